This design comes from an exercise in tuning for small area, a short achievable clock period and few clock cycles on the open sky130 flow, not from production work.
RTL that was checked went through simulation tests only; none was proved equivalent to the original.
Runs are listed by start time; runs that overlapped did not see each other's results, and the first one shown may already differ from the original design.
Not every run is shown, and edits may drop behaviour that the tests do not exercise.
Function not checked in runs 2 to 5, 7 to 14, 31 to 33, 36 to 38, 41, 45, 48, 50 and 51: the RTL went through the layout flow alone.
Power and IR drop assume default switching activity.

### flow/design.v
module bdm_codec (
    input  wire         clk,
    input  wire         rst,
    input  wire         req_valid,
    output wire         req_ready,
    input  wire [7:0]   req,
    input  wire [7:0]   p0,
    input  wire [7:0]   p1,
    input  wire [39:0]  hdr,
    input  wire [8:0]   din_len,
    input  wire         din_valid,
    output wire         din_ready,
    input  wire [7:0]   din_data,
    output wire         dout_valid,
    input  wire         dout_ready,
    output wire [7:0]   dout_data,
    output wire         dout_last,
    output wire         done,
    output wire [3:0]   st,
    output wire [2:0]   cls,
    output wire [7:0]   rb,
    output wire         rf,
    output wire [7:0]   opc,
    output wire [7:0]   ctl,
    output wire [7:0]   len,
    output wire [191:0] fld,
    output wire [7:0]   fv
);
    localparam [3:0] OP_XFOLD  = 4'h1,
                     OP_CSUM   = 4'h2,
                     OP_VERIFY = 4'h3,
                     OP_ENCODE = 4'h4,
                     OP_DECODE = 4'h5,
                     OP_BUILD  = 4'h6,
                     OP_PARSE  = 4'h7,
                     OP_ACLR   = 4'h8,
                     OP_AFEED  = 4'h9;
    localparam [3:0] ST_OK        = 4'h0,
                     ST_EMPTY     = 4'h1,
                     ST_TRUNC     = 4'h2,
                     ST_CHECKSUM  = 4'h3,
                     ST_LENGTH    = 4'h4,
                     ST_UNEXP_OPC = 4'h5,
                     ST_PAY_SHORT = 4'h6,
                     ST_TOO_LONG  = 4'h7,
                     ST_ILL_OP    = 4'h8,
                     ST_ILL_ENT   = 4'h9;
    localparam [3:0] ENT_PWR_GET  = 4'h0,
                     ENT_PWR_SET  = 4'h1,
                     ENT_SRC_GET  = 4'h2,
                     ENT_SRC_SET  = 4'h3,
                     ENT_VOL_GET  = 4'h4,
                     ENT_VOL_SET  = 4'h5,
                     ENT_PFMT_GET = 4'h6,
                     ENT_PFMT_SET = 4'h7,
                     ENT_VID_GET  = 4'h8,
                     ENT_TEMP_GET = 4'h9,
                     ENT_PIP_GET  = 4'hA,
                     ENT_SER_GET  = 4'hB;
    localparam [8:0] MAX_LEN = 9'd261;
    localparam integer SLOT_PWR   = 0,
                       SLOT_SRC_T = 1,
                       SLOT_SRC_N = 2,
                       SLOT_VOL   = 3,
                       SLOT_PFMT  = 4,
                       SLOT_BRI   = 5,
                       SLOT_CON   = 6,
                       SLOT_SHP   = 7,
                       SLOT_TEMP  = 8,
                       SLOT_PIP   = 9,
                       SLOT_SER   = 10;
    function [7:0] wop;
        input [3:0] e;
        begin
            case (e)
                ENT_PWR_GET:  wop = 8'h19;
                ENT_PWR_SET:  wop = 8'h18;
                ENT_SRC_GET:  wop = 8'hAD;
                ENT_SRC_SET:  wop = 8'hAC;
                ENT_VOL_GET:  wop = 8'h45;
                ENT_VOL_SET:  wop = 8'h44;
                ENT_PFMT_GET: wop = 8'h3B;
                ENT_PFMT_SET: wop = 8'h3A;
                ENT_VID_GET:  wop = 8'h33;
                ENT_TEMP_GET: wop = 8'h2F;
                ENT_PIP_GET:  wop = 8'h85;
                ENT_SER_GET:  wop = 8'h15;
                default:      wop = 8'h00;
            endcase
        end
    endfunction
    function is_get;
        input [3:0] e;
        begin
            is_get = (e == ENT_PWR_GET) || (e == ENT_SRC_GET) || (e == ENT_VOL_GET) ||
                     (e == ENT_PFMT_GET) || (e == ENT_VID_GET) || (e == ENT_TEMP_GET) ||
                     (e == ENT_PIP_GET) || (e == ENT_SER_GET);
        end
    endfunction
    function [7:0] body_len;
        input [3:0] e;
        begin
            if (e == ENT_SRC_SET)
                body_len = 8'd7;
            else if (is_get(e))
                body_len = 8'd3;
            else
                body_len = 8'd4;
        end
    endfunction
    function [7:0] min_reply_len;
        input [3:0] e;
        begin
            case (e)
                ENT_SRC_GET: min_reply_len = 8'd4;
                ENT_VID_GET: min_reply_len = 8'd5;
                ENT_SER_GET: min_reply_len = 8'd16;
                default:     min_reply_len = 8'd3;
            endcase
        end
    endfunction
    function [7:0] group_bit;
        input [3:0] e;
        begin
            case (e)
                ENT_PWR_GET:  group_bit = 8'h01;
                ENT_SRC_GET:  group_bit = 8'h02;
                ENT_VOL_GET:  group_bit = 8'h04;
                ENT_PFMT_GET: group_bit = 8'h08;
                ENT_VID_GET:  group_bit = 8'h10;
                ENT_TEMP_GET: group_bit = 8'h20;
                ENT_PIP_GET:  group_bit = 8'h40;
                ENT_SER_GET:  group_bit = 8'h80;
                default:      group_bit = 8'h00;
            endcase
        end
    endfunction
    function [2:0] class_of;
        input [3:0] s;
        begin
            case (s)
                ST_OK:                              class_of = 3'd0;
                ST_EMPTY, ST_TRUNC, ST_LENGTH:      class_of = 3'd1;
                ST_CHECKSUM:                        class_of = 3'd2;
                ST_UNEXP_OPC, ST_PAY_SHORT:         class_of = 3'd3;
                default:                            class_of = 3'd4;
            endcase
        end
    endfunction
    localparam [2:0] S_IDLE     = 3'd0,
                     S_DISPATCH = 3'd1,
                     S_HDR      = 3'd2,
                     S_DATA     = 3'd3,
                     S_CSUM     = 3'd4,
                     S_BUILD    = 3'd5,
                     S_EVAL     = 3'd6,
                     S_DONE     = 3'd7;
    reg [2:0]   state;
    reg [3:0]   op_q;
    reg [3:0]   ent_q;
    reg [7:0]   p0_q;
    reg [7:0]   p1_q;
    reg [39:0]  hdr_q;
    reg [8:0]   n_q;
    reg [8:0]   cnt;         
    reg [7:0]   x_all;       
    reg [7:0]   x_prev;      
    reg [7:0]   b_len;       
    reg [7:0]   b_ctl;       
    reg [7:0]   b_opc;       
    reg [7:0]   acc;
    reg [3:0]   st_q;
    reg [7:0]   rb_q;
    reg         rf_q;
    reg [7:0]   opc_q;
    reg [7:0]   ctl_q;
    reg [7:0]   len_q;
    reg [191:0] fld_q;
    reg [7:0]   fv_q;
    wire [7:0] hdr_byte = hdr_q[cnt[2:0]*8 +: 8];
    reg  [7:0] build_byte;
    wire [7:0] build_frame_len = body_len(ent_q) + 8'd7;
    always @(*) begin
        build_byte = 8'h00;
        case (cnt[3:0])
            4'd0: build_byte = 8'hA6;
            4'd1: build_byte = 8'h01;
            4'd2: build_byte = 8'h00;
            4'd3: build_byte = 8'h00;
            4'd4: build_byte = 8'h00;
            4'd5: build_byte = body_len(ent_q);
            4'd6: build_byte = 8'h01;
            4'd7: build_byte = wop(ent_q);
            4'd8: build_byte = is_get(ent_q) ? 8'h00 : p0_q;
            4'd9: build_byte = (ent_q == ENT_SRC_SET) ? p1_q : 8'h00;
            4'd10: build_byte = (ent_q == ENT_SRC_SET) ? 8'h01 : 8'h00;
            default: build_byte = 8'h00;
        endcase
    end
    wire build_is_csum = (cnt[7:0] == build_frame_len - 8'd1);
    wire in_data = (state == S_DATA);
    wire enc_pass = (op_q == OP_ENCODE);
    assign req_ready  = (state == S_IDLE);
    assign din_ready  = in_data && (enc_pass ? dout_ready : 1'b1);
    assign dout_valid = (state == S_HDR) || (state == S_CSUM) || (state == S_BUILD) ||
                        (in_data && enc_pass && din_valid);
    assign dout_data  = (state == S_HDR)   ? hdr_byte :
                        (state == S_CSUM)  ? x_all :
                        (state == S_BUILD) ? (build_is_csum ? x_all : build_byte) :
                        din_data;
    assign dout_last  = (state == S_CSUM) || ((state == S_BUILD) && build_is_csum);
    wire din_fire  = din_valid && din_ready;
    wire dout_fire = dout_valid && dout_ready;
    reg [3:0] eval_st;
    always @(*) begin
        eval_st = ST_OK;
        if (op_q == OP_DECODE || op_q == OP_PARSE) begin
            if (n_q == 9'd0)
                eval_st = ST_EMPTY;
            else if (n_q < 9'd7)
                eval_st = ST_TRUNC;
            else if (x_all != 8'h00)
                eval_st = ST_CHECKSUM;
            else if (b_len < 8'd2 || n_q != {1'b0, b_len} + 9'd6)
                eval_st = ST_LENGTH;
            else if (op_q == OP_PARSE && is_get(ent_q) && b_opc != wop(ent_q))
                eval_st = ST_UNEXP_OPC;
            else if (op_q == OP_PARSE && is_get(ent_q) && b_len < min_reply_len(ent_q))
                eval_st = ST_PAY_SHORT;
        end
    end
    integer j;
    always @(posedge clk) begin
        if (rst) begin
            state <= S_IDLE;
            acc   <= 8'h00;
            cnt   <= 9'd0;
        end else begin
            case (state)
                S_IDLE: begin
                    if (req_valid) begin
                        op_q   <= req[3:0];
                        ent_q  <= req[7:4];
                        p0_q   <= p0;
                        p1_q   <= p1;
                        hdr_q  <= hdr;
                        n_q    <= din_len;
                        cnt    <= 9'd0;
                        x_all  <= 8'h00;
                        x_prev <= 8'h00;
                        b_len  <= 8'h00;
                        b_ctl  <= 8'h00;
                        b_opc  <= 8'h00;
                        st_q   <= ST_OK;
                        rb_q   <= 8'h00;
                        rf_q   <= 1'b0;
                        opc_q  <= 8'h00;
                        ctl_q  <= 8'h00;
                        len_q  <= 8'h00;
                        fld_q  <= 192'd0;
                        fv_q   <= 8'h00;
                        state  <= S_DISPATCH;
                    end
                end
                S_DISPATCH: begin
                    if (op_q == 4'h0 || op_q > OP_AFEED) begin
                        st_q  <= ST_ILL_OP;
                        state <= S_DONE;
                    end else if ((op_q == OP_BUILD || op_q == OP_PARSE) && ent_q > ENT_SER_GET) begin
                        st_q  <= ST_ILL_ENT;
                        state <= S_DONE;
                    end else if (op_q == OP_ACLR) begin
                        acc   <= 8'h00;
                        rb_q  <= 8'h00;
                        state <= S_DONE;
                    end else if (op_q == OP_AFEED) begin
                        acc   <= acc ^ p0_q;
                        rb_q  <= acc ^ p0_q;
                        state <= S_DONE;
                    end else if (op_q == OP_BUILD) begin
                        state <= S_BUILD;
                    end else if (op_q == OP_ENCODE) begin
                        if (n_q > MAX_LEN - 9'd6) begin
                            st_q  <= ST_TOO_LONG;
                            state <= S_DONE;
                        end else begin
                            state <= S_HDR;
                        end
                    end else begin
                        if (n_q > MAX_LEN) begin
                            st_q  <= ST_TOO_LONG;
                            state <= S_DONE;
                        end else if (n_q == 9'd0) begin
                            state <= S_EVAL;
                        end else begin
                            state <= S_DATA;
                        end
                    end
                end
                S_HDR: begin
                    if (dout_fire) begin
                        x_all <= x_all ^ hdr_byte;
                        if (cnt == 9'd4) begin
                            cnt   <= 9'd0;
                            state <= (n_q == 9'd0) ? S_CSUM : S_DATA;
                        end else begin
                            cnt <= cnt + 9'd1;
                        end
                    end
                end
                S_DATA: begin
                    if (din_fire) begin
                        x_prev <= x_all;
                        x_all  <= x_all ^ din_data;
                        if (cnt == 9'd4) b_len <= din_data;
                        if (cnt == 9'd5) b_ctl <= din_data;
                        if (cnt == 9'd6) b_opc <= din_data;
                        if (op_q == OP_PARSE && cnt >= 9'd7 && cnt <= 9'd20) begin
                            case (ent_q)
                                ENT_PWR_GET:
                                    if (cnt == 9'd7) fld_q[SLOT_PWR*8 +: 8] <= din_data;
                                ENT_SRC_GET: begin
                                    if (cnt == 9'd7) fld_q[SLOT_SRC_T*8 +: 8] <= din_data;
                                    if (cnt == 9'd8) fld_q[SLOT_SRC_N*8 +: 8] <= din_data;
                                end
                                ENT_VOL_GET:
                                    if (cnt == 9'd7) fld_q[SLOT_VOL*8 +: 8] <= din_data;
                                ENT_PFMT_GET:
                                    if (cnt == 9'd7) fld_q[SLOT_PFMT*8 +: 8] <= {6'd0, din_data[1:0]};
                                ENT_VID_GET: begin
                                    if (cnt == 9'd7) fld_q[SLOT_BRI*8 +: 8] <= din_data;
                                    if (cnt == 9'd8) fld_q[SLOT_CON*8 +: 8] <= din_data;
                                    if (cnt == 9'd9) fld_q[SLOT_SHP*8 +: 8] <= din_data;
                                end
                                ENT_TEMP_GET:
                                    if (cnt == 9'd7) fld_q[SLOT_TEMP*8 +: 8] <= din_data;
                                ENT_PIP_GET:
                                    if (cnt == 9'd7) fld_q[SLOT_PIP*8 +: 8] <= din_data;
                                ENT_SER_GET:
                                    for (j = 0; j < 14; j = j + 1)
                                        if (cnt == 9'd7 + j[8:0])
                                            fld_q[(SLOT_SER + j)*8 +: 8] <= din_data;
                                default: ;
                            endcase
                        end
                        if (cnt == n_q - 9'd1) begin
                            cnt   <= 9'd0;
                            state <= enc_pass ? S_CSUM : S_EVAL;
                        end else begin
                            cnt <= cnt + 9'd1;
                        end
                    end
                end
                S_CSUM: begin
                    if (dout_fire)
                        state <= S_DONE;
                end
                S_BUILD: begin
                    if (dout_fire) begin
                        x_all <= x_all ^ build_byte;
                        if (build_is_csum) begin
                            cnt   <= 9'd0;
                            state <= S_DONE;
                        end else begin
                            cnt <= cnt + 9'd1;
                        end
                    end
                end
                S_EVAL: begin
                    st_q <= eval_st;
                    case (op_q)
                        OP_XFOLD:  rb_q <= x_all;
                        OP_CSUM:   rb_q <= x_prev;
                        OP_VERIFY: rf_q <= (n_q != 9'd0) && (x_all == 8'h00);
                        default: ;
                    endcase
                    if (op_q == OP_DECODE || op_q == OP_PARSE) begin
                        if (eval_st == ST_OK) begin
                            opc_q <= b_opc;
                            ctl_q <= b_ctl;
                            len_q <= b_len;
                            if (op_q == OP_PARSE)
                                fv_q <= group_bit(ent_q);
                        end else begin
                            fld_q <= 192'd0;
                        end
                    end
                    state <= S_DONE;
                end
                S_DONE: begin
                    state <= S_IDLE;
                end
                default: state <= S_IDLE;
            endcase
        end
    end
    assign done = (state == S_DONE);
    assign st   = st_q;
    assign cls  = class_of(st_q);
    assign rb   = rb_q;
    assign rf   = rf_q;
    assign opc  = opc_q;
    assign ctl  = ctl_q;
    assign len  = len_q;
    assign fld  = fld_q;
    assign fv   = fv_q;
endmodule
### flow/run.sh
#!/bin/bash
# synth_recipe.tcl (not shown) runs the flow's synth.tcl, then flattens the netlist and writes it again
# the make line also repeats each setting of config.mk as NAME=value (left out here)
make -C /OpenROAD-flow-scripts/flow DESIGN_CONFIG=/design/flow/config.mk WORK_HOME=/design/flow/orfs CLKGATE_MAP_FILE= SYNTH_SCRIPT=/design/flow/synth_recipe.tcl finish
### flow/config.mk
export PLATFORM = sky130hd
export DESIGN_NAME = bdm_codec
export DESIGN_NICKNAME = bdm_codec
export VERILOG_FILES = /design/flow/design.v
export SDC_FILE = /design/flow/constraint.sdc
export NUM_CORES = 4
export LEC_CHECK = 0
export CAP_MARGIN = 20
export CORE_MARGIN = 2
export CORE_UTILIZATION = 40
export SLEW_MARGIN = 20
### flow/constraint.sdc
create_clock -name core_clock -period 6.0 [get_ports {clk}]
set_input_delay 1.2000 -clock core_clock [delete_from_list [all_inputs] [get_ports {clk}]]
set_output_delay 1.2000 -clock core_clock [all_outputs]
set_load 0.01 [all_outputs]
==> results.toml, run 1 <==
[power_and_ir_drop]
p_seq_share_pct = 46.0
clockPowerShare_pct = 29.7
ir_drop_uv = 218.6
p_leak_nw = 7.261
powerDensity_nw_per_um2 = 383.5
p_sw_share_pct = 30.07
comb_power_share_pct = 24.4
netSwitchingPower_mw = 2.399
p_int_mw = 5.578

[cts]
clockBufferDepth = 3
cts_resized = 0
clock_latency_ns = 0.57
post_cts_buffers = 0
clockRootBuffer = "clkbuf_16"
cts_tree = "done"
hold_buffers = 0
numClockSinks = 380
clk_pin_slew_ns = 0.06
h-tree-depth = 2
numCtsBuffers = 40

[timing]
rsz0062_at_grt = "false"
fmax_mhz = 200.5
fin_crit_sh_pct = 83.12
skew_ns = 0.01380
fin_ws_ns = 1.013
slew_headroom_pct = 27.63
setup-violations-final = 0
hold_violations = 0
tightest_slew_ns = 1.086
tns_ns = 0
finalCriticalPeriod_ns = 4.987
finalMaxSlewViolations = 0

[route]
vias = 10777
dr.first_iter.drc_count = 905
drc_errors = 0
dr.pass1.iters = 5
via_per_inst = 5.356
wl_per_cell_microns = 22.88
wl_microns = 46040
ant_nets = 0

[worst_setup_path]
critPathRequiredTime_ns = 4.80
regToRegSetupSlack_ns = 1.77
reg2reg_to = "fld_q[1]$_DFFE_PP_"
worst-path-max-fanout = 15
cp-end-kind = "output port"
startpoint_type = "flop"
cp-endpoint = "dout_data[6]"
crit_type = "flop to output port"
reg2regPathDepth = 8
r2r-start = "state[1]$_SDFFE_PP0P_"
crit_start = "ent_q[3]$_DFFE_PP_"
crit_arrival_ns = 3.79

[layout]
nets = 1571
diodes = 0
drive_gt1_share_pct = 6.225
syn_to_final_growth_pct = 32.33

[logic_synthesis]
seq_area_frac_synth_pct = 70.30
synthCells = 1138
synth_area_sq_um = 15720
synthArstFlopShare_pct = 0
avgSynthCellArea_sq_um = 13.81
ys.warnings.count = 1
synth_cell_type_count = 82
ys_seq_elements = 380
synth_edf_count = 344
synth_ff_type = "edfxtp_1"

[floorplan]
rows = 72
die_area_sq_um = 40900
dieWidth_microns = 202.2
die_h_microns = 202.2
core_area_sq_um = 38740
ios = 339
start_util_pct = 40.58

[placement]
io_buffers = 332
pre_cts_ws_ns = 1.628
gp_congestion = 0.8820
hpwl_microns = 32810

[global_route]
grt_max_degree = 61
grt_pass1_vias = 10413
grt_pass1_wl_microns = 67490
overflow = 0
antenna_found_initial = 1
grt_use_total_pct = 22.25

[job]
cap_violations = 0

[status]
status = "timing/DRC/antenna clean"

[hold_path]
hold_class = "flop to flop"
[power by group through the flow]
stage | logic (mW) | clock network, mW | registers (mW)
finish | 1.94 | 2.37 | 3.67
global placement | 1.93 | 0 | 3.72
global route | 2.08 | 2.52 | 3.71
detailed placement | 1.94 | 0 | 3.72
CTS | 1.95 | 2.41 | 3.67
floorplan | 0.933 | 0 | 3.70
[stage by stage]
| stage | utilization, % | power (mW) | instances | instance area (sq um) | hold WS [ns] |
|---|---|---|---|---|---|
| 2_1_floorplan | - | 4.634 | 1143 | 15740 | 0.4697 |
| 3_3_place_gp | 50.45 | 5.646 | 1941 | 19540 | 0.4768 |
| 3_5_place_dp | 50.45 | 5.664 | 1941 | 19540 | 0.4878 |
| 4_1_cts | 53.68 | 8.027 | 2011 | 20790 | 0.4885 |
| 5_1_grt | 53.70 | 8.306 | 2012 | 20800 | 0.5132 |
| 6_report | 53.70 | 7.976 | 2012 | 20800 | 0.4925 |
[synth_stat cells (19+ instances only)]
cell      count  share of area [%]
inv_1        20               0.48
ha_1         19                1.5
and3_1       23               0.92
dfxtp_1      36                4.6
o21ai_0      35                1.1
nor3_1       22               0.70
a21oi_1      70                2.2
nand3_1      21               0.67
xnor2_1      35                2.0
o22ai_1      20               0.80
nand2_1      50                1.2
nor2_1       96                2.3
and2_1       36                1.4
edfxtp_1    344                 66
clkbuf_1     46                1.1
mux2i_1      22                1.4
[critical path: stages (launching register included)]
cell,delay (ns)
edfxtp_1,0.59
nor2_1,0.52
o21ai_0,0.15
a2111o_1,0.51
and2_1,0.29
o2bb2ai_1,0.19
a221oi_1,0.33
a21o_1,0.12
clkdlybuf4s50_1,0.53
[per-layer routing]
layer / share of wire [%] / GRT usage [%] / vias up
li1: - / - / 4936
met1: 41 / 29.44 / 5269
met2: 48 / 36.30 / 493
met3: 7.4 / 4.579 / 77
met4: 3.4 / 8.316 / 2
met5: 0.028 / 0 / -
[cell families after synthesis]
kind of cell,count (synthesis),share of synthesized area [%]
adder cells (fa/ha/maj),19,1.512
AND/OR/NAND/NOR,347,11.73
flip-flops,380,70.30
buffers and inverters,89,2.404
other,1,0.02386
AO/OA/AOI/OAI,228,9.640
multiplexers,28,1.831
XOR/XNOR,46,2.563
[cells in the final DEF, fill, tap and decap left out, types with 11 or more instances in the layout]
cell               n
dfxtp_1           36
a21oi_1           70
inv_1             20
nand2_1           50
buf_4             14
xnor2_1           35
nand3b_1          11
nand2b_1          16
nor3_1            22
mux2i_1           22
nor2b_1           17
a21o_1            14
clkdlybuf4s50_1  332
nand3_1           21
ha_1              19
o22ai_1           20
clkbuf_16         41
edfxtp_1         344
nor2_1            96
and3_1            17
xor2_1            11
o21ai_0           35
and2_1            36
[how the worst min path moves through the flow]
| stage | slack, ns | depth (start not counted) | endpoint |
|---|---|---|---|
| floorplan | 0.47 | 2 | acc[0]$_SDFFE_PP0P_ |
| global placement | 0.48 | 2 | acc[0]$_SDFFE_PP0P_ |
| detailed placement | 0.49 | 1 | fv_q[4]$_SDFFCE_PN0P_ |
| CTS | 0.49 | 1 | fv_q[4]$_SDFFCE_PN0P_ |
| global route | 0.51 | 1 | fv_q[0]$_SDFFCE_PN0P_ |
| finish | 0.49 | 1 | fv_q[4]$_SDFFCE_PN0P_ |
[sequential cells by signal (all words and copies together), names as in the netlist, 9 cells and up, named ones only]
signal and flops:
cnt 9, fld_q 186, hdr_q 40, n_q 9
[area by class of cell]
cell class / instances / area (sq um)
clock buffers: 47 / 1049
clock inverters: 23 / 202.7
fillers: 3228 / 17940
inverters: 24 / 90.09
multi-input cells: 674 / 4333
flip-flops and latches: 380 / 11050
well taps: 518 / 648.1
repair buffers: 346 / 3428
Testbench counts, summed over its fixed seeds: cycles 32,739.
==> run 2: changes to the inputs <==
==> flow/design.v (replaced) <==
module bdm_codec (
    input  wire         clk,
    input  wire         rst,
    input  wire         req_valid,
    output wire         req_ready,
    input  wire [7:0]   req,
    input  wire [7:0]   p0,
    input  wire [7:0]   p1,
    input  wire [39:0]  hdr,
    input  wire [8:0]   din_len,
    input  wire         din_valid,
    output wire         din_ready,
    input  wire [7:0]   din_data,
    output wire         dout_valid,
    input  wire         dout_ready,
    output wire [7:0]   dout_data,
    output wire         dout_last,
    output wire         done,
    output wire [3:0]   st,
    output wire [2:0]   cls,
    output wire [7:0]   rb,
    output wire         rf,
    output wire [7:0]   opc,
    output wire [7:0]   ctl,
    output wire [7:0]   len,
    output wire [191:0] fld,
    output wire [7:0]   fv
);
    localparam [3:0] ST_OK        = 4'h0,
                     ST_EMPTY     = 4'h1,
                     ST_TRUNC     = 4'h2,
                     ST_CHECKSUM  = 4'h3,
                     ST_LENGTH    = 4'h4,
                     ST_UNEXP_OPC = 4'h5,
                     ST_PAY_SHORT = 4'h6,
                     ST_TOO_LONG  = 4'h7,
                     ST_ILL_OP    = 4'h8,
                     ST_ILL_ENT   = 4'h9;
    reg         rr;          
    reg         dr;          
    reg         dv;          
    reg         dl;          
    reg  [7:0]  dd;          
    reg         dn;          
    reg         k_din;       
    reg         k_csum;
    reg         k_verify;
    reg         k_frame;     
    reg         k_pget;      
    reg         k_ser;       
    reg         k_enc_hdr;   
    reg         k_enc_dat;   
    reg         k_enc_cs;    
    reg         k_build;     
    reg         skv;         
    reg  [3:0]  ent;
    reg  [8:0]  rem;         
    reg         lastf;       
    reg  [4:0]  c;           
    reg  [7:0]  m;           
    reg  [7:0]  x;           
    reg  [7:0]  acc;
    reg         lenbad;      
    reg  [7:0]  r_ctl;
    reg  [7:0]  r_opc;
    reg  [7:0]  b [0:13];
    reg  [3:0]  st_q;
    reg  [2:0]  cls_q;
    reg         rf_q;
    reg         rbsel;
    reg         okd;         
    reg  [7:0]  gf;          
    reg  [7:0] e_wop;
    reg  [7:0] e_grp;
    always @(*) begin
        case (ent)
            4'h0: begin e_wop = 8'h19; e_grp = 8'h01; end
            4'h1: begin e_wop = 8'h18; e_grp = 8'h00; end
            4'h2: begin e_wop = 8'hAD; e_grp = 8'h02; end
            4'h3: begin e_wop = 8'hAC; e_grp = 8'h00; end
            4'h4: begin e_wop = 8'h45; e_grp = 8'h04; end
            4'h5: begin e_wop = 8'h44; e_grp = 8'h00; end
            4'h6: begin e_wop = 8'h3B; e_grp = 8'h08; end
            4'h7: begin e_wop = 8'h3A; e_grp = 8'h00; end
            4'h8: begin e_wop = 8'h33; e_grp = 8'h10; end
            4'h9: begin e_wop = 8'h2F; e_grp = 8'h20; end
            4'hA: begin e_wop = 8'h85; e_grp = 8'h40; end
            4'hB: begin e_wop = 8'h15; e_grp = 8'h80; end
            default: begin e_wop = 8'h00; e_grp = 8'h00; end
        endcase
    end
    wire e_get = (e_grp != 8'h00);
    wire e_src = (ent == 4'h3);
    wire [3:0] rop = req[3:0];
    wire [3:0] ren = req[7:4];
    wire take = req_valid && rr;
    wire op_din   = (rop == 4'h1) || (rop == 4'h2) || (rop == 4'h3) ||
                    (rop == 4'h5) || (rop == 4'h7);
    wire ill_op   = (rop == 4'h0) || (rop > 4'h9);
    wire ill_ent  = ((rop == 4'h6) || (rop == 4'h7)) && (ren > 4'hB);
    wire too_long = (op_din && (din_len > 9'd261)) || ((rop == 4'h4) && (din_len > 9'd255));
    wire n_zero   = (din_len == 9'd0);
    wire frame_op = (rop == 4'h5) || (rop == 4'h7);
    wire r_get    = (ren == 4'h0) || (ren == 4'h2) || (ren == 4'h4) || (ren == 4'h6) ||
                    (ren == 4'h8) || (ren == 4'h9) || (ren == 4'hA) || (ren == 4'hB);
    reg [3:0] st_take;
    reg [2:0] cls_take;
    always @(*) begin
        if (ill_op)                              begin st_take = ST_ILL_OP;   cls_take = 3'd4; end
        else if (ill_ent)                        begin st_take = ST_ILL_ENT;  cls_take = 3'd4; end
        else if (too_long)                       begin st_take = ST_TOO_LONG; cls_take = 3'd4; end
        else if (frame_op && n_zero)             begin st_take = ST_EMPTY;    cls_take = 3'd1; end
        else if (frame_op && (din_len < 9'd7))   begin st_take = ST_TRUNC;    cls_take = 3'd1; end
        else                                     begin st_take = ST_OK;       cls_take = 3'd0; end
    end
    wire fail_take = ill_op || ill_ent || too_long;
    wire go_din    = op_din && !fail_take && !n_zero;
    wire go_enc    = (rop == 4'h4) && !too_long;
    wire go_build  = (rop == 4'h6) && !ill_ent;
    wire zero_len  = !(go_din || go_enc || go_build);
    wire [7:0] acc_fed = acc ^ p0;
    wire din_fire = din_valid && dr;
    wire adv      = !dv || dout_ready;               
    wire out_end  = dv && dout_ready && dl;          
    wire [4:0] c1 = (c == 5'd31) ? c : c + 5'd1;
    reg  [7:0] bbyte;
    always @(*) begin
        case (c[3:0])
            4'd1:    bbyte = 8'h01;
            4'd5:    bbyte = e_src ? 8'h07 : (e_get ? 8'h03 : 8'h04);
            4'd6:    bbyte = 8'h01;
            4'd7:    bbyte = e_wop;
            4'd8:    bbyte = e_get ? 8'h00 : r_ctl;
            4'd9:    bbyte = e_src ? r_opc : 8'h00;
            4'd10:   bbyte = e_src ? 8'h01 : 8'h00;
            default: bbyte = 8'h00;
        endcase
    end
    wire b_cs = (c[3:0] == (e_src ? 4'd13 : (e_get ? 4'd9 : 4'd10)));
    reg  [7:0] hbyte;
    always @(*) begin
        case (c[1:0])
            2'd1:    hbyte = b[0];
            2'd2:    hbyte = b[1];
            2'd3:    hbyte = b[2];
            default: hbyte = r_ctl;
        endcase
    end
    wire cs_ok   = (x == din_data);
    wire opbad   = (r_opc != e_wop);
    reg  pshort;
    always @(*) begin
        case (ent)
            4'h2:    pshort = (m < 8'd4);
            4'h8:    pshort = (m < 8'd5);
            4'hB:    pshort = (m < 8'd16);
            default: pshort = (m < 8'd3);
        endcase
    end
    wire trunc  = (st_q == ST_TRUNC);
    wire fin_ok = !trunc && cs_ok && !lenbad && !(k_pget && (opbad || pshort));
    reg [3:0] st_fin;
    reg [2:0] cls_fin;
    always @(*) begin
        if (trunc)                   begin st_fin = ST_TRUNC;     cls_fin = 3'd1; end
        else if (!cs_ok)             begin st_fin = ST_CHECKSUM;  cls_fin = 3'd2; end
        else if (lenbad)             begin st_fin = ST_LENGTH;    cls_fin = 3'd1; end
        else if (k_pget && opbad)    begin st_fin = ST_UNEXP_OPC; cls_fin = 3'd3; end
        else if (k_pget && pshort)   begin st_fin = ST_PAY_SHORT; cls_fin = 3'd3; end
        else                         begin st_fin = ST_OK;        cls_fin = 3'd0; end
    end
    wire din_end = k_din && din_fire && lastf;       
    wire ser_clr = take || (din_end && !fin_ok);
    wire [7:0] dz = din_data & {8{!ser_clr}};
    integer i;
    always @(posedge clk) begin
        if (rst) begin
            rr        <= 1'b1;
            dr        <= 1'b0;
            dv        <= 1'b0;
            dn        <= 1'b0;
            k_din     <= 1'b0;
            k_enc_hdr <= 1'b0;
            k_enc_dat <= 1'b0;
            k_enc_cs  <= 1'b0;
            k_build   <= 1'b0;
            skv       <= 1'b0;
            acc       <= 8'h00;
        end else begin
            dn <= 1'b0;
            if (take) begin
                rr        <= zero_len;
                dn        <= zero_len;
                dr        <= go_din;
                k_din     <= go_din;
                k_csum    <= (rop == 4'h2);
                k_verify  <= (rop == 4'h3);
                k_frame   <= frame_op;
                k_pget    <= (rop == 4'h7) && r_get;
                k_ser     <= (rop == 4'h7) && (ren == 4'hB);
                k_enc_hdr <= go_enc;
                k_enc_dat <= 1'b0;
                k_enc_cs  <= 1'b0;
                k_build   <= go_build;
                skv       <= 1'b0;
                ent       <= ren;
                rem       <= din_len;
                lastf     <= (din_len == 9'd1);
                m         <= din_len[7:0] - 8'd6;
                c         <= (go_enc || go_build) ? 5'd1 : 5'd0;
                dv        <= go_enc || go_build;
                dl        <= 1'b0;
                dd        <= go_enc ? hdr[7:0] : 8'hA6;
                x         <= (rop == 4'h9) ? acc_fed :
                             go_enc ? hdr[7:0] :
                             go_build ? 8'hA6 : 8'h00;
                if (rop == 4'h8) acc <= 8'h00;
                if (rop == 4'h9) acc <= acc_fed;
                st_q      <= st_take;
                cls_q     <= cls_take;
                rf_q      <= 1'b0;
                rbsel     <= (rop == 4'h1) || (rop == 4'h2) || (rop == 4'h9);
                okd       <= 1'b0;
                gf        <= 8'h00;
                b[0]      <= hdr[15:8];
                b[1]      <= hdr[23:16];
                b[2]      <= hdr[31:24];
                r_ctl     <= go_enc ? hdr[39:32] : p0;
                r_opc     <= p1;
            end
            for (i = 3; i < 14; i = i + 1)
                if (ser_clr || (k_ser && din_fire && c == i + 7))
                    b[i] <= dz;
            if (k_din && din_fire) begin
                c     <= c1;
                rem   <= rem - 9'd1;
                lastf <= (rem == 9'd2);
                if (!(k_csum && lastf)) x <= x ^ din_data;
                if (c == 5'd4) lenbad <= (din_data < 8'd2) || (din_data != m);
                if (c == 5'd5) r_ctl <= din_data;
                if (c == 5'd6) r_opc <= din_data;
                if (c == 5'd7) b[0] <= din_data;
                if (c == 5'd8) b[1] <= din_data;
                if (c == 5'd9) b[2] <= din_data;
                if (lastf) begin
                    dr    <= 1'b0;
                    k_din <= 1'b0;
                    dn    <= 1'b1;
                    rr    <= 1'b1;
                    rf_q  <= k_verify && cs_ok;
                    if (k_frame) begin
                        st_q  <= st_fin;
                        cls_q <= cls_fin;
                        okd   <= fin_ok;
                        gf    <= fin_ok ? (e_grp & {8{k_pget}}) : 8'h00;
                    end
                end
            end
            if (k_enc_hdr && adv) begin
                dd <= hbyte;
                x  <= x ^ hbyte;
                c  <= c1;
                if (c == 5'd4) begin
                    k_enc_hdr <= 1'b0;
                    if (rem == 9'd0) begin
                        k_enc_cs <= 1'b1;
                    end else begin
                        k_enc_dat <= 1'b1;
                        dr        <= 1'b1;
                    end
                end
            end
            if (k_enc_dat) begin
                if (din_fire) begin
                    rem   <= rem - 9'd1;
                    lastf <= (rem == 9'd2);
                    x     <= x ^ din_data;
                    if (adv) begin
                        dd <= din_data;
                        dv <= 1'b1;
                    end else begin
                        r_opc <= din_data;
                        skv   <= 1'b1;
                        dr    <= 1'b0;
                    end
                    if (lastf) begin
                        dr <= 1'b0;
                        if (adv) begin
                            k_enc_dat <= 1'b0;
                            k_enc_cs  <= 1'b1;
                        end
                    end
                end else if (skv && adv) begin
                    dd  <= r_opc;
                    dv  <= 1'b1;
                    skv <= 1'b0;
                    if (rem == 9'd0) begin
                        k_enc_dat <= 1'b0;
                        k_enc_cs  <= 1'b1;
                    end else begin
                        dr <= 1'b1;
                    end
                end else if (adv) begin
                    dv <= 1'b0;
                end
            end
            if (k_enc_cs && adv) begin
                dd       <= x;
                dv       <= 1'b1;
                dl       <= 1'b1;
                k_enc_cs <= 1'b0;
            end
            if (k_build && adv) begin
                c <= c1;
                if (b_cs) begin
                    dd      <= x;
                    dl      <= 1'b1;
                    k_build <= 1'b0;
                end else begin
                    dd <= bbyte;
                    x  <= x ^ bbyte;
                end
            end
            if (out_end) begin
                dv <= 1'b0;
                dl <= 1'b0;
                dn <= 1'b1;
                rr <= 1'b1;
            end
        end
    end
    assign req_ready  = rr;
    assign din_ready  = dr;
    assign dout_valid = dv;
    assign dout_data  = dd;
    assign dout_last  = dl;
    assign done       = dn;
    assign st         = st_q;
    assign cls        = cls_q;
    assign rb         = x & {8{rbsel}};
    assign rf         = rf_q;
    assign opc        = r_opc & {8{okd}};
    assign ctl        = r_ctl & {8{okd}};
    assign len        = m & {8{okd}};
    assign fv         = gf;
    assign fld[  7:  0] = b[0] & {8{gf[0]}};                  
    assign fld[ 15:  8] = b[0] & {8{gf[1]}};                  
    assign fld[ 23: 16] = b[1] & {8{gf[1]}};                  
    assign fld[ 31: 24] = b[0] & {8{gf[2]}};                  
    assign fld[ 39: 32] = {6'd0, b[0][1:0] & {2{gf[3]}}};     
    assign fld[ 47: 40] = b[0] & {8{gf[4]}};                  
    assign fld[ 55: 48] = b[1] & {8{gf[4]}};                  
    assign fld[ 63: 56] = b[2] & {8{gf[4]}};                  
    assign fld[ 71: 64] = b[0] & {8{gf[5]}};                  
    assign fld[ 79: 72] = b[0] & {8{gf[6]}};                  
    assign fld[ 87: 80] = b[0] & {8{gf[7]}};                  
    assign fld[ 95: 88] = b[1] & {8{gf[7]}};                  
    assign fld[103: 96] = b[2] & {8{gf[7]}};                  
    genvar g;
    generate
        for (g = 3; g < 14; g = g + 1) begin : g_ser
            assign fld[80 + 8*g +: 8] = b[g];                 
        end
    endgenerate
endmodule
==> results.toml, run 2 <==
[logic_synthesis]
synth_area_sq_um = 12900
seq_area_frac_synth_pct = 50.91
synth-simple-area-share_pct = 21.18
synth-xor-area-share_pct = 2.784
ys_seq_elements = 230
synth_cell_type_count = 74
muxShareOfSynthArea_pct = 3.046
ys.warnings.count = 2
synthArstFlopShare_pct = 0
synth_ff_type = "edfxtp_1"
synthCells = 1277
yosysMostFrequentCell = "edfxtp_1"
synth_edf_count = 196
yosys-top-cells-count = "edfxtp_1, and2_1, nand2_1, nor2_1"
ys_top_cells_by_area = "edfxtp_1, and2_1, dfxtp_1"
avgSynthCellArea_sq_um = 10.10
synth_fa_ha_area_share_pct = 1.552
synth_area_leader_cell = "edfxtp_1"
post-synth-top-area-fraction_pct = 45.63
synth_compound_area_share_pct = 16.72
synth_comb_area_leader = "simple AND/OR/NAND/NOR gates"

[cts]
h-tree-depth = 1
post_cts_buffers = 0
cts_resized = 0
hold_buffers = 0
clockRootBuffer = "clkbuf_16"
numCtsBuffers = 25
numClockSinks = 230
clk_pin_slew_ns = 0.06
clockBufferDepth = 3
cts_tree = "done"
clock_latency_ns = 0.54

[worst_setup_path]
crit_arrival_ns = 4.20
critPathRequiredTime_ns = 6.16
worst-path-max-fanout = 16
startpoint_type = "input pin"
cp-end-kind = "flop"
crit_type = "input pin to flop"

[global_route]
grt_pass1_vias = 10945
grt_use_total_pct = 27.85
antenna_found_initial = 1
grt_max_degree = 80
overflow = 0
grt_pass1_wl_microns = 70730

[placement]
hpwl_microns = 35680
dp.cells = 1939
pre_cts_ws_ns = 1.473
io_buffers = 332
gp_congestion = 0.9278
place_area_sq_um = 16460

[layout]
fill_cells = 2830
fin_util_pct = 54.77
fin_area_sq_um = 17330
mostFrequentLayoutCells = "clkdlybuf4s50_1, edfxtp_1, and2_1"
nets = 1666
diodes = 0
largest_reg_flops = 112
largestRegisters = "b: 112 flops, rem: 9 flops"
syn_to_final_growth_pct = 34.34
mostFrequentLayoutCell = "clkdlybuf4s50_1"
top_register = "b"
final_cells = 1984
drive_gt1_share_pct = 4.488

[floorplan]
die_area_sq_um = 33700
ios = 339
core_area_sq_um = 31640
start_util_pct = 40.77
die_h_microns = 183.6
dieWidth_microns = 183.6
rows = 65

[timing]
holdWs_ns = 0.4980
fin_ws_ns = 1.964
hold_violations = 0
slew_headroom_pct = 24.12
finalCriticalPeriod_ns = 4.036
finalMaxSlewViolations = 0
tightest_slew_ns = 1.128
tns_ns = 0
skew_ns = 0.009628
fmax_mhz = 247.8
setup-violations-final = 0
fin_crit_sh_pct = 67.26
rsz0062_at_grt = "false"

[route]
dr.first_iter.drc_count = 1328
dr.pass1.iters = 6
via_per_inst = 5.892
drc_errors = 0
vias = 11689
wl_per_cell_microns = 24.25
wl_microns = 48110
ant_nets = 0

[power_and_ir_drop]
powerDensity_nw_per_um2 = 256.8
power_mw = 4.451
p_leak_nw = 6.224
ir_drop_uv = 182.0

[job]
cap_violations = 0

[status]
status = "timing/DRC/antenna clean"

[hold_path]
hold_class = "flop to flop"
-- run 2: cell count changes after synthesis, moves of 15 or more --
cell	before	now
clkbuf_1	46	65
a31oi_1	6	21
nand2_1	50	104
mux2i_1	22	37
and2_1	36	146
xor2_1	11	29
edfxtp_1	344	196
o21ai_0	35	75
xnor2_1	35	12
-- run 2: cell type report --
| class | instances | area (sq um) | share of cell area, % |
|---|---|---|---|
| Clock buffer | 30 | 685.7 | 3.957 |
| Clock inverter | 15 | 181.4 | 1.047 |
| Inverter | 26 | 98.84 | 0.5704 |
| Multi-Input combinational cell | 936 | 5868 | 33.87 |
| Sequential cell | 230 | 6566 | 37.89 |
| Tap cell | 402 | 503.0 | 2.903 |
| Timing Repair Buffer | 345 | 3425 | 19.76 |
-- run 2: per-layer routing --
metal  global-route usage, %  vias up  wire [microns]  part of all wire (%)
li1                        -     5320               -                     -
met4                   8.864        0            1549                   3.2
met3                   3.546       88            3894                   8.1
met2                   47.34      635           23050                    48
met5                       0        -               0                     0
met1                   37.02     5646           19610                    41
-- run 2: worst max-delay path, cell delays in order --
cell	delay, ns
clkdlybuf4s50_1	0.60
and2_1	0.51
nand2_1	0.15
nor4_1	0.88
a21oi_1	0.16
a21oi_1	0.69
-- run 2: cells by family after synthesis --
group                    count (synthesis)
AO/OA/AOI/OAI                          323
XOR/XNOR                                41
flip-flops                             230
AND/OR/NAND/NOR                        511
adder cells (fa/ha/maj)                 16
buffers and inverters                  116
multiplexers                            39
other                                    1
-- run 2: final timing paths --
kind                       startpoint                  end  slack, ns  cells past startpoint
hold / removal    acc[1]$_SDFFE_PP0P_  acc[1]$_SDFFE_PP0P_       0.50                      1
setup / recovery            din_valid    b[6][7]$_DFFE_PP_       1.96                      6
setup reg to reg   r_opc[1]$_DFFE_PN_   b[12][0]$_DFFE_PP_       2.50                      6
hold reg to reg   acc[1]$_SDFFE_PP0P_  acc[1]$_SDFFE_PP0P_       0.50                      1
-- run 2: power breakdown --
part | switching, mW | internal, mW | leakage, nW
Combinational | 0.419 | 0.399 | 3.64
Sequential | 0.143 | 1.87 | 2.16
Clock | 0.663 | 0.954 | 0.423
==> run 3: changes to the inputs <==
--- a/flow/config.mk
+++ b/flow/config.mk
@@ -10,2 +10,3 @@
 export CORE_UTILIZATION = 40
+export SETUP_SLACK_MARGIN = 3.5
 export SLEW_MARGIN = 20
==> results.toml, run 3 <==
[logic_synthesis]
avgSynthCellArea_sq_um = 10.10
post-synth-top-area-fraction_pct = 45.63
synthCells = 1277
synth_ff_type = "edfxtp_1"
synthArstFlopShare_pct = 0
seq_area_frac_synth_pct = 50.91
ys_top_cells_by_area = "edfxtp_1, and2_1, dfxtp_1"
synth_area_sq_um = 12900
synth_edf_count = 196
synth_area_leader_cell = "edfxtp_1"
synth_cell_type_count = 74
yosysMostFrequentCell = "edfxtp_1"
yosys-top-cells-count = "edfxtp_1, and2_1, nand2_1, nor2_1"
ys.warnings.count = 2
ys_seq_elements = 230

[layout]
largestRegisters = "b: 112 flops, rem: 9 flops"
fill_cells = 2572
largest_reg_flops = 112
syn_to_final_growth_pct = 57.38
drive_gt1_share_pct = 37.77
mostFrequentLayoutCells = "edfxtp_1, buf_6, buf_4"
nets = 1862
mostFrequentLayoutCell = "edfxtp_1"
top_register = "b"

[cts]
post_cts_buffers = 133
numClockSinks = 230
clockBufferDepth = 3
clockRootBuffer = "clkbuf_16"
numCtsBuffers = 25
clock_latency_ns = 0.54
cts_tree = "done"
hold_buffers = 0
cts_resized = 905
clk_pin_slew_ns = 0.07
h-tree-depth = 1

[timing]
hold_violations = 0
setup-violations-final = 0
fin_ws_ns = 3.180
finalMaxSlewViolations = 0
skew_ns = 0.02186
fmax_mhz = 354.6
finalCriticalPeriod_ns = 2.820
fin_crit_sh_pct = 47.00
rsz0062_at_grt = "true"
tightest_slew_ns = 0.8984
slew_headroom_pct = 40.10
tns_ns = 0

[route]
dr.first_iter.drc_count = 1413
drc_errors = 0
wl_microns = 55200
ant_nets = 0
vias = 12872
wl_per_cell_microns = 25.28
dr.pass1.iters = 9
via_per_inst = 5.896

[worst_setup_path]
crit_arrival_ns = 1.62
regToRegSetupSlack_ns = 3.43
startpoint_type = "flop"
cp-end-kind = "output port"
critPathRequiredTime_ns = 4.80
crit_type = "flop to output port"
worst-path-max-fanout = 5

[power_and_ir_drop]
p_leak_nw = 8.215
ir_drop_uv = 194.6
powerDensity_nw_per_um2 = 237.6

[floorplan]
rows = 65
core_area_sq_um = 31640
die_area_sq_um = 33700
die_h_microns = 183.6
start_util_pct = 40.77
dieWidth_microns = 183.6
ios = 339

[global_route]
grt_max_degree = 63
overflow = 0
antenna_found_initial = 1
grt_pass1_wl_microns = 77890
grt_pass1_vias = 12053
grt_use_total_pct = 30.94

[status]
status = "timing/DRC/antenna clean"

[placement]
hpwl_microns = 36170
gp_congestion = 0.9293
pre_cts_ws_ns = 1.591
io_buffers = 332

[hold_path]
hold_class = "flop to flop"

[job]
cap_violations = 0
-- run 3: final timing paths --
check                      startpoint             endpoint  cells after the start
setup reg to reg       c[1]$_DFFE_PP_       x[3]$_DFFE_PN_                      7
setup / recovery      gf[7]$_DFFE_PN_             fld[101]                      5
hold reg to reg   acc[6]$_SDFFE_PP0P_  acc[6]$_SDFFE_PP0P_                      1
hold / removal    acc[6]$_SDFFE_PP0P_  acc[6]$_SDFFE_PP0P_                      1
-- run 3: area by class of cell --
type                    instances  area [sq um]  share of cell area, %
diodes                          2         5.005                0.02465
multi-input cells             941          7086                  34.91
flip-flops and latches        230          6575                  32.39
repair buffers                536          5120                  25.22
clock inverters                20         270.3                  1.331
well taps                     402         503.0                  2.478
clock buffers                  26         639.4                  3.150
inverters                      26         101.3                 0.4993
-- run 3: power breakdown --
part / leakage (nW) / internal [mW] / switching, mW
clock: 0.425 / 1.01 / 0.694
combinational: 5.62 / 0.563 / 0.582
sequential: 2.17 / 1.87 / 0.107
total: 8.22 / 3.44 / 1.38
-- run 3: critical path: stages (launching register included) --
cell and delay [ns]:
edfxtp_1 0.43, buf_6 0.15, buf_6 0.13, buf_6 0.11
and2_4 0.15, buf_6 0.11
-- run 3: per-layer routing --
metal | part of all wire [%] | GRT usage, % | vias to the layer above
li1 | - | - | 5737
met1 | 39 | 39.83 | 6279
met2 | 48 | 52.06 | 719
met3 | 7.7 | 4.239 | 137
met4 | 5.0 | 13.63 | 0
met5 | 0 | 0 | -
-- run 3: through the flow --
| stage | area [sq um] | hold slack (ns) | instances | utilization, % | power, mW |
|---|---|---|---|---|---|
| global route | 20300 | 0.5193 | 2182 | 64.16 | 4.966 |
| global placement | 16840 | 0.4703 | 1937 | 53.23 | 2.890 |
| CTS | 18980 | 0.4962 | 2123 | 59.98 | 4.678 |
| finish | 20300 | 0.4937 | 2183 | 64.16 | 4.822 |
| detailed placement | 16840 | 0.4863 | 1937 | 53.23 | 2.893 |
| floorplan | 13420 | 0.4573 | 1282 | - | 2.434 |
-- run 3: cells by family after synthesis --
group | after synthesis | share of synthesized area (%)
AND/OR/NAND/NOR | 511 | 21.18
AO/OA/AOI/OAI | 323 | 16.72
flip-flops | 230 | 50.91
buffers and inverters | 116 | 3.783
XOR/XNOR | 41 | 2.784
multiplexers | 39 | 3.046
adder cells (fa/ha/maj) | 16 | 1.552
other | 1 | 0.02907
==> run 4: changes to the inputs <==
==> flow/flow/run.sh (new file) <==
#!/bin/bash
set -euo pipefail
export BUFFER_PORTS_ARGS="-buffer_cell sky130_fd_sc_hd__buf_1"
bash standard.sh > standard.log 2>&1
==> flow/standard.sh (new file) <==
#!/bin/bash
# synth_recipe.tcl (not shown) runs the flow's synth.tcl, then flattens the netlist and writes it again
# the make line also repeats each setting of config.mk as NAME=value (left out here)
make -C /OpenROAD-flow-scripts/flow DESIGN_CONFIG=/design/flow/config.mk WORK_HOME=/design/flow/orfs CLKGATE_MAP_FILE= SYNTH_SCRIPT=/design/flow/synth_recipe.tcl "${@:-finish}"
removed: flow/run.sh
==> results.toml, run 4 <==
[global_route]
grt_max_degree = 42
overflow = 0
grt_pass1_wl_microns = 74290
grt_use_total_pct = 29.36
antenna_found_initial = 0
grt_pass1_vias = 11669

[logic_synthesis]
yosysMostFrequentCell = "edfxtp_1"
synth_area_sq_um = 12900
synth_ff_type = "edfxtp_1"
yosys-top-cells-count = "edfxtp_1, and2_1, nand2_1, nor2_1"
avgSynthCellArea_sq_um = 10.10
synth_area_leader_cell = "edfxtp_1"
post-synth-top-area-fraction_pct = 45.63
synthArstFlopShare_pct = 0
seq_area_frac_synth_pct = 50.91
ys_seq_elements = 230
synth_edf_count = 196
ys.warnings.count = 2
synthCells = 1277
synth_cell_type_count = 74
ys_top_cells_by_area = "edfxtp_1, and2_1, dfxtp_1"

[route]
dr.first_iter.drc_count = 1317
vias = 12631
wl_per_cell_microns = 24.87
via_per_inst = 5.978
wl_microns = 52550
dr.pass1.iters = 6
drc_errors = 0
ant_nets = 0

[placement]
gp_congestion = 0.9443
hpwl_microns = 34380
place_area_sq_um = 14790
dp.cells = 1940
pre_cts_ws_ns = 1.855
io_buffers = 332

[cts]
hold_buffers = 0
h-tree-depth = 1
numClockSinks = 230
clock_latency_ns = 0.54
clockBufferDepth = 3
clockRootBuffer = "clkbuf_16"
clk_pin_slew_ns = 0.06
numCtsBuffers = 26
cts_tree = "done"

[timing]
setup-violations-final = 0
slew_headroom_pct = 43.56
finalCriticalPeriod_ns = 2.703
fin_ws_ns = 3.297
tns_ns = 0
finalMaxSlewViolations = 0
rsz0062_at_grt = "true"
skew_ns = 0.02000
fmax_mhz = 370.0
holdWs_ns = 0.4910
fin_crit_sh_pct = 45.04
tightest_slew_ns = 0.8465
hold_violations = 0

[worst_setup_path]
crit_arrival_ns = 1.50
reg2reg_to = "dd[1]$_DFFE_PN_"
critPathRequiredTime_ns = 4.80
regToRegSetupSlack_ns = 3.48
cp-end-kind = "output port"
r2r-start = "c[0]$_DFFE_PP_"
crit_type = "flop to output port"
worst-path-max-fanout = 13
startpoint_type = "flop"
reg2regPathDepth = 8

[job]
cap_violations = 0

[hold_path]
whs_endpoint = "acc[4]$_SDFFE_PP0P_"
hold_class = "flop to flop"
hp-start = "acc[4]$_SDFFE_PP0P_"
whs_path_depth = 1

[layout]
syn_to_final_growth_pct = 38.03
top_register = "b"
nets = 1793
mostFrequentLayoutCells = "buf_1, edfxtp_1, and2_1"
fin_area_sq_um = 17800
fin_util_pct = 56.28
largestRegisters = "b: 112 flops, rem: 9 flops"
largest_reg_flops = 112
fill_cells = 2774
drive_gt1_share_pct = 24.68
mostFrequentLayoutCell = "buf_1"
final_cells = 2113

[floorplan]
die_h_microns = 183.6
rows = 65
dieWidth_microns = 183.6
core_area_sq_um = 31640
start_util_pct = 40.77
die_area_sq_um = 33700
ios = 339

[status]
status = "timing/DRC/antenna clean"

[power_and_ir_drop]
p_leak_nw = 6.601
ir_drop_uv = 187.5
power_mw = 4.501
powerDensity_nw_per_um2 = 252.8
[run 4: cell counts after synthesis]
No cell type changed its count.
[run 4: cells by family (layout without fill, tap and decap cells)]
kind of cell,count (synthesis),in the layout,share of synthesized area (%)
adders and majority gates,16,16,1.552
muxes,39,39,3.046
buffers and inverters,116,535,3.783
other,1,7,0.02907
AOI/OAI and AO/OA,323,324,16.72
DFF,230,230,50.91
xor gates and xnor gates,41,41,2.784
and+or+nand+nor,511,519,21.18
[run 4: critical path, stage by stage, from the launching register on]
cell	delay, ns
edfxtp_1	0.45
buf_12	0.19
and2_1	0.19
buf_1	0.14
[run 4: how the worst max path moves through the flow]
stage / slack [ns] / from / endpoint
global placement: 1.99 / din_data[2] / b[6][5]$_DFFE_PP_
CTS: 3.32 / gf[7]$_DFFE_PN_ / fld[82]
finish: 3.30 / okd$_DFFE_PN_ / len[5]
global route: 3.26 / gf[7]$_DFFE_PN_ / fld[100]
floorplan: 3.05 / rst / b[0][0]$_DFFE_PN_
detailed placement: 1.86 / din_data[2] / b[5][5]$_DFFE_PP_
[run 4: layout make-up]
type	instances	area [sq um]	share of cell area, %
diodes	1	2.502	0.01405
well taps	402	503.0	2.825
multi-input cells	945	6893	38.71
inverters	26	101.3	0.5692
clock inverters	14	157.7	0.8855
flip-flops and latches	230	6569	36.89
clock buffers	33	686.9	3.858
repair buffers	462	2892	16.24
[run 4: per-layer routing]
metal / vias up / track usage, % / wire length [microns]
met5: - / 0 / 0
met4: 0 / 14.88 / 2801
met3: 123 / 4.021 / 4306
met2: 766 / 49.27 / 25390
met1: 6141 / 37.14 / 20050
li1: 5601 / - / -
[run 4: report_power, final]
group	switching (mW)	total, mW	internal [mW]
Sequential	0.114	1.99	1.87
Combinational	0.536	0.928	0.391
Clock	0.649	1.59	0.938
Total	1.30	4.50	3.20
[run 4: what timing repair did]
item / CTS / global route
setup buffers: 90 / 24
endpoints found under the setup margin: 415 / 333
gates resized for setup: 121 / 230
pin swaps: 27 / 44
gates cloned: 8 / 3
==> run 5: changes to the inputs <==
--- a/flow/design.v
+++ b/flow/design.v
@@ -55,2 +55,4 @@
     reg         skv;         
+    reg         k_trunc;     
+    reg         k_xsel;      
     reg  [3:0]  ent;
@@ -159,3 +161,3 @@
     end
-    wire trunc  = (st_q == ST_TRUNC);
+    wire trunc  = k_trunc;
     wire fin_ok = !trunc && cs_ok && !lenbad && !(k_pget && (opbad || pshort));
@@ -174,2 +176,11 @@
     wire [7:0] dz = din_data & {8{!ser_clr}};
+    wire [7:0] x_cs = x ^ (dv ? dd : 8'h00);
+    always @(posedge clk) begin
+        st_q  <= take ? st_take : (din_end && k_frame) ? st_fin : ST_OK;
+        cls_q <= take ? cls_take : (din_end && k_frame) ? cls_fin : 3'd0;
+        rf_q  <= din_end && k_verify && cs_ok;
+        rbsel <= (take && (rop == 4'h9)) || (din_end && k_xsel);
+        okd   <= din_end && k_frame && fin_ok;
+        gf    <= (din_end && k_pget && fin_ok) ? e_grp : 8'h00;
+    end
     integer i;
@@ -209,17 +220,11 @@
                 m         <= din_len[7:0] - 8'd6;
-                c         <= (go_enc || go_build) ? 5'd1 : 5'd0;
+                c         <= ((rop == 4'h4) || (rop == 4'h6)) ? 5'd1 : 5'd0;
                 dv        <= go_enc || go_build;
                 dl        <= 1'b0;
-                dd        <= go_enc ? hdr[7:0] : 8'hA6;
-                x         <= (rop == 4'h9) ? acc_fed :
-                             go_enc ? hdr[7:0] :
-                             go_build ? 8'hA6 : 8'h00;
+                dd        <= (rop == 4'h4) ? hdr[7:0] : 8'hA6;
+                x         <= (rop == 4'h9) ? acc_fed : 8'h00;
                 if (rop == 4'h8) acc <= 8'h00;
                 if (rop == 4'h9) acc <= acc_fed;
-                st_q      <= st_take;
-                cls_q     <= cls_take;
-                rf_q      <= 1'b0;
-                rbsel     <= (rop == 4'h1) || (rop == 4'h2) || (rop == 4'h9);
-                okd       <= 1'b0;
-                gf        <= 8'h00;
+                k_trunc   <= frame_op && (din_len < 9'd7);
+                k_xsel    <= (rop == 4'h1) || (rop == 4'h2);
                 b[0]      <= hdr[15:8];
@@ -249,9 +254,2 @@
                     rr    <= 1'b1;
-                    rf_q  <= k_verify && cs_ok;
-                    if (k_frame) begin
-                        st_q  <= st_fin;
-                        cls_q <= cls_fin;
-                        okd   <= fin_ok;
-                        gf    <= fin_ok ? (e_grp & {8{k_pget}}) : 8'h00;
-                    end
                 end
@@ -260,3 +258,2 @@
                 dd <= hbyte;
-                x  <= x ^ hbyte;
                 c  <= c1;
@@ -276,3 +273,2 @@
                     lastf <= (rem == 9'd2);
-                    x     <= x ^ din_data;
                     if (adv) begin
@@ -307,3 +303,3 @@
             if (k_enc_cs && adv) begin
-                dd       <= x;
+                dd       <= x_cs;
                 dv       <= 1'b1;
@@ -315,3 +311,3 @@
                 if (b_cs) begin
-                    dd      <= x;
+                    dd      <= x_cs;
                     dl      <= 1'b1;
@@ -320,5 +316,6 @@
                     dd <= bbyte;
-                    x  <= x ^ bbyte;
                 end
             end
+            if ((k_enc_hdr || k_enc_dat || k_enc_cs || k_build) && dv && dout_ready)
+                x <= x_cs;
             if (out_end) begin
==> flow/run.sh (new file) <==
#!/bin/bash
# synth_recipe.tcl (not shown) runs the flow's synth.tcl, then flattens the netlist and writes it again
# the make line also repeats each setting of config.mk as NAME=value (left out here)
make -C /OpenROAD-flow-scripts/flow DESIGN_CONFIG=/design/flow/config.mk WORK_HOME=/design/flow/orfs CLKGATE_MAP_FILE= SYNTH_SCRIPT=/design/flow/synth_recipe.tcl finish
removed: flow/flow/run.sh
removed: flow/standard.sh
==> results.toml, run 5 <==
[route]
vias = 12800
top_layer = "met5"
wl_met2_microns = 26700
wl_per_cell_microns = 25.27
via_per_inst = 5.789
wl_microns = 55870
wl_met1_microns = 21430
drc_errors = 0
dr.pass1.iters = 6
dr.first_iter.drc_count = 1429
wl_met3_microns = 4518
ant_nets = 0

[placement]
place_area_sq_um = 16620
hpwl_microns = 37000
io_buffers = 332
gp_congestion = 0.9516

[worst_setup_path]
r2r-start = "x[7]$_DFFE_PN_"
crit_arrival_ns = 3.18
reg2reg_to = "b[13][4]$_DFFE_PP_"
worst-path-max-fanout = 8
worst-path-buf-inv = 2
critPathRequiredTime_ns = 6.42
crit_chain = "buf_12 > xnor2_4 > nand4_1 > or3_4 > a2111o_4 > a211oi_4 > buf_4"
max_stage_delay_ns = 0.58
startpoint_type = "input pin"
cp-end-kind = "flop"
crit_start = "din_data[7]"
cp-endpoint = "b[13][4]$_DFFE_PP_"
cp_slowest_cell = "a2111o_4"
regToRegSetupSlack_ns = 3.34
path_delay_family = "compound AO/OA/AOI/OAI gates"
crit_type = "input pin to flop"
reg2regPathDepth = 7
cp_num_cells = 7

[timing]
holdWs_ns = 0.4855
rsz0062_at_grt = "true"
setup-violations-final = 0
tightest_slew_ns = 0.7115
tns_ns = 0
slew_headroom_pct = 52.50
skew_ns = 0.009520
fin_crit_sh_pct = 46.13
finalCriticalPeriod_ns = 2.768
fmax_mhz = 361.3
hold_violations = 0
finalMaxSlewViolations = 0

[global_route]
grt_pass1_wl_microns = 79010
overflow = 0
grt_use_total_pct = 31.85
met1_usage_pct = 39.29
use_met2_pct = 54.13
antenna_found_initial = 4
grtUsageMet3_pct = 5.588
grt_pass1_vias = 12203
grt_max_degree = 72
grt.busiest_layer = "met2"

[floorplan]
start_util_pct = 40.56
die_area_sq_um = 33360
die_h_microns = 182.6
ios = 339
core_area_sq_um = 31470
rows = 65
dieWidth_microns = 182.6

[power_and_ir_drop]
powerDensity_nw_per_um2 = 215.0
p_int_mw = 3.138
clockPowerShare_pct = 36.1
p_seq_share_pct = 44.5
p_sw_share_pct = 28.12
netSwitchingPower_mw = 1.228
p_leak_nw = 8.284
comb_power_share_pct = 19.4
ir_drop_uv = 235.4

[cts]
cts_resized = 959
clockBufferDepth = 3
hold_buffers = 0
post_cts_buffers = 161
clk_pin_slew_ns = 0.06
clock_latency_ns = 0.55
h-tree-depth = 1
cts_tree = "done"
clockRootBuffer = "clkbuf_16"
numClockSinks = 232
numCtsBuffers = 26

[logic_synthesis]
synth_area_leader_cell = "edfxtp_1"
synthArstFlopShare_pct = 0
synth_cell_type_count = 83
post-synth-top-area-fraction_pct = 42.34
yosys-top-cells-count = "edfxtp_1, and2_1, nand2_1, nor2_1, clkbuf_1"
synth_area_sq_um = 12760
ys.warnings.count = 2
synth_ff_type = "edfxtp_1"
ys_seq_elements = 232
yosysMostFrequentCell = "edfxtp_1"
avgSynthCellArea_sq_um = 9.911
seq_area_frac_synth_pct = 50.50
synth_edf_count = 180
synthCells = 1288
ys_top_cells_by_area = "edfxtp_1, dfxtp_1, and2_1"

[layout]
drive_gt1_share_pct = 36.47
top_register = "b"
fin_area_sq_um = 20300
fin_util_pct = 64.51
largest_reg_flops = 112
mostFrequentLayoutCells = "edfxtp_1, buf_6, nand2_1"
largestRegisters = "b: 112 flops, rem: 9 flops"
nets = 1889
syn_to_final_growth_pct = 59.06
fill_cells = 2579

[job]
cap_violations = 0

[status]
status = "timing/DRC/antenna clean"

[hold_path]
hold_class = "flop to flop"
run 5: cell count changes in the layout (fill, tap and decap cells not counted), moves of 26 or more:
cell / before / now
a31oi_1: 21 / 47
and2_1: 105 / 28
and2_4: 41 / 113
buf_1: 265 / 0
buf_4: 85 / 129
buf_6: 74 / 180
clkdlybuf4s50_1: 0 / 59
dlygate4sd2_1: 0 / 112
nand2_1: 97 / 133
o21ai_0: 63 / 37
run 5: through the flow:
stage	worst slack [ns]	power, mW	cells
2_1_floorplan	2.710	2.291	1293
3_3_place_gp	1.631	2.600	1949
3_5_place_dp	1.604	2.604	1949
4_1_cts	3.275	4.303	2163
5_1_grt	3.204	4.487	2211
6_report	3.232	4.366	2211
run 5: area by class of cell:
cell class | instances | area, sq um | area share [%]
diodes | 2 | 5.005 | 0.02465
clock buffers | 32 | 715.7 | 3.525
clock inverters | 16 | 126.4 | 0.6224
inverters | 37 | 146.4 | 0.7210
multi-input cells | 935 | 6818 | 33.58
flip-flops and latches | 232 | 6486 | 31.95
well taps | 402 | 503.0 | 2.477
repair buffers | 555 | 5503 | 27.10
run 5: power groups by stage:
stage / clock network [mW] / registers, mW / logic, mW
after floorplan: 0 / 1.97 / 0.323
after global placement: 0 / 2.02 / 0.580
after global routing: 1.65 / 1.95 / 0.889
final: 1.58 / 1.94 / 0.847
after detailed placement: 0 / 2.02 / 0.585
after CTS: 1.59 / 1.94 / 0.776
run 5: worst min-delay path by stage:
stage,start,endpoint,slack [ns],cells past startpoint
global placement,acc[7]$_SDFFE_PP0P_,acc[7]$_SDFFE_PP0P_,0.48,2
CTS,e_grp[7]$_SDFF_PP0_,gf[7]$_SDFF_PN0_,0.49,1
global route,e_grp[7]$_SDFF_PP0_,gf[7]$_SDFF_PN0_,0.51,1
finish,e_grp[7]$_SDFF_PP0_,gf[7]$_SDFF_PN0_,0.49,1
floorplan,k_xsel$_DFFE_PP_,rbsel$_DFF_P_,0.42,2
detailed placement,e_grp[2]$_SDFF_PP0_,gf[2]$_SDFF_PN0_,0.49,1
run 5: cells by family (layout without fill, tap and decap cells):
logic type               Yosys count  in the layout  synth area share (%)
multiplexers                      14             14                 1.147
other                              1              8               0.02938
AND/OR/NAND/NOR                  549            551                 22.81
XOR/XNOR                          46             46                 3.156
flip-flops                       232            232                 50.50
buffers and inverters            128            640                 4.244
adder cells (fa/ha/maj)           16             16                 1.568
AO/OA/AOI/OAI                    302            302                 16.55
==> run 6: changes to the inputs <==
--- a/flow/design.v
+++ b/flow/design.v
@@ -45,7 +45,2 @@
     reg         k_din;       
-    reg         k_csum;
-    reg         k_verify;
-    reg         k_frame;     
-    reg         k_pget;      
-    reg         k_ser;       
     reg         k_enc_hdr;   
@@ -55,3 +50,7 @@
     reg         skv;         
-    reg         k_trunc;     
+    reg         k_csum;
+    reg         k_verify;
+    reg         k_frame;     
+    reg         k_pget;      
+    reg         k_ser;       
     reg         k_xsel;      
@@ -64,3 +63,6 @@
     reg  [7:0]  acc;
-    reg         lenbad;      
+    reg         f_trunc;     
+    reg         f_len;       
+    reg         f_pshort;    
+    reg         f_opc;       
     reg  [7:0]  r_ctl;
@@ -76,2 +78,3 @@
     reg  [7:0] e_grp;
+    reg  [7:0] e_minl;        
     always @(*) begin
@@ -92,2 +95,8 @@
         endcase
+        case (ent)
+            4'h2:    e_minl = 8'd4;
+            4'h8:    e_minl = 8'd5;
+            4'hB:    e_minl = 8'd16;
+            default: e_minl = 8'd3;
+        endcase
     end
@@ -114,3 +123,2 @@
         else if (frame_op && n_zero)             begin st_take = ST_EMPTY;    cls_take = 3'd1; end
-        else if (frame_op && (din_len < 9'd7))   begin st_take = ST_TRUNC;    cls_take = 3'd1; end
         else                                     begin st_take = ST_OK;       cls_take = 3'd0; end
@@ -150,15 +158,6 @@
     end
-    wire cs_ok   = (x == din_data);
-    wire opbad   = (r_opc != e_wop);
-    reg  pshort;
-    always @(*) begin
-        case (ent)
-            4'h2:    pshort = (m < 8'd4);
-            4'h8:    pshort = (m < 8'd5);
-            4'hB:    pshort = (m < 8'd16);
-            default: pshort = (m < 8'd3);
-        endcase
-    end
-    wire trunc  = k_trunc;
-    wire fin_ok = !trunc && cs_ok && !lenbad && !(k_pget && (opbad || pshort));
+    wire [7:0] x_cs = x ^ (dv ? dd : 8'h00);
+    wire cs_ok  = (x == din_data);
+    wire pre_ok = !f_trunc && !f_len && !f_opc && !f_pshort;
+    wire fin_ok = pre_ok && cs_ok;
     reg [3:0] st_fin;
@@ -166,13 +165,13 @@
     always @(*) begin
-        if (trunc)                   begin st_fin = ST_TRUNC;     cls_fin = 3'd1; end
-        else if (!cs_ok)             begin st_fin = ST_CHECKSUM;  cls_fin = 3'd2; end
-        else if (lenbad)             begin st_fin = ST_LENGTH;    cls_fin = 3'd1; end
-        else if (k_pget && opbad)    begin st_fin = ST_UNEXP_OPC; cls_fin = 3'd3; end
-        else if (k_pget && pshort)   begin st_fin = ST_PAY_SHORT; cls_fin = 3'd3; end
-        else                         begin st_fin = ST_OK;        cls_fin = 3'd0; end
+        if (f_trunc)          begin st_fin = ST_TRUNC;     cls_fin = 3'd1; end
+        else if (!cs_ok)      begin st_fin = ST_CHECKSUM;  cls_fin = 3'd2; end
+        else if (f_len)       begin st_fin = ST_LENGTH;    cls_fin = 3'd1; end
+        else if (f_opc)       begin st_fin = ST_UNEXP_OPC; cls_fin = 3'd3; end
+        else if (f_pshort)    begin st_fin = ST_PAY_SHORT; cls_fin = 3'd3; end
+        else                  begin st_fin = ST_OK;        cls_fin = 3'd0; end
     end
     wire din_end = k_din && din_fire && lastf;       
-    wire ser_clr = take || (din_end && !fin_ok);
-    wire [7:0] dz = din_data & {8{!ser_clr}};
-    wire [7:0] x_cs = x ^ (dv ? dd : 8'h00);
+    wire       capw = k_din && k_ser && !lastf;
+    wire [7:0] bz   = din_data & {8{capw}};
+    wire       bclr = take || (din_end && !fin_ok);
     always @(posedge clk) begin
@@ -201,2 +200,27 @@
             dn <= 1'b0;
+            if (rr) begin
+                k_csum   <= (rop == 4'h2);
+                k_verify <= (rop == 4'h3);
+                k_frame  <= frame_op;
+                k_pget   <= (rop == 4'h7) && r_get;
+                k_ser    <= (rop == 4'h7) && (ren == 4'hB);
+                k_xsel   <= (rop == 4'h1) || (rop == 4'h2);
+                ent      <= ren;
+                rem      <= din_len;
+                lastf    <= (din_len == 9'd1);
+                m        <= din_len[7:0] - 8'd6;
+                c        <= ((rop == 4'h4) || (rop == 4'h6)) ? 5'd1 : 5'd0;
+                dl       <= 1'b0;
+                dd       <= (rop == 4'h4) ? hdr[7:0] : 8'hA6;
+                x        <= (rop == 4'h9) ? acc_fed : 8'h00;
+                f_trunc  <= frame_op && (din_len < 9'd7);
+                f_len    <= 1'b0;
+                f_pshort <= 1'b0;
+                f_opc    <= 1'b0;
+                b[0]     <= hdr[15:8];
+                b[1]     <= hdr[23:16];
+                b[2]     <= hdr[31:24];
+                r_ctl    <= (rop == 4'h4) ? hdr[39:32] : p0;
+                r_opc    <= p1;
+            end
             if (take) begin
@@ -206,34 +230,11 @@
                 k_din     <= go_din;
-                k_csum    <= (rop == 4'h2);
-                k_verify  <= (rop == 4'h3);
-                k_frame   <= frame_op;
-                k_pget    <= (rop == 4'h7) && r_get;
-                k_ser     <= (rop == 4'h7) && (ren == 4'hB);
                 k_enc_hdr <= go_enc;
-                k_enc_dat <= 1'b0;
-                k_enc_cs  <= 1'b0;
                 k_build   <= go_build;
-                skv       <= 1'b0;
-                ent       <= ren;
-                rem       <= din_len;
-                lastf     <= (din_len == 9'd1);
-                m         <= din_len[7:0] - 8'd6;
-                c         <= ((rop == 4'h4) || (rop == 4'h6)) ? 5'd1 : 5'd0;
                 dv        <= go_enc || go_build;
-                dl        <= 1'b0;
-                dd        <= (rop == 4'h4) ? hdr[7:0] : 8'hA6;
-                x         <= (rop == 4'h9) ? acc_fed : 8'h00;
                 if (rop == 4'h8) acc <= 8'h00;
                 if (rop == 4'h9) acc <= acc_fed;
-                k_trunc   <= frame_op && (din_len < 9'd7);
-                k_xsel    <= (rop == 4'h1) || (rop == 4'h2);
-                b[0]      <= hdr[15:8];
-                b[1]      <= hdr[23:16];
-                b[2]      <= hdr[31:24];
-                r_ctl     <= go_enc ? hdr[39:32] : p0;
-                r_opc     <= p1;
             end
             for (i = 3; i < 14; i = i + 1)
-                if (ser_clr || (k_ser && din_fire && c == i + 7))
-                    b[i] <= dz;
+                if (bclr || (k_ser && din_fire && c == i + 7))
+                    b[i] <= bz;
             if (k_din && din_fire) begin
@@ -243,3 +244,7 @@
                 if (!(k_csum && lastf)) x <= x ^ din_data;
-                if (c == 5'd4) lenbad <= (din_data < 8'd2) || (din_data != m);
+                if (c == 5'd4) begin
+                    f_len    <= (din_data < 8'd2) || (din_data != m);
+                    f_pshort <= k_pget && (m < e_minl);
+                end
+                if (c == 5'd6) f_opc <= k_pget && (din_data != e_wop);
                 if (c == 5'd5) r_ctl <= din_data;
==> flow/flow/run.sh (new file) <==
#!/bin/bash
set -euo pipefail
export BUFFER_PORTS_ARGS="-buffer_cell sky130_fd_sc_hd__buf_1"
bash standard.sh > standard.log 2>&1
==> flow/standard.sh (new file) <==
#!/bin/bash
# synth_recipe.tcl (not shown) runs the flow's synth.tcl, then flattens the netlist and writes it again
# the make line also repeats each setting of config.mk as NAME=value (left out here)
make -C /OpenROAD-flow-scripts/flow DESIGN_CONFIG=/design/flow/config.mk WORK_HOME=/design/flow/orfs CLKGATE_MAP_FILE= SYNTH_SCRIPT=/design/flow/synth_recipe.tcl "${@:-finish}"
removed: flow/run.sh
==> results.toml, run 6 <==
[status]
status = "timing/DRC/antenna clean"

[logic_synthesis]
avgSynthCellArea_sq_um = 10.33
yosys-top-cells-count = "edfxtp_1, and2_1, nor2_1, nand2_1, a21oi_1"
synth_area_leader_cell = "edfxtp_1"
ys_seq_elements = 234
synth_edf_count = 182
post-synth-top-area-fraction_pct = 43.16
seq_area_frac_synth_pct = 51.38
synthCells = 1226
synth_cell_type_count = 80
synth_area_sq_um = 12660
ys_top_cells_by_area = "edfxtp_1, dfxtp_1, and2_1"
synthArstFlopShare_pct = 0
yosysMostFrequentCell = "edfxtp_1"
ys.warnings.count = 2
synth_ff_type = "edfxtp_1"

[cts]
cts_tree = "done"
h-tree-depth = 1
clockRootBuffer = "clkbuf_16"
clockBufferDepth = 3
numClockSinks = 234
clock_latency_ns = 0.54
numCtsBuffers = 26
clk_pin_slew_ns = 0.06

[timing]
tightest_slew_ns = 0.9244
fin_ws_ns = 3.410
holdWs_ns = 0.4427
skew_ns = 0.01117
rsz0062_at_grt = "true"
fmax_mhz = 386.1
finalMaxSlewViolations = 0
hold_violations = 0
fin_crit_sh_pct = 43.16
finalCriticalPeriod_ns = 2.590
setup-violations-final = 0
tns_ns = 0
slew_headroom_pct = 38.15

[worst_setup_path]
worst-path-max-fanout = 8
reg2regPathDepth = 7
reg2reg_to = "dd[5]$_DFFE_PN_"
cp_num_cells = 2
critPathRequiredTime_ns = 4.80
cp_slowest_cell = "edfxtp_1"
cp-end-kind = "output port"
r2r-start = "c[1]$_DFFE_PP_"
crit_arrival_ns = 1.39
crit_chain = "and2_1 > clkbuf_2"
max_stage_delay_ns = 0.52
worst-path-buf-inv = 1
regToRegSetupSlack_ns = 3.48
path_delay_family = "flip-flops"
crit_type = "flop to output port"
startpoint_type = "flop"
crit_start = "b[0][3]$_DFFE_PN_"
cp-endpoint = "fld[27]"

[power_and_ir_drop]
netSwitchingPower_mw = 1.090
p_sw_share_pct = 26.17
power_mw = 4.165
p_seq_share_pct = 46.3
clockPowerShare_pct = 40.1
p_leak_nw = 6.791
comb_power_share_pct = 13.5
ir_drop_uv = 193.5
p_int_mw = 3.075
powerDensity_nw_per_um2 = 238.7

[placement]
place_area_sq_um = 14440
hpwl_microns = 31900
io_buffers = 332
gp_congestion = 0.9222
pre_cts_ws_ns = 1.743
dp.cells = 1896

[global_route]
overflow = 0
grt_pass1_wl_microns = 67430
grt_pass1_vias = 10813
grt_use_total_pct = 26.81
grt_max_degree = 64
antenna_found_initial = 1

[layout]
drive_gt1_share_pct = 26.19
largest_reg_flops = 112
mostFrequentLayoutCells = "buf_1, edfxtp_1, buf_4"
fin_util_pct = 55.57
fill_cells = 2742
nets = 1750
top_register = "b"
largestRegisters = "b: 112 flops, rem: 9 flops"
syn_to_final_growth_pct = 37.78
final_cells = 2068
mostFrequentLayoutCell = "buf_1"
fin_area_sq_um = 17450

[route]
wl_per_cell_microns = 22.93
drc_errors = 0
via_per_inst = 5.628
ant_nets = 0
wl_microns = 47410
vias = 11638
dr.first_iter.drc_count = 1123
dr.pass1.iters = 5

[floorplan]
core_area_sq_um = 31390
start_util_pct = 40.33
die_h_microns = 181.9
die_area_sq_um = 33090
dieWidth_microns = 181.9
rows = 65
ios = 339

[hold_path]
hold_class = "flop to flop"

[job]
cap_violations = 0
[run 6: changes by cell type after synthesis, sizes merged, moves of 11 or more]
cell    delta
a21o      +13
nand3     -14
nor2      +15
a31oi     -15
a211oi    -11
and2      +14
mux2i     +46
nand2     -52
nor3      -14
[run 6: power by group through the flow]
stage / clock network (mW) / registers, mW / logic (mW)
after floorplan: 0 / 1.95 / 0.271
after global placement: 0 / 1.98 / 0.427
after detailed placement: 0 / 1.99 / 0.432
after CTS: 1.68 / 1.93 / 0.526
after global routing: 1.74 / 1.94 / 0.601
final: 1.67 / 1.93 / 0.563
[run 6: how the worst min path moves through the flow]
stage                              from                to  cells after the start
floorplan              k_xsel$_DFFE_PP_     rbsel$_DFF_P_                      2
global placement       k_xsel$_DFFE_PP_     rbsel$_DFF_P_                      2
detailed placement     k_xsel$_DFFE_PP_     rbsel$_DFF_P_                      2
CTS                    k_xsel$_DFFE_PP_     rbsel$_DFF_P_                      2
global route        e_grp[1]$_SDFF_PP0_  gf[1]$_SDFF_PN0_                      1
finish                 k_xsel$_DFFE_PP_     rbsel$_DFF_P_                      2
[run 6: per-layer routing]
| layer | routed length, microns | global-route usage [%] | part of all wire, % |
|---|---|---|---|
| met1 | 19040 | 34.29 | 40 |
| met2 | 23450 | 46.19 | 49 |
| met4 | 1850 | 10.84 | 3.9 |
| met3 | 3059 | 3.349 | 6.5 |
| met5 | 10 | 0 | 0.021 |
[run 6: kinds of logic after synthesis]
| logic type | synth area share [%] |
|---|---|
| muxes | 4.437 |
| other | 0.02962 |
| DFF | 51.38 |
| xor gates and xnor gates | 2.974 |
| adders and majority gates | 1.877 |
| and+or+nand+nor | 21.20 |
| AOI/OAI and AO/OA | 14.28 |
| buffers and inverters | 3.824 |
[run 6: final cells by class]
class                           count  area [sq um]  area share, %
Sequential cell                   234          6535          37.46
Clock inverter                     13         183.9          1.054
Clock buffer                       35         704.4          4.038
Inverter                           33         127.6         0.7315
Antenna cell                        1         2.502        0.01434
Tap cell                          402         503.0          2.883
Timing Repair inverter              1         5.005        0.02869
Multi-Input combinational cell    884          6356          36.43
Timing Repair Buffer              465          3028          17.36
[run 6: timing repair]
action | CTS | global route
resized for setup | 136 | 240
pin swaps | 17 | 22
hold endpoints to repair | 0 | 0
cloned | 2 | 7
setup buffers | 80 | 34
setup endpoints to repair | 336 | 279
hold buffers | 0 | 0
Testbench counts for the RTL of run 6, summed over its fixed seeds: cycles 26,777.
==> run 7: changes to the inputs <==
--- a/flow/design.v
+++ b/flow/design.v
@@ -76,28 +76,11 @@
     reg  [7:0]  gf;          
-    reg  [7:0] e_wop;
-    reg  [7:0] e_grp;
-    reg  [7:0] e_minl;        
-    always @(*) begin
-        case (ent)
-            4'h0: begin e_wop = 8'h19; e_grp = 8'h01; end
-            4'h1: begin e_wop = 8'h18; e_grp = 8'h00; end
-            4'h2: begin e_wop = 8'hAD; e_grp = 8'h02; end
-            4'h3: begin e_wop = 8'hAC; e_grp = 8'h00; end
-            4'h4: begin e_wop = 8'h45; e_grp = 8'h04; end
-            4'h5: begin e_wop = 8'h44; e_grp = 8'h00; end
-            4'h6: begin e_wop = 8'h3B; e_grp = 8'h08; end
-            4'h7: begin e_wop = 8'h3A; e_grp = 8'h00; end
-            4'h8: begin e_wop = 8'h33; e_grp = 8'h10; end
-            4'h9: begin e_wop = 8'h2F; e_grp = 8'h20; end
-            4'hA: begin e_wop = 8'h85; e_grp = 8'h40; end
-            4'hB: begin e_wop = 8'h15; e_grp = 8'h80; end
-            default: begin e_wop = 8'h00; e_grp = 8'h00; end
-        endcase
-        case (ent)
-            4'h2:    e_minl = 8'd4;
-            4'h8:    e_minl = 8'd5;
-            4'hB:    e_minl = 8'd16;
-            default: e_minl = 8'd3;
-        endcase
-    end
+    wire [15:0] eh = 16'd1 << ent;           
+    wire [7:0] e_grp = {eh[11], eh[10], eh[9], eh[8], eh[6], eh[4], eh[2], eh[0]};
+    wire [7:0] e_wop = ({8{eh[0]}}  & 8'h19) | ({8{eh[1]}}  & 8'h18) |
+                       ({8{eh[2]}}  & 8'hAD) | ({8{eh[3]}}  & 8'hAC) |
+                       ({8{eh[4]}}  & 8'h45) | ({8{eh[5]}}  & 8'h44) |
+                       ({8{eh[6]}}  & 8'h3B) | ({8{eh[7]}}  & 8'h3A) |
+                       ({8{eh[8]}}  & 8'h33) | ({8{eh[9]}}  & 8'h2F) |
+                       ({8{eh[10]}} & 8'h85) | ({8{eh[11]}} & 8'h15);
+    wire [7:0] e_minl = eh[2] ? 8'd4 : eh[8] ? 8'd5 : eh[11] ? 8'd16 : 8'd3;
     wire e_get = (e_grp != 8'h00);
@@ -184,3 +167,3 @@
     end
-    integer i;
+    wire skid_out = k_enc_dat && !din_fire && skv && adv;    
     always @(posedge clk) begin
@@ -200,27 +183,2 @@
             dn <= 1'b0;
-            if (rr) begin
-                k_csum   <= (rop == 4'h2);
-                k_verify <= (rop == 4'h3);
-                k_frame  <= frame_op;
-                k_pget   <= (rop == 4'h7) && r_get;
-                k_ser    <= (rop == 4'h7) && (ren == 4'hB);
-                k_xsel   <= (rop == 4'h1) || (rop == 4'h2);
-                ent      <= ren;
-                rem      <= din_len;
-                lastf    <= (din_len == 9'd1);
-                m        <= din_len[7:0] - 8'd6;
-                c        <= ((rop == 4'h4) || (rop == 4'h6)) ? 5'd1 : 5'd0;
-                dl       <= 1'b0;
-                dd       <= (rop == 4'h4) ? hdr[7:0] : 8'hA6;
-                x        <= (rop == 4'h9) ? acc_fed : 8'h00;
-                f_trunc  <= frame_op && (din_len < 9'd7);
-                f_len    <= 1'b0;
-                f_pshort <= 1'b0;
-                f_opc    <= 1'b0;
-                b[0]     <= hdr[15:8];
-                b[1]     <= hdr[23:16];
-                b[2]     <= hdr[31:24];
-                r_ctl    <= (rop == 4'h4) ? hdr[39:32] : p0;
-                r_opc    <= p1;
-            end
             if (take) begin
@@ -236,38 +194,15 @@
             end
-            for (i = 3; i < 14; i = i + 1)
-                if (bclr || (k_ser && din_fire && c == i + 7))
-                    b[i] <= bz;
-            if (k_din && din_fire) begin
-                c     <= c1;
-                rem   <= rem - 9'd1;
-                lastf <= (rem == 9'd2);
-                if (!(k_csum && lastf)) x <= x ^ din_data;
-                if (c == 5'd4) begin
-                    f_len    <= (din_data < 8'd2) || (din_data != m);
-                    f_pshort <= k_pget && (m < e_minl);
-                end
-                if (c == 5'd6) f_opc <= k_pget && (din_data != e_wop);
-                if (c == 5'd5) r_ctl <= din_data;
-                if (c == 5'd6) r_opc <= din_data;
-                if (c == 5'd7) b[0] <= din_data;
-                if (c == 5'd8) b[1] <= din_data;
-                if (c == 5'd9) b[2] <= din_data;
-                if (lastf) begin
-                    dr    <= 1'b0;
-                    k_din <= 1'b0;
-                    dn    <= 1'b1;
-                    rr    <= 1'b1;
-                end
-            end
-            if (k_enc_hdr && adv) begin
-                dd <= hbyte;
-                c  <= c1;
-                if (c == 5'd4) begin
-                    k_enc_hdr <= 1'b0;
-                    if (rem == 9'd0) begin
-                        k_enc_cs <= 1'b1;
-                    end else begin
-                        k_enc_dat <= 1'b1;
-                        dr        <= 1'b1;
-                    end
+            if (din_end) begin
+                dr    <= 1'b0;
+                k_din <= 1'b0;
+                dn    <= 1'b1;
+                rr    <= 1'b1;
+            end
+            if (k_enc_hdr && adv && c == 5'd4) begin
+                k_enc_hdr <= 1'b0;
+                if (rem == 9'd0) begin
+                    k_enc_cs <= 1'b1;
+                end else begin
+                    k_enc_dat <= 1'b1;
+                    dr        <= 1'b1;
                 end
@@ -276,11 +211,7 @@
                 if (din_fire) begin
-                    rem   <= rem - 9'd1;
-                    lastf <= (rem == 9'd2);
                     if (adv) begin
-                        dd <= din_data;
                         dv <= 1'b1;
                     end else begin
-                        r_opc <= din_data;
-                        skv   <= 1'b1;
-                        dr    <= 1'b0;
+                        skv <= 1'b1;
+                        dr  <= 1'b0;
                     end
@@ -294,3 +225,2 @@
                 end else if (skv && adv) begin
-                    dd  <= r_opc;
                     dv  <= 1'b1;
@@ -308,22 +238,9 @@
             if (k_enc_cs && adv) begin
-                dd       <= x_cs;
                 dv       <= 1'b1;
-                dl       <= 1'b1;
                 k_enc_cs <= 1'b0;
             end
-            if (k_build && adv) begin
-                c <= c1;
-                if (b_cs) begin
-                    dd      <= x_cs;
-                    dl      <= 1'b1;
-                    k_build <= 1'b0;
-                end else begin
-                    dd <= bbyte;
-                end
-            end
-            if ((k_enc_hdr || k_enc_dat || k_enc_cs || k_build) && dv && dout_ready)
-                x <= x_cs;
+            if (k_build && adv && b_cs)
+                k_build <= 1'b0;
             if (out_end) begin
                 dv <= 1'b0;
-                dl <= 1'b0;
                 dn <= 1'b1;
@@ -333,2 +250,75 @@
     end
+    integer i;
+    always @(posedge clk) begin
+        if (rr) begin
+            k_csum   <= (rop == 4'h2);
+            k_verify <= (rop == 4'h3);
+            k_frame  <= frame_op;
+            k_pget   <= (rop == 4'h7) && r_get;
+            k_ser    <= (rop == 4'h7) && (ren == 4'hB);
+            k_xsel   <= (rop == 4'h1) || (rop == 4'h2);
+            ent      <= ren;
+            rem      <= din_len;
+            lastf    <= (din_len == 9'd1);
+            m        <= din_len[7:0] - 8'd6;
+            c        <= ((rop == 4'h4) || (rop == 4'h6)) ? 5'd1 : 5'd0;
+            dl       <= 1'b0;
+            dd       <= (rop == 4'h4) ? hdr[7:0] : 8'hA6;
+            x        <= (rop == 4'h9) ? acc_fed : 8'h00;
+            f_trunc  <= frame_op && (din_len < 9'd7);
+            f_len    <= 1'b0;
+            f_pshort <= 1'b0;
+            f_opc    <= 1'b0;
+            b[0]     <= hdr[15:8];
+            b[1]     <= hdr[23:16];
+            b[2]     <= hdr[31:24];
+            r_ctl    <= (rop == 4'h4) ? hdr[39:32] : p0;
+            r_opc    <= p1;
+        end
+        for (i = 3; i < 14; i = i + 1)
+            if (bclr || (k_ser && din_fire && c == i + 7))
+                b[i] <= bz;
+        if (k_din && din_fire) begin
+            c     <= c1;
+            rem   <= rem - 9'd1;
+            lastf <= (rem == 9'd2);
+            if (!(k_csum && lastf)) x <= x ^ din_data;
+            if (c == 5'd4) begin
+                f_len    <= (din_data < 8'd2) || (din_data != m);
+                f_pshort <= k_pget && (m < e_minl);
+            end
+            if (c == 5'd6) f_opc <= k_pget && (din_data != e_wop);
+            if (c == 5'd5) r_ctl <= din_data;
+            if (c == 5'd6) r_opc <= din_data;
+            if (c == 5'd7) b[0] <= din_data;
+            if (c == 5'd8) b[1] <= din_data;
+            if (c == 5'd9) b[2] <= din_data;
+        end
+        if (k_enc_hdr && adv) begin
+            dd <= hbyte;
+            c  <= c1;
+        end
+        if (k_enc_dat && din_fire) begin
+            rem   <= rem - 9'd1;
+            lastf <= (rem == 9'd2);
+            if (adv) dd <= din_data;
+            else     r_opc <= din_data;
+        end
+        if (skid_out) dd <= r_opc;
+        if (k_enc_cs && adv) begin
+            dd <= x_cs;
+            dl <= 1'b1;
+        end
+        if (k_build && adv) begin
+            c <= c1;
+            if (b_cs) begin
+                dd <= x_cs;
+                dl <= 1'b1;
+            end else begin
+                dd <= bbyte;
+            end
+        end
+        if ((k_enc_hdr || k_enc_dat || k_enc_cs || k_build) && dv && dout_ready)
+            x <= x_cs;
+    end
     assign req_ready  = rr;
==> results.toml, run 7 <==
[floorplan]
die_area_sq_um = 30540
dieWidth_microns = 174.8
core_area_sq_um = 28700
start_util_pct = 40.63
rows = 62
ios = 339
die_h_microns = 174.8

[worst_setup_path]
crit_type = "flop to output port"
crit_arrival_ns = 1.42
crit_chain = "buf_6 > buf_6 > and2_1 > clkbuf_2"
critPathRequiredTime_ns = 4.80
startpoint_type = "flop"
r2r-start = "c[1]$_DFFE_PP_"
cp-end-kind = "output port"
reg2reg_to = "dd[6]$_DFF_P_"
timing.critical_path.mode_cell = "buf_6"
worst-path-max-fanout = 5
path_delay_family = "flip-flops"
cp_num_cells = 4
cp_slowest_cell = "dfxtp_4"
reg2regPathDepth = 7
worst-path-buf-inv = 3
regToRegSetupSlack_ns = 3.57
max_stage_delay_ns = 0.42

[cts]
hold_buffers = 0
cts_tree = "done"
clock_latency_ns = 0.53
h-tree-depth = 1
numClockSinks = 218
clockRootBuffer = "clkbuf_16"
clk_pin_slew_ns = 0.06
numCtsBuffers = 24
clockBufferDepth = 3

[hold_path]
whs_endpoint = "rbsel$_DFF_P_"
hold_class = "flop to flop"
hp-start = "k_xsel$_DFFE_PP_"
whs_path_depth = 1

[logic_synthesis]
seq_area_frac_synth_pct = 47.89
synth_area_leader_cell = "edfxtp_1"
synthCells = 1203
avgSynthCellArea_sq_um = 9.694
ys_seq_elements = 218
synth_area_sq_um = 11660
ys.warnings.count = 2
synth_edf_count = 122
post-synth-top-area-fraction_pct = 31.41
synth_cell_type_count = 86
yosysMostFrequentCell = "and2_1"
ys_top_cells_by_area = "edfxtp_1, dfxtp_1, and2_1"
yosys-top-cells-count = "and2_1, edfxtp_1, nand2_1, dfxtp_1, o21ai_0"
synthArstFlopShare_pct = 0
synth_ff_type = "edfxtp_1"

[timing]
skew_ns = 0.01272
hold_violations = 0
fmax_mhz = 381.3
setup-violations-final = 0
rsz0062_at_grt = "true"
finalMaxSlewViolations = 0
finalCriticalPeriod_ns = 2.623
tns_ns = 0
slew_headroom_pct = 31.91
fin_crit_sh_pct = 43.71
tightest_slew_ns = 1.021

[status]
status = "timing/DRC/antenna clean"

[power_and_ir_drop]
p_seq_share_pct = 46.2
power_mw = 3.877
p_sw_share_pct = 26.83
clockPowerShare_pct = 42.0
netSwitchingPower_mw = 1.040
ir_drop_uv = 248.7
p_leak_nw = 6.143
comb_power_share_pct = 11.8
p_int_mw = 2.837
powerDensity_nw_per_um2 = 248.3

[global_route]
grt_max_degree = 55
use_met2_pct = 45.24
grt_pass1_wl_microns = 63390
grt_pass1_vias = 10139
grtUsageMet3_pct = 4.547
met1_usage_pct = 36.91
overflow = 0
antenna_found_initial = 0
grt_use_total_pct = 27.31
grt.busiest_layer = "met2"

[placement]
dp.cells = 1850
hpwl_microns = 30530
gp_congestion = 0.9686
io_buffers = 332

[layout]
syn_to_final_growth_pct = 33.91
top_register = "b"
final_cells = 1938
largest_reg_flops = 112
diodes = 0
nets = 1634
drive_gt1_share_pct = 22.27
mostFrequentLayoutCells = "buf_1, edfxtp_1, nand2_1"
mostFrequentLayoutCell = "buf_1"
largestRegisters = "b: 112 flops, rem: 9 flops"
fin_util_pct = 54.41

[route]
ant_nets = 0
vias = 10838
via_per_inst = 5.592
dr.pass1.iters = 6
dr.first_iter.drc_count = 1065
wl_microns = 44100
drc_errors = 0
wl_per_cell_microns = 22.76

[job]
cap_violations = 0
run 7: routing by layer:
metal | share of wire (%) | wire length (microns) | vias to the layer above
met4 | 2.7 | 1177 | 0
met1 | 42 | 18670 | 5242
met2 | 48 | 21020 | 522
met3 | 7.3 | 3237 | 68
met5 | 0 | 0 | -
li1 | - | - | 5006
run 7: layout make-up:
type                       instances  area (sq um)
fill                            2643         13090
multi-input combinational        882          6048
sequential                       218          5672
timing repair buffer             385          2444
clock buffer                      29         683.2
tap                              384         480.5
clock inverter                    15         196.4
inverter                          25         93.84
run 7: cell families after synthesis:
kind of cell	Yosys count	synth area share (%)
multiplexers	46	3.959
buffers and inverters	108	4.034
XOR/XNOR	49	3.680
flip-flops	218	47.89
other	1	0.03215
AND/OR/NAND/NOR	488	22.63
adder cells (fa/ha/maj)	12	1.287
AO/OA/AOI/OAI	281	16.49
run 7: repair_timing:
item / in CTS / in global routing
gates resized for setup: 210 / 175
endpoints found under the hold margin: 0 / 0
pin swaps: 11 / 8
gates cloned: 4 / 2
setup buffers: 22 / 16
endpoints found under the setup margin: 295 / 258
run 7: power groups by stage:
stage                     sequential, mW  clock, mW  combinational, mW
final                               1.79       1.63              0.457
after global routing                1.80       1.70              0.492
after CTS                           1.79       1.65              0.432
after detailed placement            1.82          0              0.409
after global placement              1.82          0              0.405
after floorplan                     1.77          0              0.274
run 7: how the worst max path moves through the flow:
stage	start	to	slack, ns
global placement	din_data[1]	b[13][0]$_DFFE_PP_	2.18
finish	gf[4]$_SDFF_PN0_	fld[63]	3.38
detailed placement	din_data[4]	b[13][1]$_DFFE_PP_	2.15
floorplan	din_data[7]	b[12][0]$_DFFE_PP_	3.38
CTS	gf[4]$_SDFF_PN0_	fld[55]	3.36
global route	gf[4]$_SDFF_PN0_	fld[63]	3.34
run 7: worst register-to-register path: stages (launching register included):
cell and delay [ns]:
edfxtp_1 0.47, inv_1 0.16, ha_4 0.27, a222oi_1 0.59, mux2i_1 0.20, a221oi_2 0.34
a22o_1 0.18, o221ai_2 0.08
run 7: through the flow:
stage / instance area (sq um) / setup slack, ns / hold WS (ns)
6_report: 15620 / 3.377 / 0.4472
5_1_grt: 15620 / 3.343 / 0.4908
4_1_cts: 14910 / 3.357 / 0.4514
3_5_place_dp: 13200 / 2.147 / 0.4367
3_3_place_gp: 13200 / 2.177 / 0.4293
2_1_floorplan: 11810 / 3.383 / 0.4195
==> run 8: changes to the inputs <==
--- a/flow/design.v
+++ b/flow/design.v
@@ -60,3 +60,3 @@
     reg  [4:0]  c;           
-    reg  [7:0]  m;           
+    reg  [7:0]  mn;          
     reg  [7:0]  x;           
@@ -67,5 +67,9 @@
     reg         f_opc;       
-    reg  [7:0]  r_ctl;
-    reg  [7:0]  r_opc;
-    reg  [7:0]  b [0:13];
+    reg  [7:0]  r_ctln;
+    reg  [7:0]  r_opcn;
+    reg  [7:0]  bn [0:2];
+    reg  [7:0]  b [3:13];
+    wire [7:0]  r_ctl = ~r_ctln;
+    wire [7:0]  r_opc = ~r_opcn;
+    wire [7:0]  m     = ~mn;
     reg  [3:0]  st_q;
@@ -74,4 +78,4 @@
     reg         rbsel;
-    reg         okd;         
-    reg  [7:0]  gf;          
+    reg         okdn;        
+    reg  [7:0]  gfn;         
     wire [15:0] eh = 16'd1 << ent;           
@@ -135,5 +139,5 @@
         case (c[1:0])
-            2'd1:    hbyte = b[0];
-            2'd2:    hbyte = b[1];
-            2'd3:    hbyte = b[2];
+            2'd1:    hbyte = ~bn[0];
+            2'd2:    hbyte = ~bn[1];
+            2'd3:    hbyte = ~bn[2];
             default: hbyte = r_ctl;
@@ -164,4 +168,4 @@
         rbsel <= (take && (rop == 4'h9)) || (din_end && k_xsel);
-        okd   <= din_end && k_frame && fin_ok;
-        gf    <= (din_end && k_pget && fin_ok) ? e_grp : 8'h00;
+        okdn  <= !(din_end && k_frame && fin_ok);
+        gfn   <= ~((din_end && k_pget && fin_ok) ? e_grp : 8'h00);
     end
@@ -262,3 +266,3 @@
             lastf    <= (din_len == 9'd1);
-            m        <= din_len[7:0] - 8'd6;
+            mn       <= ~(din_len[7:0] - 8'd6);
             c        <= ((rop == 4'h4) || (rop == 4'h6)) ? 5'd1 : 5'd0;
@@ -271,7 +275,7 @@
             f_opc    <= 1'b0;
-            b[0]     <= hdr[15:8];
-            b[1]     <= hdr[23:16];
-            b[2]     <= hdr[31:24];
-            r_ctl    <= (rop == 4'h4) ? hdr[39:32] : p0;
-            r_opc    <= p1;
+            bn[0]    <= ~hdr[15:8];
+            bn[1]    <= ~hdr[23:16];
+            bn[2]    <= ~hdr[31:24];
+            r_ctln   <= ~((rop == 4'h4) ? hdr[39:32] : p0);
+            r_opcn   <= ~p1;
         end
@@ -290,7 +294,7 @@
             if (c == 5'd6) f_opc <= k_pget && (din_data != e_wop);
-            if (c == 5'd5) r_ctl <= din_data;
-            if (c == 5'd6) r_opc <= din_data;
-            if (c == 5'd7) b[0] <= din_data;
-            if (c == 5'd8) b[1] <= din_data;
-            if (c == 5'd9) b[2] <= din_data;
+            if (c == 5'd5) r_ctln <= ~din_data;
+            if (c == 5'd6) r_opcn <= ~din_data;
+            if (c == 5'd7) bn[0]  <= ~din_data;
+            if (c == 5'd8) bn[1]  <= ~din_data;
+            if (c == 5'd9) bn[2]  <= ~din_data;
         end
@@ -304,3 +308,3 @@
             if (adv) dd <= din_data;
-            else     r_opc <= din_data;
+            else     r_opcn <= ~din_data;
         end
@@ -333,19 +337,19 @@
     assign rf         = rf_q;
-    assign opc        = r_opc & {8{okd}};
-    assign ctl        = r_ctl & {8{okd}};
-    assign len        = m & {8{okd}};
-    assign fv         = gf;
-    assign fld[  7:  0] = b[0] & {8{gf[0]}};                  
-    assign fld[ 15:  8] = b[0] & {8{gf[1]}};                  
-    assign fld[ 23: 16] = b[1] & {8{gf[1]}};                  
-    assign fld[ 31: 24] = b[0] & {8{gf[2]}};                  
-    assign fld[ 39: 32] = {6'd0, b[0][1:0] & {2{gf[3]}}};     
-    assign fld[ 47: 40] = b[0] & {8{gf[4]}};                  
-    assign fld[ 55: 48] = b[1] & {8{gf[4]}};                  
-    assign fld[ 63: 56] = b[2] & {8{gf[4]}};                  
-    assign fld[ 71: 64] = b[0] & {8{gf[5]}};                  
-    assign fld[ 79: 72] = b[0] & {8{gf[6]}};                  
-    assign fld[ 87: 80] = b[0] & {8{gf[7]}};                  
-    assign fld[ 95: 88] = b[1] & {8{gf[7]}};                  
-    assign fld[103: 96] = b[2] & {8{gf[7]}};                  
+    assign opc        = ~(r_opcn | {8{okdn}});
+    assign ctl        = ~(r_ctln | {8{okdn}});
+    assign len        = ~(mn | {8{okdn}});
+    assign fv         = ~gfn;
+    assign fld[  7:  0] = ~(bn[0] | {8{gfn[0]}});                
+    assign fld[ 15:  8] = ~(bn[0] | {8{gfn[1]}});                
+    assign fld[ 23: 16] = ~(bn[1] | {8{gfn[1]}});                
+    assign fld[ 31: 24] = ~(bn[0] | {8{gfn[2]}});                
+    assign fld[ 39: 32] = {6'd0, ~(bn[0][1:0] | {2{gfn[3]}})};   
+    assign fld[ 47: 40] = ~(bn[0] | {8{gfn[4]}});                
+    assign fld[ 55: 48] = ~(bn[1] | {8{gfn[4]}});                
+    assign fld[ 63: 56] = ~(bn[2] | {8{gfn[4]}});                
+    assign fld[ 71: 64] = ~(bn[0] | {8{gfn[5]}});                
+    assign fld[ 79: 72] = ~(bn[0] | {8{gfn[6]}});                
+    assign fld[ 87: 80] = ~(bn[0] | {8{gfn[7]}});                
+    assign fld[ 95: 88] = ~(bn[1] | {8{gfn[7]}});                
+    assign fld[103: 96] = ~(bn[2] | {8{gfn[7]}});                
     genvar g;
@@ -353,3 +357,3 @@
         for (g = 3; g < 14; g = g + 1) begin : g_ser
-            assign fld[80 + 8*g +: 8] = b[g];                 
+            assign fld[80 + 8*g +: 8] = b[g];                    
         end
==> results.toml, run 8 <==
[status]
status = "timing/DRC/antenna clean"

[route]
via_per_inst = 5.681
vias = 11276
ant_nets = 0
wl_microns = 44060
dr.pass1.iters = 6
dr.first_iter.drc_count = 1155
drc_errors = 0
wl_per_cell_microns = 22.20

[floorplan]
start_util_pct = 40.79
dieWidth_microns = 172.6
die_area_sq_um = 29770
core_area_sq_um = 27860
ios = 339
die_h_microns = 172.6
rows = 61

[logic_synthesis]
synth-xor-area-share_pct = 3.314
yosysMostFrequentCell = "nor2_1"
avgSynthCellArea_sq_um = 8.990
seq_area_frac_synth_pct = 49.15
synth-simple-area-share_pct = 22.42
muxShareOfSynthArea_pct = 1.244
ys.warnings.count = 3
synth_area_sq_um = 11360
synthCells = 1264
synth_compound_area_share_pct = 17.43
synth_edf_count = 122
synth_cell_type_count = 77
synthArstFlopShare_pct = 0
ys_seq_elements = 218
synth_area_leader_cell = "edfxtp_1"
ys_top_cells_by_area = "edfxtp_1, dfxtp_1, nor2_1"
synth_comb_area_leader = "simple AND/OR/NAND/NOR gates"
synth_fa_ha_area_share_pct = 1.321
yosys-top-cells-count = "nor2_1, nand2_1, edfxtp_1, dfxtp_1, clkbuf_1"
synth_ff_type = "edfxtp_1"
post-synth-top-area-fraction_pct = 32.24

[timing]
finalCriticalPeriod_ns = 2.570
rsz0062_at_grt = "true"
hold_violations = 0
tightest_slew_ns = 0.9643
fmax_mhz = 389.2
setup-violations-final = 0
skew_ns = 0.01202
tns_ns = 0
slew_headroom_pct = 35.72
holdWs_ns = 0.5090
fin_crit_sh_pct = 42.83
finalMaxSlewViolations = 0

[power_and_ir_drop]
p_seq_share_pct = 47.0
clockPowerShare_pct = 38.0
p_leak_nw = 5.809
powerDensity_nw_per_um2 = 256.4
netSwitchingPower_mw = 1.117
p_sw_share_pct = 28.80
ir_drop_uv = 180.0
comb_power_share_pct = 15.0
p_int_mw = 2.761

[layout]
syn_to_final_growth_pct = 33.10
largest_reg_flops = 88
fin_area_sq_um = 15120
diodes = 0
fill_cells = 2532
nets = 1688
top_register = "b"
mostFrequentLayoutCells = "buf_1, nor2_1, edfxtp_1"
drive_gt1_share_pct = 18.36
largestRegisters = "b: 88 flops, bn: 24 flops, rem: 9 flops"
mostFrequentLayoutCell = "buf_1"

[hold_path]
hold_class = "flop to flop"

[cts]
clk_pin_slew_ns = 0.07
cts_tree = "done"
numClockSinks = 218
clockRootBuffer = "clkbuf_16"
numCtsBuffers = 23
hold_buffers = 0
clock_latency_ns = 0.53
h-tree-depth = 1
clockBufferDepth = 3

[global_route]
grt_use_total_pct = 27.77
overflow = 0
antenna_found_initial = 0
grt_pass1_vias = 10267
grt_pass1_wl_microns = 63690
grt_max_degree = 47

[worst_setup_path]
worst-path-max-fanout = 6
regToRegSetupSlack_ns = 3.54
crit_arrival_ns = 1.37
crit_type = "flop to output port"
startpoint_type = "flop"
critPathRequiredTime_ns = 4.80
cp-end-kind = "output port"

[placement]
gp_congestion = 0.9487
place_area_sq_um = 12900
io_buffers = 332
hpwl_microns = 30690

[job]
cap_violations = 0
[run 8: changes by cell type after synthesis, moves of 25 or more]
cell      delta
nor2_1     +135
clkbuf_1    +35
mux2i_1     -32
a21oi_1     +31
o211ai_1    +25
and2_1     -123
[run 8: through the flow]
step                power, mW  util [%]  cells  worst slack, ns
floorplan               2.110         -   1269            3.152
global placement        2.311     46.31   1884            1.528
detailed placement      2.315     46.31   1884            1.432
CTS                     3.835     51.74   1959            3.401
global route            4.008     54.29   1985            3.401
finish                  3.878     54.29   1985            3.430
[run 8: timing repair]
| action | in CTS | in global routing |
|---|---|---|
| setup buffers | 29 | 25 |
| resized for setup | 115 | 168 |
| setup endpoints to repair | 282 | 200 |
| gates cloned | 4 | 1 |
| pin swaps | 3 | 16 |
[run 8: path summary, 6_finish.rpt]
path / end / cells past startpoint / from
setup / recovery: opc[4] / 3 / okdn$_DFF_P_
hold / removal: acc[7]$_SDFFE_PP0P_ / 2 / acc[7]$_SDFFE_PP0P_
setup reg to reg: dd[3]$_DFF_P_ / 5 / ent[1]$_DFFE_PP_
hold reg to reg: acc[7]$_SDFFE_PP0P_ / 2 / acc[7]$_SDFFE_PP0P_
[run 8: area by class of cell]
class | instances | area, sq um | area share (%)
multi-input cells | 906 | 5802 | 38.36
flip-flops and latches | 218 | 5632 | 37.24
repair buffers | 404 | 2288 | 15.13
clock buffers | 32 | 649.4 | 4.294
well taps | 378 | 473.0 | 3.127
inverters | 37 | 146.4 | 0.9679
clock inverters | 10 | 133.9 | 0.8852
[run 8: logic make-up (layout without fill, tap and decap cells)]
logic type,Yosys count,in the layout
AO/OA/AOI/OAI,300,300
XOR/XNOR,43,43
adder cells (fa/ha/maj),12,12
buffers and inverters,145,483
flip-flops,218,218
multiplexers,14,14
other,1,6
AND/OR/NAND/NOR,531,531
[run 8: metal layers]
metal	up-vias	global-route usage, %	part of all wire [%]
met2	664	45.78	47
met5	-	0	0
met4	0	7.158	2.7
li1	5173	-	-
met1	5357	37.49	42
met3	82	5.475	8.8
[run 8: worst max-delay path, stage by stage (launching register included)]
cell     delay [ns]
dfxtp_4        0.45
buf_12         0.19
nor2_1         0.05
buf_2          0.15
[run 8: power by group through the flow]
stage                     logic [mW]  registers [mW]  clock network (mW)
after floorplan                0.322            1.79                   0
after global placement         0.458            1.85                   0
after detailed placement       0.462            1.85                   0
after CTS                      0.535            1.81                1.49
after global routing           0.624            1.83                1.55
final                          0.583            1.82                1.47
==> run 9: changes to the inputs <==
--- a/flow/design.v
+++ b/flow/design.v
@@ -60,3 +60,3 @@
     reg  [4:0]  c;           
-    reg  [7:0]  mn;          
+    reg  [7:0]  m;           
     reg  [7:0]  x;           
@@ -67,9 +67,6 @@
     reg         f_opc;       
-    reg  [7:0]  r_ctln;
-    reg  [7:0]  r_opcn;
+    reg  [7:0]  r_ctl;
+    reg  [7:0]  r_opc;
     reg  [7:0]  bn [0:2];
     reg  [7:0]  b [3:13];
-    wire [7:0]  r_ctl = ~r_ctln;
-    wire [7:0]  r_opc = ~r_opcn;
-    wire [7:0]  m     = ~mn;
     reg  [3:0]  st_q;
@@ -77,4 +74,2 @@
     reg         rf_q;
-    reg         rbsel;
-    reg         okdn;        
     reg  [7:0]  gfn;         
@@ -167,4 +162,2 @@
         rf_q  <= din_end && k_verify && cs_ok;
-        rbsel <= (take && (rop == 4'h9)) || (din_end && k_xsel);
-        okdn  <= !(din_end && k_frame && fin_ok);
         gfn   <= ~((din_end && k_pget && fin_ok) ? e_grp : 8'h00);
@@ -266,3 +259,3 @@
             lastf    <= (din_len == 9'd1);
-            mn       <= ~(din_len[7:0] - 8'd6);
+            m        <= (go_din && frame_op) ? din_len[7:0] - 8'd6 : 8'h00;
             c        <= ((rop == 4'h4) || (rop == 4'h6)) ? 5'd1 : 5'd0;
@@ -278,4 +271,4 @@
             bn[2]    <= ~hdr[31:24];
-            r_ctln   <= ~((rop == 4'h4) ? hdr[39:32] : p0);
-            r_opcn   <= ~p1;
+            r_ctl    <= go_enc ? hdr[39:32] : go_build ? p0 : 8'h00;
+            r_opc    <= go_build ? p1 : 8'h00;
         end
@@ -288,3 +281,5 @@
             lastf <= (rem == 9'd2);
-            if (!(k_csum && lastf)) x <= x ^ din_data;
+            if (!lastf)       x <= x ^ din_data;
+            else if (!k_xsel) x <= 8'h00;
+            else if (!k_csum) x <= x ^ din_data;
             if (c == 5'd4) begin
@@ -294,4 +289,4 @@
             if (c == 5'd6) f_opc <= k_pget && (din_data != e_wop);
-            if (c == 5'd5) r_ctln <= ~din_data;
-            if (c == 5'd6) r_opcn <= ~din_data;
+            if (c == 5'd5 && k_frame) r_ctl <= din_data;
+            if (c == 5'd6 && k_frame) r_opc <= din_data;
             if (c == 5'd7) bn[0]  <= ~din_data;
@@ -308,3 +303,3 @@
             if (adv) dd <= din_data;
-            else     r_opcn <= ~din_data;
+            else     r_opc <= din_data;
         end
@@ -324,4 +319,13 @@
         end
-        if ((k_enc_hdr || k_enc_dat || k_enc_cs || k_build) && dv && dout_ready)
+        if ((k_enc_hdr || k_enc_dat || k_enc_cs || k_build || dl) && dv && dout_ready)
             x <= x_cs;
+        if (din_end && !(k_frame && fin_ok)) begin
+            r_ctl <= 8'h00;
+            r_opc <= 8'h00;
+            m     <= 8'h00;
+        end
+        if (out_end) begin
+            r_ctl <= 8'h00;
+            r_opc <= 8'h00;
+        end
     end
@@ -335,7 +339,7 @@
     assign cls        = cls_q;
-    assign rb         = x & {8{rbsel}};
+    assign rb         = x;
     assign rf         = rf_q;
-    assign opc        = ~(r_opcn | {8{okdn}});
-    assign ctl        = ~(r_ctln | {8{okdn}});
-    assign len        = ~(mn | {8{okdn}});
+    assign opc        = r_opc;
+    assign ctl        = r_ctl;
+    assign len        = m;
     assign fv         = ~gfn;
==> results.toml, run 9 <==
[global_route]
grt_pass1_vias = 9697
grt_use_total_pct = 26.81
grt_max_degree = 54
antenna_found_initial = 0
overflow = 0
grt_pass1_wl_microns = 59570

[logic_synthesis]
synth_cell_type_count = 83
synthArstFlopShare_pct = 0
post-synth-top-area-fraction_pct = 30.48
yosysMostFrequentCell = "nor2_1"
avgSynthCellArea_sq_um = 9.107
yosys-top-cells-count = "nor2_1, edfxtp_1, nand2_1, dfxtp_1, o21ai_0"
ys_seq_elements = 216
ys.warnings.count = 3
ys_top_cells_by_area = "edfxtp_1, dfxtp_1, nor2_1"
synth_ff_type = "edfxtp_1"
seq_area_frac_synth_pct = 48.67
synth_area_sq_um = 11230
synth_area_leader_cell = "edfxtp_1"
synth_edf_count = 114
synthCells = 1233

[power_and_ir_drop]
powerDensity_nw_per_um2 = 247.2
p_seq_share_pct = 46.6
comb_power_share_pct = 13.2
ir_drop_uv = 209.2
p_leak_nw = 5.485
p_sw_share_pct = 27.59
power_mw = 3.711
clockPowerShare_pct = 40.2
p_int_mw = 2.687
netSwitchingPower_mw = 1.024

[worst_setup_path]
crit_type = "input pin to flop"
startpoint_type = "input pin"
critPathRequiredTime_ns = 6.27
r2r-start = "c[0]$_DFFE_PP_"
crit_start = "din_data[2]"
worst-path-max-fanout = 19
cp-end-kind = "flop"
crit_arrival_ns = 2.87

[hold_path]
hp-start = "skv$_SDFFE_PP0P_"
hold_class = "flop to flop"

[cts]
numCtsBuffers = 24
clockRootBuffer = "clkbuf_16"
h-tree-depth = 1
cts_tree = "done"
clock_latency_ns = 0.54
clk_pin_slew_ns = 0.06
numClockSinks = 216
hold_buffers = 0
clockBufferDepth = 3

[route]
wl_microns = 42890
wl_per_cell_microns = 21.85
ant_nets = 0
dr.pass1.iters = 6
vias = 11211
via_per_inst = 5.711
drc_errors = 0
dr.first_iter.drc_count = 1258

[floorplan]
die_h_microns = 171.6
ios = 339
rows = 61
start_util_pct = 40.53
core_area_sq_um = 27710
dieWidth_microns = 171.6
die_area_sq_um = 29430

[placement]
io_buffers = 332
hpwl_microns = 29110
pre_cts_ws_ns = 1.866
gp_congestion = 0.9118
dp.cells = 1860
place_area_sq_um = 12860

[timing]
finalMaxSlewViolations = 0
finalCriticalPeriod_ns = 2.595
holdWs_ns = 0.5190
hold_violations = 0
tightest_slew_ns = 0.9571
rsz0062_at_grt = "true"
setup-violations-final = 0
skew_ns = 0.02668
fmax_mhz = 385.4
fin_crit_sh_pct = 43.24
fin_ws_ns = 3.405
tns_ns = 0
slew_headroom_pct = 36.20

[layout]
drive_gt1_share_pct = 19.68
syn_to_final_growth_pct = 33.69
top_register = "b"
mostFrequentLayoutCells = "buf_1, nor2_1, edfxtp_1"
fin_area_sq_um = 15010
mostFrequentLayoutCell = "buf_1"
final_cells = 1963
diodes = 0
regArea_sq_um = 5499
fill_cells = 2580
largestRegisters = "b: 88 flops, bn: 24 flops, rem: 9 flops"
largest_reg_flops = 88
nets = 1665
fin_util_pct = 54.19
multi_input_area_sq_um = 5876

[job]
cap_violations = 0

[status]
status = "timing/DRC/antenna clean"
## run 9: cell count changes in the layout (fill, tap and decap cells not counted), moves of 18 or more
cell / delta
o211ai_1: -18
a21oi_1: -44
o21ai_0: +29
buf_2: -24
a221oi_1: +20
buf_1: +20
## run 9: cell families after synthesis
| kind of cell | Yosys count | synth area share (%) |
|---|---|---|
| and+or+nand+nor | 487 | 20.48 |
| AOI/OAI and AO/OA | 316 | 19.52 |
| DFF | 216 | 48.67 |
| buffers and inverters | 142 | 5.148 |
| xor gates and xnor gates | 43 | 3.354 |
| muxes | 16 | 1.460 |
| adders and majority gates | 12 | 1.337 |
| other | 1 | 0.03339 |
## run 9: per-layer routing
layer	global-route usage (%)	vias up	wire length [microns]
li1	-	5103	-
met1	36.87	5289	17420
met2	43.27	714	19810
met3	4.441	105	4179
met4	8.327	0	1478
met5	0	-	0
## run 9: layout make-up
type | count | area share, %
multi-input cells | 881 | 39.14
flip-flops and latches | 216 | 36.63
repair buffers | 403 | 14.58
clock buffers | 31 | 4.375
well taps | 378 | 3.150
inverters | 41 | 1.192
clock inverters | 13 | 0.9418
## run 9: what timing repair did
item,4_1_cts,5_1_grt
setup endpoints to repair,249,218
gates resized for setup,103,142
cloned,4,2
pin swaps,12,26
setup buffers,31,22
## run 9: final timing paths
path | end | cells past startpoint | slack, ns
max | b[13][6]$_DFFE_PP_ | 9 | 3.41
min | skv$_SDFFE_PP0P_ | 2 | 0.52
max reg2reg | r_opc[0]$_SDFF_PP0_ | 8 | 3.50
min reg2reg | skv$_SDFFE_PP0P_ | 2 | 0.52
## run 9: worst max-delay path, stage by stage
cell and delay, ns:
buf_1 0.13, buf_12 0.20, nor2b_4 0.06, a2111oi_4 0.34, nand4_4 0.21, nor3_4 0.21
o21ai_4 0.11, buf_6 0.18, o21bai_4 0.23
## run 9: power by group through the flow
stage | registers [mW] | logic, mW | clock network, mW
6_report | 1.73 | 0.490 | 1.49
5_1_grt | 1.74 | 0.525 | 1.57
2_1_floorplan | 1.73 | 0.268 | 0
3_5_place_dp | 1.76 | 0.395 | 0
3_3_place_gp | 1.76 | 0.390 | 0
4_1_cts | 1.72 | 0.453 | 1.51
==> run 10: changes to the inputs <==
--- a/flow/config.mk
+++ b/flow/config.mk
@@ -10,3 +10,3 @@
 export CORE_UTILIZATION = 40
-export SETUP_SLACK_MARGIN = 3.5
+export SETUP_SLACK_MARGIN = 4.5
 export SLEW_MARGIN = 20
==> results.toml, run 10 <==
[worst_setup_path]
crit_chain = "buf_1 > buf_6 > buf_4 > nand2b_1 > o2111a_1 > nand4_4 > nor3_4 > o21ai_4 > buf_4 > a21o_4"
crit_type = "input pin to flop"
critPathRequiredTime_ns = 6.29
worst-path-buf-inv = 4
cp_slowest_cell = "nor3_4"
path_delay_family = "compound AO/OA/AOI/OAI gates"
regToRegSetupSlack_ns = 3.70
reg2regPathDepth = 9
r2r-start = "c[0]$_DFFE_PP_"
startpoint_type = "input pin"
crit_arrival_ns = 2.89
timing.critical_path.mode_cell = "buf_4"
worst-path-max-fanout = 8
max_stage_delay_ns = 0.27
reg2reg_to = "r_opc[3]$_SDFF_PP0_"
cp-end-kind = "flop"

[cts]
numClockSinks = 216
clockRootBuffer = "clkbuf_16"
clock_latency_ns = 0.54
cts_tree = "done"
h-tree-depth = 1
clockBufferDepth = 3
clk_pin_slew_ns = 0.06
numCtsBuffers = 24
hold_buffers = 0

[placement]
place_area_sq_um = 14110
gp_congestion = 0.9375
hpwl_microns = 30360
io_buffers = 332

[power_and_ir_drop]
power_mw = 3.837
powerDensity_nw_per_um2 = 193.2
ir_drop_uv = 226.2
p_leak_nw = 7.700

[layout]
fin_area_sq_um = 19860
largestRegisters = "b: 88 flops, bn: 24 flops, rem: 9 flops"
drive_gt1_share_pct = 55.15
mostFrequentLayoutCells = "buf_6, buf_4, nor2_4"
fill_cells = 1996
syn_to_final_growth_pct = 76.88
nets = 1849
diodes = 0
mostFrequentLayoutCell = "buf_6"
largest_reg_flops = 88
top_register = "b"

[hold_path]
whs_endpoint = "skv$_SDFFE_PP0P_"
hold_class = "flop to flop"
whs_path_depth = 2
hp-start = "skv$_SDFFE_PP0P_"

[timing]
tns_ns = 0
setup-violations-final = 0
skew_ns = 0.01702
slew_headroom_pct = 41.57
rsz0062_at_grt = "true"
finalMaxSlewViolations = 0
finalCriticalPeriod_ns = 2.600
tightest_slew_ns = 0.8698
fin_crit_sh_pct = 43.33
fmax_mhz = 384.7
hold_violations = 0

[logic_synthesis]
ys.warnings.count = 3
avgSynthCellArea_sq_um = 9.107
yosysMostFrequentCell = "nor2_1"
synth_compound_area_share_pct = 19.52
synthCells = 1233
synth-xor-area-share_pct = 3.354
synth_edf_count = 114
ys_top_cells_by_area = "edfxtp_1, dfxtp_1, nor2_1"
synth-simple-area-share_pct = 20.48
synth_area_leader_cell = "edfxtp_1"
synth_cell_type_count = 83
synth_ff_type = "edfxtp_1"
muxShareOfSynthArea_pct = 1.460
post-synth-top-area-fraction_pct = 30.48
synth_area_sq_um = 11230
synth_comb_area_leader = "simple AND/OR/NAND/NOR gates"
synthArstFlopShare_pct = 0
synth_fa_ha_area_share_pct = 1.337
yosys-top-cells-count = "nor2_1, edfxtp_1, nand2_1, dfxtp_1, o21ai_0"
ys_seq_elements = 216
seq_area_frac_synth_pct = 48.67

[route]
wl_microns = 50340
dr.pass1.iters = 5
wl_per_cell_microns = 23.46
vias = 12503
via_per_inst = 5.826
drc_errors = 0
ant_nets = 0
dr.first_iter.drc_count = 1655

[status]
status = "timing/DRC/antenna clean"

[floorplan]
rows = 61
die_area_sq_um = 29430
die_h_microns = 171.6
ios = 339
core_area_sq_um = 27710
dieWidth_microns = 171.6
start_util_pct = 40.53

[job]
cap_violations = 0

[global_route]
overflow = 0
antenna_found_initial = 0
grt_pass1_wl_microns = 69540
grt_pass1_vias = 11460
grt_use_total_pct = 31.41
grt_max_degree = 85
## run 10: cell type report
class	count	area, sq um	area share [%]
Multi-Input combinational cell	888	7571	38.12
Sequential cell	216	5693	28.66
Timing Repair Buffer	580	5194	26.15
Clock buffer	32	650.6	3.276
Tap cell	378	473.0	2.381
Inverter	41	200.2	1.008
Clock inverter	11	81.33	0.4094
## run 10: kinds of logic after synthesis
kind of cell | count (synthesis)
flops | 216
buf+inv | 142
simple gates | 487
other cells | 1
mux | 16
compound gates | 316
xor+xnor | 43
fa+ha+maj | 12
## run 10: layer usage
metal	track usage, %	up-vias	share of wire, %
met5	0	-	0
met4	13.30	0	4.5
met3	6.397	156	9.8
met2	50.58	852	47
met1	41.07	5987	39
li1	-	5508	-
## run 10: power by group
part,switching (mW),total [mW],internal [mW]
clock,0.607,1.37,0.766
combinational,0.408,0.737,0.329
sequential,0.105,1.73,1.62
total,1.12,3.84,2.72
## run 10: worst min-delay path: stages, from the launching register on
cell	delay (ns)
dfxtp_1	0.34
nand2_1	0.07
a21oi_1	0.05
## run 10: worst max path at each step
stage	end	start	slack, ns	depth (start not counted)
6_report	b[11][7]$_DFFE_PP_	din_data[0]	3.40	10
5_1_grt	b[13][2]$_DFFE_PP_	din_data[6]	3.35	9
4_1_cts	fld[91]	gfn[7]$_DFF_P_	3.43	3
3_5_place_dp	r_opc[2]$_SDFF_PP0_	din_data[4]	2.26	8
3_3_place_gp	r_opc[5]$_SDFF_PP0_	din_data[4]	2.37	8
2_1_floorplan	m[2]$_SDFFE_PP0P_	din_len[6]	3.17	6
## run 10: through the flow
stage               hold slack, ns  worst slack, ns  util (%)  std cells
finish                      0.5184            3.400     71.69       2146
global route                0.5485            3.354     71.69       2146
CTS                         0.4997            3.434     66.16       2095
detailed placement          0.4874            2.256     50.93       1863
global placement            0.4884            2.371     50.91       1863
floorplan                   0.4704            3.169         -       1238
## run 10: what timing repair did
action | CTS | global route
pin swaps | 92 | 85
gates resized for setup | 525 | 318
endpoints found under the setup margin | 568 | 479
setup buffers | 177 | 46
gates cloned | 12 | 5
==> run 11: changes to the inputs <==
--- a/flow/config.mk
+++ b/flow/config.mk
@@ -10,3 +10,4 @@
 export CORE_UTILIZATION = 40
-export SETUP_SLACK_MARGIN = 4.5
+export CTS_BUF_LIST = sky130_fd_sc_hd__clkbuf_8
+export SETUP_SLACK_MARGIN = 3.5
 export SLEW_MARGIN = 20
==> results.toml, run 11 <==
[power_and_ir_drop]
p_comb_mw = 0.490
power_mw = 3.550
clockPowerShare_pct = 37.5
p_clk_mw = 1.33
p_seq_share_pct = 48.7
powerDensity_nw_per_um2 = 238.1
p_int_mw = 2.539
ir_drop_uv = 99.98
netSwitchingPower_mw = 1.011
comb_power_share_pct = 13.8
p_sw_share_pct = 28.47
power.group.top = "registers"
powerSeq_mw = 1.73
p_leak_nw = 5.532

[cts]
h-tree-depth = 2
clockBufferDepth = 3
clk_pin_slew_ns = 0.06
clock_latency_ns = 0.55
clockRootBuffer = "clkbuf_8"
numCtsBuffers = 38
numClockSinks = 216
hold_buffers = 0
cts_tree = "done"

[logic_synthesis]
post-synth-top-area-fraction_pct = 30.48
yosys-top-cells-count = "nor2_1, edfxtp_1, nand2_1, dfxtp_1, o21ai_0"
ys_top_cells_by_area = "edfxtp_1, dfxtp_1, nor2_1"
synth_area_leader_cell = "edfxtp_1"
synth_area_sq_um = 11230
synth_ff_type = "edfxtp_1"
synthArstFlopShare_pct = 0
seq_area_frac_synth_pct = 48.67
synth_cell_type_count = 83
yosysMostFrequentCell = "nor2_1"
synth_edf_count = 114
synthCells = 1233
avgSynthCellArea_sq_um = 9.107
ys.warnings.count = 3
ys_seq_elements = 216

[global_route]
antenna_found_initial = 0
grt_pass1_wl_microns = 59330
overflow = 0
grt_pass1_vias = 9630
grt_max_degree = 54
grt_use_total_pct = 26.89

[timing]
fmax_mhz = 386.6
tightest_slew_ns = 0.9907
rsz0062_at_grt = "true"
slew_headroom_pct = 33.95
fin_crit_sh_pct = 43.11
tns_ns = 0
setup-violations-final = 0
skew_ns = 0.02932
hold_violations = 0
finalCriticalPeriod_ns = 2.587
finalMaxSlewViolations = 0

[status]
status = "timing/DRC/antenna clean"

[placement]
io_buffers = 332
gp_congestion = 0.9118
hpwl_microns = 29110
dp.cells = 1860

[worst_setup_path]
cp_slowest_cell = "a2111oi_4"
worst-path-buf-inv = 4
critPathRequiredTime_ns = 6.28
crit_arrival_ns = 2.87
timing.critical_path.mode_cell = "buf_6"
path_delay_family = "compound AO/OA/AOI/OAI gates"
worst-path-max-fanout = 8
crit_type = "input pin to flop"
max_stage_delay_ns = 0.38
crit_chain = "buf_1 > buf_6 > clkinvlp_4 > a2111oi_4 > nand4_4 > nor3_4 > o21ai_4 > buf_6 > o21bai_4"
regToRegSetupSlack_ns = 3.56
cp-end-kind = "flop"
startpoint_type = "input pin"

[route]
drc_errors = 0
ant_nets = 0
wl_per_cell_microns = 21.58
wl_microns = 42880
vias = 11200
dr.pass1.iters = 6
via_per_inst = 5.637
dr.first_iter.drc_count = 1287

[layout]
syn_to_final_growth_pct = 32.78
mostFrequentLayoutCell = "buf_1"
drive_gt1_share_pct = 19.95
nets = 1680
largest_reg_flops = 88
largestRegisters = "b: 88 flops, bn: 24 flops, rem: 9 flops"
final_cells = 1987
fin_util_pct = 53.82
top_register = "b"
diodes = 0
mostFrequentLayoutCells = "buf_1, nor2_1, edfxtp_1"

[floorplan]
die_h_microns = 171.6
rows = 61
die_area_sq_um = 29430
start_util_pct = 40.53
core_area_sq_um = 27710
ios = 339
dieWidth_microns = 171.6

[hold_path]
hold_class = "flop to flop"

[job]
cap_violations = 0
-- run 11: final cells by class --
type	instances	area (sq um)
clock buffer	44	605.6
timing repair buffer	404	2156
fill	2594	12790
tap	378	473.0
clock inverter	23	138.9
multi-input combinational	881	5861
inverter	41	176.4
sequential	216	5500
-- run 11: layer usage --
layer | share of wire, % | track usage (%)
met4 | 3.6 | 9.322
met1 | 42 | 36.92
met5 | 0 | 0
met3 | 8.6 | 4.579
met2 | 46 | 42.90
-- run 11: worst register-to-register path, stage by stage, from the launching register on --
cell and delay [ns]:
edfxtp_1 0.47, buf_4 0.17, ha_1 0.22, buf_4 0.24
nor2b_1 0.17, o41ai_1 0.52, o21ai_0 0.14, o22ai_1 0.16
a21o_1 0.13, o221ai_1 0.10
-- run 11: timing repair --
| item | CTS | global route |
|---|---|---|
| endpoints found under the hold margin | 0 | 0 |
| gates resized for setup | 102 | 131 |
| endpoints found under the setup margin | 255 | 225 |
| gates cloned | 4 | 2 |
| setup buffers | 25 | 29 |
| pin swaps | 9 | 25 |
-- run 11: per-stage QoR --
stage	setup WS (ns)	hold WS [ns]	cell area (sq um)
2_1_floorplan	3.169	0.4362	11530
3_3_place_gp	1.980	0.4849	12860
3_5_place_dp	1.866	0.5052	12860
4_1_cts	3.403	0.5156	14220
5_1_grt	3.399	0.5441	14910
6_report	3.413	0.5174	14910
-- run 11: final timing paths --
path                                          start                   to  cells past startpoint
worst min register to register  acc[3]$_SDFFE_PP0P_  acc[3]$_SDFFE_PP0P_                      2
worst min-delay path            acc[3]$_SDFFE_PP0P_  acc[3]$_SDFFE_PP0P_                      2
worst max register to register       c[1]$_DFFE_PP_        dd[6]$_DFF_P_                      9
worst max-delay path                    din_data[4]   b[13][1]$_DFFE_PP_                      9
-- run 11: logic make-up (layout without fill, tap and decap cells) --
family | after synthesis | in the layout | share of synthesized area (%)
AOI/OAI and AO/OA | 316 | 316 | 19.52
adders and majority gates | 12 | 12 | 1.337
and+or+nand+nor | 487 | 488 | 20.48
muxes | 16 | 16 | 1.460
buffers and inverters | 142 | 512 | 5.148
DFF | 216 | 216 | 48.67
xor gates and xnor gates | 43 | 43 | 3.354
other | 1 | 6 | 0.03339
==> run 12: changes to the inputs <==
--- a/flow/design.v
+++ b/flow/design.v
@@ -50,2 +50,3 @@
     reg         skv;         
+    reg         k_clr;       
     reg         k_csum;
@@ -155,8 +156,8 @@
     wire din_end = k_din && din_fire && lastf;       
-    wire       capw = k_din && k_ser && !lastf;
-    wire [7:0] bz   = din_data & {8{capw}};
-    wire       bclr = take || (din_end && !fin_ok);
+    wire fail_end = din_end && k_frame && !fin_ok;
+    wire [7:0] bz   = din_data & {8{k_din}};
+    wire       bclr = rr || k_clr;
     always @(posedge clk) begin
-        st_q  <= take ? st_take : (din_end && k_frame) ? st_fin : ST_OK;
-        cls_q <= take ? cls_take : (din_end && k_frame) ? cls_fin : 3'd0;
+        st_q  <= take ? st_take : (din_end && k_frame) ? st_fin : k_clr ? st_q : ST_OK;
+        cls_q <= take ? cls_take : (din_end && k_frame) ? cls_fin : k_clr ? cls_q : 3'd0;
         rf_q  <= din_end && k_verify && cs_ok;
@@ -177,5 +178,7 @@
             skv       <= 1'b0;
+            k_clr     <= 1'b0;
             acc       <= 8'h00;
         end else begin
-            dn <= 1'b0;
+            dn    <= 1'b0;
+            k_clr <= fail_end;
             if (take) begin
@@ -194,4 +197,10 @@
                 k_din <= 1'b0;
-                dn    <= 1'b1;
-                rr    <= 1'b1;
+                if (!fail_end) begin
+                    dn <= 1'b1;
+                    rr <= 1'b1;
+                end
+            end
+            if (k_clr) begin
+                dn <= 1'b1;
+                rr <= 1'b1;
             end
@@ -321,3 +330,3 @@
             x <= x_cs;
-        if (din_end && !(k_frame && fin_ok)) begin
+        if (k_clr) begin
             r_ctl <= 8'h00;
==> results.toml, run 12 <==
[cts]
clockRootBuffer = "clkbuf_8"
h-tree-depth = 2
clockBufferDepth = 3
clk_pin_slew_ns = 0.07
numCtsBuffers = 37
numClockSinks = 217
cts_tree = "done"
post_cts_buffers = 9
clock_latency_ns = 0.56
cts_resized = 68
hold_buffers = 0

[placement]
hpwl_microns = 30410
dp.cells = 1860
io_buffers = 332
gp_congestion = 0.9820

[power_and_ir_drop]
ir_drop_uv = 138.6
netSwitchingPower_mw = 0.9654
p_leak_nw = 5.566
p_comb_mw = 0.389
powerSeq_mw = 1.74
powerDensity_nw_per_um2 = 239.2
p_int_mw = 2.521
p_clk_mw = 1.36
p_seq_share_pct = 49.8
comb_power_share_pct = 11.2
p_sw_share_pct = 27.69
clockPowerShare_pct = 39.1
power.group.top = "registers"

[timing]
skew_ns = 0.02986
tns_ns = 0
finalMaxSlewViolations = 0
fmax_mhz = 387.8
setup-violations-final = 0
tightest_slew_ns = 0.8898
finalCriticalPeriod_ns = 2.578
slew_headroom_pct = 40.68
rsz0062_at_grt = "true"
fin_crit_sh_pct = 42.97
hold_violations = 0

[worst_setup_path]
crit_type = "flop to output port"
cp_num_cells = 3
cp-endpoint = "fld[95]"
cp-end-kind = "output port"
max_stage_delay_ns = 0.44
worst-path-max-fanout = 7
crit_arrival_ns = 1.38
path_delay_family = "flip-flops"
worst-path-buf-inv = 2
critPathRequiredTime_ns = 4.80
regToRegSetupSlack_ns = 3.47
r2r-start = "c[3]$_DFFE_PP_"
reg2reg_to = "dd[0]$_DFF_P_"
startpoint_type = "flop"
cp_slowest_cell = "dfxtp_4"
crit_start = "gfn[7]$_DFF_P_"
reg2regPathDepth = 5
crit_chain = "buf_12 > nor2_1 > buf_2"

[logic_synthesis]
synth_area_sq_um = 11360
synth_cell_type_count = 81
seq_area_frac_synth_pct = 48.91
synth_edf_count = 121
avgSynthCellArea_sq_um = 9.174
synthCells = 1238
ys_top_cells_by_area = "edfxtp_1, dfxtp_1, nor2_1"
post-synth-top-area-fraction_pct = 31.99
yosys-top-cells-count = "nor2_1, nand2_1, edfxtp_1, dfxtp_1, clkbuf_1"
synth_ff_type = "edfxtp_1"
yosysMostFrequentCell = "nor2_1"
synth_area_leader_cell = "edfxtp_1"
ys_seq_elements = 217
synthArstFlopShare_pct = 0
ys.warnings.count = 3

[layout]
multi_input_area_sq_um = 5609
diodes = 0
top_register = "b"
mostFrequentLayoutCells = "buf_1, nor2_1, nand2_1"
largestRegisters = "b: 88 flops, bn: 24 flops, rem: 9 flops"
drive_gt1_share_pct = 16.40
syn_to_final_growth_pct = 28.32
fill_cells = 2648
nets = 1654
final_cells = 1957
mostFrequentLayoutCell = "buf_1"
regArea_sq_um = 5598
largest_reg_flops = 88

[route]
dr.first_iter.drc_count = 1382
wl_per_cell_microns = 22.70
dr.pass1.iters = 8
drc_errors = 0
ant_nets = 0
vias = 11368
wl_microns = 44430
via_per_inst = 5.809

[hold_path]
hold_class = "flop to flop"

[job]
cap_violations = 0

[floorplan]
rows = 61
die_area_sq_um = 29760
dieWidth_microns = 172.5
core_area_sq_um = 27860
die_h_microns = 172.5
start_util_pct = 40.77
ios = 339

[global_route]
grt_pass1_wl_microns = 63560
grt_pass1_vias = 10321
antenna_found_initial = 0
grt_use_total_pct = 27.60
grt_max_degree = 39
overflow = 0

[status]
status = "timing/DRC/antenna clean"
==> run 12: cell types whose count changed after synthesis, sizes merged, moves of 11 or more <==
cell	change
nand2b	+16
nand3	+17
o21ai	-14
o211ai	+24
nor3	-19
a21o	-12
a211oi	-11
nor2	-33
nand2	+25
==> run 12: how the worst min path moves through the flow <==
stage,endpoint,cells after the start,from,slack (ns)
final,rf_q$_DFF_P_,1,k_verify$_DFFE_PP_,0.47
after global routing,rf_q$_DFF_P_,1,k_verify$_DFFE_PP_,0.49
after CTS,rf_q$_DFF_P_,1,k_verify$_DFFE_PP_,0.48
after detailed placement,rf_q$_DFF_P_,1,k_verify$_DFFE_PP_,0.46
after global placement,rf_q$_DFF_P_,1,k_verify$_DFFE_PP_,0.47
after floorplan,rf_q$_DFF_P_,1,k_verify$_DFFE_PP_,0.44
==> run 12: logic make-up after synthesis <==
logic type | after synthesis | synth area share, %
AO/OA/AOI/OAI | 303 | 18.49
XOR/XNOR | 45 | 3.470
adder cells (fa/ha/maj) | 12 | 1.322
buffers and inverters | 142 | 5.090
flip-flops | 217 | 48.91
multiplexers | 10 | 0.8814
other | 1 | 0.03302
AND/OR/NAND/NOR | 508 | 21.80
==> run 12: cell type report <==
type | count | share of cell area [%]
clock inverter | 23 | 1.322
sequential | 217 | 38.41
multi-input combinational | 884 | 38.49
timing repair buffer | 378 | 13.86
tap | 378 | 3.245
inverter | 38 | 0.9959
clock buffer | 39 | 3.683
==> run 12: per-layer routing <==
layer / share of wire, % / vias up / routed length (microns) / GRT usage (%)
li1: - / 5125 / - / -
met1: 41 / 5378 / 18160 / 37.27
met2: 47 / 735 / 20670 / 44.24
met3: 8.7 / 130 / 3883 / 5.018
met4: 3.8 / 0 / 1708 / 10.19
met5: 0 / - / 0 / 0
==> run 12: through the flow <==
step / hold WS (ns) / setup WS, ns / utilization [%] / area (sq um) / power, mW
after global routing: 0.4879 / 3.317 / 52.32 / 14570 / 3.604
after global placement: 0.4676 / 2.462 / 46.06 / 12830 / 2.104
after detailed placement: 0.4633 / 2.427 / 46.06 / 12830 / 2.107
final: 0.4652 / 3.422 / 52.32 / 14570 / 3.486
after floorplan: 0.4433 / 3.209 / - / 11530 / 1.953
after CTS: 0.4762 / 3.431 / 49.69 / 13840 / 3.467
==> run 13: changes to the inputs <==
--- a/flow/config.mk
+++ b/flow/config.mk
@@ -11,3 +11,3 @@
 export CTS_BUF_LIST = sky130_fd_sc_hd__clkbuf_8
-export SETUP_SLACK_MARGIN = 3.5
+export SETUP_SLACK_MARGIN = 4.0
 export SLEW_MARGIN = 20
==> results.toml, run 13 <==
[logic_synthesis]
synth_area_sq_um = 11360
ys.warnings.count = 3
yosys-top-cells-count = "nor2_1, nand2_1, edfxtp_1, dfxtp_1, clkbuf_1"
synthCells = 1238
yosysMostFrequentCell = "nor2_1"
ys_seq_elements = 217
seq_area_frac_synth_pct = 48.91
synth_area_leader_cell = "edfxtp_1"
synthArstFlopShare_pct = 0
synth_edf_count = 121
avgSynthCellArea_sq_um = 9.174
ys_top_cells_by_area = "edfxtp_1, dfxtp_1, nor2_1"
synth_cell_type_count = 81
post-synth-top-area-fraction_pct = 31.99
synth_ff_type = "edfxtp_1"

[layout]
top_register = "b"
largestRegisters = "b: 88 flops, bn: 24 flops, rem: 9 flops"
diodes = 0
syn_to_final_growth_pct = 59.28
mostFrequentLayoutCell = "buf_4"
drive_gt1_share_pct = 50.03
nets = 1809
largest_reg_flops = 88
mostFrequentLayoutCells = "buf_4, edfxtp_1, buf_6"
fin_util_pct = 64.94

[cts]
clk_pin_slew_ns = 0.07
clockBufferDepth = 3
cts_tree = "done"
clockRootBuffer = "clkbuf_8"
hold_buffers = 0
numClockSinks = 217
numCtsBuffers = 38
clock_latency_ns = 0.57
h-tree-depth = 2

[worst_setup_path]
crit_type = "flop to output port"
worst-path-max-fanout = 12
startpoint_type = "flop"
crit_arrival_ns = 1.36
r2r-start = "rr$_SDFF_PP1_"
cp-end-kind = "output port"
critPathRequiredTime_ns = 4.80
crit_start = "gfn[4]$_DFF_P_"

[timing]
slew_headroom_pct = 43.94
finalMaxSlewViolations = 0
skew_ns = 0.02028
rsz0062_at_grt = "true"
finalCriticalPeriod_ns = 2.556
fmax_mhz = 391.3
hold_violations = 0
tns_ns = 0
fin_crit_sh_pct = 42.60
tightest_slew_ns = 0.8409
setup-violations-final = 0

[route]
drc_errors = 0
via_per_inst = 5.844
dr.first_iter.drc_count = 1613
dr.pass1.iters = 5
ant_nets = 0
wl_per_cell_microns = 23.45
vias = 12383
wl_microns = 49690

[power_and_ir_drop]
ir_drop_uv = 126.6
powerDensity_nw_per_um2 = 198.8
p_int_mw = 2.537
p_seq_share_pct = 47.6
p_sw_share_pct = 29.46
clockPowerShare_pct = 36.2
comb_power_share_pct = 16.2
netSwitchingPower_mw = 1.059
p_leak_nw = 7.579

[global_route]
grt_pass1_wl_microns = 69200
overflow = 0
grt_max_degree = 37
grt_use_total_pct = 30.17
grt_pass1_vias = 11137
antenna_found_initial = 0

[hold_path]
hp-start = "acc[7]$_SDFFE_PP0P_"
hold_class = "flop to flop"

[floorplan]
rows = 61
die_area_sq_um = 29760
die_h_microns = 172.5
start_util_pct = 40.77
ios = 339
core_area_sq_um = 27860
dieWidth_microns = 172.5

[status]
status = "timing/DRC/antenna clean"

[placement]
gp_congestion = 0.9636
io_buffers = 332
hpwl_microns = 30800

[job]
cap_violations = 0
run 13: cell counts after synthesis:
Identical to the previous run, type by type.
run 13: layout make-up:
class                           instances  area, sq um
Clock buffer                           42        578.1
Clock inverter                         28        131.4
Timing Repair Buffer                  530         4172
Sequential cell                       217         5768
Tap cell                              378        473.0
Fill cell                            2214         9768
Multi-Input combinational cell        886         6817
Inverter                               38        151.4
run 13: final timing paths:
path	end	slack [ns]	cells past startpoint
setup / recovery	fld[43]	3.44	3
hold / removal	acc[7]$_SDFFE_PP0P_	0.52	2
setup reg to reg	m[3]$_SDFFE_PP0P_	3.78	6
hold reg to reg	acc[7]$_SDFFE_PP0P_	0.52	2
run 13: repair_timing:
item,in CTS,in global routing
gates cloned,2,4
endpoints found under the setup margin,467,348
resized for setup,490,360
endpoints found under the hold margin,0,0
setup buffers,138,48
pin swaps,45,78
run 13: through the flow:
stage | power (mW) | setup slack, ns | hold slack [ns] | std cells | cell area (sq um)
6_report | 3.596 | 3.444 | 0.5190 | 2119 | 18090
5_1_grt | 3.714 | 3.414 | 0.5433 | 2119 | 18090
4_1_cts | 3.519 | 3.488 | 0.4999 | 2067 | 16480
3_5_place_dp | 2.130 | 2.049 | 0.4763 | 1857 | 13320
3_3_place_gp | 2.128 | 2.134 | 0.4627 | 1857 | 13320
2_1_floorplan | 1.978 | 3.210 | 0.4576 | 1243 | 12270
run 13: cells by family (layout without fill, tap and decap cells):
kind of cell | after synthesis | count (layout) | synth area share [%]
xor gates and xnor gates | 45 | 45 | 3.470
adders and majority gates | 12 | 12 | 1.322
AOI/OAI and AO/OA | 303 | 303 | 18.49
DFF | 217 | 217 | 48.91
buffers and inverters | 142 | 638 | 5.090
and+or+nand+nor | 508 | 510 | 21.80
muxes | 10 | 10 | 0.8814
other | 1 | 6 | 0.03302
run 13: layer usage:
layer  routed length [microns]  GRT usage [%]
met2                     23800          49.28
met4                      2322          12.14
met5                         0              0
met3                      4542          6.344
met1                     19030          39.05
run 13: power groups by stage:
stage / logic (mW) / registers, mW / clock network [mW]
6_report: 0.583 / 1.71 / 1.30
5_1_grt: 0.611 / 1.72 / 1.39
4_1_cts: 0.503 / 1.70 / 1.31
3_5_place_dp: 0.366 / 1.76 / 0
3_3_place_gp: 0.364 / 1.76 / 0
2_1_floorplan: 0.238 / 1.74 / 0
run 13: critical path, stage by stage (launching register included):
cell and delay (ns):
dfxtp_4 0.38, buf_12 0.15, nor2_1 0.11, buf_2 0.15
==> run 14: changes to the inputs <==
--- a/flow/config.mk
+++ b/flow/config.mk
@@ -11,3 +11,3 @@
 export CTS_BUF_LIST = sky130_fd_sc_hd__clkbuf_8
-export SETUP_SLACK_MARGIN = 4.0
+export SETUP_SLACK_MARGIN = 3.0
 export SLEW_MARGIN = 20
==> results.toml, run 14 <==
[worst_setup_path]
startpoint_type = "input pin"
critPathRequiredTime_ns = 6.42
crit_chain = "buf_1 > buf_4 > inv_1 > a2111o_1 > nor4_4 > nand2_2 > or4_1"
crit_arrival_ns = 3.27
worst-path-max-fanout = 17
cp_slowest_cell = "nor4_4"
crit_type = "input pin to flop"
regToRegSetupSlack_ns = 3.32
max_stage_delay_ns = 0.62
cp-end-kind = "flop"

[layout]
diodes = 0
fill_cells = 2770
syn_to_final_growth_pct = 19.53
largest_reg_flops = 88
final_cells = 1935
mostFrequentLayoutCell = "buf_1"
nets = 1627
fin_area_sq_um = 13580
multi_input_area_sq_um = 5258
largestRegisters = "b: 88 flops, bn: 24 flops, rem: 9 flops"
top_register = "b"
mostFrequentLayoutCells = "buf_1, nor2_1, nand2_1"
drive_gt1_share_pct = 6.294
regArea_sq_um = 5559

[cts]
cts_tree = "done"
numClockSinks = 217
clk_pin_slew_ns = 0.06
numCtsBuffers = 38
h-tree-depth = 2
clock_latency_ns = 0.56
clockBufferDepth = 3
clockRootBuffer = "clkbuf_8"

[logic_synthesis]
ys.warnings.count = 3
synth_edf_count = 121
avgSynthCellArea_sq_um = 9.174
synth_area_leader_cell = "edfxtp_1"
ys_seq_elements = 217
synthArstFlopShare_pct = 0
ys_top_cells_by_area = "edfxtp_1, dfxtp_1, nor2_1"
synth_ff_type = "edfxtp_1"
yosysMostFrequentCell = "nor2_1"
seq_area_frac_synth_pct = 48.91
post-synth-top-area-fraction_pct = 31.99
synthCells = 1238
synth_area_sq_um = 11360
synth_cell_type_count = 81
yosys-top-cells-count = "nor2_1, nand2_1, edfxtp_1, dfxtp_1, clkbuf_1"

[route]
vias = 11062
drc_errors = 0
dr.first_iter.drc_count = 1245
wl_per_cell_microns = 21.62
ant_nets = 0
via_per_inst = 5.717
dr.pass1.iters = 7
wl_microns = 41830

[timing]
fin_crit_sh_pct = 47.50
slew_headroom_pct = 41.32
hold_violations = 0
rsz0062_at_grt = "false"
fmax_mhz = 350.9
tightest_slew_ns = 0.8802
setup-violations-final = 0
tns_ns = 0
finalCriticalPeriod_ns = 2.850
skew_ns = 0.02963
finalMaxSlewViolations = 0

[placement]
hpwl_microns = 30190
io_buffers = 332
dp.cells = 1865
place_area_sq_um = 12780
gp_congestion = 1.008

[global_route]
antenna_found_initial = 0
overflow = 0
grt_max_degree = 90
grt_pass1_wl_microns = 62490
grt_use_total_pct = 26.92
grt_pass1_vias = 10090

[power_and_ir_drop]
comb_power_share_pct = 10.1
p_leak_nw = 5.090
p_seq_share_pct = 50.1
clockPowerShare_pct = 39.8
p_int_mw = 2.496
ir_drop_uv = 158.1
p_sw_share_pct = 27.80
powerDensity_nw_per_um2 = 254.6
netSwitchingPower_mw = 0.9610

[floorplan]
die_h_microns = 172.5
dieWidth_microns = 172.5
die_area_sq_um = 29760
core_area_sq_um = 27860
ios = 339
rows = 61
start_util_pct = 40.77

[hold_path]
hold_class = "flop to flop"

[status]
status = "timing/DRC/antenna clean"

[job]
cap_violations = 0
==> run 14: per-stage QoR <==
step	setup slack, ns	power (mW)	utilization (%)	hold WS, ns
6_report	3.150	3.457	48.73	0.4809
5_1_grt	3.040	3.586	48.73	0.4901
4_1_cts	3.019	3.473	48.67	0.4800
3_5_place_dp	2.333	2.103	45.87	0.4549
3_3_place_gp	2.368	2.101	45.85	0.4445
2_1_floorplan	3.072	1.945	-	0.4433
==> run 14: what timing repair did <==
item / in CTS / in global routing
hold buffers: 0 / 0
pin swaps: 1 / 0
setup endpoints to repair: 39 / 18
gates cloned: 0 / 0
hold endpoints to repair: 0 / 0
setup buffers: 2 / 0
gates resized for setup: 3 / 3
==> run 14: cell families after synthesis <==
logic type	count (synthesis)	synth area share (%)
DFF	217	48.91
AOI/OAI and AO/OA	303	18.49
and+or+nand+nor	508	21.80
adders and majority gates	12	1.322
other	1	0.03302
muxes	10	0.8814
xor gates and xnor gates	45	3.470
buffers and inverters	142	5.090
==> run 14: power by group through the flow <==
| stage | sequential [mW] | combinational (mW) | clock, mW |
|---|---|---|---|
| 2_1_floorplan | 1.74 | 0.207 | 0 |
| 3_3_place_gp | 1.76 | 0.342 | 0 |
| 3_5_place_dp | 1.76 | 0.344 | 0 |
| 4_1_cts | 1.73 | 0.346 | 1.40 |
| 5_1_grt | 1.74 | 0.380 | 1.47 |
| 6_report | 1.73 | 0.351 | 1.38 |
==> run 14: metal layers <==
metal	wire (microns)	GRT usage, %
met2	19530	43.04
met1	17750	37.49
met4	1029	7.728
met3	3513	4.664
met5	0	0
==> run 14: path summary, 6_finish.rpt <==
kind,from,endpoint,depth (start not counted)
setup / recovery,din_data[3],gfn[5]$_DFF_P_,7
hold / removal,k_verify$_DFFE_PP_,rf_q$_DFF_P_,1
setup reg to reg,ent[3]$_DFFE_PP_,dd[1]$_DFF_P_,7
hold reg to reg,k_verify$_DFFE_PP_,rf_q$_DFF_P_,1
==> run 14: area by class of cell <==
type                       count  area share (%)
multi-input combinational    884           38.73
tap                          378           3.484
sequential                   217           40.95
timing repair buffer         350           10.19
clock buffer                  41           4.157
inverter                      38           1.051
clock inverter                27           1.438
==> run 14: worst max-delay path: cells and delay by family <==
| kind | cells | cell delay (ns) |
|---|---|---|
| compound gates | 1 | 0.42 |
| buf+inv | 3 | 0.47 |
| simple gates | 3 | 1.18 |
==> run 15: changes to the inputs <==
--- a/flow/design.v
+++ b/flow/design.v
@@ -61,2 +61,3 @@
     reg  [4:0]  c;           
+    reg  [3:0]  cb;          
     reg  [7:0]  m;           
@@ -118,5 +119,6 @@
     wire [4:0] c1 = (c == 5'd31) ? c : c + 5'd1;
+    wire [3:0] cb1 = cb + 4'd1;
     reg  [7:0] bbyte;
     always @(*) begin
-        case (c[3:0])
+        case (cb)
             4'd1:    bbyte = 8'h01;
@@ -131,6 +133,6 @@
     end
-    wire b_cs = (c[3:0] == (e_src ? 4'd13 : (e_get ? 4'd9 : 4'd10)));
+    wire b_cs = (cb == (e_src ? 4'd13 : (e_get ? 4'd9 : 4'd10)));
     reg  [7:0] hbyte;
     always @(*) begin
-        case (c[1:0])
+        case (cb[1:0])
             2'd1:    hbyte = ~bn[0];
@@ -206,3 +208,3 @@
             end
-            if (k_enc_hdr && adv && c == 5'd4) begin
+            if (k_enc_hdr && adv && cb == 4'd4) begin
                 k_enc_hdr <= 1'b0;
@@ -269,3 +271,4 @@
             m        <= (go_din && frame_op) ? din_len[7:0] - 8'd6 : 8'h00;
-            c        <= ((rop == 4'h4) || (rop == 4'h6)) ? 5'd1 : 5'd0;
+            c        <= 5'd0;
+            cb       <= 4'd1;
             dl       <= 1'b0;
@@ -306,3 +309,3 @@
             dd <= hbyte;
-            c  <= c1;
+            cb <= cb1;
         end
@@ -320,3 +323,3 @@
         if (k_build && adv) begin
-            c <= c1;
+            cb <= cb1;
             if (b_cs) begin
--- a/flow/config.mk
+++ b/flow/config.mk
@@ -11,3 +11,3 @@
 export CTS_BUF_LIST = sky130_fd_sc_hd__clkbuf_8
-export SETUP_SLACK_MARGIN = 3.0
+export SETUP_SLACK_MARGIN = 3.7
 export SLEW_MARGIN = 20
==> results.toml, run 15 <==
[logic_synthesis]
synthArstFlopShare_pct = 0
synth_edf_count = 125
yosys-top-cells-count = "nor2_1, edfxtp_1, nand2_1, dfxtp_1, o21ai_0"
yosysMostFrequentCell = "nor2_1"
synth_ff_type = "edfxtp_1"
ys_top_cells_by_area = "edfxtp_1, dfxtp_1, nor2_1"
seq_area_frac_synth_pct = 50.08
synthCells = 1218
avgSynthCellArea_sq_um = 9.305
synth_area_leader_cell = "edfxtp_1"
post-synth-top-area-fraction_pct = 33.12
synth_area_sq_um = 11330
ys.warnings.count = 3
ys_seq_elements = 221
synth_cell_type_count = 80

[timing]
skew_ns = 0.02702
hold_violations = 0
finalCriticalPeriod_ns = 2.514
finalMaxSlewViolations = 0
slew_headroom_pct = 44.96
fmax_mhz = 397.8
tns_ns = 0
fin_ws_ns = 3.486
tightest_slew_ns = 0.8257
rsz0062_at_grt = "true"
fin_crit_sh_pct = 41.90
holdWs_ns = 0.4761
setup-violations-final = 0

[worst_setup_path]
reg2regPathDepth = 7
cp-end-kind = "output port"
crit_type = "flop to output port"
reg2reg_to = "dd[1]$_DFF_P_"
startpoint_type = "flop"
r2r-start = "cb[1]$_DFFE_PP_"
worst-path-max-fanout = 13
crit_arrival_ns = 1.31
regToRegSetupSlack_ns = 3.74
critPathRequiredTime_ns = 4.80

[hold_path]
whs_path_depth = 1
hp-start = "k_verify$_DFFE_PP_"
hold_class = "flop to flop"
whs_endpoint = "rf_q$_DFF_P_"

[global_route]
grt_use_total_pct = 27.15
antenna_found_initial = 0
overflow = 0
grt_pass1_vias = 10083
grt_max_degree = 78
grt_pass1_wl_microns = 60860

[power_and_ir_drop]
clockPowerShare_pct = 40.4
netSwitchingPower_mw = 1.065
powerDensity_nw_per_um2 = 237.1
p_int_mw = 2.759
ir_drop_uv = 139.4
p_sw_share_pct = 27.86
p_seq_share_pct = 46.4
power_mw = 3.824
p_leak_nw = 6.815
comb_power_share_pct = 13.2

[placement]
io_buffers = 332
hpwl_microns = 29210
pre_cts_ws_ns = 2.272
dp.cells = 1849
place_area_sq_um = 12940
gp_congestion = 0.9446

[floorplan]
die_area_sq_um = 29700
die_h_microns = 172.3
core_area_sq_um = 27860
rows = 61
start_util_pct = 40.68
dieWidth_microns = 172.3
ios = 339

[layout]
mostFrequentLayoutCells = "nor2_1, buf_2, edfxtp_1"
syn_to_final_growth_pct = 42.28
largest_reg_flops = 88
final_cells = 2026
largestRegisters = "b: 88 flops, bn: 24 flops, rem: 9 flops"
diodes = 0
mostFrequentLayoutCell = "nor2_1"
drive_gt1_share_pct = 37.26
fin_util_pct = 57.88
fin_area_sq_um = 16130
top_register = "b"
nets = 1719

[route]
wl_microns = 44050
dr.pass1.iters = 7
dr.first_iter.drc_count = 1075
drc_errors = 0
via_per_inst = 5.671
vias = 11490
ant_nets = 0
wl_per_cell_microns = 21.74

[cts]
clk_pin_slew_ns = 0.06
h-tree-depth = 2
clock_latency_ns = 0.57
clockRootBuffer = "clkbuf_8"
clockBufferDepth = 3
numClockSinks = 221
numCtsBuffers = 41
cts_tree = "done"

[status]
status = "timing/DRC/antenna clean"

[job]
cap_violations = 0
## run 15: area by class of cell
cell class                 instances  area, sq um
inverter                          40        160.2
fill                            2410        11730
clock inverter                    31        247.7
timing repair buffer             443         2898
sequential                       221         5881
multi-input combinational        868         5847
clock buffer                      45        619.3
tap                              378        473.0
## run 15: worst max path at each step
stage,from,endpoint,slack [ns],cells after the start
3_3_place_gp,din_data[1],gfn[1]$_DFF_P_,2.32,6
2_1_floorplan,din_len[6],k_din$_SDFFE_PP0P_,3.14,5
6_report,gfn[7]$_DFF_P_,fld[87],3.49,3
5_1_grt,gfn[2]$_DFF_P_,fld[25],3.42,3
4_1_cts,gfn[4]$_DFF_P_,fld[63],3.46,2
3_5_place_dp,din_data[6],gfn[3]$_DFF_P_,2.27,6
## run 15: power by group through the flow
stage          sequential [mW]  clock [mW]  combinational (mW)
2_1_floorplan             1.80           0               0.233
3_3_place_gp              1.83           0               0.372
3_5_place_dp              1.83           0               0.375
4_1_cts                   1.77        1.56               0.433
5_1_grt                   1.78        1.64               0.544
6_report                  1.78        1.54               0.506
## run 15: routing by layer
layer,vias up,GRT usage (%),share of wire (%)
li1,5236,-,-
met1,5468,37.63,42
met2,681,42.36,47
met3,105,5.333,9.3
met4,0,9.573,2.5
met5,-,0,0
## run 15: timing repair
action	in CTS	in global routing
pin swaps	25	27
hold buffers	0	0
gates resized for setup	307	355
endpoints found under the setup margin	279	339
cloned	0	1
setup buffers	44	56
## run 15: worst max-delay path: stages, from the launching register on
cell and delay, ns:
dfxtp_4 0.36, buf_12 0.15, nor2_1 0.11, buf_2 0.14
## run 15: cell families (layout without fill, tap and decap cells)
| family | Yosys count | count (layout) | share of synthesized area [%] |
|---|---|---|---|
| AO/OA/AOI/OAI | 289 | 289 | 17.43 |
| XOR/XNOR | 48 | 48 | 3.709 |
| adder cells (fa/ha/maj) | 18 | 18 | 1.987 |
| buffers and inverters | 134 | 559 | 4.659 |
| flip-flops | 221 | 221 | 50.08 |
| multiplexers | 7 | 7 | 0.7507 |
| other | 1 | 6 | 0.03309 |
| AND/OR/NAND/NOR | 500 | 500 | 21.35 |
Testbench counts for the RTL of run 15, summed over its fixed seeds: cycles 26,864.
==> run 16: changes to the inputs <==
--- a/flow/config.mk
+++ b/flow/config.mk
@@ -11,3 +11,3 @@
 export CTS_BUF_LIST = sky130_fd_sc_hd__clkbuf_8
-export SETUP_SLACK_MARGIN = 3.7
+export SETUP_SLACK_MARGIN = 3.5
 export SLEW_MARGIN = 20
==> results.toml, run 16 <==
[status]
status = "timing/DRC/antenna clean"

[logic_synthesis]
synth_cell_type_count = 80
synthArstFlopShare_pct = 0
avgSynthCellArea_sq_um = 9.305
synth_area_sq_um = 11330
seq_area_frac_synth_pct = 50.08
yosys-top-cells-count = "nor2_1, edfxtp_1, nand2_1, dfxtp_1, o21ai_0"
yosysMostFrequentCell = "nor2_1"
post-synth-top-area-fraction_pct = 33.12
ys_top_cells_by_area = "edfxtp_1, dfxtp_1, nor2_1"
ys_seq_elements = 221
synthCells = 1218
synth_edf_count = 125
synth_area_leader_cell = "edfxtp_1"
synth_ff_type = "edfxtp_1"
ys.warnings.count = 3

[timing]
fin_crit_sh_pct = 42.33
rsz0062_at_grt = "true"
tightest_slew_ns = 0.9063
hold_violations = 0
skew_ns = 0.02733
setup-violations-final = 0
fmax_mhz = 393.7
finalMaxSlewViolations = 0
finalCriticalPeriod_ns = 2.540
fin_ws_ns = 3.460
slew_headroom_pct = 39.30
holdWs_ns = 0.4842
tns_ns = 0

[cts]
numClockSinks = 221
h-tree-depth = 2
clockBufferDepth = 3
clock_latency_ns = 0.55
numCtsBuffers = 40
clockRootBuffer = "clkbuf_8"
cts_tree = "done"
clk_pin_slew_ns = 0.06

[global_route]
grt_use_total_pct = 25.67
grt_pass1_wl_microns = 57510
antenna_found_initial = 0
grt_max_degree = 78
grt_pass1_vias = 9560
overflow = 0

[route]
dr.pass1.iters = 5
dr.first_iter.drc_count = 1111
ant_nets = 0
via_per_inst = 5.581
vias = 10878
drc_errors = 0
wl_per_cell_microns = 20.72
wl_microns = 40380

[worst_setup_path]
cp-end-kind = "flop"
regToRegSetupSlack_ns = 3.46
critPathRequiredTime_ns = 6.44
crit_chain = "inv_1 > ha_1 > inv_1 > o22ai_1 > o311ai_0 > a41oi_1 > a32o_1"
cp_slowest_cell = "o311ai_0"
crit_type = "flop to flop"
r2r-start = "cb[1]$_DFFE_PP_"
timing.critical_path.mode_cell = "inv_1"
crit_arrival_ns = 2.98
max_stage_delay_ns = 0.73
reg2reg_to = "dd[1]$_DFF_P_"
worst-path-max-fanout = 10
reg2regPathDepth = 7
startpoint_type = "flop"

[floorplan]
die_h_microns = 172.3
dieWidth_microns = 172.3
die_area_sq_um = 29700
start_util_pct = 40.68
rows = 61
core_area_sq_um = 27860
ios = 339

[layout]
syn_to_final_growth_pct = 24.65
mostFrequentLayoutCell = "buf_1"
diodes = 0
mostFrequentLayoutCells = "buf_1, nor2_1, edfxtp_1"
drive_gt1_share_pct = 12.79
nets = 1643
largestRegisters = "b: 88 flops, bn: 24 flops, rem: 9 flops"
top_register = "b"
largest_reg_flops = 88
fill_cells = 2637

[placement]
hpwl_microns = 28800
gp_congestion = 0.9859
io_buffers = 332
pre_cts_ws_ns = 2.297

[power_and_ir_drop]
p_leak_nw = 5.483
powerDensity_nw_per_um2 = 256.2
ir_drop_uv = 159.4

[hold_path]
hold_class = "flop to flop"
whs_endpoint = "rf_q$_DFF_P_"
hp-start = "k_verify$_DFFE_PP_"
whs_path_depth = 1

[job]
cap_violations = 0
run 16: worst max-delay path by stage:
stage	from	endpoint	slack [ns]
finish	cb[1]$_DFFE_PP_	dd[1]$_DFF_P_	3.46
detailed placement	din_data[1]	gfn[4]$_DFF_P_	2.30
global route	cb[1]$_DFFE_PP_	dd[1]$_DFF_P_	3.43
CTS	din_valid	b[10][3]$_DFFE_PP_	3.42
global placement	din_data[1]	gfn[1]$_DFF_P_	2.34
floorplan	din_len[6]	k_din$_SDFFE_PP0P_	3.14
run 16: cells by family after synthesis:
group	after synthesis	synth area share, %
AND/OR/NAND/NOR	500	21.35
AO/OA/AOI/OAI	289	17.43
flip-flops	221	50.08
buffers and inverters	134	4.659
XOR/XNOR	48	3.709
adder cells (fa/ha/maj)	18	1.987
multiplexers	7	0.7507
other	1	0.03309
run 16: where the power goes:
group	internal (mW)	switching, mW	total (mW)
clock network	0.774	0.649	1.42
registers	1.70	0.101	1.80
logic	0.143	0.256	0.399
run 16: worst max-delay path: cells and delay by family, from the launching register on:
kind / cells / cell delay, ns
flops: 1 / 0.45
buf+inv: 2 / 0.32
compound gates: 4 / 1.37
fa+ha+maj: 1 / 0.30
run 16: final cells by class:
type,count,area (sq um),share of cell area [%]
Tap cell,378,473.0,3.348
Clock buffer,44,605.6,4.287
Timing Repair Buffer,368,1643,11.63
Clock inverter,30,201.4,1.426
Inverter,40,150.1,1.063
Multi-Input combinational cell,868,5339,37.79
Sequential cell,221,5715,40.46
run 16: per-stage QoR:
stage	total power [mW]	area, sq um	std cells	utilization [%]
floorplan	2.024	11460	1223	-
global placement	2.193	12830	1851	46.04
detailed placement	2.195	12830	1851	46.05
CTS	3.623	13840	1937	49.69
global route	3.762	14130	1949	50.71
finish	3.619	14130	1949	50.71
run 16: what timing repair did:
item,4_1_cts,5_1_grt
cloned,0,0
hold buffers,0,0
setup buffers,12,12
pin swaps,6,6
endpoints found under the setup margin,206,171
resized for setup,53,79
run 16: per-layer routing:
metal  track usage [%]  wire (microns)  up-vias
li1                  -               -     5061
met1             35.05           17410     5152
met2             40.61           18290      589
met3             5.653            3595       76
met4             8.257            1076        0
met5                 0               0        -
==> run 17: changes to the inputs <==
--- a/flow/config.mk
+++ b/flow/config.mk
@@ -11,3 +11,3 @@
 export CTS_BUF_LIST = sky130_fd_sc_hd__clkbuf_8
-export SETUP_SLACK_MARGIN = 3.5
+export SETUP_SLACK_MARGIN = 3.4
 export SLEW_MARGIN = 20
==> results.toml, run 17 <==
[power_and_ir_drop]
comb_power_share_pct = 11.0
p_leak_nw = 5.246
p_int_mw = 2.538
clockPowerShare_pct = 38.1
p_seq_share_pct = 50.9
power_mw = 3.531
powerDensity_nw_per_um2 = 254.8
netSwitchingPower_mw = 0.9936
ir_drop_uv = 165.3
p_sw_share_pct = 28.14

[route]
dr.first_iter.drc_count = 1069
drc_errors = 0
dr.pass1.iters = 6
vias = 10898
via_per_inst = 5.623
wl_microns = 40090
ant_nets = 0
wl_per_cell_microns = 20.69

[placement]
gp_congestion = 0.9417
dp.cells = 1850
hpwl_microns = 29020
place_area_sq_um = 12800
io_buffers = 332

[timing]
fin_crit_sh_pct = 43.22
hold_violations = 0
rsz0062_at_grt = "true"
setup-violations-final = 0
fmax_mhz = 385.6
tns_ns = 0
holdWs_ns = 0.4947
slew_headroom_pct = 30.48
finalMaxSlewViolations = 0
tightest_slew_ns = 1.043
skew_ns = 0.03264
finalCriticalPeriod_ns = 2.593

[floorplan]
rows = 61
ios = 339
die_h_microns = 172.3
core_area_sq_um = 27860
dieWidth_microns = 172.3
start_util_pct = 40.68
die_area_sq_um = 29700

[logic_synthesis]
ys.warnings.count = 3
synth_edf_count = 125
synthCells = 1218
synthArstFlopShare_pct = 0
synth_cell_type_count = 80
ys_top_cells_by_area = "edfxtp_1, dfxtp_1, nor2_1"
synth_area_leader_cell = "edfxtp_1"
synth_ff_type = "edfxtp_1"
seq_area_frac_synth_pct = 50.08
post-synth-top-area-fraction_pct = 33.12
yosysMostFrequentCell = "nor2_1"
synth_area_sq_um = 11330
avgSynthCellArea_sq_um = 9.305
yosys-top-cells-count = "nor2_1, edfxtp_1, nand2_1, dfxtp_1, o21ai_0"
ys_seq_elements = 221

[cts]
hold_buffers = 0
cts_tree = "done"
numCtsBuffers = 40
clk_pin_slew_ns = 0.06
numClockSinks = 221
clockBufferDepth = 3
clock_latency_ns = 0.56
h-tree-depth = 2
clockRootBuffer = "clkbuf_8"

[layout]
multi_input_area_sq_um = 5300
drive_gt1_share_pct = 9.423
mostFrequentLayoutCell = "buf_1"
syn_to_final_growth_pct = 22.30
fill_cells = 2687
largestRegisters = "b: 88 flops, bn: 24 flops, rem: 9 flops"
mostFrequentLayoutCells = "buf_1, nor2_1, edfxtp_1"
diodes = 0
final_cells = 1938
fin_area_sq_um = 13860
regArea_sq_um = 5702
nets = 1632
largest_reg_flops = 88
top_register = "b"

[worst_setup_path]
crit_type = "input pin to flop"
cp_slowest_cell = "or4_4"
critPathRequiredTime_ns = 6.45
crit_arrival_ns = 3.05
cp-end-kind = "flop"
crit_chain = "buf_2 > or4_4 > a211o_1 > a32o_2 > or3_4 > a211oi_2"
startpoint_type = "input pin"
worst-path-max-fanout = 5
max_stage_delay_ns = 0.58

[global_route]
grt_use_total_pct = 25.62
grt_pass1_wl_microns = 57650
use_met2_pct = 40.35
grtUsageMet3_pct = 4.921
antenna_found_initial = 0
met1_usage_pct = 35.78
overflow = 0
grt_pass1_vias = 9484
grt_max_degree = 78
grt.busiest_layer = "met2"

[hold_path]
hold_class = "flop to flop"

[job]
cap_violations = 0

[status]
status = "timing/DRC/antenna clean"
run 17: cell counts after synthesis:
Identical to the previous run, type by type.
run 17: critical path: cells and delay by family:
| kind | cells | cell delay, ns |
|---|---|---|
| buffers and inverters | 1 | 0.14 |
| AND/OR/NAND/NOR | 2 | 0.94 |
| AO/OA/AOI/OAI | 3 | 0.78 |
run 17: logic make-up (layout without fill, tap and decap cells):
kind of cell | after synthesis | count (layout) | share of synthesized area [%]
compound gates | 289 | 289 | 17.43
mux | 7 | 7 | 0.7507
other cells | 1 | 6 | 0.03309
flops | 221 | 221 | 50.08
fa+ha+maj | 18 | 18 | 1.987
xor+xnor | 48 | 48 | 3.709
buf+inv | 134 | 471 | 4.659
simple gates | 500 | 500 | 21.35
run 17: area by class of cell:
type                    instances  area share, %
clock buffers                  46          4.568
clock inverters                28         0.9207
inverters                      40          1.083
multi-input cells             868          38.24
flip-flops and latches        221          41.14
well taps                     378          3.412
repair buffers                357          10.64
run 17: layer usage:
| layer | vias to the layer above | share of wire, % |
|---|---|---|
| met5 | - | 0 |
| met3 | 78 | 8.4 |
| met2 | 582 | 46 |
| li1 | 5038 | - |
| met4 | 0 | 2.4 |
| met1 | 5200 | 43 |
run 17: timing repair:
action / in CTS / in global routing
setup endpoints to repair: 155 / 141
pin swaps: 4 / 7
setup buffers: 4 / 10
hold endpoints to repair: 0 / 0
resized for setup: 28 / 33
run 17: power groups by stage:
stage,clock network (mW),registers (mW),logic (mW)
floorplan,0,1.80,0.223
global placement,0,1.82,0.365
detailed placement,0,1.83,0.368
CTS,1.37,1.79,0.373
global route,1.43,1.81,0.426
finish,1.35,1.80,0.389
run 17: stage by stage:
stage / worst slack [ns] / utilization, %
2_1_floorplan: 3.138 / -
3_3_place_gp: 2.368 / 45.95
3_5_place_dp: 2.350 / 45.96
4_1_cts: 3.404 / 49.07
5_1_grt: 3.317 / 49.76
6_report: 3.407 / 49.76
run 17: path summary, 6_finish.rpt:
check,cells after the start,end,slack (ns),start
hold / removal,1,rf_q$_DFF_P_,0.49,k_verify$_DFFE_PP_
setup reg to reg,6,dd[3]$_DFF_P_,3.48,cb[1]$_DFFE_PP_
hold reg to reg,1,rf_q$_DFF_P_,0.49,k_verify$_DFFE_PP_
setup / recovery,6,k_din$_SDFFE_PP0P_,3.41,din_len[5]
==> run 18: changes to the inputs <==
--- a/flow/config.mk
+++ b/flow/config.mk
@@ -9,5 +9,5 @@
 export CORE_MARGIN = 2
-export CORE_UTILIZATION = 40
+export CORE_UTILIZATION = 50
 export CTS_BUF_LIST = sky130_fd_sc_hd__clkbuf_8
-export SETUP_SLACK_MARGIN = 3.4
+export SETUP_SLACK_MARGIN = 3.5
 export SLEW_MARGIN = 20
==> results.toml, run 18 <==
[status]
status = "timing/DRC/antenna clean"

[power_and_ir_drop]
clockPowerShare_pct = 38.2
p_sw_share_pct = 28.24
comb_power_share_pct = 11.6
p_int_mw = 2.577
ir_drop_uv = 160.2
p_leak_nw = 5.739
p_seq_share_pct = 50.2
powerDensity_nw_per_um2 = 246.1
netSwitchingPower_mw = 1.014
power_mw = 3.591

[layout]
top_register = "b"
syn_to_final_growth_pct = 28.75
final_cells = 1855
drive_gt1_share_pct = 17.22
mostFrequentLayoutCell = "buf_1"
nets = 1644
largestRegisters = "b: 88 flops, bn: 24 flops, rem: 9 flops"
mostFrequentLayoutCells = "buf_1, nor2_1, edfxtp_1"
largest_reg_flops = 88

[timing]
finalMaxSlewViolations = 0
rsz0062_at_grt = "true"
finalCriticalPeriod_ns = 2.584
slew_headroom_pct = 44.17
setup-violations-final = 0
skew_ns = 0.02805
tightest_slew_ns = 0.8336
fin_crit_sh_pct = 43.07
holdWs_ns = 0.4873
hold_violations = 0
fmax_mhz = 387.0
tns_ns = 0

[logic_synthesis]
synth_edf_count = 125
synthArstFlopShare_pct = 0
post-synth-top-area-fraction_pct = 33.12
avgSynthCellArea_sq_um = 9.305
ys_top_cells_by_area = "edfxtp_1, dfxtp_1, nor2_1"
seq_area_frac_synth_pct = 50.08
ys_seq_elements = 221
synthCells = 1218
synth_cell_type_count = 80
synth_area_sq_um = 11330
synth_area_leader_cell = "edfxtp_1"
ys.warnings.count = 3
synth_ff_type = "edfxtp_1"
yosysMostFrequentCell = "nor2_1"
yosys-top-cells-count = "nor2_1, edfxtp_1, nand2_1, dfxtp_1, o21ai_0"

[worst_setup_path]
worst-path-max-fanout = 6
crit_arrival_ns = 1.38
crit_chain = "clkbuf_16 > nor2_1 > buf_2"
cp_slowest_cell = "dfxtp_4"
max_stage_delay_ns = 0.44
startpoint_type = "flop"
reg2reg_to = "dd[0]$_DFF_P_"
critPathRequiredTime_ns = 4.80
crit_type = "flop to output port"
cp-end-kind = "output port"
path_delay_family = "flip-flops"
reg2regPathDepth = 5
worst-path-buf-inv = 2
regToRegSetupSlack_ns = 3.57
r2r-start = "ent[1]$_DFFE_PP_"

[placement]
hpwl_microns = 28600
dp.cells = 1755
io_buffers = 332
gp_congestion = 0.9490

[hold_path]
hold_class = "flop to flop"
whs_path_depth = 1
whs_endpoint = "rf_q$_DFF_P_"
hp-start = "k_verify$_DFFE_PP_"

[global_route]
grt_use_total_pct = 32.81
grt_max_degree = 43
grt_pass1_vias = 10048
antenna_found_initial = 1
overflow = 0
grt_pass1_wl_microns = 60000

[cts]
clk_pin_slew_ns = 0.06
h-tree-depth = 2
clockBufferDepth = 3
clockRootBuffer = "clkbuf_8"
cts_tree = "done"
numClockSinks = 221
numCtsBuffers = 38
clock_latency_ns = 0.56

[route]
dr.pass1.iters = 6
dr.first_iter.drc_count = 1227
drc_errors = 0
ant_nets = 0
via_per_inst = 6.070
vias = 11260
wl_per_cell_microns = 22.73
wl_microns = 42170

[floorplan]
ios = 339
start_util_pct = 50.52
die_area_sq_um = 23890
dieWidth_microns = 154.6
core_area_sq_um = 22430
rows = 55
die_h_microns = 154.6

[job]
cap_violations = 0
-- run 18: cell counts after synthesis --
No cell type changed its count.
-- run 18: worst max path at each step --
stage,from,to,slack (ns),depth (start not counted)
2_1_floorplan,din_len[6],k_din$_SDFFE_PP0P_,3.14,5
3_3_place_gp,din_data[6],gfn[6]$_DFF_P_,2.33,6
3_5_place_dp,din_data[6],gfn[6]$_DFF_P_,2.29,6
4_1_cts,din_valid,b[9][1]$_DFFE_PP_,3.41,6
5_1_grt,din_valid,x[1]$_DFF_P_,3.37,6
6_report,gfn[7]$_DFF_P_,fld[81],3.42,3
-- run 18: kinds of logic (layout without fill, tap and decap cells) --
kind of cell,Yosys count,in the layout,share of synthesized area [%]
mux,7,7,0.7507
buf+inv,134,479,4.659
simple gates,500,500,21.35
xor+xnor,48,48,3.709
flops,221,221,50.08
fa+ha+maj,18,18,1.987
compound gates,289,289,17.43
other cells,1,8,0.03309
-- run 18: routing by layer --
metal	part of all wire (%)	track usage, %	vias to the layer above
li1	-	-	5066
met1	41	44.82	5398
met2	46	52.27	689
met3	9.9	6.388	107
met4	3.6	11.90	0
met5	0	0	-
-- run 18: timing repair --
action                                  CTS  global route
setup buffers                            15             9
pin swaps                                 7             9
gates resized for setup                  81           199
hold buffers                              0             0
cloned                                    3             3
endpoints found under the setup margin  223           181
-- run 18: power by group through the flow --
| stage | logic [mW] | registers, mW | clock network (mW) |
|---|---|---|---|
| 2_1_floorplan | 0.225 | 1.80 | 0 |
| 3_3_place_gp | 0.365 | 1.82 | 0 |
| 3_5_place_dp | 0.369 | 1.82 | 0 |
| 4_1_cts | 0.398 | 1.79 | 1.38 |
| 5_1_grt | 0.450 | 1.81 | 1.45 |
| 6_report | 0.417 | 1.80 | 1.37 |
-- run 18: area by class of cell --
cell class / count / area (sq um)
Sequential cell: 221 / 5727
Clock buffer: 41 / 564.3
Inverter: 40 / 152.6
Multi-Input combinational cell: 868 / 5540
Fill cell: 1903 / 7843
Clock inverter: 27 / 198.9
Timing Repair Buffer: 371 / 2047
Tap cell: 285 / 356.6
Antenna cell: 2 / 5.005
-- run 18: stage by stage --
stage | cell area [sq um] | setup slack, ns | util (%)
finish | 14590 | 3.416 | 65.04
global route | 14590 | 3.371 | 65.03
CTS | 13870 | 3.408 | 61.81
detailed placement | 12690 | 2.289 | 56.55
global placement | 12690 | 2.332 | 56.55
floorplan | 11460 | 3.138 | -
==> run 19: changes to the inputs <==
--- a/flow/config.mk
+++ b/flow/config.mk
@@ -9,4 +9,6 @@
 export CORE_MARGIN = 2
-export CORE_UTILIZATION = 50
-export CTS_BUF_LIST = sky130_fd_sc_hd__clkbuf_8
+export CORE_UTILIZATION = 40
+export CTS_BUF_LIST = sky130_fd_sc_hd__clkbuf_16
+export CTS_CLUSTER_DIAMETER = 80
+export CTS_CLUSTER_SIZE = 20
 export SETUP_SLACK_MARGIN = 3.5
==> results.toml, run 19 <==
[worst_setup_path]
r2r-start = "cb[1]$_DFFE_PP_"
reg2reg_to = "dd[3]$_DFF_P_"
startpoint_type = "input pin"
crit_arrival_ns = 2.96
reg2regPathDepth = 6
regToRegSetupSlack_ns = 3.60
cp-end-kind = "flop"
critPathRequiredTime_ns = 6.44
crit_type = "input pin to flop"
worst-path-max-fanout = 5

[global_route]
antenna_found_initial = 0
grt_max_degree = 78
grt_pass1_vias = 9397
grt_pass1_wl_microns = 57250
overflow = 0
grt_use_total_pct = 25.46

[floorplan]
die_area_sq_um = 29700
ios = 339
die_h_microns = 172.3
dieWidth_microns = 172.3
core_area_sq_um = 27860
rows = 61
start_util_pct = 40.68

[layout]
mostFrequentLayoutCell = "buf_1"
top_register = "b"
nets = 1626
largest_reg_flops = 88
drive_gt1_share_pct = 9.791
syn_to_final_growth_pct = 22.55
mostFrequentLayoutCells = "buf_1, nor2_1, edfxtp_1"
largestRegisters = "b: 88 flops, bn: 24 flops, rem: 9 flops"
diodes = 0

[power_and_ir_drop]
powerDensity_nw_per_um2 = 237.3
ir_drop_uv = 203.2
p_leak_nw = 5.218

[logic_synthesis]
synth_edf_count = 125
synth_compound_area_share_pct = 17.43
muxShareOfSynthArea_pct = 0.7507
synth_fa_ha_area_share_pct = 1.987
synth-simple-area-share_pct = 21.35
synth_area_sq_um = 11330
synth_ff_type = "edfxtp_1"
synthCells = 1218
seq_area_frac_synth_pct = 50.08
post-synth-top-area-fraction_pct = 33.12
ys_top_cells_by_area = "edfxtp_1, dfxtp_1, nor2_1"
synth_area_leader_cell = "edfxtp_1"
synth_comb_area_leader = "simple AND/OR/NAND/NOR gates"
yosys-top-cells-count = "nor2_1, edfxtp_1, nand2_1, dfxtp_1, o21ai_0"
synthArstFlopShare_pct = 0
synth_cell_type_count = 80
ys.warnings.count = 3
synth-xor-area-share_pct = 3.709
ys_seq_elements = 221
avgSynthCellArea_sq_um = 9.305
yosysMostFrequentCell = "nor2_1"

[cts]
cts_tree = "done"
numCtsBuffers = 16
numClockSinks = 221
hold_buffers = 0
clockBufferDepth = 3
h-tree-depth = 1
clk_pin_slew_ns = 0.09
clock_latency_ns = 0.51
clockRootBuffer = "clkbuf_16"

[placement]
io_buffers = 332
gp_congestion = 0.9859
hpwl_microns = 28800

[timing]
finalMaxSlewViolations = 0
fin_crit_sh_pct = 41.93
rsz0062_at_grt = "true"
hold_violations = 0
holdWs_ns = 0.4874
slew_headroom_pct = 44.59
tns_ns = 0
setup-violations-final = 0
finalCriticalPeriod_ns = 2.516
skew_ns = 0.03681
fmax_mhz = 397.5
tightest_slew_ns = 0.8274

[route]
dr.pass1.iters = 6
wl_per_cell_microns = 21.16
dr.first_iter.drc_count = 1279
drc_errors = 0
wl_microns = 40420
via_per_inst = 5.683
vias = 10855
ant_nets = 0

[job]
cap_violations = 0

[status]
status = "timing/DRC/antenna clean"

[hold_path]
hp-start = "k_verify$_DFFE_PP_"
whs_path_depth = 1
whs_endpoint = "rf_q$_DFF_P_"
hold_class = "flop to flop"
run 19: worst max-delay path by stage:
stage | from | to | slack [ns] | cells past startpoint
final | din_len[5] | k_din$_SDFFE_PP0P_ | 3.48 | 6
after global routing | din_len[4] | k_din$_SDFFE_PP0P_ | 3.45 | 6
after CTS | din_valid | b[10][5]$_DFFE_PP_ | 3.37 | 6
after detailed placement | din_data[1] | gfn[4]$_DFF_P_ | 2.30 | 6
after global placement | din_data[1] | gfn[1]$_DFF_P_ | 2.34 | 6
after floorplan | din_len[6] | k_din$_SDFFE_PP0P_ | 3.14 | 5
run 19: layer usage:
layer	share of wire, %	vias to the layer above	track usage (%)	routed length (microns)
li1	-	5007	-	-
met1	43	5134	35.94	17490
met2	45	633	40.58	18320
met3	8.9	81	3.914	3590
met4	2.5	0	7.307	1030
met5	0	-	0	0
run 19: power by group:
group / total (mW) / switching [mW] / internal, mW
Sequential: 1.79 / 0.101 / 1.69
Combinational: 0.411 / 0.262 / 0.149
Clock: 1.09 / 0.561 / 0.530
Total: 3.30 / 0.924 / 2.37
run 19: repair_timing:
item / in CTS / in global routing
gates resized for setup: 56 / 52
endpoints found under the setup margin: 220 / 149
pin swaps: 9 / 12
setup buffers: 19 / 12
cloned: 0 / 0
run 19: kinds of logic after synthesis:
logic type / after synthesis
DFF: 221
muxes: 7
adders and majority gates: 18
and+or+nand+nor: 500
xor gates and xnor gates: 48
AOI/OAI and AO/OA: 289
other: 1
buffers and inverters: 134
run 19: area by class of cell:
| cell class | count | area, sq um |
|---|---|---|
| timing repair buffer | 375 | 1674 |
| multi-input combinational | 868 | 5381 |
| clock buffer | 17 | 425.4 |
| fill | 2650 | 13970 |
| tap | 378 | 473.0 |
| sequential | 221 | 5707 |
| inverter | 40 | 150.1 |
| clock inverter | 11 | 78.83 |
run 19: per-stage QoR:
stage / utilization, % / std cells / instance area [sq um] / total power, mW / setup WS, ns
CTS: 48.91 / 1898 / 13620 / 3.286 / 3.371
detailed placement: 46.05 / 1851 / 12830 / 2.195 / 2.297
finish: 49.86 / 1910 / 13890 / 3.295 / 3.484
global route: 49.86 / 1910 / 13890 / 3.414 / 3.446
floorplan: - / 1223 / 11460 / 2.024 / 3.138
global placement: 46.04 / 1851 / 12830 / 2.193 / 2.345
run 19: critical path: stages:
cell and delay (ns):
buf_8 0.10, or4_4 0.55, a211o_1 0.28, a32o_2 0.30, or3_4 0.36, a211oi_2 0.17
==> run 20: changes to the inputs <==
--- a/flow/config.mk
+++ b/flow/config.mk
@@ -7,2 +7,3 @@
 export LEC_CHECK = 0
+export ABC_AREA = 1
 export CAP_MARGIN = 20
@@ -10,5 +11,3 @@
 export CORE_UTILIZATION = 40
-export CTS_BUF_LIST = sky130_fd_sc_hd__clkbuf_16
-export CTS_CLUSTER_DIAMETER = 80
-export CTS_CLUSTER_SIZE = 20
+export CTS_BUF_LIST = sky130_fd_sc_hd__clkbuf_8
 export SETUP_SLACK_MARGIN = 3.5
==> results.toml, run 20 <==
[logic_synthesis]
synthArstFlopShare_pct = 0
synth_area_leader_cell = "edfxtp_1"
yosysMostFrequentCell = "nand2_1"
synth_edf_count = 125
ys.warnings.count = 3
synth_cell_type_count = 51
avgSynthCellArea_sq_um = 8.060
synth_area_sq_um = 11490
yosys-top-cells-count = "nand2_1, nor2_1, inv_1, o21ai_0, edfxtp_1"
ys_top_cells_by_area = "edfxtp_1, dfxtp_1, nand2_1"
synthCells = 1426
ys_seq_elements = 221
seq_area_frac_synth_pct = 49.38
post-synth-top-area-fraction_pct = 32.66
synth_ff_type = "edfxtp_1"

[timing]
fin_ws_ns = 3.475
rsz0062_at_grt = "true"
finalMaxSlewViolations = 0
skew_ns = 0.01919
fin_crit_sh_pct = 42.09
slew_headroom_pct = 51.51
fmax_mhz = 396.0
setup-violations-final = 0
hold_violations = 0
tightest_slew_ns = 0.7198
finalCriticalPeriod_ns = 2.525
tns_ns = 0

[global_route]
grt_pass1_vias = 10149
grt.busiest_layer = "met2"
grt_use_total_pct = 25.09
grtUsageMet3_pct = 4.123
use_met2_pct = 40.67
met1_usage_pct = 34.70
overflow = 0
grt_max_degree = 75
antenna_found_initial = 0
grt_pass1_wl_microns = 59050

[power_and_ir_drop]
clockPowerShare_pct = 38.1
netSwitchingPower_mw = 1.161
comb_power_share_pct = 14.4
p_leak_nw = 5.968
powerDensity_nw_per_um2 = 276.2
ir_drop_uv = 155.8
p_int_mw = 2.755
power_mw = 3.916
p_seq_share_pct = 47.5
p_sw_share_pct = 29.65

[route]
via_per_inst = 5.143
dr.pass1.iters = 5
dr.first_iter.drc_count = 1064
wl_met1_microns = 17400
drc_errors = 0
wl_per_cell_microns = 18.46
ant_nets = 0
wl_met2_microns = 18350
top_layer = "met4"
wl_met3_microns = 3317
vias = 11161
wl_microns = 40050

[floorplan]
ios = 339
core_area_sq_um = 28470
die_area_sq_um = 30110
dieWidth_microns = 173.5
start_util_pct = 40.37
die_h_microns = 173.5
rows = 62

[hold_path]
whs_endpoint = "skv$_SDFFE_PP0P_"
whs_path_depth = 2
hp-start = "skv$_SDFFE_PP0P_"
hold_class = "flop to flop"

[placement]
place_area_sq_um = 13010
gp_congestion = 0.9377
pre_cts_ws_ns = 2.803
hpwl_microns = 29410
io_buffers = 332

[cts]
h-tree-depth = 2
clock_latency_ns = 0.54
hold_buffers = 0
clk_pin_slew_ns = 0.06
clockBufferDepth = 3
numCtsBuffers = 40
clockRootBuffer = "clkbuf_8"
numClockSinks = 221
cts_tree = "done"

[worst_setup_path]
regToRegSetupSlack_ns = 3.74
crit_arrival_ns = 1.33
worst-path-max-fanout = 12
crit_type = "flop to output port"
reg2regPathDepth = 10
max_stage_delay_ns = 0.36
startpoint_type = "flop"
path_delay_family = "flip-flops"
cp_slowest_cell = "dfxtp_4"
crit_start = "gfn[4]$_DFF_P_"
worst-path-buf-inv = 2
r2r-start = "cb[1]$_DFFE_PP_"
cp-end-kind = "output port"
reg2reg_to = "dd[4]$_DFF_P_"
critPathRequiredTime_ns = 4.80
crit_chain = "buf_12 > nor2_1 > buf_2"

[status]
status = "timing/DRC/antenna clean"

[layout]
nets = 1862
mostFrequentLayoutCells = "buf_1, nand2_1, nor2_1"
fin_area_sq_um = 14180
largest_reg_flops = 88
syn_to_final_growth_pct = 23.36
largestRegisters = "b: 88 flops, bn: 24 flops, rem: 9 flops"
mostFrequentLayoutCell = "buf_1"
diodes = 0
top_register = "b"
drive_gt1_share_pct = 12.09

[job]
cap_violations = 0
==> run 20: changes by cell type after synthesis, sizes merged, moves of 20 or more <==
| cell | before | now |
|---|---|---|
| a21oi | 32 | 76 |
| inv | 39 | 169 |
| nor2b | 27 | 0 |
| clkbuf | 83 | 41 |
| nand2 | 125 | 295 |
| nand3 | 30 | 62 |
| nand2b | 24 | 0 |
| and2 | 20 | 0 |
| nor2 | 169 | 226 |
| o21ai | 87 | 143 |
==> run 20: worst max-delay path by stage <==
stage,endpoint,depth (start not counted)
final,fld[45],3
after global routing,fld[45],3
after detailed placement,lastf$_DFFE_PP_,9
after CTS,b[3][2]$_DFFE_PP_,5
after global placement,b[9][2]$_DFFE_PP_,7
after floorplan,b[3][0]$_DFFE_PP_,4
==> run 20: cells by family (layout without fill, tap and decap cells) <==
group                    Yosys count  count (layout)  share of synthesized area (%)
AND/OR/NAND/NOR                  622             623                          22.58
AO/OA/AOI/OAI                    284             284                          14.38
buffers and inverters            240             594                          8.622
flip-flops                       221             221                          49.38
XOR/XNOR                          40              40                          3.048
adder cells (fa/ha/maj)           18              18                          1.960
other                              1               6                        0.03263
==> run 20: repair_timing <==
| action | CTS | global route |
|---|---|---|
| cloned | 0 | 1 |
| endpoints found under the hold margin | 0 | 0 |
| pin swaps | 0 | 3 |
| setup buffers | 3 | 6 |
| setup endpoints to repair | 149 | 157 |
| resized for setup | 46 | 47 |
==> run 20: metrics by stage <==
stage	instances	hold slack [ns]	utilization [%]
6_report	2170	0.4703	49.80
5_1_grt	2170	0.4881	49.80
4_1_cts	2163	0.4688	49.09
3_5_place_dp	2090	0.4595	45.68
3_3_place_gp	2090	0.4561	45.68
2_1_floorplan	1431	0.4411	-
==> run 20: final cells by class <==
| type | instances | area, sq um |
|---|---|---|
| Fill cell | 2873 | 14290 |
| Sequential cell | 221 | 5714 |
| Multi-Input combinational cell | 971 | 4997 |
| Timing Repair Buffer | 353 | 1506 |
| Inverter | 171 | 645.6 |
| Clock buffer | 46 | 633.1 |
| Tap cell | 384 | 480.5 |
| Clock inverter | 24 | 201.4 |
==> run 20: power groups by stage <==
stage | Combinational [mW] | Sequential, mW | Clock, mW
2_1_floorplan | 0.316 | 1.88 | 0
3_3_place_gp | 0.527 | 1.89 | 0
3_5_place_dp | 0.533 | 1.89 | 0
4_1_cts | 0.544 | 1.86 | 1.52
5_1_grt | 0.619 | 1.87 | 1.59
6_report | 0.562 | 1.86 | 1.49
==> run 21: changes to the inputs <==
--- a/flow/config.mk
+++ b/flow/config.mk
@@ -7,3 +7,3 @@
 export LEC_CHECK = 0
-export ABC_AREA = 1
+export ABC_CLOCK_PERIOD_IN_PS = 2500
 export CAP_MARGIN = 20
==> results.toml, run 21 <==
[status]
status = "timing/DRC/antenna clean"

[worst_setup_path]
regToRegSetupSlack_ns = 3.46
crit_arrival_ns = 2.98
crit_chain = "inv_1 > ha_1 > inv_1 > o22ai_1 > o311ai_0 > a41oi_1 > a32o_1"
timing.critical_path.mode_cell = "inv_1"
crit_type = "flop to flop"
critPathRequiredTime_ns = 6.44
cp-end-kind = "flop"
worst-path-buf-inv = 2
cp_slowest_cell = "o311ai_0"
worst-path-max-fanout = 10
startpoint_type = "flop"
path_delay_family = "compound AO/OA/AOI/OAI gates"
max_stage_delay_ns = 0.73

[cts]
numClockSinks = 221
h-tree-depth = 2
clockRootBuffer = "clkbuf_8"
clk_pin_slew_ns = 0.06
clock_latency_ns = 0.55
hold_buffers = 0
numCtsBuffers = 40
cts_tree = "done"
clockBufferDepth = 3

[timing]
fin_ws_ns = 3.460
setup-violations-final = 0
finalCriticalPeriod_ns = 2.540
fmax_mhz = 393.7
finalMaxSlewViolations = 0
skew_ns = 0.02733
fin_crit_sh_pct = 42.33
rsz0062_at_grt = "true"
tns_ns = 0
slew_headroom_pct = 39.30
tightest_slew_ns = 0.9063
hold_violations = 0

[route]
wl_per_cell_microns = 20.72
wl_met3_microns = 3595
dr.first_iter.drc_count = 1111
via_per_inst = 5.581
ant_nets = 0
dr.pass1.iters = 5
top_layer = "met4"
wl_microns = 40380
wl_met2_microns = 18290
wl_met1_microns = 17410
vias = 10878
drc_errors = 0

[placement]
hpwl_microns = 28800
gp_congestion = 0.9859
pre_cts_ws_ns = 2.297
io_buffers = 332

[logic_synthesis]
seq_area_frac_synth_pct = 50.08
post-synth-top-area-fraction_pct = 33.12
synth_edf_count = 125
ys.warnings.count = 3
synth_ff_type = "edfxtp_1"
synthCells = 1218
ys_top_cells_by_area = "edfxtp_1, dfxtp_1, nor2_1"
synth_area_leader_cell = "edfxtp_1"
yosysMostFrequentCell = "nor2_1"
ys_seq_elements = 221
synth_cell_type_count = 80
synthArstFlopShare_pct = 0
yosys-top-cells-count = "nor2_1, edfxtp_1, nand2_1, dfxtp_1, o21ai_0"
synth_area_sq_um = 11330
avgSynthCellArea_sq_um = 9.305

[floorplan]
dieWidth_microns = 172.3
start_util_pct = 40.68
die_h_microns = 172.3
ios = 339
core_area_sq_um = 27860
rows = 61
die_area_sq_um = 29700

[layout]
top_register = "b"
nets = 1643
drive_gt1_share_pct = 12.79
largestRegisters = "b: 88 flops, bn: 24 flops, rem: 9 flops"
mostFrequentLayoutCells = "buf_1, nor2_1, edfxtp_1"
syn_to_final_growth_pct = 24.65
fill_cells = 2637
mostFrequentLayoutCell = "buf_1"
diodes = 0
largest_reg_flops = 88

[global_route]
grtUsageMet3_pct = 5.653
grt_use_total_pct = 25.67
grt_pass1_vias = 9560
met1_usage_pct = 35.05
grt.busiest_layer = "met2"
use_met2_pct = 40.61
grt_pass1_wl_microns = 57510
overflow = 0
antenna_found_initial = 0
grt_max_degree = 78

[power_and_ir_drop]
p_leak_nw = 5.483
powerDensity_nw_per_um2 = 256.2
ir_drop_uv = 159.4
power_mw = 3.619

[job]
cap_violations = 0

[hold_path]
hold_class = "flop to flop"
==> run 21: changes by cell type in the layout (fill, tap and decap cells not counted), moves of 18 or more <==
cell / before / now
nand2_1: 285 / 119
o21ai_0: 126 / 82
and2_1: 0 / 18
and3_1: 1 / 19
a21oi_1: 69 / 32
nand2b_1: 0 / 22
nor2b_1: 0 / 27
inv_1: 165 / 55
nand3_1: 56 / 26
nor2_1: 205 / 168
==> run 21: layout make-up <==
| type | instances | area [sq um] | area share, % |
|---|---|---|---|
| flip-flops and latches | 221 | 5715 | 40.46 |
| multi-input cells | 868 | 5339 | 37.79 |
| repair buffers | 368 | 1643 | 11.63 |
| clock buffers | 44 | 605.6 | 4.287 |
| well taps | 378 | 473.0 | 3.348 |
| clock inverters | 30 | 201.4 | 1.426 |
| inverters | 40 | 150.1 | 1.063 |
==> run 21: repair_timing <==
| item | CTS | global route |
|---|---|---|
| setup buffers | 12 | 12 |
| setup endpoints to repair | 206 | 171 |
| gates resized for setup | 53 | 79 |
| pin swaps | 6 | 6 |
==> run 21: path summary, 6_finish.rpt <==
path,endpoint,depth (start not counted),startpoint
max,dd[1]$_DFF_P_,7,cb[1]$_DFFE_PP_
min,rf_q$_DFF_P_,1,k_verify$_DFFE_PP_
min reg2reg,rf_q$_DFF_P_,1,k_verify$_DFFE_PP_
max reg2reg,dd[1]$_DFF_P_,7,cb[1]$_DFFE_PP_
==> run 21: report_power, final <==
group / internal [mW] / switching, mW
logic: 0.143 / 0.256
registers: 1.70 / 0.101
clock network: 0.774 / 0.649
total: 2.61 / 1.01
==> run 21: logic make-up (layout without fill, tap and decap cells) <==
group                    after synthesis  count (layout)  share of synthesized area, %
XOR/XNOR                              48              48                         3.709
other                                  1               6                       0.03309
AO/OA/AOI/OAI                        289             289                         17.43
multiplexers                           7               7                        0.7507
buffers and inverters                134             482                         4.659
adder cells (fa/ha/maj)               18              18                         1.987
flip-flops                           221             221                         50.08
AND/OR/NAND/NOR                      500             500                         21.35
==> run 21: per-stage QoR <==
step | cells | hold slack, ns | utilization [%] | instance area [sq um]
after global placement | 1851 | 0.4666 | 46.04 | 12830
after detailed placement | 1851 | 0.4762 | 46.05 | 12830
after floorplan | 1223 | 0.4433 | - | 11460
final | 1949 | 0.4842 | 50.71 | 14130
after global routing | 1949 | 0.5130 | 50.71 | 14130
after CTS | 1937 | 0.4966 | 49.69 | 13840
==> run 22: changes to the inputs <==
--- a/flow/config.mk
+++ b/flow/config.mk
@@ -7,7 +7,8 @@
 export LEC_CHECK = 0
-export ABC_CLOCK_PERIOD_IN_PS = 2500
 export CAP_MARGIN = 20
 export CORE_MARGIN = 2
-export CORE_UTILIZATION = 40
-export CTS_BUF_LIST = sky130_fd_sc_hd__clkbuf_8
+export CORE_UTILIZATION = 35
+export CTS_BUF_LIST = sky130_fd_sc_hd__clkbuf_16
+export CTS_CLUSTER_DIAMETER = 80
+export CTS_CLUSTER_SIZE = 20
 export SETUP_SLACK_MARGIN = 3.5
==> results.toml, run 22 <==
[cts]
clock_latency_ns = 0.51
clockBufferDepth = 3
clockRootBuffer = "clkbuf_16"
numClockSinks = 221
clk_pin_slew_ns = 0.09
cts_tree = "done"
numCtsBuffers = 16
h-tree-depth = 1

[layout]
clock_buffers = 17
seq_area_share_pct = 40.57
diodes = 1
fill_cells = 3096
drive_gt1_share_pct = 10.47
top_register = "b"
buffers_excl_clock = 379
nets = 1631
fin_util_pct = 44.36
signal_buffer_area_fraction_pct = 12.40
mostFrequentLayoutCells = "buf_1, nor2_1, edfxtp_1"
largestRegisters = "b: 88 flops, bn: 24 flops, rem: 9 flops"
multi_input_area_sq_um = 5443
multi_input_area_share_pct = 38.68
multi_input_cells = 869
syn_to_final_growth_pct = 24.16
mostFrequentLayoutCell = "buf_1"
n_all_inverters = 40
largest_reg_flops = 88
biggestCellCategory = "registers"
clock_area_share_pct = 3.672
seq_cells = 221
regArea_sq_um = 5708

[logic_synthesis]
yosysMostFrequentCell = "nor2_1"
post-synth-top-area-fraction_pct = 33.12
yosys-top-cells-count = "nor2_1, edfxtp_1, nand2_1, dfxtp_1, o21ai_0"
synthArstFlopShare_pct = 0
synthCells = 1218
synth_edf_count = 125
synth_area_leader_cell = "edfxtp_1"
ys_top_cells_by_area = "edfxtp_1, dfxtp_1, nor2_1"
synth_cell_type_count = 80
ys.warnings.count = 3
synth_ff_type = "edfxtp_1"
avgSynthCellArea_sq_um = 9.305
seq_area_frac_synth_pct = 50.08
synth_area_sq_um = 11330
ys_seq_elements = 221

[global_route]
grt_use_total_pct = 23.26
overflow = 0
antenna_found_initial = 2
grt_pass1_vias = 9717
grt_pass1_wl_microns = 60110
grt_max_degree = 74

[floorplan]
ios = 339
start_util_pct = 35.73
die_area_sq_um = 33840
die_h_microns = 183.9
tapCellCount = 402
rows = 65
dieWidth_microns = 183.9
core_area_sq_um = 31720

[worst_setup_path]
worst-path-max-fanout = 14
cp_slowest_cell = "dfxtp_4"
crit_chain = "buf_6 > nor2_1 > buf_1"
crit_type = "flop to output port"
crit_arrival_ns = 1.38
cp-end-kind = "output port"
critPathRequiredTime_ns = 4.80
startpoint_type = "flop"
max_stage_delay_ns = 0.48

[hold_path]
hold_class = "flop to flop"

[route]
wl_per_cell_microns = 21.79
drc_errors = 0
wl_microns = 42270
ant_nets = 0
dr.first_iter.drc_count = 1031
vias = 10926
dr.pass1.iters = 7
via_per_inst = 5.632

[timing]
rsz0062_at_grt = "true"
setup-violations-final = 0
skew_ns = 0.02556
finalMaxSlewViolations = 0
fmax_mhz = 387.7
finalCriticalPeriod_ns = 2.579
tns_ns = 0
slew_headroom_pct = 40.73
hold_violations = 0
fin_crit_sh_pct = 42.99
tightest_slew_ns = 0.8850

[placement]
hpwl_microns = 29660
gp_congestion = 0.9238
io_buffers = 332

[power_and_ir_drop]
p_leak_nw = 5.262
powerDensity_nw_per_um2 = 237.2
ir_drop_uv = 147.6

[job]
cap_violations = 0

[status]
status = "timing/DRC/antenna clean"
## run 22: cell counts after synthesis
No cell type changed its count.
## run 22: worst paths after layout
kind | startpoint | to | slack (ns) | cells after the start
setup / recovery | gfn[4]$_DFF_P_ | fld[51] | 3.42 | 3
hold / removal | k_verify$_DFFE_PP_ | rf_q$_DFF_P_ | 0.48 | 1
setup reg to reg | cb[0]$_DFFE_PP_ | dd[4]$_DFF_P_ | 3.46 | 7
hold reg to reg | k_verify$_DFFE_PP_ | rf_q$_DFF_P_ | 0.48 | 1
## run 22: where the power goes
part           internal [mW]  switching (mW)
logic                  0.153           0.263
clock network          0.569           0.557
registers               1.69           0.104
total                   2.41           0.924
## run 22: layer usage
| layer | track usage, % | vias to the layer above | wire length [microns] |
|---|---|---|---|
| li1 | - | 5030 | - |
| met1 | 32.04 | 5200 | 17870 |
| met2 | 37.45 | 602 | 19260 |
| met3 | 3.823 | 92 | 3758 |
| met4 | 7.200 | 2 | 1364 |
| met5 | 0 | - | 15 |
## run 22: metrics by stage
| step | setup WS (ns) | hold slack (ns) | area, sq um | power [mW] | instances |
|---|---|---|---|---|---|
| floorplan | 3.138 | 0.4433 | 11460 | 2.024 | 1223 |
| global placement | 2.319 | 0.4616 | 12860 | 2.196 | 1876 |
| detailed placement | 2.242 | 0.4645 | 12860 | 2.198 | 1876 |
| CTS | 3.391 | 0.4872 | 13700 | 3.327 | 1920 |
| global route | 3.339 | 0.5161 | 14070 | 3.451 | 1940 |
| finish | 3.421 | 0.4825 | 14070 | 3.338 | 1940 |
## run 22: kinds of logic (layout without fill, tap and decap cells)
kind of cell / Yosys count / after routing / synth area share (%)
AND/OR/NAND/NOR: 500 / 500 / 21.35
flip-flops: 221 / 221 / 50.08
adder cells (fa/ha/maj): 18 / 18 / 1.987
other: 1 / 7 / 0.03309
multiplexers: 7 / 7 / 0.7507
XOR/XNOR: 48 / 48 / 3.709
AO/OA/AOI/OAI: 289 / 290 / 17.43
buffers and inverters: 134 / 447 / 4.659
## run 22: what timing repair did
| item | in CTS | in global routing |
|---|---|---|
| hold buffers | 0 | 0 |
| setup buffers | 16 | 18 |
| pin swaps | 9 | 17 |
| endpoints found under the setup margin | 268 | 151 |
| gates cloned | 0 | 1 |
| resized for setup | 62 | 57 |
| hold endpoints to repair | 0 | 0 |
## run 22: critical path: cells and delay by family (launching register included)
kind	cells	cell delay (ns)
buffers and inverters	2	0.34
flip-flops	1	0.48
AND/OR/NAND/NOR	1	0.06
==> run 23: changes to the inputs <==
--- a/flow/config.mk
+++ b/flow/config.mk
@@ -7,5 +7,6 @@
 export LEC_CHECK = 0
+export ABC_AREA = 1
 export CAP_MARGIN = 20
 export CORE_MARGIN = 2
-export CORE_UTILIZATION = 35
+export CORE_UTILIZATION = 40
 export CTS_BUF_LIST = sky130_fd_sc_hd__clkbuf_16
@@ -15 +16,2 @@
 export SLEW_MARGIN = 20
+export TNS_END_PERCENT = 0
==> results.toml, run 23 <==
[worst_setup_path]
max_stage_delay_ns = 0.47
crit_chain = "buf_8 > buf_1"
startpoint_type = "flop"
worst-path-buf-inv = 2
critPathRequiredTime_ns = 4.80
cp_num_cells = 2
crit_arrival_ns = 1.46
cp_slowest_cell = "dfxtp_4"
worst-path-max-fanout = 31
reg2regPathDepth = 8
path_delay_family = "flip-flops"
cp-end-kind = "output port"
crit_type = "flop to output port"

[placement]
place_area_sq_um = 13000
pre_cts_ws_ns = 2.810
gp_congestion = 0.9256
hpwl_microns = 29760
io_buffers = 332
dp.cells = 2090

[cts]
hold_buffers = 0
numCtsBuffers = 16
clock_latency_ns = 0.51
clk_pin_slew_ns = 0.09
h-tree-depth = 1
clockRootBuffer = "clkbuf_16"
numClockSinks = 221
cts_tree = "done"
clockBufferDepth = 3

[hold_path]
hold_class = "flop to flop"
whs_path_depth = 2

[logic_synthesis]
muxShareOfSynthArea_pct = 0
yosysMostFrequentCell = "nand2_1"
synth-xor-area-share_pct = 3.048
avgSynthCellArea_sq_um = 8.060
synthCells = 1426
synth_comb_area_leader = "simple AND/OR/NAND/NOR gates"
synthArstFlopShare_pct = 0
synth_edf_count = 125
synth_cell_type_count = 51
post-synth-top-area-fraction_pct = 32.66
synth_compound_area_share_pct = 14.38
yosys-top-cells-count = "nand2_1, nor2_1, inv_1, o21ai_0, edfxtp_1"
ys.warnings.count = 3
synth-simple-area-share_pct = 22.58
synth_area_leader_cell = "edfxtp_1"
synth_area_sq_um = 11490
synth_ff_type = "edfxtp_1"
seq_area_frac_synth_pct = 49.38
ys_seq_elements = 221
ys_top_cells_by_area = "edfxtp_1, dfxtp_1, nand2_1"
synth_fa_ha_area_share_pct = 1.960

[layout]
top_register = "b"
drive_gt1_share_pct = 6.282
largestRegisters = "b: 88 flops, bn: 24 flops, rem: 9 flops"
diodes = 0
syn_to_final_growth_pct = 17.84
mostFrequentLayoutCells = "buf_1, nand2_1, nor2_1"
fin_area_sq_um = 13540
fin_util_pct = 47.57
mostFrequentLayoutCell = "buf_1"
largest_reg_flops = 88
nets = 1829
final_cells = 2119

[floorplan]
core_area_sq_um = 28470
start_util_pct = 40.37
die_h_microns = 173.5
rows = 62
dieWidth_microns = 173.5
ios = 339
die_area_sq_um = 30110

[job]
cap_violations = 0

[timing]
slew_headroom_pct = 32.49
fin_ws_ns = 3.339
finalCriticalPeriod_ns = 2.661
finalMaxSlewViolations = 0
rsz0062_at_grt = "true"
skew_ns = 0.02010
tns_ns = 0
fin_crit_sh_pct = 44.35
setup-violations-final = 0
fmax_mhz = 375.8
tightest_slew_ns = 1.002
hold_violations = 0
holdWs_ns = 0.4706

[route]
vias = 10924
wl_per_cell_microns = 18.67
ant_nets = 0
dr.pass1.iters = 5
wl_microns = 39550
drc_errors = 0
via_per_inst = 5.155
dr.first_iter.drc_count = 1240

[power_and_ir_drop]
powerDensity_nw_per_um2 = 257.4
p_leak_nw = 5.582
ir_drop_uv = 148.6
power_mw = 3.486

[global_route]
overflow = 0
grt_pass1_vias = 9663
grt_max_degree = 75
antenna_found_initial = 0
grt_use_total_pct = 24.95
grt_pass1_wl_microns = 58390

[status]
status = "timing/DRC/antenna clean"
run 23: worst paths after layout:
check / from / end / slack [ns]
min reg2reg: skv$_SDFFE_PP0P_ / skv$_SDFFE_PP0P_ / 0.47
max: rr$_SDFF_PP1_ / req_ready / 3.34
max reg2reg: cb[1]$_DFFE_PP_ / dd[2]$_DFF_P_ / 3.50
min: skv$_SDFFE_PP0P_ / skv$_SDFFE_PP0P_ / 0.47
run 23: worst register-to-register path, stage by stage (launching register included):
cell and delay [ns]:
edfxtp_1 0.49, inv_1 0.17, ha_1 0.21, clkinv_1 0.29
nor2_1 0.21, nand3_1 0.34, o2111ai_1 0.43, nand3_1 0.17
nand3_1 0.14
run 23: where the power goes:
| group | total (mW) | switching (mW) | internal [mW] |
|---|---|---|---|
| logic | 0.548 | 0.380 | 0.167 |
| registers | 1.86 | 0.118 | 1.74 |
| clock network | 1.08 | 0.574 | 0.506 |
| total | 3.49 | 1.07 | 2.41 |
run 23: cell type report:
type                            count  area (sq um)
Timing Repair Buffer              345          1356
Fill cell                        2870         14930
Tap cell                          384         480.5
Inverter                          171         641.9
Sequential cell                   221          5689
Clock buffer                       16         400.4
Clock inverter                     12         86.33
Multi-Input combinational cell    970          4890
run 23: logic make-up after synthesis:
| logic type | count (synthesis) |
|---|---|
| flip-flops | 221 |
| adder cells (fa/ha/maj) | 18 |
| AO/OA/AOI/OAI | 284 |
| buffers and inverters | 240 |
| AND/OR/NAND/NOR | 622 |
| XOR/XNOR | 40 |
| other | 1 |
run 23: metal layers:
metal | global-route usage [%] | up-vias | part of all wire, %
met5 | 0 | - | 0
met4 | 5.049 | 0 | 1.4
met3 | 2.719 | 39 | 7.3
met2 | 41.73 | 490 | 47
met1 | 35.16 | 5119 | 44
li1 | - | 5276 | -
run 23: repair_timing:
| item | CTS | global route |
|---|---|---|
| cloned | 0 | 0 |
| setup buffers | 1 | 0 |
| pin swaps | 0 | 0 |
| resized for setup | 8 | 13 |
| endpoints found under the setup margin | 185 | 234 |
| endpoints found under the hold margin | 0 | 0 |
==> run 24: changes to the inputs <==
--- a/flow/config.mk
+++ b/flow/config.mk
@@ -14,4 +14,4 @@
 export CTS_CLUSTER_SIZE = 20
+export PLACE_DENSITY = 0.7
 export SETUP_SLACK_MARGIN = 3.5
 export SLEW_MARGIN = 20
-export TNS_END_PERCENT = 0
==> results.toml, run 24 <==
[power_and_ir_drop]
clockPowerShare_pct = 31.4
p_int_mw = 2.465
netSwitchingPower_mw = 1.069
p_leak_nw = 5.649
p_sw_share_pct = 30.24
comb_power_share_pct = 16.0
power_mw = 3.533
ir_drop_uv = 144.1
powerDensity_nw_per_um2 = 255.7
p_seq_share_pct = 52.6

[layout]
largest_reg_flops = 88
mostFrequentLayoutCell = "buf_1"
syn_to_final_growth_pct = 20.19
top_register = "b"
largestRegisters = "b: 88 flops, bn: 24 flops, rem: 9 flops"
fin_area_sq_um = 13810
diodes = 0
final_cells = 2125
nets = 1835
multi_input_area_sq_um = 5024
drive_gt1_share_pct = 8.558
regArea_sq_um = 5712
mostFrequentLayoutCells = "buf_1, nand2_1, nor2_1"
fin_util_pct = 48.52
fill_cells = 2802

[global_route]
grt_max_degree = 75
grt_use_total_pct = 24.27
grt_pass1_vias = 9809
grt_pass1_wl_microns = 57300
antenna_found_initial = 0
overflow = 0

[cts]
clockBufferDepth = 3
clock_latency_ns = 0.51
numClockSinks = 221
h-tree-depth = 1
numCtsBuffers = 16
cts_tree = "done"
clk_pin_slew_ns = 0.09
clockRootBuffer = "clkbuf_16"
hold_buffers = 0

[floorplan]
start_util_pct = 40.37
die_area_sq_um = 30110
core_area_sq_um = 28470
die_h_microns = 173.5
dieWidth_microns = 173.5
ios = 339
rows = 62

[logic_synthesis]
synth_ff_type = "edfxtp_1"
synth_cell_type_count = 51
synth_area_leader_cell = "edfxtp_1"
yosys-top-cells-count = "nand2_1, nor2_1, inv_1, o21ai_0, edfxtp_1"
synth_edf_count = 125
synth_fa_ha_area_share_pct = 1.960
synthArstFlopShare_pct = 0
synth-xor-area-share_pct = 3.048
avgSynthCellArea_sq_um = 8.060
ys_top_cells_by_area = "edfxtp_1, dfxtp_1, nand2_1"
synth-simple-area-share_pct = 22.58
synth_comb_area_leader = "simple AND/OR/NAND/NOR gates"
seq_area_frac_synth_pct = 49.38
muxShareOfSynthArea_pct = 0
post-synth-top-area-fraction_pct = 32.66
synth_area_sq_um = 11490
yosysMostFrequentCell = "nand2_1"
synth_compound_area_share_pct = 14.38
ys.warnings.count = 3
synthCells = 1426
ys_seq_elements = 221

[timing]
fin_ws_ns = 3.513
rsz0062_at_grt = "true"
skew_ns = 0.02280
tightest_slew_ns = 0.7531
holdWs_ns = 0.4843
hold_violations = 0
finalCriticalPeriod_ns = 2.487
fmax_mhz = 402.2
setup-violations-final = 0
slew_headroom_pct = 49.26
finalMaxSlewViolations = 0
fin_crit_sh_pct = 41.44
tns_ns = 0

[placement]
gp_congestion = 0.9750
io_buffers = 332
dp.cells = 2090
place_area_sq_um = 13010
hpwl_microns = 28700
pre_cts_ws_ns = 2.738

[route]
dr.first_iter.drc_count = 1161
via_per_inst = 5.260
wl_microns = 38280
dr.pass1.iters = 7
wl_per_cell_microns = 18.01
ant_nets = 0
vias = 11177
drc_errors = 0

[worst_setup_path]
cp-end-kind = "output port"
crit_arrival_ns = 1.29
startpoint_type = "flop"
worst-path-max-fanout = 25
critPathRequiredTime_ns = 4.80
crit_type = "flop to output port"

[job]
cap_violations = 0

[hold_path]
hold_class = "flop to flop"

[status]
status = "timing/DRC/antenna clean"
==> run 24: cell count changes in the layout (fill, tap and decap cells not counted), moves of 4 or more <==
cell,previous run,this run
nor2_1,216,209
o21ai_2,6,2
nand2_2,8,14
buf_12,0,4
nor2_2,6,13
dfxtp_2,2,11
nand2_1,287,280
o21ai_4,0,5
dfxtp_1,91,79
==> run 24: layout make-up <==
cell class,instances,share of cell area (%)
clock inverters,12,0.8151
repair buffers,350,10.41
inverters,171,4.692
well taps,384,3.478
flip-flops and latches,221,41.35
clock buffers,16,2.898
multi-input cells,971,36.36
==> run 24: cell families after synthesis <==
family,after synthesis
and+or+nand+nor,622
AOI/OAI and AO/OA,284
buffers and inverters,240
DFF,221
xor gates and xnor gates,40
adders and majority gates,18
other,1
==> run 24: worst max-delay path, cell delays in order (launching register included) <==
cell	delay, ns
dfxtp_4	0.54
nor2_1	0.09
buf_1	0.13
==> run 24: power by group through the flow <==
stage          registers [mW]  clock network (mW)  logic, mW
2_1_floorplan            1.88                   0      0.316
3_3_place_gp             1.89                   0      0.526
3_5_place_dp             1.89                   0      0.534
4_1_cts                  1.86                1.13      0.539
5_1_grt                  1.87                1.18      0.619
6_report                 1.86                1.11      0.564
==> run 24: per-layer routing <==
metal,GRT usage (%),wire length (microns),share of wire [%],vias to the layer above
met3,3.640,3826,10,73
met5,0,0,0,-
met2,38.90,17320,45,656
li1,-,-,-,5297
met4,7.768,1073,2.8,0
met1,33.85,16060,42,5151
==> run 24: path summary, 6_finish.rpt <==
path | start | to | slack, ns | depth (start not counted)
worst max-delay path | gfn[4]$_DFF_P_ | fld[47] | 3.51 | 2
worst min-delay path | acc[2]$_SDFFE_PP0P_ | acc[2]$_SDFFE_PP0P_ | 0.48 | 2
worst max register to register | rr$_SDFF_PP1_ | st_q[0]$_DFFE_PP_ | 3.68 | 6
worst min register to register | acc[2]$_SDFFE_PP0P_ | acc[2]$_SDFFE_PP0P_ | 0.48 | 2
==> run 24: what timing repair did <==
item / CTS / global route
endpoints found under the hold margin: 0 / 0
resized for setup: 29 / 37
setup buffers: 0 / 6
setup endpoints to repair: 147 / 153
pin swaps: 0 / 5
gates cloned: 0 / 1
==> run 25: changes to the inputs <==
--- a/flow/config.mk
+++ b/flow/config.mk
@@ -14,3 +14,2 @@
 export CTS_CLUSTER_SIZE = 20
-export PLACE_DENSITY = 0.7
 export SETUP_SLACK_MARGIN = 3.5
==> results.toml, run 25 <==
[status]
status = "timing/DRC/antenna clean"

[route]
drc_errors = 0
wl_per_cell_microns = 18.42
wl_microns = 39190
via_per_inst = 5.180
vias = 11018
ant_nets = 0
dr.first_iter.drc_count = 1021
dr.pass1.iters = 6

[logic_synthesis]
yosys-top-cells-count = "nand2_1, nor2_1, inv_1, o21ai_0, edfxtp_1"
ys_top_cells_by_area = "edfxtp_1, dfxtp_1, nand2_1"
seq_area_frac_synth_pct = 49.38
yosysMostFrequentCell = "nand2_1"
ys.warnings.count = 3
post-synth-top-area-fraction_pct = 32.66
synth_ff_type = "edfxtp_1"
synth_area_sq_um = 11490
synthArstFlopShare_pct = 0
avgSynthCellArea_sq_um = 8.060
synth_edf_count = 125
synth_cell_type_count = 51
synth_area_leader_cell = "edfxtp_1"
ys_seq_elements = 221
synthCells = 1426

[global_route]
overflow = 0
grt_max_degree = 75
grt_pass1_vias = 9847
grt_pass1_wl_microns = 58240
grt_use_total_pct = 24.67
antenna_found_initial = 0

[floorplan]
die_area_sq_um = 30110
dieWidth_microns = 173.5
die_h_microns = 173.5
start_util_pct = 40.37
rows = 62
ios = 339
core_area_sq_um = 28470

[layout]
fin_util_pct = 48.73
top_register = "b"
largest_reg_flops = 88
largestRegisters = "b: 88 flops, bn: 24 flops, rem: 9 flops"
diodes = 0
syn_to_final_growth_pct = 20.71
mostFrequentLayoutCells = "buf_1, nand2_1, nor2_1"
nets = 1837
mostFrequentLayoutCell = "buf_1"
drive_gt1_share_pct = 9.811

[timing]
finalCriticalPeriod_ns = 2.508
fmax_mhz = 398.8
setup-violations-final = 0
tightest_slew_ns = 0.7510
tns_ns = 0
skew_ns = 0.02095
slew_headroom_pct = 49.93
finalMaxSlewViolations = 0
hold_violations = 0
fin_crit_sh_pct = 41.80
rsz0062_at_grt = "true"

[cts]
clockRootBuffer = "clkbuf_16"
h-tree-depth = 1
clockBufferDepth = 3
numCtsBuffers = 16
clk_pin_slew_ns = 0.09
clock_latency_ns = 0.51
numClockSinks = 221
cts_tree = "done"

[worst_setup_path]
critPathRequiredTime_ns = 4.80
crit_chain = "buf_12 > nor2_1 > buf_1"
reg2reg_to = "dd[4]$_DFF_P_"
worst-path-max-fanout = 12
reg2regPathDepth = 10
r2r-start = "cb[1]$_DFFE_PP_"
crit_type = "flop to output port"
crit_arrival_ns = 1.31
startpoint_type = "flop"
cp_slowest_cell = "dfxtp_4"
cp-end-kind = "output port"
cp-endpoint = "fld[89]"
regToRegSetupSlack_ns = 3.71
crit_start = "gfn[7]$_DFF_P_"
max_stage_delay_ns = 0.38

[hold_path]
hp-start = "skv$_SDFFE_PP0P_"
whs_endpoint = "skv$_SDFFE_PP0P_"
whs_path_depth = 2
hold_class = "flop to flop"

[job]
cap_violations = 0

[placement]
io_buffers = 332
gp_congestion = 0.9377
hpwl_microns = 29410

[power_and_ir_drop]
powerDensity_nw_per_um2 = 253.7
ir_drop_uv = 134.3
p_leak_nw = 5.745
## run 25: cell types whose count changed in the layout (fill, tap and decap cells not counted), sizes merged
| cell | previous run | this run |
|---|---|---|
| clkbuf | 18 | 20 |
| inv | 177 | 176 |
| nand3 | 63 | 62 |
| clkinv | 3 | 4 |
| buf | 348 | 350 |
| bufinv | 1 | 0 |
## run 25: layer usage
metal	global-route usage [%]	wire, microns	vias up
met5	0	0	-
met4	5.403	668	0
met3	2.149	2781	42
met2	40.90	18270	488
met1	35.24	17470	5190
li1	-	-	5298
## run 25: worst max-delay path: cells and delay by family, from the launching register on
family	cells	cell delay (ns)
and+or+nand+nor	1	0.09
DFF	1	0.38
buffers and inverters	2	0.33
## run 25: per-stage QoR
| stage | area (sq um) | cells | total power [mW] | hold WS (ns) | setup WS, ns |
|---|---|---|---|---|---|
| 5_1_grt | 13870 | 2127 | 3.662 | 0.4916 | 3.448 |
| 2_1_floorplan | 11540 | 1431 | 2.197 | 0.4411 | 3.339 |
| 3_5_place_dp | 13010 | 2090 | 2.427 | 0.4595 | 2.803 |
| 3_3_place_gp | 13010 | 2090 | 2.421 | 0.4561 | 2.875 |
| 6_report | 13870 | 2127 | 3.519 | 0.4746 | 3.492 |
| 4_1_cts | 13600 | 2119 | 3.514 | 0.4728 | 3.433 |
## run 25: logic make-up (layout without fill, tap and decap cells)
kind of cell	after synthesis	after routing	synth area share [%]
buffers and inverters	240	552	8.622
other	1	6	0.03263
adders and majority gates	18	18	1.960
AOI/OAI and AO/OA	284	284	14.38
xor gates and xnor gates	40	40	3.048
and+or+nand+nor	622	622	22.58
DFF	221	221	49.38
## run 25: repair_timing
item,CTS,global route
endpoints found under the setup margin,173,176
pin swaps,0,6
hold buffers,0,0
gates resized for setup,26,71
setup buffers,1,8
## run 25: area by class of cell
cell class / instances / area (sq um)
fillers: 2864 / 14600
clock inverters: 11 / 80.08
repair buffers: 353 / 1526
well taps: 384 / 480.5
inverters: 171 / 648.1
clock buffers: 17 / 425.4
multi-input cells: 970 / 5006
flip-flops and latches: 221 / 5707
## run 25: power breakdown
| part | switching (mW) | internal [mW] | total, mW | leakage, nW |
|---|---|---|---|---|
| registers | 0.119 | 1.74 | 1.86 | 2.20 |
| clock network | 0.566 | 0.530 | 1.10 | 0.264 |
| logic | 0.387 | 0.176 | 0.562 | 3.28 |
==> run 26: changes to the inputs <==
--- a/flow/config.mk
+++ b/flow/config.mk
@@ -11,5 +11,5 @@
 export CORE_UTILIZATION = 40
-export CTS_BUF_LIST = sky130_fd_sc_hd__clkbuf_16
-export CTS_CLUSTER_DIAMETER = 80
-export CTS_CLUSTER_SIZE = 20
+export CTS_BUF_LIST = sky130_fd_sc_hd__clkbuf_8
+export CTS_CLUSTER_DIAMETER = 70
+export CTS_CLUSTER_SIZE = 14
 export SETUP_SLACK_MARGIN = 3.5
==> results.toml, run 26 <==
[status]
status = "timing/DRC/antenna clean"

[logic_synthesis]
seq_area_frac_synth_pct = 49.38
post-synth-top-area-fraction_pct = 32.66
synthArstFlopShare_pct = 0
synth_ff_type = "edfxtp_1"
synth_edf_count = 125
ys_top_cells_by_area = "edfxtp_1, dfxtp_1, nand2_1"
synthCells = 1426
ys.warnings.count = 3
synth_cell_type_count = 51
avgSynthCellArea_sq_um = 8.060
synth_area_leader_cell = "edfxtp_1"
yosys-top-cells-count = "nand2_1, nor2_1, inv_1, o21ai_0, edfxtp_1"
ys_seq_elements = 221
synth_area_sq_um = 11490
yosysMostFrequentCell = "nand2_1"

[timing]
finalMaxSlewViolations = 0
fin_crit_sh_pct = 42.55
holdWs_ns = 0.4769
fmax_mhz = 391.7
tightest_slew_ns = 0.7311
skew_ns = 0.01432
setup-violations-final = 0
tns_ns = 0
slew_headroom_pct = 50.74
finalCriticalPeriod_ns = 2.553
hold_violations = 0
rsz0062_at_grt = "true"

[route]
via_per_inst = 5.209
drc_errors = 0
wl_per_cell_microns = 18.73
wl_microns = 40000
dr.pass1.iters = 7
vias = 11127
ant_nets = 0
dr.first_iter.drc_count = 921

[layout]
nets = 1843
drive_gt1_share_pct = 10.96
mostFrequentLayoutCell = "buf_1"
largest_reg_flops = 88
diodes = 0
mostFrequentLayoutCells = "buf_1, nand2_1, nor2_1"
largestRegisters = "b: 88 flops, bn: 24 flops, rem: 9 flops"
syn_to_final_growth_pct = 20.03
fill_cells = 2905
top_register = "b"

[power_and_ir_drop]
powerDensity_nw_per_um2 = 243.7
ir_drop_uv = 114.0
p_leak_nw = 5.791
power_mw = 3.363

[worst_setup_path]
crit_type = "flop to output port"
worst-path-max-fanout = 12
startpoint_type = "flop"
crit_chain = "buf_12 > nor2_1 > buf_2"
cp_slowest_cell = "dfxtp_4"
cp-end-kind = "output port"
max_stage_delay_ns = 0.37
critPathRequiredTime_ns = 4.80
crit_arrival_ns = 1.35

[cts]
numCtsBuffers = 20
clk_pin_slew_ns = 0.11
h-tree-depth = 1
clockBufferDepth = 3
clock_latency_ns = 0.56
numClockSinks = 221
clockRootBuffer = "clkbuf_8"
cts_tree = "done"

[placement]
hpwl_microns = 29410
gp_congestion = 0.9377
io_buffers = 332

[job]
cap_violations = 0

[global_route]
grt_pass1_wl_microns = 58730
grt_pass1_vias = 9883
grt_use_total_pct = 24.93
overflow = 0
antenna_found_initial = 0
grt_max_degree = 75

[floorplan]
core_area_sq_um = 28470
die_h_microns = 173.5
dieWidth_microns = 173.5
rows = 62
start_util_pct = 40.37
die_area_sq_um = 30110
ios = 339

[hold_path]
hold_class = "flop to flop"
==> run 26: cells by family after synthesis <==
family	count (synthesis)	share of synthesized area, %
compound gates	284	14.38
buf+inv	240	8.622
fa+ha+maj	18	1.960
flops	221	49.38
simple gates	622	22.58
xor+xnor	40	3.048
other cells	1	0.03263
==> run 26: path summary, 6_finish.rpt <==
check / startpoint / to / slack (ns) / cells after the start
hold / removal: skv$_SDFFE_PP0P_ / skv$_SDFFE_PP0P_ / 0.48 / 2
setup reg to reg: cb[1]$_DFFE_PP_ / dd[4]$_DFF_P_ / 3.74 / 10
hold reg to reg: skv$_SDFFE_PP0P_ / skv$_SDFFE_PP0P_ / 0.48 / 2
setup / recovery: gfn[4]$_DFF_P_ / fld[46] / 3.45 / 3
==> run 26: report_power, final <==
part	switching, mW	internal (mW)	leakage (nW)
combinational	0.390	0.174	3.35
sequential	0.118	1.74	2.20
clock	0.537	0.405	0.240
==> run 26: layout make-up <==
type                    count  area [sq um]  share of cell area [%]
clock inverters            15         123.9                  0.8979
well taps                 384         480.5                   3.483
clock buffers              20         275.3                   1.995
flip-flops and latches    221          5723                   41.48
repair buffers            354          1545                   11.20
multi-input cells         971          5002                   36.26
inverters                 171         645.6                   4.680
==> run 26: repair_timing <==
| item | CTS | global route |
|---|---|---|
| setup buffers | 4 | 6 |
| setup endpoints to repair | 140 | 160 |
| cloned | 0 | 1 |
| hold endpoints to repair | 0 | 0 |
| gates resized for setup | 50 | 59 |
| pin swaps | 0 | 6 |
| hold buffers | 0 | 0 |
==> run 26: metrics by stage <==
stage	utilization (%)	setup WS, ns	cells	area, sq um
floorplan	-	3.339	1431	11540
global placement	45.68	2.875	2090	13010
detailed placement	45.68	2.803	2090	13010
CTS	47.66	3.398	2129	13570
global route	48.46	3.405	2136	13800
finish	48.46	3.447	2136	13800
==> run 26: critical path: cells and delay by family, from the launching register on <==
| kind | cells | cell delay, ns |
|---|---|---|
| buffers and inverters | 2 | 0.31 |
| and+or+nand+nor | 1 | 0.12 |
| DFF | 1 | 0.37 |
==> run 26: layer usage <==
metal	share of wire, %	track usage (%)	up-vias
li1	-	-	5306
met1	44	35.67	5243
met2	46	41.57	534
met3	7.8	2.456	44
met5	0	0	-
met4	1.7	4.343	0
==> run 27: changes to the inputs <==
--- a/flow/config.mk
+++ b/flow/config.mk
@@ -11,5 +11,6 @@
 export CORE_UTILIZATION = 40
-export CTS_BUF_LIST = sky130_fd_sc_hd__clkbuf_8
-export CTS_CLUSTER_DIAMETER = 70
-export CTS_CLUSTER_SIZE = 14
+export CTS_BUF_LIST = sky130_fd_sc_hd__clkbuf_16
+export CTS_CLUSTER_DIAMETER = 80
+export CTS_CLUSTER_SIZE = 20
+export PLACE_DENSITY = 0.8
 export SETUP_SLACK_MARGIN = 3.5
==> results.toml, run 27 <==
[worst_setup_path]
crit_arrival_ns = 1.29
startpoint_type = "flop"
cp-end-kind = "output port"
path_delay_family = "flip-flops"
crit_chain = "nor2_1 > buf_1"
crit_type = "flop to output port"
cp_slowest_cell = "dfxtp_4"
worst-path-max-fanout = 25
reg2regPathDepth = 10
worst-path-buf-inv = 1
r2r-start = "cb[1]$_DFFE_PP_"
regToRegSetupSlack_ns = 3.76
reg2reg_to = "dd[3]$_DFF_P_"
critPathRequiredTime_ns = 4.80
max_stage_delay_ns = 0.54

[global_route]
grt_max_degree = 75
antenna_found_initial = 1
grt.busiest_layer = "met2"
use_met2_pct = 38.55
grt_pass1_vias = 9864
grt_pass1_wl_microns = 56970
met1_usage_pct = 32.89
grtUsageMet3_pct = 5.482
grt_use_total_pct = 24.25
overflow = 0

[layout]
mostFrequentLayoutCells = "buf_1, nand2_1, nor2_1"
nets = 1838
largest_reg_flops = 88
fill_cells = 2697
syn_to_final_growth_pct = 19.80
top_register = "b"
largestRegisters = "b: 88 flops, bn: 24 flops, rem: 9 flops"
diodes = 0
mostFrequentLayoutCell = "buf_1"
drive_gt1_share_pct = 8.372

[logic_synthesis]
synth_area_sq_um = 11490
seq_area_frac_synth_pct = 49.38
avgSynthCellArea_sq_um = 8.060
ys_top_cells_by_area = "edfxtp_1, dfxtp_1, nand2_1"
synthArstFlopShare_pct = 0
synthCells = 1426
ys.warnings.count = 3
synth_ff_type = "edfxtp_1"
ys_seq_elements = 221
synth_cell_type_count = 51
yosysMostFrequentCell = "nand2_1"
post-synth-top-area-fraction_pct = 32.66
yosys-top-cells-count = "nand2_1, nor2_1, inv_1, o21ai_0, edfxtp_1"
synth_edf_count = 125
synth_area_leader_cell = "edfxtp_1"

[route]
wl_met1_microns = 15750
ant_nets = 0
via_per_inst = 5.241
dr.first_iter.drc_count = 1244
dr.pass1.iters = 6
wl_met3_microns = 4156
drc_errors = 0
wl_met2_microns = 17400
vias = 11152
wl_microns = 38510
top_layer = "met4"
wl_per_cell_microns = 18.10

[timing]
hold_violations = 0
tightest_slew_ns = 0.7336
skew_ns = 0.04329
setup-violations-final = 0
finalCriticalPeriod_ns = 2.494
fmax_mhz = 401.0
holdWs_ns = 0.4840
finalMaxSlewViolations = 0
fin_crit_sh_pct = 41.57
rsz0062_at_grt = "true"
tns_ns = 0
slew_headroom_pct = 51.09

[floorplan]
core_area_sq_um = 28470
die_area_sq_um = 30110
die_h_microns = 173.5
ios = 339
rows = 62
dieWidth_microns = 173.5
start_util_pct = 40.37

[cts]
numCtsBuffers = 16
clock_latency_ns = 0.51
clockBufferDepth = 3
cts_tree = "done"
hold_buffers = 0
h-tree-depth = 1
clk_pin_slew_ns = 0.10
clockRootBuffer = "clkbuf_16"
numClockSinks = 221

[power_and_ir_drop]
ir_drop_uv = 152.6
powerDensity_nw_per_um2 = 254.2
p_leak_nw = 5.673

[job]
cap_violations = 0

[hold_path]
whs_path_depth = 2
hold_class = "flop to flop"
whs_endpoint = "acc[7]$_SDFFE_PP0P_"
hp-start = "acc[7]$_SDFFE_PP0P_"

[status]
status = "timing/DRC/antenna clean"

[placement]
hpwl_microns = 28960
gp_congestion = 0.9507
io_buffers = 332
run 27: cell count changes in the layout (fill, tap and decap cells not counted), moves of 3 or more:
cell / before / now
inv_1: 167 / 164
nor2_2: 21 / 10
dfxtp_2: 8 / 13
clkbuf_2: 8 / 3
buf_12: 5 / 2
buf_4: 15 / 18
o21ai_4: 4 / 1
dfxtp_4: 10 / 4
buf_1: 294 / 324
clkbuf_8: 20 / 0
o21ai_2: 3 / 6
nor2_1: 201 / 210
buf_2: 30 / 5
clkbuf_16: 0 / 18
run 27: cell type report:
type                            count  area [sq um]  share of cell area [%]
Clock inverter                     11         67.56                  0.4907
Clock buffer                       17         425.4                   3.089
Tap cell                          384         480.5                   3.489
Multi-Input combinational cell    970          4957                   36.00
Timing Repair Buffer              354          1484                   10.78
Inverter                          171         648.1                   4.707
Sequential cell                   221          5707                   41.44
run 27: cells by family after synthesis:
group	count (synthesis)	synth area share, %
other cells	1	0.03263
compound gates	284	14.38
flops	221	49.38
simple gates	622	22.58
fa+ha+maj	18	1.960
buf+inv	240	8.622
xor+xnor	40	3.048
run 27: how the worst max path moves through the flow:
stage | startpoint | end | slack (ns) | cells after the start
2_1_floorplan | din_valid | b[3][0]$_DFFE_PP_ | 3.34 | 4
4_1_cts | din_valid | b[12][7]$_DFFE_PP_ | 3.35 | 7
3_5_place_dp | din_data[2] | gfn[2]$_DFF_P_ | 2.81 | 8
6_report | gfn[7]$_DFF_P_ | fld[101] | 3.51 | 2
3_3_place_gp | din_data[4] | gfn[2]$_DFF_P_ | 2.90 | 9
5_1_grt | din_data[0] | gfn[2]$_DFF_P_ | 3.38 | 10
run 27: through the flow:
stage          setup WS, ns  std cells  power [mW]  instance area, sq um  utilization [%]
6_report              3.506       2128       3.501                 13770            48.37
5_1_grt               3.383       2128       3.641                 13770            48.37
4_1_cts               3.353       2116       3.486                 13540            47.57
3_5_place_dp          2.810       2088       2.422                 12990            45.63
3_3_place_gp          2.899       2088       2.413                 12990            45.63
2_1_floorplan         3.339       1431       2.197                 11540                -
run 27: repair_timing:
item / in CTS / in global routing
pin swaps: 0 / 4
resized for setup: 29 / 30
endpoints found under the setup margin: 162 / 156
cloned: 0 / 1
setup buffers: 0 / 11
run 27: report_power, final:
| group | internal, mW | switching [mW] |
|---|---|---|
| clock network | 0.527 | 0.555 |
| logic | 0.176 | 0.390 |
| registers | 1.74 | 0.112 |
==> run 28: changes to the inputs <==
--- a/flow/config.mk
+++ b/flow/config.mk
@@ -14,3 +14,4 @@
 export CTS_CLUSTER_SIZE = 20
-export PLACE_DENSITY = 0.8
+export GPL_TIMING_DRIVEN = 0
+export PLACE_DENSITY = 0.7
 export SETUP_SLACK_MARGIN = 3.5
==> results.toml, run 28 <==
[timing]
tns_ns = 0
setup-violations-final = 0
slew_headroom_pct = 33.94
skew_ns = 0.03913
finalCriticalPeriod_ns = 2.628
fmax_mhz = 380.5
finalMaxSlewViolations = 0
fin_ws_ns = 3.372
hold_violations = 0
rsz0062_at_grt = "true"
fin_crit_sh_pct = 43.81
tightest_slew_ns = 0.9909

[floorplan]
die_area_sq_um = 30110
rows = 62
ios = 339
start_util_pct = 40.37
dieWidth_microns = 173.5
die_h_microns = 173.5
core_area_sq_um = 28470

[worst_setup_path]
timing.critical_path.mode_cell = "buf_8"
cp_slowest_cell = "dfxtp_2"
crit_arrival_ns = 1.43
crit_chain = "buf_8 > buf_8 > nor2_1 > buf_2"
reg2regPathDepth = 12
path_delay_family = "buffers and inverters"
crit_start = "gfn[7]$_DFF_P_"
worst-path-buf-inv = 3
cp_num_cells = 4
max_stage_delay_ns = 0.34
reg2reg_to = "dd[0]$_DFF_P_"
r2r-start = "cb[1]$_DFFE_PP_"
critPathRequiredTime_ns = 4.80
worst-path-max-fanout = 7
cp-end-kind = "output port"
regToRegSetupSlack_ns = 3.59
cp-endpoint = "fld[99]"
crit_type = "flop to output port"
startpoint_type = "flop"

[logic_synthesis]
avgSynthCellArea_sq_um = 8.060
ys_seq_elements = 221
ys.warnings.count = 3
synthCells = 1426
synth_edf_count = 125
yosysMostFrequentCell = "nand2_1"
synth_area_sq_um = 11490
post-synth-top-area-fraction_pct = 32.66
synth_ff_type = "edfxtp_1"
ys_top_cells_by_area = "edfxtp_1, dfxtp_1, nand2_1"
synth_cell_type_count = 51
synth_area_leader_cell = "edfxtp_1"
seq_area_frac_synth_pct = 49.38
synthArstFlopShare_pct = 0
yosys-top-cells-count = "nand2_1, nor2_1, inv_1, o21ai_0, edfxtp_1"

[route]
ant_nets = 0
drc_errors = 0
dr.first_iter.drc_count = 1286
wl_per_cell_microns = 18.74
vias = 11705
via_per_inst = 5.345
dr.pass1.iters = 7
wl_microns = 41050

[cts]
cts_tree = "done"
clockRootBuffer = "clkbuf_16"
clock_latency_ns = 0.51
hold_buffers = 0
numCtsBuffers = 16
numClockSinks = 221
h-tree-depth = 1
clockBufferDepth = 3
clk_pin_slew_ns = 0.08

[layout]
diodes = 0
mostFrequentLayoutCells = "nand2_1, buf_1, inv_1"
fin_area_sq_um = 14990
final_cells = 2190
nets = 1900
syn_to_final_growth_pct = 30.45
mostFrequentLayoutCell = "nand2_1"
drive_gt1_share_pct = 17.88
fill_cells = 2589
largestRegisters = "b: 88 flops, bn: 24 flops, rem: 9 flops"
top_register = "b"
largest_reg_flops = 88

[global_route]
grt_max_degree = 22
overflow = 0
grt_use_total_pct = 25.15
grt_pass1_vias = 10533
antenna_found_initial = 0
grt_pass1_wl_microns = 59280

[job]
cap_violations = 0

[power_and_ir_drop]
clockPowerShare_pct = 30.4
netSwitchingPower_mw = 1.089
p_leak_nw = 6.366
p_seq_share_pct = 51.9
p_int_mw = 2.461
powerDensity_nw_per_um2 = 236.8
ir_drop_uv = 143.9
p_sw_share_pct = 30.68
comb_power_share_pct = 17.7

[placement]
hpwl_microns = 29980
pre_cts_ws_ns = 2.599
dp.cells = 2146
place_area_sq_um = 13290
gp_congestion = 0.9424
io_buffers = 328

[hold_path]
hold_class = "flop to flop"

[status]
status = "timing/DRC/antenna clean"
-- run 28: cell counts after synthesis --
No cell type changed its count.
-- run 28: repair_timing --
action,CTS,global route
gates resized for setup,187,157
gates cloned,5,0
setup buffers,9,2
pin swaps,6,3
setup endpoints to repair,210,207
-- run 28: per-layer routing --
layer  vias up  part of all wire, %  wire length [microns]  GRT usage, %
li1       5429                    -                      -             -
met1      5399                   40                  16250         33.03
met2       727                   46                  18840         41.33
met3       150                   10                   4169         4.649
met4         0                  4.4                   1787         9.569
met5         -                    0                      0             0
-- run 28: final cells by class --
class | count | area, sq um | area share (%)
multi-input cells | 970 | 5336 | 35.59
well taps | 384 | 480.5 | 3.205
plain buffers | 69 | 546.8 | 3.647
inverters | 171 | 644.4 | 4.298
clock inverters | 11 | 70.07 | 0.4673
clock buffers | 17 | 425.4 | 2.837
flip-flops and latches | 221 | 5680 | 37.89
repair buffers | 347 | 1809 | 12.07
-- run 28: worst min-delay path by stage --
stage                        startpoint                   to  slack (ns)  cells after the start
finish              acc[4]$_SDFFE_PP0P_  acc[4]$_SDFFE_PP0P_        0.48                      2
global route           skv$_SDFFE_PP0P_     skv$_SDFFE_PP0P_        0.50                      2
detailed placement     skv$_SDFFE_PP0P_     skv$_SDFFE_PP0P_        0.46                      2
floorplan              skv$_SDFFE_PP0P_     skv$_SDFFE_PP0P_        0.44                      2
global placement       skv$_SDFFE_PP0P_     skv$_SDFFE_PP0P_        0.45                      2
CTS                    skv$_SDFFE_PP0P_     skv$_SDFFE_PP0P_        0.48                      2
-- run 28: through the flow --
stage               utilization (%)  hold slack [ns]  total power, mW
global placement              46.54           0.4525            2.430
detailed placement            46.69           0.4639            2.442
CTS                           50.81           0.4756            3.527
global route                  52.66           0.5048            3.683
finish                        52.66           0.4834            3.550
floorplan                         -           0.4411            2.197
-- run 28: power groups by stage --
stage	clock network [mW]	registers (mW)	logic, mW
floorplan	0	1.88	0.316
global placement	0	1.86	0.570
detailed placement	0	1.86	0.580
CTS	1.10	1.83	0.599
global route	1.15	1.86	0.682
finish	1.08	1.84	0.627
-- run 28: cells by family (layout without fill, tap and decap cells) --
group | after synthesis | count (layout) | synth area share (%)
AO/OA/AOI/OAI | 284 | 284 | 14.38
XOR/XNOR | 40 | 40 | 3.048
adder cells (fa/ha/maj) | 18 | 18 | 1.960
buffers and inverters | 240 | 615 | 8.622
flip-flops | 221 | 221 | 49.38
other | 1 | 6 | 0.03263
AND/OR/NAND/NOR | 622 | 622 | 22.58
==> run 29: changes to the inputs <==
--- a/flow/design.v
+++ b/flow/design.v
@@ -74,2 +74,3 @@
     reg  [3:0]  st_q;
+    reg         cs_bad;      
     reg  [2:0]  cls_q;
@@ -90,3 +91,4 @@
     wire [3:0] ren = req[7:4];
-    wire take = req_valid && rr;
+    wire rdy  = !(k_din || k_enc_hdr || k_enc_dat || k_enc_cs || k_build || k_clr || dv);
+    wire take = req_valid && rdy;
     wire op_din   = (rop == 4'h1) || (rop == 4'h2) || (rop == 4'h3) ||
@@ -151,3 +153,3 @@
         if (f_trunc)          begin st_fin = ST_TRUNC;     cls_fin = 3'd1; end
-        else if (!cs_ok)      begin st_fin = ST_CHECKSUM;  cls_fin = 3'd2; end
+        else if (cs_bad)      begin st_fin = ST_CHECKSUM;  cls_fin = 3'd2; end
         else if (f_len)       begin st_fin = ST_LENGTH;    cls_fin = 3'd1; end
@@ -160,6 +162,7 @@
     wire [7:0] bz   = din_data & {8{k_din}};
-    wire       bclr = rr || k_clr;
+    wire       bclr = rdy || k_clr;
     always @(posedge clk) begin
-        st_q  <= take ? st_take : (din_end && k_frame) ? st_fin : k_clr ? st_q : ST_OK;
-        cls_q <= take ? cls_take : (din_end && k_frame) ? cls_fin : k_clr ? cls_q : 3'd0;
+        st_q   <= take ? st_take : k_clr ? st_fin : ST_OK;
+        cls_q  <= take ? cls_take : k_clr ? cls_fin : 3'd0;
+        cs_bad <= !cs_ok;
         rf_q  <= din_end && k_verify && cs_ok;
@@ -260,3 +263,3 @@
     always @(posedge clk) begin
-        if (rr) begin
+        if (rdy) begin
             k_csum   <= (rop == 4'h2);
--- a/flow/config.mk
+++ b/flow/config.mk
@@ -14,3 +14,2 @@
 export CTS_CLUSTER_SIZE = 20
-export GPL_TIMING_DRIVEN = 0
 export PLACE_DENSITY = 0.7
==> results.toml, run 29 <==
[route]
ant_nets = 0
dr.pass1.iters = 6
drc_errors = 0
via_per_inst = 5.296
wl_per_cell_microns = 18.41
dr.first_iter.drc_count = 1158
vias = 11244
wl_microns = 39090

[power_and_ir_drop]
power_mw = 3.951
ir_drop_uv = 151.6
powerDensity_nw_per_um2 = 288.2
p_leak_nw = 5.615

[cts]
hold_buffers = 0
clock_latency_ns = 0.50
clk_pin_slew_ns = 0.09
numCtsBuffers = 17
numClockSinks = 222
cts_tree = "done"
clockRootBuffer = "clkbuf_16"
clockBufferDepth = 3
h-tree-depth = 1

[logic_synthesis]
ys_seq_elements = 222
post-synth-top-area-fraction_pct = 30.80
synth_edf_count = 118
ys_top_cells_by_area = "edfxtp_1, dfxtp_1, nand2_1"
synth_cell_type_count = 52
synthArstFlopShare_pct = 0
yosys-top-cells-count = "nand2_1, nor2_1, inv_1, o21ai_0, edfxtp_1"
synth_area_sq_um = 11510
ys.warnings.count = 3
synthCells = 1424
yosysMostFrequentCell = "nand2_1"
avgSynthCellArea_sq_um = 8.080
seq_area_frac_synth_pct = 48.89
synth_area_leader_cell = "edfxtp_1"
synth_ff_type = "edfxtp_1"

[placement]
pre_cts_ws_ns = 2.954
hpwl_microns = 29410
dp.cells = 2092
place_area_sq_um = 13030
gp_congestion = 0.9509
io_buffers = 332

[layout]
top_register = "b"
largest_reg_flops = 88
syn_to_final_growth_pct = 19.14
drive_gt1_share_pct = 7.825
fin_area_sq_um = 13710
fill_cells = 2787
mostFrequentLayoutCells = "buf_1, nand2_1, nor2_1"
fin_util_pct = 48.02
final_cells = 2123
mostFrequentLayoutCell = "buf_1"
largestRegisters = "b: 88 flops, bn: 24 flops, rem: 9 flops"
nets = 1835

[floorplan]
rows = 62
start_util_pct = 40.31
core_area_sq_um = 28550
die_h_microns = 173.6
die_area_sq_um = 30140
dieWidth_microns = 173.6
ios = 339

[global_route]
grt_max_degree = 69
overflow = 0
grt_pass1_vias = 9910
grt_use_total_pct = 24.32
grt_pass1_wl_microns = 57440
antenna_found_initial = 1

[timing]
fmax_mhz = 401.4
slew_headroom_pct = 39.71
rsz0062_at_grt = "true"
hold_violations = 0
tightest_slew_ns = 0.8946
finalMaxSlewViolations = 0
fin_ws_ns = 3.509
holdWs_ns = 0.4720
fin_crit_sh_pct = 41.52
setup-violations-final = 0
skew_ns = 0.03607
tns_ns = 0
finalCriticalPeriod_ns = 2.491

[worst_setup_path]
cp-end-kind = "output port"
regToRegSetupSlack_ns = 3.59
worst-path-max-fanout = 12
crit_type = "flop to output port"
reg2regPathDepth = 10
startpoint_type = "flop"
r2r-start = "k_din$_SDFFE_PP0P_"
reg2reg_to = "dr$_SDFF_PP0_"
crit_chain = "buf_6 > nor2_1 > buf_1"
crit_arrival_ns = 1.29
max_stage_delay_ns = 0.38
cp_slowest_cell = "dfxtp_4"
critPathRequiredTime_ns = 4.80

[status]
status = "timing/DRC/antenna clean"

[hold_path]
hold_class = "flop to flop"
whs_endpoint = "acc[6]$_SDFFE_PP0P_"
whs_path_depth = 2
hp-start = "acc[6]$_SDFFE_PP0P_"

[job]
cap_violations = 0
[run 29: cell count changes in the layout (fill, tap and decap cells not counted), sizes merged, moves of 9 or more]
cell | previous run | this run
clkbuf | 69 | 19
buf | 364 | 349
nor2 | 226 | 199
a21oi | 76 | 101
a22oi | 1 | 10
inv | 177 | 187
o21ai | 143 | 159
nand2 | 295 | 268
[run 29: worst max path at each step]
stage	from	to	slack, ns	cells past startpoint
2_1_floorplan	din_valid	b[10][0]$_DFFE_PP_	3.38	4
3_3_place_gp	dv$_SDFF_PP0_	b[7][2]$_DFFE_PP_	2.92	6
3_5_place_dp	din_valid	rem[6]$_DFFE_PP_	2.95	7
4_1_cts	k_din$_SDFFE_PP0P_	rem[2]$_DFFE_PP_	3.45	6
5_1_grt	gfn[4]$_DFF_P_	fld[55]	3.45	3
6_report	gfn[4]$_DFF_P_	fld[44]	3.51	3
[run 29: power breakdown]
part / total [mW] / internal, mW / switching, mW
clock network: 1.09 / 0.535 / 0.558
logic: 0.827 / 0.247 / 0.580
registers: 2.03 / 1.84 / 0.194
[run 29: logic make-up after synthesis]
group           share of synthesized area (%)
simple gates                            21.93
buf+inv                                 9.080
xor+xnor                                2.284
other cells                           0.03259
compound gates                          15.82
flops                                   48.89
fa+ha+maj                               1.957
[run 29: repair_timing]
action	4_1_cts	5_1_grt
pin swaps	0	1
resized for setup	22	30
setup buffers	0	4
setup endpoints to repair	216	123
[run 29: cell type report]
class / instances / area, sq um / area share [%]
Sequential cell: 222 / 5653 / 41.24
Multi-Input combinational cell: 956 / 4940 / 36.04
Timing Repair Buffer: 351 / 1433 / 10.45
Inverter: 183 / 694.4 / 5.066
Tap cell: 384 / 480.5 / 3.505
Clock buffer: 17 / 425.4 / 3.103
Clock inverter: 9 / 80.08 / 0.5842
Antenna cell: 1 / 2.502 / 0.01825
[run 29: worst max-delay path: cells and delay by family, from the launching register on]
| kind | cells | cell delay, ns |
|---|---|---|
| DFF | 1 | 0.38 |
| buffers and inverters | 2 | 0.31 |
| and+or+nand+nor | 1 | 0.10 |
[run 29: routing by layer]
metal / vias to the layer above / track usage [%] / wire (microns)
met5: - / 0 / 0
met4: 0 / 6.338 / 854
met3: 71 / 2.829 / 3690
met2: 650 / 40.22 / 18180
met1: 5182 / 34.03 / 16360
li1: 5341 / - / -
Testbench counts for the RTL of run 29, summed over its fixed seeds: cycles 26,864.
==> run 30: changes to the inputs <==
--- a/flow/config.mk
+++ b/flow/config.mk
@@ -12,4 +12,4 @@
 export CTS_BUF_LIST = sky130_fd_sc_hd__clkbuf_16
-export CTS_CLUSTER_DIAMETER = 80
-export CTS_CLUSTER_SIZE = 20
+export CTS_CLUSTER_DIAMETER = 60
+export CTS_CLUSTER_SIZE = 16
 export PLACE_DENSITY = 0.7
==> results.toml, run 30 <==
[layout]
mostFrequentLayoutCell = "buf_1"
diodes = 0
final_cells = 2126
fill_cells = 2787
nets = 1835
mostFrequentLayoutCells = "buf_1, nand2_1, nor2_1"
top_register = "b"
largest_reg_flops = 88
largestRegisters = "b: 88 flops, bn: 24 flops, rem: 9 flops"
syn_to_final_growth_pct = 19.77
drive_gt1_share_pct = 7.520

[floorplan]
dieWidth_microns = 173.6
ios = 339
rows = 62
die_area_sq_um = 30140
die_h_microns = 173.6
start_util_pct = 40.31
core_area_sq_um = 28550

[worst_setup_path]
cp-end-kind = "flop"
regToRegSetupSlack_ns = 3.67
crit_type = "input pin to flop"
reg2reg_to = "rem[2]$_DFFE_PP_"
crit_arrival_ns = 2.66
reg2regPathDepth = 6
worst-path-max-fanout = 8
critPathRequiredTime_ns = 6.20
r2r-start = "k_din$_SDFFE_PP0P_"
startpoint_type = "input pin"

[power_and_ir_drop]
power_mw = 4.141
p_sw_share_pct = 32.86
p_seq_share_pct = 49.1
powerDensity_nw_per_um2 = 300.5
netSwitchingPower_mw = 1.361
comb_power_share_pct = 20.0
p_int_mw = 2.780
p_leak_nw = 5.639
ir_drop_uv = 157.0
clockPowerShare_pct = 31.0

[placement]
pre_cts_ws_ns = 2.954
hpwl_microns = 29410
gp_congestion = 0.9509
io_buffers = 332
dp.cells = 2092

[timing]
tightest_slew_ns = 0.8722
holdWs_ns = 0.4688
hold_violations = 0
finalCriticalPeriod_ns = 2.462
tns_ns = 0
slew_headroom_pct = 41.22
setup-violations-final = 0
finalMaxSlewViolations = 0
fmax_mhz = 406.1
skew_ns = 0.01794
rsz0062_at_grt = "true"
fin_ws_ns = 3.538
fin_crit_sh_pct = 41.04

[route]
wl_microns = 38980
wl_per_cell_microns = 18.33
dr.first_iter.drc_count = 1148
vias = 11258
drc_errors = 0
dr.pass1.iters = 9
via_per_inst = 5.295
ant_nets = 0

[logic_synthesis]
post-synth-top-area-fraction_pct = 30.80
avgSynthCellArea_sq_um = 8.080
synth_area_leader_cell = "edfxtp_1"
synthCells = 1424
ys_seq_elements = 222
synth_cell_type_count = 52
synth_edf_count = 118
synth_area_sq_um = 11510
ys.warnings.count = 3
synthArstFlopShare_pct = 0
yosys-top-cells-count = "nand2_1, nor2_1, inv_1, o21ai_0, edfxtp_1"
ys_top_cells_by_area = "edfxtp_1, dfxtp_1, nand2_1"
seq_area_frac_synth_pct = 48.89
yosysMostFrequentCell = "nand2_1"
synth_ff_type = "edfxtp_1"

[hold_path]
whs_endpoint = "acc[6]$_SDFFE_PP0P_"
hold_class = "flop to flop"
hp-start = "acc[6]$_SDFFE_PP0P_"
whs_path_depth = 2

[cts]
numClockSinks = 222
numCtsBuffers = 21
h-tree-depth = 1
hold_buffers = 0
clk_pin_slew_ns = 0.06
cts_tree = "done"
clockBufferDepth = 3
clockRootBuffer = "clkbuf_16"
clock_latency_ns = 0.50

[status]
status = "timing/DRC/antenna clean"

[global_route]
grt_pass1_wl_microns = 57780
grt_pass1_vias = 9926
grt_use_total_pct = 24.44
overflow = 0
antenna_found_initial = 0
grt_max_degree = 69

[job]
cap_violations = 0
[run 30: stage by stage]
step | area [sq um] | util (%)
global placement | 13020 | 45.62
detailed placement | 13030 | 45.63
CTS | 13720 | 48.06
floorplan | 11540 | -
finish | 13780 | 48.27
global route | 13780 | 48.27
[run 30: layer usage]
layer / GRT usage, % / routed length (microns) / vias up
met1: 34.18 / 16350 / 5186
met5: 0 / 0 / -
met2: 40.72 / 18100 / 660
met4: 6.057 / 878 / 0
met3: 2.632 / 3643 / 70
li1: - / - / 5342
[run 30: worst max-delay path, cell delays in order]
cell and delay [ns]:
buf_1 0.19, nand3_1 0.33, inv_1 0.21, nand4_1 0.20, o21ai_0 0.29, buf_4 0.23
[run 30: cell families (layout without fill, tap and decap cells)]
kind of cell    count (synthesis)  in the layout  share of synthesized area, %
compound gates                328            328                         15.82
xor+xnor                       30             30                         2.284
fa+ha+maj                      18             18                         1.957
buf+inv                       251            564                         9.080
flops                         222            222                         48.89
other cells                     1              6                       0.03259
simple gates                  574            574                         21.93
[run 30: how the worst max path moves through the flow]
stage	start	cells after the start	slack, ns	end
final	din_valid	6	3.54	b[11][7]$_DFFE_PP_
after global routing	din_valid	5	3.44	b[3][1]$_DFFE_PP_
after CTS	gfn[4]$_DFF_P_	2	3.54	fld[55]
after detailed placement	din_valid	7	2.95	rem[6]$_DFFE_PP_
after floorplan	din_valid	4	3.38	b[10][0]$_DFFE_PP_
after global placement	dv$_SDFF_PP0_	6	2.92	b[7][2]$_DFFE_PP_
[run 30: power groups by stage]
| stage | sequential [mW] | clock, mW | combinational, mW |
|---|---|---|---|
| after CTS | 2.03 | 1.30 | 0.810 |
| after global placement | 2.06 | 0 | 0.791 |
| after detailed placement | 2.06 | 0 | 0.803 |
| after floorplan | 2.04 | 0 | 0.488 |
| after global routing | 2.05 | 1.36 | 0.909 |
| final | 2.03 | 1.28 | 0.827 |
[run 30: what timing repair did]
action	4_1_cts	5_1_grt
endpoints found under the setup margin	206	75
resized for setup	24	17
setup buffers	0	0
[run 30: area by class of cell]
class / instances / area, sq um / area share, %
repair buffers: 347 / 1375 / 9.978
clock inverters: 13 / 126.4 / 0.9170
clock buffers: 21 / 525.5 / 3.813
multi-input cells: 956 / 4926 / 35.75
inverters: 183 / 694.4 / 5.039
flip-flops and latches: 222 / 5653 / 41.02
well taps: 384 / 480.5 / 3.486
==> run 31: changes to the inputs <==
--- a/flow/design.v
+++ b/flow/design.v
@@ -148,2 +148,3 @@
     wire pre_ok = !f_trunc && !f_len && !f_opc && !f_pshort;
+    wire [7:0] rem2 = rem[7:0] - 8'd2;
     wire fin_ok = pre_ok && cs_ok;
@@ -273,3 +274,3 @@
             lastf    <= (din_len == 9'd1);
-            m        <= (go_din && frame_op) ? din_len[7:0] - 8'd6 : 8'h00;
+            m        <= 8'h00;
             c        <= 5'd0;
@@ -300,4 +301,5 @@
             if (c == 5'd4) begin
-                f_len    <= (din_data < 8'd2) || (din_data != m);
-                f_pshort <= k_pget && (m < e_minl);
+                f_len    <= (din_data < 8'd2) || (din_data != rem2);
+                f_pshort <= k_pget && (din_data < e_minl);
+                if (k_frame) m <= din_data;
             end
--- a/flow/config.mk
+++ b/flow/config.mk
@@ -12,4 +12,4 @@
 export CTS_BUF_LIST = sky130_fd_sc_hd__clkbuf_16
-export CTS_CLUSTER_DIAMETER = 60
-export CTS_CLUSTER_SIZE = 16
+export CTS_CLUSTER_DIAMETER = 80
+export CTS_CLUSTER_SIZE = 20
 export PLACE_DENSITY = 0.7
==> results.toml, run 31 <==
[global_route]
grt_pass1_vias = 9880
grt_max_degree = 57
use_met2_pct = 40.60
overflow = 0
grt_use_total_pct = 25.37
grt_pass1_wl_microns = 58930
antenna_found_initial = 1
grt.busiest_layer = "met2"
met1_usage_pct = 34.28
grtUsageMet3_pct = 4.090

[placement]
gp_congestion = 0.9915
io_buffers = 332
hpwl_microns = 29900
pre_cts_ws_ns = 2.812
place_area_sq_um = 12860

[floorplan]
die_h_microns = 172.7
rows = 61
core_area_sq_um = 27860
die_area_sq_um = 29810
dieWidth_microns = 172.7
start_util_pct = 40.84
ios = 339

[power_and_ir_drop]
comb_power_share_pct = 15.2
p_sw_share_pct = 30.06
p_int_mw = 2.517
powerDensity_nw_per_um2 = 262.7
p_seq_share_pct = 51.6
ir_drop_uv = 149.3
p_leak_nw = 5.678
netSwitchingPower_mw = 1.082
clockPowerShare_pct = 33.2

[hold_path]
hold_class = "flop to flop"

[logic_synthesis]
ys_seq_elements = 222
synth_edf_count = 118
yosysMostFrequentCell = "nand2_1"
avgSynthCellArea_sq_um = 8.109
synth_area_sq_um = 11380
synth_cell_type_count = 42
synth_area_leader_cell = "edfxtp_1"
synthCells = 1403
ys_top_cells_by_area = "edfxtp_1, dfxtp_1, nand2_1"
synthArstFlopShare_pct = 0
seq_area_frac_synth_pct = 49.44
ys.warnings.count = 3
yosys-top-cells-count = "nand2_1, nor2_1, inv_1, edfxtp_1, o21ai_0"
post-synth-top-area-fraction_pct = 31.14
synth_ff_type = "edfxtp_1"

[route]
dr.first_iter.drc_count = 1318
vias = 11115
via_per_inst = 5.298
wl_microns = 39720
ant_nets = 0
dr.pass1.iters = 5
top_layer = "met4"
wl_met1_microns = 16090
drc_errors = 0
wl_met2_microns = 17920
wl_per_cell_microns = 18.93
wl_met3_microns = 3945

[cts]
clockBufferDepth = 3
numClockSinks = 222
cts_tree = "done"
clockRootBuffer = "clkbuf_16"
clk_pin_slew_ns = 0.08
clock_latency_ns = 0.51
numCtsBuffers = 17
h-tree-depth = 1

[layout]
largestRegisters = "b: 88 flops, bn: 24 flops, rem: 9 flops"
largest_reg_flops = 88
top_register = "b"
mostFrequentLayoutCells = "buf_1, nand2_1, nor2_1"
mostFrequentLayoutCell = "buf_1"
fin_util_pct = 49.17
nets = 1813
syn_to_final_growth_pct = 20.39
drive_gt1_share_pct = 7.791
diodes = 0
fin_area_sq_um = 13700

[timing]
finalCriticalPeriod_ns = 2.466
hold_violations = 0
fin_ws_ns = 3.534
fmax_mhz = 405.6
tns_ns = 0
slew_headroom_pct = 44.39
fin_crit_sh_pct = 41.09
setup-violations-final = 0
rsz0062_at_grt = "true"
skew_ns = 0.01883
finalMaxSlewViolations = 0
tightest_slew_ns = 0.8342
holdWs_ns = 0.4743

[worst_setup_path]
crit_arrival_ns = 1.27
startpoint_type = "flop"
critPathRequiredTime_ns = 4.80
cp-end-kind = "output port"
crit_type = "flop to output port"
worst-path-max-fanout = 25

[status]
status = "timing/DRC/antenna clean"

[job]
cap_violations = 0
## run 31: changes by cell type after synthesis, moves of 9 or more
cell / previous run / this run
nand3_1: 62 / 51
a31oi_1: 3 / 22
o21ai_0: 127 / 118
a21oi_1: 101 / 64
o21ai_1: 30 / 5
inv_1: 163 / 143
nand2_1: 257 / 295
nor2_1: 181 / 198
xnor2_1: 5 / 19
## run 31: critical path: stages, from the launching register on
cell and delay, ns:
dfxtp_4 0.53, nor2_1 0.08, buf_1 0.13
## run 31: power by group through the flow
| stage | Sequential, mW | Clock [mW] | Combinational (mW) |
|---|---|---|---|
| final | 1.86 | 1.19 | 0.547 |
| after detailed placement | 1.89 | 0 | 0.522 |
| after floorplan | 1.88 | 0 | 0.313 |
| after global routing | 1.87 | 1.27 | 0.602 |
| after global placement | 1.89 | 0 | 0.517 |
| after CTS | 1.85 | 1.22 | 0.529 |
## run 31: cell families after synthesis
group,after synthesis,share of synthesized area [%]
adders and majority gates,18,1.980
DFF,222,49.44
AOI/OAI and AO/OA,284,14.48
buffers and inverters,227,8.281
other,1,0.03296
and+or+nand+nor,607,22.31
muxes,1,0.08798
xor gates and xnor gates,43,3.376
## run 31: final timing paths
kind                                           start                  end  slack [ns]  depth (start not counted)
worst max-delay path                  gfn[7]$_DFF_P_             fld[103]        3.53                          2
worst min-delay path             acc[0]$_SDFFE_PP0P_  acc[0]$_SDFFE_PP0P_        0.47                          2
worst max register to register  k_enc_dat$_SDFF_PP0_  acc[1]$_SDFFE_PP0P_        3.64                          9
worst min register to register   acc[0]$_SDFFE_PP0P_  acc[0]$_SDFFE_PP0P_        0.47                          2
## run 31: area by class of cell
cell class | instances | area [sq um]
Fill cell | 2684 | 14160
Clock buffer | 18 | 450.4
Clock inverter | 12 | 121.4
Multi-Input combinational cell | 959 | 4982
Tap cell | 378 | 473.0
Timing Repair Buffer | 354 | 1426
Sequential cell | 222 | 5650
Inverter | 155 | 593.1
## run 31: per-stage QoR
step / std cells / power, mW
floorplan: 1408 / 2.191
global placement: 2056 / 2.404
detailed placement: 2056 / 2.411
CTS: 2086 / 3.600
global route: 2098 / 3.748
finish: 2098 / 3.599
## run 31: what timing repair did
action,CTS,global route
setup endpoints to repair,248,198
resized for setup,24,27
hold buffers,0,0
pin swaps,0,5
setup buffers,0,12
endpoints found under the hold margin,0,0
==> run 32: changes to the inputs <==
--- a/flow/design.v
+++ b/flow/design.v
@@ -136,11 +136,3 @@
     wire b_cs = (cb == (e_src ? 4'd13 : (e_get ? 4'd9 : 4'd10)));
-    reg  [7:0] hbyte;
-    always @(*) begin
-        case (cb[1:0])
-            2'd1:    hbyte = ~bn[0];
-            2'd2:    hbyte = ~bn[1];
-            2'd3:    hbyte = ~bn[2];
-            default: hbyte = r_ctl;
-        endcase
-    end
+    wire [7:0] hbyte = ~bn[0];
     wire [7:0] x_cs = x ^ (dv ? dd : 8'h00);
@@ -262,2 +254,17 @@
     end
+    wire dd_rdy  = rdy;                                           
+    wire dd_hdr  = k_enc_hdr && adv;                              
+    wire dd_din  = k_enc_dat && din_fire && adv;                  
+    wire dd_skid = skid_out;                                      
+    wire dd_cs   = (k_enc_cs || (k_build && b_cs)) && adv;        
+    wire dd_bld  = k_build && !b_cs && adv;                       
+    wire [7:0] dd_nx = ({8{dd_rdy}}  & ((rop == 4'h4) ? hdr[7:0] : 8'hA6)) |
+                       ({8{dd_hdr}}  & hbyte) |
+                       ({8{dd_din}}  & din_data) |
+                       ({8{dd_skid}} & r_opc) |
+                       ({8{dd_cs}}   & x_cs) |
+                       ({8{dd_bld}}  & bbyte);
+    always @(posedge clk)
+        if (dd_rdy || dd_hdr || dd_din || dd_skid || dd_cs || dd_bld)
+            dd <= dd_nx;
     integer i;
@@ -278,3 +285,2 @@
             dl       <= 1'b0;
-            dd       <= (rop == 4'h4) ? hdr[7:0] : 8'hA6;
             x        <= (rop == 4'h9) ? acc_fed : 8'h00;
@@ -313,4 +319,6 @@
         if (k_enc_hdr && adv) begin
-            dd <= hbyte;
-            cb <= cb1;
+            cb    <= cb1;
+            bn[0] <= bn[1];
+            bn[1] <= bn[2];
+            bn[2] <= ~r_ctl;
         end
@@ -319,18 +327,9 @@
             lastf <= (rem == 9'd2);
-            if (adv) dd <= din_data;
-            else     r_opc <= din_data;
+            if (!adv) r_opc <= din_data;
         end
-        if (skid_out) dd <= r_opc;
-        if (k_enc_cs && adv) begin
-            dd <= x_cs;
+        if (k_enc_cs && adv)
             dl <= 1'b1;
-        end
         if (k_build && adv) begin
             cb <= cb1;
-            if (b_cs) begin
-                dd <= x_cs;
-                dl <= 1'b1;
-            end else begin
-                dd <= bbyte;
-            end
+            if (b_cs) dl <= 1'b1;
         end
==> results.toml, run 32 <==
[worst_setup_path]
crit_arrival_ns = 1.29
worst-path-buf-inv = 2
path_delay_family = "flip-flops"
r2r-start = "k_clr$_SDFF_PP0_"
reg2reg_to = "b[8][4]$_DFFE_PP_"
startpoint_type = "flop"
cp_num_cells = 3
cp-end-kind = "output port"
critPathRequiredTime_ns = 4.80
cp_slowest_cell = "dfxtp_4"
crit_chain = "buf_12 > nor2_1 > buf_1"
cp-endpoint = "fld[63]"
max_stage_delay_ns = 0.37
regToRegSetupSlack_ns = 3.60
crit_type = "flop to output port"
crit_start = "gfn[4]$_DFF_P_"
reg2regPathDepth = 6
worst-path-max-fanout = 13

[floorplan]
start_util_pct = 40.58
dieWidth_microns = 171.7
die_h_microns = 171.7
die_area_sq_um = 29470
rows = 61
core_area_sq_um = 27710
ios = 339

[layout]
nets = 1746
diodes = 0
mostFrequentLayoutCells = "buf_1, nand2_1, nor2_1"
fin_area_sq_um = 13570
drive_gt1_share_pct = 9.135
largest_reg_flops = 88
largestRegisters = "b: 88 flops, bn: 24 flops, rem: 9 flops"
top_register = "b"
fill_cells = 2728
mostFrequentLayoutCell = "buf_1"
syn_to_final_growth_pct = 20.72

[logic_synthesis]
synth_area_sq_um = 11240
yosys-top-cells-count = "nand2_1, nor2_1, edfxtp_1, inv_1, o21ai_0"
ys_seq_elements = 222
yosysMostFrequentCell = "nand2_1"
synth_comb_area_leader = "simple AND/OR/NAND/NOR gates"
synth_compound_area_share_pct = 13.42
synth_area_leader_cell = "edfxtp_1"
synth_fa_ha_area_share_pct = 1.892
synth_edf_count = 126
synthCells = 1327
muxShareOfSynthArea_pct = 0
synth-xor-area-share_pct = 3.038
avgSynthCellArea_sq_um = 8.473
synth-simple-area-share_pct = 23.35
post-synth-top-area-fraction_pct = 33.65
seq_area_frac_synth_pct = 50.75
synthArstFlopShare_pct = 0
ys_top_cells_by_area = "edfxtp_1, dfxtp_1, nand2_1"
synth_cell_type_count = 46
synth_ff_type = "edfxtp_1"
ys.warnings.count = 3

[cts]
numCtsBuffers = 16
h-tree-depth = 1
clk_pin_slew_ns = 0.09
clock_latency_ns = 0.51
cts_tree = "done"
clockBufferDepth = 3
numClockSinks = 222
clockRootBuffer = "clkbuf_16"

[timing]
finalCriticalPeriod_ns = 2.493
finalMaxSlewViolations = 0
rsz0062_at_grt = "true"
tightest_slew_ns = 0.8297
setup-violations-final = 0
skew_ns = 0.03055
fmax_mhz = 401.1
hold_violations = 0
tns_ns = 0
slew_headroom_pct = 44.69
fin_crit_sh_pct = 41.55

[placement]
io_buffers = 332
gp_congestion = 0.9778
place_area_sq_um = 12720
hpwl_microns = 29960

[route]
dr.first_iter.drc_count = 997
via_per_inst = 5.288
vias = 10740
wl_per_cell_microns = 19.65
dr.pass1.iters = 5
wl_microns = 39910
drc_errors = 0
ant_nets = 0

[global_route]
grt.busiest_layer = "met2"
overflow = 0
use_met2_pct = 41.49
grt_pass1_wl_microns = 57350
grtUsageMet3_pct = 5.384
grt_pass1_vias = 9537
met1_usage_pct = 34.91
grt_use_total_pct = 25.89
grt_max_degree = 58
antenna_found_initial = 0

[power_and_ir_drop]
ir_drop_uv = 191.6
power_mw = 3.474
p_leak_nw = 5.438
powerDensity_nw_per_um2 = 256.0

[status]
status = "timing/DRC/antenna clean"

[hold_path]
hold_class = "flop to flop"

[job]
cap_violations = 0
## run 32: area by class of cell
cell class / instances / area, sq um / share of cell area, %
sequential: 222 / 5737 / 42.27
tap: 378 / 473.0 / 3.485
inverter: 131 / 499.2 / 3.678
clock buffer: 17 / 425.4 / 3.134
timing repair buffer: 358 / 1510 / 11.13
timing repair inverter: 2 / 12.51 / 0.09218
multi-input combinational: 912 / 4848 / 35.72
clock inverter: 11 / 67.56 / 0.4978
## run 32: worst reg2reg max path, delay by kind of cell (launching register included)
| family | cells | cell delay, ns |
|---|---|---|
| buffers and inverters | 2 | 0.38 |
| AND/OR/NAND/NOR | 4 | 1.09 |
| flip-flops | 1 | 0.56 |
## run 32: repair_timing
action | 4_1_cts | 5_1_grt
resized for setup | 26 | 34
pin swaps | 3 | 3
gates cloned | 2 | 1
setup buffers | 5 | 12
hold buffers | 0 | 0
endpoints found under the setup margin | 271 | 161
## run 32: worst min path at each step
stage,from,endpoint,slack (ns),depth (start not counted)
final,acc[4]$_SDFFE_PP0P_,acc[4]$_SDFFE_PP0P_,0.48,2
after global routing,acc[3]$_SDFFE_PP0P_,acc[3]$_SDFFE_PP0P_,0.49,2
after CTS,acc[4]$_SDFFE_PP0P_,acc[4]$_SDFFE_PP0P_,0.48,2
after detailed placement,acc[4]$_SDFFE_PP0P_,acc[4]$_SDFFE_PP0P_,0.46,2
after global placement,acc[6]$_SDFFE_PP0P_,acc[6]$_SDFFE_PP0P_,0.45,2
after floorplan,acc[6]$_SDFFE_PP0P_,acc[6]$_SDFFE_PP0P_,0.44,2
## run 32: routing by layer
metal | part of all wire (%) | vias to the layer above
met3 | 10 | 90
met5 | 0 | -
met2 | 45 | 577
met1 | 41 | 5004
li1 | - | 5069
met4 | 3.8 | 0
## run 32: through the flow
| step | instances | setup WS [ns] | hold slack, ns | util [%] |
|---|---|---|---|---|
| 6_report | 2031 | 3.507 | 0.4755 | 48.99 |
| 2_1_floorplan | 1332 | 3.344 | 0.4409 | - |
| 3_5_place_dp | 1983 | 2.706 | 0.4639 | 45.92 |
| 5_1_grt | 2031 | 3.401 | 0.4945 | 48.99 |
| 3_3_place_gp | 1983 | 2.815 | 0.4514 | 45.92 |
| 4_1_cts | 2018 | 3.381 | 0.4766 | 48.13 |
## run 32: report_power, final
part / leakage, nW / internal (mW) / switching (mW)
combinational: 2.95 / 0.160 / 0.351
sequential: 2.22 / 1.75 / 0.134
clock: 0.264 / 0.527 / 0.554
==> run 33: changes to the inputs <==
--- a/flow/config.mk
+++ b/flow/config.mk
@@ -15,3 +15,3 @@
 export PLACE_DENSITY = 0.7
-export SETUP_SLACK_MARGIN = 3.5
+export SETUP_SLACK_MARGIN = 3.7
 export SLEW_MARGIN = 20
==> results.toml, run 33 <==
[job]
cap_violations = 0

[layout]
drive_gt1_share_pct = 22.18
mostFrequentLayoutCell = "nand2_1"
fill_cells = 2607
top_register = "b"
fin_util_pct = 52.01
mostFrequentLayoutCells = "nand2_1, buf_1, nor2_1"
nets = 1770
largest_reg_flops = 88
syn_to_final_growth_pct = 28.15
largestRegisters = "b: 88 flops, bn: 24 flops, rem: 9 flops"

[logic_synthesis]
ys.warnings.count = 3
synth_edf_count = 126
yosys-top-cells-count = "nand2_1, nor2_1, edfxtp_1, inv_1, o21ai_0"
synthArstFlopShare_pct = 0
yosysMostFrequentCell = "nand2_1"
post-synth-top-area-fraction_pct = 33.65
seq_area_frac_synth_pct = 50.75
synth_cell_type_count = 46
ys_seq_elements = 222
synth_area_leader_cell = "edfxtp_1"
synth_ff_type = "edfxtp_1"
synthCells = 1327
synth_area_sq_um = 11240
ys_top_cells_by_area = "edfxtp_1, dfxtp_1, nand2_1"
avgSynthCellArea_sq_um = 8.473

[cts]
h-tree-depth = 1
hold_buffers = 0
numCtsBuffers = 16
numClockSinks = 222
clk_pin_slew_ns = 0.09
clock_latency_ns = 0.50
clockBufferDepth = 3
clockRootBuffer = "clkbuf_16"
cts_tree = "done"

[worst_setup_path]
crit_arrival_ns = 1.26
cp-end-kind = "output port"
reg2regPathDepth = 6
crit_type = "flop to output port"
worst-path-max-fanout = 12
reg2reg_to = "c[4]$_SDFFCE_PN0P_"
regToRegSetupSlack_ns = 3.77
critPathRequiredTime_ns = 4.80
startpoint_type = "flop"
r2r-start = "k_clr$_SDFF_PP0_"

[global_route]
grt_pass1_wl_microns = 60170
grt_use_total_pct = 27.26
met1_usage_pct = 35.69
grt.busiest_layer = "met2"
overflow = 0
antenna_found_initial = 0
grt_max_degree = 58
use_met2_pct = 43.93
grtUsageMet3_pct = 5.844
grt_pass1_vias = 10015

[timing]
tightest_slew_ns = 0.7895
finalMaxSlewViolations = 0
finalCriticalPeriod_ns = 2.461
tns_ns = 0
rsz0062_at_grt = "true"
fin_ws_ns = 3.539
fin_crit_sh_pct = 41.01
skew_ns = 0.02097
setup-violations-final = 0
hold_violations = 0
fmax_mhz = 406.4
slew_headroom_pct = 47.37

[power_and_ir_drop]
clockPowerShare_pct = 30.7
powerDensity_nw_per_um2 = 244.3
p_sw_share_pct = 30.20
comb_power_share_pct = 15.7
ir_drop_uv = 184.6
p_leak_nw = 6.147
p_int_mw = 2.457
p_seq_share_pct = 53.7
netSwitchingPower_mw = 1.063

[floorplan]
ios = 339
start_util_pct = 40.58
dieWidth_microns = 171.7
die_area_sq_um = 29470
core_area_sq_um = 27710
rows = 61
die_h_microns = 171.7

[placement]
io_buffers = 332
pre_cts_ws_ns = 2.833
gp_congestion = 1.012
hpwl_microns = 30410

[route]
wl_microns = 42360
wl_per_cell_microns = 20.60
dr.first_iter.drc_count = 1135
via_per_inst = 5.402
dr.pass1.iters = 6
drc_errors = 0
ant_nets = 0
vias = 11106

[hold_path]
hold_class = "flop to flop"
hp-start = "acc[3]$_SDFFE_PP0P_"
whs_path_depth = 2
whs_endpoint = "acc[3]$_SDFFE_PP0P_"

[status]
status = "timing/DRC/antenna clean"
[run 33: repair_timing]
action,4_1_cts,5_1_grt
pin swaps,18,4
gates cloned,2,1
hold endpoints to repair,0,0
gates resized for setup,173,155
setup buffers,26,14
setup endpoints to repair,331,273
[run 33: final cells by class]
class | count | area, sq um | share of cell area, %
Clock buffer | 17 | 425.4 | 2.952
Inverter | 131 | 525.5 | 3.647
Timing Repair Buffer | 383 | 2039 | 14.15
Tap cell | 378 | 473.0 | 3.282
Clock inverter | 11 | 70.07 | 0.4863
Sequential cell | 222 | 5822 | 40.40
Timing Repair inverter | 2 | 12.51 | 0.08684
Multi-Input combinational cell | 911 | 5039 | 34.97
Antenna cell | 1 | 2.502 | 0.01737
[run 33: how the worst max path moves through the flow]
stage	to	start	cells past startpoint	slack (ns)
after global routing	fld[63]	gfn[4]$_DFF_P_	3	3.51
after detailed placement	dd[1]$_DFFE_PP_	dout_ready	8	2.83
after floorplan	b[10][0]$_DFFE_PP_	din_valid	6	3.53
after global placement	dd[6]$_DFFE_PP_	dout_ready	8	2.92
after CTS	fld[103]	gfn[7]$_DFF_P_	3	3.53
final	fld[44]	gfn[4]$_DFF_P_	3	3.54
[run 33: worst max-delay path, stage by stage (launching register included)]
cell and delay [ns]:
dfxtp_4 0.36, buf_6 0.15, nor2_1 0.11, buf_2 0.15
[run 33: cells by family after synthesis]
logic type | Yosys count | share of synthesized area [%]
buf+inv | 199 | 7.523
fa+ha+maj | 17 | 1.892
simple gates | 580 | 23.35
flops | 222 | 50.75
other cells | 1 | 0.03335
xor+xnor | 39 | 3.038
compound gates | 269 | 13.42
[run 33: per-layer routing]
metal | up-vias | routed length, microns | share of wire (%)
met2 | 685 | 19010 | 45
met1 | 5165 | 16800 | 40
li1 | 5134 | - | -
met5 | - | 0 | 0
met3 | 122 | 4571 | 11
met4 | 0 | 1977 | 4.7
[run 33: stage by stage]
stage,hold WS [ns],std cells,power (mW),instance area (sq um)
floorplan,0.4409,1332,2.180,11380
global placement,0.4561,1984,2.405,12820
detailed placement,0.4626,1984,2.410,12820
CTS,0.4813,2040,3.500,13900
global route,0.4948,2055,3.649,14410
finish,0.4799,2056,3.520,14410
[run 33: power groups by stage]
stage	sequential (mW)	clock (mW)	combinational, mW
after floorplan	1.89	0	0.292
after global placement	1.92	0	0.488
after detailed placement	1.92	0	0.493
after CTS	1.88	1.09	0.529
after global routing	1.90	1.14	0.608
final	1.89	1.08	0.552
==> run 34: changes to the inputs <==
--- a/flow/design.v
+++ b/flow/design.v
@@ -136,3 +136,11 @@
     wire b_cs = (cb == (e_src ? 4'd13 : (e_get ? 4'd9 : 4'd10)));
-    wire [7:0] hbyte = ~bn[0];
+    reg  [7:0] hbyte;
+    always @(*) begin
+        case (cb[1:0])
+            2'd1:    hbyte = ~bn[0];
+            2'd2:    hbyte = ~bn[1];
+            2'd3:    hbyte = ~bn[2];
+            default: hbyte = r_ctl;
+        endcase
+    end
     wire [7:0] x_cs = x ^ (dv ? dd : 8'h00);
@@ -318,8 +326,4 @@
         end
-        if (k_enc_hdr && adv) begin
-            cb    <= cb1;
-            bn[0] <= bn[1];
-            bn[1] <= bn[2];
-            bn[2] <= ~r_ctl;
-        end
+        if (k_enc_hdr && adv)
+            cb <= cb1;
         if (k_enc_dat && din_fire) begin
--- a/flow/config.mk
+++ b/flow/config.mk
@@ -15,3 +15,3 @@
 export PLACE_DENSITY = 0.7
-export SETUP_SLACK_MARGIN = 3.7
+export SETUP_SLACK_MARGIN = 3.5
 export SLEW_MARGIN = 20
==> results.toml, run 34 <==
[layout]
nets = 1794
top_register = "b"
mostFrequentLayoutCells = "buf_1, nand2_1, nor2_1"
drive_gt1_share_pct = 7.643
fin_util_pct = 48.55
largestRegisters = "b: 88 flops, bn: 24 flops, rem: 9 flops"
fin_area_sq_um = 13520
syn_to_final_growth_pct = 19.41
final_cells = 2079
largest_reg_flops = 88
mostFrequentLayoutCell = "buf_1"
diodes = 0

[global_route]
grt_max_degree = 51
antenna_found_initial = 0
grt_use_total_pct = 26.11
overflow = 0
grt_pass1_vias = 10051
grt_pass1_wl_microns = 58750

[worst_setup_path]
startpoint_type = "flop"
critPathRequiredTime_ns = 4.80
worst-path-max-fanout = 25
max_stage_delay_ns = 0.52
reg2reg_to = "dd[6]$_DFFE_PP_"
r2r-start = "dv$_SDFF_PP0_"
reg2regPathDepth = 8
crit_chain = "nor2_1 > buf_1"
crit_type = "flop to output port"
cp-end-kind = "output port"
cp_slowest_cell = "dfxtp_4"
crit_arrival_ns = 1.27
path_delay_family = "flip-flops"
worst-path-buf-inv = 1
regToRegSetupSlack_ns = 3.64

[timing]
fin_crit_sh_pct = 41.09
tns_ns = 0
fmax_mhz = 405.6
holdWs_ns = 0.4835
hold_violations = 0
rsz0062_at_grt = "true"
finalCriticalPeriod_ns = 2.465
skew_ns = 0.02667
setup-violations-final = 0
finalMaxSlewViolations = 0
slew_headroom_pct = 38.68
fin_ws_ns = 3.535
tightest_slew_ns = 0.9099

[logic_synthesis]
ys.warnings.count = 3
avgSynthCellArea_sq_um = 8.166
synth_cell_type_count = 49
ys_top_cells_by_area = "edfxtp_1, dfxtp_1, nand2_1"
synth_ff_type = "edfxtp_1"
post-synth-top-area-fraction_pct = 33.41
synth_area_leader_cell = "edfxtp_1"
yosys-top-cells-count = "nand2_1, nor2_1, inv_1, edfxtp_1, o21ai_0"
synth_area_sq_um = 11330
ys_seq_elements = 222
synth_edf_count = 126
seq_area_frac_synth_pct = 50.38
yosysMostFrequentCell = "nand2_1"
synthCells = 1387
synthArstFlopShare_pct = 0

[cts]
clockBufferDepth = 3
clockRootBuffer = "clkbuf_16"
hold_buffers = 0
cts_tree = "done"
numCtsBuffers = 17
clk_pin_slew_ns = 0.08
clock_latency_ns = 0.51
h-tree-depth = 1
numClockSinks = 222

[route]
ant_nets = 0
via_per_inst = 5.367
wl_microns = 40120
drc_errors = 0
dr.first_iter.drc_count = 1104
vias = 11159
wl_per_cell_microns = 19.30
dr.pass1.iters = 6

[power_and_ir_drop]
p_leak_nw = 5.621
powerDensity_nw_per_um2 = 281.9
ir_drop_uv = 158.6
power_mw = 3.812

[hold_path]
whs_path_depth = 2
whs_endpoint = "acc[5]$_SDFFE_PP0P_"
hp-start = "acc[5]$_SDFFE_PP0P_"
hold_class = "flop to flop"

[placement]
dp.cells = 2043
io_buffers = 332
hpwl_microns = 30550
place_area_sq_um = 12810
pre_cts_ws_ns = 2.732
gp_congestion = 1.005

[floorplan]
start_util_pct = 40.66
die_h_microns = 172.3
dieWidth_microns = 172.3
rows = 61
ios = 339
core_area_sq_um = 27860
die_area_sq_um = 29680

[status]
status = "timing/DRC/antenna clean"

[job]
cap_violations = 0
[run 34: changes by cell type in the layout (fill, tap and decap cells not counted), sizes merged, moves of 9 or more]
cell    change
buf        -18
clkbuf     -22
inv        +28
nand2      +34
nand4       +9
nor2       +27
nor3       -12
o21ai      -12
xnor2      -11
[run 34: area by class of cell]
cell class                      count  area [sq um]
Multi-Input combinational cell    950          4858
Timing Repair Buffer              343          1339
Inverter                          156         593.1
Clock inverter                     13         97.59
Sequential cell                   222          5738
Tap cell                          378         473.0
Fill cell                        2785         14330
Clock buffer                       17         425.4
[run 34: cells by family (layout without fill, tap and decap cells)]
family | count (synthesis) | in the layout | share of synthesized area (%)
AO/OA/AOI/OAI | 261 | 261 | 13.31
XOR/XNOR | 27 | 27 | 2.088
adder cells (fa/ha/maj) | 18 | 18 | 1.989
buffers and inverters | 221 | 529 | 8.098
flip-flops | 222 | 222 | 50.38
other | 1 | 6 | 0.03311
AND/OR/NAND/NOR | 637 | 638 | 24.11
[run 34: report_power, final]
group | total [mW] | switching (mW) | internal, mW | leakage (nW)
registers | 1.99 | 0.163 | 1.83 | 2.19
clock network | 1.12 | 0.577 | 0.539 | 0.273
logic | 0.707 | 0.503 | 0.203 | 3.16
total | 3.81 | 1.24 | 2.57 | 5.62
[run 34: worst max-delay path by stage]
stage,from,to,slack (ns),cells past startpoint
after floorplan,din_valid,b[13][0]$_DFFE_PP_,3.15,4
after global placement,k_clr$_SDFF_PP0_,b[4][0]$_DFFE_PP_,2.73,7
after detailed placement,k_clr$_SDFF_PP0_,b[4][1]$_DFFE_PP_,2.73,7
after CTS,din_valid,b[11][5]$_DFFE_PP_,3.50,7
after global routing,din_valid,b[6][0]$_DFFE_PP_,3.44,5
final,gfn[4]$_DFF_P_,fld[63],3.53,2
[run 34: layer usage]
layer / GRT usage, % / routed length (microns) / vias up / part of all wire (%)
met3: 4.784 / 4204 / 97 / 10
met4: 8.221 / 1385 / 0 / 3.5
met1: 36.26 / 16450 / 5234 / 41
met5: 0 / 0 / - / 0
met2: 41.40 / 18080 / 612 / 45
li1: - / - / 5216 / -
[run 34: tightest hold or removal path: cells and delay by family, from the launching register on]
family | cells | cell delay (ns)
AOI/OAI and AO/OA | 1 | 0.05
and+or+nand+nor | 1 | 0.06
DFF | 1 | 0.33
[run 34: what timing repair did]
action | in CTS | in global routing
endpoints found under the setup margin | 220 | 158
pin swaps | 0 | 4
gates cloned | 1 | 0
setup buffers | 0 | 5
gates resized for setup | 20 | 27
Testbench counts for the RTL of run 34, summed over its fixed seeds: cycles 26,864.
==> run 35: changes to the inputs <==
--- a/flow/config.mk
+++ b/flow/config.mk
@@ -12,4 +12,4 @@
 export CTS_BUF_LIST = sky130_fd_sc_hd__clkbuf_16
-export CTS_CLUSTER_DIAMETER = 80
-export CTS_CLUSTER_SIZE = 20
+export CTS_CLUSTER_DIAMETER = 90
+export CTS_CLUSTER_SIZE = 24
 export PLACE_DENSITY = 0.7
==> results.toml, run 35 <==
[status]
status = "timing/DRC/antenna clean"

[logic_synthesis]
seq_area_frac_synth_pct = 50.38
synth_cell_type_count = 49
synthArstFlopShare_pct = 0
synth_edf_count = 126
synthCells = 1387
synth_compound_area_share_pct = 13.31
synth_ff_type = "edfxtp_1"
synth_area_sq_um = 11330
synth-xor-area-share_pct = 2.088
post-synth-top-area-fraction_pct = 33.41
avgSynthCellArea_sq_um = 8.166
synth_comb_area_leader = "simple AND/OR/NAND/NOR gates"
ys.warnings.count = 3
ys_seq_elements = 222
synth-simple-area-share_pct = 24.11
muxShareOfSynthArea_pct = 0
yosys-top-cells-count = "nand2_1, nor2_1, inv_1, edfxtp_1, o21ai_0"
synth_area_leader_cell = "edfxtp_1"
ys_top_cells_by_area = "edfxtp_1, dfxtp_1, nand2_1"
synth_fa_ha_area_share_pct = 1.989
yosysMostFrequentCell = "nand2_1"

[timing]
rsz0062_at_grt = "true"
tightest_slew_ns = 0.9015
slew_headroom_pct = 39.25
finalMaxSlewViolations = 0
tns_ns = 0
hold_violations = 0
finalCriticalPeriod_ns = 2.463
fmax_mhz = 406.0
setup-violations-final = 0
fin_crit_sh_pct = 41.05
skew_ns = 0.02700

[power_and_ir_drop]
p_leak_nw = 5.612
powerDensity_nw_per_um2 = 281.5
netSwitchingPower_mw = 1.244
p_seq_share_pct = 52.3
comb_power_share_pct = 18.6
ir_drop_uv = 175.8
clockPowerShare_pct = 29.1
p_sw_share_pct = 32.67
p_int_mw = 2.563

[layout]
nets = 1793
fin_util_pct = 48.53
top_register = "b"
mostFrequentLayoutCell = "buf_1"
final_cells = 2076
drive_gt1_share_pct = 7.538
syn_to_final_growth_pct = 19.37
largestRegisters = "b: 88 flops, bn: 24 flops, rem: 9 flops"
multi_input_area_sq_um = 4865
mostFrequentLayoutCells = "buf_1, nand2_1, nor2_1"
largest_reg_flops = 88
fin_area_sq_um = 13520
fill_cells = 2771
diodes = 0
regArea_sq_um = 5738

[placement]
dp.cells = 2043
hpwl_microns = 30550
io_buffers = 332
gp_congestion = 1.005
place_area_sq_um = 12810

[floorplan]
start_util_pct = 40.66
die_area_sq_um = 29680
die_h_microns = 172.3
core_area_sq_um = 27860
ios = 339
dieWidth_microns = 172.3
rows = 61

[worst_setup_path]
crit_type = "flop to output port"
cp-end-kind = "output port"
worst-path-max-fanout = 25
reg2reg_to = "dd[5]$_DFFE_PP_"
regToRegSetupSlack_ns = 3.65
crit_arrival_ns = 1.26
startpoint_type = "flop"
r2r-start = "k_clr$_SDFF_PP0_"
reg2regPathDepth = 10
critPathRequiredTime_ns = 4.80

[cts]
hold_buffers = 0
clockRootBuffer = "clkbuf_16"
clockBufferDepth = 3
h-tree-depth = 1
numCtsBuffers = 15
numClockSinks = 222
cts_tree = "done"
clk_pin_slew_ns = 0.10
clock_latency_ns = 0.51

[route]
vias = 11208
via_per_inst = 5.399
dr.first_iter.drc_count = 1097
wl_met3_microns = 4190
top_layer = "met4"
wl_microns = 40040
ant_nets = 0
wl_per_cell_microns = 19.29
wl_met2_microns = 18130
drc_errors = 0
dr.pass1.iters = 5
wl_met1_microns = 16390

[global_route]
grt_pass1_vias = 9947
antenna_found_initial = 0
grt_use_total_pct = 25.83
overflow = 0
grt_max_degree = 73
grt_pass1_wl_microns = 58180

[hold_path]
hold_class = "flop to flop"
whs_endpoint = "acc[5]$_SDFFE_PP0P_"
whs_path_depth = 2
hp-start = "acc[5]$_SDFFE_PP0P_"

[job]
cap_violations = 0
run 35: per-stage QoR:
step	hold WS [ns]	total power, mW	setup WS, ns
2_1_floorplan	0.4527	2.407	3.153
3_3_place_gp	0.4602	2.694	2.734
3_5_place_dp	0.4714	2.700	2.732
4_1_cts	0.4870	3.795	3.429
5_1_grt	0.5070	3.976	3.412
6_report	0.4865	3.806	3.537
run 35: per-layer routing:
layer	global-route usage, %	up-vias
li1	-	5199
met3	4.372	98
met4	7.307	0
met5	0	-
met2	41.33	635
met1	36.11	5276
run 35: worst max-delay path by stage:
stage / startpoint / to / slack [ns] / cells past startpoint
4_1_cts: k_din$_SDFFE_PP0P_ / b[3][5]$_DFFE_PP_ / 3.43 / 7
2_1_floorplan: din_valid / b[13][0]$_DFFE_PP_ / 3.15 / 4
6_report: gfn[4]$_DFF_P_ / fld[63] / 3.54 / 2
5_1_grt: din_valid / b[13][4]$_DFFE_PP_ / 3.41 / 5
3_5_place_dp: k_clr$_SDFF_PP0_ / b[4][1]$_DFFE_PP_ / 2.73 / 7
3_3_place_gp: k_clr$_SDFF_PP0_ / b[4][0]$_DFFE_PP_ / 2.73 / 7
run 35: critical path, cell delays in order, from the launching register on:
cell,delay (ns)
dfxtp_4,0.53
nor2_1,0.09
buf_1,0.14
run 35: cell type report:
cell class / count / share of cell area [%]
inverter: 156 / 4.415
multi-input combinational: 950 / 35.98
sequential: 222 / 42.44
clock buffer: 15 / 2.776
clock inverter: 11 / 0.9440
timing repair buffer: 344 / 9.940
tap: 378 / 3.498
run 35: timing repair:
item	in CTS	in global routing
gates resized for setup	19	28
pin swaps	0	5
setup buffers	0	6
setup endpoints to repair	224	181
cloned	0	1
run 35: kinds of logic after synthesis:
logic type / Yosys count
other: 1
flip-flops: 222
AND/OR/NAND/NOR: 637
buffers and inverters: 221
adder cells (fa/ha/maj): 18
XOR/XNOR: 27
AO/OA/AOI/OAI: 261
run 35: power groups by stage:
stage / sequential [mW] / clock, mW / combinational [mW]
finish: 1.99 / 1.11 / 0.708
global route: 2.01 / 1.17 / 0.791
CTS: 1.98 / 1.12 / 0.688
detailed placement: 2.02 / 0 / 0.680
global placement: 2.02 / 0 / 0.672
floorplan: 2.01 / 0 / 0.396
==> run 36: changes to the inputs <==
--- a/flow/design.v
+++ b/flow/design.v
@@ -168,6 +168,6 @@
         cs_bad <= !cs_ok;
-        rf_q  <= din_end && k_verify && cs_ok;
-        gfn   <= ~((din_end && k_pget && fin_ok) ? e_grp : 8'h00);
+        rf_q  <= k_din && lastf && k_verify && cs_ok;
+        gfn   <= ~((k_din && lastf && k_pget && fin_ok) ? e_grp : 8'h00);
     end
-    wire skid_out = k_enc_dat && !din_fire && skv && adv;    
+    wire skid_out = k_enc_dat && skv && adv;                 
     always @(posedge clk) begin
@@ -264,3 +264,3 @@
     wire dd_hdr  = k_enc_hdr && adv;                              
-    wire dd_din  = k_enc_dat && din_fire && adv;                  
+    wire dd_din  = k_enc_dat && !skv && adv;
     wire dd_skid = skid_out;                                      
@@ -305,3 +305,3 @@
         for (i = 3; i < 14; i = i + 1)
-            if (bclr || (k_ser && din_fire && c == i + 7))
+            if (bclr || (k_din && k_ser && c == i + 7))
                 b[i] <= bz;
@@ -314,2 +314,4 @@
             else if (!k_csum) x <= x ^ din_data;
+        end
+        if (k_din) begin
             if (c == 5'd4) begin
@@ -331,4 +333,4 @@
             lastf <= (rem == 9'd2);
-            if (!adv) r_opc <= din_data;
         end
+        if (k_enc_dat && !skv && !adv) r_opc <= din_data;
         if (k_enc_cs && adv)
--- a/flow/config.mk
+++ b/flow/config.mk
@@ -12,4 +12,4 @@
 export CTS_BUF_LIST = sky130_fd_sc_hd__clkbuf_16
-export CTS_CLUSTER_DIAMETER = 90
-export CTS_CLUSTER_SIZE = 24
+export CTS_CLUSTER_DIAMETER = 80
+export CTS_CLUSTER_SIZE = 20
 export PLACE_DENSITY = 0.7
==> results.toml, run 36 <==
[worst_setup_path]
cp_slowest_cell = "a221oi_1"
cp-end-kind = "flop"
crit_arrival_ns = 2.72
startpoint_type = "input pin"
worst-path-buf-inv = 3
max_stage_delay_ns = 0.27
critPathRequiredTime_ns = 6.23
worst-path-max-fanout = 5
crit_type = "input pin to flop"
path_delay_family = "compound AO/OA/AOI/OAI gates"
crit_chain = "buf_1 > inv_1 > nand2_1 > nor2_4 > inv_1 > o21ai_0 > o21ai_0 > a221oi_1 > o211ai_1"

[floorplan]
die_area_sq_um = 29050
rows = 60
ios = 339
dieWidth_microns = 170.4
die_h_microns = 170.4
core_area_sq_um = 27100
start_util_pct = 40.89

[logic_synthesis]
synth_ff_type = "edfxtp_1"
ys_top_cells_by_area = "edfxtp_1, dfxtp_1, nand2_1"
synthArstFlopShare_pct = 0
ys_seq_elements = 222
synth_area_sq_um = 11080
ys.warnings.count = 3
seq_area_frac_synth_pct = 51.49
synth_area_leader_cell = "edfxtp_1"
synthCells = 1323
post-synth-top-area-fraction_pct = 34.15
yosysMostFrequentCell = "nand2_1"
synth_edf_count = 126
synth_cell_type_count = 51
yosys-top-cells-count = "nand2_1, nor2_1, inv_1, edfxtp_1, o21ai_0"
avgSynthCellArea_sq_um = 8.375

[cts]
h-tree-depth = 1
clk_pin_slew_ns = 0.09
hold_buffers = 0
clock_latency_ns = 0.50
clockRootBuffer = "clkbuf_16"
numClockSinks = 222
clockBufferDepth = 3
cts_tree = "done"
numCtsBuffers = 15

[layout]
largest_reg_flops = 88
nets = 1739
top_register = "b"
largestRegisters = "b: 88 flops, bn: 24 flops, rem: 9 flops"
syn_to_final_growth_pct = 19.07
drive_gt1_share_pct = 6.208
fin_area_sq_um = 13190
diodes = 0
mostFrequentLayoutCells = "buf_1, nand2_1, nor2_1"
fin_util_pct = 48.68
mostFrequentLayoutCell = "buf_1"

[timing]
finalCriticalPeriod_ns = 2.498
slew_headroom_pct = 39.71
finalMaxSlewViolations = 0
fin_crit_sh_pct = 41.64
hold_violations = 0
tns_ns = 0
setup-violations-final = 0
fmax_mhz = 400.3
rsz0062_at_grt = "true"
skew_ns = 0.02192
tightest_slew_ns = 0.9043

[route]
vias = 10733
dr.first_iter.drc_count = 1118
ant_nets = 0
wl_microns = 40110
wl_per_cell_microns = 19.91
drc_errors = 0
dr.pass1.iters = 7
via_per_inst = 5.327

[placement]
gp_congestion = 1.028
hpwl_microns = 30300
place_area_sq_um = 12620
io_buffers = 332

[global_route]
grt_pass1_wl_microns = 58120
grt_max_degree = 58
antenna_found_initial = 0
overflow = 0
grt_use_total_pct = 26.45
grt_pass1_vias = 9468

[power_and_ir_drop]
powerDensity_nw_per_um2 = 260.5
ir_drop_uv = 139.8
p_leak_nw = 5.354
power_mw = 3.437

[job]
cap_violations = 0

[hold_path]
hold_class = "flop to flop"

[status]
status = "timing/DRC/antenna clean"
==> run 36: changes by cell type after synthesis, moves of 6 or more <==
cell,before,now
o21ai_0,101,116
nand3_1,73,61
nor3_1,11,20
nand2_1,296,246
o21ai_2,7,0
o21ai_1,9,1
a31oi_1,9,18
nand4_1,26,5
xor2_1,20,26
nor2_1,199,175
==> run 36: repair_timing <==
action,in CTS,in global routing
resized for setup,18,16
pin swaps,2,0
setup buffers,3,1
gates cloned,1,1
endpoints found under the setup margin,149,169
==> run 36: per-stage QoR <==
step	cells	setup WS, ns	hold WS (ns)
6_report	2015	3.502	0.4792
5_1_grt	2015	3.453	0.5055
4_1_cts	2013	3.504	0.4774
3_5_place_dp	1984	2.675	0.4660
3_3_place_gp	1984	2.672	0.4585
2_1_floorplan	1328	3.540	0.4431
==> run 36: per-layer routing <==
layer / vias up / wire [microns] / part of all wire (%) / global-route usage, %
li1: 5044 / - / - / -
met1: 4988 / 16890 / 42 / 36.73
met2: 635 / 17800 / 44 / 41.71
met3: 66 / 4291 / 11 / 5.884
met4: 0 / 1128 / 2.8 / 7.061
met5: - / 0 / 0 / 0
==> run 36: path summary, 6_finish.rpt <==
kind                            cells after the start  slack [ns]                  end                  from
worst max-delay path                                9        3.50      dd[5]$_DFFE_PP_                req[0]
worst min-delay path                                2        0.48  acc[4]$_SDFFE_PP0P_   acc[4]$_SDFFE_PP0P_
worst max register to register                     10        3.58      dd[5]$_DFFE_PP_  k_build$_SDFFE_PP0P_
worst min register to register                      2        0.48  acc[4]$_SDFFE_PP0P_   acc[4]$_SDFFE_PP0P_
==> run 36: area by class of cell <==
class	instances	area, sq um
clock buffers	15	375.4
clock inverters	10	73.82
fillers	2689	13910
inverters	156	585.6
multi-input cells	890	4577
flip-flops and latches	222	5729
well taps	372	465.4
repair buffers	350	1388
==> run 36: kinds of logic (layout without fill, tap and decap cells) <==
group,Yosys count,in the layout,share of synthesized area (%)
other,1,6,0.03384
AND/OR/NAND/NOR,541,543,20.66
buffers and inverters,218,531,8.096
XOR/XNOR,34,34,2.687
AO/OA/AOI/OAI,289,289,15.00
adder cells (fa/ha/maj),18,18,2.033
flip-flops,222,222,51.49
==> run 36: where the power goes <==
part / switching, mW / internal (mW) / leakage [nW]
Clock: 0.530 / 0.506 / 0.237
Sequential: 0.119 / 1.75 / 2.22
Combinational: 0.370 / 0.161 / 2.90
==> run 37: changes to the inputs <==
--- a/flow/design.v
+++ b/flow/design.v
@@ -171,3 +171,3 @@
     end
-    wire skid_out = k_enc_dat && skv && adv;                 
+    wire skid_out = k_enc_dat && !din_fire && skv && adv;    
     always @(posedge clk) begin
@@ -264,3 +264,3 @@
     wire dd_hdr  = k_enc_hdr && adv;                              
-    wire dd_din  = k_enc_dat && !skv && adv;
+    wire dd_din  = k_enc_dat && din_fire && adv;                  
     wire dd_skid = skid_out;                                      
@@ -333,4 +333,4 @@
             lastf <= (rem == 9'd2);
+            if (!adv) r_opc <= din_data;
         end
-        if (k_enc_dat && !skv && !adv) r_opc <= din_data;
         if (k_enc_cs && adv)
==> results.toml, run 37 <==
[global_route]
overflow = 0
grt_pass1_wl_microns = 58330
grt_pass1_vias = 9796
grt_max_degree = 64
grt_use_total_pct = 26.24
antenna_found_initial = 0

[timing]
tns_ns = 0
skew_ns = 0.02013
holdWs_ns = 0.4800
finalMaxSlewViolations = 0
hold_violations = 0
finalCriticalPeriod_ns = 2.474
tightest_slew_ns = 0.9208
slew_headroom_pct = 37.94
rsz0062_at_grt = "true"
fin_crit_sh_pct = 41.24
fmax_mhz = 404.1
setup-violations-final = 0

[worst_setup_path]
max_stage_delay_ns = 0.53
crit_chain = "nor2_1 > buf_1"
worst-path-max-fanout = 25
cp-end-kind = "output port"
crit_arrival_ns = 1.27
critPathRequiredTime_ns = 4.80
cp_slowest_cell = "dfxtp_4"
startpoint_type = "flop"
crit_type = "flop to output port"

[logic_synthesis]
synth_area_leader_cell = "edfxtp_1"
ys_seq_elements = 222
ys_top_cells_by_area = "edfxtp_1, dfxtp_1, nand2_1"
yosysMostFrequentCell = "nand2_1"
avgSynthCellArea_sq_um = 8.156
yosys-top-cells-count = "nand2_1, nor2_1, inv_1, edfxtp_1, o21ai_0"
synth_cell_type_count = 45
synth_ff_type = "edfxtp_1"
synthArstFlopShare_pct = 0
synth_edf_count = 126
ys.warnings.count = 3
synth_area_sq_um = 11240
seq_area_frac_synth_pct = 50.76
synthCells = 1378
post-synth-top-area-fraction_pct = 33.66

[floorplan]
rows = 61
start_util_pct = 40.57
ios = 339
core_area_sq_um = 27710
dieWidth_microns = 171.6
die_area_sq_um = 29460
die_h_microns = 171.6

[route]
wl_microns = 41120
ant_nets = 0
wl_per_cell_microns = 19.82
vias = 11043
dr.pass1.iters = 6
dr.first_iter.drc_count = 1326
via_per_inst = 5.324
drc_errors = 0

[layout]
mostFrequentLayoutCell = "buf_1"
nets = 1790
largest_reg_flops = 88
final_cells = 2074
fin_util_pct = 48.86
mostFrequentLayoutCells = "buf_1, nand2_1, nor2_1"
diodes = 0
drive_gt1_share_pct = 7.311
top_register = "b"
largestRegisters = "b: 88 flops, bn: 24 flops, rem: 9 flops"
syn_to_final_growth_pct = 20.44

[cts]
numClockSinks = 222
h-tree-depth = 1
cts_tree = "done"
clockBufferDepth = 3
hold_buffers = 0
clockRootBuffer = "clkbuf_16"
clk_pin_slew_ns = 0.08
numCtsBuffers = 17
clock_latency_ns = 0.50

[status]
status = "timing/DRC/antenna clean"

[placement]
hpwl_microns = 30900
gp_congestion = 0.9661
io_buffers = 332
dp.cells = 2036

[power_and_ir_drop]
ir_drop_uv = 133.2
powerDensity_nw_per_um2 = 289.2
p_leak_nw = 5.583

[job]
cap_violations = 0

[hold_path]
hold_class = "flop to flop"
[run 37: cell types whose count changed after synthesis, moves of 6 or more]
cell,delta
nor2_1,+45
nand2_1,+41
a21oi_1,-24
nand4_1,+18
nor3_1,-9
o22ai_1,-8
buf_2,+6
inv_1,-6
[run 37: critical path, delay by kind of cell (launching register included)]
kind	cells	cell delay (ns)
DFF	1	0.53
and+or+nand+nor	1	0.10
buffers and inverters	1	0.14
[run 37: final timing paths]
kind | startpoint | to | slack (ns) | depth (start not counted)
setup / recovery | gfn[7]$_DFF_P_ | fld[87] | 3.53 | 2
hold / removal | acc[7]$_SDFFE_PP0P_ | acc[7]$_SDFFE_PP0P_ | 0.48 | 2
setup reg to reg | k_enc_hdr$_SDFFE_PP0P_ | b[3][4]$_DFFE_PP_ | 3.56 | 8
hold reg to reg | acc[7]$_SDFFE_PP0P_ | acc[7]$_SDFFE_PP0P_ | 0.48 | 2
[run 37: final cells by class]
type                            instances  area [sq um]
Timing Repair Buffer                  348          1418
Clock inverter                         11         112.6
Fill cell                            2685         14170
Inverter                              152         580.6
Sequential cell                       222          5736
Tap cell                              378         473.0
Clock buffer                           18         450.4
Multi-Input combinational cell        945          4767
[run 37: metal layers]
metal | part of all wire, % | global-route usage [%]
met4 | 3.2 | 8.217
met3 | 11 | 5.338
met5 | 0 | 0
met2 | 46 | 42.83
met1 | 40 | 35.00
[run 37: cell families (layout without fill, tap and decap cells)]
kind of cell    Yosys count  count (layout)  synth area share [%]
compound gates          252             252                 12.91
xor+xnor                 29              29                 2.260
fa+ha+maj                18              18                 2.004
buf+inv                 218             529                 8.037
flops                   222             222                 50.76
other cells               1               6               0.03336
simple gates            638             640                 23.99
[run 37: timing repair]
| item | CTS | global route |
|---|---|---|
| gates resized for setup | 45 | 16 |
| gates cloned | 0 | 3 |
| pin swaps | 1 | 2 |
| setup endpoints to repair | 222 | 182 |
| setup buffers | 3 | 3 |
[run 37: through the flow]
step	cell area (sq um)	setup slack [ns]	power, mW
6_report	13540	3.526	3.914
5_1_grt	13540	3.471	4.065
4_1_cts	13430	3.507	3.893
3_5_place_dp	12720	2.250	2.697
3_3_place_gp	12720	2.328	2.687
2_1_floorplan	11260	3.539	2.390
[run 37: power breakdown]
part | internal (mW) | switching (mW) | total [mW]
clock network | 0.639 | 0.554 | 1.19
registers | 1.82 | 0.174 | 2.00
logic | 0.212 | 0.511 | 0.723
==> run 38: changes to the inputs <==
--- a/flow/design.v
+++ b/flow/design.v
@@ -171,3 +171,3 @@
     end
-    wire skid_out = k_enc_dat && !din_fire && skv && adv;    
+    wire skid_out = k_enc_dat && skv && adv;                 
     always @(posedge clk) begin
@@ -264,3 +264,3 @@
     wire dd_hdr  = k_enc_hdr && adv;                              
-    wire dd_din  = k_enc_dat && din_fire && adv;                  
+    wire dd_din  = k_enc_dat && !skv && adv;
     wire dd_skid = skid_out;                                      
@@ -333,4 +333,4 @@
             lastf <= (rem == 9'd2);
-            if (!adv) r_opc <= din_data;
         end
+        if (k_enc_dat && !skv && !adv) r_opc <= din_data;
         if (k_enc_cs && adv)
--- a/flow/config.mk
+++ b/flow/config.mk
@@ -15,3 +15,3 @@
 export PLACE_DENSITY = 0.7
-export SETUP_SLACK_MARGIN = 3.5
+export SETUP_SLACK_MARGIN = 3.6
 export SLEW_MARGIN = 20
==> results.toml, run 38 <==
[route]
wl_met3_microns = 4586
via_per_inst = 5.501
wl_met2_microns = 19450
vias = 11205
wl_per_cell_microns = 21.40
ant_nets = 0
drc_errors = 0
dr.first_iter.drc_count = 1185
top_layer = "met5"
wl_met1_microns = 17800
wl_microns = 43600
dr.pass1.iters = 5

[timing]
fin_crit_sh_pct = 43.24
tightest_slew_ns = 1.124
hold_violations = 0
slew_headroom_pct = 24.26
finalCriticalPeriod_ns = 2.594
fin_ws_ns = 3.406
rsz0062_at_grt = "true"
fmax_mhz = 385.5
finalMaxSlewViolations = 0
skew_ns = 0.03368
setup-violations-final = 0
tns_ns = 0

[worst_setup_path]
startpoint_type = "flop"
worst-path-max-fanout = 6
crit_arrival_ns = 1.39
cp_slowest_cell = "dfxtp_4"
max_stage_delay_ns = 0.41
regToRegSetupSlack_ns = 3.74
path_delay_family = "flip-flops"
critPathRequiredTime_ns = 4.80
crit_type = "flop to output port"
worst-path-buf-inv = 2
reg2reg_to = "dd[6]$_DFFE_PP_"
cp-end-kind = "output port"
crit_chain = "clkbuf_16 > nor2_1 > buf_2"
r2r-start = "k_enc_dat$_SDFF_PP0_"
reg2regPathDepth = 8

[logic_synthesis]
synth_area_sq_um = 11080
synthCells = 1323
ys_top_cells_by_area = "edfxtp_1, dfxtp_1, nand2_1"
synth_ff_type = "edfxtp_1"
yosysMostFrequentCell = "nand2_1"
avgSynthCellArea_sq_um = 8.375
ys_seq_elements = 222
synthArstFlopShare_pct = 0
seq_area_frac_synth_pct = 51.49
synth_area_leader_cell = "edfxtp_1"
post-synth-top-area-fraction_pct = 34.15
yosys-top-cells-count = "nand2_1, nor2_1, inv_1, edfxtp_1, o21ai_0"
synth_edf_count = 126
ys.warnings.count = 3
synth_cell_type_count = 51

[cts]
numClockSinks = 222
clock_latency_ns = 0.51
h-tree-depth = 1
clk_pin_slew_ns = 0.09
cts_tree = "done"
numCtsBuffers = 16
clockBufferDepth = 3
clockRootBuffer = "clkbuf_16"

[layout]
diodes = 0
largest_reg_flops = 88
mostFrequentLayoutCells = "buf_1, nand2_1, inv_1"
final_cells = 2037
drive_gt1_share_pct = 16.94
top_register = "b"
mostFrequentLayoutCell = "buf_1"
nets = 1759
syn_to_final_growth_pct = 28.39
fin_area_sq_um = 14230
largestRegisters = "b: 88 flops, bn: 24 flops, rem: 9 flops"

[status]
status = "timing/DRC/antenna clean"

[hold_path]
hold_class = "flop to flop"
hp-start = "acc[7]$_SDFFE_PP0P_"
whs_endpoint = "acc[7]$_SDFFE_PP0P_"
whs_path_depth = 2

[power_and_ir_drop]
p_leak_nw = 5.905
powerDensity_nw_per_um2 = 248.9
power_mw = 3.542
ir_drop_uv = 246.0

[global_route]
grt_max_degree = 58
grt_pass1_vias = 10035
overflow = 0
grt_pass1_wl_microns = 61380
antenna_found_initial = 1
grt_use_total_pct = 28.21

[placement]
dp.cells = 1979
pre_cts_ws_ns = 2.750
io_buffers = 332
place_area_sq_um = 12590
gp_congestion = 0.9598
hpwl_microns = 30960

[floorplan]
die_h_microns = 170.4
start_util_pct = 40.89
ios = 339
dieWidth_microns = 170.4
die_area_sq_um = 29050
rows = 60
core_area_sq_um = 27100

[job]
cap_violations = 0
## run 38: cell types whose count changed after synthesis, sizes merged, moves of 5 or more
| cell | change |
|---|---|
| nand2 | -45 |
| nor2 | -44 |
| a21oi | +27 |
| nand4 | -17 |
| nor3 | +9 |
| nand3 | -8 |
| o22ai | +8 |
| o221ai | +5 |
| or2 | +5 |
## run 38: layout make-up
type | instances | area (sq um)
multi-input cells | 890 | 4912
well taps | 372 | 465.4
repair buffers | 369 | 1976
flip-flops and latches | 222 | 5773
inverters | 156 | 605.6
clock inverters | 11 | 68.82
fillers | 2497 | 12870
clock buffers | 17 | 425.4
## run 38: cell families (layout without fill, tap and decap cells)
logic type / count (synthesis) / in the layout / share of synthesized area (%)
compound gates: 289 / 289 / 15.00
xor+xnor: 34 / 34 / 2.687
fa+ha+maj: 18 / 18 / 2.033
buf+inv: 218 / 553 / 8.096
flops: 222 / 222 / 51.49
other cells: 1 / 6 / 0.03384
simple gates: 541 / 543 / 20.66
## run 38: routing by layer
metal / vias to the layer above / global-route usage (%)
met5: - / 0
li1: 5105 / -
met1: 5272 / 39.06
met4: 2 / 10.70
met2: 711 / 44.01
met3: 115 / 5.140
## run 38: repair_timing
item	CTS	global route
setup endpoints to repair	202	258
cloned	4	2
pin swaps	6	4
setup buffers	9	15
hold buffers	0	0
gates resized for setup	149	144
## run 38: worst reg2reg max path: cells and delay by family (launching register included)
kind	cells	cell delay (ns)
flops	1	0.53
simple gates	4	0.55
buf+inv	2	0.54
compound gates	2	0.37
## run 38: power by group
part	leakage, nW	switching, mW	internal (mW)
clock network	0.267	0.571	0.528
registers	2.23	0.134	1.75
logic	3.41	0.383	0.172
## run 38: how the worst max path moves through the flow
stage	slack (ns)	end	cells after the start	startpoint
after global placement	2.79	dn$_SDFF_PP0_	10	din_data[1]
after global routing	3.43	fld[86]	3	gfn[7]$_DFF_P_
after CTS	3.52	fld[103]	3	gfn[7]$_DFF_P_
after floorplan	3.61	dd[5]$_DFFE_PP_	8	req[1]
final	3.41	fld[86]	3	gfn[7]$_DFF_P_
after detailed placement	2.75	gfn[5]$_DFF_P_	7	din_data[4]
## run 38: per-stage QoR
step	utilization, %	hold WS, ns
after CTS	50.17	0.4756
after global placement	46.44	0.4599
after detailed placement	46.44	0.4645
after floorplan	-	0.4431
final	52.49	0.4781
after global routing	52.49	0.4997
==> run 39: changes to the inputs <==
--- a/flow/design.v
+++ b/flow/design.v
@@ -165,4 +165,4 @@
     always @(posedge clk) begin
-        st_q   <= take ? st_take : k_clr ? st_fin : ST_OK;
-        cls_q  <= take ? cls_take : k_clr ? cls_fin : 3'd0;
+        st_q   <= rdy ? st_take : k_clr ? st_fin : ST_OK;
+        cls_q  <= rdy ? cls_take : k_clr ? cls_fin : 3'd0;
         cs_bad <= !cs_ok;
@@ -268,3 +268,3 @@
     wire dd_bld  = k_build && !b_cs && adv;                       
-    wire [7:0] dd_nx = ({8{dd_rdy}}  & ((rop == 4'h4) ? hdr[7:0] : 8'hA6)) |
+    wire [7:0] dd_nx = ({8{dd_rdy}}  & (rop[1] ? 8'hA6 : hdr[7:0])) |
                        ({8{dd_hdr}}  & hbyte) |
--- a/flow/config.mk
+++ b/flow/config.mk
@@ -15,3 +15,3 @@
 export PLACE_DENSITY = 0.7
-export SETUP_SLACK_MARGIN = 3.6
+export SETUP_SLACK_MARGIN = 3.5
 export SLEW_MARGIN = 20
==> results.toml, run 39 <==
[global_route]
overflow = 0
grt_use_total_pct = 24.35
grt_max_degree = 73
grt_pass1_wl_microns = 54170
antenna_found_initial = 2
grt_pass1_vias = 9286

[route]
wl_per_cell_microns = 18.80
dr.first_iter.drc_count = 1193
ant_nets = 0
vias = 10699
dr.pass1.iters = 5
wl_microns = 38120
drc_errors = 0
via_per_inst = 5.276

[cts]
clock_latency_ns = 0.50
hold_buffers = 0
clk_pin_slew_ns = 0.10
cts_tree = "done"
h-tree-depth = 1
clockBufferDepth = 3
clockRootBuffer = "clkbuf_16"
numClockSinks = 222
numCtsBuffers = 15

[placement]
pre_cts_ws_ns = 2.791
io_buffers = 332
hpwl_microns = 28510
dp.cells = 1998
gp_congestion = 0.9807

[layout]
fin_util_pct = 48.29
mostFrequentLayoutCells = "buf_1, nand2_1, nor2_1"
mostFrequentLayoutCell = "buf_1"
syn_to_final_growth_pct = 19.27
largestRegisters = "b: 88 flops, bn: 24 flops, rem: 9 flops"
drive_gt1_share_pct = 6.735
multi_input_area_sq_um = 4657
regArea_sq_um = 5733
nets = 1743
fill_cells = 2680
largest_reg_flops = 88
final_cells = 2028
top_register = "b"

[logic_synthesis]
synth-xor-area-share_pct = 2.819
synth_cell_type_count = 61
synth_ff_type = "edfxtp_1"
yosys-top-cells-count = "nand2_1, nor2_1, inv_1, edfxtp_1, o21ai_0"
synth_fa_ha_area_share_pct = 2.013
yosysMostFrequentCell = "nand2_1"
synth-simple-area-share_pct = 20.79
synthCells = 1336
ys_top_cells_by_area = "edfxtp_1, dfxtp_1, nand2_1"
synthArstFlopShare_pct = 0
post-synth-top-area-fraction_pct = 33.83
avgSynthCellArea_sq_um = 8.373
synth_edf_count = 126
muxShareOfSynthArea_pct = 0
synth_area_leader_cell = "edfxtp_1"
ys_seq_elements = 222
synth_compound_area_share_pct = 14.94
seq_area_frac_synth_pct = 51.01
synth_comb_area_leader = "simple AND/OR/NAND/NOR gates"
synth_area_sq_um = 11190
ys.warnings.count = 3

[timing]
setup-violations-final = 0
fin_ws_ns = 3.547
fmax_mhz = 407.7
rsz0062_at_grt = "true"
finalCriticalPeriod_ns = 2.453
slew_headroom_pct = 45.30
tightest_slew_ns = 0.8150
skew_ns = 0.03063
finalMaxSlewViolations = 0
hold_violations = 0
fin_crit_sh_pct = 40.88
tns_ns = 0

[worst_setup_path]
r2r-start = "k_clr$_SDFF_PP0_"
worst-path-max-fanout = 10
reg2regPathDepth = 11
max_stage_delay_ns = 0.41
regToRegSetupSlack_ns = 3.64
crit_chain = "nor2_1 > buf_1"
cp_slowest_cell = "dfxtp_2"
cp-end-kind = "output port"
crit_arrival_ns = 1.25
crit_type = "flop to output port"
startpoint_type = "flop"
reg2reg_to = "dr$_SDFF_PP0_"
critPathRequiredTime_ns = 4.80

[hold_path]
whs_endpoint = "acc[3]$_SDFFE_PP0P_"
hold_class = "flop to flop"
whs_path_depth = 2
hp-start = "acc[3]$_SDFFE_PP0P_"

[power_and_ir_drop]
p_leak_nw = 5.378
power_mw = 3.438
ir_drop_uv = 141.6
powerDensity_nw_per_um2 = 257.7

[floorplan]
start_util_pct = 40.49
core_area_sq_um = 27630
die_area_sq_um = 29320
rows = 61
die_h_microns = 171.2
dieWidth_microns = 171.2
ios = 339

[job]
cap_violations = 0

[status]
status = "timing/DRC/antenna clean"
## run 39: changes by cell type after synthesis, moves of 8 or more
cell | before | now
a211oi_1 | 11 | 3
a21oi_1 | 80 | 69
inv_1 | 146 | 159
nand2_1 | 246 | 226
nand3_1 | 61 | 75
o22ai_1 | 16 | 27
## run 39: metrics by stage
stage,instance area (sq um),hold slack [ns]
floorplan,11210,0.4419
global placement,12710,0.4525
detailed placement,12720,0.4611
CTS,13230,0.4743
global route,13340,0.4900
finish,13340,0.4710
## run 39: cell type report
class                           instances  area share (%)
Tap cell                              378           3.545
Timing Repair Buffer                  344           10.33
Sequential cell                       222           42.97
Multi-Input combinational cell        885           34.91
Inverter                              171           4.839
Clock buffer                           16           3.001
Clock inverter                         10          0.3751
Antenna cell                            2         0.03751
## run 39: power by group
group | internal (mW) | switching, mW | leakage (nW) | total [mW]
logic | 0.167 | 0.372 | 2.91 | 0.539
registers | 1.75 | 0.121 | 2.22 | 1.87
clock network | 0.491 | 0.536 | 0.246 | 1.03
total | 2.41 | 1.03 | 5.38 | 3.44
## run 39: how the worst max path moves through the flow
stage,start,endpoint,slack (ns),depth (start not counted)
after floorplan,din_valid,c[0]$_SDFFCE_PN0P_,3.55,4
after global placement,din_data[3],rr$_SDFF_PP1_,2.80,10
after detailed placement,din_data[3],dn$_SDFF_PP0_,2.79,10
after CTS,k_din$_SDFFE_PP0P_,acc[2]$_SDFFE_PP0P_,3.50,8
after global routing,din_valid,c[1]$_SDFFCE_PN0P_,3.47,5
final,bn[0][1]$_DFF_P_,fld[81],3.55,2
## run 39: cell families (layout without fill, tap and decap cells)
group	after synthesis	in the layout
AOI/OAI and AO/OA	286	286
xor gates and xnor gates	36	36
adders and majority gates	18	18
buffers and inverters	234	541
DFF	222	222
other	1	8
and+or+nand+nor	539	539
## run 39: per-layer routing
layer  vias to the layer above  track usage [%]  wire [microns]
met5                         -                0               0
met4                         0            8.180            1097
met3                        81            3.037            3550
met2                       622            40.64           17880
met1                      4924            32.84           15590
li1                       5072                -               -
## run 39: worst max-delay path, delay by kind of cell, from the launching register on
kind | cells | cell delay (ns)
DFF | 1 | 0.41
and+or+nand+nor | 1 | 0.16
buffers and inverters | 1 | 0.17
## run 39: timing repair
action | 4_1_cts | 5_1_grt
gates resized for setup | 28 | 30
setup buffers | 0 | 2
endpoints found under the setup margin | 194 | 134
pin swaps | 0 | 1
gates cloned | 0 | 0
Testbench counts for the RTL of run 39, summed over its fixed seeds: cycles 26,864.
==> run 40: changes to the inputs <==
--- a/flow/config.mk
+++ b/flow/config.mk
@@ -11,3 +11,3 @@
 export CORE_UTILIZATION = 40
-export CTS_BUF_LIST = sky130_fd_sc_hd__clkbuf_16
+export CTS_BUF_LIST = sky130_fd_sc_hd__clkbuf_8 sky130_fd_sc_hd__clkbuf_16
 export CTS_CLUSTER_DIAMETER = 80
==> results.toml, run 40 <==
[floorplan]
rows = 61
core_area_sq_um = 27630
ios = 339
start_util_pct = 40.49
dieWidth_microns = 171.2
die_area_sq_um = 29320
die_h_microns = 171.2

[layout]
nets = 1743
mostFrequentLayoutCell = "buf_1"
fill_cells = 2680
largest_reg_flops = 88
final_cells = 2028
drive_gt1_share_pct = 6.735
top_register = "b"
syn_to_final_growth_pct = 19.27
largestRegisters = "b: 88 flops, bn: 24 flops, rem: 9 flops"
mostFrequentLayoutCells = "buf_1, nand2_1, nor2_1"
fin_area_sq_um = 13340

[route]
wl_microns = 38120
dr.pass1.iters = 5
wl_per_cell_microns = 18.80
ant_nets = 0
via_per_inst = 5.276
drc_errors = 0
vias = 10699
dr.first_iter.drc_count = 1193

[status]
status = "timing/DRC/antenna clean"

[placement]
dp.cells = 1998
gp_congestion = 0.9807
io_buffers = 332
place_area_sq_um = 12720
pre_cts_ws_ns = 2.791
hpwl_microns = 28510

[logic_synthesis]
synth_area_sq_um = 11190
synth_cell_type_count = 61
synth_ff_type = "edfxtp_1"
synthArstFlopShare_pct = 0
synth_edf_count = 126
yosysMostFrequentCell = "nand2_1"
seq_area_frac_synth_pct = 51.01
avgSynthCellArea_sq_um = 8.373
synthCells = 1336
ys_seq_elements = 222
post-synth-top-area-fraction_pct = 33.83
ys.warnings.count = 3
ys_top_cells_by_area = "edfxtp_1, dfxtp_1, nand2_1"
yosys-top-cells-count = "nand2_1, nor2_1, inv_1, edfxtp_1, o21ai_0"
synth_area_leader_cell = "edfxtp_1"

[global_route]
grt_pass1_vias = 9286
antenna_found_initial = 2
grt_use_total_pct = 24.35
overflow = 0
grt_max_degree = 73
grt_pass1_wl_microns = 54170

[worst_setup_path]
regToRegSetupSlack_ns = 3.64
cp-endpoint = "fld[81]"
crit_type = "flop to output port"
crit_arrival_ns = 1.25
reg2regPathDepth = 11
r2r-start = "k_clr$_SDFF_PP0_"
worst-path-max-fanout = 10
crit_start = "bn[0][1]$_DFF_P_"
reg2reg_to = "dr$_SDFF_PP0_"
cp-end-kind = "output port"
startpoint_type = "flop"
critPathRequiredTime_ns = 4.80

[hold_path]
hold_class = "flop to flop"
hp-start = "acc[3]$_SDFFE_PP0P_"

[timing]
fin_ws_ns = 3.547
hold_violations = 0
setup-violations-final = 0
fin_crit_sh_pct = 40.88
finalMaxSlewViolations = 0
finalCriticalPeriod_ns = 2.453
rsz0062_at_grt = "true"
slew_headroom_pct = 45.30
skew_ns = 0.03063
tns_ns = 0
fmax_mhz = 407.7
tightest_slew_ns = 0.8150

[power_and_ir_drop]
p_leak_nw = 5.378
powerDensity_nw_per_um2 = 257.7
ir_drop_uv = 141.6

[cts]
clockBufferDepth = 3
hold_buffers = 0
numClockSinks = 222
cts_tree = "done"
h-tree-depth = 1
clockRootBuffer = "clkbuf_16"
numCtsBuffers = 15
clock_latency_ns = 0.50
clk_pin_slew_ns = 0.10

[job]
cap_violations = 0
-- run 40: worst min path at each step --
stage	end	cells after the start
floorplan	acc[2]$_SDFFE_PP0P_	2
CTS	acc[2]$_SDFFE_PP0P_	2
global placement	acc[2]$_SDFFE_PP0P_	2
global route	acc[5]$_SDFFE_PP0P_	2
finish	acc[3]$_SDFFE_PP0P_	2
detailed placement	acc[3]$_SDFFE_PP0P_	2
-- run 40: metrics by stage --
step	hold slack (ns)	power [mW]	utilization, %
after CTS	0.4743	3.433	47.90
after detailed placement	0.4611	2.424	46.05
after floorplan	0.4419	2.196	-
final	0.4710	3.438	48.29
after global placement	0.4525	2.415	46.01
after global routing	0.4900	3.572	48.29
-- run 40: cell families after synthesis --
kind of cell / Yosys count / synth area share (%)
xor gates and xnor gates: 36 / 2.819
adders and majority gates: 18 / 2.013
and+or+nand+nor: 539 / 20.79
buffers and inverters: 234 / 8.389
other: 1 / 0.03352
DFF: 222 / 51.01
AOI/OAI and AO/OA: 286 / 14.94
-- run 40: final cells by class --
type                       instances  area [sq um]  area share, %
sequential                       222          5733          42.97
tap                              378         473.0          3.545
clock buffer                      16         400.4          3.001
inverter                         171         645.6          4.839
clock inverter                    10         50.05         0.3751
timing repair buffer             344          1378          10.33
multi-input combinational        885          4657          34.91
antenna                            2         5.005        0.03751
-- run 40: routing by layer --
| metal | track usage [%] | wire, microns | vias to the layer above | share of wire, % |
|---|---|---|---|---|
| met2 | 40.64 | 17880 | 622 | 47 |
| met3 | 3.037 | 3550 | 81 | 9.3 |
| met4 | 8.180 | 1097 | 0 | 2.9 |
| li1 | - | - | 5072 | - |
| met5 | 0 | 0 | - | 0 |
| met1 | 32.84 | 15590 | 4924 | 41 |
-- run 40: repair_timing --
item,in CTS,in global routing
endpoints found under the setup margin,194,134
endpoints found under the hold margin,0,0
setup buffers,0,2
gates resized for setup,28,30
pin swaps,0,1
-- run 40: power by group --
part	internal [mW]	switching, mW
Sequential	1.75	0.121
Clock	0.491	0.536
Combinational	0.167	0.372
-- run 40: critical path, cell delays in order, from the launching register on --
cell	delay, ns
dfxtp_2	0.41
nor2_1	0.16
buf_1	0.17
==> run 41: changes to the inputs <==
--- a/flow/design.v
+++ b/flow/design.v
@@ -280,8 +280,8 @@
         if (rdy) begin
-            k_csum   <= (rop == 4'h2);
-            k_verify <= (rop == 4'h3);
-            k_frame  <= frame_op;
-            k_pget   <= (rop == 4'h7) && r_get;
-            k_ser    <= (rop == 4'h7) && (ren == 4'hB);
-            k_xsel   <= (rop == 4'h1) || (rop == 4'h2);
+            k_csum   <= rop[1] && !rop[0];                   
+            k_verify <= rop[1] && rop[0] && !rop[2];         
+            k_frame  <= rop[2];                              
+            k_pget   <= rop[2] && rop[1] && r_get;           
+            k_ser    <= rop[2] && rop[1] && (ren == 4'hB);   
+            k_xsel   <= !rop[2] && (rop[1] != rop[0]);       
             ent      <= ren;
@@ -294,3 +294,3 @@
             x        <= (rop == 4'h9) ? acc_fed : 8'h00;
-            f_trunc  <= frame_op && (din_len < 9'd7);
+            f_trunc  <= rop[2] && (din_len < 9'd7);
             f_len    <= 1'b0;
--- a/flow/config.mk
+++ b/flow/config.mk
@@ -11,3 +11,3 @@
 export CORE_UTILIZATION = 40
-export CTS_BUF_LIST = sky130_fd_sc_hd__clkbuf_8 sky130_fd_sc_hd__clkbuf_16
+export CTS_BUF_LIST = sky130_fd_sc_hd__clkbuf_16
 export CTS_CLUSTER_DIAMETER = 80
==> results.toml, run 41 <==
[worst_setup_path]
crit_arrival_ns = 1.27
startpoint_type = "flop"
critPathRequiredTime_ns = 4.80
worst-path-max-fanout = 25
crit_type = "flop to output port"
cp-end-kind = "output port"

[timing]
hold_violations = 0
rsz0062_at_grt = "true"
tns_ns = 0
fin_ws_ns = 3.525
finalMaxSlewViolations = 0
tightest_slew_ns = 1.023
fin_crit_sh_pct = 41.25
setup-violations-final = 0
slew_headroom_pct = 31.05
finalCriticalPeriod_ns = 2.475
fmax_mhz = 404.1
skew_ns = 0.02172

[floorplan]
die_area_sq_um = 29800
core_area_sq_um = 27860
rows = 61
die_h_microns = 172.6
ios = 339
start_util_pct = 40.84
dieWidth_microns = 172.6

[layout]
drive_gt1_share_pct = 7.747
largest_reg_flops = 88
mostFrequentLayoutCells = "buf_1, nand2_1, nor2_1"
fin_area_sq_um = 13490
largestRegisters = "b: 88 flops, bn: 24 flops, rem: 9 flops"
fin_util_pct = 48.43
diodes = 0
nets = 1777
top_register = "b"
fill_cells = 2723
syn_to_final_growth_pct = 18.61
mostFrequentLayoutCell = "buf_1"

[route]
wl_microns = 38100
dr.pass1.iters = 5
wl_per_cell_microns = 18.53
vias = 10789
dr.first_iter.drc_count = 1213
ant_nets = 0
drc_errors = 0
via_per_inst = 5.248

[placement]
gp_congestion = 0.9859
hpwl_microns = 28540
place_area_sq_um = 12920
io_buffers = 332
pre_cts_ws_ns = 2.740

[job]
cap_violations = 0

[logic_synthesis]
synthCells = 1359
yosys-top-cells-count = "nand2_1, nor2_1, inv_1, edfxtp_1, dfxtp_1"
ys.warnings.count = 3
synth_edf_count = 126
synthArstFlopShare_pct = 0
seq_area_frac_synth_pct = 50.15
ys_top_cells_by_area = "edfxtp_1, dfxtp_1, nand2_1"
yosysMostFrequentCell = "nand2_1"
post-synth-top-area-fraction_pct = 33.26
synth_area_leader_cell = "edfxtp_1"
ys_seq_elements = 222
avgSynthCellArea_sq_um = 8.371
synth_area_sq_um = 11380
synth_cell_type_count = 56
synth_ff_type = "edfxtp_1"

[cts]
clockRootBuffer = "clkbuf_16"
clk_pin_slew_ns = 0.09
cts_tree = "done"
numCtsBuffers = 16
h-tree-depth = 1
clock_latency_ns = 0.51
clockBufferDepth = 3
numClockSinks = 222

[global_route]
grt_use_total_pct = 24.44
overflow = 0
grt_pass1_wl_microns = 57750
antenna_found_initial = 0
grt_max_degree = 59
grt_pass1_vias = 9932

[power_and_ir_drop]
powerDensity_nw_per_um2 = 259.4
p_leak_nw = 5.463
power_mw = 3.500
ir_drop_uv = 158.2

[status]
status = "timing/DRC/antenna clean"

[hold_path]
hold_class = "flop to flop"
run 41: critical path: stages, from the launching register on:
cell and delay [ns]:
dfxtp_4 0.53, nor2_1 0.08, buf_1 0.14
run 41: per-layer routing:
layer	share of wire, %	GRT usage (%)
met1	43	33.99
met2	46	40.08
met3	7.6	2.617
met4	2.7	7.692
met5	0	0
run 41: area by class of cell:
type | instances | area [sq um] | share of cell area [%]
flip-flops and latches | 222 | 5736 | 42.51
inverters | 177 | 669.4 | 4.961
multi-input cells | 901 | 4721 | 34.99
clock inverters | 11 | 71.32 | 0.5286
clock buffers | 17 | 425.4 | 3.153
well taps | 378 | 473.0 | 3.505
repair buffers | 350 | 1398 | 10.36
run 41: repair_timing:
action                     4_1_cts  5_1_grt
setup buffers                    0        1
setup endpoints to repair      200      189
hold buffers                     0        0
pin swaps                        0        2
resized for setup               20       17
run 41: cell families (layout without fill, tap and decap cells):
logic type               after synthesis  count (layout)  share of synthesized area, %
flip-flops                           222             222                         50.15
buffers and inverters                241             555                         8.711
XOR/XNOR                              34              34                         2.618
adder cells (fa/ha/maj)               23              23                         2.530
AND/OR/NAND/NOR                      547             547                         20.83
other                                  1               6                       0.03296
AO/OA/AOI/OAI                        291             291                         15.12
run 41: worst paths after layout:
path	start	to	slack [ns]	depth (start not counted)
setup / recovery	gfn[7]$_DFF_P_	fld[90]	3.53	2
hold / removal	acc[1]$_SDFFE_PP0P_	acc[1]$_SDFFE_PP0P_	0.47	2
setup reg to reg	k_din$_SDFFE_PP0P_	c[0]$_SDFFCE_PN0P_	3.67	6
hold reg to reg	acc[1]$_SDFFE_PP0P_	acc[1]$_SDFFE_PP0P_	0.47	2
run 41: power breakdown:
part / internal [mW] / switching (mW) / leakage, nW
Sequential: 1.75 / 0.110 / 2.23
Combinational: 0.169 / 0.377 / 2.97
Clock: 0.528 / 0.564 / 0.263
run 41: stage by stage:
stage / hold slack, ns / cells
after global routing: 0.4965 / 2056
after floorplan: 0.4433 / 1364
after detailed placement: 0.4620 / 2027
after global placement: 0.4533 / 2027
final: 0.4723 / 2056
after CTS: 0.4732 / 2055
==> run 42: changes to the inputs <==
--- a/flow/design.v
+++ b/flow/design.v
@@ -280,8 +280,8 @@
         if (rdy) begin
-            k_csum   <= rop[1] && !rop[0];                   
-            k_verify <= rop[1] && rop[0] && !rop[2];         
-            k_frame  <= rop[2];                              
-            k_pget   <= rop[2] && rop[1] && r_get;           
-            k_ser    <= rop[2] && rop[1] && (ren == 4'hB);   
-            k_xsel   <= !rop[2] && (rop[1] != rop[0]);       
+            k_csum   <= (rop == 4'h2);
+            k_verify <= (rop == 4'h3);
+            k_frame  <= frame_op;
+            k_pget   <= (rop == 4'h7) && r_get;
+            k_ser    <= (rop == 4'h7) && (ren == 4'hB);
+            k_xsel   <= (rop == 4'h1) || (rop == 4'h2);
             ent      <= ren;
@@ -294,3 +294,3 @@
             x        <= (rop == 4'h9) ? acc_fed : 8'h00;
-            f_trunc  <= rop[2] && (din_len < 9'd7);
+            f_trunc  <= frame_op && (din_len < 9'd7);
             f_len    <= 1'b0;
--- a/flow/config.mk
+++ b/flow/config.mk
@@ -10,3 +10,3 @@
 export CORE_MARGIN = 2
-export CORE_UTILIZATION = 40
+export CORE_UTILIZATION = 45
 export CTS_BUF_LIST = sky130_fd_sc_hd__clkbuf_16
==> results.toml, run 42 <==
[power_and_ir_drop]
powerDensity_nw_per_um2 = 257.4
p_sw_share_pct = 30.01
clockPowerShare_pct = 29.2
comb_power_share_pct = 15.9
ir_drop_uv = 145.5
power_mw = 3.404
p_seq_share_pct = 54.9
p_int_mw = 2.382
netSwitchingPower_mw = 1.022
p_leak_nw = 5.382

[timing]
skew_ns = 0.01975
fmax_mhz = 407.1
finalCriticalPeriod_ns = 2.456
hold_violations = 0
fin_ws_ns = 3.544
setup-violations-final = 0
tns_ns = 0
rsz0062_at_grt = "true"
fin_crit_sh_pct = 40.94
finalMaxSlewViolations = 0
holdWs_ns = 0.4708
slew_headroom_pct = 24.29
tightest_slew_ns = 1.123

[layout]
largest_reg_flops = 88
fin_area_sq_um = 13230
top_register = "b"
fin_util_pct = 54.23
mostFrequentLayoutCells = "buf_1, nand2_1, nor2_1"
final_cells = 1972
mostFrequentLayoutCell = "buf_1"
largestRegisters = "b: 88 flops, bn: 24 flops, rem: 9 flops"
drive_gt1_share_pct = 6.440
syn_to_final_growth_pct = 18.26
nets = 1741

[worst_setup_path]
path_delay_family = "flip-flops"
max_stage_delay_ns = 0.53
critPathRequiredTime_ns = 4.80
startpoint_type = "flop"
worst-path-max-fanout = 25
crit_chain = "nor2_1 > buf_1"
crit_type = "flop to output port"
crit_arrival_ns = 1.26
cp_slowest_cell = "dfxtp_4"
cp-end-kind = "output port"
worst-path-buf-inv = 1

[logic_synthesis]
synth_cell_type_count = 61
avgSynthCellArea_sq_um = 8.373
synth_edf_count = 126
ys_top_cells_by_area = "edfxtp_1, dfxtp_1, nand2_1"
yosys-top-cells-count = "nand2_1, nor2_1, inv_1, edfxtp_1, o21ai_0"
ys_seq_elements = 222
synthArstFlopShare_pct = 0
yosysMostFrequentCell = "nand2_1"
synth_area_sq_um = 11190
synth_area_leader_cell = "edfxtp_1"
seq_area_frac_synth_pct = 51.01
synthCells = 1336
post-synth-top-area-fraction_pct = 33.83
synth_ff_type = "edfxtp_1"
ys.warnings.count = 3

[placement]
place_area_sq_um = 12610
pre_cts_ws_ns = 2.732
gp_congestion = 0.9983
hpwl_microns = 28510
io_buffers = 332
dp.cells = 1939

[cts]
h-tree-depth = 1
clock_latency_ns = 0.49
clk_pin_slew_ns = 0.09
cts_tree = "done"
numClockSinks = 222
numCtsBuffers = 15
clockRootBuffer = "clkbuf_16"
clockBufferDepth = 3
hold_buffers = 0

[global_route]
grt_use_total_pct = 27.91
overflow = 0
antenna_found_initial = 1
grt_max_degree = 47
grt_pass1_vias = 9652
grt_pass1_wl_microns = 56110

[route]
wl_microns = 38620
dr.pass1.iters = 6
via_per_inst = 5.471
drc_errors = 0
ant_nets = 0
vias = 10788
wl_per_cell_microns = 19.58
dr.first_iter.drc_count = 1029

[floorplan]
dieWidth_microns = 161.7
die_h_microns = 161.7
start_util_pct = 45.86
rows = 57
die_area_sq_um = 26130
core_area_sq_um = 24390
ios = 339

[status]
status = "timing/DRC/antenna clean"

[job]
cap_violations = 0

[hold_path]
hold_class = "flop to flop"
[run 42: cells by family after synthesis]
| group | count (synthesis) | share of synthesized area, % |
|---|---|---|
| simple gates | 539 | 20.79 |
| compound gates | 286 | 14.94 |
| buf+inv | 234 | 8.389 |
| flops | 222 | 51.01 |
| xor+xnor | 36 | 2.819 |
| fa+ha+maj | 18 | 2.013 |
| other cells | 1 | 0.03352 |
[run 42: power by group through the flow]
stage | clock [mW] | sequential (mW) | combinational [mW]
finish | 0.993 | 1.87 | 0.541
global route | 1.06 | 1.88 | 0.590
CTS | 1.01 | 1.87 | 0.525
detailed placement | 0 | 1.90 | 0.515
global placement | 0 | 1.90 | 0.510
floorplan | 0 | 1.89 | 0.301
[run 42: area by class of cell]
class / count / area, sq um
tap: 324 / 405.4
antenna: 2 / 5.005
fill: 2343 / 11160
multi-input combinational: 888 / 4668
inverter: 171 / 645.6
clock inverter: 11 / 61.31
clock buffer: 15 / 375.4
timing repair buffer: 339 / 1334
sequential: 222 / 5733
[run 42: timing repair]
item / in CTS / in global routing
cloned: 2 / 1
setup endpoints to repair: 198 / 176
pin swaps: 0 / 2
hold endpoints to repair: 0 / 0
gates resized for setup: 29 / 25
setup buffers: 0 / 2
[run 42: path summary, 6_finish.rpt]
path,startpoint,endpoint,slack [ns],depth (start not counted)
worst max-delay path,gfn[4]$_DFF_P_,fld[63],3.54,2
worst min-delay path,acc[7]$_SDFFE_PP0P_,acc[7]$_SDFFE_PP0P_,0.47,2
worst max register to register,cb[0]$_DFFE_PP_,dd[6]$_DFFE_PP_,3.65,8
worst min register to register,acc[7]$_SDFFE_PP0P_,acc[7]$_SDFFE_PP0P_,0.47,2
[run 42: routing by layer]
layer / vias up / wire, microns / global-route usage, %
li1: 5069 / - / -
met4: 0 / 1281 / 9.372
met5: - / 0 / 0
met2: 622 / 18040 / 46.54
met3: 91 / 3135 / 3.218
met1: 5006 / 16160 / 38.12
[run 42: worst reg2reg max path: cells and delay by family, from the launching register on]
family,cells,cell delay [ns]
AND/OR/NAND/NOR,1,0.10
buffers and inverters,2,0.36
flip-flops,1,0.54
AO/OA/AOI/OAI,4,0.83
adder cells (fa/ha/maj),1,0.27
Testbench counts for the RTL of run 42, summed over its fixed seeds: cycles 26,864.
==> run 43: changes to the inputs <==
--- a/flow/config.mk
+++ b/flow/config.mk
@@ -10,3 +10,3 @@
 export CORE_MARGIN = 2
-export CORE_UTILIZATION = 45
+export CORE_UTILIZATION = 40
 export CTS_BUF_LIST = sky130_fd_sc_hd__clkbuf_16
@@ -14,3 +14,3 @@
 export CTS_CLUSTER_SIZE = 20
-export PLACE_DENSITY = 0.7
+export PLACE_DENSITY = 0.75
 export SETUP_SLACK_MARGIN = 3.5
==> results.toml, run 43 <==
[power_and_ir_drop]
p_leak_nw = 5.336
ir_drop_uv = 159.9
power_mw = 3.417
powerDensity_nw_per_um2 = 258.5

[cts]
h-tree-depth = 1
cts_tree = "done"
clock_latency_ns = 0.50
numCtsBuffers = 15
clockRootBuffer = "clkbuf_16"
clk_pin_slew_ns = 0.09
clockBufferDepth = 3
hold_buffers = 0
numClockSinks = 222

[layout]
diodes = 0
nets = 1738
final_cells = 2021
fin_util_pct = 47.84
largest_reg_flops = 88
top_register = "b"
drive_gt1_share_pct = 6.147
syn_to_final_growth_pct = 18.17
mostFrequentLayoutCells = "buf_1, nand2_1, nor2_1"
fin_area_sq_um = 13220
mostFrequentLayoutCell = "buf_1"
largestRegisters = "b: 88 flops, bn: 24 flops, rem: 9 flops"

[logic_synthesis]
ys_seq_elements = 222
synth_area_leader_cell = "edfxtp_1"
seq_area_frac_synth_pct = 51.01
ys_top_cells_by_area = "edfxtp_1, dfxtp_1, nand2_1"
synth_edf_count = 126
post-synth-top-area-fraction_pct = 33.83
avgSynthCellArea_sq_um = 8.373
synth_cell_type_count = 61
yosys-top-cells-count = "nand2_1, nor2_1, inv_1, edfxtp_1, o21ai_0"
yosysMostFrequentCell = "nand2_1"
ys.warnings.count = 3
synth_area_sq_um = 11190
synthArstFlopShare_pct = 0
synth_ff_type = "edfxtp_1"
synthCells = 1336

[timing]
rsz0062_at_grt = "true"
fin_crit_sh_pct = 41.44
tns_ns = 0
slew_headroom_pct = 46.98
fmax_mhz = 402.2
hold_violations = 0
fin_ws_ns = 3.513
setup-violations-final = 0
finalMaxSlewViolations = 0
holdWs_ns = 0.4739
finalCriticalPeriod_ns = 2.487
skew_ns = 0.01469
tightest_slew_ns = 0.7900

[route]
dr.pass1.iters = 6
dr.first_iter.drc_count = 1151
via_per_inst = 5.301
wl_per_cell_microns = 19.08
wl_microns = 38560
drc_errors = 0
ant_nets = 0
vias = 10713

[worst_setup_path]
critPathRequiredTime_ns = 4.80
crit_chain = "nor2_1 > clkbuf_2"
reg2regPathDepth = 8
r2r-start = "k_din$_SDFFE_PP0P_"
worst-path-max-fanout = 25
max_stage_delay_ns = 0.53
crit_type = "flop to output port"
cp-end-kind = "output port"
regToRegSetupSlack_ns = 3.70
crit_arrival_ns = 1.29
cp_slowest_cell = "dfxtp_4"
reg2reg_to = "dd[7]$_DFFE_PP_"
startpoint_type = "flop"

[floorplan]
ios = 339
dieWidth_microns = 171.2
rows = 61
core_area_sq_um = 27630
die_h_microns = 171.2
start_util_pct = 40.49
die_area_sq_um = 29320

[job]
cap_violations = 0

[global_route]
grt_max_degree = 64
antenna_found_initial = 2
grt_pass1_vias = 9452
grt_pass1_wl_microns = 55180
grt_use_total_pct = 24.82
overflow = 0

[placement]
gp_congestion = 0.9810
place_area_sq_um = 12670
io_buffers = 332
pre_cts_ws_ns = 2.851
hpwl_microns = 29400
dp.cells = 1992

[status]
status = "timing/DRC/antenna clean"

[hold_path]
hp-start = "acc[1]$_SDFFE_PP0P_"
hold_class = "flop to flop"
whs_endpoint = "acc[1]$_SDFFE_PP0P_"
whs_path_depth = 2
-- run 43: cell counts after synthesis --
Identical to the previous run, type by type.
-- run 43: worst max path at each step --
| stage | start | to | slack, ns | cells past startpoint |
|---|---|---|---|---|
| global placement | dout_ready | dd[0]$_DFFE_PP_ | 2.90 | 7 |
| finish | gfn[4]$_DFF_P_ | fld[47] | 3.51 | 2 |
| CTS | gfn[4]$_DFF_P_ | fld[47] | 3.48 | 2 |
| detailed placement | din_data[3] | dn$_SDFF_PP0_ | 2.85 | 10 |
| global route | gfn[4]$_DFF_P_ | fld[47] | 3.48 | 2 |
| floorplan | din_valid | c[0]$_SDFFCE_PN0P_ | 3.55 | 4 |
-- run 43: cell families after synthesis --
logic type | after synthesis | synth area share, %
AND/OR/NAND/NOR | 539 | 20.79
AO/OA/AOI/OAI | 286 | 14.94
buffers and inverters | 234 | 8.389
flip-flops | 222 | 51.01
XOR/XNOR | 36 | 2.819
adder cells (fa/ha/maj) | 18 | 2.013
other | 1 | 0.03352
-- run 43: worst max-delay path, delay by kind of cell, from the launching register on --
kind / cells / cell delay, ns
buf+inv: 1 / 0.16
simple gates: 1 / 0.08
flops: 1 / 0.53
-- run 43: area by class of cell --
class	count	area (sq um)
Inverter	171	645.6
Multi-Input combinational cell	885	4588
Timing Repair Buffer	339	1324
Clock buffer	16	400.4
Fill cell	2714	14410
Tap cell	378	473.0
Clock inverter	10	55.05
Sequential cell	222	5732
-- run 43: per-layer routing --
layer / global-route usage, % / wire length (microns) / vias to the layer above
li1: - / - / 5056
met1: 33.03 / 15940 / 4978
met2: 40.95 / 18020 / 587
met3: 3.912 / 3300 / 88
met4: 9.101 / 1268 / 4
met5: 0 / 30 / -
-- run 43: where the power goes --
| group | leakage (nW) | internal [mW] | switching (mW) |
|---|---|---|---|
| clock network | 0.251 | 0.491 | 0.527 |
| registers | 2.22 | 1.75 | 0.123 |
| logic | 2.86 | 0.161 | 0.363 |
| total | 5.34 | 2.40 | 1.01 |
-- run 43: repair_timing --
item                       CTS  global route
setup endpoints to repair  191            77
setup buffers                0             2
cloned                       0             0
gates resized for setup     30            14
==> run 44: changes to the inputs <==
--- a/flow/config.mk
+++ b/flow/config.mk
@@ -10,3 +10,3 @@
 export CORE_MARGIN = 2
-export CORE_UTILIZATION = 40
+export CORE_UTILIZATION = 45
 export CTS_BUF_LIST = sky130_fd_sc_hd__clkbuf_16
@@ -14,3 +14,3 @@
 export CTS_CLUSTER_SIZE = 20
-export PLACE_DENSITY = 0.75
+export PLACE_DENSITY = 0.8
 export SETUP_SLACK_MARGIN = 3.5
==> results.toml, run 44 <==
[status]
status = "timing/DRC/antenna clean"

[global_route]
grt.busiest_layer = "met2"
met1_usage_pct = 38.88
overflow = 0
grtUsageMet3_pct = 3.498
grt_pass1_wl_microns = 56080
grt_pass1_vias = 9646
antenna_found_initial = 2
grt_max_degree = 47
use_met2_pct = 45.47
grt_use_total_pct = 27.89

[logic_synthesis]
avgSynthCellArea_sq_um = 8.373
ys_top_cells_by_area = "edfxtp_1, dfxtp_1, nand2_1"
yosys-top-cells-count = "nand2_1, nor2_1, inv_1, edfxtp_1, o21ai_0"
synthArstFlopShare_pct = 0
synth_cell_type_count = 61
post-synth-top-area-fraction_pct = 33.83
synth_ff_type = "edfxtp_1"
ys.warnings.count = 3
synthCells = 1336
seq_area_frac_synth_pct = 51.01
ys_seq_elements = 222
synth_area_leader_cell = "edfxtp_1"
synth_area_sq_um = 11190
yosysMostFrequentCell = "nand2_1"
synth_edf_count = 126

[route]
dr.pass1.iters = 6
wl_per_cell_microns = 19.41
ant_nets = 0
vias = 10795
drc_errors = 0
dr.first_iter.drc_count = 1314
wl_microns = 38480
via_per_inst = 5.447

[placement]
dp.cells = 1943
gp_congestion = 0.9571
hpwl_microns = 28090
place_area_sq_um = 12640
io_buffers = 332
pre_cts_ws_ns = 2.723

[floorplan]
start_util_pct = 45.86
rows = 57
die_h_microns = 161.7
die_area_sq_um = 26130
dieWidth_microns = 161.7
core_area_sq_um = 24390
ios = 339

[cts]
clockBufferDepth = 3
clockRootBuffer = "clkbuf_16"
numClockSinks = 222
clock_latency_ns = 0.49
clk_pin_slew_ns = 0.09
numCtsBuffers = 15
h-tree-depth = 1
cts_tree = "done"

[layout]
fin_area_sq_um = 13310
fill_cells = 2262
nets = 1751
drive_gt1_share_pct = 7.005
mostFrequentLayoutCells = "buf_1, nand2_1, nor2_1"
final_cells = 1982
regArea_sq_um = 5733
multi_input_area_sq_um = 4684
largestRegisters = "b: 88 flops, bn: 24 flops, rem: 9 flops"
top_register = "b"
mostFrequentLayoutCell = "buf_1"
largest_reg_flops = 88
syn_to_final_growth_pct = 18.96
fin_util_pct = 54.56

[timing]
finalCriticalPeriod_ns = 2.461
setup-violations-final = 0
slew_headroom_pct = 32.81
finalMaxSlewViolations = 0
fmax_mhz = 406.3
tns_ns = 0
fin_ws_ns = 3.539
tightest_slew_ns = 0.9970
rsz0062_at_grt = "true"
holdWs_ns = 0.4784
hold_violations = 0
skew_ns = 0.02492
fin_crit_sh_pct = 41.02

[worst_setup_path]
crit_arrival_ns = 1.26
worst-path-max-fanout = 25
cp_slowest_cell = "dfxtp_4"
startpoint_type = "flop"
crit_type = "flop to output port"
cp-end-kind = "output port"
critPathRequiredTime_ns = 4.80
max_stage_delay_ns = 0.53
crit_chain = "nor2_1 > buf_1"

[hold_path]
hold_class = "flop to flop"

[power_and_ir_drop]
powerDensity_nw_per_um2 = 256.4
ir_drop_uv = 144.3
power_mw = 3.412
p_leak_nw = 5.425

[job]
cap_violations = 0
[run 44: cell count changes in the layout (fill, tap and decap cells not counted), sizes merged]
cell | before | now
clkbuf | 20 | 17
diode | 0 | 2
clkinvlp | 1 | 0
inv | 177 | 179
buf | 335 | 347
nand3b | 3 | 6
[run 44: cell type report]
type / instances / area share (%)
clock buffers: 15 / 2.821
multi-input cells: 888 / 35.20
clock inverters: 11 / 0.4513
inverters: 171 / 4.824
diodes: 2 / 0.03761
well taps: 324 / 3.047
flip-flops and latches: 222 / 43.08
repair buffers: 349 / 10.53
[run 44: cells by family (layout without fill, tap and decap cells)]
family          after synthesis  in the layout  synth area share, %
compound gates              286            286                14.94
xor+xnor                     36             36                2.819
fa+ha+maj                    18             18                2.013
buf+inv                     234            546                8.389
flops                       222            222                51.01
other cells                   1              8              0.03352
simple gates                539            542                20.79
[run 44: routing by layer]
| metal | vias up | wire length (microns) |
|---|---|---|
| li1 | 5080 | - |
| met3 | 70 | 3411 |
| met4 | 0 | 1088 |
| met5 | - | 0 |
| met2 | 629 | 17940 |
| met1 | 5016 | 16040 |
[run 44: critical path, delay by kind of cell (launching register included)]
kind / cells / cell delay, ns
flops: 1 / 0.53
simple gates: 1 / 0.09
buf+inv: 1 / 0.13
[run 44: power by group]
| part | switching [mW] | internal (mW) |
|---|---|---|
| sequential | 0.116 | 1.75 |
| clock | 0.528 | 0.467 |
| combinational | 0.380 | 0.169 |
[run 44: timing repair]
action,in CTS,in global routing
hold buffers,0,0
pin swaps,0,1
resized for setup,31,22
setup buffers,0,8
hold endpoints to repair,0,0
endpoints found under the setup margin,174,121
gates cloned,2,1
[run 44: final timing paths]
check,from,end,slack (ns),depth (start not counted)
worst max-delay path,gfn[4]$_DFF_P_,fld[60],3.54,2
worst min-delay path,acc[1]$_SDFFE_PP0P_,acc[1]$_SDFFE_PP0P_,0.48,2
worst max register to register,cb[0]$_DFFE_PP_,dd[3]$_DFFE_PP_,3.59,8
worst min register to register,acc[1]$_SDFFE_PP0P_,acc[1]$_SDFFE_PP0P_,0.48,2
==> run 45: changes to the inputs <==
--- a/flow/design.v
+++ b/flow/design.v
@@ -136,11 +136,3 @@
     wire b_cs = (cb == (e_src ? 4'd13 : (e_get ? 4'd9 : 4'd10)));
-    reg  [7:0] hbyte;
-    always @(*) begin
-        case (cb[1:0])
-            2'd1:    hbyte = ~bn[0];
-            2'd2:    hbyte = ~bn[1];
-            2'd3:    hbyte = ~bn[2];
-            default: hbyte = r_ctl;
-        endcase
-    end
+    wire [7:0] hbyte = ~bn[0];
     wire [7:0] x_cs = x ^ (dv ? dd : 8'h00);
@@ -328,4 +320,8 @@
         end
-        if (k_enc_hdr && adv)
-            cb <= cb1;
+        if (k_enc_hdr && adv) begin
+            cb    <= cb1;
+            bn[0] <= bn[1];
+            bn[1] <= bn[2];
+            bn[2] <= ~r_ctl;
+        end
         if (k_enc_dat && din_fire) begin
--- a/flow/config.mk
+++ b/flow/config.mk
@@ -10,3 +10,3 @@
 export CORE_MARGIN = 2
-export CORE_UTILIZATION = 45
+export CORE_UTILIZATION = 40
 export CTS_BUF_LIST = sky130_fd_sc_hd__clkbuf_16
@@ -14,3 +14,3 @@
 export CTS_CLUSTER_SIZE = 20
-export PLACE_DENSITY = 0.8
+export PLACE_DENSITY = 0.75
 export SETUP_SLACK_MARGIN = 3.5
==> results.toml, run 45 <==
[floorplan]
dieWidth_microns = 169.8
ios = 339
core_area_sq_um = 26950
die_h_microns = 169.8
start_util_pct = 40.81
rows = 60
die_area_sq_um = 28840

[timing]
tns_ns = 0
slew_headroom_pct = 56.52
fin_ws_ns = 3.501
hold_violations = 0
tightest_slew_ns = 0.6501
rsz0062_at_grt = "true"
finalMaxSlewViolations = 0
fmax_mhz = 400.1
setup-violations-final = 0
fin_crit_sh_pct = 41.65
finalCriticalPeriod_ns = 2.499
holdWs_ns = 0.4735
skew_ns = 0.02274

[global_route]
overflow = 0
grt_max_degree = 59
antenna_found_initial = 2
grt_use_total_pct = 25.91
grt_pass1_wl_microns = 56900
grt_pass1_vias = 9599

[route]
dr.first_iter.drc_count = 1154
via_per_inst = 5.395
ant_nets = 0
wl_microns = 38920
vias = 10655
drc_errors = 0
dr.pass1.iters = 5
wl_per_cell_microns = 19.71

[logic_synthesis]
avgSynthCellArea_sq_um = 8.403
seq_area_frac_synth_pct = 51.87
ys_seq_elements = 222
post-synth-top-area-fraction_pct = 34.40
synth_ff_type = "edfxtp_1"
yosysMostFrequentCell = "nand2_1"
ys.warnings.count = 3
synth_area_leader_cell = "edfxtp_1"
synth_cell_type_count = 55
synthCells = 1309
synthArstFlopShare_pct = 0
synth_area_sq_um = 11000
ys_top_cells_by_area = "edfxtp_1, dfxtp_1, nand2_1"
yosys-top-cells-count = "nand2_1, nor2_1, o21ai_0, inv_1, edfxtp_1"
synth_edf_count = 126

[placement]
dp.cells = 1935
gp_congestion = 1.022
io_buffers = 332
pre_cts_ws_ns = 2.746
place_area_sq_um = 12510
hpwl_microns = 28630

[layout]
fin_util_pct = 49.12
fin_area_sq_um = 13240
largestRegisters = "b: 88 flops, bn: 24 flops, rem: 9 flops"
syn_to_final_growth_pct = 20.36
final_cells = 1975
largest_reg_flops = 88
mostFrequentLayoutCell = "buf_1"
top_register = "b"
drive_gt1_share_pct = 7.287
nets = 1725
mostFrequentLayoutCells = "buf_1, nand2_1, nor2_1"

[power_and_ir_drop]
power_mw = 3.507
comb_power_share_pct = 14.3
p_leak_nw = 5.352
netSwitchingPower_mw = 1.059
p_int_mw = 2.448
clockPowerShare_pct = 32.1
p_sw_share_pct = 30.20
ir_drop_uv = 168.2
p_seq_share_pct = 53.6
powerDensity_nw_per_um2 = 264.9

[cts]
cts_tree = "done"
clk_pin_slew_ns = 0.08
numClockSinks = 222
hold_buffers = 0
clock_latency_ns = 0.51
clockRootBuffer = "clkbuf_16"
numCtsBuffers = 17
clockBufferDepth = 3
h-tree-depth = 1

[worst_setup_path]
cp-end-kind = "output port"
max_stage_delay_ns = 0.54
crit_arrival_ns = 1.30
critPathRequiredTime_ns = 4.80
startpoint_type = "flop"
crit_type = "flop to output port"
crit_chain = "nor2_1 > buf_1"
worst-path-buf-inv = 1
cp_slowest_cell = "dfxtp_4"
worst-path-max-fanout = 25
path_delay_family = "flip-flops"

[status]
status = "timing/DRC/antenna clean"

[hold_path]
hold_class = "flop to flop"

[job]
cap_violations = 0
[run 45: cell count changes in the layout (fill, tap and decap cells not counted), moves of 7 or more]
cell	previous run	this run
inv_1	167	132
a211oi_1	3	11
o21ai_0	114	129
clkbuf_2	2	12
nand2_1	226	250
nand3_1	74	43
o22ai_1	27	4
buf_1	323	316
a21oi_1	69	88
[run 45: logic make-up after synthesis]
kind of cell    count (synthesis)  synth area share [%]
simple gates                  525                 19.94
other cells                     1               0.03409
xor+xnor                       36                 2.867
fa+ha+maj                      17                 1.934
compound gates                303                 15.75
flops                         222                 51.87
buf+inv                       205                 7.599
[run 45: worst min-delay path: cells and delay by family, from the launching register on]
kind,cells,cell delay (ns)
compound gates,1,0.06
flops,1,0.31
buf+inv,1,0.06
[run 45: power groups by stage]
stage / Combinational (mW) / Sequential [mW] / Clock (mW)
finish: 0.502 / 1.88 / 1.13
global route: 0.552 / 1.89 / 1.19
CTS: 0.491 / 1.88 / 1.14
detailed placement: 0.483 / 1.91 / 0
global placement: 0.474 / 1.91 / 0
floorplan: 0.270 / 1.89 / 0
[run 45: worst paths after layout]
kind | startpoint | cells past startpoint | slack, ns | endpoint
min reg2reg | acc[4]$_SDFFE_PP0P_ | 2 | 0.47 | acc[4]$_SDFFE_PP0P_
min | acc[4]$_SDFFE_PP0P_ | 2 | 0.47 | acc[4]$_SDFFE_PP0P_
max reg2reg | k_clr$_SDFF_PP0_ | 6 | 3.70 | b[13][1]$_DFFE_PP_
max | gfn[4]$_DFF_P_ | 2 | 3.50 | fld[63]
[run 45: cell type report]
| class | count | area, sq um |
|---|---|---|
| diodes | 1 | 2.502 |
| clock inverters | 13 | 95.09 |
| flip-flops and latches | 222 | 5739 |
| fillers | 2573 | 13710 |
| repair buffers | 355 | 1469 |
| clock buffers | 17 | 425.4 |
| multi-input cells | 888 | 4556 |
| inverters | 137 | 520.5 |
| repair inverters | 1 | 5.005 |
| well taps | 341 | 426.7 |
[run 45: per-layer routing]
metal | wire length, microns | GRT usage, % | vias up
met1 | 16120 | 34.93 | 4924
met4 | 971 | 7.432 | 2
met3 | 3490 | 3.860 | 77
met2 | 18320 | 43.48 | 622
li1 | - | - | 5030
met5 | 13 | 0 | -
[run 45: what timing repair did]
item                                    CTS  global route
pin swaps                                 1             2
endpoints found under the setup margin  179           145
cloned                                    2             0
gates resized for setup                  26            29
setup buffers                             0             7
==> run 46: changes to the inputs <==
--- a/flow/design.v
+++ b/flow/design.v
@@ -136,3 +136,11 @@
     wire b_cs = (cb == (e_src ? 4'd13 : (e_get ? 4'd9 : 4'd10)));
-    wire [7:0] hbyte = ~bn[0];
+    reg  [7:0] hbyte;
+    always @(*) begin
+        case (cb[1:0])
+            2'd1:    hbyte = ~bn[0];
+            2'd2:    hbyte = ~bn[1];
+            2'd3:    hbyte = ~bn[2];
+            default: hbyte = r_ctl;
+        endcase
+    end
     wire [7:0] x_cs = x ^ (dv ? dd : 8'h00);
@@ -320,8 +328,4 @@
         end
-        if (k_enc_hdr && adv) begin
-            cb    <= cb1;
-            bn[0] <= bn[1];
-            bn[1] <= bn[2];
-            bn[2] <= ~r_ctl;
-        end
+        if (k_enc_hdr && adv)
+            cb <= cb1;
         if (k_enc_dat && din_fire) begin
--- a/flow/config.mk
+++ b/flow/config.mk
@@ -15,3 +15,3 @@
 export PLACE_DENSITY = 0.75
-export SETUP_SLACK_MARGIN = 3.5
+export SETUP_SLACK_MARGIN = 3.45
 export SLEW_MARGIN = 20
==> results.toml, run 46 <==
[route]
wl_per_cell_microns = 19.63
dr.pass1.iters = 6
drc_errors = 0
wl_microns = 39850
via_per_inst = 5.387
dr.first_iter.drc_count = 1034
ant_nets = 0
vias = 10935

[logic_synthesis]
ys_top_cells_by_area = "edfxtp_1, dfxtp_1, nand2_1"
synth_area_leader_cell = "edfxtp_1"
ys.warnings.count = 3
synth_comb_area_leader = "simple AND/OR/NAND/NOR gates"
muxShareOfSynthArea_pct = 0
avgSynthCellArea_sq_um = 8.373
post-synth-top-area-fraction_pct = 33.83
synth_area_sq_um = 11190
synth_cell_type_count = 61
ys_seq_elements = 222
synthArstFlopShare_pct = 0
synth_compound_area_share_pct = 14.94
synth_fa_ha_area_share_pct = 2.013
synth-simple-area-share_pct = 20.79
synth-xor-area-share_pct = 2.819
yosysMostFrequentCell = "nand2_1"
seq_area_frac_synth_pct = 51.01
synth_ff_type = "edfxtp_1"
yosys-top-cells-count = "nand2_1, nor2_1, inv_1, edfxtp_1, o21ai_0"
synth_edf_count = 126
synthCells = 1336

[cts]
hold_buffers = 0
clockRootBuffer = "clkbuf_16"
clockBufferDepth = 3
numCtsBuffers = 15
cts_tree = "done"
clock_latency_ns = 0.51
clk_pin_slew_ns = 0.09
h-tree-depth = 1
numClockSinks = 222

[layout]
fin_area_sq_um = 13380
fin_util_pct = 48.42
largestRegisters = "b: 88 flops, bn: 24 flops, rem: 9 flops"
fill_cells = 2674
final_cells = 2030
largest_reg_flops = 88
syn_to_final_growth_pct = 19.61
drive_gt1_share_pct = 6.481
mostFrequentLayoutCell = "buf_1"
mostFrequentLayoutCells = "buf_1, nand2_1, nor2_1"
top_register = "b"
nets = 1749

[floorplan]
core_area_sq_um = 27630
ios = 339
die_h_microns = 171.2
dieWidth_microns = 171.2
die_area_sq_um = 29320
start_util_pct = 40.49
rows = 61

[placement]
hpwl_microns = 29370
io_buffers = 332
gp_congestion = 0.9634
place_area_sq_um = 12720
dp.cells = 1999

[power_and_ir_drop]
p_leak_nw = 5.412
powerDensity_nw_per_um2 = 259.7
power_mw = 3.475
ir_drop_uv = 174.8

[global_route]
grt.busiest_layer = "met2"
grtUsageMet3_pct = 4.050
grt_pass1_wl_microns = 56490
antenna_found_initial = 4
grt_use_total_pct = 25.47
met1_usage_pct = 33.69
use_met2_pct = 42.55
grt_pass1_vias = 9610
overflow = 0
grt_max_degree = 47

[hold_path]
whs_path_depth = 2
hp-start = "acc[6]$_SDFFE_PP0P_"
hold_class = "flop to flop"
whs_endpoint = "acc[6]$_SDFFE_PP0P_"

[timing]
slew_headroom_pct = 48.73
hold_violations = 0
skew_ns = 0.02456
fin_crit_sh_pct = 41.43
rsz0062_at_grt = "false"
setup-violations-final = 0
fmax_mhz = 402.3
tightest_slew_ns = 0.7665
tns_ns = 0
finalMaxSlewViolations = 0
finalCriticalPeriod_ns = 2.486

[worst_setup_path]
r2r-start = "k_din$_SDFFE_PP0P_"
critPathRequiredTime_ns = 4.80
startpoint_type = "flop"
reg2reg_to = "acc[4]$_SDFFE_PP0P_"
crit_start = "gfn[1]$_DFF_P_"
worst-path-max-fanout = 17
crit_arrival_ns = 1.29
regToRegSetupSlack_ns = 3.57
crit_type = "flop to output port"
reg2regPathDepth = 7
cp-end-kind = "output port"

[status]
status = "timing/DRC/antenna clean"

[job]
cap_violations = 0
==> run 46: logic make-up after synthesis <==
| family | Yosys count |
|---|---|
| AO/OA/AOI/OAI | 286 |
| flip-flops | 222 |
| AND/OR/NAND/NOR | 539 |
| buffers and inverters | 234 |
| adder cells (fa/ha/maj) | 18 |
| XOR/XNOR | 36 |
| other | 1 |
==> run 46: layer usage <==
layer / part of all wire, % / vias up
met5: 0.11 / -
met4: 3.0 / 6
met3: 9.1 / 97
met2: 47 / 673
met1: 41 / 5075
li1: - / 5084
==> run 46: layout make-up <==
class / count / area [sq um] / share of cell area, %
Antenna cell: 1 / 2.502 / 0.01870
Clock buffer: 16 / 400.4 / 2.993
Clock inverter: 7 / 63.81 / 0.4769
Inverter: 171 / 641.9 / 4.798
Multi-Input combinational cell: 888 / 4677 / 34.96
Sequential cell: 222 / 5725 / 42.79
Tap cell: 378 / 473.0 / 3.535
Timing Repair Buffer: 347 / 1395 / 10.43
==> run 46: worst max-delay path, stage by stage, from the launching register on <==
cell and delay [ns]:
dfxtp_2 0.54, nor2_1 0.10, buf_1 0.14
==> run 46: worst max-delay path by stage <==
stage                     cells past startpoint               to  slack [ns]
after floorplan                               6  dd[0]$_DFFE_PP_        3.50
after global placement                        6   gfn[3]$_DFF_P_        2.77
after CTS                                     2          fld[63]        3.40
final                                         2          fld[21]        3.51
after detailed placement                      6   gfn[5]$_DFF_P_        2.69
after global routing                          2          fld[82]        3.45
==> run 46: what timing repair did <==
item                                    in CTS  in global routing
setup buffers                                0                  4
resized for setup                           21                 17
pin swaps                                    0                  1
gates cloned                                 2                  1
endpoints found under the setup margin     159                157
==> run 46: report_power, final <==
part           switching, mW  internal [mW]
combinational          0.382          0.170
clock                  0.524          0.529
sequential             0.118           1.75
==> run 46: stage by stage <==
| stage | hold slack [ns] | setup WS, ns |
|---|---|---|
| final | 0.4729 | 3.514 |
| after floorplan | 0.4419 | 3.495 |
| after CTS | 0.4708 | 3.397 |
| after global routing | 0.5017 | 3.451 |
| after detailed placement | 0.4577 | 2.689 |
| after global placement | 0.4542 | 2.767 |
Testbench counts for the RTL of run 46, summed over its fixed seeds: cycles 26,864.
==> run 47: changes to the inputs <==
--- a/flow/config.mk
+++ b/flow/config.mk
@@ -15,3 +15,3 @@
 export PLACE_DENSITY = 0.75
-export SETUP_SLACK_MARGIN = 3.45
+export SETUP_SLACK_MARGIN = 3.55
 export SLEW_MARGIN = 20
==> results.toml, run 47 <==
[status]
status = "timing/DRC/antenna clean"

[route]
top_layer = "met5"
dr.first_iter.drc_count = 1146
wl_met1_microns = 16120
wl_met2_microns = 18290
via_per_inst = 5.337
wl_met3_microns = 3300
dr.pass1.iters = 7
drc_errors = 0
vias = 10813
wl_per_cell_microns = 19.38
ant_nets = 0
wl_microns = 39260

[timing]
tightest_slew_ns = 0.7958
finalMaxSlewViolations = 0
skew_ns = 0.01878
hold_violations = 0
setup-violations-final = 0
fmax_mhz = 396.9
fin_crit_sh_pct = 42.00
holdWs_ns = 0.4759
finalCriticalPeriod_ns = 2.520
tns_ns = 0
slew_headroom_pct = 46.59
rsz0062_at_grt = "true"

[global_route]
grt_pass1_vias = 9467
grt_use_total_pct = 24.85
antenna_found_initial = 2
grt_max_degree = 64
grt_pass1_wl_microns = 55260
overflow = 0

[job]
cap_violations = 0

[hold_path]
hold_class = "flop to flop"
whs_path_depth = 2
whs_endpoint = "acc[6]$_SDFFE_PP0P_"
hp-start = "acc[6]$_SDFFE_PP0P_"

[logic_synthesis]
yosysMostFrequentCell = "nand2_1"
avgSynthCellArea_sq_um = 8.373
ys_seq_elements = 222
synth_cell_type_count = 61
synthArstFlopShare_pct = 0
post-synth-top-area-fraction_pct = 33.83
yosys-top-cells-count = "nand2_1, nor2_1, inv_1, edfxtp_1, o21ai_0"
ys_top_cells_by_area = "edfxtp_1, dfxtp_1, nand2_1"
synth_edf_count = 126
synthCells = 1336
synth_ff_type = "edfxtp_1"
synth_area_sq_um = 11190
ys.warnings.count = 3
synth_area_leader_cell = "edfxtp_1"
seq_area_frac_synth_pct = 51.01

[power_and_ir_drop]
p_leak_nw = 5.569
power_mw = 3.428
ir_drop_uv = 159.7
powerDensity_nw_per_um2 = 254.5

[worst_setup_path]
path_delay_family = "flip-flops"
crit_chain = "buf_12 > nor2_1 > buf_1"
reg2regPathDepth = 8
crit_type = "flop to output port"
regToRegSetupSlack_ns = 3.64
crit_arrival_ns = 1.32
startpoint_type = "flop"
max_stage_delay_ns = 0.37
reg2reg_to = "dd[7]$_DFFE_PP_"
critPathRequiredTime_ns = 4.80
cp_slowest_cell = "dfxtp_4"
cp-end-kind = "output port"
worst-path-buf-inv = 2
r2r-start = "k_din$_SDFFE_PP0P_"
worst-path-max-fanout = 13

[cts]
numClockSinks = 222
clockBufferDepth = 3
numCtsBuffers = 15
clockRootBuffer = "clkbuf_16"
clock_latency_ns = 0.50
h-tree-depth = 1
clk_pin_slew_ns = 0.09
cts_tree = "done"

[floorplan]
rows = 61
start_util_pct = 40.49
ios = 339
die_h_microns = 171.2
dieWidth_microns = 171.2
core_area_sq_um = 27630
die_area_sq_um = 29320

[layout]
syn_to_final_growth_pct = 20.38
mostFrequentLayoutCell = "buf_1"
diodes = 0
regArea_sq_um = 5743
largestRegisters = "b: 88 flops, bn: 24 flops, rem: 9 flops"
drive_gt1_share_pct = 10.13
nets = 1743
top_register = "b"
largest_reg_flops = 88
multi_input_area_sq_um = 4672
mostFrequentLayoutCells = "buf_1, nand2_1, inv_1"
final_cells = 2026
fill_cells = 2688
fin_area_sq_um = 13470

[placement]
hpwl_microns = 29400
gp_congestion = 0.9810
io_buffers = 332
dp.cells = 1992
place_area_sq_um = 12670
-- run 47: cell counts after synthesis --
Identical to the previous run, type by type.
-- run 47: timing repair --
| item | CTS | global route |
|---|---|---|
| hold buffers | 0 | 0 |
| setup endpoints to repair | 222 | 123 |
| cloned | 0 | 0 |
| gates resized for setup | 34 | 122 |
| setup buffers | 1 | 6 |
| pin swaps | 0 | 2 |
-- run 47: kinds of logic (layout without fill, tap and decap cells) --
family	count (synthesis)	in the layout	synth area share [%]
AO/OA/AOI/OAI	286	286	14.94
flip-flops	222	222	51.01
adder cells (fa/ha/maj)	18	18	2.013
AND/OR/NAND/NOR	539	539	20.79
XOR/XNOR	36	36	2.819
other	1	6	0.03352
buffers and inverters	234	541	8.389
-- run 47: cell type report --
type                            count  area share, %
Sequential cell                   222          42.65
Inverter                          171          4.795
Clock buffer                       16          2.973
Timing Repair Buffer              344          10.96
Tap cell                          378          3.512
Clock inverter                     10         0.4088
Multi-Input combinational cell    885          34.70
-- run 47: power breakdown --
part / internal (mW) / switching, mW / total [mW]
Combinational: 0.162 / 0.366 / 0.528
Clock: 0.491 / 0.530 / 1.02
Sequential: 1.75 / 0.125 / 1.88
-- run 47: through the flow --
stage / setup slack (ns) / utilization, %
global placement: 2.901 / 45.85
CTS: 3.481 / 47.74
finish: 3.480 / 48.74
global route: 3.444 / 48.74
detailed placement: 2.851 / 45.85
floorplan: 3.552 / -
-- run 47: layer usage --
layer  up-vias  track usage [%]
li1       5074                -
met1      5011            32.96
met2       615            40.97
met3       109            4.004
met4         4            9.359
met5         -                0
-- run 47: worst min-delay path: stages (launching register included) --
cell	delay [ns]
dfxtp_1	0.32
inv_1	0.06
a21oi_1	0.05
-- run 47: how the worst max path moves through the flow --
| stage | end | from | cells past startpoint | slack, ns |
|---|---|---|---|---|
| final | fld[90] | gfn[7]$_DFF_P_ | 3 | 3.48 |
| after global routing | dd[7]$_DFFE_PP_ | k_din$_SDFFE_PP0P_ | 8 | 3.44 |
| after CTS | fld[47] | gfn[4]$_DFF_P_ | 2 | 3.48 |
| after detailed placement | dn$_SDFF_PP0_ | din_data[3] | 10 | 2.85 |
| after global placement | dd[0]$_DFFE_PP_ | dout_ready | 7 | 2.90 |
| after floorplan | c[0]$_SDFFCE_PN0P_ | din_valid | 4 | 3.55 |
==> run 48: changes to the inputs <==
--- a/flow/design.v
+++ b/flow/design.v
@@ -171,3 +171,2 @@
     end
-    wire skid_out = k_enc_dat && skv && adv;                 
     always @(posedge clk) begin
@@ -262,9 +261,8 @@
     end
-    wire dd_rdy  = rdy;                                           
-    wire dd_hdr  = k_enc_hdr && adv;                              
-    wire dd_din  = k_enc_dat && !skv && adv;
-    wire dd_skid = skid_out;                                      
-    wire dd_cs   = (k_enc_cs || (k_build && b_cs)) && adv;        
-    wire dd_bld  = k_build && !b_cs && adv;                       
-    wire [7:0] dd_nx = ({8{dd_rdy}}  & (rop[1] ? 8'hA6 : hdr[7:0])) |
+    wire dd_hdr  = k_enc_hdr;                                     
+    wire dd_din  = k_enc_dat && !skv;
+    wire dd_skid = k_enc_dat && skv;                              
+    wire dd_cs   = k_enc_cs || (k_build && b_cs);                 
+    wire dd_bld  = k_build && !b_cs;                              
+    wire [7:0] dd_nx = ({8{rdy}}     & (rop[1] ? 8'hA6 : hdr[7:0])) |
                        ({8{dd_hdr}}  & hbyte) |
@@ -275,3 +273,3 @@
     always @(posedge clk)
-        if (dd_rdy || dd_hdr || dd_din || dd_skid || dd_cs || dd_bld)
+        if (rdy || ((k_enc_hdr || k_enc_dat || k_enc_cs || k_build) && adv))
             dd <= dd_nx;
--- a/flow/config.mk
+++ b/flow/config.mk
@@ -15,3 +15,3 @@
 export PLACE_DENSITY = 0.75
-export SETUP_SLACK_MARGIN = 3.55
+export SETUP_SLACK_MARGIN = 3.5
 export SLEW_MARGIN = 20
==> results.toml, run 48 <==
[status]
status = "timing/DRC/antenna clean"

[layout]
fin_util_pct = 47.80
nets = 1718
drive_gt1_share_pct = 7.024
syn_to_final_growth_pct = 18.44
mostFrequentLayoutCell = "buf_1"
largestRegisters = "b: 88 flops, bn: 24 flops, rem: 9 flops"
largest_reg_flops = 88
mostFrequentLayoutCells = "buf_1, nand2_1, nor2_1"
regArea_sq_um = 5736
diodes = 0
multi_input_area_sq_um = 4593
fill_cells = 2669
top_register = "b"
fin_area_sq_um = 13170
final_cells = 2001

[logic_synthesis]
synth_edf_count = 126
yosys-top-cells-count = "nand2_1, nor2_1, inv_1, edfxtp_1, o21ai_0"
seq_area_frac_synth_pct = 51.31
ys_top_cells_by_area = "edfxtp_1, dfxtp_1, nand2_1"
ys_seq_elements = 222
post-synth-top-area-fraction_pct = 34.02
ys.warnings.count = 3
synth_area_leader_cell = "edfxtp_1"
synth_ff_type = "edfxtp_1"
yosysMostFrequentCell = "nand2_1"
synth_area_sq_um = 11120
synth_cell_type_count = 52
synthCells = 1314
synthArstFlopShare_pct = 0
avgSynthCellArea_sq_um = 8.463

[route]
dr.first_iter.drc_count = 1214
wl_microns = 39600
wl_per_cell_microns = 19.79
dr.pass1.iters = 5
drc_errors = 0
ant_nets = 0
via_per_inst = 5.338
vias = 10681

[worst_setup_path]
path_delay_family = "flip-flops"
reg2regPathDepth = 8
max_stage_delay_ns = 0.61
worst-path-max-fanout = 4
crit_arrival_ns = 1.31
regToRegSetupSlack_ns = 3.56
cp_slowest_cell = "dfxtp_1"
crit_chain = "buf_1"
critPathRequiredTime_ns = 4.80
cp-end-kind = "output port"
worst-path-buf-inv = 1
crit_type = "flop to output port"
cp_num_cells = 1
startpoint_type = "flop"

[cts]
h-tree-depth = 1
clockRootBuffer = "clkbuf_16"
numCtsBuffers = 15
clockBufferDepth = 3
cts_tree = "done"
cts_resized = 30
clock_latency_ns = 0.50
numClockSinks = 222
hold_buffers = 0
post_cts_buffers = 0
clk_pin_slew_ns = 0.09

[power_and_ir_drop]
p_int_mw = 2.381
netSwitchingPower_mw = 1.026
comb_power_share_pct = 16.0
powerDensity_nw_per_um2 = 258.7
p_seq_share_pct = 55.0
ir_drop_uv = 140.8
p_sw_share_pct = 30.12
p_leak_nw = 5.225
clockPowerShare_pct = 29.0

[floorplan]
die_h_microns = 170.7
rows = 61
dieWidth_microns = 170.7
core_area_sq_um = 27550
start_util_pct = 40.36
ios = 339
die_area_sq_um = 29150

[global_route]
grt_max_degree = 86
grt_pass1_wl_microns = 57170
antenna_found_initial = 0
grt_use_total_pct = 25.91
grt_pass1_vias = 9493
overflow = 0

[hold_path]
hold_class = "flop to flop"
whs_path_depth = 2

[timing]
rsz0062_at_grt = "true"
finalMaxSlewViolations = 0
tightest_slew_ns = 0.8422
finalCriticalPeriod_ns = 2.511
skew_ns = 0.01712
slew_headroom_pct = 43.48
fin_crit_sh_pct = 41.85
hold_violations = 0
fmax_mhz = 398.2
tns_ns = 0
setup-violations-final = 0

[placement]
dp.cells = 1974
gp_congestion = 1.022
hpwl_microns = 30300
place_area_sq_um = 12610
io_buffers = 332

[job]
cap_violations = 0
-- run 48: changes by cell type after synthesis, moves of 7 or more --
cell	change
a21oi_1	-16
inv_1	-12
nand3_1	-21
nand2_1	+12
o22ai_1	-15
nor3_1	+8
o221ai_1	+7
a22oi_1	+8
-- run 48: final timing paths --
| kind | from | to |
|---|---|---|
| worst max-delay path | r_ctl[1]$_SDFF_PP0_ | ctl[1] |
| worst min-delay path | acc[0]$_SDFFE_PP0P_ | acc[0]$_SDFFE_PP0P_ |
| worst max register to register | k_enc_hdr$_SDFFE_PP0P_ | dd[0]$_DFFE_PP_ |
| worst min register to register | acc[0]$_SDFFE_PP0P_ | acc[0]$_SDFFE_PP0P_ |
-- run 48: area by class of cell --
| type | count | share of cell area [%] |
|---|---|---|
| clock inverters | 11 | 0.3990 |
| flip-flops and latches | 222 | 43.55 |
| inverters | 160 | 4.626 |
| repair buffers | 341 | 10.12 |
| well taps | 378 | 3.591 |
| multi-input cells | 874 | 34.87 |
| clock buffers | 15 | 2.850 |
-- run 48: cell families after synthesis --
| logic type | synth area share, % |
|---|---|
| flip-flops | 51.31 |
| buffers and inverters | 8.292 |
| adder cells (fa/ha/maj) | 2.025 |
| AO/OA/AOI/OAI | 14.57 |
| AND/OR/NAND/NOR | 20.86 |
| other | 0.03372 |
| XOR/XNOR | 2.914 |
-- run 48: power groups by stage --
stage	combinational, mW	sequential [mW]	clock, mW
5_1_grt	0.602	1.89	1.04
3_5_place_dp	0.530	1.91	0
2_1_floorplan	0.304	1.90	0
3_3_place_gp	0.522	1.90	0
6_report	0.546	1.87	0.987
4_1_cts	0.538	1.87	0.999
-- run 48: metal layers --
metal | routed length, microns | track usage (%) | vias to the layer above
li1 | - | - | 4984
met1 | 16050 | 35.26 | 4963
met2 | 17880 | 41.10 | 663
met3 | 4290 | 5.112 | 71
met4 | 1376 | 9.216 | 0
met5 | 0 | 0 | -
-- run 48: worst min-delay path, stage by stage (launching register included) --
cell	delay, ns
dfxtp_1	0.32
nand2_1	0.06
a21oi_1	0.05
-- run 48: stage by stage --
step | setup WS [ns] | hold slack (ns) | total power, mW
after floorplan | 3.567 | 0.4431 | 2.203
after global placement | 2.863 | 0.4529 | 2.427
after detailed placement | 2.819 | 0.4662 | 2.437
after CTS | 3.420 | 0.4789 | 3.408
after global routing | 3.490 | 0.5029 | 3.536
final | 3.489 | 0.4800 | 3.407
==> run 49: changes to the inputs <==
--- a/flow/design.v
+++ b/flow/design.v
@@ -287,3 +287,2 @@
             lastf    <= (din_len == 9'd1);
-            m        <= 8'h00;
             c        <= 5'd0;
@@ -291,3 +290,2 @@
             dl       <= 1'b0;
-            x        <= (rop == 4'h9) ? acc_fed : 8'h00;
             f_trunc  <= frame_op && (din_len < 9'd7);
@@ -299,4 +297,2 @@
             bn[2]    <= ~hdr[31:24];
-            r_ctl    <= go_enc ? hdr[39:32] : go_build ? p0 : 8'h00;
-            r_opc    <= go_build ? p1 : 8'h00;
         end
@@ -309,5 +305,2 @@
             lastf <= (rem == 9'd2);
-            if (!lastf)       x <= x ^ din_data;
-            else if (!k_xsel) x <= 8'h00;
-            else if (!k_csum) x <= x ^ din_data;
         end
@@ -317,7 +310,4 @@
                 f_pshort <= k_pget && (din_data < e_minl);
-                if (k_frame) m <= din_data;
             end
             if (c == 5'd6) f_opc <= k_pget && (din_data != e_wop);
-            if (c == 5'd5 && k_frame) r_ctl <= din_data;
-            if (c == 5'd6 && k_frame) r_opc <= din_data;
             if (c == 5'd7) bn[0]  <= ~din_data;
@@ -332,3 +322,2 @@
         end
-        if (k_enc_dat && !skv && !adv) r_opc <= din_data;
         if (k_enc_cs && adv)
@@ -339,13 +328,18 @@
         end
-        if ((k_enc_hdr || k_enc_dat || k_enc_cs || k_build || dl) && dv && dout_ready)
-            x <= x_cs;
-        if (k_clr) begin
-            r_ctl <= 8'h00;
-            r_opc <= 8'h00;
-            m     <= 8'h00;
-        end
-        if (out_end) begin
-            r_ctl <= 8'h00;
-            r_opc <= 8'h00;
-        end
+    end
+    wire [7:0] x_nx = rdy   ? ((rop == 4'h9) ? acc_fed : 8'h00) :
+                      k_din ? ((lastf && !k_xsel) ? 8'h00 : x ^ din_data) :
+                              x_cs;
+    always @(posedge clk)
+        if (rdy || (k_din && din_fire && !(lastf && k_csum)) ||
+            ((k_enc_hdr || k_enc_dat || k_enc_cs || k_build || dl) && dv && dout_ready))
+            x <= x_nx;
+    wire [7:0] dz0 = (k_din || k_enc_dat) ? din_data : 8'h00;
+    always @(posedge clk) begin
+        if (rdy || (k_din && k_frame && c == 5'd5) || k_clr || out_end)
+            r_ctl <= rdy ? (go_enc ? hdr[39:32] : go_build ? p0 : 8'h00) : dz0;
+        if (rdy || (k_din && k_frame && c == 5'd6) || (k_enc_dat && !skv && !adv) || k_clr || out_end)
+            r_opc <= rdy ? (go_build ? p1 : 8'h00) : dz0;
+        if (rdy || (k_din && k_frame && c == 5'd4) || k_clr)
+            m     <= rdy ? 8'h00 : dz0;
     end
==> results.toml, run 49 <==
[timing]
fmax_mhz = 403.8
finalCriticalPeriod_ns = 2.476
holdWs_ns = 0.4791
tightest_slew_ns = 1.114
finalMaxSlewViolations = 0
skew_ns = 0.02636
rsz0062_at_grt = "true"
slew_headroom_pct = 24.89
tns_ns = 0
fin_ws_ns = 3.524
fin_crit_sh_pct = 41.27
hold_violations = 0
setup-violations-final = 0

[layout]
fin_area_sq_um = 12960
nets = 1639
syn_to_final_growth_pct = 18.33
largestRegisters = "b: 88 flops, bn: 24 flops, rem: 9 flops"
fin_util_pct = 48.10
mostFrequentLayoutCells = "buf_1, nand2_1, nor2_1"
top_register = "b"
mostFrequentLayoutCell = "buf_1"
drive_gt1_share_pct = 6.088
final_cells = 1886
largest_reg_flops = 88

[cts]
clk_pin_slew_ns = 0.09
numCtsBuffers = 15
clockBufferDepth = 3
clock_latency_ns = 0.50
clockRootBuffer = "clkbuf_16"
cts_tree = "done"
h-tree-depth = 1
numClockSinks = 222

[floorplan]
die_h_microns = 169.5
start_util_pct = 40.65
dieWidth_microns = 169.5
ios = 339
core_area_sq_um = 26950
rows = 60
die_area_sq_um = 28730

[logic_synthesis]
ys_top_cells_by_area = "edfxtp_1, dfxtp_1, nand2_1"
avgSynthCellArea_sq_um = 8.928
post-synth-top-area-fraction_pct = 43.31
synthArstFlopShare_pct = 0
yosysMostFrequentCell = "nand2_1"
synth_area_leader_cell = "edfxtp_1"
synthCells = 1227
ys.warnings.count = 3
ys_seq_elements = 222
synth_edf_count = 158
yosys-top-cells-count = "nand2_1, nor2_1, edfxtp_1, inv_1, o21ai_0"
seq_area_frac_synth_pct = 55.01
synth_cell_type_count = 51
synth_ff_type = "edfxtp_1"
synth_area_sq_um = 10950

[placement]
dp.cells = 1857
io_buffers = 332
pre_cts_ws_ns = 2.888
place_area_sq_um = 12440
gp_congestion = 0.9843
hpwl_microns = 28790

[power_and_ir_drop]
power_mw = 3.505
ir_drop_uv = 151.8
p_leak_nw = 5.260
powerDensity_nw_per_um2 = 270.4

[route]
via_per_inst = 5.441
vias = 10262
ant_nets = 0
wl_microns = 37800
dr.first_iter.drc_count = 1006
dr.pass1.iters = 5
drc_errors = 0
wl_per_cell_microns = 20.04

[worst_setup_path]
crit_type = "flop to output port"
path_delay_family = "flip-flops"
cp-end-kind = "output port"
max_stage_delay_ns = 0.55
crit_arrival_ns = 1.28
critPathRequiredTime_ns = 4.80
startpoint_type = "flop"
crit_chain = "nor2_1 > buf_1"
worst-path-buf-inv = 1
worst-path-max-fanout = 17
cp_slowest_cell = "dfxtp_2"

[job]
cap_violations = 0

[global_route]
grt_use_total_pct = 25.28
grt_pass1_vias = 9308
grt_pass1_wl_microns = 55430
overflow = 0
grt_max_degree = 73
antenna_found_initial = 1

[hold_path]
hold_class = "flop to flop"

[status]
status = "timing/DRC/antenna clean"
[run 49: logic make-up (layout without fill, tap and decap cells)]
kind of cell | count (synthesis) | in the layout | share of synthesized area [%]
other | 1 | 7 | 0.03423
buffers and inverters | 200 | 512 | 7.459
adders and majority gates | 18 | 18 | 2.056
xor gates and xnor gates | 36 | 36 | 2.878
AOI/OAI and AO/OA | 235 | 235 | 12.66
and+or+nand+nor | 515 | 515 | 19.91
DFF | 222 | 222 | 55.01
[run 49: layer usage]
layer / vias to the layer above / global-route usage, % / routed length [microns]
met5: - / 0 / 0
met4: 0 / 8.621 / 1121
met3: 75 / 2.985 / 3380
met2: 636 / 41.77 / 17650
met1: 4794 / 34.58 / 15650
li1: 4757 / - / -
[run 49: path summary, 6_finish.rpt]
| kind | endpoint | depth (start not counted) | slack (ns) | startpoint |
|---|---|---|---|---|
| hold / removal | acc[6]$_SDFFE_PP0P_ | 2 | 0.48 | acc[6]$_SDFFE_PP0P_ |
| setup / recovery | fld[22] | 2 | 3.52 | gfn[1]$_DFF_P_ |
| hold reg to reg | acc[6]$_SDFFE_PP0P_ | 2 | 0.48 | acc[6]$_SDFFE_PP0P_ |
| setup reg to reg | dd[5]$_DFFE_PP_ | 6 | 3.64 | k_enc_hdr$_SDFFE_PP0P_ |
[run 49: cell type report]
| type | count | area (sq um) |
|---|---|---|
| clock inverters | 11 | 58.81 |
| inverters | 144 | 540.5 |
| fillers | 2585 | 13990 |
| diodes | 1 | 2.502 |
| repair buffers | 342 | 1335 |
| well taps | 341 | 426.7 |
| flip-flops and latches | 222 | 6052 |
| clock buffers | 15 | 375.4 |
| multi-input cells | 810 | 4172 |
[run 49: report_power, final]
group          total (mW)  switching (mW)  leakage, nW  internal [mW]
combinational       0.554           0.388         2.68          0.167
clock               0.996           0.530        0.243          0.467
sequential           1.95           0.145         2.34           1.81
total                3.50            1.06         5.26           2.44
[run 49: repair_timing]
item / in CTS / in global routing
setup buffers: 0 / 2
pin swaps: 0 / 1
resized for setup: 31 / 8
hold buffers: 0 / 0
endpoints found under the setup margin: 185 / 67
[run 49: worst reg2reg max path, cell delays in order (launching register included)]
cell and delay, ns:
dfxtp_1 0.41, inv_2 0.18, nand2_1 0.12, nor3_2 0.24
nand2_1 0.13, buf_4 0.31, o21ai_1 0.59
Testbench counts for the RTL of run 49, summed over its fixed seeds: cycles 26,864.
==> run 50: changes to the inputs <==
--- a/flow/design.v
+++ b/flow/design.v
@@ -285,14 +285,3 @@
             ent      <= ren;
-            rem      <= din_len;
-            lastf    <= (din_len == 9'd1);
-            c        <= 5'd0;
-            cb       <= 4'd1;
-            dl       <= 1'b0;
             f_trunc  <= frame_op && (din_len < 9'd7);
-            f_len    <= 1'b0;
-            f_pshort <= 1'b0;
-            f_opc    <= 1'b0;
-            bn[0]    <= ~hdr[15:8];
-            bn[1]    <= ~hdr[23:16];
-            bn[2]    <= ~hdr[31:24];
         end
@@ -301,29 +290,21 @@
                 b[i] <= bz;
-        if (k_din && din_fire) begin
-            c     <= c1;
-            rem   <= rem - 9'd1;
-            lastf <= (rem == 9'd2);
+        if (rdy || ((k_din || k_enc_dat) && din_fire)) begin
+            rem   <= rdy ? din_len : rem - 9'd1;
+            lastf <= rdy ? (din_len == 9'd1) : (rem == 9'd2);
         end
-        if (k_din) begin
-            if (c == 5'd4) begin
-                f_len    <= (din_data < 8'd2) || (din_data != rem2);
-                f_pshort <= k_pget && (din_data < e_minl);
-            end
-            if (c == 5'd6) f_opc <= k_pget && (din_data != e_wop);
-            if (c == 5'd7) bn[0]  <= ~din_data;
-            if (c == 5'd8) bn[1]  <= ~din_data;
-            if (c == 5'd9) bn[2]  <= ~din_data;
-        end
-        if (k_enc_hdr && adv)
-            cb <= cb1;
-        if (k_enc_dat && din_fire) begin
-            rem   <= rem - 9'd1;
-            lastf <= (rem == 9'd2);
-        end
-        if (k_enc_cs && adv)
-            dl <= 1'b1;
-        if (k_build && adv) begin
-            cb <= cb1;
-            if (b_cs) dl <= 1'b1;
+        if (rdy || (k_din && din_fire))
+            c <= rdy ? 5'd0 : c1;
+        if (rdy || ((k_enc_hdr || k_build) && adv))
+            cb <= rdy ? 4'd1 : cb1;
+        if (rdy || ((k_enc_cs || (k_build && b_cs)) && adv))
+            dl <= !rdy;
+        if (rdy || (k_din && c == 5'd4)) begin
+            f_len    <= !rdy && ((din_data < 8'd2) || (din_data != rem2));
+            f_pshort <= !rdy && k_pget && (din_data < e_minl);
         end
+        if (rdy || (k_din && c == 5'd6))
+            f_opc <= !rdy && k_pget && (din_data != e_wop);
+        if (rdy || (k_din && c == 5'd7)) bn[0] <= rdy ? ~hdr[15:8]  : ~din_data;
+        if (rdy || (k_din && c == 5'd8)) bn[1] <= rdy ? ~hdr[23:16] : ~din_data;
+        if (rdy || (k_din && c == 5'd9)) bn[2] <= rdy ? ~hdr[31:24] : ~din_data;
     end
==> results.toml, run 50 <==
[status]
status = "timing/DRC/antenna clean"

[cts]
numClockSinks = 222
cts_tree = "done"
numCtsBuffers = 17
h-tree-depth = 1
clockBufferDepth = 3
clock_latency_ns = 0.51
clockRootBuffer = "clkbuf_16"
clk_pin_slew_ns = 0.09
hold_buffers = 0

[placement]
place_area_sq_um = 12550
gp_congestion = 1.010
hpwl_microns = 28790
io_buffers = 332

[global_route]
grt_use_total_pct = 25.14
met1_usage_pct = 32.98
grt_pass1_wl_microns = 54660
overflow = 0
grt.busiest_layer = "met2"
grt_max_degree = 60
grt_pass1_vias = 9103
use_met2_pct = 41.18
antenna_found_initial = 3
grtUsageMet3_pct = 5.209

[timing]
tightest_slew_ns = 0.9022
finalCriticalPeriod_ns = 2.563
slew_headroom_pct = 39.21
skew_ns = 0.01937
setup-violations-final = 0
rsz0062_at_grt = "true"
holdWs_ns = 0.5121
tns_ns = 0
fin_crit_sh_pct = 42.72
finalMaxSlewViolations = 0
hold_violations = 0
fmax_mhz = 390.2

[worst_setup_path]
critPathRequiredTime_ns = 4.80
reg2reg_to = "b[7][0]$_DFFE_PP_"
crit_chain = "nor2_1 > buf_2"
regToRegSetupSlack_ns = 3.61
reg2regPathDepth = 6
crit_start = "bn[0][4]$_DFFE_PP_"
r2r-start = "k_din$_SDFFE_PP0P_"
startpoint_type = "flop"
cp-end-kind = "output port"
worst-path-max-fanout = 8
crit_arrival_ns = 1.36
cp-endpoint = "fld[76]"
cp_slowest_cell = "edfxtp_1"
crit_type = "flop to output port"
max_stage_delay_ns = 0.56

[logic_synthesis]
ys_top_cells_by_area = "edfxtp_1, nand2_1, nor2_1"
seq_area_frac_synth_pct = 57.02
ys.warnings.count = 3
synth_area_sq_um = 11060
yosysMostFrequentCell = "nand2_1"
synth_ff_type = "edfxtp_1"
post-synth-top-area-fraction_pct = 50.50
ys_seq_elements = 222
avgSynthCellArea_sq_um = 9.255
synth_cell_type_count = 48
synth_area_leader_cell = "edfxtp_1"
yosys-top-cells-count = "nand2_1, nor2_1, edfxtp_1, inv_1, o21ai_0"
synthCells = 1195
synthArstFlopShare_pct = 0
synth_edf_count = 186

[floorplan]
rows = 60
ios = 339
start_util_pct = 40.92
core_area_sq_um = 27030
die_h_microns = 170.3
die_area_sq_um = 29000
dieWidth_microns = 170.3

[hold_path]
hold_class = "flop to flop"

[power_and_ir_drop]
clockPowerShare_pct = 29.4
comb_power_share_pct = 18.5
p_seq_share_pct = 52.1
p_int_mw = 2.698
p_sw_share_pct = 31.32
netSwitchingPower_mw = 1.230
power_mw = 3.929
ir_drop_uv = 142.3
powerDensity_nw_per_um2 = 288.5
p_leak_nw = 5.800

[layout]
largest_reg_flops = 88
mostFrequentLayoutCell = "buf_1"
fin_util_pct = 50.38
top_register = "b"
syn_to_final_growth_pct = 23.12
nets = 1631
fill_cells = 2550
mostFrequentLayoutCells = "buf_1, nand2_1, edfxtp_1"
largestRegisters = "b: 88 flops, bn: 24 flops, rem: 9 flops"
drive_gt1_share_pct = 13.52
fin_area_sq_um = 13620

[route]
vias = 10108
ant_nets = 0
dr.first_iter.drc_count = 1025
via_per_inst = 5.371
wl_microns = 38290
drc_errors = 0
wl_per_cell_microns = 20.34
dr.pass1.iters = 6

[job]
cap_violations = 0
## run 50: worst max-delay path: cells and delay by family, from the launching register on
family | cells | cell delay, ns
flip-flops | 1 | 0.56
buffers and inverters | 1 | 0.15
AND/OR/NAND/NOR | 1 | 0.16
## run 50: power by group through the flow
stage / combinational (mW) / clock (mW) / sequential [mW]
5_1_grt: 0.796 / 1.23 / 2.06
2_1_floorplan: 0.381 / 0 / 2.06
6_report: 0.727 / 1.15 / 2.05
3_3_place_gp: 0.655 / 0 / 2.08
3_5_place_dp: 0.664 / 0 / 2.08
4_1_cts: 0.703 / 1.17 / 2.04
## run 50: how the worst min path moves through the flow
| stage | from | endpoint | slack (ns) | depth (start not counted) |
|---|---|---|---|---|
| after floorplan | skv$_SDFFE_PP0P_ | skv$_SDFFE_PP0P_ | 0.48 | 2 |
| after global placement | rr$_SDFF_PP1_ | rr$_SDFF_PP1_ | 0.49 | 2 |
| after detailed placement | rr$_SDFF_PP1_ | rr$_SDFF_PP1_ | 0.49 | 2 |
| after CTS | rr$_SDFF_PP1_ | rr$_SDFF_PP1_ | 0.52 | 2 |
| after global routing | rr$_SDFF_PP1_ | rr$_SDFF_PP1_ | 0.56 | 2 |
| final | rr$_SDFF_PP1_ | rr$_SDFF_PP1_ | 0.51 | 2 |
## run 50: final cells by class
cell class                 count  area [sq um]  share of cell area [%]
clock buffer                  17         425.4                   3.124
timing repair buffer         363          1683                   12.36
tap                          341         426.7                   3.133
inverter                     149         564.3                   4.144
antenna                        3         7.507                 0.05513
multi-input combinational    774          4060                   29.82
clock inverter                13         125.1                  0.9189
sequential                   222          6325                   46.45
## run 50: logic make-up after synthesis
kind of cell / synth area share [%]
simple gates: 20.01
xor+xnor: 2.851
other cells: 0.03391
compound gates: 10.54
flops: 57.02
buf+inv: 7.501
fa+ha+maj: 2.036
## run 50: per-stage QoR
step / setup WS, ns / instances
final: 3.437 / 1882
after CTS: 3.460 / 1871
after floorplan: 3.516 / 1200
after global placement: 2.859 / 1826
after global routing: 3.392 / 1881
after detailed placement: 2.790 / 1826
## run 50: repair_timing
action | 4_1_cts | 5_1_grt
setup buffers | 15 | 8
setup endpoints to repair | 263 | 117
pin swaps | 30 | 18
resized for setup | 91 | 67
## run 50: metal layers
metal / routed length [microns] / part of all wire (%) / vias up
li1: - / - / 4678
met1: 15080 / 39 / 4721
met2: 17670 / 46 / 617
met3: 4054 / 11 / 92
met4: 1480 / 3.9 / 0
met5: 0 / 0 / -
==> run 51: changes to the inputs <==
--- a/flow/design.v
+++ b/flow/design.v
@@ -171,2 +171,7 @@
     end
+    wire hdr_end  = k_enc_hdr && adv && (cb == 4'd4);           
+    wire rem_zero = (rem == 9'd0);
+    wire enc_last = k_enc_dat && din_fire && lastf && adv;       
+    wire skid_end = k_enc_dat && skv && adv && rem_zero;          
+    wire fin_evt  = (din_end && !fail_end) || k_clr || out_end;   
     always @(posedge clk) begin
@@ -186,75 +191,22 @@
         end else begin
-            dn    <= 1'b0;
-            k_clr <= fail_end;
-            if (take) begin
-                rr        <= zero_len;
-                dn        <= zero_len;
-                dr        <= go_din;
-                k_din     <= go_din;
-                k_enc_hdr <= go_enc;
-                k_build   <= go_build;
-                dv        <= go_enc || go_build;
-                if (rop == 4'h8) acc <= 8'h00;
-                if (rop == 4'h9) acc <= acc_fed;
-            end
-            if (din_end) begin
-                dr    <= 1'b0;
-                k_din <= 1'b0;
-                if (!fail_end) begin
-                    dn <= 1'b1;
-                    rr <= 1'b1;
-                end
-            end
-            if (k_clr) begin
-                dn <= 1'b1;
-                rr <= 1'b1;
-            end
-            if (k_enc_hdr && adv && cb == 4'd4) begin
-                k_enc_hdr <= 1'b0;
-                if (rem == 9'd0) begin
-                    k_enc_cs <= 1'b1;
-                end else begin
-                    k_enc_dat <= 1'b1;
-                    dr        <= 1'b1;
-                end
-            end
-            if (k_enc_dat) begin
-                if (din_fire) begin
-                    if (adv) begin
-                        dv <= 1'b1;
-                    end else begin
-                        skv <= 1'b1;
-                        dr  <= 1'b0;
-                    end
-                    if (lastf) begin
-                        dr <= 1'b0;
-                        if (adv) begin
-                            k_enc_dat <= 1'b0;
-                            k_enc_cs  <= 1'b1;
-                        end
-                    end
-                end else if (skv && adv) begin
-                    dv  <= 1'b1;
-                    skv <= 1'b0;
-                    if (rem == 9'd0) begin
-                        k_enc_dat <= 1'b0;
-                        k_enc_cs  <= 1'b1;
-                    end else begin
-                        dr <= 1'b1;
-                    end
-                end else if (adv) begin
-                    dv <= 1'b0;
-                end
-            end
-            if (k_enc_cs && adv) begin
-                dv       <= 1'b1;
-                k_enc_cs <= 1'b0;
-            end
-            if (k_build && adv && b_cs)
-                k_build <= 1'b0;
-            if (out_end) begin
-                dv <= 1'b0;
-                dn <= 1'b1;
-                rr <= 1'b1;
-            end
+            dn        <= (take && zero_len) || fin_evt;
+            rr        <= rdy ? !(take && !zero_len) : fin_evt;
+            k_clr     <= fail_end;
+            k_din     <= rdy ? (take && go_din)   : (k_din && !din_end);
+            k_enc_hdr <= rdy ? (take && go_enc)   : (k_enc_hdr && !hdr_end);
+            k_build   <= rdy ? (take && go_build) : (k_build && !(adv && b_cs));
+            k_enc_dat <= (hdr_end && !rem_zero) || (k_enc_dat && !enc_last && !skid_end);
+            k_enc_cs  <= (hdr_end && rem_zero) || enc_last || skid_end || (k_enc_cs && !adv);
+            skv       <= k_enc_dat && (skv ? !adv : (din_fire && !adv));
+            dr        <= rdy       ? (take && go_din) :
+                         k_din     ? !din_end :
+                         k_enc_hdr ? (hdr_end && !rem_zero) :
+                         k_enc_dat ? (skv ? (adv && !rem_zero) : !(din_fire && (!adv || lastf))) :
+                                     1'b0;
+            dv        <= rdy       ? (take && (go_enc || go_build)) :
+                         k_enc_dat ? (!adv || din_fire || skv) :
+                         (k_enc_hdr || k_enc_cs || k_build) ? 1'b1 :
+                                     (dv && !out_end);
+            if (take && (rop == 4'h8)) acc <= 8'h00;
+            if (take && (rop == 4'h9)) acc <= acc_fed;
         end
@@ -285,3 +237,14 @@
             ent      <= ren;
+            rem      <= din_len;
+            lastf    <= (din_len == 9'd1);
+            c        <= 5'd0;
+            cb       <= 4'd1;
+            dl       <= 1'b0;
             f_trunc  <= frame_op && (din_len < 9'd7);
+            f_len    <= 1'b0;
+            f_pshort <= 1'b0;
+            f_opc    <= 1'b0;
+            bn[0]    <= ~hdr[15:8];
+            bn[1]    <= ~hdr[23:16];
+            bn[2]    <= ~hdr[31:24];
         end
@@ -290,21 +253,29 @@
                 b[i] <= bz;
-        if (rdy || ((k_din || k_enc_dat) && din_fire)) begin
-            rem   <= rdy ? din_len : rem - 9'd1;
-            lastf <= rdy ? (din_len == 9'd1) : (rem == 9'd2);
-        end
-        if (rdy || (k_din && din_fire))
-            c <= rdy ? 5'd0 : c1;
-        if (rdy || ((k_enc_hdr || k_build) && adv))
-            cb <= rdy ? 4'd1 : cb1;
-        if (rdy || ((k_enc_cs || (k_build && b_cs)) && adv))
-            dl <= !rdy;
-        if (rdy || (k_din && c == 5'd4)) begin
-            f_len    <= !rdy && ((din_data < 8'd2) || (din_data != rem2));
-            f_pshort <= !rdy && k_pget && (din_data < e_minl);
-        end
-        if (rdy || (k_din && c == 5'd6))
-            f_opc <= !rdy && k_pget && (din_data != e_wop);
-        if (rdy || (k_din && c == 5'd7)) bn[0] <= rdy ? ~hdr[15:8]  : ~din_data;
-        if (rdy || (k_din && c == 5'd8)) bn[1] <= rdy ? ~hdr[23:16] : ~din_data;
-        if (rdy || (k_din && c == 5'd9)) bn[2] <= rdy ? ~hdr[31:24] : ~din_data;
+        if (k_din && din_fire) begin
+            c     <= c1;
+            rem   <= rem - 9'd1;
+            lastf <= (rem == 9'd2);
+        end
+        if (k_din) begin
+            if (c == 5'd4) begin
+                f_len    <= (din_data < 8'd2) || (din_data != rem2);
+                f_pshort <= k_pget && (din_data < e_minl);
+            end
+            if (c == 5'd6) f_opc <= k_pget && (din_data != e_wop);
+            if (c == 5'd7) bn[0]  <= ~din_data;
+            if (c == 5'd8) bn[1]  <= ~din_data;
+            if (c == 5'd9) bn[2]  <= ~din_data;
+        end
+        if (k_enc_hdr && adv)
+            cb <= cb1;
+        if (k_enc_dat && din_fire) begin
+            rem   <= rem - 9'd1;
+            lastf <= (rem == 9'd2);
+        end
+        if (k_enc_cs && adv)
+            dl <= 1'b1;
+        if (k_build && adv) begin
+            cb <= cb1;
+            if (b_cs) dl <= 1'b1;
+        end
     end
==> results.toml, run 51 <==
[placement]
gp_congestion = 1.014
place_area_sq_um = 12710
hpwl_microns = 30220
io_buffers = 332
dp.cells = 2008

[power_and_ir_drop]
p_leak_nw = 5.594
powerDensity_nw_per_um2 = 286.7
ir_drop_uv = 198.2
clockPowerShare_pct = 28.9
netSwitchingPower_mw = 1.206
p_int_mw = 2.603
p_sw_share_pct = 31.67
p_seq_share_pct = 53.1
comb_power_share_pct = 17.9

[hold_path]
hold_class = "flop to flop"
whs_endpoint = "acc[7]$_SDFFE_PP0P_"
whs_path_depth = 2
hp-start = "acc[7]$_SDFFE_PP0P_"

[floorplan]
die_h_microns = 171.0
start_util_pct = 40.39
rows = 61
dieWidth_microns = 171.0
ios = 339
die_area_sq_um = 29250
core_area_sq_um = 27630

[worst_setup_path]
regToRegSetupSlack_ns = 3.58
cp_slowest_cell = "dfxtp_4"
crit_chain = "nor2_2 > buf_1"
path_delay_family = "flip-flops"
crit_type = "flop to output port"
cp-end-kind = "output port"
max_stage_delay_ns = 0.45
crit_arrival_ns = 1.30
reg2regPathDepth = 7
cp_num_cells = 2
r2r-start = "k_din$_SDFF_PP0_"
worst-path-max-fanout = 25
reg2reg_to = "b[11][2]$_DFFE_PP_"
startpoint_type = "flop"
worst-path-buf-inv = 1
critPathRequiredTime_ns = 4.80

[route]
drc_errors = 0
wl_met1_microns = 15880
wl_met2_microns = 17650
ant_nets = 0
via_per_inst = 5.194
wl_microns = 38840
wl_met3_microns = 4098
top_layer = "met4"
dr.first_iter.drc_count = 1105
dr.pass1.iters = 6
wl_per_cell_microns = 19.08
vias = 10576

[global_route]
grt_max_degree = 70
grt_pass1_vias = 9420
met1_usage_pct = 34.00
overflow = 0
grt.busiest_layer = "met2"
grtUsageMet3_pct = 5.413
grt_use_total_pct = 25.35
antenna_found_initial = 0
grt_pass1_wl_microns = 55680
use_met2_pct = 41.13

[logic_synthesis]
avgSynthCellArea_sq_um = 8.323
post-synth-top-area-fraction_pct = 42.51
synth_edf_count = 158
synthCells = 1341
synth_ff_type = "edfxtp_1"
synth_cell_type_count = 47
synth_area_leader_cell = "edfxtp_1"
ys_seq_elements = 222
synthArstFlopShare_pct = 0
synth_area_sq_um = 11160
ys_top_cells_by_area = "edfxtp_1, dfxtp_1, nand2_1"
yosys-top-cells-count = "nand2_1, nor2_1, inv_1, edfxtp_1, o21ai_0"
ys.warnings.count = 3
yosysMostFrequentCell = "nand2_1"
seq_area_frac_synth_pct = 53.99

[layout]
mostFrequentLayoutCells = "buf_1, nand2_1, nor2_1"
fin_area_sq_um = 13290
largestRegisters = "b: 88 flops, bn: 24 flops, rem: 9 flops"
syn_to_final_growth_pct = 19.05
mostFrequentLayoutCell = "buf_1"
largest_reg_flops = 88
diodes = 0
top_register = "b"
final_cells = 2036
nets = 1752
drive_gt1_share_pct = 4.343

[cts]
clk_pin_slew_ns = 0.08
numClockSinks = 222
clockBufferDepth = 3
h-tree-depth = 1
clockRootBuffer = "clkbuf_16"
clock_latency_ns = 0.50
cts_tree = "done"
numCtsBuffers = 16

[job]
cap_violations = 0

[timing]
skew_ns = 0.02605
hold_violations = 0
rsz0062_at_grt = "true"
finalMaxSlewViolations = 0
fin_crit_sh_pct = 41.75
fmax_mhz = 399.3
slew_headroom_pct = 33.46
finalCriticalPeriod_ns = 2.505
tns_ns = 0
tightest_slew_ns = 0.9873
setup-violations-final = 0

[status]
status = "timing/DRC/antenna clean"
==> run 51: area by class of cell <==
type	count	area, sq um
sequential	222	6053
clock buffer	18	450.4
multi-input combinational	896	4280
inverter	172	648.1
timing repair buffer	340	1319
clock inverter	10	62.56
fill	2748	14340
tap	378	473.0
==> run 51: power groups by stage <==
stage / clock network [mW] / logic [mW] / registers [mW]
3_5_place_dp: 0 / 0.670 / 2.05
6_report: 1.10 / 0.684 / 2.02
3_3_place_gp: 0 / 0.666 / 2.05
5_1_grt: 1.16 / 0.758 / 2.04
2_1_floorplan: 0 / 0.363 / 2.04
4_1_cts: 1.11 / 0.675 / 2.02
==> run 51: timing repair <==
action	CTS	global route
setup endpoints to repair	250	79
setup buffers	0	0
endpoints found under the hold margin	0	0
resized for setup	26	13
hold buffers	0	0
==> run 51: cells by family (layout without fill, tap and decap cells) <==
logic type / after synthesis / count (layout) / synth area share [%]
adders and majority gates: 18 / 18 / 2.018
buffers and inverters: 228 / 540 / 8.094
other: 1 / 6 / 0.03360
AOI/OAI and AO/OA: 228 / 228 / 11.40
DFF: 222 / 222 / 53.99
and+or+nand+nor: 619 / 619 / 22.50
xor gates and xnor gates: 25 / 25 / 1.962
==> run 51: worst reg2reg max path, delay by kind of cell, from the launching register on <==
family	cells	cell delay, ns
compound gates	1	0.39
buf+inv	2	0.67
flops	1	0.61
simple gates	4	0.39
==> run 51: how the worst max path moves through the flow <==
stage	startpoint	to	slack, ns
3_5_place_dp	req[1]	r_ctl[2]$_DFFE_PP_	2.97
4_1_cts	k_din$_SDFF_PP0_	b[5][4]$_DFFE_PP_	3.45
3_3_place_gp	k_din$_SDFF_PP0_	b[11][7]$_DFFE_PP_	3.02
6_report	gfn[4]$_DFF_P_	fld[60]	3.50
5_1_grt	k_din$_SDFF_PP0_	b[10][7]$_DFFE_PP_	3.48
2_1_floorplan	req[1]	r_ctl[0]$_DFFE_PP_	3.57
==> run 51: per-stage QoR <==
step | power [mW] | hold slack [ns] | setup WS [ns] | util (%)
2_1_floorplan | 2.399 | 0.4392 | 3.567 | -
3_3_place_gp | 2.717 | 0.4544 | 3.016 | 46.02
3_5_place_dp | 2.723 | 0.4687 | 2.969 | 46.02
4_1_cts | 3.809 | 0.4817 | 3.448 | 48.01
5_1_grt | 3.955 | 0.4991 | 3.475 | 48.09
6_report | 3.809 | 0.4813 | 3.495 | 48.09
==> run 52: changes to the inputs <==
==> flow/design.v: back to that of run 49 <==
--- a/flow/config.mk
+++ b/flow/config.mk
@@ -14,3 +14,3 @@
 export CTS_CLUSTER_SIZE = 20
-export PLACE_DENSITY = 0.75
+export PLACE_DENSITY = 0.7
 export SETUP_SLACK_MARGIN = 3.5
==> results.toml, run 52 <==
[timing]
setup-violations-final = 0
finalMaxSlewViolations = 0
fin_crit_sh_pct = 41.84
tns_ns = 0
hold_violations = 0
fmax_mhz = 398.3
holdWs_ns = 0.4782
slew_headroom_pct = 41.31
rsz0062_at_grt = "true"
finalCriticalPeriod_ns = 2.511
tightest_slew_ns = 0.8794
fin_ws_ns = 3.489
skew_ns = 0.02343

[logic_synthesis]
synth_ff_type = "edfxtp_1"
yosysMostFrequentCell = "nand2_1"
synth_cell_type_count = 51
synth_area_leader_cell = "edfxtp_1"
seq_area_frac_synth_pct = 55.01
avgSynthCellArea_sq_um = 8.928
ys.warnings.count = 3
ys_top_cells_by_area = "edfxtp_1, dfxtp_1, nand2_1"
synth_area_sq_um = 10950
synthCells = 1227
synthArstFlopShare_pct = 0
yosys-top-cells-count = "nand2_1, nor2_1, edfxtp_1, inv_1, o21ai_0"
synth_edf_count = 158
ys_seq_elements = 222
post-synth-top-area-fraction_pct = 43.31

[floorplan]
die_area_sq_um = 28730
rows = 60
ios = 339
core_area_sq_um = 26950
start_util_pct = 40.65
dieWidth_microns = 169.5
die_h_microns = 169.5

[worst_setup_path]
crit_type = "flop to output port"
critPathRequiredTime_ns = 4.80
crit_arrival_ns = 1.31
r2r-start = "k_enc_hdr$_SDFFE_PP0P_"
reg2reg_to = "b[12][0]$_DFFE_PP_"
worst-path-max-fanout = 3
reg2regPathDepth = 8
regToRegSetupSlack_ns = 3.57
startpoint_type = "flop"
cp-end-kind = "output port"

[route]
via_per_inst = 5.375
dr.pass1.iters = 6
vias = 10196
dr.first_iter.drc_count = 986
ant_nets = 0
wl_microns = 37000
wl_per_cell_microns = 19.50
drc_errors = 0

[global_route]
met1_usage_pct = 32.32
grt_pass1_wl_microns = 52910
grt.busiest_layer = "met2"
grtUsageMet3_pct = 4.991
grt_pass1_vias = 9084
use_met2_pct = 40.09
grt_max_degree = 74
grt_use_total_pct = 24.35
antenna_found_initial = 2
overflow = 0

[layout]
final_cells = 1897
mostFrequentLayoutCells = "buf_1, nand2_1, nor2_1"
nets = 1647
largestRegisters = "b: 88 flops, bn: 24 flops, rem: 9 flops"
top_register = "b"
fill_cells = 2549
syn_to_final_growth_pct = 20.32
drive_gt1_share_pct = 7.336
mostFrequentLayoutCell = "buf_1"
largest_reg_flops = 88

[hold_path]
whs_path_depth = 2
hp-start = "acc[4]$_SDFFE_PP0P_"
whs_endpoint = "acc[4]$_SDFFE_PP0P_"
hold_class = "flop to flop"

[power_and_ir_drop]
p_int_mw = 2.559
powerDensity_nw_per_um2 = 278.0
p_sw_share_pct = 30.14
comb_power_share_pct = 15.2
ir_drop_uv = 154.4
p_seq_share_pct = 53.1
netSwitchingPower_mw = 1.104
clockPowerShare_pct = 31.7
p_leak_nw = 5.364

[cts]
cts_tree = "done"
numClockSinks = 222
clk_pin_slew_ns = 0.09
numCtsBuffers = 17
clockBufferDepth = 3
clock_latency_ns = 0.51
clockRootBuffer = "clkbuf_16"
h-tree-depth = 1

[status]
status = "timing/DRC/antenna clean"

[placement]
pre_cts_ws_ns = 2.705
dp.cells = 1859
hpwl_microns = 27750
gp_congestion = 0.9872
io_buffers = 332

[job]
cap_violations = 0
==> run 52: routing by layer <==
metal	vias to the layer above	routed length, microns
li1	4775	-
met1	4765	15460
met2	588	17330
met3	68	3342
met4	0	871
met5	-	0
==> run 52: area by class of cell <==
class                           instances  area [sq um]  share of cell area, %
Tap cell                              341         426.7                  3.237
Inverter                              144         544.3                  4.129
Antenna cell                            2         5.005                0.03797
Clock buffer                           17         425.4                  3.228
Timing Repair Buffer                  348          1406                  10.67
Clock inverter                         13         122.6                 0.9303
Multi-Input combinational cell        810          4193                  31.81
Sequential cell                       222          6057                  45.96
==> run 52: what timing repair did <==
action	4_1_cts	5_1_grt
pin swaps	0	1
cloned	0	0
endpoints found under the hold margin	0	0
setup endpoints to repair	245	119
resized for setup	37	18
setup buffers	0	6
hold buffers	0	0
==> run 52: stage by stage <==
stage / utilization (%) / instance area [sq um] / total power, mW
floorplan: - / 10970 / 2.263
global placement: 46.20 / 12450 / 2.513
detailed placement: 46.20 / 12450 / 2.519
CTS: 48.48 / 13070 / 3.678
global route: 48.90 / 13180 / 3.806
finish: 48.90 / 13180 / 3.664
==> run 52: worst max-delay path: stages (launching register included) <==
cell,delay (ns)
dfxtp_4,0.37
buf_4,0.15
nor2_1,0.10
buf_1,0.18
==> run 52: cells by family after synthesis <==
family                     share of synthesized area (%)
AOI/OAI and AO/OA                                  12.66
xor gates and xnor gates                           2.878
adders and majority gates                          2.056
buffers and inverters                              7.459
DFF                                                55.01
other                                            0.03423
and+or+nand+nor                                    19.91
==> run 52: worst max-delay path by stage <==
stage                            from                 to  slack (ns)  depth (start not counted)
6_report               gfn[7]$_DFF_P_            fld[95]        3.49                          3
5_1_grt        k_enc_hdr$_SDFFE_PP0P_  b[7][0]$_DFFE_PP_        3.40                          8
4_1_cts                gfn[7]$_DFF_P_            fld[95]        3.50                          2
3_5_place_dp              din_data[0]     gfn[5]$_DFF_P_        2.70                          7
3_3_place_gp                din_valid   rem[5]$_DFFE_PP_        2.82                          5
2_1_floorplan             din_data[1]     gfn[3]$_DFF_P_        3.56                          7
==> run 52: power groups by stage <==
stage          registers, mW  logic, mW  clock network (mW)
6_report                1.94      0.558                1.16
4_1_cts                 1.94      0.550                1.19
3_3_place_gp            1.97      0.539                   0
3_5_place_dp            1.97      0.544                   0
2_1_floorplan           1.97      0.296                   0
5_1_grt                 1.96      0.613                1.24
Testbench counts for the RTL of run 52, summed over its fixed seeds: cycles 26,864.

afterwards: timing with drivers on the ports:
How much do the figures lean on ideal ports? The routed layouts below were timed once more, with nothing changed but the port constraints. Step 1 (the two cells are an assumption about what drives the block):
set clk [get_ports {clk}]
set_driving_cell -lib_cell sky130_fd_sc_hd__clkbuf_16 $clk
set_driving_cell -lib_cell sky130_fd_sc_hd__buf_2 [delete_from_list [all_inputs] $clk]
Step 2 times the ports against the registers' clock, not the clock port: input delays grow and output delays shrink by t, the midpoint of the rising clock arrivals with the driver on. Slacks: ideal / step 1 / step 2; pairs: ideal / step 1.
run	t (ns)	setup slack, ns	hold slack, ns	clock arrival spread, ns	worst slew at a driven data input, ns
run 1	0.613	1.013 / 0.959 / 1.573	0.492 / 0.492 / 0.492	0.014 / 0.015	0.08
run 2	0.587	1.964 / 1.976 / 1.389	0.498 / 0.498 / 0.498	0.009 / 0.010	0.07
run 3	0.582	3.180 / 3.130 / 2.806	0.494 / 0.494 / 0.494	0.024 / 0.024	0.11
run 4	0.585	3.297 / 3.245 / 2.865	0.491 / 0.491 / 0.491	0.020 / 0.020	0.09
run 5	0.595	3.232 / 3.234 / 2.639	0.485 / 0.485 / 0.485	0.010 / 0.010	0.12
run 6	0.591	3.410 / 3.357 / 2.908	0.443 / 0.443 / 0.443	0.011 / 0.011	0.08
run 7	0.573	3.377 / 3.328 / 2.988	0.447 / 0.447 / 0.447	0.013 / 0.013	0.09
run 8	0.575	3.430 / 3.380 / 2.911	0.509 / 0.509 / 0.509	0.012 / 0.013	0.07
run 9	0.579	3.405 / 3.388 / 2.836	0.519 / 0.519 / 0.519	0.027 / 0.027	0.06
run 10	0.583	3.400 / 3.395 / 2.843	0.518 / 0.518 / 0.518	0.018 / 0.017	0.07
run 11	0.587	3.413 / 3.410 / 2.831	0.517 / 0.517 / 0.517	0.029 / 0.029	0.07
run 12	0.589	3.422 / 3.374 / 2.970	0.465 / 0.465 / 0.465	0.030 / 0.030	0.06
run 13	0.605	3.444 / 3.395 / 3.018	0.519 / 0.519 / 0.519	0.025 / 0.025	0.09
run 14	0.590	3.150 / 3.125 / 2.583	0.481 / 0.481 / 0.481	0.030 / 0.030	0.06
run 15	0.605	3.486 / 3.436 / 2.901	0.476 / 0.476 / 0.476	0.031 / 0.031	0.09
run 16	0.586	3.460 / 3.453 / 2.903	0.484 / 0.484 / 0.484	0.032 / 0.032	0.06
run 17	0.589	3.407 / 3.425 / 2.841	0.495 / 0.495 / 0.495	0.041 / 0.041	0.06
run 18	0.591	3.416 / 3.370 / 2.883	0.487 / 0.487 / 0.487	0.036 / 0.036	0.08
run 19	0.540	3.484 / 3.468 / 2.953	0.487 / 0.487 / 0.487	0.037 / 0.037	0.06
run 20	0.573	3.475 / 3.438 / 2.989	0.470 / 0.470 / 0.470	0.023 / 0.023	0.06
run 21	0.586	3.460 / 3.453 / 2.903	0.484 / 0.484 / 0.484	0.032 / 0.032	0.06
run 22	0.549	3.421 / 3.367 / 2.890	0.483 / 0.483 / 0.483	0.027 / 0.027	0.08
run 23	0.544	3.339 / 3.294 / 2.874	0.471 / 0.471 / 0.471	0.020 / 0.020	0.07
run 24	0.544	3.513 / 3.468 / 3.054	0.484 / 0.484 / 0.484	0.023 / 0.023	0.06
run 25	0.539	3.492 / 3.449 / 3.098	0.475 / 0.475 / 0.475	0.024 / 0.024	0.06
run 26	0.585	3.447 / 3.411 / 3.008	0.477 / 0.477 / 0.477	0.015 / 0.015	0.06
run 27	0.542	3.506 / 3.453 / 3.071	0.484 / 0.484 / 0.484	0.048 / 0.048	0.06
run 28	0.530	3.372 / 3.329 / 3.033	0.483 / 0.483 / 0.483	0.042 / 0.042	0.06
run 29	0.530	3.509 / 3.460 / 3.104	0.472 / 0.472 / 0.472	0.036 / 0.037	0.07
run 30	0.538	3.538 / 3.503 / 3.027	0.469 / 0.469 / 0.469	0.018 / 0.018	0.07
run 31	0.552	3.534 / 3.487 / 3.031	0.474 / 0.474 / 0.474	0.019 / 0.019	0.06
run 32	0.540	3.507 / 3.459 / 2.994	0.475 / 0.475 / 0.475	0.031 / 0.031	0.07
run 33	0.532	3.539 / 3.496 / 3.194	0.480 / 0.480 / 0.480	0.028 / 0.028	0.06
run 34	0.542	3.535 / 3.490 / 3.017	0.484 / 0.484 / 0.484	0.029 / 0.029	0.06
run 35	0.538	3.537 / 3.494 / 2.997	0.487 / 0.487 / 0.487	0.027 / 0.027	0.06
run 36	0.530	3.502 / 3.500 / 2.992	0.479 / 0.479 / 0.479	0.022 / 0.023	0.08
run 37	0.542	3.526 / 3.480 / 3.051	0.480 / 0.480 / 0.480	0.027 / 0.027	0.08
run 38	0.541	3.406 / 3.361 / 3.109	0.478 / 0.478 / 0.478	0.033 / 0.034	0.07
run 39	0.533	3.547 / 3.504 / 3.051	0.471 / 0.471 / 0.471	0.032 / 0.032	0.08
run 40	0.533	3.547 / 3.504 / 3.051	0.471 / 0.471 / 0.471	0.032 / 0.032	0.08
run 41	0.540	3.525 / 3.481 / 3.126	0.472 / 0.472 / 0.472	0.023 / 0.022	0.07
run 42	0.528	3.544 / 3.504 / 3.048	0.471 / 0.471 / 0.471	0.028 / 0.028	0.08
run 43	0.540	3.513 / 3.467 / 3.041	0.474 / 0.474 / 0.474	0.018 / 0.018	0.07
run 44	0.536	3.539 / 3.489 / 3.004	0.478 / 0.478 / 0.478	0.032 / 0.033	0.08
run 45	0.546	3.501 / 3.454 / 3.040	0.473 / 0.473 / 0.473	0.023 / 0.023	0.08
run 46	0.544	3.514 / 3.466 / 3.030	0.473 / 0.473 / 0.473	0.025 / 0.024	0.08
run 47	0.540	3.480 / 3.433 / 3.064	0.476 / 0.476 / 0.476	0.019 / 0.019	0.08
run 48	0.535	3.489 / 3.443 / 3.118	0.480 / 0.480 / 0.480	0.018 / 0.018	0.07
run 49	0.532	3.524 / 3.478 / 3.064	0.479 / 0.479 / 0.479	0.028 / 0.028	0.08
run 50	0.548	3.437 / 3.388 / 3.014	0.512 / 0.512 / 0.512	0.021 / 0.021	0.11
run 51	0.542	3.495 / 3.441 / 3.084	0.481 / 0.481 / 0.481	0.026 / 0.026	0.06
run 52	0.550	3.489 / 3.435 / 3.072	0.478 / 0.478 / 0.478	0.024 / 0.024	0.07
After both steps every run listed still meets setup and hold. The setup slack of run 5, which loses most, moves by +0.002 ns with the drivers and by -0.593 ns with both steps.
